Context: an optimization exercise on an open-source flow, tuned for small area and a short achievable clock period. The choices shown serve that exercise and are no tape-out recipe.
Where RTL was checked, it was by simulation tests only, not by an equivalence proof against the original.
Runs are listed by start time; runs that overlapped did not see each other's results, and the first one shown may already differ from the original design.
Not every run is shown, and edits may drop behaviour that the tests do not exercise.
The RTL of runs 22, 30, 31, 33, 34, 36, 43 to 45, 48, 50, 54 and 62 was laid out without a check of its function.
Power figures rest on the tool's default switching activity, not on a simulated workload.

===== design/flow/config.mk =====
export PLATFORM = sky130hd
export DESIGN_NAME = rdm630_core
export DESIGN_NICKNAME = rdm630_core
export VERILOG_FILES = /design/flow/design.v
export SDC_FILE = /design/flow/constraint.sdc
export NUM_CORES = 4
export LEC_CHECK = 0
export CAP_MARGIN = 20
export CORE_MARGIN = 2
export CORE_UTILIZATION = 40
export SLEW_MARGIN = 20

===== design/flow/constraint.sdc =====
create_clock -name core_clock -period 10.0 [get_ports {clk}]
set_input_delay 2.0000 -clock core_clock [delete_from_list [all_inputs] [get_ports {clk}]]
set_output_delay 2.0000 -clock core_clock [all_outputs]
set_load 0.01 [all_outputs]

===== design/flow/design.v =====
module rdm630_core (
    input  wire         clk,
    input  wire         rst,         
    input  wire         rx_valid,
    input  wire [7:0]   rx_data,
    output wire         rx_ready,
    input  wire         eval,
    output wire         res_valid,
    output wire [1:0]   res,
    output wire         fvalid,
    output wire [111:0] frame,
    output wire         xst,
    output wire [39:0]  card,
    output wire [7:0]   csum,
    output wire [7:0]   p6
);
    localparam [7:0] START_B = 8'h02;
    localparam [7:0] END_B   = 8'h03;
    reg [4:0]   cursor;      
    reg         in_frame;
    reg         ok;          
    reg [111:0] sr;          
    reg [111:0] frame_q;     
    reg         fvalid_q;
    wire full = cursor[4];                   
    assign rx_ready = !full && !rst;
    wire fire     = rx_valid && rx_ready;
    wire is_start = (rx_data == START_B);
    wire is_end   = (rx_data == END_B);
    wire is_hex   = ((rx_data >= 8'h30) && (rx_data <= 8'h39)) ||
                    ((rx_data >= 8'h41) && (rx_data <= 8'h46));
    wire st    = fire && is_start;               
    wire app   = fire && in_frame && !is_start;  
    wire shift = fire && (in_frame || is_start);
    wire c13 = (cursor == 5'd13);
    wire c14 = (cursor == 5'd14);
    wire c15 = (cursor >= 5'd15);
    wire [4:0] cursor_rx   = st ? 5'd1 : app ? cursor + 5'd1 : cursor;
    wire       in_frame_rx = st ? 1'b1 : (app && is_end) ? 1'b0 : in_frame;
    wire       ok_rx       = st ? 1'b1 :
                             app ? (ok && (c13 ? is_end : is_hex)) : ok;
    wire [111:0] sr_next = ({112{shift}}  & {sr[103:0], rx_data}) |
                           ({112{!shift}} & sr);
    wire do_eval = eval && !rst;
    wire r_fire = rx_valid && !full;
    wire r_st   = r_fire && is_start;
    wire r_app  = r_fire && in_frame && !is_start;
    wire len_full = !r_st && (r_app ? c13 : c14);
    wire len_over = !r_st && (r_app ? (c14 || c15) : c15);
    wire r_ok     = (r_app && c13) ? (ok && is_end) : ok;
    assign res_valid = do_eval;
    assign res = {len_over || (len_full && !r_ok),
                  len_over || (len_full &&  r_ok)};
    wire cap  = do_eval && (cursor_rx == 5'd14);
    wire over = do_eval && (cursor_rx >  5'd14);
    always @(posedge clk) begin
        if (rst) begin
            cursor   <= 5'd0;
            in_frame <= 1'b0;
            fvalid_q <= 1'b0;
            ok       <= 1'b0;
        end else begin
            in_frame <= in_frame_rx;
            if (cap || over) begin
                cursor   <= 5'd0;
                ok       <= 1'b0;
                fvalid_q <= cap && ok_rx;
            end else begin
                cursor   <= cursor_rx;
                ok       <= ok_rx;
            end
        end
    end
    always @(posedge clk) begin
        sr <= sr_next;
        if (cap)
            frame_q <= sr_next;
    end
    assign fvalid = fvalid_q;
    assign xst    = !fvalid_q;
    assign frame  = frame_q;
    function [3:0] hexval;
        input [7:0] c;
        begin
            hexval = {c[3] | c[6],
                      c[2] | (c[6] & c[1] & c[0]),
                      c[1] ^ (c[6] & c[0]),
                      c[0] ^ c[6]};
        end
    endfunction
    wire [7:0] pair [0:5];
    genvar g;
    generate
        for (g = 0; g < 6; g = g + 1) begin : g_pair
            assign pair[g] = {hexval(frame_q[111-8*(1+2*g) -: 8]),
                              hexval(frame_q[111-8*(2+2*g) -: 8])};
        end
        for (g = 0; g < 5; g = g + 1) begin : g_card
            assign card[39-8*g -: 8] = pair[g];
        end
    endgenerate
    assign csum = pair[0] ^ pair[1] ^ pair[2] ^ pair[3] ^ pair[4];
    assign p6   = pair[5];
endmodule

===== design/flow/run.sh =====
#!/bin/bash
# synth_recipe.tcl (not shown) runs the flow's synth.tcl, then flattens the netlist and writes it again
# the make line also repeats each setting of config.mk as NAME=value (left out here)
make -C /OpenROAD-flow-scripts/flow DESIGN_CONFIG=/design/flow/config.mk WORK_HOME=/design/flow/orfs CLKGATE_MAP_FILE= SYNTH_SCRIPT=/design/flow/synth_recipe.tcl finish

==> results of run 1 <==
## registers in the layout, indices dropped and copies added, names as in the netlist
name and count:
cursor 5, fvalid_q 1, sr 112, frame_q 112
in_frame 1, ok 1
## layout make-up
class | count | area (um2)
Inverter | 8 | 32.5
Clock inverter | 11 | 116
Sequential cell | 232 | 5770
Timing Repair Buffer | 188 | 1870
Fill cell | 1766 | 9520
Tap cell | 275 | 344
Multi-Input combinational cell | 265 | 2640
Clock buffer | 32 | 662
## worst reg2reg max path: cells and delay by family, from the launching register on
kind            cells  cell delay (ns)
buf+inv             3             1.44
compound gates      2             0.56
fa+ha+maj           2             0.52
flops               1             0.38
simple gates        3             0.32
## metrics by stage
| stage | hold WS [ns] | setup slack (ns) | instance area, um2 | util (%) | instances |
|---|---|---|---|---|---|
| 2_1_floorplan | 0.429 | 4.04 | 8500 | - | 521 |
| 3_3_place_gp | 0.442 | 3.81 | 10700 | 50.8 | 968 |
| 5_1_grt | 0.479 | 3.55 | 11400 | 54.5 | 1011 |
| 6_report | 0.457 | 3.64 | 11400 | 54.5 | 1011 |
| 3_5_place_dp | 0.446 | 3.69 | 10700 | 50.8 | 968 |
| 4_1_cts | 0.459 | 3.68 | 11400 | 54.5 | 1011 |
## layer usage
metal / vias up / share of wire (%) / global-route usage [%]
li1: 2352 / - / -
met1: 2424 / 40 / 18.4
met2: 179 / 50 / 26.8
met3: 38 / 6.8 / 3.29
met4: 0 / 2.8 / 5.47
met5: - / 0 / 0
## cell usage after synthesis (5+ instances only)
| master | n | area (um2) |
|---|---|---|
| mux2_2 | 109 | 1230 |
| inv_1 | 8 | 30.0 |
| dfxtp_1 | 120 | 2400 |
| a31o_2 | 12 | 105 |
| or2_2 | 12 | 75.1 |
| nor2_1 | 11 | 41.3 |
| ha_1 | 16 | 200 |
| edfxtp_1 | 112 | 3360 |
| xor2_1 | 17 | 149 |
| xnor2_1 | 13 | 114 |
| nand4_1 | 5 | 31.3 |
| buf_2 | 11 | 55.1 |
| a211oi_1 | 5 | 37.5 |
## logic make-up after synthesis
group | Yosys count
compound gates | 47
xor+xnor | 38
fa+ha+maj | 16
buf+inv | 24
flops | 232
mux | 112
simple gates | 52
## how the worst max path moves through the flow
stage               start                    to  slack (ns)  depth (start not counted)
2_1_floorplan        eval  frame_q[0]$_DFFE_PP_        4.04                          6
6_report       rx_data[2]                res[1]        3.64                          7
3_3_place_gp   rx_data[2]                res[0]        3.81                          7
3_5_place_dp   rx_data[2]                res[0]        3.69                          7
4_1_cts        rx_data[2]                res[0]        3.68                          7
5_1_grt        rx_data[2]                res[0]        3.55                          7
==> run summary, run 1 <==
outcome finished clean; CP bufs+invs 2; HP Class flip-flop to flip-flop; critical path required time approximately 8 ns; Die Area between 20000 and 25000 um2; commonest non-fill, non-tap cell in the layout clkdlybuf4s50_1; post-synthesis simple-gate area fraction 3.87%; starting DRC count in detailed routing 202; vias per cell 4.94; Netlist Area Pre-Place 8500 um2; multiplexer share of the synthesized area between 10% and 20%; max incr delay on CP about 0.62 ns; setup bufs post-CTS 0; Final period util 63.6%; flop-to-flop setup slack 6.34 ns; root buffer cell clkbuf_16; Synth async-reset ratio 0%; H-tree levels 1; CP arrival 4.36 ns; sequential cell area fraction in the yosys report 67.8%; nets 747; Die Wd 150 um; CTS sink count roughly 230; worst r2r src cursor[0]$_SDFF_PP0_; CP delay by family, top buffers and inverters; Detail Route Antenna Nets 0; max-capacitance violation count 0; vias in the first global route about 5000; Hold EP sr[107]$_DFF_P_; post-route minimum period roughly 6.4 ns; Clock Skew 0.00857 ns; RR Endpoint frame_q[28]$_DFFE_PP_; Hold Path Depth 1; IO Pins 186; die height about 150 um; Syn-to-layout area delta 34.4%; initial core utilization 40.6%; most frequent cells in the layout 185 x clkdlybuf4s50_1, 120 x dfxtp_1, 112 x edfxtp_1; grt ovf 0; GRT Total Usage 15.2%; gpl congestion about 0.93; Setup Viol. Count Final 0; worst min-delay path startpoint sr[107]$_DFF_P_; largest family of logic cells by synthesized area multiplexers; wire per inst 17.4 um; largest net degree at the start of global routing between 60 and 70; row count 53; Routed WL approximately 18000 um; # DRC 0; Worst-path clk slew 0.06 ns; # hold bufs at CTS 0; syn avg cell area between 15 and 20 um2; count of synthesis-stage warnings from yosys 1; Clock Path Buffers 3; Slew HR 43.0%; post-synthesis net count roughly 550; final setup TNS 0 ns; number of clock buffers inserted by TritonCTS 24; Fmax achieved 0.157 GHz; adder-cell share of the synthesized area 2.35%; flop and latch count out of synthesis 232; Reg2Reg Depth 10; critical path peak fanout 10; distinct cell type count after synthesis 52; # diodes 0; first-pass GRT wire length 26600 um; detailed-route via count 4993; Least-Margin Pin Slew 0.855 ns; initial antenna violation count 0; CP Cell Sequence clkdlybuf4s50_1, nor4b_4, a21oi_2, o21ai_0, a211o_1, o21ai_0, clkdlybuf4s50_1; slowest stage cell, crit path nor4b_4; unrepaired setup endpoints after global routing false; core area 21000 um2; Fin. Hold Viols 0; share of layout cells above drive strength 1 25.0%; post-synthesis compound-gate area fraction 4.62%; xor/xnor cell area share of the yosys netlist 5.27%; count of final max-slew check failures 0; post_cts resized 0; crit path kind primary input to output port; HPWL Detailed about 13000 um; TritonCTS clock tree built; Critical Path Source Type primary input; First-pass DRT Iterations 5; synthesized instance count 521; most used flip-flop cell after synthesis dfxtp_1; clock latency on the worst-skew pair 0.50 ns; EDFF count, synth 112; crit end category output port; IO buf count 185
Power of run 1 is not shown: the default activity estimate is doubtful for this run.
==> inputs of run 2 (changes only) <==
--- a/design/flow/design.v
+++ b/design/flow/design.v
@@ -21,3 +21,3 @@
     reg         ok;          
-    reg [111:0] sr;          
+    reg [7:0]   buf_q [0:13];
     reg [111:0] frame_q;     
@@ -33,3 +33,2 @@
     wire app   = fire && in_frame && !is_start;  
-    wire shift = fire && (in_frame || is_start);
     wire c13 = (cursor == 5'd13);
@@ -41,4 +40,12 @@
                              app ? (ok && (c13 ? is_end : is_hex)) : ok;
-    wire [111:0] sr_next = ({112{shift}}  & {sr[103:0], rx_data}) |
-                           ({112{!shift}} & sr);
+    wire [13:0] we;
+    genvar g;
+    generate
+        for (g = 0; g < 14; g = g + 1) begin : g_we
+            if (g == 0)
+                assign we[g] = st || (app && cursor == 5'd0);
+            else
+                assign we[g] = app && (cursor == g);
+        end
+    endgenerate
     wire do_eval = eval && !rst;
@@ -73,6 +80,15 @@
     end
+    integer i;
     always @(posedge clk) begin
-        sr <= sr_next;
-        if (cap)
-            frame_q <= sr_next;
+        for (i = 0; i < 14; i = i + 1)
+            if (we[i])
+                buf_q[i] <= rx_data;
+    end
+    wire [7:0] byte13 = we[13] ? rx_data : buf_q[13];
+    always @(posedge clk) begin
+        if (cap) begin
+            for (i = 0; i < 13; i = i + 1)
+                frame_q[111-8*i -: 8] <= buf_q[i];
+            frame_q[7:0] <= byte13;
+        end
     end
@@ -91,3 +107,2 @@
     wire [7:0] pair [0:5];
-    genvar g;
     generate
==> run 2 against run 1 <==
Net effect:
- non-clock buffer count shrank 1
- critical endpoint is now res[0]
- worst setup slack lost 0.44 ns
- critical path type unchanged
- still clean on timing, DRC and antenna
- critical path depth unchanged
==> run summary, run 2 <==
critical path required time around 8 ns; # hold bufs at CTS 0; commonest non-fill, non-tap cell in the layout edfxtp_1; initial antenna violation count 0; worst min-delay path startpoint buf_q[4][4]$_DFFE_PP_; unrepaired setup endpoints after global routing false; H-tree levels 1; post-route minimum period 6.79 ns; Fin. Hold Viols 0; setup bufs post-CTS 0; Reg area 6810 um2; Detail Route Antenna Nets 0; CP arrival 4.79 ns; row count 52; largest registers buf_q: 112 flops, frame_q: 112 flops, cursor: 5 flops; crit path kind primary input to output port; initial core utilization 41.0%; most frequent cells in the layout 216 x edfxtp_1, 185 x clkdlybuf4s50_1, 23 x clkbuf_16; Least-Margin Pin Slew about 1.1 ns; Routed WL 16900 um; die height 149 um; Clock Skew 0.0153 ns; Hold EP frame_q[76]$_DFFE_PP_; first-pass GRT wire length 25500 um; Reg2Reg Depth 8; PwrDens 161 nW/um2; detailed-route via count 4394; Setup Viol. Count Final 0; final std cells w/o fill about 900; hold_ws 0.408 ns; Inst Count DP between 800 and 900; Die Area 22100 um2; multi-input logic area 1590 um2; Synth async-reset ratio 0%; Final period util 67.9%; RR Endpoint frame_q[110]$_DFFE_PP_; number of clock buffers inserted by TritonCTS 22; Die Wd 149 um; Netlist Area Pre-Place roughly 8400 um2; top post-synthesis cells by area edfxtp_1 77%, dfxtp_1 3.8%, ha_1 2.5%; maximum VDD drop 121 uV; vias per cell 4.87; # DRC 0; outcome finished clean; distinct cell type count after synthesis 52; most frequent cell after synthesis edfxtp_1; flop-to-flop setup slack 6.13 ns; grt ovf 0; wire per inst roughly 19 um; max-capacitance violation count 0; final setup TNS 0 ns; CTS sink count 232; Clock Path Buffers 3; GRT Total Usage around 15%; starting DRC count in detailed routing roughly 210; HP Class flip-flop to flip-flop; critical path peak fanout 20; vias in the first global route 4454; count of synthesis-stage warnings from yosys 2; Leakage 3.76 nW; Fmax achieved 0.147 GHz; root buffer cell clkbuf_16; nets between 600 and 700; worst r2r src cursor[2]$_SDFF_PP0_; syn avg cell area 20.3 um2; post_cts resized 0; gpl congestion 0.892; HPWL Detailed 11800 um; IO buf count 185; CP startpoint rx_data[0]; flop and latch count out of synthesis 232; TritonCTS clock tree built; share of layout cells above drive strength 1 about an eighth; clock latency on the worst-skew pair 0.49 ns; most used flip-flop cell after synthesis edfxtp_1; core area between 20000 and 25000 um2; crit end category output port; Syn-to-layout area delta 34.2%; Worst-path clk slew about 0.06 ns; Critical Path Source Type primary input; First-pass DRT Iterations 4; crit path to res[0]; largest net degree at the start of global routing 83; post-synth top area share 77.4%; Yosys top cell by area edfxtp_1; Filler cells 1611; Hold Path Depth 0; IO Pins 186; Synth top cells by count 216 x edfxtp_1, 17 x ha_1, 16 x dfxtp_1, 16 x nor2_1, 16 x xor2_1; count of final max-slew check failures 0; # diodes 0; sequential cell area fraction in the yosys report about four fifths; EDFF count, synth 216; synthesized instance count between 400 and 500; post-synthesis net count 443; Slew HR 26.7%
[run 2: routing by layer]
metal  GRT usage (%)  routed length [um]  up-vias
li1                -                   -     2033
met1            19.3                6860     2159
met2            26.2                8550      172
met3            2.69                1140       30
met4            4.67                 342        0
met5               0                   0        -
[run 2: through the flow]
step / util [%] / cell area (um2) / total power [mW] / setup WS [ns]
2_1_floorplan: - / 8390 / 1.08 / 3.64
3_3_place_gp: 51.9 / 10600 / 1.09 / 3.25
3_5_place_dp: 51.9 / 10600 / 1.09 / 3.21
4_1_cts: 55.0 / 11200 / 1.83 / 3.20
5_1_grt: 55.1 / 11300 / 1.86 / 3.04
6_report: 55.1 / 11300 / 1.81 / 3.21
[run 2: logic make-up after synthesis]
| logic type | after synthesis | share of synthesized area, % |
|---|---|---|
| fa+ha+maj | 17 | 2.54 |
| simple gates | 72 | 5.66 |
| compound gates | 37 | 3.51 |
| flops | 232 | 81.2 |
| xor+xnor | 39 | 5.54 |
| buf+inv | 8 | 0.403 |
| mux | 9 | 1.19 |
[run 2: where the power goes]
group	switching (mW)	internal [mW]	total [mW]
Sequential	0.0000522	1.05	1.05
Combinational	0.0152	0.00690	0.0221
Clock	0.317	0.417	0.734
[run 2: critical path, stage by stage]
cell and delay, ns:
clkdlybuf4s50_1 0.90, or4b_4 0.77, nor2_1 0.11, o21ai_0 0.09
a22o_1 0.27, a21o_1 0.17, clkdlybuf4s50_1 0.47
[run 2: layout make-up]
class,count,share of cell area (%)
clock buffer,27,5.25
clock inverter,7,0.378
inverter,5,0.167
multi-input combinational,174,14.1
sequential,232,60.5
tap,270,3.00
timing repair buffer,187,16.6
==> inputs of run 3 (changes only) <==
--- a/design/flow/config.mk
+++ b/design/flow/config.mk
@@ -10,2 +10,3 @@
 export CORE_UTILIZATION = 40
+export SETUP_SLACK_MARGIN = 5
 export SLEW_MARGIN = 20
==> run 3 against run 2 <==
Net effect:
- worst hold slack improved by 0.0018 ns
- core utilization rose by 1.6 points
- sequential share of layout area fell by 1.7 points
- die area did not move
- global-route usage rose by 1.4 points
- power rose by 2.6%
- still clean
- clock skew barely moved
- critical path depth rose by 1
- routed wire length rose by 9.6%
- non-clock buffer count rose by 22
==> run summary, run 3 <==
NetSw 345 uW; Worst-path clk slew 0.06 ns; Routed WL 18500 um; maximum VDD drop 108 uV; Least-Margin Pin Slew a little over 1 ns; critical path peak fanout 3; H-tree levels 1; outcome finished clean; Fmax achieved around 0.18 GHz; Final period util 55.1%; IO buf count 185; Leakage 3.95 nW; CP bufs+invs 3; P_clk just under 800 uW; internal power 1.51 mW; starting DRC count in detailed routing between 200 and 250; count of synthesis-stage warnings from yosys 2; detailed-route via count ~4500; # DRC 0; unrepaired setup endpoints after global routing true; initial antenna violation count 0; PwrDens 160 nW/um2; vias in the first global route about 4500; Clock Path Buffers 3; global routing's busiest layer met2; sequential cell area fraction in the yosys report 81.2%; Comb pwr share between 1.5 and 2%; Core Util, Final 56.7%; design area 11600 um2; Comb group 35.8 uW; DP Worst Slack 3.16 ns; share of layout cells above drive strength 1 between 10% and 20%; post-synth top area share 77.4%; most frequent cells in the layout 216 x edfxtp_1, 172 x clkdlybuf4s50_1, 23 x clkbuf_16; # hold bufs at CTS 0; crit end category output port; commonest non-fill, non-tap cell in the layout edfxtp_1; count of final max-slew check failures 0; syn avg cell area slightly above 20 um2; P_seq 1.05 mW; GRT Total Usage 16.4%; Netlist Area Pre-Place 8390 um2; total power between 1.5 and 2 mW; critical path required time 8.00 ns; die height 149 um; Inst Count DP 872; met3 usage ~2.8%; DP Area around 11000 um2; IO Pins 186; row count 52; crit path kind primary input to output port; gpl congestion 0.814; flop and latch count out of synthesis ~230; synthesized instance count 414; EDFF count, synth approximately 220; Die Area 22100 um2; Detail Route Antenna Nets 0; Syn-to-layout area delta 38.0%; clock share of power 41.4%; most used flip-flop cell after synthesis edfxtp_1; CP arrival 3.51 ns; Yosys top cell by area edfxtp_1; HP Class flip-flop to flip-flop; most frequent cell after synthesis edfxtp_1; number of clock buffers inserted by TritonCTS 22; most used cell, CP buf_6; CP Cell Sequence buf_6, buf_12, or4b_4, nor2_4, o21ai_2, a22o_1, a21o_1, buf_6; Synth async-reset ratio 0%; clock latency on the worst-skew pair 0.50 ns; post-synthesis net count 443; initial core utilization 41.0%; distinct cell type count after synthesis 52; root buffer cell clkbuf_16; Setup Viol. Count Final 0; CP delay by family, top simple AND/OR/NAND/NOR gates; largest registers buf_q: 112 flops, frame_q: 112 flops, cursor: 5 flops; grt ovf 0; CTS sink count 232; sequential power share 56.7%; met1 Resource Use GR 22.0%; final worst-path setup slack ~4.5 ns; Synth top cells by count 216 x edfxtp_1, 17 x ha_1, 16 x dfxtp_1, 16 x nor2_1, 16 x xor2_1; Sw Share 18.6%; vias per cell 4.83; Critical Path Source Type primary input; slowest stage cell, crit path or4b_4; Die Wd 149 um; HPWL Detailed 12000 um; final setup TNS 0 ns; hold_ws just over 0.4 ns; top post-synthesis cells by area edfxtp_1 77%, dfxtp_1 3.8%, ha_1 2.5%; First-pass DRT Iterations 4; heaviest power group registers; Clock Skew 0.0154 ns; Slew HR between 30% and 40%; max-capacitance violation count 0; Fin. Hold Viols 0; post-route minimum period 5.51 ns; first-pass GRT wire length 27300 um; # diodes 0; final std cells w/o fill roughly 930; M2 GR Usage between 20% and 30%
[run 3: cell count changes in the layout (fill, tap and decap cells not counted), moves of 2 or more]
cell / delta
buf_12: +5
buf_2: +3
buf_4: +15
buf_6: +8
clkdlybuf4s50_1: -13
clkinv_1: +6
dlygate4sd2_1: +2
o21ai_0: -2
[run 3: repair_timing]
| item | CTS | global route |
|---|---|---|
| setup buffers | 14 | 2 |
| setup endpoints to repair | 79 | 50 |
| cloned | 1 | 1 |
| pin swaps | 7 | 7 |
| resized for setup | 74 | 7 |
[run 3: path summary, 6_finish.rpt]
check / startpoint / end / slack, ns / depth (start not counted)
hold / removal: buf_q[4][5]$_DFFE_PP_ / frame_q[77]$_DFFE_PP_ / 0.41 / 0
hold reg to reg: buf_q[4][5]$_DFFE_PP_ / frame_q[77]$_DFFE_PP_ / 0.41 / 0
setup reg to reg: cursor[2]$_SDFF_PP0_ / frame_q[108]$_DFFE_PP_ / 6.50 / 8
setup / recovery: rx_data[6] / res[0] / 4.49 / 8
[run 3: final cells by class]
type / instances / area, um2
timing repair buffer: 209 / 2120
multi-input combinational: 175 / 1610
inverter: 5 / 18.8
fill: 1588 / 8850
sequential: 232 / 6810
clock inverter: 14 / 91.3
clock buffer: 26 / 587
tap: 270 / 338
[run 3: routing by layer]
layer	wire [um]	vias to the layer above
met1	7920	2221
met5	0	-
met4	361	0
li1	-	2091
met3	1190	26
met2	9040	163
[run 3: cells by family (layout without fill, tap and decap cells)]
logic type	Yosys count	count (layout)	synth area share, %
adders and majority gates	17	17	2.54
AOI/OAI and AO/OA	37	37	3.51
xor gates and xnor gates	39	39	5.54
DFF	232	232	81.2
muxes	9	9	1.19
and+or+nand+nor	72	73	5.66
buffers and inverters	8	254	0.403
==> inputs of run 4 (changes only) <==
--- a/design/flow/config.mk
+++ b/design/flow/config.mk
@@ -9,4 +9,4 @@
 export CORE_MARGIN = 2
-export CORE_UTILIZATION = 40
-export SETUP_SLACK_MARGIN = 5
+export CORE_UTILIZATION = 60
+export CTS_BUF_LIST = sky130_fd_sc_hd__clkbuf_4 sky130_fd_sc_hd__clkbuf_8
 export SLEW_MARGIN = 20
==> run 4 against run 3 <==
Net effect:
- power decreased by 2.8%
- design area fell by 3.4%
- non-clock buffer count decreased by 22
- worst hold slack worse by 0.0026 ns
- routed wire length down 9.5%
- worst setup slack worse by 1.3 ns
- critical path depth decreased by 1
- synthesized cell count unchanged
==> run summary, run 4 <==
gpl congestion 0.864; Inst Count DP 778; Clock Skew about 0.026 ns; post-route minimum period 6.80 ns; synthesized instance count ~410; Netlist Area Pre-Place 8390 um2; Final period util 68.0%; Synth async-reset ratio 0%; # DRC 0; First-pass DRT Iterations 6; final std cells w/o fill 839; final worst-path setup slack 3.20 ns; # diodes 0; commonest non-fill, non-tap cell in the layout edfxtp_1; Core Util, Final 81.2%; detailed-route via count ~4600; adder-cell share of the synthesized area 2.54%; # hold bufs at CTS 0; multiplexer share of the synthesized area about 1.2%; number of clock buffers inserted by TritonCTS 34; first-pass GRT wire length 25000 um; HPWL Detailed about 11000 um; post-synthesis net count 443; maximum VDD drop 118 uV; GRT Total Usage 22.5%; final setup TNS 0 ns; crit path kind primary input to output port; EDFF count, synth about 220; Worst-path clk slew 0.06 ns; sequential cell area fraction in the yosys report between 80% and 90%; root buffer cell clkbuf_8; post-synthesis compound-gate area fraction around 3.5%; Synth top cells by count 216 x edfxtp_1, 17 x ha_1, 16 x dfxtp_1, 16 x nor2_1, 16 x xor2_1; wire per inst between 15 and 20 um; Fin. Hold Viols 0; most frequent cell after synthesis edfxtp_1; syn avg cell area 20.3 um2; Routed WL 16700 um; distinct cell type count after synthesis 52; count of final max-slew check failures 0; starting DRC count in detailed routing 341; IO Pins 186; most frequent cells in the layout 216 x edfxtp_1, 185 x clkdlybuf4s50_1, 36 x clkbuf_8; IO buf count about 190; die height 122 um; TritonCTS clock tree built; Detail Route Antenna Nets 0; clock latency on the worst-skew pair 0.49 ns; Syn-to-layout area delta 33.3%; Die Area 14900 um2; count of synthesis-stage warnings from yosys 2; row count 43; Setup Viol. Count Final 0; Fmax achieved 0.147 GHz; Slew HR slightly below 30%; vias per cell 5.49; design area 11200 um2; total power 1.80 mW; outcome finished clean; critical path peak fanout 21; DP Worst Slack 3.29 ns; most used flip-flop cell after synthesis edfxtp_1; setup bufs post-CTS 0; Yosys top cell by area edfxtp_1; largest net degree at the start of global routing 66; hold_ws 0.407 ns; Die Wd 122 um; initial antenna violation count 0; grt ovf 0; PwrDens 161 nW/um2; vias in the first global route 4561; Least-Margin Pin Slew 1.05 ns; Clock Path Buffers 3; largest registers buf_q: 112 flops, frame_q: 112 flops, cursor: 5 flops; crit end category output port; core area 13800 um2; CP arrival roughly 4.8 ns; initial core utilization 60.9%; flop and latch count out of synthesis 232; Critical Path Source Type primary input; nets 663; post_cts resized 0; CTS sink count 232; H-tree levels 2; unrepaired setup endpoints after global routing false; post-synthesis simple-gate area fraction 5.66%; post-synth top area share 77.4%; max-capacitance violation count 0; DP Area ~10000 um2; xor/xnor cell area share of the yosys netlist 5.54%; largest family of logic cells by synthesized area simple AND/OR/NAND/NOR gates; critical path required time 8.00 ns; HP Class flip-flop to flip-flop; Leakage 3.79 nW; share of layout cells above drive strength 1 16.5%; top post-synthesis cells by area edfxtp_1 77%, dfxtp_1 3.8%, ha_1 2.5%
## run 4: critical path, cell delays in order
cell and delay [ns]:
clkdlybuf4s50_1 1.11, or4b_4 0.59, nor2_1 0.11, o21ai_0 0.08
a22o_1 0.27, a21o_1 0.16, clkdlybuf4s50_1 0.47
## run 4: logic make-up after synthesis
kind of cell | count (synthesis)
multiplexers | 9
buffers and inverters | 8
AND/OR/NAND/NOR | 72
adder cells (fa/ha/maj) | 17
XOR/XNOR | 39
AO/OA/AOI/OAI | 37
flip-flops | 232
## run 4: power by group
group | total (mW) | leakage, nW | switching [mW] | internal, mW
Combinational | 0.0225 | 1.39 | 0.0154 | 0.00715
Clock | 0.730 | 0.351 | 0.325 | 0.405
Sequential | 1.05 | 2.05 | 0.0000666 | 1.05
## run 4: final timing paths
| path | from | to | slack (ns) | cells past startpoint |
|---|---|---|---|---|
| worst max-delay path | rx_data[1] | res[0] | 3.20 | 7 |
| worst min-delay path | buf_q[6][5]$_DFFE_PP_ | frame_q[61]$_DFFE_PP_ | 0.41 | 0 |
| worst max register to register | cursor[2]$_SDFF_PP0_ | frame_q[21]$_DFFE_PP_ | 6.13 | 8 |
| worst min register to register | buf_q[6][5]$_DFFE_PP_ | frame_q[61]$_DFFE_PP_ | 0.41 | 0 |
## run 4: per-layer routing
layer,track usage (%),up-vias,share of wire (%)
met5,0,-,0
met4,8.26,0,2.0
met3,4.18,32,6.8
met2,36.6,221,50
met1,30.8,2281,41
li1,-,2070,-
## run 4: cell type report
| type | instances | area [um2] |
|---|---|---|
| tap | 180 | 225 |
| fill | 722 | 2600 |
| clock buffer | 48 | 586 |
| multi-input combinational | 174 | 1590 |
| sequential | 232 | 6810 |
| clock inverter | 13 | 86.3 |
| inverter | 5 | 18.8 |
| timing repair buffer | 187 | 1870 |
==> inputs of run 5 (changes only) <==
==> design/flow/flow/run.sh (new file) <==
#!/bin/bash
set -euo pipefail
bash standard.sh \
    "BUFFER_PORTS_ARGS=-buffer_cell sky130_fd_sc_hd__buf_1" \
    SETUP_SLACK_MARGIN=5 \
    finish > flow_make.log 2>&1
==> design/flow/standard.sh (new file) <==
#!/bin/bash
# synth_recipe.tcl (not shown) runs the flow's synth.tcl, then flattens the netlist and writes it again
# the make line also repeats each setting of config.mk as NAME=value (left out here)
make -C /OpenROAD-flow-scripts/flow DESIGN_CONFIG=/design/flow/config.mk WORK_HOME=/design/flow/orfs CLKGATE_MAP_FILE= SYNTH_SCRIPT=/design/flow/synth_recipe.tcl "${@:-finish}"
--- a/design/flow/config.mk
+++ b/design/flow/config.mk
@@ -9,4 +9,3 @@
 export CORE_MARGIN = 2
-export CORE_UTILIZATION = 60
-export CTS_BUF_LIST = sky130_fd_sc_hd__clkbuf_4 sky130_fd_sc_hd__clkbuf_8
+export CORE_UTILIZATION = 40
 export SLEW_MARGIN = 20
removed: design/flow/run.sh
==> run 5 against run 4 <==
Net effect:
- fmax is 23% higher
- area after synthesis stayed put
- routed wire length is 7.2% higher
- worst setup slack better by 1.2 ns
- clock-buffer cell count is 19 lower
- core utilization is 30 points lower
- critical path type unchanged
- largest cell class unchanged
==> run summary, run 5 <==
outcome finished clean; starting DRC count in detailed routing between 300 and 400; root buffer cell clkbuf_16; sequential cell area fraction in the yosys report 81.2%; Leakage 3.39 nW; row count 52; synthesized instance count 414; post-synth top area share 77.4%; Synth top cells by count 216 x edfxtp_1, 17 x ha_1, 16 x dfxtp_1, 16 x nor2_1, 16 x xor2_1; flop and latch count out of synthesis 232; Critical Path Source Type primary input; Least-Margin Pin Slew approximately 1.1 ns; First-pass DRT Iterations 5; maximum VDD drop between 100 and 150 uV; Fin. Hold Viols 0; Worst-path clk slew about 0.06 ns; Final period util 55.5%; final setup TNS 0 ns; Synth async-reset ratio 0%; IO buf count 185; TritonCTS clock tree built; RR Endpoint frame_q[67]$_DFFE_PP_; most frequent cells in the layout 216 x edfxtp_1, 180 x buf_1, 23 x clkbuf_16; final worst-path setup slack 4.45 ns; clock latency on the worst-skew pair around 0.50 ns; core area 20400 um2; slowest stage cell, crit path or4b_4; Setup Viol. Count Final 0; CTS sink count 232; number of clock buffers inserted by TritonCTS 22; HP Class flip-flop to flip-flop; vias in the first global route approximately 4500; Die Wd between 100 and 150 um; Netlist Area Pre-Place about 8400 um2; Clock Path Buffers 3; crit path to res[0]; critical path peak fanout 3; Core Util, Final 50.7%; initial antenna violation count 0; most frequent cell after synthesis edfxtp_1; Hold Path Depth 0; IO Pins ~190; post_cts resized 22; Fmax achieved 0.180 GHz; EDFF count, synth 216; max-capacitance violation count 0; CP startpoint rx_data[6]; count of synthesis-stage warnings from yosys 2; crit path kind primary input to output port; Routed WL around 18000 um; CP delay by family, top simple AND/OR/NAND/NOR gates; gpl congestion 0.913; die height approximately 150 um; CP arrival roughly 3.6 ns; flop-to-flop setup slack between 6 and 7 ns; critical path depth 8; HPWL Detailed 11800 um; largest net degree at the start of global routing 82; count of final max-slew check failures 0; Yosys top cell by area edfxtp_1; unrepaired setup endpoints after global routing true; DP Worst Slack 3.95 ns; GRT Total Usage 15.9%; setup bufs post-CTS 10; share of layout cells above drive strength 1 16.7%; critical path required time 8.00 ns; nets 671; CP Cell Sequence buf_1, buf_6, or4b_4, nor2_4, o21ai_2, a22o_1, a21o_1, buf_2; Die Area 22100 um2; detailed-route via count approximately 4500; post-route minimum period 5.55 ns; Slew HR 25.2%; Detail Route Antenna Nets 0; H-tree levels 1; initial core utilization 41.0%; syn avg cell area a little over 20 um2; max incr delay on CP 0.54 ns; vias per cell 4.90; distinct cell type count after synthesis 52; first-pass GRT wire length around 27000 um; Syn-to-layout area delta 23.5%; # hold bufs at CTS 0; Clock Skew 0.0180 ns; worst min-delay path startpoint buf_q[1][2]$_DFFE_PP_; top post-synthesis cells by area edfxtp_1 77%, dfxtp_1 3.8%, ha_1 2.5%; most used flip-flop cell after synthesis edfxtp_1; PwrDens 179 nW/um2; grt ovf 0; commonest non-fill, non-tap cell in the layout edfxtp_1; wire per inst 19.4 um; Reg2Reg Depth 8; # DRC 0; Hold EP frame_q[98]$_DFFE_PP_; CP bufs+invs 3; post-synthesis net count between 400 and 500; largest registers buf_q: 112 flops, frame_q: 112 flops, cursor: 5 flops; # diodes 0; worst r2r src cursor[2]$_SDFF_PP0_; crit end category output port
## run 5: changes by cell type in the layout (fill, tap and decap cells not counted), moves of 2 or more
cell	change
buf_1	+180
clkbuf_4	-12
buf_4	+13
clkdlybuf4s50_1	-185
clkbuf_16	+23
buf_2	+3
buf_8	+2
clkinvlp_4	-2
clkbuf_1	+6
buf_6	+5
clkinv_1	-3
clkbuf_8	-36
o21ai_0	-2
## run 5: layer usage
layer	global-route usage (%)	vias to the layer above	wire, um
li1	-	2086	-
met1	21.2	2232	7470
met2	27.1	195	8870
met3	2.66	30	1260
met4	5.10	0	349
met5	0	-	0
## run 5: per-stage QoR
stage	hold WS, ns	power, mW	cell area [um2]	instances
2_1_floorplan	0.400	1.08	8390	414
3_3_place_gp	0.403	1.09	9480	873
3_5_place_dp	0.405	1.09	9490	874
4_1_cts	0.414	1.88	10300	924
5_1_grt	0.420	1.92	10400	927
6_report	0.407	1.86	10400	927
## run 5: final cells by class
cell class / instances / area, um2
Tap cell: 270 / 338
Sequential cell: 232 / 6810
Clock inverter: 10 / 80.1
Fill cell: 1741 / 10100
Inverter: 5 / 18.8
Clock buffer: 29 / 598
Timing Repair Buffer: 207 / 915
Multi-Input combinational cell: 174 / 1600
## run 5: cell families (layout without fill, tap and decap cells)
family          count (synthesis)  count (layout)  synth area share, %
compound gates                 37              37                 3.51
flops                         232             232                 81.2
xor+xnor                       39              39                 5.54
fa+ha+maj                      17              17                 2.54
simple gates                   72              72                 5.66
buf+inv                         8             251                0.403
mux                             9               9                 1.19
## run 5: report_power, final
group / switching (mW) / internal (mW) / total [mW]
clock network: 0.329 / 0.449 / 0.778
logic: 0.0187 / 0.00946 / 0.0282
registers: 0.0000566 / 1.05 / 1.05
==> inputs of run 6 (changes only) <==
--- a/design/flow/design.v
+++ b/design/flow/design.v
@@ -51,11 +51,14 @@
     wire do_eval = eval && !rst;
-    wire r_fire = rx_valid && !full;
-    wire r_st   = r_fire && is_start;
-    wire r_app  = r_fire && in_frame && !is_start;
-    wire len_full = !r_st && (r_app ? c13 : c14);
-    wire len_over = !r_st && (r_app ? (c14 || c15) : c15);
-    wire r_ok     = (r_app && c13) ? (ok && is_end) : ok;
+    wire mark  = (rx_data[7:1] == 7'b0000001);       
+    wire apnd  = in_frame && !full;                  
+    wire [1:0] r0 = c15 ? 2'd3 : c14 ? (ok ? 2'd1 : 2'd2) : 2'd0;
+    wire [1:0] ra = (c14 || c15) ? 2'd3 : c13 ? 2'd2 : 2'd0;   
+    wire [1:0] re = (c14 || c15) ? 2'd3 : c13 ? (ok ? 2'd1 : 2'd2) : 2'd0;
+    wire [1:0] pn = apnd ? ra : r0;
+    wire [1:0] pe = apnd ? re : r0;
+    wire [1:0] ps = full ? r0 : 2'd0;
+    wire [1:0] res_mark  = !rx_valid ? r0 : rx_data[0] ? pe : ps;
+    wire [1:0] res_other = !rx_valid ? r0 : pn;
     assign res_valid = do_eval;
-    assign res = {len_over || (len_full && !r_ok),
-                  len_over || (len_full &&  r_ok)};
+    assign res = mark ? res_mark : res_other;
     wire cap  = do_eval && (cursor_rx == 5'd14);
==> run 6 against run 5 <==
Net effect:
- power grew 3.0%
- clock skew is 0.0070 ns lower
- sequential share of layout area decreased by 0.86 points
- critical endpoint is now res[1]
- worst hold slack better by 0.0042 ns
==> run summary, run 6 <==
max-capacitance violation count 0; die height 150 um; hold_ws 0.411 ns; Clock Path Buffers 3; Routed WL 17800 um; crit path to res[1]; GRT Total Usage 15.2%; most frequent cells in the layout 216 x edfxtp_1, 179 x buf_1, 23 x clkbuf_16; crit end category output port; Least-Margin Pin Slew 0.877 ns; Die Wd 150 um; RR Endpoint frame_q[0]$_DFFE_PP_; post_cts resized 19; CP startpoint rx_data[2]; CP Cell Sequence buf_6, buf_12, nor4_4, buf_4, nand2_4, o21ai_2, o221ai_2, buf_2; H-tree levels 1; post-synth top area share 76.5%; First-pass DRT Iterations 4; PwrDens 182 nW/um2; met3 usage 2.23%; Fmax achieved 0.190 GHz; CP arrival 3.26 ns; final setup TNS 0 ns; met1 Resource Use GR 21.4%; CTS sink count 232; worst r2r src cursor[4]$_SDFF_PP0_; IO buf count 185; M2 GR Usage between 20% and 30%; maximum VDD drop between 80 and 90 uV; flop and latch count out of synthesis 232; starting DRC count in detailed routing 304; largest net degree at the start of global routing 59; share of layout cells above drive strength 1 14.9%; crit path kind primary input to output port; Netlist Area Pre-Place 8480 um2; sequential cell area fraction in the yosys report between 80% and 90%; clock latency on the worst-skew pair approximately 0.50 ns; Hold EP frame_q[83]$_DFFE_PP_; max incr delay on CP 0.35 ns; gpl congestion between 0.7 and 0.8; outcome finished clean; syn avg cell area 19.6 um2; row count 53; initial core utilization just over 40%; # DRC 0; initial antenna violation count 0; TritonCTS clock tree built; Synth top cells by count 216 x edfxtp_1, 17 x ha_1, 16 x dfxtp_1, 16 x xor2_1; Yosys top cell by area edfxtp_1; flop-to-flop setup slack 6.70 ns; critical path peak fanout 5; top post-synthesis cells by area edfxtp_1 76%, dfxtp_1 3.8%, ha_1 2.5%; # hold bufs at CTS 0; post-route minimum period 5.26 ns; Syn-to-layout area delta 23.7%; core area 20900 um2; final std cells w/o fill 945; most frequent cell after synthesis edfxtp_1; Slew HR between 40% and 50%; count of synthesis-stage warnings from yosys 2; most used flip-flop cell after synthesis edfxtp_1; vias in the first global route 4391; HPWL Detailed 12000 um; largest registers buf_q: 112 flops, frame_q: 112 flops, cursor: 5 flops; Die Area 22400 um2; number of clock buffers inserted by TritonCTS 23; global routing's busiest layer met2; Worst-path clk slew 0.06 ns; nets just under 700; Detail Route Antenna Nets 0; distinct cell type count after synthesis 53; setup bufs post-CTS 2; slowest stage cell, crit path nor4_4; grt ovf 0; Critical Path Source Type primary input; Leakage 3.46 nW; first-pass GRT wire length 25700 um; Setup Viol. Count Final 0; Inst Count DP 896; count of final max-slew check failures 0; Core Util, Final 50.2%; detailed-route via count between 4000 and 5000; post-synthesis net count 462; HP Class flip-flop to flip-flop; root buffer cell clkbuf_16; # diodes 0; Reg2Reg Depth 6; wire per inst 18.9 um; Clock Skew around 0.011 ns; EDFF count, synth 216; unrepaired setup endpoints after global routing true; critical path required time 8.00 ns; worst min-delay path startpoint buf_q[3][3]$_DFFE_PP_; synthesized instance count 433; IO Pins 186; Synth async-reset ratio 0%; Final period util 52.6%; Fin. Hold Viols 0; commonest non-fill, non-tap cell in the layout edfxtp_1; vias per cell 4.82; Hold Path Depth 0
run 6: cell types whose count changed in the layout (fill, tap and decap cells not counted), moves of 5 or more:
cell	delta
mux2_1	+8
mux2_2	-8
buf_4	-6
a21oi_1	+5
run 6: power breakdown:
group / total [mW] / internal [mW] / switching (mW)
combinational: 0.0253 / 0.00790 / 0.0174
sequential: 1.05 / 1.05 / 0.0000514
clock: 0.837 / 0.499 / 0.338
total: 1.91 / 1.56 / 0.355
run 6: per-stage QoR:
stage,total power [mW],instance area (um2),setup slack (ns)
CTS,1.93,10400,4.60
finish,1.91,10500,4.74
detailed placement,1.09,9570,4.16
global placement,1.09,9570,4.22
floorplan,1.08,8480,5.00
global route,1.98,10500,4.62
run 6: cell type report:
class / count / area, um2
Clock inverter: 15 / 153
Multi-Input combinational cell: 189 / 1700
Tap cell: 275 / 344
Fill cell: 1745 / 10400
Clock buffer: 26 / 587
Sequential cell: 232 / 6810
Timing Repair Buffer: 200 / 868
Inverter: 8 / 30.0
run 6: per-layer routing:
| layer | part of all wire [%] | routed length [um] | vias up |
|---|---|---|---|
| li1 | - | - | 2135 |
| met1 | 43 | 7700 | 2239 |
| met2 | 49 | 8760 | 161 |
| met3 | 6.5 | 1160 | 16 |
| met4 | 1.1 | 199 | 0 |
| met5 | 0 | 0 | - |
run 6: worst max-delay path: cells and delay by family:
family	cells	cell delay [ns]
buffers and inverters	4	0.57
AND/OR/NAND/NOR	2	0.42
AO/OA/AOI/OAI	2	0.26
run 6: cell families after synthesis:
kind of cell / synth area share, %
AOI/OAI and AO/OA: 3.73
and+or+nand+nor: 6.26
xor gates and xnor gates: 5.37
buffers and inverters: 0.693
muxes: 1.18
adders and majority gates: 2.51
DFF: 80.3
==> inputs of run 7 (changes only) <==
==> design/flow/flow/run.sh (replaced) <==
#!/bin/bash
set -euo pipefail
bash standard.sh \
    "BUFFER_PORTS_ARGS=-buffer_cell sky130_fd_sc_hd__buf_1" \
    "SETUP_SLACK_MARGIN=5" \
    "ABC_AREA=1" \
    finish > flow_make.log 2>&1
==> run 7 against run 6 <==
Net effect:
- still clean on timing, DRC and antenna
- combinational power increased by 21%
- worst setup slack improved by 0.25 ns
- non-clock buffer count decreased by 3
- power increased by 2.5%
- die area increased by 1.7%
- critical path depth increased by 2
- fmax increased by 5.0%
- sequential power about the same
- critical path type unchanged
==> run summary, run 7 <==
crit path to res[1]; Sw Share a little under a fifth; row count 53; sequential power share 53.6%; Comb group 30.7 uW; Setup Viol. Count Final 0; die height 151 um; multi-input logic area 1670 um2; # hold bufs at CTS 0; NetSw 354 uW; DP Area 9710 um2; grt ovf 0; Reg area 6810 um2; H-tree levels 1; Leakage between 3 and 4 nW; crit path kind primary input to output port; Filler cells 1819; syn avg cell area 16.0 um2; Syn-to-layout area delta 24.3%; Netlist Area Pre-Place 8630 um2; unrepaired setup endpoints after global routing true; top post-synthesis cells by area edfxtp_1 75%, dfxtp_1 3.7%, nand2_1 2.6%; Hold Path Depth 0; Least-Margin Pin Slew 1.01 ns; Reg2Reg Depth 11; total power slightly below 2 mW; worst r2r src cursor[0]$_SDFF_PP0_; IO buf count about 190; most frequent cell after synthesis edfxtp_1; CP startpoint rx_data[0]; largest net degree at the start of global routing 80; Critical Path Source Type primary input; Core Util, Final around half; outcome finished clean; Final period util 50.1%; IO Pins 186; share of layout cells above drive strength 1 17.2%; crit end category output port; Die Wd 151 um; nets 787; CP arrival 3.01 ns; Die Area 22800 um2; initial core utilization between 40% and 50%; vias per cell 4.71; detailed-route via count 4941; Routed WL 18100 um; starting DRC count in detailed routing 265; synthesized instance count between 500 and 600; post-synthesis net count 567; internal power approximately 1.6 mW; Worst-path clk slew 0.07 ns; Synth top cells by count 216 x edfxtp_1, 60 x nand2_1, 46 x inv_1; First-pass DRT Iterations 4; flop-to-flop setup slack 6.67 ns; number of clock buffers inserted by TritonCTS 22; HP Class flip-flop to flip-flop; design area 10700 um2; CTS sink count between 200 and 250; Slew HR 32.4%; distinct cell type count after synthesis 31; post-synth top area share 75.2%; root buffer cell clkbuf_16; commonest non-fill, non-tap cell in the layout edfxtp_1; EDFF count, synth 216; P_seq 1.05 mW; final worst-path setup slack 4.99 ns; first-pass GRT wire length 26800 um; Fmax achieved 0.200 GHz; initial antenna violation count 0; Detail Route Antenna Nets 0; max-capacitance violation count 0; PwrDens around 180 nW/um2; RR Endpoint frame_q[15]$_DFFE_PP_; Clock Skew 0.00952 ns; # DRC 0; heaviest power group registers; TritonCTS clock tree built; maximum VDD drop 102 uV; Hold EP frame_q[105]$_DFFE_PP_; critical path required time 8.00 ns; DP Worst Slack 4.17 ns; Synth async-reset ratio 0%; wire per inst 17.3 um; GRT Total Usage 15.6%; Comb pwr share 1.6%; worst min-delay path startpoint buf_q[0][1]$_DFFE_PP_; critical path peak fanout 19; count of synthesis-stage warnings from yosys 2; flop and latch count out of synthesis between 200 and 250; gpl congestion 0.872; clock share of power 44.9%; Yosys top cell by area edfxtp_1; most used flip-flop cell after synthesis edfxtp_1; vias in the first global route about 4800; clock latency on the worst-skew pair 0.49 ns; P_clk roughly 880 uW; Fin. Hold Viols 0; post-route minimum period 5.01 ns; final setup TNS 0 ns; core area 21100 um2; count of final max-slew check failures 0; largest registers buf_q: 112 flops, frame_q: 112 flops, cursor: 5 flops; sequential cell area fraction in the yosys report between 70% and 80%; HPWL Detailed approximately 12000 um; most frequent cells in the layout 216 x edfxtp_1, 175 x buf_1, 56 x nand2_1; Clock Path Buffers 3
run 7: stage by stage:
stage	std cells	hold slack, ns
2_1_floorplan	538	0.400
3_3_place_gp	1003	0.402
3_5_place_dp	1003	0.405
4_1_cts	1046	0.414
5_1_grt	1049	0.420
6_report	1050	0.413
run 7: routing by layer:
layer | track usage, % | vias to the layer above | share of wire [%]
met3 | 2.38 | 23 | 5.7
met4 | 4.86 | 0 | 1.4
met2 | 26.8 | 156 | 51
met5 | 0 | - | 0
met1 | 20.4 | 2418 | 42
li1 | - | 2344 | -
run 7: cells by family (layout without fill, tap and decap cells):
| group | after synthesis | in the layout | synth area share [%] |
|---|---|---|---|
| adder cells (fa/ha/maj) | 17 | 17 | 2.47 |
| XOR/XNOR | 37 | 37 | 3.76 |
| AND/OR/NAND/NOR | 158 | 158 | 9.18 |
| buffers and inverters | 57 | 293 | 2.62 |
| AO/OA/AOI/OAI | 37 | 37 | 3.09 |
| other | 0 | 1 | 0 |
| flip-flops | 232 | 232 | 78.9 |
run 7: critical path, stage by stage:
cell     delay, ns
buf_6         0.15
nor2_4        0.16
nand2_4       0.07
nor2_8        0.10
nor3_2        0.05
o21ai_1       0.10
nand3_1       0.09
nand2_1       0.06
o21ai_1       0.06
buf_2         0.13
run 7: layout make-up:
| class | count | share of cell area (%) |
|---|---|---|
| Timing Repair Buffer | 197 | 8.35 |
| Tap cell | 275 | 3.21 |
| Inverter | 56 | 2.12 |
| Sequential cell | 232 | 63.4 |
| Clock buffer | 31 | 5.92 |
| Antenna cell | 1 | 0.0233 |
| Clock inverter | 9 | 1.38 |
| Multi-Input combinational cell | 249 | 15.5 |
run 7: repair_timing:
action | CTS | global route
pin swaps | 6 | 9
resized for setup | 69 | 18
setup buffers | 3 | 3
endpoints found under the setup margin | 81 | 81
==> inputs of run 8 (changes only) <==
--- a/design/flow/flow/run.sh
+++ b/design/flow/flow/run.sh
@@ -5,3 +5,5 @@
     "SETUP_SLACK_MARGIN=5" \
-    "ABC_AREA=1" \
+    "CTS_CLUSTER_SIZE=30" \
+    "CTS_CLUSTER_DIAMETER=80" \
+    "CTS_BUF_LIST=sky130_fd_sc_hd__clkbuf_16" \
     finish > flow_make.log 2>&1
==> run 8 against run 7 <==
Net effect:
- still clean on timing, DRC and antenna
- via count decreased by 8.4%
- worst hold slack improved by 0.0068 ns
- largest cell class unchanged
- non-clock buffer count increased by 3
- worst setup slack got worse by 0.26 ns
- global-route usage decreased by 0.72 points
- final cell count decreased by 12%
==> run summary, run 8 <==
Die Area between 20000 and 25000 um2; highest metal layer with signal wires met4; flop and latch count out of synthesis 232; most used cell, CP buf_2; Worst-path clk slew ~0.11 ns; synthesized instance count between 400 and 500; GRT Total Usage 14.8%; crit path kind primary input to output port; Filler cells around 1800; detailed-route via count approximately 4500; CP Cell Sequence buf_2, nor3b_4, a311oi_2, o21ai_1, o21a_1, o221ai_2, buf_2; distinct cell type count after synthesis 53; total power 1.62 mW; wire per inst 19.0 um; gpl congestion approximately 0.80; P_seq 1.05 mW; Least-Margin Pin Slew 1.06 ns; Routed WL about 18000 um; top post-synthesis cells by area edfxtp_1 76%, dfxtp_1 3.8%, ha_1 2.5%; Fin. Hold Viols 0; Fmax achieved 0.190 GHz; HP Class flip-flop to flip-flop; most used flip-flop cell after synthesis edfxtp_1; DP Worst Slack between 4 and 5 ns; P_clk 542 uW; largest family of logic cells by synthesized area simple AND/OR/NAND/NOR gates; nets 672; met2 routed WL 8620 um; EDFF count, synth 216; IO Pins roughly 190; First-pass DRT Iterations 5; TritonCTS clock tree built; HPWL Detailed 12000 um; grt ovf 0; Comb pwr share 1.6%; Setup Viol. Count Final 0; starting DRC count in detailed routing 330; outcome finished clean; largest net degree at the start of global routing 59; Final period util 52.6%; multiplexer share of the synthesized area 1.18%; Clock Path Buffers 3; CP arrival 3.26 ns; count of final max-slew check failures 0; vias in the first global route 4240; Die Wd 150 um; CTS sink count between 200 and 250; final setup TNS 0 ns; Syn-to-layout area delta 19.4%; Synth top cells by count 216 x edfxtp_1, 17 x ha_1, 16 x dfxtp_1, 16 x xor2_1; Synth async-reset ratio 0%; most frequent cell after synthesis edfxtp_1; Comb group 25.5 uW; share of layout cells above drive strength 1 around an eighth; sequential power share 64.9%; # hold bufs at CTS 0; slowest stage cell, crit path buf_2; Netlist Area Pre-Place around 8500 um2; Critical Path Source Type primary input; post-synthesis simple-gate area fraction 6.26%; post-route minimum period 5.26 ns; sequential cell area fraction in the yosys report 80.3%; IO buf count 185; unrepaired setup endpoints after global routing true; multi-input logic area about 1700 um2; root buffer cell clkbuf_16; DP Area roughly 9600 um2; syn avg cell area 19.6 um2; max-capacitance violation count 0; critical path peak fanout 18; count of synthesis-stage warnings from yosys 2; # diodes 0; NetSw 312 uW; met3 wire len 914 um; H-tree levels 1; clock share of power between 30% and 40%; Reg area between 6000 and 7000 um2; Slew HR 28.7%; heaviest power group registers; xor/xnor cell area share of the yosys netlist between 5 and 6%; first-pass GRT wire length 25200 um; critical path required time 8.00 ns; crit end category output port; maximum VDD drop between 100 and 150 uV; clock latency on the worst-skew pair about 0.47 ns; vias per cell between 4 and 5; post-synthesis compound-gate area fraction 3.73%; # DRC 0; post-synth top area share between 70% and 80%; PwrDens 160 nW/um2; Sw Share 19.3%; core area 20900 um2; final worst-path setup slack approximately 4.7 ns; Leakage approximately 3.3 nW; Clock Skew 0.0133 ns; DRT met1 WL 7850 um; initial core utilization 40.6%; row count 53; commonest non-fill, non-tap cell in the layout edfxtp_1; internal power approximately 1.3 mW; largest registers buf_q: 112 flops, frame_q: 112 flops, cursor: 5 flops; post-synthesis net count 462
==> run 8: changes by cell type after synthesis, moves of 6 or more <==
cell     before  now
inv_2         9    0
nor2_1       35   13
o21ai_2       8    0
inv_1        46    8
o21ai_0       9    3
mux2_1        0    8
nand2_1      60   10
nor2_2        9    1
nand3_1      23    5
==> run 8: what timing repair did <==
action / in CTS / in global routing
gates resized for setup: 19 / 16
setup endpoints to repair: 57 / 57
gates cloned: 0 / 1
setup buffers: 2 / 5
pin swaps: 4 / 7
==> run 8: layer usage <==
layer  global-route usage (%)  vias to the layer above
li1                         -                     2095
met1                     21.4                     2254
met2                     24.6                      160
met3                     1.74                       17
met4                     3.00                        0
met5                        0                        -
==> run 8: worst paths after layout <==
kind | depth (start not counted) | from | to | slack (ns)
worst min-delay path | 0 | buf_q[3][3]$_DFFE_PP_ | frame_q[83]$_DFFE_PP_ | 0.42
worst max-delay path | 7 | rx_data[7] | res[1] | 4.74
worst min register to register | 0 | buf_q[3][3]$_DFFE_PP_ | frame_q[83]$_DFFE_PP_ | 0.42
worst max register to register | 6 | cursor[4]$_SDFF_PP0_ | frame_q[63]$_DFFE_PP_ | 6.72
==> run 8: metrics by stage <==
step	hold WS, ns	util, %	instances
after floorplan	0.400	-	433
after global placement	0.403	45.8	896
after detailed placement	0.405	45.8	896
after CTS	0.412	47.9	918
after global routing	0.425	48.5	924
final	0.420	48.5	924
==> run 8: critical path: cells and delay by family <==
family | cells | cell delay, ns
buf+inv | 2 | 0.52
compound gates | 4 | 0.63
simple gates | 1 | 0.10
==> run 8: layout make-up <==
cell class              instances  area share, %
clock inverters                 7          0.568
well taps                     275           3.40
clock buffers                  13           3.21
multi-input cells             189           16.7
inverters                       8          0.297
flip-flops and latches        232           67.2
repair buffers                200           8.58
==> inputs of run 9 (changes only) <==
--- a/design/flow/flow/run.sh
+++ b/design/flow/flow/run.sh
@@ -8,2 +8,3 @@
     "CTS_BUF_LIST=sky130_fd_sc_hd__clkbuf_16" \
+    "ABC_AREA=1" \
     finish > flow_make.log 2>&1
==> run 9 against run 8 <==
Net effect:
- synthesized cell count increased by 24%
- non-clock buffer count decreased by 5
- fmax increased by 5.6%
- core utilization about the same
- critical path depth increased by 3
- power decreased by 4.2%
- clock skew decreased by 0.0010 ns
- sequential share of layout area decreased by 0.60 points
- worst hold slack improved by 0.0055 ns
- critical path type unchanged
- final cell count increased by 11%
- area after synthesis increased by 1.7%
- critical endpoint unchanged
- highest routed layer unchanged
- largest cell class unchanged
==> run summary, run 9 <==
Synth async-reset ratio 0%; Detail Route Antenna Nets 0; Sw Share 18.5%; top post-synthesis cells by area edfxtp_1 75%, dfxtp_1 3.7%, nand2_1 2.6%; count of synthesis-stage warnings from yosys 2; Synth top cells by count 216 x edfxtp_1, 60 x nand2_1, 46 x inv_1; distinct cell type count after synthesis 31; starting DRC count in detailed routing 268; setup bufs post-CTS 3; Fmax achieved 0.201 GHz; root buffer cell clkbuf_16; commonest non-fill, non-tap cell in the layout edfxtp_1; NetSw 287 uW; post-synthesis net count 567; grt ovf 0; H-tree levels 1; first-pass GRT wire length 26100 um; share of layout cells above drive strength 1 14.6%; maximum VDD drop around 90 uV; First-pass DRT Iterations 5; outcome finished clean; Routed WL 17600 um; Syn-to-layout area delta 18.4%; hold_ws 0.425 ns; Die Area 22800 um2; clock latency on the worst-skew pair ~0.45 ns; largest net degree at the start of global routing 80; gpl congestion 0.872; wire per inst 17.3 um; EDFF count, synth ~220; internal power 1.26 mW; initial core utilization 40.9%; post_cts resized 69; max-capacitance violation count 0; Comb pwr share 1.9%; post-route minimum period 4.98 ns; HP Class flip-flop to flip-flop; vias in the first global route 4652; die height 151 um; GRT Total Usage 15.1%; most used flip-flop cell after synthesis edfxtp_1; post-synth top area share 75.2%; number of clock buffers inserted by TritonCTS 11; largest registers buf_q: 112 flops, frame_q: 112 flops, cursor: 5 flops; CP delay by family, top simple AND/OR/NAND/NOR gates; TritonCTS clock tree built; PwrDens between 150 and 200 nW/um2; nets 774; critical path peak fanout 16; synthesized instance count 538; Worst-path clk slew 0.10 ns; Clock Skew around 0.012 ns; Fin. Hold Viols 0; Slew HR 32.8%; Leakage between 3 and 4 nW; Clock Path Buffers 3; Setup Viol. Count Final 0; # hold bufs at CTS 0; sequential power share 67.8%; row count 53; unrepaired setup endpoints after global routing true; IO Pins 186; initial antenna violation count 0; count of final max-slew check failures 0; DP Worst Slack 4.17 ns; # DRC 0; Netlist Area Pre-Place 8630 um2; CTS sink count 232; total power about 1.5 mW; crit path kind primary input to output port; syn avg cell area 16.0 um2; CP bufs+invs 2; most frequent cell after synthesis edfxtp_1; IO buf count between 150 and 200; crit end category output port; Least-Margin Pin Slew 1.01 ns; most frequent cells in the layout 216 x edfxtp_1, 175 x buf_1, 56 x nand2_1; flop and latch count out of synthesis 232; CP arrival 2.98 ns; Inst Count DP 1003; critical path required time 8.00 ns; Yosys top cell by area edfxtp_1; sequential cell area fraction in the yosys report 78.9%; Critical Path Source Type primary input; Die Wd between 150 and 200 um; vias per cell 4.71; slowest stage cell, crit path nor2_4; final std cells w/o fill 1022; final worst-path setup slack 5.02 ns; CP Cell Sequence buf_12, nor2_4, nand2_4, nor2_8, nor3_2, o21ai_1, nand3_1, nand2_1, o21ai_1, buf_2; HPWL Detailed 12400 um; clock share of power 30.3%; core area 21100 um2; max incr delay on CP around 0.15 ns; detailed-route via count roughly 4800; most used cell, CP o21ai_1; # diodes 0; final setup TNS 0 ns; Final period util approximately half
==> run 9: final cells by class <==
class	instances	area, um2
inverter	56	230
sequential	232	6810
fill	1857	10900
clock inverter	4	20.0
clock buffer	11	275
timing repair buffer	195	873
tap	275	344
multi-input combinational	249	1670
==> run 9: worst paths after layout <==
kind	slack [ns]	from	to	depth (start not counted)
worst min-delay path	0.43	buf_q[8][3]$_DFFE_PP_	frame_q[43]$_DFFE_PP_	0
worst max register to register	6.68	cursor[0]$_SDFF_PP0_	frame_q[107]$_DFFE_PP_	11
worst max-delay path	5.02	rx_data[3]	res[1]	10
worst min register to register	0.43	buf_q[8][3]$_DFFE_PP_	frame_q[43]$_DFFE_PP_	0
==> run 9: per-layer routing <==
metal  vias to the layer above  GRT usage [%]  wire length, um
met5                         -              0                0
met1                      2359           20.5             7640
met2                       135           25.9             8830
li1                       2307              -                -
met4                         0           3.93              247
met3                        17           2.05              921
==> run 9: stage by stage <==
step           cell area (um2)  utilization [%]
2_1_floorplan             8640                -
3_3_place_gp              9710             46.0
3_5_place_dp              9710             46.0
4_1_cts                  10100             48.1
5_1_grt                  10200             48.5
6_report                 10200             48.5
==> run 9: logic make-up (layout without fill, tap and decap cells) <==
group	count (synthesis)	after routing	share of synthesized area, %
buffers and inverters	57	266	2.62
AOI/OAI and AO/OA	37	37	3.09
and+or+nand+nor	158	158	9.18
xor gates and xnor gates	37	37	3.76
DFF	232	232	78.9
adders and majority gates	17	17	2.47
==> run 9: power groups by stage <==
stage	registers [mW]	logic [mW]	clock network (mW)
after floorplan	1.07	0.00681	0
after global placement	1.07	0.0203	0
after CTS	1.05	0.0274	0.482
final	1.05	0.0298	0.469
after global routing	1.05	0.0326	0.520
after detailed placement	1.07	0.0216	0
==> inputs of run 10 (changes only) <==
==> design/flow/flow/run.sh (replaced) <==
#!/bin/bash
set -euo pipefail
bash standard.sh \
    "BUFFER_PORTS_ARGS=-buffer_cell sky130_fd_sc_hd__buf_1" \
    "SETUP_SLACK_MARGIN=5" \
    "CTS_CLUSTER_SIZE=50" \
    "CTS_CLUSTER_DIAMETER=60" \
    "CTS_BUF_LIST=sky130_fd_sc_hd__clkbuf_16" \
    finish > flow_make.log 2>&1
==> run 10 against run 9 <==
Net effect:
- clock power increased by 26%
- largest cell class unchanged
- fmax decreased by 5.3%
- first-iteration DRC count increased by 25%
- largest power group unchanged
==> run summary, run 10 <==
Least-Margin Pin Slew 1.02 ns; Comb group 26.1 uW; total power 1.67 mW; final setup TNS 0 ns; Core Util, Final roughly 50%; sequential power share 63.0%; post-synthesis simple-gate area fraction 6.26%; PwrDens 163 nW/um2; multiplexer share of the synthesized area ~1.2%; largest registers buf_q: 112 flops, frame_q: 112 flops, cursor: 5 flops; crit end category output port; first-pass GRT wire length 25200 um; flop and latch count out of synthesis 232; TritonCTS clock tree built; post-synthesis compound-gate area fraction 3.73%; IO Pins between 150 and 200; Syn-to-layout area delta 20.5%; CP delay by family, top buffers and inverters; unrepaired setup endpoints after global routing true; Reg2Reg Depth 6; most frequent cells in the layout 216 x edfxtp_1, 179 x buf_1, 17 x ha_1; GRT Total Usage about 15%; highest metal layer with signal wires met4; largest family of logic cells by synthesized area simple AND/OR/NAND/NOR gates; Hold Path Depth 0; HP Class flip-flop to flip-flop; critical path required time ~8.0 ns; Yosys top cell by area edfxtp_1; most frequent cell after synthesis edfxtp_1; flop-to-flop setup slack 6.77 ns; outcome finished clean; initial core utilization 40.6%; met3 usage 1.95%; heaviest power group registers; Inst Count DP 896; CP Cell Sequence buf_1, buf_6, nor4b_4, buf_4, and2_1, o221ai_2, buf_2; H-tree levels 1; Setup Viol. Count Final 0; gpl congestion 0.799; commonest non-fill, non-tap cell in the layout edfxtp_1; initial antenna violation count 0; clock share of power between 30 and 40%; Filler cells 1772; syn avg cell area 19.6 um2; Leakage 3.30 nW; clock latency on the worst-skew pair 0.48 ns; met3 wire len around 1200 um; IO buf count 185; post-synthesis net count about 460; # DRC 0; Final period util 52.6%; starting DRC count in detailed routing 334; HPWL Detailed 12000 um; Synth top cells by count 216 x edfxtp_1, 17 x ha_1, 16 x dfxtp_1, 16 x xor2_1; most used flip-flop cell after synthesis edfxtp_1; CP arrival 3.26 ns; max incr delay on CP a little over 0.3 ns; Clock Skew 0.0247 ns; count of synthesis-stage warnings from yosys 2; vias per cell 4.86; Sw Share approximately a fifth; xor/xnor cell area share of the yosys netlist 5.37%; Fmax achieved about 0.19 GHz; global routing's busiest layer met2; Netlist Area Pre-Place 8480 um2; internal power 1.32 mW; P_seq 1.05 mW; EDFF count, synth 216; core area 20900 um2; First-pass DRT Iterations 4; count of final max-slew check failures 0; largest net degree at the start of global routing 59; Die Wd 150 um; sequential cell area fraction in the yosys report 80.3%; M2 GR Usage 24.7%; CP bufs+invs 4; final std cells w/o fill 925; maximum VDD drop approximately 90 uV; grt ovf 0; Slew HR 31.4%; max-capacitance violation count 0; Comb pwr share 1.6%; distinct cell type count after synthesis 53; DRT met1 WL 7570 um; met2 routed WL 8660 um; Fin. Hold Viols 0; crit path kind primary input to output port; share of layout cells above drive strength 1 between 10% and 20%; top post-synthesis cells by area edfxtp_1 76%, dfxtp_1 3.8%, ha_1 2.5%; synthesized instance count around 430; CTS sink count 232; adder-cell share of the synthesized area approximately 2.5%; die height around 150 um; nets 673; Routed WL 17600 um; post-synth top area share 76.5%; critical path peak fanout 18; met1 Resource Use GR 21.2%; critical path depth 7; Detail Route Antenna Nets 0; P_clk roughly 590 uW; detailed-route via count approximately 4500
## run 10: cell count changes after synthesis, moves of 9 or more
| cell | delta |
|---|---|
| nor2_1 | -22 |
| nand3_1 | -18 |
| inv_2 | -9 |
| nand2_1 | -50 |
| inv_1 | -38 |
## run 10: what timing repair did
item	in CTS	in global routing
hold buffers	0	0
pin swaps	4	6
setup buffers	3	4
cloned	0	1
setup endpoints to repair	57	57
gates resized for setup	19	18
## run 10: per-stage QoR
stage / hold WS [ns] / instance area, um2
2_1_floorplan: 0.400 / 8480
6_report: 0.405 / 10200
3_5_place_dp: 0.405 / 9570
5_1_grt: 0.407 / 10200
3_3_place_gp: 0.403 / 9570
4_1_cts: 0.409 / 10100
## run 10: final timing paths
path / from / to
setup / recovery: rx_data[6] / res[1]
hold / removal: buf_q[0][5]$_DFFE_PP_ / frame_q[109]$_DFFE_PP_
setup reg to reg: cursor[4]$_SDFF_PP0_ / frame_q[4]$_DFFE_PP_
hold reg to reg: buf_q[0][5]$_DFFE_PP_ / frame_q[109]$_DFFE_PP_
## run 10: cells by family (layout without fill, tap and decap cells)
kind of cell / after synthesis / after routing
simple gates: 82 / 83
flops: 232 / 232
buf+inv: 13 / 229
mux: 9 / 9
fa+ha+maj: 17 / 17
xor+xnor: 38 / 38
compound gates: 42 / 42
## run 10: area by class of cell
| cell class | instances | area (um2) | share of cell area, % |
|---|---|---|---|
| Sequential cell | 232 | 6810 | 66.6 |
| Multi-Input combinational cell | 189 | 1700 | 16.7 |
| Timing Repair Buffer | 200 | 872 | 8.54 |
| Tap cell | 275 | 344 | 3.37 |
| Clock buffer | 13 | 325 | 3.18 |
| Clock inverter | 8 | 136 | 1.33 |
| Inverter | 8 | 30.0 | 0.294 |
==> inputs of run 11 (changes only) <==
==> design/flow/flow/run.sh (replaced) <==
#!/bin/bash
set -euo pipefail
bash standard.sh \
    "BUFFER_PORTS_ARGS=-buffer_cell sky130_fd_sc_hd__buf_1" \
    "SETUP_SLACK_MARGIN=6" \
    "CTS_CLUSTER_SIZE=30" \
    "CTS_CLUSTER_DIAMETER=80" \
    "CTS_BUF_LIST=sky130_fd_sc_hd__clkbuf_16" \
    "ABC_AREA=1" \
    "CORE_UTILIZATION=65" \
    finish > flow_make.log 2>&1
==> run 11 against run 10 <==
Net effect:
- combinational power increased by 42%
- die area decreased by 37%
- sequential share of layout area decreased by 2.2 points
- sequential power about the same
- non-clock buffer count increased by 19
- design area increased by 3.4%
- sequential cell count unchanged
- routed wire length increased by 2.5%
- synthesized cell count increased by 24%
- critical path type unchanged
- highest routed layer unchanged
==> run summary, run 11 <==
outcome finished clean; crit path kind primary input to output port; most used flip-flop cell after synthesis edfxtp_1; PwrDens 147 nW/um2; M2 GR Usage 44.4%; EDFF count, synth roughly 220; met3 usage 2.68%; syn avg cell area 16.0 um2; IO buf count approximately 190; clock latency on the worst-skew pair between 0.4 and 0.5 ns; flop-to-flop setup slack roughly 7.4 ns; Die Area approximately 14000 um2; met1 Resource Use GR 31.6%; synthesized instance count about 540; TritonCTS clock tree built; max incr delay on CP around 0.13 ns; sequential cell area fraction in the yosys report 78.9%; die height 119 um; hold_ws between 0.4 and 0.5 ns; wire per inst about 19 um; commonest non-fill, non-tap cell in the layout edfxtp_1; root buffer cell clkbuf_16; top post-synthesis cells by area edfxtp_1 75%, dfxtp_1 3.7%, nand2_1 2.6%; Clock Skew 0.0167 ns; Worst-path clk slew 0.11 ns; Clock Path Buffers 3; Fmax achieved 0.198 GHz; Filler cells 686; Critical Path Source Type primary input; count of final max-slew check failures 0; row count between 40 and 50; first-pass GRT wire length 26400 um; Routed WL 18000 um; GRT Total Usage 24.5%; number of clock buffers inserted by TritonCTS 11; Netlist Area Pre-Place between 8000 and 9000 um2; grt ovf 0; post-synth top area share 75.2%; DP Area 9720 um2; CP arrival 3.04 ns; initial antenna violation count 0; design area 10600 um2; crit end category output port; count of synthesis-stage warnings from yosys 2; Synth async-reset ratio 0%; post-synthesis net count 567; CTS sink count 232; Setup Viol. Count Final 0; Yosys top cell by area edfxtp_1; largest net degree at the start of global routing 73; slowest stage cell, crit path nor2_4; critical path required time 8.00 ns; highest metal layer with signal wires met4; Least-Margin Pin Slew 0.891 ns; most frequent cell after synthesis edfxtp_1; HP Class flip-flop to flip-flop; vias in the first global route 5012; unrepaired setup endpoints after global routing true; # DRC 0; distinct cell type count after synthesis 31; DP Worst Slack about 4.1 ns; post-route minimum period 5.04 ns; CP Cell Sequence buf_8, buf_12, nor2_4, nand2_4, nor2_8, nor3_2, o21ai_1, nand3_1, nand2_1, o21ai_2, buf_2; global routing's busiest layer met2; nets 800; total power 1.55 mW; Detail Route Antenna Nets 0; Synth top cells by count 216 x edfxtp_1, 60 x nand2_1, 46 x inv_1; flop and latch count out of synthesis 232; final worst-path setup slack around 5 ns; H-tree levels 1; gpl congestion 0.867; CP delay by family, top simple AND/OR/NAND/NOR gates; Fin. Hold Viols 0; max-capacitance violation count 0; share of layout cells above drive strength 1 22.1%; met3 wire len 980 um; IO Pins 186; # diodes 0; Core Util, Final between 80% and 90%; Slew HR 40.4%; starting DRC count in detailed routing 364; vias per cell 5.40; most frequent cells in the layout 216 x edfxtp_1, 165 x buf_1, 53 x nand2_1; DRT met1 WL 7110 um; core area 13100 um2; Inst Count DP 903; initial core utilization between 60 and 70%; final setup TNS 0 ns; Die Wd 119 um; HPWL Detailed 11500 um; final std cells w/o fill 951; detailed-route via count 5140; met2 routed WL 9590 um; Syn-to-layout area delta 22.4%; maximum VDD drop about 98 uV; critical path peak fanout 3; # hold bufs at CTS 0; Final period util 50.4%; CP bufs+invs 3; First-pass DRT Iterations 5; Leakage 3.71 nW; largest registers buf_q: 112 flops, frame_q: 112 flops, cursor: 5 flops
-- run 11: changes by cell type after synthesis, moves of 6 or more --
cell	delta
inv_1	+38
o21ai_0	+6
inv_2	+9
nand3_1	+18
nor2_2	+8
o21ai_2	+8
mux2_1	-8
nor2_1	+22
nand2_1	+50
-- run 11: area by class of cell --
class | instances | area [um2] | share of cell area, %
clock inverter | 6 | 27.5 | 0.261
clock buffer | 11 | 275 | 2.61
multi-input combinational | 251 | 1870 | 17.7
timing repair buffer | 219 | 1110 | 10.6
sequential | 232 | 6810 | 64.4
inverter | 56 | 255 | 2.42
tap | 176 | 220 | 2.08
-- run 11: final timing paths --
path                    startpoint                     to  cells after the start
min          buf_q[9][5]$_DFFE_PP_  frame_q[37]$_DFFE_PP_                      0
min reg2reg  buf_q[9][5]$_DFFE_PP_  frame_q[37]$_DFFE_PP_                      0
max reg2reg   cursor[4]$_SDFF_PP0_  frame_q[10]$_DFFE_PP_                      8
max                     rx_data[0]                 res[1]                     11
-- run 11: cells by family after synthesis --
logic type / after synthesis / synth area share, %
xor+xnor: 37 / 3.76
simple gates: 158 / 9.18
compound gates: 37 / 3.09
buf+inv: 57 / 2.62
flops: 232 / 78.9
fa+ha+maj: 17 / 2.47
-- run 11: timing repair --
item,4_1_cts,5_1_grt
setup endpoints to repair,138,11
pin swaps,10,14
setup buffers,18,11
cloned,2,0
gates resized for setup,77,27
-- run 11: report_power, final --
group          leakage (nW)  total, mW  switching [mW]  internal, mW
combinational          1.49     0.0371          0.0230        0.0142
sequential             2.05       1.05       0.0000473          1.05
clock                 0.167      0.467           0.263         0.204
total                  3.71       1.55           0.286          1.27
==> inputs of run 12 (changes only) <==
--- a/design/flow/flow/run.sh
+++ b/design/flow/flow/run.sh
@@ -9,3 +9,2 @@
     "ABC_AREA=1" \
-    "CORE_UTILIZATION=65" \
     finish > flow_make.log 2>&1
==> run 12 against run 11 <==
Net effect:
- synthesized cell count is the same
- still clean
- critical path type unchanged
- global-route usage is 8.2 points lower
- sequential power about the same
- die area up 60%
- first-iteration DRC count decreased by 35%
- critical path depth increased by 1
- worst hold slack worse by 0.019 ns
- routed wire length grew 7.2%
- area after synthesis unchanged
- sequential share of layout area fell by 2.0 points
- register-to-register slack gained 0.03 ns
- power increased by 4.6%
==> run summary, run 12 <==
Final period util 50.8%; P_seq between 1 and 1.5 mW; IO buf count approximately 190; Syn-to-layout area delta 26.4%; Yosys top cell by area edfxtp_1; First-pass DRT Iterations 4; grt ovf 0; critical path required time 8.00 ns; outcome finished clean; largest net degree at the start of global routing 82; HPWL Detailed 12600 um; maximum VDD drop 85.0 uV; row count 53; detailed-route via count 5024; unrepaired setup endpoints after global routing true; HP Class flip-flop to flip-flop; Comb pwr share 2.5%; vias in the first global route 4932; max-capacitance violation count 0; Inst Count DP 1007; most frequent cells in the layout 216 x edfxtp_1, 167 x buf_1, 52 x nand2_1; # hold bufs at CTS 0; heaviest power group registers; share of layout cells above drive strength 1 between 20% and 30%; NetSw 314 uW; nets 810; total power 1.63 mW; adder-cell share of the synthesized area 2.47%; Clock Skew between 0.02 and 0.025 ns; # diodes 0; initial antenna violation count 0; syn avg cell area 16.0 um2; multiplexer share of the synthesized area 0%; crit end category output port; IO Pins ~190; Synth async-reset ratio 0%; Setup Viol. Count Final 0; die height between 150 and 200 um; most frequent cell after synthesis edfxtp_1; TritonCTS clock tree built; internal power 1.31 mW; critical path peak fanout 3; post-synthesis net count 567; Hold Path Depth 0; Comb group slightly above 40 uW; top post-synthesis cells by area edfxtp_1 75%, dfxtp_1 3.7%, nand2_1 2.6%; vias per cell roughly 4.7; Routed WL 19300 um; starting DRC count in detailed routing roughly 240; sequential cell area fraction in the yosys report around four fifths; commonest non-fill, non-tap cell in the layout edfxtp_1; H-tree levels 1; Detail Route Antenna Nets 0; post-synthesis compound-gate area fraction 3.09%; Netlist Area Pre-Place 8630 um2; PwrDens 149 nW/um2; largest registers buf_q: 112 flops, frame_q: 112 flops, cursor: 5 flops; initial core utilization 40.9%; post-synth top area share 75.2%; clock share of power 32.9%; final std cells w/o fill roughly 1100; setup bufs post-CTS 24; P_clk 535 uW; xor/xnor cell area share of the yosys netlist 3.76%; count of final max-slew check failures 0; Fmax achieved just under 0.2 GHz; Sw Share 19.3%; Leakage about 3.8 nW; most used flip-flop cell after synthesis edfxtp_1; Fin. Hold Viols 0; gpl congestion 0.878; synthesized instance count about 540; final setup TNS 0 ns; sequential power share 64.6%; clock latency on the worst-skew pair 0.47 ns; post-route minimum period between 5 and 6 ns; post_cts resized 57; Die Area 22800 um2; count of synthesis-stage warnings from yosys 2; CP arrival 3.08 ns; crit path kind primary input to output port; distinct cell type count after synthesis 31; wire per inst 18.2 um; Slew HR 41.4%; largest family of logic cells by synthesized area simple AND/OR/NAND/NOR gates; number of clock buffers inserted by TritonCTS 12; Critical Path Source Type primary input; core area 21100 um2; root buffer cell clkbuf_16; flop and latch count out of synthesis 232; Least-Margin Pin Slew roughly 0.88 ns; EDFF count, synth 216; GRT Total Usage between 10% and 20%; # DRC 0; Reg2Reg Depth 10; post-synthesis simple-gate area fraction 9.18%; Worst-path clk slew 0.11 ns; CTS sink count between 200 and 250; Synth top cells by count 216 x edfxtp_1, 60 x nand2_1, 46 x inv_1; Die Wd 151 um; first-pass GRT wire length 27700 um; Clock Path Buffers 3
-- run 12: cell counts after synthesis --
Identical to the previous run, type by type.
-- run 12: stage by stage --
stage                     setup slack [ns]  area [um2]  hold slack (ns)  utilization [%]
after floorplan                       5.15        8770            0.400                -
after global placement                4.40        9880            0.401             46.8
after detailed placement              4.28        9880            0.405             46.9
after CTS                             4.92       10700            0.410             50.5
after global routing                  4.81       10900            0.407             51.7
final                                 4.92       10900            0.406             51.7
-- run 12: final timing paths --
path	startpoint	to	slack (ns)
min reg2reg	buf_q[10][4]$_DFFE_PP_	frame_q[28]$_DFFE_PP_	0.41
max reg2reg	cursor[0]$_SDFF_PP0_	frame_q[3]$_DFFE_PP_	7.45
min	buf_q[10][4]$_DFFE_PP_	frame_q[28]$_DFFE_PP_	0.41
max	rx_data[1]	res[1]	4.92
-- run 12: worst max-delay path, stage by stage --
cell	delay, ns
buf_6	0.08
buf_12	0.12
inv_12	0.03
nor2_4	0.13
nand2_4	0.08
nor2_8	0.13
nor3_2	0.04
o21ai_1	0.11
nand3_1	0.09
nand2_1	0.08
o21ai_2	0.05
buf_2	0.13
-- run 12: final cells by class --
class | count | area [um2]
repair buffers | 229 | 1170
well taps | 275 | 344
flip-flops and latches | 232 | 6810
inverters | 56 | 255
clock buffers | 13 | 325
fillers | 1768 | 10200
clock inverters | 7 | 63.8
multi-input cells | 250 | 1940
-- run 12: routing by layer --
layer | part of all wire, % | up-vias | track usage [%]
met5 | 0 | - | 0
li1 | - | 2375 | -
met2 | 51 | 154 | 29.3
met1 | 42 | 2468 | 20.6
met4 | 2.2 | 0 | 4.86
met3 | 5.0 | 27 | 2.38
==> inputs of run 13 (changes only) <==
==> design/flow/flow/run.sh (replaced) <==
#!/bin/bash
set -euo pipefail
bash standard.sh \
    "BUFFER_PORTS_ARGS=-buffer_cell sky130_fd_sc_hd__buf_1" \
    finish > flow_make.log 2>&1
--- a/design/flow/config.mk
+++ b/design/flow/config.mk
@@ -7,2 +7,3 @@
 export LEC_CHECK = 0
+export ABC_AREA = 1
 export CAP_MARGIN = 20
@@ -10,2 +11,6 @@
 export CORE_UTILIZATION = 40
+export CTS_BUF_LIST = sky130_fd_sc_hd__clkbuf_16
+export CTS_CLUSTER_DIAMETER = 80
+export CTS_CLUSTER_SIZE = 30
+export SETUP_SLACK_MARGIN = 5
 export SLEW_MARGIN = 20
==> run 13 against run 12 <==
Net effect:
- routed wire length fell by 8.7%
- register-to-register slack worse by 0.77 ns
- core utilization is 3.3 points lower
- clock skew shrank 0.0087 ns
- design area down 6.3%
- global-route usage down 1.2 points
- first-iteration DRC count increased by 13%
- non-clock buffer count shrank 34
- area after synthesis did not move
- via count down 4.1%
- critical path type unchanged
- critical endpoint unchanged
- highest routed layer unchanged
==> run summary, run 13 <==
maximum VDD drop between 90 and 100 uV; vias per cell 4.71; buffering overhead 8.55%; # hold bufs at CTS 0; internal power approximately 1.3 mW; Sw Share 18.5%; Critical Path Source Type primary input; PwrDens 152 nW/um2; Reg area just under 7000 um2; number of well taps 275; CP Cell Sequence buf_12, nor2_4, nand2_4, nor2_8, nor3_2, o21ai_1, nand3_1, nand2_1, o21ai_1, buf_2; # DRC 0; unrepaired setup endpoints after global routing true; Netlist Area Pre-Place 8630 um2; xor/xnor cell area share of the yosys netlist 3.76%; final setup TNS 0 ns; number of sequential cells 232; Fmax achieved between 0.2 and 0.25 GHz; max-capacitance violation count 0; commonest non-fill, non-tap cell in the layout edfxtp_1; Clock Path Buffers 3; grt ovf 0; HPWL Detailed 12400 um; post-synthesis compound-gate area fraction approximately 3%; DP Area 9710 um2; Synth async-reset ratio 0%; top post-synthesis cells by area edfxtp_1 75%, dfxtp_1 3.7%, nand2_1 2.6%; post-synth top area share about 75%; Routed WL 17600 um; crit path kind primary input to output port; detailed-route via count 4818; Detail Route Antenna Nets 0; Logic inverters 56; outcome finished clean; multi-input logic area 1670 um2; core area around 21000 um2; CTS sink count about 230; TritonCTS clock tree built; initial core utilization about two fifths; count of final max-slew check failures 0; largest family of logic cells by synthesized area simple AND/OR/NAND/NOR gates; multiplexer share of the synthesized area 0%; multi-input combinational area share approximately 16%; row count 53; post-synthesis simple-gate area fraction 9.18%; number of clock buffers in the layout 11; Fin. Hold Viols 0; Worst-path clk slew around 0.1 ns; Filler cells around 1900; count of synthesis-stage warnings from yosys 2; root buffer cell clkbuf_16; critical path required time 8.00 ns; die height roughly 150 um; Die Area 22800 um2; clock latency on the worst-skew pair 0.45 ns; design area 10200 um2; First-pass DRT Iterations 5; HP Class flip-flop to flip-flop; starting DRC count in detailed routing 268; most frequent cell after synthesis edfxtp_1; comb_multi_in 249; max incr delay on CP approximately 0.15 ns; IO Pins 186; synthesized instance count around 540; adder-cell share of the synthesized area ~2.5%; IO buf count 185; Die Wd between 150 and 200 um; post-synthesis net count 567; crit end category output port; Setup Viol. Count Final 0; most frequent cells in the layout 216 x edfxtp_1, 175 x buf_1, 56 x nand2_1; Slew HR 32.8%; Syn-to-layout area delta 18.4%; clock share of power 30.3%; most used flip-flop cell after synthesis edfxtp_1; EDFF count, synth 216; NetSw 287 uW; initial antenna violation count 0; sequential power share between 60% and 70%; Least-Margin Pin Slew between 1 and 1.5 ns; gpl congestion 0.872; distinct cell type count after synthesis 31; sequential cell area fraction in the yosys report 78.9%; nets slightly below 800; Final clock-cell share roughly 2.9%; GRT Total Usage 15.1%; sequential cell area share between 60% and 70%; most used cell, CP o21ai_1; hold_ws about 0.43 ns; Yosys top cell by area edfxtp_1; syn avg cell area 16.0 um2; first-pass GRT wire length 26100 um; largest registers buf_q: 112 flops, frame_q: 112 flops, cursor: 5 flops; Core Util, Final 48.5%; wire per inst between 15 and 20 um; Non-clk bufs approximately 200; flop and latch count out of synthesis 232; Final period util 49.8%; slowest stage cell, crit path nor2_4; largest net degree at the start of global routing 80; Synth top cells by count 216 x edfxtp_1, 60 x nand2_1, 46 x inv_1; total power 1.55 mW
run 13: cell types whose count changed in the layout (fill, tap and decap cells not counted), sizes merged:
cell / before / now
buf: 226 / 195
clkbuf: 16 / 11
clkinv: 2 / 1
clkinvlp: 1 / 0
inv: 60 / 59
nor2: 50 / 49
run 13: critical path: cells and delay by family:
kind / cells / cell delay, ns
AO/OA/AOI/OAI: 2 / 0.16
buffers and inverters: 2 / 0.26
AND/OR/NAND/NOR: 6 / 0.55
run 13: per-stage QoR:
step	worst slack (ns)	instances
2_1_floorplan	5.11	538
3_3_place_gp	4.23	1003
3_5_place_dp	4.17	1003
4_1_cts	4.96	1021
5_1_grt	4.89	1022
6_report	5.02	1022
run 13: path summary, 6_finish.rpt:
kind / startpoint / cells past startpoint / endpoint
min reg2reg: buf_q[8][3]$_DFFE_PP_ / 0 / frame_q[43]$_DFFE_PP_
max: rx_data[3] / 10 / res[1]
min: buf_q[8][3]$_DFFE_PP_ / 0 / frame_q[43]$_DFFE_PP_
max reg2reg: cursor[0]$_SDFF_PP0_ / 11 / frame_q[107]$_DFFE_PP_
run 13: power groups by stage:
stage,clock network [mW],logic [mW],registers [mW]
2_1_floorplan,0,0.00681,1.07
3_3_place_gp,0,0.0203,1.07
3_5_place_dp,0,0.0216,1.07
4_1_cts,0.482,0.0274,1.05
5_1_grt,0.520,0.0326,1.05
6_report,0.469,0.0298,1.05
run 13: layer usage:
metal	wire (um)	global-route usage [%]	vias to the layer above
li1	-	-	2307
met1	7640	20.5	2359
met2	8830	25.9	135
met3	921	2.05	17
met4	247	3.93	0
met5	0	0	-
run 13: timing repair:
item	in CTS	in global routing
setup buffers	3	1
setup endpoints to repair	81	81
gates resized for setup	69	18
pin swaps	6	9
==> inputs of run 14 (changes only) <==
--- a/design/flow/design.v
+++ b/design/flow/design.v
@@ -51,3 +51,2 @@
     wire do_eval = eval && !rst;
-    wire mark  = (rx_data[7:1] == 7'b0000001);       
     wire apnd  = in_frame && !full;                  
@@ -59,6 +58,12 @@
     wire [1:0] ps = full ? r0 : 2'd0;
-    wire [1:0] res_mark  = !rx_valid ? r0 : rx_data[0] ? pe : ps;
-    wire [1:0] res_other = !rx_valid ? r0 : pn;
     assign res_valid = do_eval;
-    assign res = mark ? res_mark : res_other;
+    rdm630_res u_res (
+        .rx_valid (rx_valid),
+        .rx_data  (rx_data),
+        .r0       (r0),
+        .pn       (pn),
+        .pe       (pe),
+        .ps       (ps),
+        .res      (res)
+    );
     wire cap  = do_eval && (cursor_rx == 5'd14);
@@ -122 +127,15 @@
 endmodule
+module rdm630_res (
+    input  wire       rx_valid,
+    input  wire [7:0] rx_data,
+    input  wire [1:0] r0,
+    input  wire [1:0] pn,
+    input  wire [1:0] pe,
+    input  wire [1:0] ps,
+    output wire [1:0] res
+);
+    wire mark = (rx_data[7:1] == 7'b0000001);    
+    wire [1:0] res_mark  = !rx_valid ? r0 : rx_data[0] ? pe : ps;
+    wire [1:0] res_other = !rx_valid ? r0 : pn;
+    assign res = mark ? res_mark : res_other;
+endmodule
--- a/design/flow/config.mk
+++ b/design/flow/config.mk
@@ -7,3 +7,2 @@
 export LEC_CHECK = 0
-export ABC_AREA = 1
 export CAP_MARGIN = 20
@@ -16 +15,3 @@
 export SLEW_MARGIN = 20
+export SYNTH_HIERARCHICAL = 1
+export SYNTH_MINIMUM_KEEP_SIZE = 0
==> run 14 against run 13 <==
Net effect:
- worst setup slack got worse by 0.21 ns
- register-to-register slack better by 0.10 ns
- worst hold slack got worse by 0.0087 ns
- first-iteration DRC count up 32%
- routed wire length rose by 5.8%
- non-clock buffer count up 16
- fmax is 4.1% lower
- die area down 1.2%
- design area up 0.21%
==> run summary, run 14 <==
initial core utilization 40.6%; crit end category output port; critical path required time 8.00 ns; most used flip-flop cell after synthesis edfxtp_1; critical path peak fanout 3; row count 53; outcome finished clean; clock latency on the worst-skew pair 0.47 ns; CP bufs+invs 3; DP Worst Slack 4.14 ns; largest net degree at the start of global routing 58; most frequent cells in the layout 216 x edfxtp_1, 177 x buf_1, 19 x buf_4; final worst-path setup slack 4.80 ns; IO Pins between 150 and 200; gpl congestion 0.790; CP Cell Sequence buf_6, buf_8, or4_4, o211ai_1, nand3_1, buf_2; Critical Path Source Type primary input; CTS sink count between 200 and 250; commonest non-fill, non-tap cell in the layout edfxtp_1; H-tree levels 1; xor/xnor cell area share of the yosys netlist 5.26%; setup bufs post-CTS 13; Synth async-reset ratio 0%; count of final max-slew check failures 0; adder-cell share of the synthesized area 2.50%; Routed WL 18700 um; CP delay by family, top simple AND/OR/NAND/NOR gates; total power 1.62 mW; Die Area 22500 um2; post-route minimum period around 5.2 ns; post-synth top area share 76.1%; Inst Count DP 902; highest metal layer with signal wires met4; hold_ws 0.417 ns; Fmax achieved 0.192 GHz; root buffer cell clkbuf_16; largest family of logic cells by synthesized area simple AND/OR/NAND/NOR gates; CP arrival 3.20 ns; DRT met1 WL 7750 um; syn avg cell area 19.3 um2; # hold bufs at CTS 0; sequential cell area fraction in the yosys report 79.9%; wire per inst slightly below 20 um; flop and latch count out of synthesis approximately 230; count of synthesis-stage warnings from yosys 8; HPWL Detailed 12100 um; detailed-route via count about 4700; vias per cell 4.97; Synth top cells by count 216 x edfxtp_1, 17 x ha_1, 17 x xor2_1; design area 10200 um2; Setup Viol. Count Final 0; Detail Route Antenna Nets 0; post-synthesis simple-gate area fraction around 6.6%; share of layout cells above drive strength 1 14.7%; Worst-path clk slew 0.11 ns; grt ovf 0; synthesized instance count 441; # DRC 0; Final period util 52.0%; vias in the first global route 4483; maximum VDD drop 90.5 uV; HP Class flip-flop to flip-flop; most frequent cell after synthesis edfxtp_1; multiplexer share of the synthesized area 1.31%; starting DRC count in detailed routing 353; First-pass DRT Iterations 5; initial antenna violation count 0; post_cts resized 27; Netlist Area Pre-Place 8520 um2; PwrDens roughly 160 nW/um2; unrepaired setup endpoints after global routing true; TritonCTS clock tree built; DP Area roughly 9600 um2; first-pass GRT wire length 26400 um; Die Wd between 100 and 150 um; nets 691; Leakage ~3.4 nW; Least-Margin Pin Slew 0.803 ns; max-capacitance violation count 0; post-synthesis compound-gate area fraction 3.86%; met2 routed WL 9180 um; largest registers buf_q: 112 flops, frame_q: 112 flops, cursor: 5 flops; Yosys top cell by area edfxtp_1; Filler cells 1799; Slew HR between 40% and 50%; Syn-to-layout area delta 20.2%; GRT Total Usage 15.6%; final setup TNS 0 ns; Clock Path Buffers 3; Fin. Hold Viols 0; number of clock buffers inserted by TritonCTS 12; slowest stage cell, crit path or4_4; Clock Skew 0.0127 ns; top post-synthesis cells by area edfxtp_1 76%, dfxtp_1 3.8%, ha_1 2.5%; met3 wire len 1240 um; EDFF count, synth 216; final std cells w/o fill about 940; core area ~21000 um2; die height 150 um; max incr delay on CP about 0.53 ns; post-synthesis net count between 400 and 500; distinct cell type count after synthesis 56
==> run 14: cell types whose count changed after synthesis, sizes merged, moves of 6 or more <==
cell / before / now
nor2: 49 / 14
o21ai: 18 / 6
and2: 0 / 6
inv: 55 / 6
nand3: 25 / 6
mux2: 0 / 9
nand2: 69 / 14
==> run 14: power by group <==
group | leakage, nW | switching, mW | internal (mW) | total (mW)
clock | 0.190 | 0.291 | 0.246 | 0.537
sequential | 2.09 | 0.0000613 | 1.05 | 1.05
combinational | 1.13 | 0.0211 | 0.0129 | 0.0340
total | 3.41 | 0.313 | 1.31 | 1.62
==> run 14: final cells by class <==
cell class | instances | area, um2 | share of cell area [%]
inverters | 6 | 22.5 | 0.220
flip-flops and latches | 232 | 6810 | 66.5
clock inverters | 6 | 52.6 | 0.513
clock buffers | 13 | 325 | 3.18
repair buffers | 211 | 982 | 9.59
well taps | 275 | 344 | 3.36
multi-input cells | 199 | 1710 | 16.7
==> run 14: per-module statistics from Yosys (local to each module, per instance) <==
module / flops+latches / cell area, um2 / cells inside / times used
rdm630_core: 232 / 8410 / 427 / 1
rdm630_res: 0 / 106 / 14 / 1
==> run 14: metal layers <==
layer | global-route usage, % | vias up
met1 | 20.6 | 2308
li1 | - | 2148
met4 | 4.53 | 0
met5 | 0 | -
met3 | 2.01 | 23
met2 | 27.1 | 202
==> run 14: worst paths after layout <==
check                               from               endpoint  slack [ns]  cells after the start
setup / recovery              rx_data[3]                 res[0]        4.80                      6
hold / removal    buf_q[12][4]$_DFFE_PP_  frame_q[12]$_DFFE_PP_        0.42                      0
setup reg to reg    cursor[0]$_SDFF_PP0_  frame_q[43]$_DFFE_PP_        6.78                      8
hold reg to reg   buf_q[12][4]$_DFFE_PP_  frame_q[12]$_DFFE_PP_        0.42                      0
==> inputs of run 15 (changes only) <==
--- a/design/flow/design.v
+++ b/design/flow/design.v
@@ -51,2 +51,3 @@
     wire do_eval = eval && !rst;
+    wire mark  = (rx_data[7:1] == 7'b0000001);       
     wire apnd  = in_frame && !full;                  
@@ -58,12 +59,6 @@
     wire [1:0] ps = full ? r0 : 2'd0;
+    wire [1:0] res_mark  = !rx_valid ? r0 : rx_data[0] ? pe : ps;
+    wire [1:0] res_other = !rx_valid ? r0 : pn;
     assign res_valid = do_eval;
-    rdm630_res u_res (
-        .rx_valid (rx_valid),
-        .rx_data  (rx_data),
-        .r0       (r0),
-        .pn       (pn),
-        .pe       (pe),
-        .ps       (ps),
-        .res      (res)
-    );
+    assign res = mark ? res_mark : res_other;
     wire cap  = do_eval && (cursor_rx == 5'd14);
@@ -127,15 +122 @@
 endmodule
-module rdm630_res (
-    input  wire       rx_valid,
-    input  wire [7:0] rx_data,
-    input  wire [1:0] r0,
-    input  wire [1:0] pn,
-    input  wire [1:0] pe,
-    input  wire [1:0] ps,
-    output wire [1:0] res
-);
-    wire mark = (rx_data[7:1] == 7'b0000001);    
-    wire [1:0] res_mark  = !rx_valid ? r0 : rx_data[0] ? pe : ps;
-    wire [1:0] res_other = !rx_valid ? r0 : pn;
-    assign res = mark ? res_mark : res_other;
-endmodule
==> design/flow/flow/run.sh (replaced) <==
#!/bin/bash
set -euo pipefail
bash standard.sh \
    "BUFFER_PORTS_ARGS=-buffer_cell sky130_fd_sc_hd__buf_1" \
    "SETUP_SLACK_MARGIN=5.3" \
    finish > flow_make.log 2>&1
--- a/design/flow/config.mk
+++ b/design/flow/config.mk
@@ -7,2 +7,3 @@
 export LEC_CHECK = 0
+export ABC_AREA = 1
 export CAP_MARGIN = 20
@@ -15,3 +16 @@
 export SLEW_MARGIN = 20
-export SYNTH_HIERARCHICAL = 1
-export SYNTH_MINIMUM_KEEP_SIZE = 0
==> run 15 against run 14 <==
Net effect:
- power fell by 0.26%
- worst setup slack improved by 0.12 ns
- via count rose by 4.3%
- first-iteration DRC count fell by 10%
- still clean on timing, DRC and antenna
- clock skew rose by 0.0057 ns
- global-route usage fell by 0.24 points
- highest routed layer unchanged
- critical path type unchanged
- sequential cell count did not move
- synthesized cell count rose by 22%
- clock-buffer cell count did not move
- combinational power fell by 4%
- largest power group unchanged
==> run summary, run 15 <==
Critical Path Source Type primary input; most used flip-flop cell after synthesis edfxtp_1; critical path depth 11; RR Endpoint frame_q[9]$_DFFE_PP_; Hold EP frame_q[103]$_DFFE_PP_; vias in the first global route around 4700; Hold Path Depth 0; critical path required time 8.00 ns; design area about 10000 um2; count of final max-slew check failures 0; detailed-route via count 4882; xor/xnor cell area share of the yosys netlist 3.76%; slowest stage cell, crit path buf_12; largest net degree at the start of global routing 83; max-capacitance violation count 0; post-synthesis simple-gate area fraction 9.18%; commonest non-fill, non-tap cell in the layout edfxtp_1; clock latency on the worst-skew pair approximately 0.47 ns; Die Area 22800 um2; Netlist Area Pre-Place 8630 um2; distinct cell type count after synthesis 31; GRT Total Usage ~15%; post-synthesis compound-gate area fraction 3.09%; HPWL Detailed 12700 um; Syn-to-layout area delta 20.7%; worst r2r src cursor[0]$_SDFF_PP0_; CP delay by family, top simple AND/OR/NAND/NOR gates; Least-Margin Pin Slew 0.872 ns; initial antenna violation count 0; Routed WL 18400 um; Synth top cells by count 216 x edfxtp_1, 60 x nand2_1, 46 x inv_1; crit end category output port; TritonCTS clock tree built; unrepaired setup endpoints after global routing true; top post-synthesis cells by area edfxtp_1 75%, dfxtp_1 3.7%, nand2_1 2.6%; EDFF count, synth 216; most frequent cell after synthesis edfxtp_1; Worst-path clk slew 0.10 ns; Reg2Reg Depth 11; post-synthesis net count ~570; Inst Count DP 1005; Fin. Hold Viols 0; PwrDens between 150 and 200 nW/um2; DP Area 9840 um2; crit path to res[0]; outcome finished clean; hold_ws 0.411 ns; wire per inst around 18 um; post-synth top area share 75.2%; Yosys top cell by area edfxtp_1; # DRC 0; met2 routed WL 9450 um; Comb pwr share 2.0%; # hold bufs at CTS 0; Sw Share 19.3%; crit path kind primary input to output port; IO Pins ~190; row count 53; Fmax achieved 0.197 GHz; post-route minimum period 5.07 ns; first-pass GRT wire length between 20000 and 30000 um; First-pass DRT Iterations 4; met3 wire len 852 um; final std cells w/o fill 1033; number of clock buffers inserted by TritonCTS 12; adder-cell share of the synthesized area 2.47%; CP startpoint rx_data[2]; critical path peak fanout 4; Final period util 50.7%; core area 21100 um2; max incr delay on CP ~0.13 ns
run 15: changes by cell type after synthesis, moves of 6 or more:
cell     delta
nor2_1     +21
o21ai_0     +6
nand2_1    +47
nand3_1    +17
and2_1      -6
o21ai_2     +8
mux2_2      -6
inv_1      +40
nor2_2      +9
inv_2       +9
run 15: metrics by stage:
stage | utilization, % | worst slack, ns
2_1_floorplan | - | 5.15
3_3_place_gp | 46.7 | 4.29
3_5_place_dp | 46.7 | 4.13
4_1_cts | 49.2 | 4.95
5_1_grt | 49.4 | 4.88
6_report | 49.4 | 4.93
run 15: final cells by class:
cell class | count | area (um2) | share of cell area, %
Sequential cell | 232 | 6810 | 65.3
Inverter | 56 | 243 | 2.33
Multi-Input combinational cell | 250 | 1730 | 16.6
Clock buffer | 13 | 325 | 3.12
Timing Repair Buffer | 202 | 913 | 8.77
Tap cell | 275 | 344 | 3.30
Clock inverter | 5 | 56.3 | 0.541
run 15: logic make-up after synthesis:
logic type	after synthesis
AND/OR/NAND/NOR	158
XOR/XNOR	37
flip-flops	232
adder cells (fa/ha/maj)	17
AO/OA/AOI/OAI	37
buffers and inverters	57
run 15: repair_timing:
item	in CTS	in global routing
gates resized for setup	47	3
setup buffers	7	2
endpoints found under the hold margin	0	0
cloned	0	1
setup endpoints to repair	84	84
pin swaps	8	6
run 15: power by group through the flow:
stage	Combinational, mW	Sequential [mW]	Clock, mW
floorplan	0.00902	1.07	0
global placement	0.0244	1.07	0
detailed placement	0.0251	1.07	0
CTS	0.0321	1.05	0.552
global route	0.0349	1.05	0.589
finish	0.0325	1.05	0.535
run 15: routing by layer:
metal	up-vias	GRT usage, %
met3	30	1.81
met4	0	4.39
met5	-	0
li1	2324	-
met2	137	27.4
met1	2391	19.8
==> inputs of run 16 (changes only) <==
--- a/design/flow/design.v
+++ b/design/flow/design.v
@@ -51,3 +51,2 @@
     wire do_eval = eval && !rst;
-    wire mark  = (rx_data[7:1] == 7'b0000001);       
     wire apnd  = in_frame && !full;                  
@@ -59,6 +58,12 @@
     wire [1:0] ps = full ? r0 : 2'd0;
-    wire [1:0] res_mark  = !rx_valid ? r0 : rx_data[0] ? pe : ps;
-    wire [1:0] res_other = !rx_valid ? r0 : pn;
     assign res_valid = do_eval;
-    assign res = mark ? res_mark : res_other;
+    rdm630_res u_res (
+        .rx_valid (rx_valid),
+        .rx_data  (rx_data),
+        .r0       (r0),
+        .pn       (pn),
+        .pe       (pe),
+        .ps       (ps),
+        .res      (res)
+    );
     wire cap  = do_eval && (cursor_rx == 5'd14);
@@ -122 +127,15 @@
 endmodule
+module rdm630_res (
+    input  wire       rx_valid,
+    input  wire [7:0] rx_data,
+    input  wire [1:0] r0,
+    input  wire [1:0] pn,
+    input  wire [1:0] pe,
+    input  wire [1:0] ps,
+    output wire [1:0] res
+);
+    wire mark = (rx_data[7:1] == 7'b0000001);    
+    wire [1:0] res_mark  = !rx_valid ? r0 : rx_data[0] ? pe : ps;
+    wire [1:0] res_other = !rx_valid ? r0 : pn;
+    assign res = mark ? res_mark : res_other;
+endmodule
==> design/flow/flow/run.sh (replaced) <==
#!/bin/bash
set -euo pipefail
bash standard.sh \
    "BUFFER_PORTS_ARGS=-buffer_cell sky130_fd_sc_hd__buf_1" \
    finish > flow_make.log 2>&1
--- a/design/flow/config.mk
+++ b/design/flow/config.mk
@@ -10,3 +10,3 @@
 export CORE_MARGIN = 2
-export CORE_UTILIZATION = 40
+export CORE_UTILIZATION = 55
 export CTS_BUF_LIST = sky130_fd_sc_hd__clkbuf_16
@@ -16 +16,3 @@
 export SLEW_MARGIN = 20
+export SYNTH_HIERARCHICAL = 1
+export SYNTH_MINIMUM_KEEP_SIZE = 0
==> run 16 against run 15 <==
Net effect:
- still clean
- design area fell by 4.9%
- global-route usage is 3.7 points higher
- worst hold slack improved by 0.013 ns
- sequential power is essentially flat
- die area decreased by 27%
- synthesized cell count up 0.37%
- clock power is 14% lower
- non-clock buffer count decreased by 10
- fmax rose by 3.6%
- clock-buffer cell count decreased by 2
- sequential cell count unchanged
==> run summary, run 16 <==
outcome finished clean; critical path required time ~8 ns; largest net degree at the start of global routing 69; synthesized instance count 540; flop and latch count out of synthesis 232; number of clock buffers inserted by TritonCTS 11; row count 45; Clock Skew 0.0147 ns; die height between 100 and 150 um; most frequent cell after synthesis edfxtp_1; multiplexer share of the synthesized area 0%; setup bufs post-CTS 0; HP Class flip-flop to flip-flop; max-capacitance violation count 0; Worst-path clk slew 0.10 ns; DRT met1 WL 6550 um; unrepaired setup endpoints after global routing false; initial core utilization 56.4%; critical path peak fanout 17; Fmax achieved between 0.2 and 0.25 GHz; wire per inst 17.0 um; final setup TNS 0 ns; Syn-to-layout area delta 15.6%; NetSw 278 uW; crit path kind primary input to output port; M2 GR Usage 34.8%; PwrDens 155 nW/um2; DP Area around 9600 um2; largest family of logic cells by synthesized area simple AND/OR/NAND/NOR gates; post-synthesis net count 569; flop-to-flop setup slack 7.23 ns; H-tree levels 1; post-synth top area share 75.7%; worst min-delay path startpoint buf_q[5][2]$_DFFE_PP_; Setup Viol. Count Final 0; IO buf count between 150 and 200; Leakage 3.39 nW; adder-cell share of the synthesized area 2.48%; post-synthesis compound-gate area fraction 2.64%; multi-input combinational area share 15.9%; Clock Path Buffers 3; largest registers buf_q: 112 flops, frame_q: 112 flops, cursor: 5 flops; worst r2r src cursor[4]$_SDFF_PP0_; Detail Route Antenna Nets 0; EDFF count, synth 216; Inst Count DP 916; xor/xnor cell area share of the yosys netlist 4.19%; Final period util 49.0%; sequential power share 68.4%; most used cell, CP nand2_1; first-pass GRT wire length 24000 um; Least-Margin Pin Slew roughly 0.90 ns; share of layout cells above drive strength 1 10.9%; Slew HR 40.0%; slowest stage cell, crit path clkbuf_4; CP startpoint rx_data[5]; GRT Total Usage about a fifth; post-route minimum period 4.90 ns; Critical Path Source Type primary input; Reg2Reg Depth 9; CP bufs+invs 2; crit path to res[1]; syn avg cell area 15.9 um2; design area 9910 um2; Comb pwr share 1.7%; Synth top cells by count 216 x edfxtp_1, 70 x nand2_1, 51 x inv_1; Sw Share 18.1%; gpl congestion approximately 0.85; critical path depth 7; comb_multi_in 248; Filler cells 1130; global routing's busiest layer met2; CTS sink count 232; RR Endpoint frame_q[90]$_DFFE_PP_; CP delay by family, top simple AND/OR/NAND/NOR gates; met3 usage ~2.6%; number of well taps 188; number of clock buffers in the layout 11; # DRC 0; nets 770; top post-synthesis cells by area edfxtp_1 76%, dfxtp_1 3.7%, nand2_1 3.1%; Final clock-cell share 2.98%; detailed-route via count between 4000 and 5000; Die Wd 129 um; starting DRC count in detailed routing 205; First-pass DRT Iterations 4; vias per cell 5.10; met1 Resource Use GR 24.5%; CP arrival 2.90 ns; # hold bufs at CTS 0; met3 wire len just over 900 um; count of final max-slew check failures 0; Fin. Hold Viols 0; most used flip-flop cell after synthesis edfxtp_1; internal power 1.26 mW; sequential cell area fraction in the yosys report around 79%; root buffer cell clkbuf_16; IO Pins about 190; Yosys top cell by area edfxtp_1; buffering overhead 7.81%; clock latency on the worst-skew pair 0.45 ns; max incr delay on CP roughly 0.21 ns
run 16: cell types whose count changed in the layout (fill, tap and decap cells not counted), moves of 4 or more:
| cell | previous run | this run |
|---|---|---|
| nand2_1 | 52 | 68 |
| nor2_2 | 9 | 1 |
| nand2_4 | 10 | 4 |
| o21ai_2 | 10 | 1 |
| nor2_4 | 10 | 5 |
| nand3_1 | 22 | 17 |
| inv_1 | 43 | 50 |
| buf_6 | 8 | 1 |
| buf_4 | 13 | 9 |
| o21ai_1 | 2 | 7 |
run 16: worst min path at each step:
stage / endpoint / slack (ns) / cells after the start
final: frame_q[66]$_DFFE_PP_ / 0.42 / 0
after floorplan: frame_q[100]$_DFFE_PP_ / 0.40 / 0
after global routing: frame_q[45]$_DFFE_PP_ / 0.43 / 0
after CTS: frame_q[66]$_DFFE_PP_ / 0.43 / 0
after global placement: frame_q[60]$_DFFE_PP_ / 0.40 / 0
after detailed placement: frame_q[37]$_DFFE_PP_ / 0.40 / 0
run 16: cells by family after synthesis:
| family | count (synthesis) |
|---|---|
| fa+ha+maj | 17 |
| buf+inv | 60 |
| compound gates | 34 |
| simple gates | 156 |
| xor+xnor | 41 |
| flops | 232 |
run 16: power by group through the flow:
stage	Combinational (mW)	Sequential (mW)	Clock, mW
global route	0.0289	1.05	0.506
floorplan	0.00920	1.07	0
finish	0.0257	1.05	0.461
CTS	0.0257	1.05	0.477
global placement	0.0234	1.07	0
detailed placement	0.0250	1.07	0
run 16: per-stage QoR:
step	hold slack [ns]	worst slack [ns]	power, mW	util [%]
detailed placement	0.405	4.47	1.10	63.0
global route	0.429	5.00	1.59	65.2
global placement	0.402	4.62	1.10	62.9
floorplan	0.400	5.00	1.08	-
finish	0.424	5.10	1.54	65.2
CTS	0.427	5.06	1.56	65.0
==> inputs of run 17 (changes only) <==
==> design/flow/flow/run.sh (replaced) <==
#!/bin/bash
set -euo pipefail
bash standard.sh \
    "BUFFER_PORTS_ARGS=-buffer_cell sky130_fd_sc_hd__buf_1" \
    "SETUP_SLACK_MARGIN=5.4" \
    finish > flow_make.log 2>&1
--- a/design/flow/config.mk
+++ b/design/flow/config.mk
@@ -10,3 +10,3 @@
 export CORE_MARGIN = 2
-export CORE_UTILIZATION = 55
+export CORE_UTILIZATION = 40
 export CTS_BUF_LIST = sky130_fd_sc_hd__clkbuf_16
==> run 17 against run 16 <==
Net effect:
- core utilization shrank 15 points
- first-iteration DRC count grew 54%
- design area grew 5.6%
- non-clock buffer count grew 27
- final cell count grew 12%
- global-route usage shrank 3.1 points
- clock-buffer cell count is the same
- power grew 1.6%
- sequential cell count is the same
- critical path type unchanged
- largest power group unchanged
==> run summary, run 17 <==
worst min-delay path startpoint buf_q[0][3]$_DFFE_PP_; IO buf count between 150 and 200; row count 53; synthesized instance count 540; Least-Margin Pin Slew 0.883 ns; Synth top cells by count 216 x edfxtp_1, 70 x nand2_1, 51 x inv_1; post-synth top area share roughly 76%; vias per cell roughly 4.8; most used flip-flop cell after synthesis edfxtp_1; Fmax achieved 0.211 GHz; Routed WL 18700 um; Worst-path clk slew around 0.11 ns; P_seq 1.05 mW; Leakage 3.61 nW; post-synthesis compound-gate area fraction 2.64%; CP delay by family, top simple AND/OR/NAND/NOR gates; crit end category output port; xor/xnor cell area share of the yosys netlist 4.19%; adder-cell share of the synthesized area 2.48%; post-synthesis net count 569; maximum VDD drop 104 uV; root buffer cell clkbuf_16; Detail Route Antenna Nets 0; Critical Path Source Type primary input; # DRC 0; Comb pwr share under 10%; Clock Path Buffers 3; hold_ws 0.420 ns; post-synthesis simple-gate area fraction 8.54%; # hold bufs at CTS 0; most used cell, CP nand2_1; Inst Count DP 1008; initial core utilization 40.8%; share of layout cells above drive strength 1 16.7%; CP bufs+invs 3; post-route minimum period around 4.7 ns; grt ovf 0; CP arrival 2.73 ns; critical path peak fanout 4; largest family of logic cells by synthesized area simple AND/OR/NAND/NOR gates; total power 1.56 mW; final std cells w/o fill 1046; Clock Skew 0.0160 ns; sequential power share between 60% and 70%; multiplexer share of the synthesized area 0%; count of final max-slew check failures 0; distinct cell type count after synthesis 31; Yosys top cell by area edfxtp_1; starting DRC count in detailed routing around 320; NetSw 289 uW; HPWL Detailed 12200 um; vias in the first global route 4807; DP Worst Slack 4.21 ns; P_clk 466 uW; core area 21000 um2; die height 150 um; largest net degree at the start of global routing roughly 80; wire per inst 17.9 um; nets approximately 800; count of synthesis-stage warnings from yosys 8; heaviest power group registers; HP Class flip-flop to flip-flop; Final period util a little under half; critical path required time 8.00 ns; CP startpoint rx_data[2]; Synth async-reset ratio 0%; First-pass DRT Iterations 4; Core Util, Final 49.8%; design area ~10000 um2; clock share of power between 20 and 30%; EDFF count, synth 216; Comb group around 46 uW; Netlist Area Pre-Place 8570 um2; sequential cell area fraction in the yosys report 79.4%; TritonCTS clock tree built; gpl congestion 0.876; # diodes 0; final worst-path setup slack 5.27 ns; top post-synthesis cells by area edfxtp_1 76%, dfxtp_1 3.7%, nand2_1 3.1%; outcome finished clean; clock latency on the worst-skew pair 0.46 ns; Reg area ~7000 um2; number of clock buffers inserted by TritonCTS 11; DP Area 9730 um2; Die Wd 150 um; unrepaired setup endpoints after global routing true; syn avg cell area 15.9 um2; largest registers buf_q: 112 flops, frame_q: 112 flops, cursor: 5 flops; Syn-to-layout area delta 22.0%; PwrDens 149 nW/um2; worst r2r src cursor[0]$_SDFF_PP0_; Slew HR 40.9%; GRT Total Usage about 16%; internal power 1.27 mW; Filler cells 1815; slowest stage cell, crit path buf_8; most frequent cell after synthesis edfxtp_1; initial antenna violation count 0; Fin. Hold Viols 0; CP Cell Sequence buf_6, buf_8, nor2_4, nand2_2, nor2_2, nand2_1, nand2_1, buf_2; max-capacitance violation count 0; H-tree levels 1
==> run 17: timing repair <==
item / CTS / global route
pin swaps: 13 / 5
resized for setup: 48 / 22
cloned: 3 / 0
setup buffers: 18 / 2
endpoints found under the setup margin: 83 / 83
endpoints found under the hold margin: 0 / 0
==> run 17: per-module statistics from Yosys (local to each module, per instance) <==
module | flip-flops and latches | area (um2) | cells inside | times used
rdm630_core | 232 | 8410 | 498 | 1
rdm630_res | 0 | 163 | 42 | 1
==> run 17: logic make-up (layout without fill, tap and decap cells) <==
kind of cell	count (synthesis)	after routing
fa+ha+maj	17	17
xor+xnor	41	41
compound gates	34	34
simple gates	156	157
buf+inv	60	290
flops	232	232
==> run 17: layer usage <==
layer	wire (um)	global-route usage, %	vias up
li1	-	-	2350
met1	7780	21.0	2435
met2	9510	28.1	178
met3	1050	1.73	21
met4	354	4.34	0
met5	0	0	-
==> run 17: path summary, 6_finish.rpt <==
path	to	slack, ns	cells past startpoint
hold / removal	frame_q[107]$_DFFE_PP_	0.42	0
setup reg to reg	frame_q[16]$_DFFE_PP_	7.12	11
hold reg to reg	frame_q[107]$_DFFE_PP_	0.42	0
setup / recovery	res[1]	5.27	8
==> run 17: worst register-to-register path: stages (launching register included) <==
cell and delay, ns:
dfxtp_4 0.39, ha_4 0.18, inv_1 0.07, nor2_2 0.05, ha_1 0.28, nand2_1 0.05, nand2_1 0.14, nand2_1 0.08
nor2_1 0.18, nand3_4 0.16, nor2_4 0.48, buf_12 0.42
==> run 17: cell type report <==
class / count / share of cell area (%)
Clock buffer: 11 / 2.63
Clock inverter: 4 / 0.191
Inverter: 56 / 2.11
Multi-Input combinational cell: 249 / 15.9
Sequential cell: 232 / 65.2
Tap cell: 275 / 3.29
Timing Repair Buffer: 219 / 10.7
==> inputs of run 18 (changes only) <==
--- a/design/flow/design.v
+++ b/design/flow/design.v
@@ -105,23 +105,8 @@
     assign frame  = frame_q;
-    function [3:0] hexval;
-        input [7:0] c;
-        begin
-            hexval = {c[3] | c[6],
-                      c[2] | (c[6] & c[1] & c[0]),
-                      c[1] ^ (c[6] & c[0]),
-                      c[0] ^ c[6]};
-        end
-    endfunction
-    wire [7:0] pair [0:5];
-    generate
-        for (g = 0; g < 6; g = g + 1) begin : g_pair
-            assign pair[g] = {hexval(frame_q[111-8*(1+2*g) -: 8]),
-                              hexval(frame_q[111-8*(2+2*g) -: 8])};
-        end
-        for (g = 0; g < 5; g = g + 1) begin : g_card
-            assign card[39-8*g -: 8] = pair[g];
-        end
-    endgenerate
-    assign csum = pair[0] ^ pair[1] ^ pair[2] ^ pair[3] ^ pair[4];
-    assign p6   = pair[5];
+    rdm630_xtr u_xtr (
+        .frame (frame_q),
+        .card  (card),
+        .csum  (csum),
+        .p6    (p6)
+    );
 endmodule
@@ -141 +126,30 @@
 endmodule
+module rdm630_xtr (
+    input  wire [111:0] frame,
+    output wire [39:0]  card,
+    output wire [7:0]   csum,
+    output wire [7:0]   p6
+);
+    function [3:0] hexval;
+        input [7:0] c;
+        begin
+            hexval = {c[3] | c[6],
+                      c[2] | (c[6] & c[1] & c[0]),
+                      c[1] ^ (c[6] & c[0]),
+                      c[0] ^ c[6]};
+        end
+    endfunction
+    wire [7:0] pair [0:5];
+    genvar g;
+    generate
+        for (g = 0; g < 6; g = g + 1) begin : g_pair
+            assign pair[g] = {hexval(frame[111-8*(1+2*g) -: 8]),
+                              hexval(frame[111-8*(2+2*g) -: 8])};
+        end
+        for (g = 0; g < 5; g = g + 1) begin : g_card
+            assign card[39-8*g -: 8] = pair[g];
+        end
+    endgenerate
+    assign csum = pair[0] ^ pair[1] ^ pair[2] ^ pair[3] ^ pair[4];
+    assign p6   = pair[5];
+endmodule
==> design/flow/flow/run.sh (replaced) <==
#!/bin/bash
set -euo pipefail
bash standard.sh \
    "BUFFER_PORTS_ARGS=-buffer_cell sky130_fd_sc_hd__buf_1" \
    finish > flow_make.log 2>&1
==> run 18 against run 17 <==
Net effect:
- design area grew 0.17%
- final cell count grew 10%
- worst setup slack lost 0.16 ns
- sequential cell count is the same
- register-to-register slack lost 0.42 ns
- combinational power shrank 42%
- core utilization shrank 1.7 points
- non-clock buffer count shrank 19
- power grew 2.9%
- clock power grew 14%
- fmax shrank 3.2%
- critical path type unchanged
==> run summary, run 18 <==
outcome finished clean; adder-cell share of the synthesized area 2.38%; Netlist Area Pre-Place 8920 um2; count of synthesis-stage warnings from yosys 9; met2 routed WL 8460 um; Fmax achieved roughly 0.2 GHz; core area 21800 um2; HPWL Detailed around 13000 um; share of layout cells above drive strength 1 9.50%; die height 153 um; most frequent cell after synthesis edfxtp_1; Reg2Reg Depth 9; post-synthesis net count between 600 and 700; maximum VDD drop 84.6 uV; initial core utilization about two fifths; Syn-to-layout area delta 17.5%; highest metal layer with signal wires met4; M2 GR Usage 24.9%; IO buf count 185; Detail Route Antenna Nets 0; final worst-path setup slack 5.11 ns; EDFF count, synth between 200 and 250; Critical Path Source Type primary input; critical path peak fanout 21; CP startpoint rx_data[1]; # diodes 0; Clock Skew around 0.02 ns; largest family of logic cells by synthesized area simple AND/OR/NAND/NOR gates; max incr delay on CP approximately 0.20 ns; met3 wire len 976 um; Yosys top cell by area edfxtp_1; First-pass DRT Iterations 7; Worst-path clk slew 0.10 ns; Final period util 48.9%; internal power 1.30 mW; flop and latch count out of synthesis between 200 and 250; multiplexer share of the synthesized area 0%; Reg area 6810 um2; IO Pins 186; # hold bufs at CTS 0; Die Area 23500 um2; nets 898; commonest non-fill, non-tap cell in the layout edfxtp_1; Leakage roughly 3.8 nW; vias per cell 4.58; Routed WL 17600 um; max-capacitance violation count 0; HP Class flip-flop to flip-flop; largest registers buf_q: 112 flops, frame_q: 112 flops, cursor: 5 flops; Hold Path Depth 0; xor/xnor cell area share of the yosys netlist 1.67%; unrepaired setup endpoints after global routing false; multi-input logic area 1740 um2; design area about 10000 um2; sequential cell area fraction in the yosys report 76.3%; total power 1.61 mW; DP Area 10000 um2; TritonCTS clock tree built; post-synth top area share 72.7%; largest net degree at the start of global routing 86; post-synthesis simple-gate area fraction 13.3%; most used cell, CP nand2_1; starting DRC count in detailed routing 376; # DRC 0; Die Wd 153 um; wire per inst 15.3 um; row count 54; first-pass GRT wire length ~27000 um; CTS sink count ~230; CP arrival 2.89 ns; synthesized instance count 659; sequential power share 65.4%; clock share of power 33.0%; crit path kind primary input to output port; post-synthesis compound-gate area fraction 1.98%; Filler cells approximately 2000; count of final max-slew check failures 0; met3 usage 2.32%; crit end category output port; hold_ws 0.420 ns; global routing's busiest layer met2; Clock Path Buffers 3; root buffer cell clkbuf_16; Fin. Hold Viols 0; worst r2r src cursor[4]$_SDFF_PP0_; worst min-delay path startpoint buf_q[2][4]$_DFFE_PP_; most frequent cells in the layout 216 x edfxtp_1, 182 x buf_1, 142 x nand2_1; detailed-route via count roughly 5300; most used flip-flop cell after synthesis edfxtp_1; initial antenna violation count 0; met1 Resource Use GR 20.2%; Synth async-reset ratio 0%; Setup Viol. Count Final 0; Sw Share 18.9%; final setup TNS 0 ns; clock latency on the worst-skew pair 0.47 ns; gpl congestion 0.829; PwrDens around 150 nW/um2; Least-Margin Pin Slew 0.801 ns; Core Util, Final about half; CP Cell Sequence buf_1, buf_8, inv_1, nor2_1, nand2_1, nor2_2, nand2_1, nand2_1, buf_1; vias in the first global route 4866
-- run 18: cell types whose count changed in the layout (fill, tap and decap cells not counted), moves of 6 or more --
cell / before / now
a31o_2: 12 / 2
buf_1: 176 / 182
buf_4: 24 / 11
inv_1: 48 / 89
nand2_1: 62 / 142
nand3_1: 17 / 35
nor2_1: 27 / 43
or2_2: 8 / 2
xnor2_1: 19 / 11
xor2_1: 22 / 6
-- run 18: final cells by class --
| cell class | count | area share [%] |
|---|---|---|
| well taps | 280 | 3.34 |
| multi-input cells | 327 | 16.6 |
| clock inverters | 6 | 0.597 |
| flip-flops and latches | 232 | 65.0 |
| clock buffers | 13 | 3.10 |
| inverters | 96 | 3.44 |
| repair buffers | 200 | 7.94 |
-- run 18: final timing paths --
check	end	slack (ns)
setup / recovery	res[1]	5.11
hold reg to reg	frame_q[92]$_DFFE_PP_	0.42
setup reg to reg	frame_q[26]$_DFFE_PP_	6.70
hold / removal	frame_q[92]$_DFFE_PP_	0.42
-- run 18: critical path, delay by kind of cell --
kind | cells | cell delay, ns
and+or+nand+nor | 5 | 0.36
buffers and inverters | 4 | 0.51
-- run 18: cell families after synthesis --
kind of cell	count (synthesis)
AOI/OAI and AO/OA	29
xor gates and xnor gates	17
adders and majority gates	17
buffers and inverters	100
DFF	232
and+or+nand+nor	264
-- run 18: power groups by stage --
stage / combinational, mW / sequential (mW) / clock [mW]
final: 0.0265 / 1.05 / 0.530
after global routing: 0.0299 / 1.05 / 0.585
after CTS: 0.0254 / 1.05 / 0.549
after detailed placement: 0.0252 / 1.07 / 0
after global placement: 0.0250 / 1.07 / 0
after floorplan: 0.00833 / 1.07 / 0
==> inputs of run 19 (changes only) <==
==> design/flow/flow/run.sh (replaced) <==
#!/bin/bash
set -euo pipefail
bash standard.sh \
    "SYNTH_SCRIPT=$PWD/flow/my_synth.tcl" \
    "BUFFER_PORTS_ARGS=-buffer_cell sky130_fd_sc_hd__buf_1" \
    finish > flow_make.log 2>&1
==> design/flow/flow/my_synth.tcl (new file) <==
# The standard flow's synthesis script (synth_recipe.tcl) with one change: ABC maps the
# result-code module (the input-to-output path) with ORFS's area script,
# whose small NAND/NOR gates time better there, and every other module with
# ORFS's default (speed) script.
proc synth {args} { yosys synth -nofsm -noshare {*}$args }
proc abc {args} {
  set i [expr {[lsearch -exact $args -script] + 1}]
  set speed [lreplace $args $i $i $::env(SCRIPTS_DIR)/abc_speed.script]
  set area  [lreplace $args $i $i $::env(SCRIPTS_DIR)/abc_area.script]
  yosys abc {*}$speed rdm630_core rdm630_xtr
  yosys abc {*}$area rdm630_res
}
source $::env(SCRIPTS_DIR)/synth.tcl
# left out here: clear keep_hierarchy, flatten, clean up, hide names made inside functions, write 1_2_yosys.v
--- a/design/flow/config.mk
+++ b/design/flow/config.mk
@@ -7,3 +7,2 @@
 export LEC_CHECK = 0
-export ABC_AREA = 1
 export CAP_MARGIN = 20
==> run 19 against run 18 <==
Net effect:
- still clean
- clock skew is 0.0036 ns higher
- first-iteration DRC count is 0.53% lower
- register-to-register slack better by 0.39 ns
- combinational power is 34% higher
- critical endpoint is now res[0]
- largest power group unchanged
==> run summary, run 19 <==
outcome finished clean; Netlist Area Pre-Place about 8500 um2; max-capacitance violation count 0; # diodes 0; number of clock buffers inserted by TritonCTS 11; HPWL Detailed 11700 um; sequential power share about two thirds; commonest non-fill, non-tap cell in the layout edfxtp_1; Detail Route Antenna Nets 0; crit path kind primary input to output port; maximum VDD drop roughly 78 uV; wire per inst 18.0 um; Filler cells 1800; core area 21000 um2; post-synthesis compound-gate area fraction 4.01%; post-route minimum period 4.91 ns; Die Wd 150 um; Least-Margin Pin Slew 0.855 ns; Slew HR 42.8%; multiplexer share of the synthesized area 0.925%; root buffer cell clkbuf_16; # DRC 0; critical path required time 8.00 ns; top post-synthesis cells by area edfxtp_1 76%, dfxtp_1 3.8%, ha_1 2.5%; Final period util 49.1%; IO Pins 186; Syn-to-layout area delta 17.6%; Sw Share 18.2%; xor/xnor cell area share of the yosys netlist under 10%; Worst-path clk slew 0.11 ns; EDFF count, synth 216; final worst-path setup slack 5.09 ns; largest registers buf_q: 112 flops, frame_q: 112 flops, cursor: 5 flops; final setup TNS 0 ns; count of synthesis-stage warnings from yosys 9; DP Area roughly 9600 um2; starting DRC count in detailed routing roughly 370; Hold Path Depth 0; Clock Path Buffers 3; total power 1.61 mW; CP arrival 2.91 ns; crit end category output port; DP Worst Slack 4.68 ns; most frequent cell after synthesis edfxtp_1; critical path peak fanout 10; most frequent cells in the layout 216 x edfxtp_1, 179 x buf_1, 43 x nand2_1; Fin. Hold Viols 0; worst r2r src in_frame$_SDFFE_PP0P_; initial core utilization 40.6%; NetSw 293 uW; unrepaired setup endpoints after global routing false; Comb pwr share 2.2%; largest family of logic cells by synthesized area simple AND/OR/NAND/NOR gates; first-pass GRT wire length approximately 25000 um; TritonCTS clock tree built; Routed WL 17000 um; CP startpoint rx_data[1]; Setup Viol. Count Final 0; Inst Count DP ~930; crit path to res[0]; Leakage between 3 and 4 nW; design area 10000 um2; CTS sink count 232; die height ~150 um; IO buf count 185; Reg area about 6800 um2; hold_ws around 0.42 ns; post-synthesis net count 497; largest net degree at the start of global routing 64; adder-cell share of the synthesized area 2.50%; post-synthesis simple-gate area fraction 6.43%; nets 697; post-synth top area share between 70% and 80%; Synth top cells by count 216 x edfxtp_1, 43 x nand2_1, 26 x nor2_1; initial antenna violation count 0; syn avg cell area around 18 um2; worst min-delay path startpoint buf_q[9][1]$_DFFE_PP_; Clock Skew 0.0232 ns; multi-input logic area 1640 um2; flop-to-flop setup slack 7.09 ns; vias per cell 4.81; RR Endpoint frame_q[44]$_DFFE_PP_; clock share of power between 30% and 40%; Fmax achieved 0.204 GHz; gpl congestion about 0.83; clock latency on the worst-skew pair 0.47 ns; Synth async-reset ratio 0%; vias in the first global route 4447; row count 53; most used flip-flop cell after synthesis edfxtp_1; final std cells w/o fill 946; Yosys top cell by area edfxtp_1; Reg2Reg Depth 6; detailed-route via count around 4600; count of final max-slew check failures 0; First-pass DRT Iterations 4; sequential cell area fraction in the yosys report 79.9%; Hold EP frame_q[33]$_DFFE_PP_; GRT Total Usage 14.4%; internal power 1.32 mW; Core Util, Final between 40% and 50%; PwrDens 161 nW/um2; share of layout cells above drive strength 1 a little over a tenth; Die Area 22500 um2; Critical Path Source Type primary input; grt ovf 0; H-tree levels 1; HP Class flip-flop to flip-flop; distinct cell type count after synthesis 48; flop and latch count out of synthesis 232; synthesized instance count 468
-- run 19: power by group through the flow --
stage,clock network [mW],registers [mW],logic (mW)
floorplan,0,1.07,0.0131
global placement,0,1.07,0.0312
detailed placement,0,1.07,0.0326
CTS,0.536,1.05,0.0330
global route,0.567,1.05,0.0396
finish,0.520,1.05,0.0354
-- run 19: timing repair --
| action | CTS | global route |
|---|---|---|
| hold buffers | 0 | 0 |
| resized for setup | 13 | 11 |
| gates cloned | 0 | 1 |
| setup endpoints to repair | 2 | 2 |
| setup buffers | 0 | 0 |
-- run 19: routing by layer --
metal | part of all wire [%] | wire length, um | global-route usage, %
met1 | 43 | 7270 | 18.6
met2 | 51 | 8610 | 25.4
met3 | 4.9 | 835 | 1.83
met4 | 1.7 | 284 | 4.25
met5 | 0 | 0 | 0
-- run 19: cell families after synthesis --
| kind of cell | Yosys count |
|---|---|
| AOI/OAI and AO/OA | 42 |
| and+or+nand+nor | 110 |
| buffers and inverters | 24 |
| xor gates and xnor gates | 36 |
| adders and majority gates | 17 |
| muxes | 7 |
| DFF | 232 |
-- run 19: critical path: stages --
cell and delay (ns):
clkbuf_2 0.17, buf_12 0.17, inv_1 0.04, nor2_1 0.08, nand2_1 0.07, nor2_2 0.11, nand2_1 0.07, nand2_1 0.06
clkbuf_2 0.13
-- run 19: final cells by class --
cell class,count,share of cell area (%)
inverter,18,0.675
sequential,232,68.0
clock inverter,5,0.712
timing repair buffer,193,8.07
multi-input combinational,212,16.4
tap,275,3.44
clock buffer,11,2.75
-- run 19: per-module statistics from Yosys (local to each module, per instance) --
module       cells inside  copies in the design  flip-flops and latches
rdm630_core           354                     1                     232
rdm630_xtr             72                     1                       0
rdm630_res             42                     1                       0
==> inputs of run 20 (changes only) <==
--- a/design/flow/design.v
+++ b/design/flow/design.v
@@ -105,8 +105,23 @@
     assign frame  = frame_q;
-    rdm630_xtr u_xtr (
-        .frame (frame_q),
-        .card  (card),
-        .csum  (csum),
-        .p6    (p6)
-    );
+    function [3:0] hexval;
+        input [7:0] c;
+        begin
+            hexval = {c[3] | c[6],
+                      c[2] | (c[6] & c[1] & c[0]),
+                      c[1] ^ (c[6] & c[0]),
+                      c[0] ^ c[6]};
+        end
+    endfunction
+    wire [7:0] pair [0:5];
+    generate
+        for (g = 0; g < 6; g = g + 1) begin : g_pair
+            assign pair[g] = {hexval(frame_q[111-8*(1+2*g) -: 8]),
+                              hexval(frame_q[111-8*(2+2*g) -: 8])};
+        end
+        for (g = 0; g < 5; g = g + 1) begin : g_card
+            assign card[39-8*g -: 8] = pair[g];
+        end
+    endgenerate
+    assign csum = pair[0] ^ pair[1] ^ pair[2] ^ pair[3] ^ pair[4];
+    assign p6   = pair[5];
 endmodule
@@ -126,30 +141 @@
 endmodule
-module rdm630_xtr (
-    input  wire [111:0] frame,
-    output wire [39:0]  card,
-    output wire [7:0]   csum,
-    output wire [7:0]   p6
-);
-    function [3:0] hexval;
-        input [7:0] c;
-        begin
-            hexval = {c[3] | c[6],
-                      c[2] | (c[6] & c[1] & c[0]),
-                      c[1] ^ (c[6] & c[0]),
-                      c[0] ^ c[6]};
-        end
-    endfunction
-    wire [7:0] pair [0:5];
-    genvar g;
-    generate
-        for (g = 0; g < 6; g = g + 1) begin : g_pair
-            assign pair[g] = {hexval(frame[111-8*(1+2*g) -: 8]),
-                              hexval(frame[111-8*(2+2*g) -: 8])};
-        end
-        for (g = 0; g < 5; g = g + 1) begin : g_card
-            assign card[39-8*g -: 8] = pair[g];
-        end
-    endgenerate
-    assign csum = pair[0] ^ pair[1] ^ pair[2] ^ pair[3] ^ pair[4];
-    assign p6   = pair[5];
-endmodule
==> design/flow/flow/run.sh (replaced) <==
#!/bin/bash
set -euo pipefail
bash standard.sh \
    "BUFFER_PORTS_ARGS=-buffer_cell sky130_fd_sc_hd__buf_1" \
    finish > flow_make.log 2>&1
--- a/design/flow/config.mk
+++ b/design/flow/config.mk
@@ -7,2 +7,3 @@
 export LEC_CHECK = 0
+export ABC_AREA = 1
 export CAP_MARGIN = 20
removed: design/flow/flow/my_synth.tcl
==> run 20 against run 19 <==
Net effect:
- still clean
- register-to-register slack lost 0.32 ns
- sequential share of layout area barely moved
- global-route usage up 0.35 points
- clock skew fell by 0.0035 ns
- fmax is 0.17% higher
- combinational power down 23%
- via count rose by 5.8%
- highest routed layer unchanged
==> run summary, run 20 <==
CP Cell Sequence buf_1, buf_6, inv_1, nand2_1, nand3_1, nand2_1, nand2_1, nand2_1, buf_1; outcome finished clean; Leakage 3.40 nW; crit end category output port; crit path kind primary input to output port; critical path required time 8.00 ns; Slew HR between 40% and 50%; count of final max-slew check failures 0; share of layout cells above drive strength 1 10.3%; initial core utilization 40.8%; Die Area 22600 um2; sequential power share 68.3%; Comb group 27.2 uW; DP Area 9700 um2; TritonCTS clock tree built; number of clock buffers inserted by TritonCTS 11; gpl congestion ~0.84; sequential cell area fraction in the yosys report 79.4%; critical path peak fanout 20; root buffer cell clkbuf_16; most used cell, CP nand2_1; DP Worst Slack 4.32 ns; die height 150 um; nets 774; count of synthesis-stage warnings from yosys 8; largest net degree at the start of global routing 90; HPWL Detailed 12400 um; synthesized instance count 540; final setup TNS 0 ns; starting DRC count in detailed routing between 300 and 400; Synth async-reset ratio 0%; Setup Viol. Count Final 0; max-capacitance violation count 0; final std cells w/o fill 1022; flop-to-flop setup slack 6.77 ns; post-route minimum period 4.90 ns; syn avg cell area 15.9 um2; top post-synthesis cells by area edfxtp_1 76%, dfxtp_1 3.7%, nand2_1 3.1%; final worst-path setup slack a little over 5 ns; wire per inst 17.0 um; commonest non-fill, non-tap cell in the layout edfxtp_1; CP bufs+invs 4; post-synthesis net count 569; Fin. Hold Viols 0; Netlist Area Pre-Place 8570 um2; post-synth top area share around 76%; IO Pins 186; Syn-to-layout area delta 17.0%; Filler cells 1849; hold_ws 0.422 ns; core area 21000 um2; first-pass GRT wire length 25200 um; Die Wd 150 um; Detail Route Antenna Nets 0; design area between 10000 and 15000 um2; unrepaired setup endpoints after global routing true; Least-Margin Pin Slew 0.867 ns; HP Class flip-flop to flip-flop; EDFF count, synth 216; Clock Path Buffers 3; Yosys top cell by area edfxtp_1; CP delay by family, top buffers and inverters; slowest stage cell, crit path buf_6; detailed-route via count about 4800; Routed WL 17300 um; Core Util, Final ~48%; CTS sink count 232; PwrDens 154 nW/um2; Synth top cells by count 216 x edfxtp_1, 70 x nand2_1, 51 x inv_1; CP arrival between 2 and 3 ns; most frequent cells in the layout 216 x edfxtp_1, 183 x buf_1, 68 x nand2_1; GRT Total Usage 14.7%; H-tree levels 1; Final period util 49.0%; setup bufs post-CTS 0; initial antenna violation count 0; distinct cell type count after synthesis 31; # DRC 0; total power 1.54 mW; largest registers buf_q: 112 flops, frame_q: 112 flops, cursor: 5 flops; grt ovf 0; most frequent cell after synthesis edfxtp_1; NetSw between 200 and 300 uW; clock latency on the worst-skew pair 0.46 ns; Fmax achieved 0.204 GHz; Comb pwr share 1.8%; clock share of power around 30%; row count 53; maximum VDD drop 100 uV; P_seq 1.05 mW; heaviest power group registers; Clock Skew 0.0198 ns; vias per cell 4.71; internal power 1.26 mW; IO buf count 185; First-pass DRT Iterations 4; Worst-path clk slew 0.11 ns; vias in the first global route between 4000 and 5000; P_clk between 400 and 500 uW; Critical Path Source Type primary input; # diodes 0; Inst Count DP between 1000 and 1500; max incr delay on CP 0.22 ns; most used flip-flop cell after synthesis edfxtp_1; Sw Share between 15 and 20%; # hold bufs at CTS 0; flop and latch count out of synthesis 232
## run 20: kinds of logic after synthesis
logic type / share of synthesized area [%]
AOI/OAI and AO/OA: 2.64
DFF: 79.4
buffers and inverters: 2.73
xor gates and xnor gates: 4.19
adders and majority gates: 2.48
and+or+nand+nor: 8.54
## run 20: metal layers
| layer | global-route usage, % | share of wire (%) | vias up |
|---|---|---|---|
| li1 | - | - | 2306 |
| met1 | 18.8 | 41 | 2329 |
| met2 | 27.1 | 52 | 164 |
| met3 | 2.03 | 5.6 | 15 |
| met4 | 2.41 | 1.3 | 0 |
| met5 | 0 | 0 | - |
## run 20: timing repair
| item | in CTS | in global routing |
|---|---|---|
| resized for setup | 7 | 8 |
| setup endpoints to repair | 91 | 2 |
| hold endpoints to repair | 0 | 0 |
## run 20: Yosys stat by module (local to each module, per instance)
module       cells  flops+latches  times used
rdm630_core    498            232           1
rdm630_res      42              0           1
## run 20: path summary, 6_finish.rpt
path,from,to,depth (start not counted)
worst max register to register,cursor[0]$_SDFF_PP0_,frame_q[74]$_DFFE_PP_,11
worst max-delay path,rx_data[0],res[0],9
worst min register to register,buf_q[0][3]$_DFFE_PP_,frame_q[107]$_DFFE_PP_,0
worst min-delay path,buf_q[0][3]$_DFFE_PP_,frame_q[107]$_DFFE_PP_,0
## run 20: area by class of cell
| type | count | area (um2) | area share [%] |
|---|---|---|---|
| Tap cell | 275 | 344 | 3.43 |
| Sequential cell | 232 | 6810 | 67.9 |
| Inverter | 56 | 215 | 2.15 |
| Multi-Input combinational cell | 248 | 1570 | 15.6 |
| Timing Repair Buffer | 196 | 795 | 7.93 |
| Clock inverter | 4 | 20.0 | 0.200 |
| Clock buffer | 11 | 275 | 2.75 |
==> inputs of run 21 (changes only) <==
--- a/design/flow/design.v
+++ b/design/flow/design.v
@@ -105,23 +105,8 @@
     assign frame  = frame_q;
-    function [3:0] hexval;
-        input [7:0] c;
-        begin
-            hexval = {c[3] | c[6],
-                      c[2] | (c[6] & c[1] & c[0]),
-                      c[1] ^ (c[6] & c[0]),
-                      c[0] ^ c[6]};
-        end
-    endfunction
-    wire [7:0] pair [0:5];
-    generate
-        for (g = 0; g < 6; g = g + 1) begin : g_pair
-            assign pair[g] = {hexval(frame_q[111-8*(1+2*g) -: 8]),
-                              hexval(frame_q[111-8*(2+2*g) -: 8])};
-        end
-        for (g = 0; g < 5; g = g + 1) begin : g_card
-            assign card[39-8*g -: 8] = pair[g];
-        end
-    endgenerate
-    assign csum = pair[0] ^ pair[1] ^ pair[2] ^ pair[3] ^ pair[4];
-    assign p6   = pair[5];
+    rdm630_xtr u_xtr (
+        .frame (frame_q),
+        .card  (card),
+        .csum  (csum),
+        .p6    (p6)
+    );
 endmodule
@@ -141 +126,30 @@
 endmodule
+module rdm630_xtr (
+    input  wire [111:0] frame,
+    output wire [39:0]  card,
+    output wire [7:0]   csum,
+    output wire [7:0]   p6
+);
+    function [3:0] hexval;
+        input [7:0] c;
+        begin
+            hexval = {c[3] | c[6],
+                      c[2] | (c[6] & c[1] & c[0]),
+                      c[1] ^ (c[6] & c[0]),
+                      c[0] ^ c[6]};
+        end
+    endfunction
+    wire [7:0] pair [0:5];
+    genvar g;
+    generate
+        for (g = 0; g < 6; g = g + 1) begin : g_pair
+            assign pair[g] = {hexval(frame[111-8*(1+2*g) -: 8]),
+                              hexval(frame[111-8*(2+2*g) -: 8])};
+        end
+        for (g = 0; g < 5; g = g + 1) begin : g_card
+            assign card[39-8*g -: 8] = pair[g];
+        end
+    endgenerate
+    assign csum = pair[0] ^ pair[1] ^ pair[2] ^ pair[3] ^ pair[4];
+    assign p6   = pair[5];
+endmodule
==> design/flow/flow/run.sh (replaced) <==
#!/bin/bash
set -euo pipefail
bash standard.sh \
    "SYNTH_SCRIPT=$PWD/flow/my_synth.tcl" \
    "BUFFER_PORTS_ARGS=-buffer_cell sky130_fd_sc_hd__buf_1" \
    SETUP_SLACK_MARGIN=5.15 \
    finish > flow_make.log 2>&1
==> design/flow/flow/my_synth.tcl (new file) <==
# The standard flow's synthesis script (synth_recipe.tcl) with one change: ABC maps the
# result-code module (the input-to-output path) with ORFS's area script,
# whose small NAND/NOR gates time better there, and every other module with
# ORFS's default (speed) script.
proc synth {args} { yosys synth -nofsm -noshare {*}$args }
proc abc {args} {
  set i [expr {[lsearch -exact $args -script] + 1}]
  set speed [lreplace $args $i $i $::env(SCRIPTS_DIR)/abc_speed.script]
  set area  [lreplace $args $i $i $::env(SCRIPTS_DIR)/abc_area.script]
  yosys abc {*}$speed rdm630_core rdm630_xtr
  yosys abc {*}$area rdm630_res
}
source $::env(SCRIPTS_DIR)/synth.tcl
# left out here: clear keep_hierarchy, flatten, clean up, hide names made inside functions, write 1_2_yosys.v
--- a/design/flow/config.mk
+++ b/design/flow/config.mk
@@ -7,3 +7,2 @@
 export LEC_CHECK = 0
-export ABC_AREA = 1
 export CAP_MARGIN = 20
==> run 21 against run 20 <==
Net effect:
- still clean on timing, DRC and antenna
- non-clock buffer count grew 8
- routed wire length increased by 1.0%
- clock skew increased by 0.00098 ns
- final cell count is 6.4% lower
- global-route usage rose by 0.17 points
- clock power is 13% higher
- worst hold slack got worse by 0.0046 ns
- core utilization grew 1.2 points
- synthesized cell count down 13%
- design area rose by 2.1%
- first-iteration DRC count increased by 13%
- critical path type unchanged
- largest cell class unchanged
- highest routed layer unchanged
==> run summary, run 21 <==
nets 708; Detail Route Antenna Nets 0; CP bufs+invs 3; Final period util around 48%; initial antenna violation count 0; sequential power share 65.0%; sequential cell area fraction in the yosys report 79.9%; # DRC 0; Clock Skew 0.0207 ns; CP Cell Sequence buf_4, buf_12, nor2_4, nand2_2, nor2_4, nand2_1, nand2_2, buf_6; Die Area between 20000 and 25000 um2; Die Wd ~150 um; Leakage roughly 3.5 nW; Critical Path Source Type primary input; post_cts resized 26; DP Area 9600 um2; final setup TNS 0 ns; Clock Path Buffers 3; PwrDens approximately 160 nW/um2; Reg2Reg Depth 6; Least-Margin Pin Slew 0.886 ns; worst min-delay path startpoint buf_q[9][1]$_DFFE_PP_; Filler cells 1780; HP Class flip-flop to flip-flop; Comb pwr share 2.8%; design area 10200 um2; clock share of power 32.1%; Setup Viol. Count Final 0; die height 150 um; largest net degree at the start of global routing 64; max-capacitance violation count 0; Fin. Hold Viols 0; slowest stage cell, crit path buf_4; share of layout cells above drive strength 1 13.9%; flop and latch count out of synthesis between 200 and 250; Fmax achieved roughly 0.21 GHz; # diodes 0; initial core utilization 40.6%; largest registers buf_q: 112 flops, frame_q: 112 flops, cursor: 5 flops; detailed-route via count approximately 4600; First-pass DRT Iterations 4; starting DRC count in detailed routing 352; wire per inst around 18 um; DP Worst Slack 4.68 ns; post-synth top area share 76.1%; most used flip-flop cell after synthesis edfxtp_1; core area roughly 21000 um2; Routed WL 17500 um; outcome finished clean; CP startpoint rx_data[2]; number of clock buffers inserted by TritonCTS 11; Slew HR 40.7%; unrepaired setup endpoints after global routing true; CP arrival 2.79 ns; Sw Share 18.2%; HPWL Detailed 11700 um; crit path kind primary input to output port; EDFF count, synth ~220; most frequent cells in the layout 216 x edfxtp_1, 176 x buf_1, 38 x nand2_1; vias in the first global route about 4500; CTS sink count 232; most frequent cell after synthesis edfxtp_1; flop-to-flop setup slack 7.10 ns; crit path to res[0]; clock latency on the worst-skew pair around 0.47 ns; gpl congestion 0.830; grt ovf 0; critical path required time about 8.0 ns; Worst-path clk slew 0.11 ns; count of final max-slew check failures 0; synthesized instance count 468
## run 21: logic make-up (layout without fill, tap and decap cells)
logic type | Yosys count | in the layout | synth area share, %
buffers and inverters | 24 | 238 | 1.06
XOR/XNOR | 36 | 36 | 5.17
flip-flops | 232 | 232 | 79.9
AO/OA/AOI/OAI | 42 | 42 | 4.01
AND/OR/NAND/NOR | 110 | 110 | 6.43
adder cells (fa/ha/maj) | 17 | 17 | 2.50
multiplexers | 7 | 7 | 0.925
## run 21: final cells by class
cell class / instances / area, um2 / share of cell area [%]
flip-flops and latches: 232 / 6810 / 66.5
multi-input cells: 212 / 1670 / 16.3
repair buffers: 204 / 1000 / 9.77
well taps: 275 / 344 / 3.36
clock buffers: 11 / 275 / 2.69
clock inverters: 5 / 71.3 / 0.697
inverters: 18 / 67.6 / 0.660
## run 21: metrics by stage
stage	std cells	utilization (%)	hold WS, ns
2_1_floorplan	468	-	0.400
3_3_place_gp	929	45.8	0.401
3_5_place_dp	929	45.8	0.405
4_1_cts	949	48.1	0.414
5_1_grt	957	48.8	0.425
6_report	957	48.8	0.417
## run 21: modules after synthesis (local to each module, per instance)
module	cells	copies in the design	area [um2]
rdm630_xtr	72	1	782
rdm630_res	42	1	163
rdm630_core	354	1	7570
## run 21: power groups by stage
stage | logic [mW] | clock network, mW | registers, mW
CTS | 0.0400 | 0.536 | 1.05
global route | 0.0505 | 0.567 | 1.05
floorplan | 0.0131 | 0 | 1.07
finish | 0.0460 | 0.520 | 1.05
detailed placement | 0.0326 | 0 | 1.07
global placement | 0.0312 | 0 | 1.07
## run 21: per-layer routing
layer	share of wire [%]	GRT usage [%]	vias to the layer above
met4	1.8	4.25	0
met1	42	19.4	2233
met2	51	26.3	166
li1	-	-	2169
met5	0	0	-
met3	5.9	1.83	21
==> inputs of run 22 (changes only) <==
--- a/design/flow/design.v
+++ b/design/flow/design.v
@@ -21,3 +21,3 @@
     reg         ok;          
-    reg [7:0]   buf_q [0:13];
+    reg [111:0] sr;          
     reg [111:0] frame_q;     
@@ -40,12 +40,5 @@
                              app ? (ok && (c13 ? is_end : is_hex)) : ok;
-    wire [13:0] we;
-    genvar g;
-    generate
-        for (g = 0; g < 14; g = g + 1) begin : g_we
-            if (g == 0)
-                assign we[g] = st || (app && cursor == 5'd0);
-            else
-                assign we[g] = app && (cursor == g);
-        end
-    endgenerate
+    wire shift = fire && (in_frame || is_start);
+    wire [111:0] sr_next = ({112{shift}}  & {sr[103:0], rx_data}) |
+                           ({112{!shift}} & sr);
     wire do_eval = eval && !rst;
@@ -88,15 +81,6 @@
     end
-    integer i;
     always @(posedge clk) begin
-        for (i = 0; i < 14; i = i + 1)
-            if (we[i])
-                buf_q[i] <= rx_data;
-    end
-    wire [7:0] byte13 = we[13] ? rx_data : buf_q[13];
-    always @(posedge clk) begin
-        if (cap) begin
-            for (i = 0; i < 13; i = i + 1)
-                frame_q[111-8*i -: 8] <= buf_q[i];
-            frame_q[7:0] <= byte13;
-        end
+        sr <= sr_next;
+        if (cap)
+            frame_q <= sr_next;
     end
==> design/flow/flow/run.sh (replaced) <==
#!/bin/bash
set -euo pipefail
bash standard.sh \
    "SYNTH_SCRIPT=$PWD/flow/my_synth.tcl" \
    "BUFFER_PORTS_ARGS=-buffer_cell sky130_fd_sc_hd__buf_1" \
    finish > flow_make.log 2>&1
==> run 22 against run 21 <==
Net effect:
- core utilization down 2.1 points
- area after synthesis up 2.4%
- final cell count up 8.2%
- power down 4.6%
- register-to-register slack worse by 0.63 ns
- critical path type is now primary input to flip-flop
- largest cell class unchanged
==> run summary, run 22 <==
sequential cell area fraction in the yosys report about two thirds; Yosys top cell by area edfxtp_1; Hold Path Depth 1; most frequent cells in the layout 184 x buf_1, 120 x dfxtp_1, 112 x mux2_2, 112 x edfxtp_1, 29 x nand2_1; gpl congestion 0.827; Synth top cells by count 120 x dfxtp_1, 112 x edfxtp_1, 112 x mux2_2; critical path peak fanout 55; slowest stage cell, crit path or3b_1; root buffer cell clkbuf_16; worst min-delay path startpoint sr[111]$_DFF_P_; core area 21600 um2; design area about 10000 um2; Routed WL roughly 18000 um; nets 778; crit path to frame_q[43]$_DFFE_PP_; Inst Count DP 1015; EDFF count, synth 112; critical path required time 10.12 ns; crit path kind primary input to flip-flop; top post-synthesis cells by area edfxtp_1 39%, dfxtp_1 28%, mux2_2 14%; most used flip-flop cell after synthesis dfxtp_1; crit end category flip-flop; CP startpoint rx_valid; IO buf count 185; TritonCTS clock tree built; outcome finished clean; worst r2r src cursor[4]$_SDFF_PP0_; Leakage 4.11 nW; Syn-to-layout area delta 15.8%; # hold bufs at CTS 0; DP Worst Slack 4.37 ns; row count 54; post-synth top area share 38.6%; Slew HR 42.0%; Critical Path Source Type primary input; Clock Skew 0.0300 ns; HP Class flip-flop to flip-flop; final std cells w/o fill between 1000 and 1500; Least-Margin Pin Slew 0.871 ns; final setup TNS 0 ns; number of clock buffers inserted by TritonCTS 12; # diodes 0; grt ovf 0; Setup Viol. Count Final 0; CP arrival 4.98 ns; Die Area 23000 um2; wire per inst 17.9 um; largest registers frame_q: 112 flops, sr: 112 flops, cursor: 5 flops; Hold EP sr[111]$_DFF_P_; Final period util between 40% and 50%; syn avg cell area 15.4 um2; IO Pins 186; Core Util, Final 46.7%; DP Area 9700 um2; GRT Total Usage 15.2%; largest net degree at the start of global routing 65; detailed-route via count 5135; synthesized instance count 567; hold_ws between 0.4 and 0.5 ns; count of final max-slew check failures 0; distinct cell type count after synthesis 62; initial antenna violation count 0; # DRC 0; first-pass GRT wire length 27200 um; total power 1.54 mW; final worst-path setup slack 5.14 ns; initial core utilization between 40% and 50%; Synth async-reset ratio 0%; flop-to-flop setup slack 6.47 ns; First-pass DRT Iterations 4; maximum VDD drop 127 uV; most frequent cell after synthesis dfxtp_1; H-tree levels 1; count of synthesis-stage warnings from yosys 8; Clock Path Buffers 3; post-synthesis net count 595; post-route minimum period 4.86 ns; setup bufs post-CTS 0; flop and latch count out of synthesis approximately 230; CTS sink count 232; unrepaired setup endpoints after global routing false; die height 152 um; max-capacitance violation count 0; PwrDens 153 nW/um2; share of layout cells above drive strength 1 between 20% and 30%; clock latency on the worst-skew pair 0.46 ns; commonest non-fill, non-tap cell in the layout buf_1; Filler cells 1942; Netlist Area Pre-Place 8720 um2; Reg2Reg Depth 6; HPWL Detailed 13200 um; Detail Route Antenna Nets 0; CP Cell Sequence buf_1, or3b_1, a2111oi_2, a211oi_4, nor4_2, and2_4, buf_6; RR Endpoint frame_q[43]$_DFFE_PP_; vias in the first global route a little over 5000; starting DRC count in detailed routing 203; max incr delay on CP around 0.55 ns; vias per cell a little under 5; Die Wd 152 um; Fin. Hold Viols 0; Worst-path clk slew 0.10 ns; Fmax achieved 0.206 GHz
-- run 22: cells by family (layout without fill, tap and decap cells) --
logic type,Yosys count,count (layout),share of synthesized area (%)
AO/OA/AOI/OAI,50,50,4.88
XOR/XNOR,36,36,5.05
adder cells (fa/ha/maj),16,16,2.29
buffers and inverters,39,226,2.01
flip-flops,232,232,66.1
multiplexers,113,113,14.6
AND/OR/NAND/NOR,81,82,5.05
-- run 22: routing by layer --
layer / part of all wire [%] / track usage (%)
met5: 0 / 0
met4: 2.1 / 3.43
met3: 5.3 / 2.49
met2: 50 / 27.9
met1: 42 / 18.7
-- run 22: final cells by class --
class                   instances  area, um2  area share (%)
clock buffers                  13        325            3.22
clock inverters                 6       55.1           0.545
inverters                      19       71.3           0.706
multi-input cells             297       2810            27.8
flip-flops and latches        232       5770            57.1
well taps                     280        350            3.47
repair buffers                188        722            7.15
-- run 22: per-module statistics from Yosys, one instance, submodules excluded --
module / copies in the design / flip-flops and latches
rdm630_core: 1 / 232
rdm630_xtr: 1 / 0
rdm630_res: 1 / 0
-- run 22: timing repair --
| action | CTS | global route |
|---|---|---|
| endpoints found under the hold margin | 0 | 0 |
| endpoints found under the setup margin | 57 | 0 |
| resized for setup | 3 | 0 |
-- run 22: report_power, final --
group / internal [mW] / total, mW / switching, mW / leakage, nW
clock: 0.244 / 0.533 / 0.289 / 0.190
combinational: 0.00647 / 0.0184 / 0.0119 / 1.68
sequential: 0.989 / 0.992 / 0.00260 / 2.24
total: 1.24 / 1.54 / 0.303 / 4.11
-- run 22: worst max-delay path, delay by kind of cell --
family | cells | cell delay [ns]
AND/OR/NAND/NOR | 3 | 1.59
buffers and inverters | 2 | 0.81
AO/OA/AOI/OAI | 2 | 0.54
==> inputs of run 23 (changes only) <==
==> design/flow/design.v: back to that of run 14 <==
==> design/flow/flow/run.sh (replaced) <==
#!/bin/bash
set -euo pipefail
bash standard.sh \
    "BUFFER_PORTS_ARGS=-buffer_cell sky130_fd_sc_hd__buf_1" \
    finish > flow_make.log 2>&1
--- a/design/flow/config.mk
+++ b/design/flow/config.mk
@@ -7,2 +7,3 @@
 export LEC_CHECK = 0
+export ABC_AREA = 1
 export CAP_MARGIN = 20
@@ -12,3 +13,3 @@
 export CTS_CLUSTER_DIAMETER = 80
-export CTS_CLUSTER_SIZE = 30
+export CTS_CLUSTER_SIZE = 35
 export SETUP_SLACK_MARGIN = 5
removed: design/flow/flow/my_synth.tcl
==> run 23 against run 22 <==
Net effect:
- worst setup slack worse by 0.050 ns
- global-route usage is 0.46 points lower
- still clean
- sequential share of layout area is 10 points higher
- via count is 6.4% lower
- combinational power is 48% higher
- non-clock buffer count is 8 higher
- largest power group unchanged
- routed wire length is 5.7% lower
- critical endpoint is now res[0]
- core utilization is 1.3 points higher
==> run summary, run 23 <==
outcome finished clean; HPWL Detailed 12400 um; Fmax achieved 0.204 GHz; row count 53; unrepaired setup endpoints after global routing true; flop and latch count out of synthesis around 230; nets 774; dominant class by area sequential cells; crit path to res[0]; comb_multi_in ~250; number of well taps 275; CP startpoint rx_data[0]; Final clock-cell share 3.61%; syn avg cell area approximately 16 um2; distinct cell type count after synthesis 31; worst min-delay path startpoint buf_q[0][3]$_DFFE_PP_; starting DRC count in detailed routing 289; first-pass GRT wire length about 25000 um; RR Endpoint frame_q[36]$_DFFE_PP_; # diodes 0; # DRC 0; clock latency on the worst-skew pair 0.46 ns; setup bufs post-CTS 0; Filler cells 1836; Fin. Hold Viols 0; Hold EP frame_q[107]$_DFFE_PP_; First-pass DRT Iterations 4; multi-input logic area 1570 um2; Clock Skew between 0.02 and 0.025 ns; largest net degree at the start of global routing 90; xor/xnor cell area share of the yosys netlist 4.19%; CP bufs+invs 4; buffering overhead 7.87%; Syn-to-layout area delta 17.8%; worst r2r src cursor[0]$_SDFF_PP0_; largest registers buf_q: 112 flops, frame_q: 112 flops, cursor: 5 flops; H-tree levels 1; Hold Path Depth 0; post-synthesis compound-gate area fraction 2.64%; most frequent cells in the layout 216 x edfxtp_1, 183 x buf_1, 68 x nand2_1; number of clock buffers in the layout 11; post-synthesis net count around 570; Critical Path Source Type primary input; commonest non-fill, non-tap cell in the layout edfxtp_1; die height around 150 um; number of sequential cells 232; synthesized instance count 540; critical path peak fanout 20; Least-Margin Pin Slew around 0.86 ns; Slew HR 42.7%; initial core utilization about two fifths; IO buf count 185; root buffer cell clkbuf_16; hold_ws approximately 0.42 ns; sequential cell area share 67.5%; crit path kind primary input to output port; GRT Total Usage 14.8%; Detail Route Antenna Nets 0; Clock Path Buffers 3; most frequent cell after synthesis edfxtp_1; critical path required time roughly 8.0 ns; Yosys top cell by area edfxtp_1; post-synth top area share 75.7%; Netlist Area Pre-Place 8570 um2; Logic inverters 56; max-capacitance violation count 0; Reg area 6810 um2; CTS sink count 232; EDFF count, synth between 200 and 250; top post-synthesis cells by area edfxtp_1 76%, dfxtp_1 3.7%, nand2_1 3.1%; multiplexer share of the synthesized area 0%; critical path depth 9; adder-cell share of the synthesized area between 2 and 2.5%; post-route minimum period 4.91 ns; sequential cell area fraction in the yosys report 79.4%; Setup Viol. Count Final 0; number of clock buffers inserted by TritonCTS 11; slowest stage cell, crit path buf_6; crit end category output port; share of layout cells above drive strength 1 between 10 and 15%; Synth async-reset ratio 0%; Die Area 22600 um2; Worst-path clk slew 0.12 ns; gpl congestion 0.843; max incr delay on CP 0.23 ns; maximum VDD drop 96.0 uV; most used flip-flop cell after synthesis edfxtp_1; CP Cell Sequence buf_1, buf_6, inv_1, nand2_1, nand3_1, nand2_1, nand2_1, nand2_1, buf_1; Non-clk bufs 196; IO Pins 186; count of synthesis-stage warnings from yosys 8; Routed WL 17400 um; core area around 21000 um2; CP delay by family, top buffers and inverters; grt ovf 0; most used cell, CP nand2_1; wire per inst 17.0 um; TritonCTS clock tree built; Synth top cells by count 216 x edfxtp_1, 70 x nand2_1, 51 x inv_1; CP arrival 2.91 ns; HP Class flip-flop to flip-flop; flop-to-flop setup slack around 6.8 ns
==> run 23: repair_timing <==
item | CTS | global route
setup endpoints to repair | 91 | 2
gates cloned | 0 | 0
gates resized for setup | 7 | 8
==> run 23: routing by layer <==
| layer | vias to the layer above | routed length (um) | GRT usage [%] |
|---|---|---|---|
| met2 | 160 | 9080 | 27.2 |
| met4 | 0 | 184 | 2.22 |
| li1 | 2307 | - | - |
| met1 | 2325 | 7140 | 18.9 |
| met5 | - | 0 | 0 |
| met3 | 15 | 1020 | 2.00 |
==> run 23: per-module statistics from Yosys (local to each module, per instance) <==
| module | copies in the design | flops+latches | cells |
|---|---|---|---|
| rdm630_core | 1 | 232 | 498 |
| rdm630_res | 1 | 0 | 42 |
==> run 23: power by group <==
| group | switching (mW) | total [mW] | internal [mW] |
|---|---|---|---|
| Clock | 0.283 | 0.522 | 0.239 |
| Sequential | 0.000350 | 1.05 | 1.05 |
| Combinational | 0.0205 | 0.0273 | 0.00680 |
| Total | 0.304 | 1.60 | 1.30 |
==> run 23: metrics by stage <==
| step | power, mW | util (%) | setup WS (ns) | instance area, um2 | std cells |
|---|---|---|---|---|---|
| 2_1_floorplan | 1.08 | - | 5.00 | 8600 | 540 |
| 3_3_place_gp | 1.10 | 46.1 | 4.52 | 9690 | 1006 |
| 3_5_place_dp | 1.10 | 46.1 | 4.32 | 9700 | 1007 |
| 4_1_cts | 1.62 | 47.9 | 4.96 | 10100 | 1024 |
| 5_1_grt | 1.66 | 48.0 | 4.96 | 10100 | 1024 |
| 6_report | 1.60 | 48.0 | 5.09 | 10100 | 1024 |
==> inputs of run 24 (changes only) <==
--- a/design/flow/config.mk
+++ b/design/flow/config.mk
@@ -12,4 +12,4 @@
 export CTS_BUF_LIST = sky130_fd_sc_hd__clkbuf_16
-export CTS_CLUSTER_DIAMETER = 80
-export CTS_CLUSTER_SIZE = 35
+export CTS_CLUSTER_DIAMETER = 50
+export CTS_CLUSTER_SIZE = 45
 export SETUP_SLACK_MARGIN = 5
==> run 24 against run 23 <==
Net effect:
- still clean
- sequential power about the same
- worst hold slack worse by 0.014 ns
- fmax about the same
- via count up 1.7%
- synthesized cell count unchanged
- sequential share of layout area down 1.8 points
==> run summary, run 24 <==
Die Wd 150 um; Hold Path Depth 0; design area 10400 um2; PwrDens about 180 nW/um2; root buffer cell clkbuf_16; post_cts resized 7; met3 usage 2.30%; CP delay by family, top buffers and inverters; outcome finished clean; met3 wire len ~1100 um; TritonCTS clock tree built; Leakage 3.56 nW; global routing's busiest layer met2; Critical Path Source Type primary input; syn avg cell area 15.9 um2; worst min-delay path startpoint buf_q[0][3]$_DFFE_PP_; flop and latch count out of synthesis around 230; P_clk 751 uW; distinct cell type count after synthesis 31; count of final max-slew check failures 0; Reg2Reg Depth 9; NetSw 375 uW; most used cell, CP nand2_1; IO Pins 186; first-pass GRT wire length 25900 um; critical path peak fanout 20; starting DRC count in detailed routing 344; count of synthesis-stage warnings from yosys 8; crit path kind primary input to output port; Worst-path clk slew 0.08 ns; Comb group 27.3 uW; DRT met1 WL 7220 um; Clock Skew around 0.016 ns; Netlist Area Pre-Place 8570 um2; most used flip-flop cell after synthesis edfxtp_1; DP Area roughly 9700 um2; core area roughly 21000 um2; share of layout cells above drive strength 1 12.7%; post-route minimum period roughly 5 ns; M2 GR Usage 28.0%; Fmax achieved 0.204 GHz; heaviest power group registers; Die Area approximately 23000 um2; Syn-to-layout area delta 21.0%; Routed WL between 15000 and 20000 um; CP bufs+invs 4; highest metal layer with signal wires met4; initial antenna violation count 0; crit end category output port; wire per inst 17.1 um; IO buf count ~190; Comb pwr share 1.5%; Final period util 49.1%; total power 1.83 mW; post-synth top area share about three quarters; Yosys top cell by area edfxtp_1; EDFF count, synth between 200 and 250; gpl congestion 0.843; H-tree levels 1; Fin. Hold Viols 0; internal power roughly 1.5 mW; met1 Resource Use GR 18.8%; unrepaired setup endpoints after global routing true; Clock Path Buffers 3; commonest non-fill, non-tap cell in the layout edfxtp_1; flop-to-flop setup slack between 6 and 7 ns; largest registers buf_q: 112 flops, frame_q: 112 flops, cursor: 5 flops; Setup Viol. Count Final 0; Synth top cells by count 216 x edfxtp_1, 70 x nand2_1, 51 x inv_1; Hold EP frame_q[107]$_DFFE_PP_; CP arrival 2.91 ns; final setup TNS 0 ns; # diodes 0; P_seq 1.05 mW; number of clock buffers inserted by TritonCTS 18; RR Endpoint frame_q[23]$_DFFE_PP_; synthesized instance count between 500 and 600; clock share of power around two fifths; Sw Share 20.5%; vias in the first global route ~4700; die height about 150 um; most frequent cells in the layout 216 x edfxtp_1, 183 x buf_1, 68 x nand2_1; post-synthesis net count 569; slowest stage cell, crit path buf_6; CTS sink count 232; GRT Total Usage between 10% and 20%; sequential cell area fraction in the yosys report 79.4%; critical path required time 8.00 ns; largest net degree at the start of global routing 90; Least-Margin Pin Slew 0.853 ns; Detail Route Antenna Nets 0; sequential power share 57.5%; vias per cell ~4.7; # DRC 0; maximum VDD drop roughly 120 uV; worst r2r src cursor[4]$_SDFF_PP0_; critical path depth 9; CP Cell Sequence buf_1, buf_6, inv_1, nand2_1, nand3_1, nand2_1, nand2_1, nand2_1, buf_1; detailed-route via count a little under 5000; Synth async-reset ratio 0%; row count between 50 and 60; HP Class flip-flop to flip-flop
==> run 24: cell counts after synthesis <==
Identical to the previous run, type by type.
==> run 24: how the worst max path moves through the flow <==
stage	from	end	slack (ns)
after CTS	cursor[0]$_SDFF_PP0_	res[0]	4.94
after detailed placement	rx_data[5]	frame_q[50]$_DFFE_PP_	4.32
after global placement	rx_data[5]	frame_q[1]$_DFFE_PP_	4.52
final	rx_data[0]	res[0]	5.09
after global routing	cursor[0]$_SDFF_PP0_	res[0]	4.98
after floorplan	rx_data[6]	frame_q[0]$_DFFE_PP_	5.00
==> run 24: cell families (layout without fill, tap and decap cells) <==
kind of cell	Yosys count	count (layout)	synth area share (%)
compound gates	34	34	2.64
simple gates	156	156	8.54
flops	232	232	79.4
xor+xnor	41	41	4.19
fa+ha+maj	17	17	2.48
buf+inv	60	284	2.73
==> run 24: metrics by stage <==
stage / instances / util [%] / hold WS, ns / setup WS, ns
final: 1039 / 49.3 / 0.408 / 5.09
after global placement: 1006 / 46.1 / 0.402 / 4.52
after CTS: 1039 / 49.2 / 0.409 / 4.94
after global routing: 1039 / 49.3 / 0.406 / 4.98
after detailed placement: 1007 / 46.1 / 0.405 / 4.32
after floorplan: 540 / - / 0.400 / 5.00
==> run 24: layout make-up <==
cell class | count | area (um2)
fillers | 1810 | 10700
inverters | 56 | 215
multi-input cells | 248 | 1570
clock buffers | 19 | 475
flip-flops and latches | 232 | 6810
well taps | 275 | 344
clock inverters | 13 | 164
repair buffers | 196 | 795
==> run 24: per-module statistics from Yosys (local to each module, per instance) <==
module | flip-flops and latches | times used | cells inside | area [um2]
rdm630_res | 0 | 1 | 42 | 163
rdm630_core | 232 | 1 | 498 | 8410
==> inputs of run 25 (changes only) <==
--- a/design/flow/design.v
+++ b/design/flow/design.v
@@ -105,23 +105,8 @@
     assign frame  = frame_q;
-    function [3:0] hexval;
-        input [7:0] c;
-        begin
-            hexval = {c[3] | c[6],
-                      c[2] | (c[6] & c[1] & c[0]),
-                      c[1] ^ (c[6] & c[0]),
-                      c[0] ^ c[6]};
-        end
-    endfunction
-    wire [7:0] pair [0:5];
-    generate
-        for (g = 0; g < 6; g = g + 1) begin : g_pair
-            assign pair[g] = {hexval(frame_q[111-8*(1+2*g) -: 8]),
-                              hexval(frame_q[111-8*(2+2*g) -: 8])};
-        end
-        for (g = 0; g < 5; g = g + 1) begin : g_card
-            assign card[39-8*g -: 8] = pair[g];
-        end
-    endgenerate
-    assign csum = pair[0] ^ pair[1] ^ pair[2] ^ pair[3] ^ pair[4];
-    assign p6   = pair[5];
+    rdm630_xtr u_xtr (
+        .frame (frame_q),
+        .card  (card),
+        .csum  (csum),
+        .p6    (p6)
+    );
 endmodule
@@ -141 +126,30 @@
 endmodule
+module rdm630_xtr (
+    input  wire [111:0] frame,
+    output wire [39:0]  card,
+    output wire [7:0]   csum,
+    output wire [7:0]   p6
+);
+    function [3:0] hexval;
+        input [7:0] c;
+        begin
+            hexval = {c[3] | c[6],
+                      c[2] | (c[6] & c[1] & c[0]),
+                      c[1] ^ (c[6] & c[0]),
+                      c[0] ^ c[6]};
+        end
+    endfunction
+    wire [7:0] pair [0:5];
+    genvar g;
+    generate
+        for (g = 0; g < 6; g = g + 1) begin : g_pair
+            assign pair[g] = {hexval(frame[111-8*(1+2*g) -: 8]),
+                              hexval(frame[111-8*(2+2*g) -: 8])};
+        end
+        for (g = 0; g < 5; g = g + 1) begin : g_card
+            assign card[39-8*g -: 8] = pair[g];
+        end
+    endgenerate
+    assign csum = pair[0] ^ pair[1] ^ pair[2] ^ pair[3] ^ pair[4];
+    assign p6   = pair[5];
+endmodule
==> design/flow/flow/run.sh (replaced) <==
#!/bin/bash
set -euo pipefail
bash standard.sh \
    "SYNTH_SCRIPT=$PWD/flow/my_synth.tcl" \
    "BUFFER_PORTS_ARGS=-buffer_cell sky130_fd_sc_hd__buf_1" \
    SETUP_SLACK_MARGIN=5.15 \
    finish > flow_make.log 2>&1
==> design/flow/flow/my_synth.tcl (new file) <==
# The standard flow's synthesis script (synth_recipe.tcl) with one change: ABC maps the
# result-code module (the input-to-output path) with ORFS's area script,
# whose small NAND/NOR gates time better there, and every other module with
# ORFS's default (speed) script.
proc synth {args} { yosys synth -nofsm -noshare {*}$args }
proc abc {args} {
  set i [expr {[lsearch -exact $args -script] + 1}]
  set speed [lreplace $args $i $i $::env(SCRIPTS_DIR)/abc_speed.script]
  set area  [lreplace $args $i $i $::env(SCRIPTS_DIR)/abc_area.script]
  yosys abc {*}$speed rdm630_core rdm630_xtr
  yosys abc {*}$area rdm630_res
}
source $::env(SCRIPTS_DIR)/synth.tcl
# left out here: clear keep_hierarchy, flatten, clean up, hide names made inside functions, write 1_2_yosys.v
--- a/design/flow/config.mk
+++ b/design/flow/config.mk
@@ -7,3 +7,2 @@
 export LEC_CHECK = 0
-export ABC_AREA = 1
 export CAP_MARGIN = 20
@@ -12,4 +11,5 @@
 export CTS_BUF_LIST = sky130_fd_sc_hd__clkbuf_16
-export CTS_CLUSTER_DIAMETER = 50
-export CTS_CLUSTER_SIZE = 45
+export CTS_CLUSTER_DIAMETER = 80
+export CTS_CLUSTER_SIZE = 30
+export PLACE_DENSITY = 0.35
 export SETUP_SLACK_MARGIN = 5
==> run 25 against run 24 <==
Net effect:
- worst hold slack better by 0.014 ns
- register-to-register slack better by 0.09 ns
- fmax is 2.7% higher
- non-clock buffer count is 20 higher
- die area is 0.60% lower
- clock-buffer cell count is 6 lower
- sequential cell count stayed put
- sequential share of layout area is 0.38 points higher
- critical endpoint unchanged
- area after synthesis is 0.61% lower
- clock skew hardly changed
- synthesized cell count is 13% lower
==> run summary, run 25 <==
Leakage 3.51 nW; final setup TNS 0 ns; sequential cell area fraction in the yosys report 79.9%; Sw Share 19.7%; CP bufs+invs 4; most used cell, CP nand2_1; unrepaired setup endpoints after global routing true; Synth async-reset ratio 0%; Synth top cells by count 216 x edfxtp_1, 43 x nand2_1, 26 x nor2_1; Die Area 22500 um2; post-synthesis net count 497; synthesized instance count 468; Clock Skew 0.0159 ns; syn avg cell area 18.2 um2; # hold bufs at CTS 0; HPWL Detailed 11600 um; Routed WL 17700 um; sequential power share 64.3%; wire per inst ~18 um; Slew HR 39.4%; starting DRC count in detailed routing approximately 310; detailed-route via count 4680; EDFF count, synth 216; Yosys top cell by area edfxtp_1; CTS sink count roughly 230; post-synth top area share 76.1%; Setup Viol. Count Final 0; most frequent cell after synthesis edfxtp_1; distinct cell type count after synthesis 48; vias in the first global route between 4000 and 5000; HP Class flip-flop to flip-flop; max-capacitance violation count 0; crit end category output port; Die Wd 150 um; IO buf count 185; core area 21000 um2; max incr delay on CP 0.12 ns; slowest stage cell, crit path buf_12; Detail Route Antenna Nets 0; number of clock buffers inserted by TritonCTS 12; share of layout cells above drive strength 1 between 10% and 20%; initial core utilization 40.6%; critical path peak fanout 7; root buffer cell clkbuf_16; initial antenna violation count 0; P_clk 538 uW; Fmax achieved ~0.21 GHz; internal power 1.31 mW; Core Util, Final 49.2%; Worst-path clk slew 0.11 ns; gpl congestion 0.866; GRT Total Usage 15.1%; P_seq 1.05 mW; CP Cell Sequence buf_6, buf_12, inv_1, nor2_2, nand2_1, nor2_2, nand2_1, nand2_1, buf_2; critical path required time 8.00 ns; Final period util between 40% and 50%; design area 10300 um2; DP Area 9630 um2; CP delay by family, top buffers and inverters; maximum VDD drop 132 uV; Critical Path Source Type primary input; nets 721; clock latency on the worst-skew pair 0.47 ns; Syn-to-layout area delta 21.0%; IO Pins 186; count of synthesis-stage warnings from yosys 9; most frequent cells in the layout 216 x edfxtp_1, 180 x buf_1, 43 x nand2_1; heaviest power group registers; clock share of power 32.8%; Comb pwr share 2.9%; setup bufs post-CTS 2; total power 1.64 mW; commonest non-fill, non-tap cell in the layout edfxtp_1; largest net degree at the start of global routing 64; die height 150 um; NetSw roughly 320 uW; flop and latch count out of synthesis roughly 230; largest registers buf_q: 112 flops, frame_q: 112 flops, cursor: 5 flops; CP arrival between 2 and 3 ns; post_cts resized 20; Netlist Area Pre-Place 8520 um2; Fin. Hold Viols 0; most used flip-flop cell after synthesis edfxtp_1; Least-Margin Pin Slew between 0.9 and 1 ns; top post-synthesis cells by area edfxtp_1 76%, dfxtp_1 3.8%, ha_1 2.5%; # DRC 0; grt ovf 0; Comb group 46.9 uW; post-route minimum period 4.78 ns; # diodes 0; row count between 50 and 60; First-pass DRT Iterations 4; Clock Path Buffers 3; H-tree levels 1; crit path kind primary input to output port; TritonCTS clock tree built; PwrDens 159 nW/um2; outcome finished clean; count of final max-slew check failures 0; first-pass GRT wire length 25400 um; hold_ws 0.422 ns; vias per cell 4.82
run 25: final cells by class:
type / count / area (um2)
Timing Repair Buffer: 216 / 1070
Multi-Input combinational cell: 212 / 1640
Sequential cell: 232 / 6810
Tap cell: 275 / 344
Fill cell: 1843 / 10600
Clock buffer: 13 / 325
Clock inverter: 5 / 53.8
Inverter: 18 / 67.6
run 25: logic make-up after synthesis:
group                    share of synthesized area [%]
flip-flops                                        79.9
AND/OR/NAND/NOR                                   6.43
AO/OA/AOI/OAI                                     4.01
XOR/XNOR                                          5.17
buffers and inverters                             1.06
adder cells (fa/ha/maj)                           2.50
multiplexers                                     0.925
run 25: metal layers:
layer  routed length (um)  track usage [%]  up-vias
li1                     -                -     2201
met1                 7710             20.5     2279
met3                  927             2.10       28
met5                    0                0        -
met2                 8760             25.9      172
met4                  350             3.77        0
run 25: stage by stage:
step / instances / setup WS [ns]
floorplan: 468 / 3.62
global placement: 933 / 4.42
detailed placement: 934 / 4.35
CTS: 956 / 5.17
global route: 971 / 5.13
finish: 971 / 5.22
run 25: modules after synthesis (local to each module, per instance):
module	area, um2	flops+latches	times used	cells inside
rdm630_res	163	0	1	42
rdm630_xtr	782	0	1	72
rdm630_core	7570	232	1	354
run 25: worst paths after layout:
check / from / end / slack (ns) / depth (start not counted)
worst min-delay path: buf_q[0][0]$_DFFE_PP_ / frame_q[104]$_DFFE_PP_ / 0.42 / 0
worst max register to register: cursor[4]$_SDFF_PP0_ / frame_q[24]$_DFFE_PP_ / 6.87 / 7
worst max-delay path: rx_data[1] / res[0] / 5.22 / 9
worst min register to register: buf_q[0][0]$_DFFE_PP_ / frame_q[104]$_DFFE_PP_ / 0.42 / 0
==> inputs of run 26 (changes only) <==
==> design/flow/flow/run.sh (replaced) <==
#!/bin/bash
set -euo pipefail
bash standard.sh \
    "SYNTH_SCRIPT=$PWD/flow/my_synth.tcl" \
    "BUFFER_PORTS_ARGS=-buffer_cell sky130_fd_sc_hd__buf_1" \
    SETUP_SLACK_MARGIN=5.3 \
    finish > flow_make.log 2>&1
--- a/design/flow/config.mk
+++ b/design/flow/config.mk
@@ -9,3 +9,3 @@
 export CORE_MARGIN = 2
-export CORE_UTILIZATION = 40
+export CORE_UTILIZATION = 60
 export CTS_BUF_LIST = sky130_fd_sc_hd__clkbuf_16
@@ -13,3 +13,3 @@
 export CTS_CLUSTER_SIZE = 30
-export PLACE_DENSITY = 0.35
+export PLACE_DENSITY = 0.9
 export SETUP_SLACK_MARGIN = 5
==> run 26 against run 25 <==
Net effect:
- first-iteration DRC count is 110% higher
- fmax is 0.34% higher
- routed wire length is 7.1% higher
- clock-buffer cell count is 2 lower
- die area is 33% lower
- global-route usage is 9.5 points higher
- sequential cell count stayed put
- combinational power is 5.5% lower
==> run summary, run 26 <==
outcome finished clean; multiplexer share of the synthesized area 0.925%; wire per inst 22.2 um; detailed-route via count 4943; xor/xnor cell area share of the yosys netlist under 10%; total power 1.62 mW; Detail Route Antenna Nets 0; critical path required time about 8.0 ns; syn avg cell area roughly 18 um2; Worst-path clk slew roughly 0.11 ns; design area 10100 um2; Clock Path Buffers 3; Synth top cells by count 216 x edfxtp_1, 43 x nand2_1, 26 x nor2_1; Inst Count DP 831; post-synthesis simple-gate area fraction 6.43%; critical path peak fanout 18; # hold bufs at CTS 0; final setup TNS 0 ns; crit path kind primary input to output port; sequential power share 65.1%; initial core utilization 61.4%; starting DRC count in detailed routing around 650; Fin. Hold Viols 0; post-synthesis compound-gate area fraction 4.01%; Yosys top cell by area edfxtp_1; count of final max-slew check failures 0; unrepaired setup endpoints after global routing true; # diodes 0; slowest stage cell, crit path buf_6; EDFF count, synth between 200 and 250; Die Wd 123 um; initial antenna violation count 0; post-route minimum period ~4.8 ns; synthesized instance count 468; first-pass GRT wire length 27100 um; Clock Skew 0.0191 ns; CP bufs+invs 3; HPWL Detailed approximately 12000 um; top post-synthesis cells by area edfxtp_1 76%, dfxtp_1 3.8%, ha_1 2.5%; CTS sink count roughly 230; Comb pwr share about 2.7%; Leakage about 3.4 nW; internal power between 1 and 1.5 mW; crit end category output port; Critical Path Source Type primary input; post-synthesis net count between 400 and 500; GRT Total Usage between 20% and 30%; number of clock buffers inserted by TritonCTS 11; DP Area 9460 um2; Final period util 47.7%; CP arrival 2.77 ns; flop and latch count out of synthesis about 230; final worst-path setup slack 5.23 ns; Fmax achieved 0.210 GHz; TritonCTS clock tree built; DP Worst Slack 3.68 ns; share of layout cells above drive strength 1 a little over an eighth; H-tree levels 1; clock share of power 32.2%; Slew HR 28.0%; final std cells w/o fill approximately 860; flop-to-flop setup slack a little under 7 ns; commonest non-fill, non-tap cell in the layout edfxtp_1; distinct cell type count after synthesis 48; core area 13900 um2; hold_ws 0.422 ns; Die Area 15200 um2; count of synthesis-stage warnings from yosys 9; largest family of logic cells by synthesized area simple AND/OR/NAND/NOR gates; most frequent cell after synthesis edfxtp_1; post-synth top area share 76.1%; nets ~700; Least-Margin Pin Slew 1.07 ns; adder-cell share of the synthesized area 2.50%; Core Util, Final 72.5%; maximum VDD drop 94.5 uV; die height 123 um; Synth async-reset ratio 0%; Setup Viol. Count Final 0; CP Cell Sequence buf_6, inv_1, nand2_2, nor2_4, nand2_2, nand2_1, nand2_1, buf_2; vias per cell 5.77; First-pass DRT Iterations 5; row count 43; Routed WL 19000 um; largest registers buf_q: 112 flops, frame_q: 112 flops, cursor: 5 flops; CP delay by family, top simple AND/OR/NAND/NOR gates; largest net degree at the start of global routing 91; NetSw 297 uW; Netlist Area Pre-Place 8520 um2; HP Class flip-flop to flip-flop; # DRC 0; max-capacitance violation count 0; most used flip-flop cell after synthesis edfxtp_1; grt ovf 0; clock latency on the worst-skew pair 0.46 ns; vias in the first global route 4648; root buffer cell clkbuf_16; sequential cell area fraction in the yosys report 79.9%; PwrDens 161 nW/um2; most frequent cells in the layout 216 x edfxtp_1, 175 x buf_1, 39 x nand2_1; gpl congestion 0.987; IO Pins 186; Syn-to-layout area delta 18.1%; max incr delay on CP 0.15 ns; IO buf count 185; Sw Share between 10% and 20%
==> run 26: cell counts after synthesis <==
No cell type changed its count.
==> run 26: power by group through the flow <==
stage / clock [mW] / sequential (mW) / combinational, mW
detailed placement: 0 / 1.07 / 0.0308
global placement: 0 / 1.07 / 0.0280
finish: 0.520 / 1.05 / 0.0443
global route: 0.552 / 1.05 / 0.0468
CTS: 0.517 / 1.05 / 0.0405
floorplan: 0 / 1.07 / 0.0131
==> run 26: final timing paths <==
kind,start,to,depth (start not counted)
worst max register to register,cursor[4]$_SDFF_PP0_,frame_q[6]$_DFFE_PP_,5
worst min register to register,buf_q[8][5]$_DFFE_PP_,frame_q[45]$_DFFE_PP_,0
worst max-delay path,rx_data[4],res[0],8
worst min-delay path,buf_q[8][5]$_DFFE_PP_,frame_q[45]$_DFFE_PP_,0
==> run 26: cell type report <==
class | instances | area [um2]
clock buffer | 11 | 275
clock inverter | 4 | 67.6
fill | 800 | 3820
inverter | 18 | 76.3
multi-input combinational | 213 | 1700
sequential | 232 | 6810
tap | 180 | 225
timing repair buffer | 198 | 912
==> run 26: routing by layer <==
| layer | up-vias | share of wire, % | GRT usage [%] |
|---|---|---|---|
| met1 | 2392 | 36 | 30.6 |
| met5 | - | 0 | 0 |
| met2 | 333 | 52 | 42.9 |
| met3 | 61 | 8.6 | 4.57 |
| met4 | 0 | 3.5 | 9.94 |
| li1 | 2157 | - | - |
==> run 26: what timing repair did <==
| item | in CTS | in global routing |
|---|---|---|
| cloned | 4 | 0 |
| setup buffers | 6 | 0 |
| pin swaps | 6 | 3 |
| endpoints found under the setup margin | 114 | 2 |
| resized for setup | 48 | 14 |
==> inputs of run 27 (changes only) <==
==> design/flow/flow/run.sh (replaced) <==
#!/bin/bash
set -euo pipefail
bash standard.sh \
    "SYNTH_SCRIPT=$PWD/flow/my_synth.tcl" \
    "BUFFER_PORTS_ARGS=-buffer_cell sky130_fd_sc_hd__buf_1" \
    SETUP_SLACK_MARGIN=5.15 \
    finish > flow_make.log 2>&1
--- a/design/flow/config.mk
+++ b/design/flow/config.mk
@@ -9,3 +9,3 @@
 export CORE_MARGIN = 2
-export CORE_UTILIZATION = 60
+export CORE_UTILIZATION = 70
 export CTS_BUF_LIST = sky130_fd_sc_hd__clkbuf_16
==> run 27 against run 26 <==
Net effect:
- power shrank 3.0%
- register-to-register slack lost 0.02 ns
- clock skew shrank 0.0051 ns
- first-iteration DRC count shrank 31%
- die area shrank 14%
- sequential power is essentially flat
- sequential cell count is the same
- synthesized cell count is the same
- non-clock buffer count grew 6
- sequential share of layout area grew 0.86 points
- core utilization grew 11 points
- largest cell class unchanged
- largest power group unchanged
==> run summary, run 27 <==
CP arrival ~2.8 ns; post-synth top area share 76.1%; most frequent cell after synthesis edfxtp_1; EDFF count, synth approximately 220; first-pass GRT wire length 26100 um; synthesized instance count 468; M2 GR Usage a little under half; wire per inst 22.2 um; clock latency on the worst-skew pair 0.47 ns; Detail Route Antenna Nets 0; number of clock buffers inserted by TritonCTS 11; DP Worst Slack 4.25 ns; max incr delay on CP ~0.14 ns; DRT met1 WL ~6700 um; Least-Margin Pin Slew 1.06 ns; row count 40; HPWL Detailed 11600 um; IO Pins 186; core area 12000 um2; P_clk between 400 and 500 uW; Synth async-reset ratio 0%; unrepaired setup endpoints after global routing false; Leakage 3.41 nW; met3 wire len 1600 um; P_seq 1.05 mW; CTS sink count 232; Syn-to-layout area delta 16.6%; Comb pwr share 2.7%; Clock Path Buffers 3; maximum VDD drop 132 uV; IO buf count 185; CP bufs+invs 3; PwrDens 158 nW/um2; CP Cell Sequence clkbuf_2, buf_6, nor2_2, nand2_1, nor2_2, nand2_1, nand2_1, buf_1; root buffer cell clkbuf_16; critical path required time 8.00 ns; initial core utilization 71.2%; # diodes 0; Critical Path Source Type primary input; NetSw 299 uW; most frequent cells in the layout 216 x edfxtp_1, 176 x buf_1, 43 x nand2_1; HP Class flip-flop to flip-flop; clock share of power 30.2%; crit path kind primary input to output port; First-pass DRT Iterations 5; final worst-path setup slack approximately 5.2 ns; count of synthesis-stage warnings from yosys 9; distinct cell type count after synthesis 48; H-tree levels 1; most used cell, CP nand2_1; internal power 1.27 mW; highest metal layer with signal wires met4; syn avg cell area 18.2 um2; Sw Share 19.1%; share of layout cells above drive strength 1 12.9%; vias per cell around 5.9; top post-synthesis cells by area edfxtp_1 76%, dfxtp_1 3.8%, ha_1 2.5%; Fmax achieved 0.209 GHz; detailed-route via count 4904; Comb group 41.9 uW; # DRC 0; Die Area 13100 um2; die height 114 um; sequential power share 67.1%; GRT Total Usage 27.2%; Filler cells 574; outcome finished clean; Slew HR 29.1%; Worst-path clk slew 0.12 ns; gpl congestion 0.912; global routing's busiest layer met2; nets 708; post-synthesis net count 497; vias in the first global route 4522; largest net degree at the start of global routing 65; Fin. Hold Viols 0; critical path peak fanout 7; initial antenna violation count 0; Routed WL about 18000 um; Die Wd 114 um; count of final max-slew check failures 0; most used flip-flop cell after synthesis edfxtp_1; Setup Viol. Count Final 0; grt ovf 0; slowest stage cell, crit path buf_6; heaviest power group registers; Yosys top cell by area edfxtp_1; commonest non-fill, non-tap cell in the layout edfxtp_1; met2 routed WL around 9600 um; max-capacitance violation count 0; TritonCTS clock tree built; largest registers buf_q: 112 flops, frame_q: 112 flops, cursor: 5 flops; final setup TNS 0 ns; Clock Skew 0.0139 ns; Synth top cells by count 216 x edfxtp_1, 43 x nand2_1, 26 x nor2_1; Netlist Area Pre-Place 8520 um2; Final period util 47.9%; post-route minimum period 4.79 ns; # hold bufs at CTS 0; met1 Resource Use GR around 36%; CP delay by family, top buffers and inverters; flop and latch count out of synthesis 232; met3 usage 3.76%; starting DRC count in detailed routing 448; sequential cell area fraction in the yosys report 79.9%; crit end category output port
[run 27: layout make-up]
class / instances / area (um2) / share of cell area [%]
tap: 147 / 184 / 1.85
clock buffer: 11 / 275 / 2.77
timing repair buffer: 204 / 926 / 9.32
multi-input combinational: 212 / 1650 / 16.6
sequential: 232 / 6810 / 68.5
inverter: 18 / 67.6 / 0.680
clock inverter: 6 / 27.5 / 0.277
[run 27: final timing paths]
check,slack [ns],startpoint,cells past startpoint,to
min,0.42,buf_q[7][5]$_DFFE_PP_,0,frame_q[53]$_DFFE_PP_
max,5.21,rx_data[2],8,res[1]
max reg2reg,6.91,in_frame$_SDFFE_PP0P_,7,frame_q[111]$_DFFE_PP_
min reg2reg,0.42,buf_q[7][5]$_DFFE_PP_,0,frame_q[53]$_DFFE_PP_
[run 27: cells by family after synthesis]
family	synth area share [%]
AO/OA/AOI/OAI	4.01
multiplexers	0.925
flip-flops	79.9
XOR/XNOR	5.17
AND/OR/NAND/NOR	6.43
adder cells (fa/ha/maj)	2.50
buffers and inverters	1.06
[run 27: timing repair]
| action | in CTS | in global routing |
|---|---|---|
| gates resized for setup | 21 | 25 |
| cloned | 1 | 2 |
| pin swaps | 0 | 4 |
| endpoints found under the setup margin | 66 | 66 |
| setup buffers | 2 | 8 |
[run 27: per-stage QoR]
step	hold slack (ns)	instance area, um2	util [%]	power, mW	cells
2_1_floorplan	0.400	8530	-	1.09	468
3_3_place_gp	0.402	9430	78.8	1.10	800
3_5_place_dp	0.405	9430	78.8	1.11	800
4_1_cts	0.427	9790	81.8	1.56	820
5_1_grt	0.433	9930	83.0	1.61	830
6_report	0.422	9930	83.0	1.57	830
[run 27: Yosys stat by module (local to each module, per instance)]
module       times used  flops+latches
rdm630_core           1            232
rdm630_res            1              0
rdm630_xtr            1              0
==> inputs of run 28 (changes only) <==
--- a/design/flow/config.mk
+++ b/design/flow/config.mk
@@ -9,3 +9,3 @@
 export CORE_MARGIN = 2
-export CORE_UTILIZATION = 70
+export CORE_UTILIZATION = 60
 export CTS_BUF_LIST = sky130_fd_sc_hd__clkbuf_16
@@ -13,3 +13,3 @@
 export CTS_CLUSTER_SIZE = 30
-export PLACE_DENSITY = 0.9
+export PLACE_DENSITY = 0.8
 export SETUP_SLACK_MARGIN = 5
==> run 28 against run 27 <==
Net effect:
- highest routed layer unchanged
- worst hold slack worse by 0.00080 ns
- die area increased by 16%
- global-route usage shrank 7.1 points
- critical path depth stayed put
- combinational power down 13%
- fmax about the same
==> run summary, run 28 <==
HP Class flip-flop to flip-flop; met1 Resource Use GR about 27%; Fmax achieved 0.209 GHz; distinct cell type count after synthesis 48; Slew HR a little over two fifths; starting DRC count in detailed routing 373; IO buf count between 150 and 200; Critical Path Source Type primary input; hold_ws 0.421 ns; wire per inst 18.8 um; root buffer cell clkbuf_16; detailed-route via count about 4600; # DRC 0; Hold Path Depth 0; # diodes 0; total power 1.55 mW; unrepaired setup endpoints after global routing false; initial core utilization 61.4%; max incr delay on CP 0.14 ns; post-route minimum period 4.79 ns; crit path kind primary input to output port; gpl congestion 0.821; syn avg cell area 18.2 um2; slowest stage cell, crit path buf_6; Clock Path Buffers 3; Routed WL between 15000 and 20000 um; Setup Viol. Count Final 0; row count 43; crit end category output port; post-synthesis compound-gate area fraction 4.01%; flop-to-flop setup slack approximately 7 ns; Syn-to-layout area delta 16.2%; adder-cell share of the synthesized area approximately 2.5%; worst min-delay path startpoint buf_q[8][4]$_DFFE_PP_; Final period util 47.9%; CP Cell Sequence clkbuf_2, buf_6, nor2_2, nand2_1, nor2_2, nand2_1, nand2_1, buf_2; synthesized instance count 468; CP bufs+invs 3; grt ovf 0; Die Wd 123 um; CTS sink count between 200 and 250; met3 usage 2.44%; First-pass DRT Iterations 4; count of synthesis-stage warnings from yosys 9; Die Area 15200 um2; multiplexer share of the synthesized area 0.925%; final setup TNS 0 ns; commonest non-fill, non-tap cell in the layout edfxtp_1; CP delay by family, top simple AND/OR/NAND/NOR gates; largest net degree at the start of global routing 64; top post-synthesis cells by area edfxtp_1 76%, dfxtp_1 3.8%, ha_1 2.5%; Fin. Hold Viols 0; vias in the first global route 4240; sequential cell area fraction in the yosys report 79.9%; critical path required time 8.00 ns; most frequent cells in the layout 216 x edfxtp_1, 176 x buf_1, 43 x nand2_1; Synth top cells by count 216 x edfxtp_1, 43 x nand2_1, 26 x nor2_1; Hold EP frame_q[44]$_DFFE_PP_; Reg2Reg Depth 6; most used cell, CP nand2_1; post-synthesis net count approximately 500; critical path depth 8; Synth async-reset ratio 0%; first-pass GRT wire length 22900 um; crit path to res[1]; count of final max-slew check failures 0; Clock Skew 0.0120 ns; maximum VDD drop 99.0 uV; EDFF count, synth 216; max-capacitance violation count 0; vias per cell 5.44; PwrDens 156 nW/um2; RR Endpoint frame_q[33]$_DFFE_PP_; post-synthesis simple-gate area fraction 6.43%; CP startpoint rx_data[2]; flop and latch count out of synthesis 232; Yosys top cell by area edfxtp_1; critical path peak fanout 5; initial antenna violation count 0; outcome finished clean; HPWL Detailed 10900 um; most used flip-flop cell after synthesis edfxtp_1; largest family of logic cells by synthesized area simple AND/OR/NAND/NOR gates; die height between 100 and 150 um; global routing's busiest layer met2; nets 702; GRT Total Usage 20.1%; worst r2r src in_frame$_SDFFE_PP0P_; largest registers buf_q: 112 flops, frame_q: 112 flops, cursor: 5 flops; Worst-path clk slew 0.11 ns; core area 13900 um2; number of clock buffers inserted by TritonCTS 11; CP arrival around 2.8 ns; Core Util, Final between 70% and 80%; Reg area 6810 um2; Netlist Area Pre-Place 8520 um2; IO Pins 186; Least-Margin Pin Slew 0.856 ns; share of layout cells above drive strength 1 11.9%; post-synth top area share between 70% and 80%; Detail Route Antenna Nets 0; Filler cells 867
## run 28: cell counts after synthesis
Identical to the previous run, type by type.
## run 28: timing repair
item	4_1_cts	5_1_grt
resized for setup	24	8
pin swaps	0	1
setup buffers	2	3
setup endpoints to repair	49	2
endpoints found under the hold margin	0	0
hold buffers	0	0
cloned	1	1
## run 28: area by class of cell
| class | count | share of cell area, % |
|---|---|---|
| sequential | 232 | 68.8 |
| multi-input combinational | 212 | 16.6 |
| timing repair buffer | 198 | 8.64 |
| clock buffer | 11 | 2.78 |
| tap | 180 | 2.28 |
| inverter | 18 | 0.683 |
| clock inverter | 4 | 0.202 |
## run 28: Yosys stat by module, one instance, submodules excluded
module | flops+latches | times used | area (um2)
rdm630_xtr | 0 | 1 | 782
rdm630_res | 0 | 1 | 163
rdm630_core | 232 | 1 | 7570
## run 28: power by group
group | internal (mW) | switching (mW)
Sequential | 1.05 | 0.00150
Clock | 0.203 | 0.255
Combinational | 0.0117 | 0.0246
## run 28: routing by layer
metal / vias to the layer above / routed length [um]
met1: 2280 / 6360
li1: 2153 / -
met4: 0 / 200
met2: 197 / 8430
met3: 17 / 1120
met5: - / 0
## run 28: cell families after synthesis
| kind of cell | after synthesis |
|---|---|
| multiplexers | 7 |
| AND/OR/NAND/NOR | 110 |
| buffers and inverters | 24 |
| XOR/XNOR | 36 |
| flip-flops | 232 |
| AO/OA/AOI/OAI | 42 |
| adder cells (fa/ha/maj) | 17 |
## run 28: through the flow
stage	worst slack [ns]	cell area (um2)	cells
floorplan	3.62	8530	468
global placement	4.70	9470	833
detailed placement	4.65	9480	833
CTS	5.15	9830	851
global route	5.16	9890	855
finish	5.21	9890	855
==> inputs of run 29 (changes only) <==
--- a/design/flow/design.v
+++ b/design/flow/design.v
@@ -105,8 +105,23 @@
     assign frame  = frame_q;
-    rdm630_xtr u_xtr (
-        .frame (frame_q),
-        .card  (card),
-        .csum  (csum),
-        .p6    (p6)
-    );
+    function [3:0] hexval;
+        input [7:0] c;
+        begin
+            hexval = {c[3] | c[6],
+                      c[2] | (c[6] & c[1] & c[0]),
+                      c[1] ^ (c[6] & c[0]),
+                      c[0] ^ c[6]};
+        end
+    endfunction
+    wire [7:0] pair [0:5];
+    generate
+        for (g = 0; g < 6; g = g + 1) begin : g_pair
+            assign pair[g] = {hexval(frame_q[111-8*(1+2*g) -: 8]),
+                              hexval(frame_q[111-8*(2+2*g) -: 8])};
+        end
+        for (g = 0; g < 5; g = g + 1) begin : g_card
+            assign card[39-8*g -: 8] = pair[g];
+        end
+    endgenerate
+    assign csum = pair[0] ^ pair[1] ^ pair[2] ^ pair[3] ^ pair[4];
+    assign p6   = pair[5];
 endmodule
@@ -126,30 +141 @@
 endmodule
-module rdm630_xtr (
-    input  wire [111:0] frame,
-    output wire [39:0]  card,
-    output wire [7:0]   csum,
-    output wire [7:0]   p6
-);
-    function [3:0] hexval;
-        input [7:0] c;
-        begin
-            hexval = {c[3] | c[6],
-                      c[2] | (c[6] & c[1] & c[0]),
-                      c[1] ^ (c[6] & c[0]),
-                      c[0] ^ c[6]};
-        end
-    endfunction
-    wire [7:0] pair [0:5];
-    genvar g;
-    generate
-        for (g = 0; g < 6; g = g + 1) begin : g_pair
-            assign pair[g] = {hexval(frame[111-8*(1+2*g) -: 8]),
-                              hexval(frame[111-8*(2+2*g) -: 8])};
-        end
-        for (g = 0; g < 5; g = g + 1) begin : g_card
-            assign card[39-8*g -: 8] = pair[g];
-        end
-    endgenerate
-    assign csum = pair[0] ^ pair[1] ^ pair[2] ^ pair[3] ^ pair[4];
-    assign p6   = pair[5];
-endmodule
==> design/flow/flow/run.sh (replaced) <==
#!/bin/bash
set -euo pipefail
bash standard.sh \
    "BUFFER_PORTS_ARGS=-buffer_cell sky130_fd_sc_hd__buf_1" \
    finish > flow_make.log 2>&1
--- a/design/flow/config.mk
+++ b/design/flow/config.mk
@@ -7,2 +7,3 @@
 export LEC_CHECK = 0
+export ABC_AREA = 1
 export CAP_MARGIN = 20
removed: design/flow/flow/my_synth.tcl
==> run 29 against run 28 <==
Net effect:
- non-clock buffer count fell by 4
- worst hold slack improved by 0.00084 ns
- die area rose by 0.59%
- final cell count rose by 8.2%
- clock skew rose by 0.00063 ns
- design area rose by 0.42%
- sequential cell count did not move
- area after synthesis rose by 0.62%
- routed wire length rose by 0.84%
==> run summary, run 29 <==
outcome finished clean; sequential cell area share 68.5%; First-pass DRT Iterations 5; starting DRC count in detailed routing 459; first-pass GRT wire length 23200 um; IO Pins 186; HP Class flip-flop to flip-flop; row count between 40 and 50; most used cell, CP nand2_1; PwrDens between 150 and 200 nW/um2; Comb pwr share under 10%; post-route minimum period 4.93 ns; synthesized instance count 540; clock latency on the worst-skew pair 0.45 ns; hold_ws 0.422 ns; crit end category output port; core area around 14000 um2; # hold bufs at CTS 0; Synth top cells by count 216 x edfxtp_1, 70 x nand2_1, 51 x inv_1; Leakage between 3 and 4 nW; Core Util, Final 71.3%; count of synthesis-stage warnings from yosys 8; maximum VDD drop around 96 uV; # DRC 0; unrepaired setup endpoints after global routing false; multi-input combinational area share 15.9%; initial antenna violation count 0; H-tree levels 1; met3 wire len around 1300 um; Die Wd 124 um; Non-clk bufs 194; Syn-to-layout area delta 15.9%; CTS sink count approximately 230; critical path peak fanout 19; setup bufs post-CTS 0; die height approximately 120 um; grt ovf 0; final worst-path setup slack 5.07 ns; nets 772; multi-input logic area 1580 um2; TritonCTS clock tree built; Yosys top cell by area edfxtp_1; most used flip-flop cell after synthesis edfxtp_1; post-synthesis net count 569; HPWL Detailed 10900 um; most frequent cells in the layout 216 x edfxtp_1, 178 x buf_1, 68 x nand2_1; Worst-path clk slew 0.10 ns; commonest non-fill, non-tap cell in the layout edfxtp_1; syn avg cell area 15.9 um2; global routing's busiest layer met2; largest registers buf_q: 112 flops, frame_q: 112 flops, cursor: 5 flops; slowest stage cell, crit path buf_2; clock share of power 29.9%; buffering overhead 8.20%; NetSw 278 uW; design area just under 10000 um2; number of sequential cells 232; Detail Route Antenna Nets 0; post-synth top area share 75.7%; Slew HR between 30% and 40%; total power 1.54 mW; number of well taps 180; wire per inst 17.6 um; count of final max-slew check failures 0; Netlist Area Pre-Place between 8000 and 9000 um2; IO buf count 185; vias per cell about 5.3; Clock Path Buffers 3; share of layout cells above drive strength 1 11.1%; met2 routed WL 8090 um; CP delay by family, top buffers and inverters; Setup Viol. Count Final 0; max-capacitance violation count 0; Critical Path Source Type primary input; largest net degree at the start of global routing 62; Final period util 49.3%; flop and latch count out of synthesis 232; CP Cell Sequence buf_2, inv_1, nand2_1, nor2_1, nand2_1, nand2_1, nand2_1, buf_1; most frequent cell after synthesis edfxtp_1; Fmax achieved 0.203 GHz; final std cells w/o fill 925; Reg area roughly 7000 um2; # diodes 0; Final clock-cell share 2.97%; met1 Resource Use GR 26.6%; internal power 1.26 mW; Filler cells 866; sequential power share 68.3%; Inst Count DP 909; CP bufs+invs 3; met3 usage 2.77%; highest metal layer with signal wires met4; max incr delay on CP 0.35 ns; root buffer cell clkbuf_16; gpl congestion 0.934; detailed-route via count 4905; critical path required time around 8.0 ns; comb_multi_in 248; EDFF count, synth 216; sequential cell area fraction in the yosys report 79.4%; CP arrival 2.93 ns; distinct cell type count after synthesis 31
-- run 29: changes by cell type in the layout (fill, tap and decap cells not counted), moves of 8 or more --
| cell | before | now |
|---|---|---|
| nand2_1 | 43 | 68 |
| o21ai_1 | 0 | 8 |
| xnor2_1 | 10 | 19 |
| xnor3_1 | 8 | 0 |
| inv_1 | 20 | 51 |
| nand3_1 | 4 | 17 |
-- run 29: power by group through the flow --
| stage | clock (mW) | combinational [mW] | sequential, mW |
|---|---|---|---|
| after floorplan | 0 | 0.00920 | 1.07 |
| after global placement | 0 | 0.0236 | 1.07 |
| after detailed placement | 0 | 0.0246 | 1.07 |
| after CTS | 0.471 | 0.0253 | 1.05 |
| after global routing | 0.499 | 0.0305 | 1.05 |
| final | 0.460 | 0.0279 | 1.05 |
-- run 29: Yosys stat by module, one instance, submodules excluded --
module / flip-flops and latches / area [um2]
rdm630_core: 232 / 8410
rdm630_res: 0 / 163
-- run 29: cell families (layout without fill, tap and decap cells) --
logic type	after synthesis	after routing	synth area share (%)
AND/OR/NAND/NOR	156	156	8.54
XOR/XNOR	41	41	4.19
flip-flops	232	232	79.4
AO/OA/AOI/OAI	34	34	2.64
adder cells (fa/ha/maj)	17	17	2.48
buffers and inverters	60	265	2.73
-- run 29: final timing paths --
check	startpoint	endpoint	slack (ns)	cells after the start
worst min-delay path	buf_q[11][0]$_DFFE_PP_	frame_q[16]$_DFFE_PP_	0.42	0
worst min register to register	buf_q[11][0]$_DFFE_PP_	frame_q[16]$_DFFE_PP_	0.42	0
worst max-delay path	rx_data[3]	res[0]	5.07	8
worst max register to register	cursor[4]$_SDFF_PP0_	frame_q[51]$_DFFE_PP_	7.29	9
-- run 29: repair_timing --
action | CTS | global route
resized for setup | 18 | 15
gates cloned | 0 | 1
endpoints found under the setup margin | 2 | 2
==> inputs of run 30 (changes only) <==
--- a/design/flow/design.v
+++ b/design/flow/design.v
@@ -27,6 +27,10 @@
     wire fire     = rx_valid && rx_ready;
-    wire is_start = (rx_data == START_B);
-    wire is_end   = (rx_data == END_B);
-    wire is_hex   = ((rx_data >= 8'h30) && (rx_data <= 8'h39)) ||
-                    ((rx_data >= 8'h41) && (rx_data <= 8'h46));
+    wire mark, is_hex;
+    rdm630_dec u_dec (
+        .rx_data (rx_data),
+        .mark    (mark),
+        .is_hex  (is_hex)
+    );
+    wire is_start = mark && !rx_data[0];
+    wire is_end   = mark &&  rx_data[0];
     wire st    = fire && is_start;               
@@ -61,3 +65,4 @@
         .rx_valid (rx_valid),
-        .rx_data  (rx_data),
+        .mark     (mark),
+        .d0       (rx_data[0]),
         .r0       (r0),
@@ -105,2 +110,29 @@
     assign frame  = frame_q;
+    rdm630_xtr u_xtr (
+        .frame (frame_q),
+        .card  (card),
+        .csum  (csum),
+        .p6    (p6)
+    );
+endmodule
+module rdm630_res (
+    input  wire       rx_valid,
+    input  wire       mark,
+    input  wire       d0,
+    input  wire [1:0] r0,
+    input  wire [1:0] pn,
+    input  wire [1:0] pe,
+    input  wire [1:0] ps,
+    output wire [1:0] res
+);
+    wire [1:0] res_mark  = !rx_valid ? r0 : d0 ? pe : ps;
+    wire [1:0] res_other = !rx_valid ? r0 : pn;
+    assign res = mark ? res_mark : res_other;
+endmodule
+module rdm630_xtr (
+    input  wire [111:0] frame,
+    output wire [39:0]  card,
+    output wire [7:0]   csum,
+    output wire [7:0]   p6
+);
     function [3:0] hexval;
@@ -115,6 +147,7 @@
     wire [7:0] pair [0:5];
+    genvar g;
     generate
         for (g = 0; g < 6; g = g + 1) begin : g_pair
-            assign pair[g] = {hexval(frame_q[111-8*(1+2*g) -: 8]),
-                              hexval(frame_q[111-8*(2+2*g) -: 8])};
+            assign pair[g] = {hexval(frame[111-8*(1+2*g) -: 8]),
+                              hexval(frame[111-8*(2+2*g) -: 8])};
         end
@@ -127,15 +160,10 @@
 endmodule
-module rdm630_res (
-    input  wire       rx_valid,
+module rdm630_dec (
     input  wire [7:0] rx_data,
-    input  wire [1:0] r0,
-    input  wire [1:0] pn,
-    input  wire [1:0] pe,
-    input  wire [1:0] ps,
-    output wire [1:0] res
+    output wire       mark,
+    output wire       is_hex
 );
-    wire mark = (rx_data[7:1] == 7'b0000001);    
-    wire [1:0] res_mark  = !rx_valid ? r0 : rx_data[0] ? pe : ps;
-    wire [1:0] res_other = !rx_valid ? r0 : pn;
-    assign res = mark ? res_mark : res_other;
+    assign mark   = (rx_data[7:1] == 7'b0000001);
+    assign is_hex = ((rx_data >= 8'h30) && (rx_data <= 8'h39)) ||
+                    ((rx_data >= 8'h41) && (rx_data <= 8'h46));
 endmodule
==> design/flow/flow/run.sh (replaced) <==
#!/bin/bash
set -euo pipefail
bash standard.sh \
    "SYNTH_SCRIPT=$PWD/flow/my_synth.tcl" \
    "BUFFER_PORTS_ARGS=-buffer_cell sky130_fd_sc_hd__buf_1" \
    SETUP_SLACK_MARGIN=5.15 \
    finish > flow_make.log 2>&1
==> design/flow/flow/my_synth.tcl (new file) <==
# The standard flow's synthesis script (synth_recipe.tcl) with one change: ABC maps the
# result-code and byte-decode modules (the input-to-output path) with
# ORFS's area script,
# whose small NAND/NOR gates time better there, and every other module with
# ORFS's default (speed) script.
proc synth {args} { yosys synth -nofsm -noshare {*}$args }
proc abc {args} {
  set i [expr {[lsearch -exact $args -script] + 1}]
  set speed [lreplace $args $i $i $::env(SCRIPTS_DIR)/abc_speed.script]
  set area  [lreplace $args $i $i $::env(SCRIPTS_DIR)/abc_area.script]
  yosys abc {*}$speed rdm630_core rdm630_xtr
  yosys abc {*}$area rdm630_res rdm630_dec
}
source $::env(SCRIPTS_DIR)/synth.tcl
# left out here: clear keep_hierarchy, flatten, clean up, hide names made inside functions, write 1_2_yosys.v
--- a/design/flow/config.mk
+++ b/design/flow/config.mk
@@ -7,3 +7,2 @@
 export LEC_CHECK = 0
-export ABC_AREA = 1
 export CAP_MARGIN = 20
==> run 30 against run 29 <==
Net effect:
- worst hold slack better by 0.0054 ns
- critical path depth grew 1
- still clean on timing, DRC and antenna
- via count down 5.9%
- critical endpoint is now res[1]
- critical path type unchanged
- non-clock buffer count down 1
- first-iteration DRC count fell by 36%
- routed wire length increased by 1.3%
- clock power is 2% higher
- sequential share of layout area down 0.41 points
==> run summary, run 30 <==
outcome finished clean; CP delay by family, top simple AND/OR/NAND/NOR gates; most frequent cells in the layout 216 x edfxtp_1, 177 x buf_1, 28 x nand2_1; core area 13900 um2; crit end category output port; IO buf count approximately 190; HP Class flip-flop to flip-flop; met3 wire len 1080 um; grt ovf 0; EDFF count, synth 216; row count 43; worst min-delay path startpoint buf_q[6][6]$_DFFE_PP_; hold_ws around 0.43 ns; CP arrival 3.01 ns; design area between 9000 and 10000 um2; most used flip-flop cell after synthesis edfxtp_1; critical path peak fanout 5; worst r2r src cursor[4]$_SDFF_PP0_; final setup TNS 0 ns; Clock Skew ~0.011 ns; nets around 700; Critical Path Source Type primary input; RR Endpoint frame_q[79]$_DFFE_PP_; global routing's busiest layer met2; clock latency on the worst-skew pair 0.45 ns; # diodes 0; vias in the first global route about 4200; distinct cell type count after synthesis 54; highest metal layer with signal wires met4; TritonCTS clock tree built; syn avg cell area 18.3 um2; Fin. Hold Viols 0; most frequent cell after synthesis edfxtp_1; Fmax achieved roughly 0.20 GHz; met2 routed WL 8350 um; Inst Count DP approximately 830; Final period util 50.1%; max-capacitance violation count 0; starting DRC count in detailed routing 293; initial core utilization 61.6%; Synth async-reset ratio 0%; DRT met1 WL 6750 um; Core Util, Final 71.7%; Die Wd 124 um; final std cells w/o fill 847; number of clock buffers inserted by TritonCTS 11; CP startpoint rx_data[7]; crit path kind primary input to output port; slowest stage cell, crit path or2_4; multi-input logic area 1740 um2; DP Area 9530 um2; critical path depth 9; Yosys top cell by area edfxtp_1; count of synthesis-stage warnings from yosys 9; count of final max-slew check failures 0; Die Area 15300 um2; gpl congestion 0.846; met3 usage 2.34%; flop-to-flop setup slack just under 7 ns; HPWL Detailed 11100 um; commonest non-fill, non-tap cell in the layout edfxtp_1; First-pass DRT Iterations 7; sequential cell area fraction in the yosys report about four fifths; # DRC 0; Setup Viol. Count Final 0; unrepaired setup endpoints after global routing true; total power 1.54 mW; Detail Route Antenna Nets 0; first-pass GRT wire length around 24000 um; IO Pins 186; wire per inst 19.4 um; vias per cell 5.45; Netlist Area Pre-Place 8590 um2; DP Worst Slack 4.16 ns; Reg area 6810 um2; CTS sink count 232; Slew HR a little over a third; final worst-path setup slack 4.99 ns; Worst-path clk slew 0.11 ns; Synth top cells by count 216 x edfxtp_1, 30 x nand2_1, 20 x inv_1; Hold Path Depth 0; CP bufs+invs 4; top post-synthesis cells by area edfxtp_1 76%, dfxtp_1 3.7%, ha_1 2.5%; Filler cells roughly 900; largest registers buf_q: 112 flops, frame_q: 112 flops, cursor: 5 flops; Reg2Reg Depth 6; flop and latch count out of synthesis between 200 and 250; H-tree levels 1; M2 GR Usage 35.5%; met1 Resource Use GR 29.1%; Syn-to-layout area delta 16.4%; post-synth top area share between 70 and 80%; maximum VDD drop 131 uV; share of layout cells above drive strength 1 10.6%; PwrDens 154 nW/um2; Routed WL 16500 um; Hold EP frame_q[62]$_DFFE_PP_; CP Cell Sequence buf_12, or2_4, nor3_4, inv_1, nand3_1, nand2_1, inv_1, nand2_1, buf_2; Least-Margin Pin Slew 0.947 ns; post-synthesis net count ~500; GRT Total Usage 20.8%; Clock Path Buffers 3
==> run 30: modules after synthesis (local to each module, per instance) <==
module,flops+latches,times used,cells,area [um2]
rdm630_xtr,0,1,72,782
rdm630_dec,0,1,21,85.1
rdm630_core,232,1,351,7620
rdm630_res,0,1,25,98.8
==> run 30: report_power, final <==
group / leakage (nW) / switching, mW / internal, mW
registers: 2.05 / 0.0000485 / 1.05
logic: 1.14 / 0.0159 / 0.00851
clock network: 0.151 / 0.266 / 0.202
==> run 30: worst register-to-register path: cells and delay by family (launching register included) <==
family | cells | cell delay, ns
and+or+nand+nor | 4 | 1.40
buffers and inverters | 1 | 0.68
DFF | 1 | 0.48
xor gates and xnor gates | 1 | 0.20
==> run 30: timing repair <==
item | 4_1_cts | 5_1_grt
setup buffers | 4 | 0
cloned | 0 | 0
hold buffers | 0 | 0
endpoints found under the setup margin | 96 | 2
pin swaps | 4 | 0
gates resized for setup | 47 | 2
==> run 30: kinds of logic (layout without fill, tap and decap cells) <==
family | count (synthesis) | count (layout) | synth area share (%)
DFF | 232 | 232 | 79.3
adders and majority gates | 17 | 17 | 2.48
AOI/OAI and AO/OA | 43 | 43 | 4.09
buffers and inverters | 30 | 228 | 1.41
xor gates and xnor gates | 39 | 39 | 5.52
muxes | 9 | 9 | 1.15
and+or+nand+nor | 99 | 99 | 6.08
==> run 30: cell type report <==
class,instances,share of cell area (%)
Sequential cell,232,68.1
Multi-Input combinational cell,207,17.4
Timing Repair Buffer,193,8.48
Clock buffer,11,2.75
Tap cell,180,2.25
Inverter,21,0.789
Clock inverter,3,0.163
==> inputs of run 31 (changes only) <==
==> design/flow/flow/run.sh (replaced) <==
#!/bin/bash
set -euo pipefail
bash standard.sh \
    "SYNTH_SCRIPT=$PWD/flow/my_synth.tcl" \
    "BUFFER_PORTS_ARGS=-buffer_cell sky130_fd_sc_hd__buf_1" \
    SETUP_SLACK_MARGIN=5.3 \
    finish > flow_make.log 2>&1
==> run 31 against run 30 <==
Net effect:
- still clean on timing, DRC and antenna
- largest power group unchanged
- worst setup slack worse by 0.044 ns
- synthesized cell count unchanged
- first-iteration DRC count up 35%
==> run summary, run 31 <==
outcome finished clean; final worst-path setup slack between 4 and 5 ns; Die Area 15300 um2; Slew HR 29.6%; max-capacitance violation count 0; HPWL Detailed 11300 um; Critical Path Source Type primary input; maximum VDD drop 97.7 uV; CP Cell Sequence buf_6, buf_6, or2_4, nor3_4, inv_1, nand3_1, nand2_1, inv_1, nand2_1, buf_2; initial antenna violation count 0; root buffer cell clkbuf_16; IO buf count 185; DRT met1 WL 6210 um; DP Area between 9000 and 10000 um2; post_cts resized 35; vias in the first global route 4436; share of layout cells above drive strength 1 10.5%; starting DRC count in detailed routing 395; count of final max-slew check failures 0; Die Wd 124 um; Synth top cells by count 216 x edfxtp_1, 30 x nand2_1, 20 x inv_1; PwrDens 154 nW/um2; Inst Count DP 828; CP bufs+invs 5; CP arrival 3.06 ns; M2 GR Usage 38.1%; Least-Margin Pin Slew 1.04 ns; # diodes 0; IO Pins 186; largest registers buf_q: 112 flops, frame_q: 112 flops, cursor: 5 flops; GRT Total Usage 21.2%; detailed-route via count between 4000 and 5000; CP delay by family, top simple AND/OR/NAND/NOR gates; crit path kind primary input to output port; met1 Resource Use GR about a quarter; Final period util 50.6%; first-pass GRT wire length 23900 um; final setup TNS 0 ns; row count 43; post-route minimum period 5.06 ns; clock latency on the worst-skew pair 0.46 ns; DP Worst Slack 4.12 ns; met2 routed WL 8960 um; Fin. Hold Viols 0; CTS sink count 232; most used flip-flop cell after synthesis edfxtp_1; syn avg cell area 18.3 um2; flop and latch count out of synthesis 232; critical path peak fanout 3; post-synth top area share 75.5%; # DRC 0; H-tree levels 1; top post-synthesis cells by area edfxtp_1 76%, dfxtp_1 3.7%, ha_1 2.5%; met3 usage 2.38%; Fmax achieved 0.198 GHz; EDFF count, synth 216; core area 13900 um2; grt ovf 0; Worst-path clk slew 0.10 ns; post-synthesis net count around 500; global routing's busiest layer met2; vias per cell 5.54; HP Class flip-flop to flip-flop; nets between 600 and 700; highest metal layer with signal wires met4; initial core utilization 61.6%; Setup Viol. Count Final 0; Core Util, Final 71.4%; commonest non-fill, non-tap cell in the layout edfxtp_1; most frequent cell after synthesis edfxtp_1; max incr delay on CP 0.24 ns; Synth async-reset ratio 0%; Routed WL 16700 um; distinct cell type count after synthesis 54; Detail Route Antenna Nets 0; slowest stage cell, crit path or2_4; gpl congestion 0.821; wire per inst 19.7 um; Syn-to-layout area delta 15.8%; synthesized instance count 469; TritonCTS clock tree built; # hold bufs at CTS 0; count of synthesis-stage warnings from yosys 9; Clock Path Buffers 3; critical path required time 8.00 ns; unrepaired setup endpoints after global routing true; Netlist Area Pre-Place 8590 um2; hold_ws 0.422 ns; sequential cell area fraction in the yosys report 79.3%; total power 1.53 mW; number of clock buffers inserted by TritonCTS 11; largest net degree at the start of global routing 90; Yosys top cell by area edfxtp_1; First-pass DRT Iterations 5; met3 wire len between 1000 and 1500 um; die height between 100 and 150 um; Clock Skew 0.0156 ns; most frequent cells in the layout 216 x edfxtp_1, 175 x buf_1, 28 x nand2_1; final std cells w/o fill 845; Leakage 3.33 nW; crit end category output port; design area 9950 um2; setup bufs post-CTS 2
run 31: cell types whose count changed in the layout (fill, tap and decap cells not counted):
cell     before  now
nor3_2        0    1
buf_6         2    7
inv_1        21   23
buf_1       177  175
nor3_1        5    4
buf_4         6    5
buf_12        3    1
buf_8         3    0
inv_2         1    0
o41ai_4       1    0
o41ai_2       0    1
run 31: cell families (layout without fill, tap and decap cells):
kind of cell	after synthesis	after routing	synth area share, %
fa+ha+maj	17	17	2.48
xor+xnor	39	39	5.52
flops	232	232	79.3
mux	9	9	1.15
simple gates	99	99	6.08
compound gates	43	43	4.09
buf+inv	30	226	1.41
run 31: power breakdown:
| part | switching (mW) | internal (mW) | total (mW) |
|---|---|---|---|
| sequential | 0.0000506 | 1.05 | 1.05 |
| combinational | 0.0153 | 0.00617 | 0.0215 |
| clock | 0.259 | 0.203 | 0.462 |
| total | 0.274 | 1.26 | 1.53 |
run 31: final timing paths:
| check | cells after the start | start | slack [ns] | end |
|---|---|---|---|---|
| setup reg to reg | 6 | cursor[4]$_SDFF_PP0_ | 7.04 | frame_q[65]$_DFFE_PP_ |
| hold / removal | 0 | buf_q[9][2]$_DFFE_PP_ | 0.42 | frame_q[34]$_DFFE_PP_ |
| hold reg to reg | 0 | buf_q[9][2]$_DFFE_PP_ | 0.42 | frame_q[34]$_DFFE_PP_ |
| setup / recovery | 10 | rx_data[6] | 4.94 | res[1] |
run 31: final cells by class:
cell class / instances / area, um2
clock inverter: 4 / 20.0
multi-input combinational: 207 / 1740
timing repair buffer: 190 / 803
tap: 180 / 225
fill: 869 / 3990
clock buffer: 11 / 275
inverter: 21 / 78.8
sequential: 232 / 6810
==> inputs of run 32 (changes only) <==
--- a/design/flow/design.v
+++ b/design/flow/design.v
@@ -27,10 +27,6 @@
     wire fire     = rx_valid && rx_ready;
-    wire mark, is_hex;
-    rdm630_dec u_dec (
-        .rx_data (rx_data),
-        .mark    (mark),
-        .is_hex  (is_hex)
-    );
-    wire is_start = mark && !rx_data[0];
-    wire is_end   = mark &&  rx_data[0];
+    wire is_start = (rx_data == START_B);
+    wire is_end   = (rx_data == END_B);
+    wire is_hex   = ((rx_data >= 8'h30) && (rx_data <= 8'h39)) ||
+                    ((rx_data >= 8'h41) && (rx_data <= 8'h46));
     wire st    = fire && is_start;               
@@ -65,4 +61,3 @@
         .rx_valid (rx_valid),
-        .mark     (mark),
-        .d0       (rx_data[0]),
+        .rx_data  (rx_data),
         .r0       (r0),
@@ -119,4 +114,3 @@
     input  wire       rx_valid,
-    input  wire       mark,
-    input  wire       d0,
+    input  wire [7:0] rx_data,
     input  wire [1:0] r0,
@@ -127,3 +121,4 @@
 );
-    wire [1:0] res_mark  = !rx_valid ? r0 : d0 ? pe : ps;
+    wire mark = (rx_data[7:1] == 7'b0000001);    
+    wire [1:0] res_mark  = !rx_valid ? r0 : rx_data[0] ? pe : ps;
     wire [1:0] res_other = !rx_valid ? r0 : pn;
@@ -160,10 +155 @@
 endmodule
-module rdm630_dec (
-    input  wire [7:0] rx_data,
-    output wire       mark,
-    output wire       is_hex
-);
-    assign mark   = (rx_data[7:1] == 7'b0000001);
-    assign is_hex = ((rx_data >= 8'h30) && (rx_data <= 8'h39)) ||
-                    ((rx_data >= 8'h41) && (rx_data <= 8'h46));
-endmodule
==> design/flow/flow/run.sh (replaced) <==
#!/bin/bash
set -euo pipefail
bash standard.sh \
    "SYNTH_SCRIPT=$PWD/flow/my_synth.tcl" \
    "BUFFER_PORTS_ARGS=-buffer_cell sky130_fd_sc_hd__buf_1" \
    SETUP_SLACK_MARGIN=5.15 \
    finish > flow_make.log 2>&1
==> design/flow/flow/my_synth.tcl (replaced) <==
proc synth {args} { yosys synth -nofsm -noshare {*}$args }
proc abc {args} {
  set i [expr {[lsearch -exact $args -script] + 1}]
  set speed [lreplace $args $i $i $::env(SCRIPTS_DIR)/abc_speed.script]
  set area  [lreplace $args $i $i $::env(SCRIPTS_DIR)/abc_area.script]
  set def [lreplace $args [expr {$i-1}] $i]
  set j [lsearch -exact $def -D]
  set def [lreplace $def $j [expr {$j+1}]]
  yosys abc {*}$def rdm630_core rdm630_xtr
  yosys abc {*}$area rdm630_res
}
source $::env(SCRIPTS_DIR)/synth.tcl
# left out here: clear keep_hierarchy, flatten, clean up, hide names made inside functions, write 1_2_yosys.v
==> run 32 against run 31 <==
Net effect:
- critical path depth fell by 2
- register-to-register slack improved by 0.10 ns
- design area rose by 1.4%
- via count rose by 3.0%
- core utilization rose by 1.9 points
- clock power barely moved
- synthesized cell count fell by 2.6%
- highest routed layer unchanged
- combinational power rose by 73%
==> run summary, run 32 <==
NetSw 284 uW; Fmax achieved between 0.2 and 0.25 GHz; Critical Path Source Type primary input; Detail Route Antenna Nets 0; most frequent cells in the layout 216 x edfxtp_1, 177 x buf_1, 35 x nand2_1; clock share of power 30.0%; M2 GR Usage 38.1%; maximum VDD drop 135 uV; worst r2r src cursor[4]$_SDFF_PP0_; Inst Count DP 824; root buffer cell clkbuf_16; CP arrival 2.81 ns; Netlist Area Pre-Place 8420 um2; DP Worst Slack 4.05 ns; count of synthesis-stage warnings from yosys 9; Comb pwr share approximately 2.4%; top post-synthesis cells by area edfxtp_1 77%, dfxtp_1 3.8%, xor2_1 2.7%; PwrDens 154 nW/um2; met3 wire len roughly 1400 um; flop and latch count out of synthesis 232; final std cells w/o fill 865; vias in the first global route 4393; Clock Skew 0.0298 ns; flop-to-flop setup slack approximately 7.1 ns; DRT met1 WL roughly 6700 um; syn avg cell area about 18 um2; # DRC 0; wire per inst 20.5 um; HP Class flip-flop to flip-flop; largest net degree at the start of global routing 79; RR Endpoint frame_q[96]$_DFFE_PP_; HPWL Detailed 11100 um; Yosys top cell by area edfxtp_1; crit end category output port; critical path peak fanout 6; Hold Path Depth 0; max incr delay on CP 0.13 ns; Hold EP frame_q[32]$_DFFE_PP_; initial core utilization between 60% and 70%; Leakage 3.43 nW; Setup Viol. Count Final 0; adder-cell share of the synthesized area 2.53%; critical path required time 8.00 ns; count of final max-slew check failures 0; Reg2Reg Depth 6; initial antenna violation count 0; highest metal layer with signal wires met4; EDFF count, synth 216; met2 routed WL 9060 um; Core Util, Final 73.3%; unrepaired setup endpoints after global routing false; nets 712; total power around 1.6 mW; commonest non-fill, non-tap cell in the layout edfxtp_1; Final period util between 40% and 50%; CTS sink count 232; H-tree levels 1; DP Area 9400 um2; starting DRC count in detailed routing 634; row count 43; First-pass DRT Iterations 5; distinct cell type count after synthesis 41; sequential cell area fraction in the yosys report 80.8%; IO Pins 186; Die Wd 122 um; gpl congestion 0.910; # diodes 0; outcome finished clean; Clock Path Buffers 3; Syn-to-layout area delta 19.8%; grt ovf 0; max-capacitance violation count 0; crit path kind primary input to output port; post-synthesis net count 486; IO buf count between 150 and 200; post-synthesis compound-gate area fraction 3.16%; met1 Resource Use GR between 20% and 30%; sequential power share between 60% and 70%; final worst-path setup slack 5.19 ns; post-synth top area share 77.0%; # hold bufs at CTS 0; most frequent cell after synthesis edfxtp_1; Die Area 15000 um2; clock latency on the worst-skew pair between 0.4 and 0.5 ns; Fin. Hold Viols 0; TritonCTS clock tree built; internal power between 1 and 1.5 mW; CP Cell Sequence buf_1, buf_6, nor2_2, nand2_2, nor2_4, nand2_1, nand2_1, buf_2; met3 usage 2.88%; design area 10100 um2; slowest stage cell, crit path buf_6; core area 13800 um2; multiplexer share of the synthesized area less than 1%; most used flip-flop cell after synthesis edfxtp_1; share of layout cells above drive strength 1 between 10% and 20%; largest family of logic cells by synthesized area simple AND/OR/NAND/NOR gates; Worst-path clk slew ~0.11 ns; post-synthesis simple-gate area fraction ~6.2%; hold_ws ~0.41 ns; final setup TNS 0 ns; Slew HR 23.7%; Synth async-reset ratio 0%
## run 32: changes by cell type in the layout (fill, tap and decap cells not counted), sizes merged, moves of 3 or more
cell,previous run,this run
buf,189,214
xnor3,8,0
xor2,18,26
nand2,31,37
o21ai,10,4
xor3,0,6
nor2,17,21
xnor2,13,9
or3,3,0
## run 32: timing repair
item,4_1_cts,5_1_grt
gates cloned,2,3
pin swaps,1,12
setup buffers,3,18
endpoints found under the setup margin,80,80
resized for setup,18,34
## run 32: area by class of cell
class                      count  area, um2  area share [%]
clock buffer                  11        275            2.73
clock inverter                 4       20.0           0.198
inverter                      18       67.6           0.670
multi-input combinational    203       1630            16.2
sequential                   232       6810            67.5
tap                          180        225            2.23
timing repair buffer         217       1060            10.5
## run 32: worst max path at each step
stage                         start                     to  slack [ns]
2_1_floorplan            rx_data[4]   frame_q[0]$_DFFE_PP_        5.32
6_report                 rx_data[6]                 res[0]        5.19
3_3_place_gp             rx_data[7]  frame_q[48]$_DFFE_PP_        4.27
4_1_cts        cursor[1]$_SDFF_PP0_                 res[1]        5.15
3_5_place_dp             rx_data[7]  frame_q[48]$_DFFE_PP_        4.05
5_1_grt                  rx_data[6]                 res[0]        5.13
## run 32: critical path: cells and delay by family
kind                   cells  cell delay, ns
and+or+nand+nor            5            0.47
buffers and inverters      3            0.33
## run 32: power by group through the flow
| stage | logic [mW] | registers [mW] | clock network [mW] |
|---|---|---|---|
| after floorplan | 0.00476 | 1.07 | 0 |
| after global placement | 0.0194 | 1.07 | 0 |
| after detailed placement | 0.0202 | 1.07 | 0 |
| after CTS | 0.0258 | 1.05 | 0.473 |
| after global routing | 0.0395 | 1.05 | 0.500 |
| final | 0.0372 | 1.05 | 0.465 |
==> inputs of run 33 (changes only) <==
--- a/design/flow/design.v
+++ b/design/flow/design.v
@@ -27,6 +27,10 @@
     wire fire     = rx_valid && rx_ready;
-    wire is_start = (rx_data == START_B);
-    wire is_end   = (rx_data == END_B);
-    wire is_hex   = ((rx_data >= 8'h30) && (rx_data <= 8'h39)) ||
-                    ((rx_data >= 8'h41) && (rx_data <= 8'h46));
+    wire mark, is_hex;
+    rdm630_dec u_dec (
+        .rx_data (rx_data),
+        .mark    (mark),
+        .is_hex  (is_hex)
+    );
+    wire is_start = mark && !rx_data[0];
+    wire is_end   = mark &&  rx_data[0];
     wire st    = fire && is_start;               
@@ -61,3 +65,4 @@
         .rx_valid (rx_valid),
-        .rx_data  (rx_data),
+        .mark     (mark),
+        .d0       (rx_data[0]),
         .r0       (r0),
@@ -114,3 +119,4 @@
     input  wire       rx_valid,
-    input  wire [7:0] rx_data,
+    input  wire       mark,
+    input  wire       d0,
     input  wire [1:0] r0,
@@ -121,4 +127,3 @@
 );
-    wire mark = (rx_data[7:1] == 7'b0000001);    
-    wire [1:0] res_mark  = !rx_valid ? r0 : rx_data[0] ? pe : ps;
+    wire [1:0] res_mark  = !rx_valid ? r0 : d0 ? pe : ps;
     wire [1:0] res_other = !rx_valid ? r0 : pn;
@@ -155 +160,10 @@
 endmodule
+module rdm630_dec (
+    input  wire [7:0] rx_data,
+    output wire       mark,
+    output wire       is_hex
+);
+    assign mark   = (rx_data[7:1] == 7'b0000001);
+    assign is_hex = ((rx_data >= 8'h30) && (rx_data <= 8'h39)) ||
+                    ((rx_data >= 8'h41) && (rx_data <= 8'h46));
+endmodule
--- a/design/flow/flow/my_synth.tcl
+++ b/design/flow/flow/my_synth.tcl
@@ -1 +1,5 @@
+# The standard flow's synthesis script (synth_recipe.tcl) with one change: ABC maps the
+# result-code module (the input-to-output path) with ORFS's area script,
+# whose small NAND/NOR gates time better there, and every other module with
+# ORFS's default (speed) script.
 proc synth {args} { yosys synth -nofsm -noshare {*}$args }
@@ -5,6 +9,3 @@
   set area  [lreplace $args $i $i $::env(SCRIPTS_DIR)/abc_area.script]
-  set def [lreplace $args [expr {$i-1}] $i]
-  set j [lsearch -exact $def -D]
-  set def [lreplace $def $j [expr {$j+1}]]
-  yosys abc {*}$def rdm630_core rdm630_xtr
+  yosys abc {*}$speed rdm630_core rdm630_xtr rdm630_dec
   yosys abc {*}$area rdm630_res
==> run 33 against run 32 <==
Net effect:
- sequential power is essentially flat
- critical path depth grew 2
- highest routed layer unchanged
- combinational power shrank 46%
- clock skew shrank 0.020 ns
- power shrank 0.86%
- largest cell class unchanged
- still clean on timing, DRC and antenna
- sequential cell count is the same
- final cell count shrank 1.8%
- die area grew 1.7%
==> run summary, run 33 <==
design area approximately 10000 um2; M2 GR Usage 39.0%; Critical Path Source Type primary input; outcome finished clean; detailed-route via count about 4800; crit end category output port; unrepaired setup endpoints after global routing true; PwrDens 153 nW/um2; CP delay by family, top simple AND/OR/NAND/NOR gates; vias per cell 5.60; starting DRC count in detailed routing between 300 and 400; final std cells w/o fill roughly 850; critical path depth 10; row count 43; RR Endpoint frame_q[18]$_DFFE_PP_; critical path peak fanout 4; worst r2r src cursor[2]$_SDFF_PP0_; CP arrival around 3.5 ns; Inst Count DP 818; Clock Skew 0.00972 ns; hold_ws 0.422 ns; final worst-path setup slack 4.48 ns; DP Worst Slack 3.95 ns; Slew HR 30.7%; crit path kind primary input to output port; flop and latch count out of synthesis 232; Die Wd 124 um; die height between 100 and 150 um; syn avg cell area 18.8 um2; number of clock buffers inserted by TritonCTS 11; max-capacitance violation count 0; Least-Margin Pin Slew 1.03 ns; initial core utilization 61.5%; IO Pins 186; Setup Viol. Count Final 0; Clock Path Buffers 3; clock latency on the worst-skew pair 0.45 ns; synthesized instance count roughly 460; H-tree levels 1; CTS sink count 232; maximum VDD drop 90.5 uV; Synth top cells by count 216 x edfxtp_1, 20 x nand2_1, 17 x ha_1, 17 x inv_1, 17 x xor2_1; sequential cell area fraction in the yosys report between 70% and 80%; DP Area 9530 um2; Leakage roughly 3.4 nW; wire per inst 20.5 um; commonest non-fill, non-tap cell in the layout edfxtp_1; core area 13900 um2; HPWL Detailed 11200 um; IO buf count 185; First-pass DRT Iterations 5; Core Util, Final 72.0%; final setup TNS 0 ns; most used flip-flop cell after synthesis edfxtp_1; Routed WL 17400 um; Fin. Hold Viols 0; post_cts resized 14; CP Cell Sequence buf_1, buf_6, or4_4, nor4b_4, inv_1, nand3_1, nand2_1, inv_1, nand2_2, buf_1; Hold EP frame_q[22]$_DFFE_PP_; Netlist Area Pre-Place 8570 um2; initial antenna violation count 0; Yosys top cell by area edfxtp_1; crit path to res[0]; Filler cells 848; first-pass GRT wire length 24700 um; most frequent cells in the layout 216 x edfxtp_1, 180 x buf_1, 21 x inv_1; Hold Path Depth 0; Fmax achieved 0.181 GHz; largest registers buf_q: 112 flops, frame_q: 112 flops, cursor: 5 flops; met1 Resource Use GR 28.1%; Die Area 15300 um2; post-route minimum period 5.52 ns; CP bufs+invs 5; total power around 1.5 mW; count of final max-slew check failures 0; met3 usage 3.23%; critical path required time 8.00 ns; count of synthesis-stage warnings from yosys 9; root buffer cell clkbuf_16; CP startpoint rx_data[3]; Final period util 55.2%; post-synthesis net count 486; TritonCTS clock tree built; vias in the first global route between 4000 and 5000; max incr delay on CP 0.53 ns; Reg2Reg Depth 6; Synth async-reset ratio 0%; HP Class flip-flop to flip-flop; global routing's busiest layer met2; # diodes 0; # DRC 0; Detail Route Antenna Nets 0; Syn-to-layout area delta 17.1%; EDFF count, synth 216; GRT Total Usage 22.0%; largest net degree at the start of global routing 66; most frequent cell after synthesis edfxtp_1; share of layout cells above drive strength 1 approximately an eighth; post-synth top area share 75.7%; slowest stage cell, crit path or4_4; distinct cell type count after synthesis 58; setup bufs post-CTS 3
[run 33: per-layer routing]
layer / vias to the layer above / share of wire (%)
met5: - / 0
met1: 2349 / 38
met2: 222 / 53
li1: 2149 / -
met3: 34 / 6.7
met4: 0 / 2.8
[run 33: area by class of cell]
type                       count  area [um2]  share of cell area [%]
timing repair buffer         202         885                    8.81
inverter                      18        67.6                   0.673
sequential                   232        6810                    67.8
clock buffer                  11         275                    2.74
multi-input combinational    200        1750                    17.5
clock inverter                 6        27.5                   0.274
tap                          180         225                    2.24
[run 33: cell families (layout without fill, tap and decap cells)]
| group | Yosys count | in the layout | share of synthesized area, % |
|---|---|---|---|
| buffers and inverters | 27 | 237 | 1.28 |
| DFF | 232 | 232 | 79.4 |
| and+or+nand+nor | 90 | 92 | 5.90 |
| adders and majority gates | 17 | 17 | 2.48 |
| AOI/OAI and AO/OA | 43 | 43 | 4.23 |
| xor gates and xnor gates | 39 | 39 | 5.53 |
| muxes | 9 | 9 | 1.15 |
[run 33: power by group]
group | total [mW] | internal (mW) | leakage [nW] | switching, mW
Combinational | 0.0201 | 0.00519 | 1.15 | 0.0150
Clock | 0.469 | 0.204 | 0.167 | 0.265
Sequential | 1.05 | 1.05 | 2.05 | 0.0000558
[run 33: worst register-to-register path: cells and delay by family (launching register included)]
kind	cells	cell delay [ns]
simple gates	4	1.13
xor+xnor	1	0.22
flops	1	0.80
buf+inv	1	0.30
[run 33: modules after synthesis, one instance, submodules excluded]
module / cells inside / flip-flops and latches / times used / area, um2
rdm630_res: 25 / 0 / 1 / 98.8
rdm630_xtr: 72 / 0 / 1 / 782
rdm630_core: 351 / 232 / 1 / 7620
rdm630_dec: 9 / 0 / 1 / 68.8
==> inputs of run 34 (changes only) <==
--- a/design/flow/design.v
+++ b/design/flow/design.v
@@ -21,3 +21,3 @@
     reg         ok;          
-    reg [7:0]   buf_q [0:13];
+    reg [111:0] sr;          
     reg [111:0] frame_q;     
@@ -44,12 +44,5 @@
                              app ? (ok && (c13 ? is_end : is_hex)) : ok;
-    wire [13:0] we;
-    genvar g;
-    generate
-        for (g = 0; g < 14; g = g + 1) begin : g_we
-            if (g == 0)
-                assign we[g] = st || (app && cursor == 5'd0);
-            else
-                assign we[g] = app && (cursor == g);
-        end
-    endgenerate
+    wire shift = fire && (in_frame || is_start);
+    wire [111:0] sr_next = ({112{shift}}  & {sr[103:0], rx_data}) |
+                           ({112{!shift}} & sr);
     wire do_eval = eval && !rst;
@@ -93,15 +86,6 @@
     end
-    integer i;
     always @(posedge clk) begin
-        for (i = 0; i < 14; i = i + 1)
-            if (we[i])
-                buf_q[i] <= rx_data;
-    end
-    wire [7:0] byte13 = we[13] ? rx_data : buf_q[13];
-    always @(posedge clk) begin
-        if (cap) begin
-            for (i = 0; i < 13; i = i + 1)
-                frame_q[111-8*i -: 8] <= buf_q[i];
-            frame_q[7:0] <= byte13;
-        end
+        sr <= sr_next;
+        if (cap)
+            frame_q <= sr_next;
     end
==> run 34 against run 33 <==
Net effect:
- area after synthesis grew 1.2%
- die area grew 1.2%
- worst setup slack improved by 0.39 ns
- still clean on timing, DRC and antenna
- clock-buffer cell count stayed put
- sequential share of layout area decreased by 9.7 points
- final cell count increased by 35%
- fmax rose by 7.6%
- routed wire length grew 0.87%
- highest routed layer unchanged
- clock skew grew 0.0034 ns
- design area down 1.2%
==> run summary, run 34 <==
commonest non-fill, non-tap cell in the layout nand2_1; number of clock buffers inserted by TritonCTS 11; Fmax achieved 0.195 GHz; unrepaired setup endpoints after global routing true; critical path required time 8.00 ns; largest registers frame_q: 112 flops, sr: 112 flops, cursor: 5 flops; critical path peak fanout 3; CP Cell Sequence buf_6, or3_4, nor4_4, nand2_1, clkinv_1, nand3_1, nand2_2, buf_1; sequential cell area fraction in the yosys report about two thirds; Reg area 5770 um2; gpl congestion 0.896; clock latency on the worst-skew pair 0.45 ns; share of layout cells above drive strength 1 6.20%; max-capacitance violation count 0; Final period util 51.4%; critical path depth 8; CP startpoint rx_data[7]; HP Class flip-flop to flip-flop; top post-synthesis cells by area edfxtp_1 39%, dfxtp_1 28%, nand2_1 15%; count of synthesis-stage warnings from yosys 8; largest net degree at the start of global routing 107; vias per cell 5.20; max incr delay on CP 0.39 ns; post-synthesis net count 815; CP delay by family, top simple AND/OR/NAND/NOR gates; row count 43; initial antenna violation count 0; final std cells w/o fill 1148; EDFF count, synth 112; grt ovf 0; Hold Path Depth 2; core area 14000 um2; vias in the first global route roughly 5600; TritonCTS clock tree built; Clock Skew 0.0131 ns; Detail Route Antenna Nets 0; design area 9920 um2; Syn-to-layout area delta 14.3%; GRT Total Usage 21.9%; post-route minimum period between 5 and 6 ns; RR Endpoint frame_q[89]$_DFFE_PP_; Routed WL between 15000 and 20000 um; Netlist Area Pre-Place 8670 um2; die height 124 um; syn avg cell area 11.0 um2; highest metal layer with signal wires met4; count of final max-slew check failures 0; Yosys top cell by area edfxtp_1; multi-input logic area approximately 2700 um2; met3 wire len 1170 um; # diodes 0; Clock Path Buffers 3; Synth async-reset ratio 0%; worst r2r src cursor[0]$_SDFF_PP0_; crit path kind primary input to output port; initial core utilization 62.0%; worst min-delay path startpoint sr[111]$_DFF_P_; nets 992; root buffer cell clkbuf_16; # hold bufs at CTS 0; DRT met1 WL between 7000 and 8000 um; DP Area 9520 um2; outcome finished clean; most used flip-flop cell after synthesis dfxtp_1; most frequent cell after synthesis nand2_1; Die Area 15400 um2; Critical Path Source Type primary input; IO Pins 186; Reg2Reg Depth 9; HPWL Detailed 12400 um; starting DRC count in detailed routing 483; # DRC 0; Fin. Hold Viols 0; post-synth top area share around 39%; final setup TNS 0 ns; most frequent cells in the layout 347 x nand2_1, 181 x buf_1, 120 x dfxtp_1; wire per inst 15.3 um; distinct cell type count after synthesis 58; Least-Margin Pin Slew 0.590 ns; flop and latch count out of synthesis between 200 and 250; flop-to-flop setup slack 7.05 ns; slowest stage cell, crit path or3_4; CTS sink count approximately 230; Setup Viol. Count Final 0; detailed-route via count approximately 6000; met2 routed WL 8740 um; CP bufs+invs 3; Filler cells 1044; First-pass DRT Iterations 5; Worst-path clk slew 0.11 ns; CP arrival 3.14 ns; Hold EP sr[111]$_DFF_P_; IO buf count 185; Die Wd between 100 and 150 um; crit path to res[1]; crit end category output port; first-pass GRT wire length about 28000 um; H-tree levels 1; Inst Count DP 1125; Synth top cells by count 349 x nand2_1, 120 x dfxtp_1, 112 x edfxtp_1; synthesized instance count 787; Slew HR around three fifths
[run 34: cell count changes after synthesis, moves of 4 or more]
cell	previous run	this run
nand2_1	20	349
edfxtp_1	216	112
nor3_1	6	1
o21ai_0	4	8
buf_2	1	20
clkbuf_1	7	11
mux2_1	5	0
nor2_1	14	6
dfxtp_1	16	120
[run 34: cell type report]
cell class	instances	share of cell area, %
clock inverter	6	0.278
sequential	232	58.1
inverter	19	0.757
clock buffer	11	2.78
timing repair buffer	195	8.25
tap	180	2.27
multi-input combinational	505	27.5
[run 34: logic make-up after synthesis]
| family | after synthesis | synth area share [%] |
|---|---|---|
| xor+xnor | 36 | 5.08 |
| simple gates | 399 | 18.9 |
| fa+ha+maj | 16 | 2.31 |
| compound gates | 54 | 4.82 |
| flops | 232 | 66.5 |
| buf+inv | 50 | 2.45 |
[run 34: stage by stage]
| stage | utilization (%) | hold slack [ns] | worst slack, ns |
|---|---|---|---|
| 3_5_place_dp | 68.1 | 0.433 | 3.82 |
| 5_1_grt | 70.9 | 0.465 | 4.79 |
| 4_1_cts | 70.6 | 0.458 | 4.85 |
| 2_1_floorplan | - | 0.414 | 4.41 |
| 6_report | 70.9 | 0.454 | 4.86 |
| 3_3_place_gp | 68.1 | 0.426 | 3.88 |
[run 34: per-layer routing]
layer  vias up  global-route usage (%)
li1       2958                       -
met3        18                    4.17
met2       196                    36.9
met4         0                    5.55
met5         -                       0
met1      2801                    29.6
[run 34: what timing repair did]
action / 4_1_cts / 5_1_grt
cloned: 0 / 0
pin swaps: 3 / 1
resized for setup: 9 / 5
setup endpoints to repair: 114 / 96
setup buffers: 3 / 3
[run 34: tightest hold or removal path, delay by kind of cell, from the launching register on]
kind | cells | cell delay (ns)
flip-flops | 1 | 0.32
AND/OR/NAND/NOR | 2 | 0.10
Power of run 34 is not shown: the default activity estimate is doubtful for this run.
==> inputs of run 35 (changes only) <==
--- a/design/flow/design.v
+++ b/design/flow/design.v
@@ -27,10 +27,11 @@
     wire fire     = rx_valid && rx_ready;
-    wire mark, is_hex;
-    rdm630_dec u_dec (
-        .rx_data (rx_data),
-        .mark    (mark),
-        .is_hex  (is_hex)
+    wire mark_n;
+    rdm630_mark u_mark (
+        .d      (rx_data[7:1]),
+        .mark_n (mark_n)
     );
-    wire is_start = mark && !rx_data[0];
-    wire is_end   = mark &&  rx_data[0];
+    wire is_start = !mark_n && !rx_data[0];
+    wire is_end   = !mark_n &&  rx_data[0];
+    wire is_hex   = ((rx_data >= 8'h30) && (rx_data <= 8'h39)) ||
+                    ((rx_data >= 8'h41) && (rx_data <= 8'h46));
     wire st    = fire && is_start;               
@@ -58,3 +59,3 @@
         .rx_valid (rx_valid),
-        .mark     (mark),
+        .mark_n   (mark_n),
         .d0       (rx_data[0]),
@@ -103,3 +104,3 @@
     input  wire       rx_valid,
-    input  wire       mark,
+    input  wire       mark_n,      
     input  wire       d0,
@@ -113,3 +114,3 @@
     wire [1:0] res_other = !rx_valid ? r0 : pn;
-    assign res = mark ? res_mark : res_other;
+    assign res = mark_n ? res_other : res_mark;
 endmodule
@@ -144,10 +145,7 @@
 endmodule
-module rdm630_dec (
-    input  wire [7:0] rx_data,
-    output wire       mark,
-    output wire       is_hex
+module rdm630_mark (
+    input  wire [7:1] d,
+    output wire       mark_n
 );
-    assign mark   = (rx_data[7:1] == 7'b0000001);
-    assign is_hex = ((rx_data >= 8'h30) && (rx_data <= 8'h39)) ||
-                    ((rx_data >= 8'h41) && (rx_data <= 8'h46));
+    assign mark_n = !(d == 7'b0000001);
 endmodule
==> design/flow/flow/hand_cells.v (new file) <==
// Hand-mapped sky130hd netlists for the two small modules on the design's
// input-to-output path (rdm630_mark, rdm630_res). They implement exactly the
// RTL modules of the same names; my_synth.tcl puts them in place of ABC's
// mapping of those modules.

// mark_n = !(d[7:1] == 7'b0000001)
module rdm630_mark (d, mark_n);
    input  [7:1] d;
    output       mark_n;
    wire a, b, c;
    sky130_fd_sc_hd__nor2_1  u_a (.A(d[7]), .B(d[6]), .Y(a));
    sky130_fd_sc_hd__nor2_1  u_b (.A(d[5]), .B(d[4]), .Y(b));
    sky130_fd_sc_hd__nor3b_1 u_c (.A(d[3]), .B(d[2]), .C_N(d[1]), .Y(c));
    sky130_fd_sc_hd__nand3_1 u_m (.A(a), .B(b), .C(c), .Y(mark_n));
endmodule

// res = mark_n ? (rx_valid ? pn : r0) : (rx_valid ? (d0 ? pe : ps) : r0)
module rdm630_res (rx_valid, mark_n, d0, r0, pn, pe, ps, res);
    input        rx_valid, mark_n, d0;
    input  [1:0] r0, pn, pe, ps;
    output [1:0] res;
    wire   [1:0] xs, xn, yn;
    sky130_fd_sc_hd__mux2_1  u_x0_0 (.A0(ps[0]), .A1(pe[0]), .S(d0), .X(xs[0]));
    sky130_fd_sc_hd__mux2_1  u_x0_1 (.A0(ps[1]), .A1(pe[1]), .S(d0), .X(xs[1]));
    sky130_fd_sc_hd__mux2i_1 u_x1_0 (.A0(r0[0]), .A1(xs[0]), .S(rx_valid), .Y(xn[0]));
    sky130_fd_sc_hd__mux2i_1 u_x1_1 (.A0(r0[1]), .A1(xs[1]), .S(rx_valid), .Y(xn[1]));
    sky130_fd_sc_hd__mux2i_1 u_y_0  (.A0(r0[0]), .A1(pn[0]), .S(rx_valid), .Y(yn[0]));
    sky130_fd_sc_hd__mux2i_1 u_y_1  (.A0(r0[1]), .A1(pn[1]), .S(rx_valid), .Y(yn[1]));
    sky130_fd_sc_hd__mux2i_1 u_r_0  (.A0(xn[0]), .A1(yn[0]), .S(mark_n), .Y(res[0]));
    sky130_fd_sc_hd__mux2i_1 u_r_1  (.A0(xn[1]), .A1(yn[1]), .S(mark_n), .Y(res[1]));
endmodule
==> design/flow/flow/my_synth.tcl (replaced) <==
# The standard flow's synthesis script (synth_recipe.tcl) with one change: after ABC has
# mapped every module, the two small modules on the input-to-output path
# (rdm630_mark, rdm630_res) are replaced by the hand-mapped netlists in
# hand_cells.v, which implement the same functions; then the design is
# flattened and written as the standard flow's script does.
proc synth {args} { yosys synth -nofsm -noshare {*}$args }
source $::env(SCRIPTS_DIR)/synth.tcl
delete rdm630_mark rdm630_res
read_verilog [file join [file dirname [info script]] hand_cells.v]
hierarchy -top $::env(DESIGN_NAME)
tee -o $::env(REPORTS_DIR)/synth_stat_hand.txt stat {*}$lib_args
# left out here: clear keep_hierarchy, flatten, clean up, hide names made inside functions, write 1_2_yosys.v
==> run 35 against run 34 <==
Net effect:
- still clean on timing, DRC and antenna
- die area fell by 0.71%
- area after synthesis fell by 0.74%
- sequential cell count did not move
- clock-buffer cell count rose by 1
- synthesized cell count fell by 2.0%
- via count fell by 0.39%
- routed wire length rose by 4.2%
- first-iteration DRC count rose by 6.2%
- core utilization fell by 0.11 points
- critical endpoint unchanged
- largest cell class unchanged
- highest routed layer unchanged
==> run summary, run 35 <==
outcome finished clean; most frequent cells in the layout 338 x nand2_1, 180 x buf_1, 120 x dfxtp_1; detailed-route via count 5950; vias per cell roughly 5.3; H-tree levels 1; setup bufs post-CTS 1; crit path to res[1]; distinct cell type count after synthesis 56; post-route minimum period 4.80 ns; critical path required time 8.00 ns; # hold bufs at CTS 0; RR Endpoint frame_q[1]$_DFFE_PP_; die height 124 um; final worst-path setup slack about 5.2 ns; most frequent cell after synthesis nand2_1; First-pass DRT Iterations 5; design area 9860 um2; GRT Total Usage between 20% and 30%; Die Wd 124 um; Die Area between 15000 and 20000 um2; Synth top cells by count 339 x nand2_1, 120 x dfxtp_1, 112 x edfxtp_1; largest registers frame_q: 112 flops, sr: 112 flops, cursor: 5 flops; Worst-path clk slew 0.11 ns; flop-to-flop setup slack 7.11 ns; area reported by Yosys stat 8590 um2; Reg area 5770 um2; first-pass GRT wire length 27500 um; worst r2r src cursor[4]$_SDFF_PP0_; Fin. Hold Viols 0; post_cts resized 2; top post-synthesis cells by area edfxtp_1 39%, dfxtp_1 28%, nand2_1 15%; Least-Margin Pin Slew roughly 0.94 ns; DP Area about 9500 um2; max-capacitance violation count 0; Critical Path Source Type primary input; CP arrival 2.80 ns; Reg2Reg Depth 7; vias in the first global route between 5000 and 6000; nets 972; Filler cells 1017; unrepaired setup endpoints after global routing true; IO buf count 185; DP Worst Slack just under 5 ns; Core Util, Final 70.8%; most used flip-flop cell after synthesis dfxtp_1; TritonCTS clock tree built; post-synth top area share approximately two fifths; IO Pins 186; crit end category output port; Syn-to-layout area delta 14.6%; count of synthesis-stage warnings from yosys 8; Detail Route Antenna Nets 0; syn avg cell area about 11 um2; EDFF count, synth about 110; row count 43; Clock Skew approximately 0.0084 ns; # diodes 0; largest net degree at the start of global routing 93; Slew HR 37.5%; grt ovf 0; sequential cell area fraction in the yosys report 67.1%; initial core utilization 61.8%; share of layout cells above drive strength 1 6.33%; commonest non-fill, non-tap cell in the layout nand2_1; Inst Count DP about 1100; HPWL Detailed 13000 um; HP Class flip-flop to flip-flop; root buffer cell clkbuf_16; core area roughly 14000 um2; wire per inst 16.2 um; multi-input logic area approximately 2700 um2; hold_ws approximately 0.45 ns; gpl congestion between 0.8 and 0.9; CP startpoint rx_data[0]; count of final max-slew check failures 0; Routed WL 18300 um; starting DRC count in detailed routing 513; clock latency on the worst-skew pair 0.45 ns; synthesized instance count 771; Clock Path Buffers 3; # DRC 0; initial antenna violation count 0; Yosys top cell by area edfxtp_1; CTS sink count 232; critical path peak fanout 11; final std cells w/o fill 1128; flop and latch count out of synthesis 232; crit path kind primary input to output port; post-synthesis net count ~800; Fmax achieved 0.208 GHz; number of clock buffers inserted by TritonCTS 11; Netlist Area Pre-Place 8610 um2; Setup Viol. Count Final 0; Final period util between 40% and 50%; final setup TNS 0 ns; Synth async-reset ratio 0%
-- run 35: area by class of cell --
class	count	area share, %
flip-flops and latches	232	58.5
multi-input cells	500	27.8
inverters	8	0.304
repair buffers	191	7.62
clock buffers	12	3.04
well taps	180	2.28
clock inverters	5	0.457
-- run 35: how the worst min path moves through the flow --
| stage | start | end | slack, ns | cells after the start |
|---|---|---|---|---|
| floorplan | sr[104]$_DFF_P_ | sr[104]$_DFF_P_ | 0.41 | 2 |
| global placement | sr[107]$_DFF_P_ | sr[107]$_DFF_P_ | 0.43 | 2 |
| detailed placement | sr[104]$_DFF_P_ | sr[104]$_DFF_P_ | 0.43 | 2 |
| CTS | sr[104]$_DFF_P_ | sr[104]$_DFF_P_ | 0.45 | 2 |
| global route | sr[67]$_DFF_P_ | sr[75]$_DFF_P_ | 0.48 | 2 |
| finish | sr[110]$_DFF_P_ | sr[110]$_DFF_P_ | 0.45 | 2 |
-- run 35: cell families (layout without fill, tap and decap cells) --
family,after synthesis,in the layout,synth area share [%]
and+or+nand+nor,396,392,18.9
adders and majority gates,16,16,2.33
xor gates and xnor gates,36,36,5.12
muxes,2,8,0.233
AOI/OAI and AO/OA,50,48,4.38
DFF,232,232,67.1
buffers and inverters,39,216,1.98
-- run 35: critical path, stage by stage --
cell      delay [ns]
buf_6           0.12
mux2_1          0.32
mux2i_1         0.15
mux2i_1         0.08
clkbuf_2        0.13
-- run 35: layer usage --
metal / global-route usage (%) / wire length [um] / vias to the layer above
li1: - / - / 2913
met1: 31.8 / 7790 / 2820
met2: 40.9 / 9180 / 193
met3: 2.66 / 918 / 24
met4: 5.33 / 381 / 0
met5: 0 / 0 / -
Power of run 35 is not shown: the default activity estimate is doubtful for this run.
==> inputs of run 36 (changes only) <==
--- a/design/flow/design.v
+++ b/design/flow/design.v
@@ -21,3 +21,3 @@
     reg         ok;          
-    reg [111:0] sr;          
+    reg [7:0]   buf_q [0:13];
     reg [111:0] frame_q;     
@@ -45,5 +45,12 @@
                              app ? (ok && (c13 ? is_end : is_hex)) : ok;
-    wire shift = fire && (in_frame || is_start);
-    wire [111:0] sr_next = ({112{shift}}  & {sr[103:0], rx_data}) |
-                           ({112{!shift}} & sr);
+    wire [13:0] we;
+    genvar g;
+    generate
+        for (g = 0; g < 14; g = g + 1) begin : g_we
+            if (g == 0)
+                assign we[g] = st || (app && cursor == 5'd0);
+            else
+                assign we[g] = app && (cursor == g);
+        end
+    endgenerate
     wire do_eval = eval && !rst;
@@ -87,6 +94,15 @@
     end
+    integer i;
     always @(posedge clk) begin
-        sr <= sr_next;
-        if (cap)
-            frame_q <= sr_next;
+        for (i = 0; i < 14; i = i + 1)
+            if (we[i])
+                buf_q[i] <= rx_data;
+    end
+    wire [7:0] byte13 = we[13] ? rx_data : buf_q[13];
+    always @(posedge clk) begin
+        if (cap) begin
+            for (i = 0; i < 13; i = i + 1)
+                frame_q[111-8*i -: 8] <= buf_q[i];
+            frame_q[7:0] <= byte13;
+        end
     end
==> run 36 against run 35 <==
Net effect:
- sequential cell count unchanged
- first-iteration DRC count decreased by 23%
- via count decreased by 23%
- largest cell class unchanged
- still clean
- clock-buffer cell count decreased by 1
==> run summary, run 36 <==
outcome finished clean; Comb pwr share about 1.7%; worst min-delay path startpoint buf_q[6][3]$_DFFE_PP_; grt ovf 0; Final clock-cell share 3.02%; post-route minimum period between 4 and 5 ns; Least-Margin Pin Slew ~1 ns; critical path peak fanout 3; syn avg cell area between 15 and 20 um2; M2 GR Usage 38.2%; Core Util, Final between 70% and 80%; CP arrival roughly 2.9 ns; CTS sink count 232; dominant class by area sequential cells; area reported by Yosys stat 8520 um2; H-tree levels 1; crit path kind primary input to output port; IO buf count 185; Leakage 3.37 nW; Die Area 15200 um2; commonest non-fill, non-tap cell in the layout edfxtp_1; Clock Path Buffers 3; met1 Resource Use GR roughly 29%; critical path required time 8.00 ns; # diodes 0; Fin. Hold Viols 0; RR Endpoint frame_q[77]$_DFFE_PP_; top post-synthesis cells by area edfxtp_1 76%, dfxtp_1 3.8%, ha_1 2.5%; number of well taps 180; largest net degree at the start of global routing 74; initial antenna violation count 0; post-synth top area share 76.1%; initial core utilization between 60% and 70%; GRT Total Usage 21.3%; Setup Viol. Count Final 0; vias in the first global route between 4000 and 5000; Non-clk bufs 202; gpl congestion 0.902; buffering overhead 8.98%; most used flip-flop cell after synthesis edfxtp_1; Clock Skew 0.0197 ns; Hold EP frame_q[59]$_DFFE_PP_; root buffer cell clkbuf_16; Logic inverters 9; max-capacitance violation count 0; Reg2Reg Depth 9; share of layout cells above drive strength 1 approximately 14%; IO Pins 186; xor/xnor cell area share of the yosys netlist 5.48%; met2 routed WL between 8000 and 9000 um; clock share of power 30.4%; sequential cell area fraction in the yosys report 79.9%; Synth async-reset ratio 0%; clock latency on the worst-skew pair 0.46 ns; Netlist Area Pre-Place 8530 um2; NetSw around 280 uW; nets between 600 and 700; number of clock buffers in the layout 11; final setup TNS 0 ns; P_clk between 400 and 500 uW; HP Class flip-flop to flip-flop; core area 13900 um2; distinct cell type count after synthesis between 50 and 60; flop-to-flop setup slack 6.67 ns; DRT met1 WL 6640 um; Critical Path Source Type primary input; Comb group between 20 and 30 uW; count of final max-slew check failures 0; Reg area between 6000 and 7000 um2; Filler cells about 830; P_seq 1.05 mW; comb_multi_in 191; post-synthesis compound-gate area fraction 3.61%; EDFF count, synth 216; count of synthesis-stage warnings from yosys 9; met3 wire len 961 um; wire per inst between 20 and 25 um; maximum VDD drop 90.2 uV; row count 43; Die Wd roughly 120 um; Hold Path Depth 0; Yosys top cell by area edfxtp_1; global routing's busiest layer met2; detailed-route via count 4577; Slew HR 32.8%; post-synthesis net count 466; Final period util 48.7%; most frequent cell after synthesis edfxtp_1; multi-input combinational area share 17.5%; most frequent cells in the layout 216 x edfxtp_1, 180 x buf_1, 17 x xor2_1, 17 x ha_1, 16 x dfxtp_1; PwrDens 154 nW/um2; unrepaired setup endpoints after global routing true; HPWL Detailed 11000 um; sequential cell area share 67.9%; Routed WL 16600 um; first-pass GRT wire length 24100 um; die height 123 um; highest metal layer with signal wires met4; flop and latch count out of synthesis 232; Syn-to-layout area delta 17.5%; # DRC 0; vias per cell ~5.5
==> run 36: modules after synthesis (local to each module, per instance) <==
| module | cell area, um2 | cells inside | copies in the design | flip-flops and latches |
|---|---|---|---|---|
| rdm630_core | 7650 | 353 | 1 | 232 |
| rdm630_xtr | 782 | 72 | 1 | 0 |
| rdm630_mark | 23.8 | 3 | 1 | 0 |
| rdm630_res | 63.8 | 9 | 1 | 0 |
==> run 36: worst max-delay path by stage <==
| stage | startpoint | end | slack, ns | cells after the start |
|---|---|---|---|---|
| global route | rx_data[0] | res[0] | 5.07 | 6 |
| finish | rx_data[2] | res[1] | 5.13 | 6 |
| global placement | rx_data[7] | frame_q[72]$_DFFE_PP_ | 4.66 | 9 |
| CTS | rx_data[0] | res[0] | 5.12 | 6 |
| floorplan | rx_data[3] | fvalid_q$_SDFFE_PP0P_ | 3.02 | 7 |
| detailed placement | rx_data[7] | frame_q[88]$_DFFE_PP_ | 4.41 | 9 |
==> run 36: per-stage QoR <==
step / hold WS [ns] / area (um2) / instances / worst slack [ns]
4_1_cts: 0.419 / 10000 / 831 / 5.12
3_5_place_dp: 0.405 / 9570 / 807 / 4.41
5_1_grt: 0.433 / 10000 / 831 / 5.07
2_1_floorplan: 0.400 / 8580 / 437 / 3.02
3_3_place_gp: 0.401 / 9570 / 807 / 4.66
6_report: 0.414 / 10000 / 831 / 5.13
==> run 36: critical path, cell delays in order <==
cell and delay, ns:
buf_1 0.08, buf_6 0.12, nor3b_2 0.21, nand3_2 0.15
mux2i_1 0.17, buf_2 0.15
==> run 36: timing repair <==
item / 4_1_cts / 5_1_grt
setup buffers: 6 / 0
pin swaps: 2 / 1
hold buffers: 0 / 0
endpoints found under the setup margin: 75 / 75
gates resized for setup: 20 / 1
gates cloned: 1 / 0
==> inputs of run 37 (changes only) <==
--- a/design/flow/design.v
+++ b/design/flow/design.v
@@ -21,3 +21,3 @@
     reg         ok;          
-    reg [7:0]   buf_q [0:13];
+    reg [111:0] sr;          
     reg [111:0] frame_q;     
@@ -45,12 +45,5 @@
                              app ? (ok && (c13 ? is_end : is_hex)) : ok;
-    wire [13:0] we;
-    genvar g;
-    generate
-        for (g = 0; g < 14; g = g + 1) begin : g_we
-            if (g == 0)
-                assign we[g] = st || (app && cursor == 5'd0);
-            else
-                assign we[g] = app && (cursor == g);
-        end
-    endgenerate
+    wire shift = fire && (in_frame || is_start);
+    wire [111:0] sr_next = ({112{shift}}  & {sr[103:0], rx_data}) |
+                           ({112{!shift}} & sr);
     wire do_eval = eval && !rst;
@@ -94,15 +87,6 @@
     end
-    integer i;
     always @(posedge clk) begin
-        for (i = 0; i < 14; i = i + 1)
-            if (we[i])
-                buf_q[i] <= rx_data;
-    end
-    wire [7:0] byte13 = we[13] ? rx_data : buf_q[13];
-    always @(posedge clk) begin
-        if (cap) begin
-            for (i = 0; i < 13; i = i + 1)
-                frame_q[111-8*i -: 8] <= buf_q[i];
-            frame_q[7:0] <= byte13;
-        end
+        sr <= sr_next;
+        if (cap)
+            frame_q <= sr_next;
     end
--- a/design/flow/flow/hand_cells.v
+++ b/design/flow/flow/hand_cells.v
@@ -21,11 +21,21 @@
     output [1:0] res;
-    wire   [1:0] xs, xn, yn;
-    sky130_fd_sc_hd__mux2_1  u_x0_0 (.A0(ps[0]), .A1(pe[0]), .S(d0), .X(xs[0]));
-    sky130_fd_sc_hd__mux2_1  u_x0_1 (.A0(ps[1]), .A1(pe[1]), .S(d0), .X(xs[1]));
-    sky130_fd_sc_hd__mux2i_1 u_x1_0 (.A0(r0[0]), .A1(xs[0]), .S(rx_valid), .Y(xn[0]));
-    sky130_fd_sc_hd__mux2i_1 u_x1_1 (.A0(r0[1]), .A1(xs[1]), .S(rx_valid), .Y(xn[1]));
-    sky130_fd_sc_hd__mux2i_1 u_y_0  (.A0(r0[0]), .A1(pn[0]), .S(rx_valid), .Y(yn[0]));
-    sky130_fd_sc_hd__mux2i_1 u_y_1  (.A0(r0[1]), .A1(pn[1]), .S(rx_valid), .Y(yn[1]));
-    sky130_fd_sc_hd__mux2i_1 u_r_0  (.A0(xn[0]), .A1(yn[0]), .S(mark_n), .Y(res[0]));
-    sky130_fd_sc_hd__mux2i_1 u_r_1  (.A0(xn[1]), .A1(yn[1]), .S(mark_n), .Y(res[1]));
+    wire         vn;
+    wire   [1:0] t, r0n, a, b, mn, nn;
+    sky130_fd_sc_hd__inv_1 u_vn (.A(rx_valid), .Y(vn));
+    genvar i;
+    generate
+        for (i = 0; i < 2; i = i + 1) begin : g_bit
+            // t = !(d0 ? pe : ps)
+            sky130_fd_sc_hd__mux2i_1 u_t   (.A0(ps[i]), .A1(pe[i]), .S(d0), .Y(t[i]));
+            sky130_fd_sc_hd__inv_1   u_r0n (.A(r0[i]), .Y(r0n[i]));
+            // mn = rx_valid ? t : !r0 = !(rx_valid ? (d0 ? pe : ps) : r0)
+            sky130_fd_sc_hd__nand2_1 u_a   (.A(rx_valid), .B(t[i]), .Y(a[i]));
+            sky130_fd_sc_hd__nand2_1 u_b   (.A(vn), .B(r0n[i]), .Y(b[i]));
+            sky130_fd_sc_hd__nand2_1 u_m   (.A(a[i]), .B(b[i]), .Y(mn[i]));
+            // nn = !(rx_valid ? pn : r0)
+            sky130_fd_sc_hd__mux2i_1 u_n   (.A0(r0[i]), .A1(pn[i]), .S(rx_valid), .Y(nn[i]));
+            // res = !(mark_n ? nn : mn)
+            sky130_fd_sc_hd__mux2i_1 u_r   (.A0(mn[i]), .A1(nn[i]), .S(mark_n), .Y(res[i]));
+        end
+    endgenerate
 endmodule
==> run 37 against run 36 <==
Net effect:
- sequential cell count unchanged
- design area decreased by 2.1%
- clock skew decreased by 0.0064 ns
- still clean
==> run summary, run 37 <==
outcome finished clean; Critical Path Source Type primary input; # hold bufs at CTS 0; CP Cell Sequence buf_1, nor3b_2, nand3_2, mux2i_1, clkbuf_2; most frequent cells in the layout 344 x nand2_1, 180 x buf_1, 120 x dfxtp_1; Clock Skew 0.0132 ns; largest net degree at the start of global routing 94; Filler cells 1041; wire per inst 16.2 um; DP Area 9500 um2; count of final max-slew check failures 0; Netlist Area Pre-Place 8620 um2; # DRC 0; share of layout cells above drive strength 1 under 10%; core area around 14000 um2; row count 43; vias in the first global route 5544; post-synthesis net count 806; detailed-route via count 5999; starting DRC count in detailed routing between 500 and 600; root buffer cell clkbuf_16; synthesized instance count 778; First-pass DRT Iterations 5; Final period util 47.7%; crit path kind primary input to output port; final setup TNS 0 ns; critical path required time 8.00 ns; HPWL Detailed 12900 um; Die Area 15300 um2; slowest stage cell, crit path nor3b_2; IO buf count approximately 190; H-tree levels 1; vias per cell 5.29; Worst-path clk slew ~0.11 ns; die height around 120 um; Slew HR 38.0%; crit end category output port; design area 9810 um2; CP arrival 2.77 ns; syn avg cell area between 10 and 15 um2; nets 978; grt ovf 0; CTS sink count 232; gpl congestion a little under 0.9; IO Pins 186; Clock Path Buffers 3; GRT Total Usage 23.7%; Detail Route Antenna Nets 0; Syn-to-layout area delta 13.8%; count of synthesis-stage warnings from yosys 8; Setup Viol. Count Final 0; Fmax achieved approximately 0.21 GHz; clock latency on the worst-skew pair between 0.4 and 0.5 ns; number of clock buffers inserted by TritonCTS 11; commonest non-fill, non-tap cell in the layout nand2_1; first-pass GRT wire length 27900 um; flop-to-flop setup slack 7.08 ns; TritonCTS clock tree built; largest registers frame_q: 112 flops, sr: 112 flops, cursor: 5 flops; unrepaired setup endpoints after global routing true; max-capacitance violation count 0; Fin. Hold Viols 0; post-route minimum period 4.77 ns; hold_ws around 0.45 ns; Die Wd 124 um; max incr delay on CP roughly 0.2 ns; HP Class flip-flop to flip-flop; Routed WL about 18000 um; initial antenna violation count 0; Least-Margin Pin Slew 0.931 ns; initial core utilization 61.9%; critical path peak fanout 5; # diodes 0
run 37: stage by stage:
step / worst slack, ns / util [%] / cells
floorplan: 4.86 / - / 778
global placement: 5.10 / 68.2 / 1116
detailed placement: 5.05 / 68.2 / 1116
CTS: 5.16 / 70.4 / 1134
global route: 5.15 / 70.4 / 1134
finish: 5.23 / 70.4 / 1134
run 37: repair_timing:
| action | 4_1_cts | 5_1_grt |
|---|---|---|
| cloned | 0 | 0 |
| setup endpoints to repair | 2 | 2 |
| resized for setup | 1 | 4 |
| setup buffers | 1 | 0 |
| pin swaps | 1 | 2 |
run 37: per-layer routing:
metal	up-vias	global-route usage, %	share of wire, %
li1	2922	-	-
met1	2863	30.8	42
met2	189	42.0	50
met3	25	3.94	6.2
met4	0	5.04	1.6
met5	-	0	0
run 37: cell type report:
class / count / area (um2) / area share [%]
multi-input combinational: 504 / 2740 / 27.9
tap: 180 / 225 / 2.30
clock buffer: 11 / 275 / 2.81
sequential: 232 / 5770 / 58.8
clock inverter: 6 / 27.5 / 0.281
inverter: 11 / 41.3 / 0.421
timing repair buffer: 190 / 738 / 7.52
run 37: critical path, delay by kind of cell:
kind	cells	cell delay [ns]
buf+inv	2	0.27
mux	1	0.17
simple gates	2	0.32
run 37: worst paths after layout:
path	start	endpoint	cells past startpoint
setup / recovery	rx_data[2]	res[1]	5
hold / removal	sr[111]$_DFF_P_	sr[111]$_DFF_P_	2
setup reg to reg	cursor[4]$_SDFF_PP0_	frame_q[27]$_DFFE_PP_	5
hold reg to reg	sr[111]$_DFF_P_	sr[111]$_DFF_P_	2
Power of run 37 is not shown: the default activity estimate is doubtful for this run.
==> inputs of run 38 (changes only) <==
==> design/flow/flow/run.sh (replaced) <==
#!/bin/bash
set -euo pipefail
bash standard.sh \
    "SYNTH_SCRIPT=$PWD/flow/my_synth.tcl" \
    "BUFFER_PORTS_ARGS=-buffer_cell sky130_fd_sc_hd__buf_1" \
    SETUP_SLACK_MARGIN=5.5 \
    finish > flow_make.log 2>&1
==> run 38 against run 37 <==
Net effect:
- global-route usage up 0.080 points
- worst setup slack better by 0.034 ns
- synthesized cell count is the same
- first-iteration DRC count shrank 7.5%
- non-clock buffer count is 4 higher
- fmax rose by 0.72%
- via count grew 0.73%
- critical path type unchanged
- critical endpoint unchanged
==> run summary, run 38 <==
outcome finished clean; H-tree levels 1; # hold bufs at CTS 0; number of clock buffers inserted by TritonCTS 11; crit end category output port; largest registers frame_q: 112 flops, sr: 112 flops, cursor: 5 flops; worst min-delay path startpoint sr[111]$_DFF_P_; multi-input logic area about 2800 um2; Die Wd 124 um; initial antenna violation count 0; final setup TNS 0 ns; max-capacitance violation count 0; CTS sink count about 230; count of synthesis-stage warnings from yosys 8; Syn-to-layout area delta 14.8%; critical path peak fanout 3; crit path kind primary input to output port; Critical Path Source Type primary input; Final period util ~47%; vias in the first global route between 5000 and 6000; First-pass DRT Iterations 5; count of final max-slew check failures 0; # diodes 0; root buffer cell clkbuf_16; Routed WL 18500 um; met3 usage 3.94%; die height 124 um; clock latency on the worst-skew pair roughly 0.45 ns; Reg2Reg Depth 5; Clock Skew 0.0137 ns; nets 982; Hold EP sr[111]$_DFF_P_; M2 GR Usage approximately 42%; Netlist Area Pre-Place 8620 um2; share of layout cells above drive strength 1 7.10%; critical path required time 8.00 ns; core area 13900 um2; global routing's busiest layer met2; IO Pins between 150 and 200; gpl congestion 0.876; post-route minimum period about 4.7 ns; Detail Route Antenna Nets 0; syn avg cell area 11.1 um2; IO buf count 185; HP Class flip-flop to flip-flop; worst r2r src cursor[4]$_SDFF_PP0_; Reg area about 5800 um2; detailed-route via count 6043; row count between 40 and 50; Fin. Hold Viols 0; post-synthesis net count 806; RR Endpoint frame_q[27]$_DFFE_PP_; Filler cells around 1000; most frequent cells in the layout 344 x nand2_1, 176 x buf_1, 120 x dfxtp_1; HPWL Detailed roughly 13000 um; wire per inst 16.3 um; Hold Path Depth 2; GRT Total Usage 23.7%; Least-Margin Pin Slew just over 0.9 ns; largest net degree at the start of global routing 94; Clock Path Buffers 3; Slew HR 37.7%; unrepaired setup endpoints after global routing true; Die Area 15300 um2; synthesized instance count about 780; initial core utilization 61.9%; first-pass GRT wire length roughly 28000 um; Worst-path clk slew 0.10 ns; CP arrival 2.74 ns; flop-to-flop setup slack 7.04 ns; commonest non-fill, non-tap cell in the layout nand2_1; met1 Resource Use GR 30.8%; Fmax achieved 0.211 GHz; vias per cell approximately 5.3; starting DRC count in detailed routing between 500 and 600; # DRC 0; TritonCTS clock tree built; hold_ws 0.454 ns; Setup Viol. Count Final 0; Core Util, Final a little under three quarters; grt ovf 0
-- run 38: how the worst max path moves through the flow --
stage,start,end
finish,rx_data[2],res[1]
global route,rx_data[2],res[0]
CTS,rx_data[2],res[1]
detailed placement,rx_data[0],res[1]
global placement,rx_data[0],res[0]
floorplan,rx_data[1],frame_q[0]$_DFFE_PP_
-- run 38: per-stage QoR --
stage	instances	cell area, um2	worst slack (ns)
after floorplan	778	8690	4.86
after global placement	1116	9500	5.10
after detailed placement	1116	9500	5.05
after CTS	1136	9860	5.28
after global routing	1138	9890	5.20
final	1138	9890	5.26
-- run 38: area by class of cell --
class                      count  share of cell area [%]
sequential                   232                    58.3
multi-input combinational    504                    27.9
timing repair buffer         194                    8.11
clock buffer                  11                    2.78
tap                          180                    2.28
inverter                      11                   0.417
clock inverter                 6                   0.278
-- run 38: per-layer routing --
| metal | wire length (um) | share of wire (%) |
|---|---|---|
| met5 | 0 | 0 |
| met4 | 302 | 1.6 |
| met3 | 1040 | 5.6 |
| met2 | 9400 | 51 |
| met1 | 7770 | 42 |
-- run 38: what timing repair did --
action,in CTS,in global routing
endpoints found under the setup margin,4,3
resized for setup,16,7
setup buffers,3,2
pin swaps,3,3
-- run 38: worst max-delay path: stages --
cell and delay [ns]:
buf_8 0.10, nor3b_4 0.18, nand3_2 0.14, mux2i_1 0.17
buf_2 0.14
Power of run 38 is not shown: the default activity estimate is doubtful for this run.
==> inputs of run 39 (changes only) <==
==> design/flow/flow/run.sh (replaced) <==
#!/bin/bash
set -euo pipefail
bash standard.sh \
    "SYNTH_SCRIPT=$PWD/flow/my_synth.tcl" \
    "BUFFER_PORTS_ARGS=-buffer_cell sky130_fd_sc_hd__buf_1" \
    SETUP_SLACK_MARGIN=5.35 \
    finish > flow_make.log 2>&1
==> run 39 against run 38 <==
Net effect:
- clock-buffer cell count stayed put
- core utilization is 0.16 points lower
- worst hold slack hardly changed
- routed wire length is 0.17% lower
- final cell count is 0.18% lower
- sequential share of layout area is 0.13 points higher
- design area is 0.23% lower
- synthesized cell count stayed put
- critical path depth stayed put
==> run summary, run 39 <==
critical path peak fanout 3; detailed-route via count 6042; Die Area between 15000 and 20000 um2; Detail Route Antenna Nets 0; Fmax achieved 0.211 GHz; Setup Viol. Count Final 0; First-pass DRT Iterations 5; largest registers frame_q: 112 flops, sr: 112 flops, cursor: 5 flops; worst min-delay path startpoint sr[111]$_DFF_P_; syn avg cell area 11.1 um2; Reg2Reg Depth 5; # DRC 0; critical path required time 8.00 ns; CP arrival 2.74 ns; count of synthesis-stage warnings from yosys 8; Slew HR 37.1%; commonest non-fill, non-tap cell in the layout nand2_1; count of final max-slew check failures 0; Routed WL 18500 um; Worst-path clk slew 0.11 ns; core area 13900 um2; largest net degree at the start of global routing 94; post-synthesis net count between 800 and 900; # diodes 0; share of layout cells above drive strength 1 6.49%; GRT Total Usage 23.7%; nets 980; HPWL Detailed 12900 um; wire per inst 16.3 um; number of clock buffers inserted by TritonCTS 11; crit path to res[1]; Fin. Hold Viols 0; Die Wd 124 um; post-route minimum period roughly 4.7 ns; synthesized instance count 778; HP Class flip-flop to flip-flop; crit end category output port; Syn-to-layout area delta 14.5%; worst r2r src cursor[4]$_SDFF_PP0_; Critical Path Source Type primary input; row count 43; vias per cell approximately 5.3; crit path kind primary input to output port; outcome finished clean; RR Endpoint frame_q[27]$_DFFE_PP_; # hold bufs at CTS 0; CP startpoint rx_data[2]; initial antenna violation count 0; initial core utilization 61.9%; unrepaired setup endpoints after global routing true; first-pass GRT wire length roughly 28000 um; IO buf count 185; most frequent cells in the layout 344 x nand2_1, 178 x buf_1, 120 x dfxtp_1; vias in the first global route ~5600; flop-to-flop setup slack 7.07 ns; Hold Path Depth 2; die height 124 um; Least-Margin Pin Slew 0.944 ns; gpl congestion 0.876; Final period util a little under half; final setup TNS 0 ns; clock latency on the worst-skew pair 0.46 ns; Netlist Area Pre-Place 8620 um2; Clock Skew 0.0146 ns; Clock Path Buffers 3; max-capacitance violation count 0; starting DRC count in detailed routing 528; IO Pins 186; CTS sink count 232; root buffer cell clkbuf_16; grt ovf 0; TritonCTS clock tree built; H-tree levels 1
==> run 39: final cells by class <==
| class | count | area, um2 |
|---|---|---|
| fillers | 1031 | 4060 |
| multi-input cells | 504 | 2750 |
| clock buffers | 11 | 275 |
| flip-flops and latches | 232 | 5770 |
| repair buffers | 192 | 785 |
| well taps | 180 | 225 |
| clock inverters | 6 | 27.5 |
| inverters | 11 | 41.3 |
==> run 39: worst min-delay path by stage <==
| stage | slack, ns | end |
|---|---|---|
| global placement | 0.43 | sr[104]$_DFF_P_ |
| CTS | 0.46 | sr[106]$_DFF_P_ |
| floorplan | 0.41 | sr[104]$_DFF_P_ |
| detailed placement | 0.43 | sr[105]$_DFF_P_ |
| finish | 0.45 | sr[111]$_DFF_P_ |
| global route | 0.48 | sr[105]$_DFF_P_ |
==> run 39: layer usage <==
metal	GRT usage, %	vias to the layer above	share of wire (%)
met5	0	-	0
met4	5.04	0	1.6
met3	3.94	25	6.1
met2	42.1	196	51
met1	30.8	2893	41
li1	-	2928	-
==> run 39: per-stage QoR <==
stage	hold slack, ns	cells	area, um2	util (%)	setup WS, ns
after floorplan	0.414	778	8690	-	4.86
after global placement	0.428	1116	9500	68.2	5.10
after detailed placement	0.434	1116	9500	68.2	5.05
after CTS	0.457	1135	9840	70.6	5.28
after global routing	0.480	1136	9870	70.8	5.20
final	0.454	1136	9870	70.8	5.26
==> run 39: repair_timing <==
action | in CTS | in global routing
gates resized for setup | 14 | 4
setup buffers | 2 | 1
hold endpoints to repair | 0 | 0
pin swaps | 2 | 2
cloned | 0 | 0
setup endpoints to repair | 2 | 2
==> run 39: worst max-delay path, cell delays in order <==
cell,delay [ns]
buf_8,0.10
nor3b_4,0.19
nand3_2,0.14
mux2i_1,0.17
buf_2,0.15
Power of run 39 is not shown: the default activity estimate is doubtful for this run.
==> inputs of run 40 (changes only) <==
--- a/design/flow/design.v
+++ b/design/flow/design.v
@@ -27,9 +27,9 @@
     wire fire     = rx_valid && rx_ready;
-    wire mark_n;
+    wire mark;
     rdm630_mark u_mark (
-        .d      (rx_data[7:1]),
-        .mark_n (mark_n)
+        .d    (rx_data[7:1]),
+        .mark (mark)
     );
-    wire is_start = !mark_n && !rx_data[0];
-    wire is_end   = !mark_n &&  rx_data[0];
+    wire is_start = mark && !rx_data[0];
+    wire is_end   = mark &&  rx_data[0];
     wire is_hex   = ((rx_data >= 8'h30) && (rx_data <= 8'h39)) ||
@@ -59,3 +59,3 @@
         .rx_valid (rx_valid),
-        .mark_n   (mark_n),
+        .mark     (mark),
         .d0       (rx_data[0]),
@@ -104,3 +104,3 @@
     input  wire       rx_valid,
-    input  wire       mark_n,      
+    input  wire       mark,        
     input  wire       d0,
@@ -114,3 +114,3 @@
     wire [1:0] res_other = !rx_valid ? r0 : pn;
-    assign res = mark_n ? res_other : res_mark;
+    assign res = mark ? res_mark : res_other;
 endmodule
@@ -147,5 +147,5 @@
     input  wire [7:1] d,
-    output wire       mark_n
+    output wire       mark
 );
-    assign mark_n = !(d == 7'b0000001);
+    assign mark = (d == 7'b0000001);
 endmodule
--- a/design/flow/flow/hand_cells.v
+++ b/design/flow/flow/hand_cells.v
@@ -5,16 +5,18 @@
 
-// mark_n = !(d[7:1] == 7'b0000001)
-module rdm630_mark (d, mark_n);
+// mark = (d[7:1] == 7'b0000001)
+module rdm630_mark (d, mark);
     input  [7:1] d;
-    output       mark_n;
-    wire a, b, c;
+    output       mark;
+    wire a, b, c, e, f;
     sky130_fd_sc_hd__nor2_1  u_a (.A(d[7]), .B(d[6]), .Y(a));
     sky130_fd_sc_hd__nor2_1  u_b (.A(d[5]), .B(d[4]), .Y(b));
-    sky130_fd_sc_hd__nor3b_1 u_c (.A(d[3]), .B(d[2]), .C_N(d[1]), .Y(c));
-    sky130_fd_sc_hd__nand3_1 u_m (.A(a), .B(b), .C(c), .Y(mark_n));
+    sky130_fd_sc_hd__nor2_1  u_c (.A(d[3]), .B(d[2]), .Y(c));
+    sky130_fd_sc_hd__nand2_1 u_e (.A(a), .B(b), .Y(e));
+    sky130_fd_sc_hd__nand2_1 u_f (.A(c), .B(d[1]), .Y(f));
+    sky130_fd_sc_hd__nor2_1  u_m (.A(e), .B(f), .Y(mark));
 endmodule
 
-// res = mark_n ? (rx_valid ? pn : r0) : (rx_valid ? (d0 ? pe : ps) : r0)
-module rdm630_res (rx_valid, mark_n, d0, r0, pn, pe, ps, res);
-    input        rx_valid, mark_n, d0;
+// res = mark ? (rx_valid ? (d0 ? pe : ps) : r0) : (rx_valid ? pn : r0)
+module rdm630_res (rx_valid, mark, d0, r0, pn, pe, ps, res);
+    input        rx_valid, mark, d0;
     input  [1:0] r0, pn, pe, ps;
@@ -36,4 +38,4 @@
             sky130_fd_sc_hd__mux2i_1 u_n   (.A0(r0[i]), .A1(pn[i]), .S(rx_valid), .Y(nn[i]));
-            // res = !(mark_n ? nn : mn)
-            sky130_fd_sc_hd__mux2i_1 u_r   (.A0(mn[i]), .A1(nn[i]), .S(mark_n), .Y(res[i]));
+            // res = !(mark ? mn : nn)
+            sky130_fd_sc_hd__mux2i_1 u_r   (.A0(nn[i]), .A1(mn[i]), .S(mark), .Y(res[i]));
         end
==> run 40 against run 39 <==
Net effect:
- still clean on timing, DRC and antenna
- die area fell by 0.53%
- core utilization rose by 0.88 points
- first-iteration DRC count fell by 32%
- worst setup slack got worse by 0.022 ns
- fmax fell by 0.47%
- area after synthesis fell by 0.55%
- final cell count fell by 19%
- clock-buffer cell count rose by 2
- critical endpoint unchanged
- highest routed layer unchanged
==> run summary, run 40 <==
Worst-path clk slew 0.10 ns; # hold bufs at CTS 0; largest registers frame_q: 112 flops, sr: 112 flops, cursor: 5 flops; Slew HR 47.2%; Fin. Hold Viols 0; First-pass DRT Iterations 4; CTS sink count approximately 230; worst min-delay path startpoint sr[111]$_DFF_P_; Syn-to-layout area delta 16.6%; unrepaired setup endpoints after global routing true; commonest non-fill, non-tap cell in the layout buf_1; # DRC 0; count of synthesis-stage warnings from yosys 8; crit path kind primary input to output port; Fmax achieved 0.210 GHz; Final period util about 48%; root buffer cell clkbuf_16; Reg area 5770 um2; HP Class flip-flop to flip-flop; final setup TNS 0 ns; largest net degree at the start of global routing 64; HPWL Detailed 12700 um; Least-Margin Pin Slew 0.792 ns; share of layout cells above drive strength 1 16.2%; multi-input logic area ~2700 um2; Clock Skew 0.0244 ns; critical path peak fanout 4; initial core utilization 61.5%; Routed WL 17400 um; Netlist Area Pre-Place 8570 um2; most used cell, CP nor2_4; Critical Path Source Type primary input; gpl congestion 0.892; initial antenna violation count 0; most frequent cells in the layout 172 x buf_1, 120 x dfxtp_1, 112 x edfxtp_1; Filler cells around 940; count of final max-slew check failures 0; grt ovf 0; Detail Route Antenna Nets 0; IO Pins 186; Die Wd 124 um; Hold Path Depth 1; crit end category output port; vias per cell around 5.5; vias in the first global route 4879; number of clock buffers inserted by TritonCTS 12; slowest stage cell, crit path mux2i_1; core area 13900 um2; wire per inst 19.0 um; IO buf count roughly 190; post-route minimum period 4.76 ns; # diodes 0; RR Endpoint frame_q[37]$_DFFE_PP_; post-synthesis net count around 570; CP arrival between 2 and 3 ns; Reg2Reg Depth 6; outcome finished clean; Hold EP sr[111]$_DFF_P_; die height 124 um; Setup Viol. Count Final 0; worst r2r src cursor[4]$_SDFF_PP0_; Clock Path Buffers 3; clock latency on the worst-skew pair 0.47 ns; GRT Total Usage 22.5%; first-pass GRT wire length 25800 um; H-tree levels 1; syn avg cell area 15.8 um2; TritonCTS clock tree built; max-capacitance violation count 0; critical path required time 8.00 ns; Die Area 15300 um2; row count 43; starting DRC count in detailed routing 357; synthesized instance count 543; flop-to-flop setup slack 6.97 ns; detailed-route via count 5025; nets 760; max incr delay on CP around 0.19 ns; CP Cell Sequence buf_8, nor2_4, nand2_2, nor2_4, mux2i_1, buf_2
run 40: stage by stage:
step / cell area (um2) / hold WS, ns / utilization [%] / worst slack, ns / std cells
6_report: 9990 / 0.476 / 71.7 / 5.24 / 916
5_1_grt: 9990 / 0.485 / 71.7 / 5.19 / 916
4_1_cts: 9980 / 0.476 / 71.6 / 5.26 / 916
3_5_place_dp: 9490 / 0.451 / 68.1 / 4.78 / 894
3_3_place_gp: 9490 / 0.446 / 68.1 / 4.87 / 894
2_1_floorplan: 8620 / 0.435 / - / 3.32 / 543
run 40: repair_timing:
item	CTS	global route
setup buffers	4	0
resized for setup	29	5
pin swaps	5	2
setup endpoints to repair	115	115
run 40: worst max-delay path by stage:
stage,from,to,slack [ns],cells past startpoint
after global placement,rx_data[7],frame_q[47]$_DFFE_PP_,4.87,11
after global routing,rx_data[3],res[1],5.19,6
final,rx_data[3],res[1],5.24,6
after floorplan,rx_data[3],frame_q[0]$_DFFE_PP_,3.32,9
after CTS,rx_data[4],res[1],5.26,6
after detailed placement,rx_data[3],frame_q[23]$_DFFE_PP_,4.78,11
run 40: per-layer routing:
metal	part of all wire (%)	track usage, %	vias to the layer above
li1	-	-	2372
met4	1.9	4.76	0
met1	43	30.6	2462
met5	0	0	-
met2	49	38.6	175
met3	5.5	3.32	16
run 40: cell type report:
class	count	share of cell area (%)
Clock buffer	13	3.26
Multi-Input combinational cell	283	27.5
Inverter	10	0.376
Timing Repair Buffer	193	8.34
Tap cell	180	2.25
Sequential cell	232	57.7
Clock inverter	5	0.576
run 40: worst max-delay path: cells and delay by family:
| family | cells | cell delay (ns) |
|---|---|---|
| multiplexers | 1 | 0.19 |
| AND/OR/NAND/NOR | 3 | 0.32 |
| buffers and inverters | 2 | 0.24 |
Power of run 40 is not shown: the default activity estimate is doubtful for this run.
==> inputs of run 41 (changes only) <==
--- a/design/flow/design.v
+++ b/design/flow/design.v
@@ -27,9 +27,9 @@
     wire fire     = rx_valid && rx_ready;
-    wire mark;
+    wire mark_n;
     rdm630_mark u_mark (
-        .d    (rx_data[7:1]),
-        .mark (mark)
+        .d      (rx_data[7:1]),
+        .mark_n (mark_n)
     );
-    wire is_start = mark && !rx_data[0];
-    wire is_end   = mark &&  rx_data[0];
+    wire is_start = !mark_n && !rx_data[0];
+    wire is_end   = !mark_n &&  rx_data[0];
     wire is_hex   = ((rx_data >= 8'h30) && (rx_data <= 8'h39)) ||
@@ -59,3 +59,3 @@
         .rx_valid (rx_valid),
-        .mark     (mark),
+        .mark_n   (mark_n),
         .d0       (rx_data[0]),
@@ -104,3 +104,3 @@
     input  wire       rx_valid,
-    input  wire       mark,        
+    input  wire       mark_n,      
     input  wire       d0,
@@ -114,3 +114,3 @@
     wire [1:0] res_other = !rx_valid ? r0 : pn;
-    assign res = mark ? res_mark : res_other;
+    assign res = mark_n ? res_other : res_mark;
 endmodule
@@ -147,5 +147,5 @@
     input  wire [7:1] d,
-    output wire       mark
+    output wire       mark_n
 );
-    assign mark = (d == 7'b0000001);
+    assign mark_n = !(d == 7'b0000001);
 endmodule
--- a/design/flow/flow/hand_cells.v
+++ b/design/flow/flow/hand_cells.v
@@ -5,18 +5,16 @@
 
-// mark = (d[7:1] == 7'b0000001)
-module rdm630_mark (d, mark);
+// mark_n = !(d[7:1] == 7'b0000001)
+module rdm630_mark (d, mark_n);
     input  [7:1] d;
-    output       mark;
-    wire a, b, c, e, f;
+    output       mark_n;
+    wire a, b, c;
     sky130_fd_sc_hd__nor2_1  u_a (.A(d[7]), .B(d[6]), .Y(a));
     sky130_fd_sc_hd__nor2_1  u_b (.A(d[5]), .B(d[4]), .Y(b));
-    sky130_fd_sc_hd__nor2_1  u_c (.A(d[3]), .B(d[2]), .Y(c));
-    sky130_fd_sc_hd__nand2_1 u_e (.A(a), .B(b), .Y(e));
-    sky130_fd_sc_hd__nand2_1 u_f (.A(c), .B(d[1]), .Y(f));
-    sky130_fd_sc_hd__nor2_1  u_m (.A(e), .B(f), .Y(mark));
+    sky130_fd_sc_hd__nor3b_1 u_c (.A(d[3]), .B(d[2]), .C_N(d[1]), .Y(c));
+    sky130_fd_sc_hd__nand3_1 u_m (.A(a), .B(b), .C(c), .Y(mark_n));
 endmodule
 
-// res = mark ? (rx_valid ? (d0 ? pe : ps) : r0) : (rx_valid ? pn : r0)
-module rdm630_res (rx_valid, mark, d0, r0, pn, pe, ps, res);
-    input        rx_valid, mark, d0;
+// res = mark_n ? (rx_valid ? pn : r0) : (rx_valid ? (d0 ? pe : ps) : r0)
+module rdm630_res (rx_valid, mark_n, d0, r0, pn, pe, ps, res);
+    input        rx_valid, mark_n, d0;
     input  [1:0] r0, pn, pe, ps;
@@ -38,4 +36,4 @@
             sky130_fd_sc_hd__mux2i_1 u_n   (.A0(r0[i]), .A1(pn[i]), .S(rx_valid), .Y(nn[i]));
-            // res = !(mark ? mn : nn)
-            sky130_fd_sc_hd__mux2i_1 u_r   (.A0(nn[i]), .A1(mn[i]), .S(mark), .Y(res[i]));
+            // res = !(mark_n ? nn : mn)
+            sky130_fd_sc_hd__mux2i_1 u_r   (.A0(mn[i]), .A1(nn[i]), .S(mark_n), .Y(res[i]));
         end
--- a/design/flow/config.mk
+++ b/design/flow/config.mk
@@ -10,5 +10,5 @@
 export CORE_UTILIZATION = 60
-export CTS_BUF_LIST = sky130_fd_sc_hd__clkbuf_16
-export CTS_CLUSTER_DIAMETER = 80
-export CTS_CLUSTER_SIZE = 30
+export CTS_BUF_LIST = sky130_fd_sc_hd__clkbuf_8
+export CTS_CLUSTER_DIAMETER = 60
+export CTS_CLUSTER_SIZE = 16
 export PLACE_DENSITY = 0.8
==> run 41 against run 40 <==
Net effect:
- clock skew fell by 0.013 ns
- sequential share of layout area is 0.64 points higher
- highest routed layer unchanged
- first-iteration DRC count up 33%
- worst setup slack better by 0.0082 ns
- design area shrank 1.1%
==> run summary, run 41 <==
# DRC 0; Reg2Reg Depth 5; vias per cell 5.25; Routed WL 18500 um; HPWL Detailed between 10000 and 15000 um; final setup TNS 0 ns; most frequent cells in the layout 344 x nand2_1, 178 x buf_1, 120 x dfxtp_1; nets 987; Die Wd 124 um; post-route minimum period 4.75 ns; share of layout cells above drive strength 1 slightly above 7%; row count 43; initial core utilization 61.9%; design area 9880 um2; Least-Margin Pin Slew about 0.96 ns; syn avg cell area 11.1 um2; Syn-to-layout area delta 14.6%; count of final max-slew check failures 0; critical path required time 8.00 ns; Hold EP sr[111]$_DFF_P_; Clock Skew ~0.012 ns; # hold bufs at CTS 0; detailed-route via count 6044; IO buf count 185; outcome finished clean; Fmax achieved around 0.21 GHz; Final period util between 40% and 50%; Filler cells between 1000 and 1500; grt ovf 0; # diodes 0; crit end category output port; RR Endpoint frame_q[27]$_DFFE_PP_; Slew HR 36.2%; CTS sink count approximately 230; Setup Viol. Count Final 0; wire per inst 16.1 um; Fin. Hold Viols 0; First-pass DRT Iterations 5; Reg area between 5000 and 6000 um2; DP Area 9500 um2; crit path kind primary input to output port; IO Pins 186; unrepaired setup endpoints after global routing true; worst r2r src cursor[4]$_SDFF_PP0_; number of clock buffers inserted by TritonCTS 18; initial antenna violation count 0; Worst-path clk slew 0.10 ns; starting DRC count in detailed routing around 480; gpl congestion 0.876; worst min-delay path startpoint sr[111]$_DFF_P_; CP startpoint rx_data[7]; largest net degree at the start of global routing between 90 and 100; vias in the first global route 5605; Detail Route Antenna Nets 0; multi-input logic area 2750 um2; synthesized instance count 778; Hold Path Depth 2; CP arrival 2.75 ns; root buffer cell clkbuf_8; Critical Path Source Type primary input; core area 13900 um2; flop-to-flop setup slack 7.08 ns; HP Class flip-flop to flip-flop; GRT Total Usage 23.6%; TritonCTS clock tree built; die height around 120 um; Die Area 15300 um2; commonest non-fill, non-tap cell in the layout nand2_1; critical path peak fanout 4; Clock Path Buffers 3; first-pass GRT wire length 27700 um; count of synthesis-stage warnings from yosys 8; Netlist Area Pre-Place 8620 um2; max-capacitance violation count 0; clock latency on the worst-skew pair ~0.50 ns; H-tree levels 1; post-synthesis net count 806; largest registers frame_q: 112 flops, sr: 112 flops, cursor: 5 flops
run 41: worst max-delay path by stage:
stage                           end  slack (ns)
2_1_floorplan  frame_q[0]$_DFFE_PP_        4.86
3_3_place_gp                 res[0]        5.10
3_5_place_dp                 res[1]        5.05
4_1_cts                      res[1]        5.28
5_1_grt                      res[0]        5.18
6_report                     res[1]        5.25
run 41: critical path, cell delays in order:
cell and delay, ns:
buf_1 0.11, nor2_1 0.18, nand3_2 0.14, mux2i_1 0.17, buf_2 0.14
run 41: metrics by stage:
step           setup WS [ns]  instances  utilization [%]  hold slack (ns)
2_1_floorplan           4.86        778                -            0.414
3_3_place_gp            5.10       1116             68.2            0.428
3_5_place_dp            5.05       1116             68.2            0.434
4_1_cts                 5.28       1150             70.7            0.456
5_1_grt                 5.18       1151             70.9            0.478
6_report                5.25       1151             70.9            0.454
run 41: layer usage:
layer  global-route usage, %  wire [um]
met5                       0          0
met4                    5.68        349
met3                    4.26       1130
met2                    41.3       9280
met1                    30.8       7760
run 41: final cells by class:
type                       instances  area share, %
clock inverter                    13          0.544
inverter                          11          0.418
sequential                       232           58.3
tap                              180           2.28
timing repair buffer             192           7.94
clock buffer                      19           2.65
multi-input combinational        504           27.8
run 41: what timing repair did:
item,4_1_cts,5_1_grt
endpoints found under the setup margin,2,2
setup buffers,2,1
gates cloned,0,0
pin swaps,2,2
resized for setup,14,4
Power of run 41 is not shown: the default activity estimate is doubtful for this run.
==> run 42: too many edits to list; what changed since run 41 <==
changed, not shown: design/flow/flow/hand_cells.v
--- a/design/flow/design.v
+++ b/design/flow/design.v
@@ -27,9 +27,9 @@
     wire fire     = rx_valid && rx_ready;
-    wire mark_n;
+    wire mark;
     rdm630_mark u_mark (
-        .d      (rx_data[7:1]),
-        .mark_n (mark_n)
+        .d    (rx_data[7:1]),
+        .mark (mark)
     );
-    wire is_start = !mark_n && !rx_data[0];
-    wire is_end   = !mark_n &&  rx_data[0];
+    wire is_start = mark && !rx_data[0];
+    wire is_end   = mark &&  rx_data[0];
     wire is_hex   = ((rx_data >= 8'h30) && (rx_data <= 8'h39)) ||
@@ -59,3 +59,3 @@
         .rx_valid (rx_valid),
-        .mark_n   (mark_n),
+        .mark     (mark),
         .d0       (rx_data[0]),
@@ -104,3 +104,3 @@
     input  wire       rx_valid,
-    input  wire       mark_n,      
+    input  wire       mark,        
     input  wire       d0,
@@ -114,3 +114,3 @@
     wire [1:0] res_other = !rx_valid ? r0 : pn;
-    assign res = mark_n ? res_other : res_mark;
+    assign res = mark ? res_mark : res_other;
 endmodule
@@ -147,5 +147,5 @@
     input  wire [7:1] d,
-    output wire       mark_n
+    output wire       mark
 );
-    assign mark_n = !(d == 7'b0000001);
+    assign mark = (d == 7'b0000001);
 endmodule
==> design/flow/flow/my_synth.tcl (replaced) <==
# The standard flow's synthesis script (synth_recipe.tcl) with one change: after ABC has
# mapped every module, three combinational modules (rdm630_mark and
# rdm630_res, on the input-to-output path, and the extractor rdm630_xtr)
# are replaced by the hand-mapped netlists in hand_cells.v, which implement
# the same functions; then the design is flattened and written as the standard flow's
# script does. The registers, all in the top module, are untouched.
proc synth {args} { yosys synth -nofsm -noshare {*}$args }
source $::env(SCRIPTS_DIR)/synth.tcl
delete rdm630_mark rdm630_res rdm630_xtr
read_verilog [file join [file dirname [info script]] hand_cells.v]
hierarchy -top $::env(DESIGN_NAME)
tee -o $::env(REPORTS_DIR)/synth_stat_hand.txt stat {*}$lib_args
# left out here: clear keep_hierarchy, flatten, clean up, hide names made inside functions, write 1_2_yosys.v
--- a/design/flow/config.mk
+++ b/design/flow/config.mk
@@ -10,5 +10,5 @@
 export CORE_UTILIZATION = 60
-export CTS_BUF_LIST = sky130_fd_sc_hd__clkbuf_8
-export CTS_CLUSTER_DIAMETER = 60
-export CTS_CLUSTER_SIZE = 16
+export CTS_BUF_LIST = sky130_fd_sc_hd__clkbuf_16
+export CTS_CLUSTER_DIAMETER = 80
+export CTS_CLUSTER_SIZE = 30
 export PLACE_DENSITY = 0.8
==> run 42 against run 41 <==
Net effect:
- die area is 1.3% lower
- non-clock buffer count rose by 4
- sequential cell count did not move
- via count decreased by 16%
- global-route usage decreased by 1.4 points
==> run summary, run 42 <==
HP Class flip-flop to flip-flop; Routed WL 17200 um; clock latency on the worst-skew pair 0.46 ns; crit path kind primary input to output port; crit end category output port; row count 43; grt ovf 0; slowest stage cell, crit path mux2i_1; max incr delay on CP 0.19 ns; Least-Margin Pin Slew between 0.7 and 0.8 ns; synthesized instance count 551; nets between 700 and 800; most frequent cells in the layout 173 x buf_1, 120 x dfxtp_1, 112 x edfxtp_1; unrepaired setup endpoints after global routing true; Fin. Hold Viols 0; outcome finished clean; vias per cell 5.48; first-pass GRT wire length 25500 um; Clock Skew 0.0141 ns; CTS sink count 232; critical path depth 5; commonest non-fill, non-tap cell in the layout buf_1; final setup TNS 0 ns; syn avg cell area between 15 and 20 um2; Die Wd 123 um; count of final max-slew check failures 0; HPWL Detailed between 10000 and 15000 um; gpl congestion 0.874; Hold Path Depth 1; # diodes 0; GRT Total Usage 22.3%; Critical Path Source Type primary input; Clock Path Buffers 3; H-tree levels 1; root buffer cell clkbuf_16; Fmax achieved 0.211 GHz; largest registers frame_q: 112 flops, sr: 112 flops, cursor: 5 flops; Worst-path clk slew 0.10 ns; number of clock buffers inserted by TritonCTS 11; Netlist Area Pre-Place 8510 um2; Reg2Reg Depth 7; Setup Viol. Count Final 0; CP Cell Sequence buf_1, nand2_2, nor2_4, mux2i_1, buf_2; CP arrival 2.73 ns; largest net degree at the start of global routing 64; Die Area 15100 um2; # hold bufs at CTS 0; count of synthesis-stage warnings from yosys 8; initial core utilization 61.3%; Syn-to-layout area delta 16.6%; critical path peak fanout 5; IO Pins 186; critical path required time 8.00 ns; CP bufs+invs 2; detailed-route via count 5071; vias in the first global route 4892; CP delay by family, top buffers and inverters; starting DRC count in detailed routing just under 400; initial antenna violation count 1; IO buf count around 190; First-pass DRT Iterations 5; TritonCTS clock tree built; post-route minimum period between 4 and 5 ns; Slew HR 47.9%; die height 123 um; wire per inst 18.6 um; post-synthesis net count 579; max-capacitance violation count 0; share of layout cells above drive strength 1 approximately 14%; # DRC 0; Detail Route Antenna Nets 0; Final period util 47.3%; core area 13900 um2
run 42: stage by stage:
step                setup slack [ns]  instances  area (um2)  utilization [%]  hold slack (ns)
floorplan                       3.32        551        8550                -            0.435
global placement                4.29        902        9430             67.9            0.448
detailed placement              4.22        902        9430             67.9            0.452
CTS                             5.26        922        9850             70.9            0.477
global route                    5.16        925        9920             71.4            0.496
finish                          5.27        925        9920             71.4            0.472
run 42: repair_timing:
action | CTS | global route
setup buffers | 4 | 2
setup endpoints to repair | 66 | 66
pin swaps | 5 | 2
cloned | 0 | 1
resized for setup | 33 | 8
run 42: path summary, 6_finish.rpt:
kind / startpoint / end / slack, ns
max: rx_data[1] / res[0] / 5.27
max reg2reg: cursor[4]$_SDFF_PP0_ / frame_q[108]$_DFFE_PP_ / 6.95
min: sr[111]$_DFF_P_ / sr[111]$_DFF_P_ / 0.47
min reg2reg: sr[111]$_DFF_P_ / sr[111]$_DFF_P_ / 0.47
run 42: layout make-up:
class	instances	area (um2)
repair buffers	196	901
well taps	180	225
clock buffers	11	275
fillers	939	3970
flip-flops and latches	232	5770
clock inverters	5	23.8
multi-input cells	291	2690
inverters	10	37.5
run 42: per-layer routing:
metal,part of all wire (%),global-route usage [%]
met1,42,29.5
met2,49,38.3
met3,6.7,3.55
met4,2.4,6.53
met5,0,0
Power of run 42 is not shown: the default activity estimate is doubtful for this run.
==> inputs of run 43 (changes only) <==
--- a/design/flow/design.v
+++ b/design/flow/design.v
@@ -21,3 +21,3 @@
     reg         ok;          
-    reg [111:0] sr;          
+    reg [7:0]   buf_q [0:13];
     reg [111:0] frame_q;     
@@ -45,5 +45,12 @@
                              app ? (ok && (c13 ? is_end : is_hex)) : ok;
-    wire shift = fire && (in_frame || is_start);
-    wire [111:0] sr_next = ({112{shift}}  & {sr[103:0], rx_data}) |
-                           ({112{!shift}} & sr);
+    wire [13:0] we;
+    genvar g;
+    generate
+        for (g = 0; g < 14; g = g + 1) begin : g_we
+            if (g == 0)
+                assign we[g] = st || (app && cursor == 5'd0);
+            else
+                assign we[g] = app && (cursor == g);
+        end
+    endgenerate
     wire do_eval = eval && !rst;
@@ -87,6 +94,15 @@
     end
+    integer i;
     always @(posedge clk) begin
-        sr <= sr_next;
-        if (cap)
-            frame_q <= sr_next;
+        for (i = 0; i < 14; i = i + 1)
+            if (we[i])
+                buf_q[i] <= rx_data;
+    end
+    wire [7:0] byte13 = we[13] ? rx_data : buf_q[13];
+    always @(posedge clk) begin
+        if (cap) begin
+            for (i = 0; i < 13; i = i + 1)
+                frame_q[111-8*i -: 8] <= buf_q[i];
+            frame_q[7:0] <= byte13;
+        end
     end
==> run 43 against run 42 <==
Net effect:
- still clean on timing, DRC and antenna
- design area up 0.44%
- core utilization up 0.59 points
- area after synthesis is 0.44% lower
- final cell count shrank 8.3%
- fmax decreased by 2.7%
- non-clock buffer count increased by 11
- clock skew down 0.0042 ns
- worst setup slack lost 0.13 ns
- first-iteration DRC count shrank 11%
- sequential share of layout area grew 10 points
- critical path type unchanged
==> run summary, run 43 <==
Leakage 3.27 nW; Fmax achieved 0.206 GHz; Fin. Hold Viols 0; CP delay by family, top buffers and inverters; Inst Count DP 819; first-pass GRT wire length between 20000 and 25000 um; multi-input logic area between 1500 and 2000 um2; flop-to-flop setup slack 7.00 ns; Hold EP frame_q[48]$_DFFE_PP_; most used cell, CP nor2_4; Sw Share 18.2%; Setup Viol. Count Final 0; crit end category output port; starting DRC count in detailed routing 351; largest registers buf_q: 112 flops, frame_q: 112 flops, cursor: 5 flops; number of clock buffers inserted by TritonCTS 11; PwrDens 155 nW/um2; Die Wd approximately 120 um; vias in the first global route 4336; Final period util 48.7%; grt ovf 0; root buffer cell clkbuf_16; design area ~10000 um2; hold_ws between 0.4 and 0.5 ns; DP Worst Slack 4.81 ns; max incr delay on CP 0.19 ns; # DRC 0; Reg area roughly 6800 um2; NetSw 282 uW; synthesized instance count 451; nets about 700; gpl congestion 0.829; Critical Path Source Type primary input; TritonCTS clock tree built; First-pass DRT Iterations 5; total power 1.55 mW; largest net degree at the start of global routing 72; post-synthesis net count 480; worst min-delay path startpoint buf_q[7][0]$_DFFE_PP_; Filler cells 838; Worst-path clk slew 0.10 ns; Core Util, Final 72.0%; Routed WL between 15000 and 20000 um; Hold Path Depth 0; post-route minimum period between 4 and 5 ns; initial antenna violation count 0; Clock Path Buffers 3; CP arrival 2.87 ns; Least-Margin Pin Slew 1.00 ns; maximum VDD drop ~100 uV; slowest stage cell, crit path mux2i_1; core area 13800 um2; Die Area 15100 um2; HPWL Detailed 10700 um; worst r2r src cursor[1]$_SDFF_PP0_; CTS sink count 232; vias per cell 5.38; IO buf count around 190; Clock Skew 0.00989 ns; final setup TNS 0 ns; H-tree levels 1; Comb pwr share 1.9%; syn avg cell area 18.8 um2; critical path peak fanout 4; CP bufs+invs 3; HP Class flip-flop to flip-flop; commonest non-fill, non-tap cell in the layout edfxtp_1; IO Pins 186; count of final max-slew check failures 0; final std cells w/o fill around 850; most frequent cells in the layout 216 x edfxtp_1, 178 x buf_1, 46 x xor2_1; CP Cell Sequence buf_1, buf_6, nor2_4, nand2_2, nor2_4, mux2i_1, buf_2; crit path kind primary input to output port; Detail Route Antenna Nets 0; Slew HR between 30% and 40%; Reg2Reg Depth 8; row count 43; wire per inst around 19 um; GRT Total Usage 21.1%; clock latency on the worst-skew pair 0.45 ns; clock share of power a little under a third; critical path required time 8.00 ns; sequential power share 67.9%; internal power 1.26 mW; DP Area 9480 um2; unrepaired setup endpoints after global routing true; final worst-path setup slack around 5.1 ns; detailed-route via count 4562; share of layout cells above drive strength 1 10.6%; outcome finished clean; max-capacitance violation count 0; count of synthesis-stage warnings from yosys 9; Syn-to-layout area delta 17.6%; RR Endpoint frame_q[39]$_DFFE_PP_; # diodes 0; initial core utilization 61.3%; die height 123 um; Netlist Area Pre-Place 8470 um2
run 43: final cells by class:
type                            instances  area share (%)
Inverter                               10           0.377
Tap cell                              180            2.26
Timing Repair Buffer                  207            9.36
Sequential cell                       232            68.3
Multi-Input combinational cell        202            16.6
Clock buffer                           11            2.76
Clock inverter                          6           0.276
run 43: metal layers:
layer / track usage, % / part of all wire, % / vias to the layer above / wire [um]
met3: 2.93 / 5.8 / 26 / 937
met4: 5.68 / 2.1 / 0 / 342
met2: 36.0 / 51 / 163 / 8300
met5: 0 / 0 / - / 0
li1: - / - / 2124 / -
met1: 28.8 / 41 / 2249 / 6680
run 43: power by group through the flow:
| stage | Clock (mW) | Combinational (mW) | Sequential, mW |
|---|---|---|---|
| floorplan | 0 | 0.00493 | 1.07 |
| global placement | 0 | 0.0196 | 1.07 |
| detailed placement | 0 | 0.0206 | 1.07 |
| CTS | 0.476 | 0.0270 | 1.05 |
| global route | 0.506 | 0.0312 | 1.05 |
| finish | 0.467 | 0.0290 | 1.05 |
run 43: worst max path at each step:
stage                    start                   end  depth (start not counted)
floorplan           rx_data[3]  frame_q[0]$_DFFE_PP_                          8
global placement    rx_data[7]                res[0]                          6
detailed placement  rx_data[4]                res[0]                          6
CTS                 rx_data[5]                res[0]                          7
global route        rx_data[6]                res[1]                          7
finish              rx_data[2]                res[0]                          7
run 43: repair_timing:
item	4_1_cts	5_1_grt
hold buffers	0	0
setup buffers	6	5
resized for setup	17	5
pin swaps	3	4
cloned	1	0
endpoints found under the hold margin	0	0
setup endpoints to repair	3	2
==> inputs of run 44 (changes only) <==
--- a/design/flow/design.v
+++ b/design/flow/design.v
@@ -21,3 +21,3 @@
     reg         ok;          
-    reg [7:0]   buf_q [0:13];
+    reg [111:0] sr;          
     reg [111:0] frame_q;     
@@ -26,12 +26,17 @@
     assign rx_ready = !full && !rst;
-    wire fire     = rx_valid && rx_ready;
-    wire mark;
-    rdm630_mark u_mark (
-        .d    (rx_data[7:1]),
-        .mark (mark)
+    wire       mark;
+    wire       rxv;      
+    wire [7:0] rxd;      
+    rdm630_in u_in (
+        .rx_valid (rx_valid),
+        .rx_data  (rx_data),
+        .mark     (mark),
+        .rxv      (rxv),
+        .rxd      (rxd)
     );
-    wire is_start = mark && !rx_data[0];
-    wire is_end   = mark &&  rx_data[0];
-    wire is_hex   = ((rx_data >= 8'h30) && (rx_data <= 8'h39)) ||
-                    ((rx_data >= 8'h41) && (rx_data <= 8'h46));
+    wire fire     = rxv && rx_ready;
+    wire is_start = mark && !rxd[0];
+    wire is_end   = mark &&  rxd[0];
+    wire is_hex   = ((rxd >= 8'h30) && (rxd <= 8'h39)) ||
+                    ((rxd >= 8'h41) && (rxd <= 8'h46));
     wire st    = fire && is_start;               
@@ -45,12 +50,5 @@
                              app ? (ok && (c13 ? is_end : is_hex)) : ok;
-    wire [13:0] we;
-    genvar g;
-    generate
-        for (g = 0; g < 14; g = g + 1) begin : g_we
-            if (g == 0)
-                assign we[g] = st || (app && cursor == 5'd0);
-            else
-                assign we[g] = app && (cursor == g);
-        end
-    endgenerate
+    wire shift = fire && (in_frame || is_start);
+    wire [111:0] sr_next = ({112{shift}}  & {sr[103:0], rxd}) |
+                           ({112{!shift}} & sr);
     wire do_eval = eval && !rst;
@@ -94,15 +92,6 @@
     end
-    integer i;
     always @(posedge clk) begin
-        for (i = 0; i < 14; i = i + 1)
-            if (we[i])
-                buf_q[i] <= rx_data;
-    end
-    wire [7:0] byte13 = we[13] ? rx_data : buf_q[13];
-    always @(posedge clk) begin
-        if (cap) begin
-            for (i = 0; i < 13; i = i + 1)
-                frame_q[111-8*i -: 8] <= buf_q[i];
-            frame_q[7:0] <= byte13;
-        end
+        sr <= sr_next;
+        if (cap)
+            frame_q <= sr_next;
     end
@@ -161,7 +150,12 @@
 endmodule
-module rdm630_mark (
-    input  wire [7:1] d,
-    output wire       mark
+module rdm630_in (
+    input  wire       rx_valid,
+    input  wire [7:0] rx_data,
+    output wire       mark,
+    output wire       rxv,
+    output wire [7:0] rxd
 );
-    assign mark = (d == 7'b0000001);
+    assign mark = (rx_data[7:1] == 7'b0000001);
+    assign rxv  = rx_valid;
+    assign rxd  = rx_data;
 endmodule
--- a/design/flow/flow/hand_cells.v
+++ b/design/flow/flow/hand_cells.v
@@ -1,3 +1,3 @@
 // Hand-mapped sky130hd netlists for three combinational modules of
-// rtl/rdm630_core.v: rdm630_mark and rdm630_res (the input-to-output path)
+// rtl/rdm630_core.v: rdm630_in and rdm630_res (the input-to-output path)
 // and rdm630_xtr (the extractor; generated by gen/gen_xtr.py). They
@@ -6,13 +6,24 @@
 
-// mark = (d[7:1] == 7'b0000001)
-module rdm630_mark (d, mark);
-    input  [7:1] d;
-    output       mark;
+// mark = (rx_data[7:1] == 7'b0000001); rxv = rx_valid; rxd = rx_data.
+// The copies go through buffers, so that the input ports' own buffers see
+// only the marker decode and the result-code select.
+module rdm630_in (rx_valid, rx_data, mark, rxv, rxd);
+    input        rx_valid;
+    input  [7:0] rx_data;
+    output       mark, rxv;
+    output [7:0] rxd;
     wire a, b, c, e, f;
-    sky130_fd_sc_hd__nor2_1  u_a (.A(d[7]), .B(d[6]), .Y(a));
-    sky130_fd_sc_hd__nor2_1  u_b (.A(d[5]), .B(d[4]), .Y(b));
-    sky130_fd_sc_hd__nor2_1  u_c (.A(d[3]), .B(d[2]), .Y(c));
+    sky130_fd_sc_hd__nor2_1  u_a (.A(rx_data[7]), .B(rx_data[6]), .Y(a));
+    sky130_fd_sc_hd__nor2_1  u_b (.A(rx_data[5]), .B(rx_data[4]), .Y(b));
+    sky130_fd_sc_hd__nor2_1  u_c (.A(rx_data[3]), .B(rx_data[2]), .Y(c));
     sky130_fd_sc_hd__nand2_1 u_e (.A(a), .B(b), .Y(e));
-    sky130_fd_sc_hd__nand2_1 u_f (.A(c), .B(d[1]), .Y(f));
+    sky130_fd_sc_hd__nand2_1 u_f (.A(c), .B(rx_data[1]), .Y(f));
     sky130_fd_sc_hd__nor2_1  u_m (.A(e), .B(f), .Y(mark));
+    sky130_fd_sc_hd__buf_1   u_v (.A(rx_valid), .X(rxv));
+    genvar i;
+    generate
+        for (i = 0; i < 8; i = i + 1) begin : g_d
+            sky130_fd_sc_hd__buf_1 u_d (.A(rx_data[i]), .X(rxd[i]));
+        end
+    endgenerate
 endmodule
--- a/design/flow/flow/my_synth.tcl
+++ b/design/flow/flow/my_synth.tcl
@@ -1,3 +1,3 @@
 # The standard flow's synthesis script (synth_recipe.tcl) with one change: after ABC has
-# mapped every module, three combinational modules (rdm630_mark and
+# mapped every module, three combinational modules (rdm630_in and
 # rdm630_res, on the input-to-output path, and the extractor rdm630_xtr)
@@ -8,3 +8,3 @@
 source $::env(SCRIPTS_DIR)/synth.tcl
-delete rdm630_mark rdm630_res rdm630_xtr
+delete rdm630_in rdm630_res rdm630_xtr
 read_verilog [file join [file dirname [info script]] hand_cells.v]
==> run 44 against run 43 <==
Net effect:
- sequential cell count stayed put
- global-route usage grew 1.0 points
- final cell count rose by 8.8%
- design area hardly changed
- critical path depth down 1
- core utilization fell by 0.32 points
- register-to-register slack lost 0.02 ns
- critical path type unchanged
- critical endpoint unchanged
==> run summary, run 44 <==
outcome finished clean; count of synthesis-stage warnings from yosys 8; max-capacitance violation count 0; Core Util, Final 71.7%; crit end category output port; Least-Margin Pin Slew 0.919 ns; Clock Skew 0.0102 ns; largest net degree at the start of global routing 71; flop-to-flop setup slack 6.98 ns; GRT Total Usage around 22%; DP Worst Slack 4.28 ns; die height 123 um; post-synthesis net count 588; first-pass GRT wire length ~25000 um; Final period util 47.5%; TritonCTS clock tree built; most used cell, CP nor2_4; Worst-path clk slew 0.10 ns; First-pass DRT Iterations 4; Clock Path Buffers 3; nets 769; H-tree levels 1; gpl congestion 0.890; IO buf count 185; Detail Route Antenna Nets 0; Die Area 15200 um2; most frequent cells in the layout 172 x buf_1, 120 x dfxtp_1, 112 x edfxtp_1; Hold EP sr[108]$_DFF_P_; Fmax achieved 0.211 GHz; Reg2Reg Depth 7; worst min-delay path startpoint sr[108]$_DFF_P_; Inst Count DP 902; row count 43; syn avg cell area around 15 um2; number of clock buffers inserted by TritonCTS 11; clock latency on the worst-skew pair 0.45 ns; initial antenna violation count 0; starting DRC count in detailed routing between 200 and 300; wire per inst 18.9 um; CP Cell Sequence buf_8, nor2_4, nand2_2, nor2_4, mux2i_1, buf_2; critical path required time 8.00 ns; critical path peak fanout 3; Syn-to-layout area delta 16.6%; Die Wd 123 um; largest registers frame_q: 112 flops, sr: 112 flops, cursor: 5 flops; core area 13900 um2; initial core utilization 61.5%; hold_ws between 0.4 and 0.5 ns; # hold bufs at CTS 0; RR Endpoint frame_q[62]$_DFFE_PP_; Setup Viol. Count Final 0; HPWL Detailed 12500 um; IO Pins 186; final std cells w/o fill approximately 920; share of layout cells above drive strength 1 approximately 14%; crit path kind primary input to output port; design area 9950 um2; CP delay by family, top simple AND/OR/NAND/NOR gates; Slew HR 38.7%; Filler cells slightly below 1000; CP arrival 2.75 ns; post-route minimum period 4.75 ns; HP Class flip-flop to flip-flop; CP bufs+invs 2; vias per cell 5.48; Routed WL 17400 um; count of final max-slew check failures 0; Fin. Hold Viols 0; Hold Path Depth 1; commonest non-fill, non-tap cell in the layout buf_1; unrepaired setup endpoints after global routing true; vias in the first global route 4826; root buffer cell clkbuf_16; max incr delay on CP 0.19 ns; # DRC 0; detailed-route via count between 5000 and 6000; synthesized instance count 560; worst r2r src cursor[4]$_SDFF_PP0_; Netlist Area Pre-Place 8540 um2; Critical Path Source Type primary input; slowest stage cell, crit path mux2i_1; final worst-path setup slack roughly 5.3 ns; CTS sink count 232; # diodes 0; DP Area 9430 um2; grt ovf 0; final setup TNS 0 ns
-- run 44: repair_timing --
| action | CTS | global route |
|---|---|---|
| resized for setup | 32 | 9 |
| pin swaps | 5 | 2 |
| setup buffers | 2 | 2 |
| endpoints found under the setup margin | 61 | 61 |
| gates cloned | 0 | 2 |
-- run 44: routing by layer --
metal	part of all wire, %	GRT usage, %
met5	0	0
met4	1.9	5.47
met3	5.9	3.69
met2	50	37.9
met1	42	29.5
-- run 44: final cells by class --
| class | instances | area (um2) | share of cell area (%) |
|---|---|---|---|
| clock buffer | 12 | 300 | 3.02 |
| sequential | 232 | 5770 | 57.9 |
| multi-input combinational | 291 | 2690 | 27.0 |
| clock inverter | 3 | 37.5 | 0.377 |
| timing repair buffer | 195 | 896 | 9.00 |
| inverter | 10 | 37.5 | 0.377 |
| tap | 180 | 225 | 2.26 |
-- run 44: worst register-to-register path: stages (launching register included) --
cell and delay, ns:
dfxtp_1 0.47, nand4bb_4 0.31, or4_4 0.45, o21a_1 0.15, or4_4 0.51, nor3_4 0.29, clkbuf_16 0.29, clkbuf_16 0.27
-- run 44: worst max path at each step --
stage	depth (start not counted)	endpoint	start	slack, ns
5_1_grt	6	res[0]	rx_data[3]	5.20
4_1_cts	6	res[0]	rx_data[4]	5.24
3_3_place_gp	11	frame_q[103]$_DFFE_PP_	rx_data[3]	4.35
3_5_place_dp	11	frame_q[109]$_DFFE_PP_	rx_data[2]	4.28
6_report	6	res[0]	rx_data[3]	5.25
2_1_floorplan	9	frame_q[0]$_DFFE_PP_	rx_data[3]	3.32
Power of run 44 is not shown: the default activity estimate is doubtful for this run.
==> inputs of run 45 (changes only) <==
--- a/design/flow/design.v
+++ b/design/flow/design.v
@@ -21,3 +21,3 @@
     reg         ok;          
-    reg [111:0] sr;          
+    reg [7:0]   buf_q [0:13];
     reg [111:0] frame_q;     
@@ -50,5 +50,12 @@
                              app ? (ok && (c13 ? is_end : is_hex)) : ok;
-    wire shift = fire && (in_frame || is_start);
-    wire [111:0] sr_next = ({112{shift}}  & {sr[103:0], rxd}) |
-                           ({112{!shift}} & sr);
+    wire [13:0] we;
+    genvar g;
+    generate
+        for (g = 0; g < 14; g = g + 1) begin : g_we
+            if (g == 0)
+                assign we[g] = st || (app && cursor == 5'd0);
+            else
+                assign we[g] = app && (cursor == g);
+        end
+    endgenerate
     wire do_eval = eval && !rst;
@@ -92,6 +99,15 @@
     end
+    integer i;
     always @(posedge clk) begin
-        sr <= sr_next;
-        if (cap)
-            frame_q <= sr_next;
+        for (i = 0; i < 14; i = i + 1)
+            if (we[i])
+                buf_q[i] <= rxd;
+    end
+    wire [7:0] byte13 = we[13] ? rxd : buf_q[13];
+    always @(posedge clk) begin
+        if (cap) begin
+            for (i = 0; i < 13; i = i + 1)
+                frame_q[111-8*i -: 8] <= buf_q[i];
+            frame_q[7:0] <= byte13;
+        end
     end
==> run 45 against run 44 <==
Net effect:
- via count fell by 8.9%
- area after synthesis fell by 0.44%
- critical endpoint unchanged
- worst hold slack got worse by 0.063 ns
- largest cell class unchanged
- still clean
- core utilization rose by 0.21 points
- sequential cell count did not move
==> run summary, run 45 <==
wire per inst around 19 um; sequential cell area share roughly two thirds; post-synthesis net count 489; IO Pins 186; number of clock buffers inserted by TritonCTS 11; synthesized instance count 460; Critical Path Source Type primary input; most frequent cells in the layout 216 x edfxtp_1, 174 x buf_1, 46 x xor2_1; crit path kind primary input to output port; Least-Margin Pin Slew 1.13 ns; Final clock-cell share 2.96%; final setup TNS 0 ns; vias in the first global route ~4300; number of clock buffers in the layout 11; vias per cell 5.51; Detail Route Antenna Nets 0; IO buf count ~190; Reg area just under 7000 um2; die height between 100 and 150 um; PwrDens 154 nW/um2; dominant class by area sequential cells; total power between 1.5 and 2 mW; CP arrival around 2.8 ns; Logic inverters 10; GRT Total Usage 20.9%; commonest non-fill, non-tap cell in the layout edfxtp_1; gpl congestion ~0.9; critical path required time 8.00 ns; CTS sink count 232; maximum VDD drop 112 uV; initial antenna violation count 0; # hold bufs at CTS 0; syn avg cell area 18.5 um2; first-pass GRT wire length 23500 um; Routed WL roughly 16000 um; number of well taps 180; post-route minimum period 4.76 ns; multi-input logic area 1690 um2; Leakage ~3.3 nW; Final period util a little under half; crit end category output port; Worst-path clk slew 0.10 ns; count of final max-slew check failures 0; HPWL Detailed approximately 11000 um; # diodes 0; initial core utilization 61.3%; Hold Path Depth 0; multi-input combinational area share 16.9%; Clock Path Buffers 3; grt ovf 0; Slew HR about a quarter; largest net degree at the start of global routing between 90 and 100; Setup Viol. Count Final 0; Clock Skew ~0.021 ns; Netlist Area Pre-Place approximately 8500 um2; Syn-to-layout area delta 17.4%; Non-clk bufs 196; Fmax achieved around 0.21 GHz; nets 682; largest registers buf_q: 112 flops, frame_q: 112 flops, cursor: 5 flops; Fin. Hold Viols 0; Filler cells 847; comb_multi_in 202; count of synthesis-stage warnings from yosys 9; detailed-route via count 4605; max-capacitance violation count 0; row count 43; clock latency on the worst-skew pair between 0.4 and 0.5 ns; H-tree levels 1; Die Area 15100 um2; share of layout cells above drive strength 1 10.2%; # DRC 0; buffering overhead a little under a tenth; core area 13900 um2; Reg2Reg Depth 8; First-pass DRT Iterations 5; critical path peak fanout 3; HP Class flip-flop to flip-flop; starting DRC count in detailed routing 436; TritonCTS clock tree built; Die Wd 123 um; number of sequential cells around 230; root buffer cell clkbuf_16; outcome finished clean; unrepaired setup endpoints after global routing true
[run 45: layer usage]
layer | global-route usage, % | share of wire [%] | wire (um) | vias to the layer above
li1 | - | - | - | 2107
met1 | 27.8 | 39 | 6320 | 2236
met2 | 37.4 | 52 | 8450 | 241
met3 | 2.58 | 7.3 | 1190 | 21
met4 | 4.76 | 1.6 | 267 | 0
met5 | 0 | 0 | 0 | -
[run 45: critical path: stages]
cell and delay, ns:
buf_16 0.11, nor2_4 0.09, nand2_2 0.07, nor2_4 0.15, mux2i_1 0.19, buf_2 0.15
[run 45: repair_timing]
item	CTS	global route
resized for setup	69	3
endpoints found under the hold margin	0	0
pin swaps	6	2
setup endpoints to repair	100	3
setup buffers	9	1
[run 45: worst paths after layout]
| kind | slack, ns | start | to |
|---|---|---|---|
| hold / removal | 0.41 | buf_q[11][0]$_DFFE_PP_ | frame_q[16]$_DFFE_PP_ |
| hold reg to reg | 0.41 | buf_q[11][0]$_DFFE_PP_ | frame_q[16]$_DFFE_PP_ |
| setup / recovery | 5.24 | rx_data[7] | res[0] |
| setup reg to reg | 6.81 | cursor[1]$_SDFF_PP0_ | frame_q[74]$_DFFE_PP_ |
[run 45: stage by stage]
stage / std cells / setup WS (ns) / area [um2] / hold WS, ns / util [%]
floorplan: 460 / 3.05 / 8550 / 0.400 / -
global placement: 810 / 4.12 / 9410 / 0.400 / 67.8
detailed placement: 810 / 3.95 / 9410 / 0.405 / 67.8
CTS: 834 / 5.25 / 9950 / 0.420 / 71.7
global route: 835 / 5.20 / 9980 / 0.435 / 71.9
finish: 835 / 5.24 / 9980 / 0.412 / 71.9
[run 45: report_power, final]
group          switching [mW]  internal [mW]  leakage (nW)
registers           0.0000642           1.05          2.05
logic                  0.0166         0.0118          1.05
clock network           0.258          0.203         0.156
==> inputs of run 46 (changes only) <==
==> design/flow/design.v: back to that of run 35 <==
==> design/flow/flow/hand_cells.v (replaced) <==
// Hand-mapped sky130hd netlists for the two small modules on the design's
// input-to-output path (rdm630_mark, rdm630_res). They implement exactly the
// RTL modules of the same names; my_synth.tcl puts them in place of ABC's
// mapping of those modules.

// mark_n = !(d[7:1] == 7'b0000001)
module rdm630_mark (d, mark_n);
    input  [7:1] d;
    output       mark_n;
    wire a, b, c;
    sky130_fd_sc_hd__nor2_1  u_a (.A(d[7]), .B(d[6]), .Y(a));
    sky130_fd_sc_hd__nor2_1  u_b (.A(d[5]), .B(d[4]), .Y(b));
    sky130_fd_sc_hd__nor3b_1 u_c (.A(d[3]), .B(d[2]), .C_N(d[1]), .Y(c));
    sky130_fd_sc_hd__nand3_1 u_m (.A(a), .B(b), .C(c), .Y(mark_n));
endmodule

// res = mark_n ? (rx_valid ? pn : r0) : (rx_valid ? (d0 ? pe : ps) : r0)
module rdm630_res (rx_valid, mark_n, d0, r0, pn, pe, ps, res);
    input        rx_valid, mark_n, d0;
    input  [1:0] r0, pn, pe, ps;
    output [1:0] res;
    wire         vn;
    wire   [1:0] t, r0n, a, b, mn, nn;
    sky130_fd_sc_hd__inv_1 u_vn (.A(rx_valid), .Y(vn));
    genvar i;
    generate
        for (i = 0; i < 2; i = i + 1) begin : g_bit
            // t = !(d0 ? pe : ps)
            sky130_fd_sc_hd__mux2i_1 u_t   (.A0(ps[i]), .A1(pe[i]), .S(d0), .Y(t[i]));
            sky130_fd_sc_hd__inv_1   u_r0n (.A(r0[i]), .Y(r0n[i]));
            // mn = rx_valid ? t : !r0 = !(rx_valid ? (d0 ? pe : ps) : r0)
            sky130_fd_sc_hd__nand2_1 u_a   (.A(rx_valid), .B(t[i]), .Y(a[i]));
            sky130_fd_sc_hd__nand2_1 u_b   (.A(vn), .B(r0n[i]), .Y(b[i]));
            sky130_fd_sc_hd__nand2_1 u_m   (.A(a[i]), .B(b[i]), .Y(mn[i]));
            // nn = !(rx_valid ? pn : r0)
            sky130_fd_sc_hd__mux2i_1 u_n   (.A0(r0[i]), .A1(pn[i]), .S(rx_valid), .Y(nn[i]));
            // res = !(mark_n ? nn : mn)
            sky130_fd_sc_hd__mux2i_1 u_r   (.A0(mn[i]), .A1(nn[i]), .S(mark_n), .Y(res[i]));
        end
    endgenerate
endmodule
==> design/flow/flow/my_synth.tcl (replaced) <==
# The standard flow's synthesis script (synth_recipe.tcl) with one change: after ABC has
# mapped every module, the two small modules on the input-to-output path
# (rdm630_mark, rdm630_res) are replaced by the hand-mapped netlists in
# hand_cells.v, which implement the same functions; then the design is
# flattened and written as the standard flow's script does.
proc synth {args} { yosys synth -nofsm -noshare {*}$args }
source $::env(SCRIPTS_DIR)/synth.tcl
delete rdm630_mark rdm630_res
read_verilog [file join [file dirname [info script]] hand_cells.v]
hierarchy -top $::env(DESIGN_NAME)
tee -o $::env(REPORTS_DIR)/synth_stat_hand.txt stat {*}$lib_args
# left out here: clear keep_hierarchy, flatten, clean up, hide names made inside functions, write 1_2_yosys.v
--- a/design/flow/config.mk
+++ b/design/flow/config.mk
@@ -11,4 +11,4 @@
 export CTS_BUF_LIST = sky130_fd_sc_hd__clkbuf_16
-export CTS_CLUSTER_DIAMETER = 80
-export CTS_CLUSTER_SIZE = 30
+export CTS_CLUSTER_DIAMETER = 100
+export CTS_CLUSTER_SIZE = 24
 export PLACE_DENSITY = 0.8
==> run 46 against run 45 <==
Net effect:
- sequential cell count unchanged
- via count is 32% higher
- register-to-register slack gained 0.26 ns
- largest cell class unchanged
- design area down 0.63%
- still clean
- die area grew 1.3%
- critical path type unchanged
- clock-buffer cell count increased by 2
==> run summary, run 46 <==
outcome finished clean; # DRC 0; Core Util, Final 71.2%; clock latency on the worst-skew pair 0.45 ns; starting DRC count in detailed routing 560; unrepaired setup endpoints after global routing true; GRT Total Usage 23.8%; initial antenna violation count 0; Routed WL roughly 19000 um; Worst-path clk slew 0.08 ns; Detail Route Antenna Nets 0; CP arrival 2.72 ns; most frequent cells in the layout 344 x nand2_1, 178 x buf_1, 120 x dfxtp_1; Netlist Area Pre-Place between 8000 and 9000 um2; # diodes 0; commonest non-fill, non-tap cell in the layout nand2_1; wire per inst 16.3 um; final setup TNS 0 ns; Slew HR 37.9%; IO buf count roughly 190; critical path peak fanout 3; crit end category output port; CTS sink count 232; Fin. Hold Viols 0; post-route minimum period 4.72 ns; Critical Path Source Type primary input; H-tree levels 1; detailed-route via count 6071; synthesized instance count slightly below 800; first-pass GRT wire length 28000 um; share of layout cells above drive strength 1 6.68%; Clock Path Buffers 3; crit path kind primary input to output port; grt ovf 0; Final period util a little under half; Die Area 15300 um2; count of final max-slew check failures 0; number of clock buffers inserted by TritonCTS 13; Setup Viol. Count Final 0; IO Pins 186; count of synthesis-stage warnings from yosys 8; Syn-to-layout area delta 15.1%; HP Class flip-flop to flip-flop; Fmax achieved roughly 0.21 GHz; row count 43; post-synthesis net count a little over 800; Least-Margin Pin Slew 0.931 ns; largest net degree at the start of global routing 94; vias per cell 5.33; initial core utilization 61.9%; die height 124 um; nets 982; gpl congestion 0.876; DP Area 9500 um2; Die Wd 124 um; root buffer cell clkbuf_16; vias in the first global route roughly 5700; critical path required time 8.00 ns; design area around 9900 um2; hold_ws 0.452 ns; largest registers frame_q: 112 flops, sr: 112 flops, cursor: 5 flops; max-capacitance violation count 0; Clock Skew 0.00821 ns; HPWL Detailed 12900 um; TritonCTS clock tree built; core area between 10000 and 15000 um2; First-pass DRT Iterations 5; syn avg cell area around 11 um2
## run 46: final cells by class
cell class                 instances  area [um2]
timing repair buffer             192         785
tap                              180         225
fill                            1037        4010
clock inverter                     6        27.5
inverter                          11        41.3
sequential                       232        5770
multi-input combinational        504        2750
clock buffer                      13         325
## run 46: what timing repair did
item                                    4_1_cts  5_1_grt
gates resized for setup                      14        4
endpoints found under the setup margin        2        2
pin swaps                                     2        2
setup buffers                                 2        1
hold buffers                                  0        0
## run 46: path summary, 6_finish.rpt
kind,from,endpoint,slack [ns],cells past startpoint
worst min register to register,sr[111]$_DFF_P_,sr[111]$_DFF_P_,0.45,2
worst max-delay path,rx_data[2],res[1],5.28,5
worst min-delay path,sr[111]$_DFF_P_,sr[111]$_DFF_P_,0.45,2
worst max register to register,cursor[4]$_SDFF_PP0_,frame_q[78]$_DFFE_PP_,7.07,5
## run 46: critical path: stages
cell and delay, ns:
buf_8 0.10, nor3b_4 0.18, nand3_2 0.13, mux2i_1 0.17, buf_2 0.15
## run 46: through the flow
stage	std cells	worst slack, ns
2_1_floorplan	778	4.86
3_3_place_gp	1116	5.10
3_5_place_dp	1116	5.05
4_1_cts	1137	5.28
5_1_grt	1138	5.21
6_report	1138	5.28
## run 46: layer usage
metal	global-route usage (%)	vias up	share of wire, %
met3	3.98	30	5.9
met5	0	-	0
met2	41.2	201	50
li1	-	2931	-
met1	31.1	2909	42
met4	6.53	0	2.2
Power of run 46 is not shown: the default activity estimate is doubtful for this run.
==> inputs of run 47 (changes only) <==
--- a/design/flow/design.v
+++ b/design/flow/design.v
@@ -27,9 +27,9 @@
     wire fire     = rx_valid && rx_ready;
-    wire mark_n;
+    wire mark;
     rdm630_mark u_mark (
-        .d      (rx_data[7:1]),
-        .mark_n (mark_n)
+        .d    (rx_data[7:1]),
+        .mark (mark)
     );
-    wire is_start = !mark_n && !rx_data[0];
-    wire is_end   = !mark_n &&  rx_data[0];
+    wire is_start = mark && !rx_data[0];
+    wire is_end   = mark &&  rx_data[0];
     wire is_hex   = ((rx_data >= 8'h30) && (rx_data <= 8'h39)) ||
@@ -59,3 +59,3 @@
         .rx_valid (rx_valid),
-        .mark_n   (mark_n),
+        .mark     (mark),
         .d0       (rx_data[0]),
@@ -104,3 +104,3 @@
     input  wire       rx_valid,
-    input  wire       mark_n,      
+    input  wire       mark,        
     input  wire       d0,
@@ -114,3 +114,3 @@
     wire [1:0] res_other = !rx_valid ? r0 : pn;
-    assign res = mark_n ? res_other : res_mark;
+    assign res = mark ? res_mark : res_other;
 endmodule
@@ -147,5 +147,5 @@
     input  wire [7:1] d,
-    output wire       mark_n
+    output wire       mark
 );
-    assign mark_n = !(d == 7'b0000001);
+    assign mark = (d == 7'b0000001);
 endmodule
==> design/flow/flow/hand_cells.v: back to that of run 42 <==
==> design/flow/flow/my_synth.tcl (replaced) <==
# The standard flow's synthesis script (synth_recipe.tcl) with one change: after ABC has
# mapped every module, three combinational modules (rdm630_mark and
# rdm630_res, on the input-to-output path, and the extractor rdm630_xtr)
# are replaced by the hand-mapped netlists in hand_cells.v, which implement
# the same functions; then the design is flattened and written as the standard flow's
# script does. The registers, all in the top module, are untouched.
proc synth {args} { yosys synth -nofsm -noshare {*}$args }
# ABC runs yosys's own default script (without ORFS's -script and -D).
proc abc {args} {
  set i [lsearch -exact $args -script]
  set args [lreplace $args $i [expr {$i + 1}]]
  set j [lsearch -exact $args -D]
  if {$j >= 0} { set args [lreplace $args $j [expr {$j + 1}]] }
  yosys abc {*}$args
}
source $::env(SCRIPTS_DIR)/synth.tcl
delete rdm630_mark rdm630_res rdm630_xtr
read_verilog [file join [file dirname [info script]] hand_cells.v]
hierarchy -top $::env(DESIGN_NAME)
tee -o $::env(REPORTS_DIR)/synth_stat_hand.txt stat {*}$lib_args
# left out here: clear keep_hierarchy, flatten, clean up, hide names made inside functions, write 1_2_yosys.v
--- a/design/flow/config.mk
+++ b/design/flow/config.mk
@@ -11,4 +11,4 @@
 export CTS_BUF_LIST = sky130_fd_sc_hd__clkbuf_16
-export CTS_CLUSTER_DIAMETER = 100
-export CTS_CLUSTER_SIZE = 24
+export CTS_CLUSTER_DIAMETER = 80
+export CTS_CLUSTER_SIZE = 30
 export PLACE_DENSITY = 0.8
==> run 47 against run 46 <==
Net effect:
- still clean
- clock-buffer cell count shrank 2
- critical path type unchanged
- global-route usage shrank 3.7 points
- synthesized cell count shrank 31%
- area after synthesis shrank 1.7%
- design area shrank 1.1%
- largest cell class unchanged
==> run summary, run 47 <==
outcome finished clean; number of clock buffers inserted by TritonCTS 11; CTS sink count 232; vias per cell 5.37; Syn-to-layout area delta 15.8%; most frequent cells in the layout 173 x buf_1, 118 x dfxtp_1, 112 x edfxtp_1; # DRC 0; initial antenna violation count 0; GRT Total Usage 20.1%; row count 43; max-capacitance violation count 0; IO Pins 186; largest net degree at the start of global routing 65; core area approximately 14000 um2; synthesized instance count approximately 530; post-route minimum period 4.81 ns; H-tree levels 1; IO buf count between 150 and 200; Slew HR 45.7%; vias in the first global route approximately 4700; TritonCTS clock tree built; Clock Skew roughly 0.0087 ns; # diodes 0; final worst-path setup slack 5.19 ns; Final period util 48.1%; wire per inst 17.5 um; final setup TNS 0 ns; Die Wd 123 um; Core Util, Final 71.0%; Die Area about 15000 um2; DP Worst Slack 4.28 ns; clock latency on the worst-skew pair 0.45 ns; Netlist Area Pre-Place 8480 um2; commonest non-fill, non-tap cell in the layout buf_1; Setup Viol. Count Final 0; count of synthesis-stage warnings from yosys 8; initial core utilization 61.3%; HP Class flip-flop to flip-flop; hold_ws 0.486 ns; Routed WL 15900 um; First-pass DRT Iterations 4; Fmax achieved around 0.21 GHz; critical path required time 8.00 ns; Fin. Hold Viols 0; Filler cells 931; die height approximately 120 um; HPWL Detailed 11100 um; grt ovf 0; critical path peak fanout 5; count of final max-slew check failures 0; crit path kind primary input to output port; Critical Path Source Type primary input; detailed-route via count just under 5000; root buffer cell clkbuf_16; syn avg cell area 15.9 um2; Clock Path Buffers 3; nets 752; first-pass GRT wire length 23400 um; gpl congestion slightly below 0.8; crit end category output port; starting DRC count in detailed routing 341; Detail Route Antenna Nets 0; Least-Margin Pin Slew just over 0.8 ns; post-synthesis net count 562; CP arrival approximately 2.8 ns; unrepaired setup endpoints after global routing true; share of layout cells above drive strength 1 23.5%; Worst-path clk slew approximately 0.1 ns; largest registers frame_q: 112 flops, sr: 112 flops, cursor: 5 flops
run 47: metal layers:
metal	wire length [um]	up-vias	part of all wire (%)	global-route usage, %
met5	0	-	0	0
met1	6490	2383	41	24.8
met4	225	0	1.4	4.89
met2	8240	158	52	36.5
li1	-	2314	-	-
met3	953	17	6.0	3.39
run 47: path summary, 6_finish.rpt:
kind                         from              endpoint  slack, ns  depth (start not counted)
max reg2reg  cursor[4]$_SDFF_PP0_  frame_q[2]$_DFFE_PP_       6.80                          5
min               sr[104]$_DFF_P_       sr[104]$_DFF_P_       0.49                          1
min reg2reg       sr[104]$_DFF_P_       sr[104]$_DFF_P_       0.49                          1
max                    rx_data[3]                res[0]       5.19                          6
run 47: what timing repair did:
| item | 4_1_cts | 5_1_grt |
|---|---|---|
| pin swaps | 5 | 3 |
| resized for setup | 30 | 8 |
| setup buffers | 2 | 2 |
| setup endpoints to repair | 64 | 64 |
| cloned | 1 | 1 |
| hold buffers | 0 | 0 |
run 47: per-stage QoR:
stage,instances,area (um2)
2_1_floorplan,534,8520
5_1_grt,908,9820
4_1_cts,905,9770
3_3_place_gp,885,9340
6_report,908,9820
3_5_place_dp,885,9340
run 47: layout make-up:
cell class                 instances  area, um2  share of cell area, %
tap                              180        225                   2.29
inverter                          11       45.0                  0.459
clock inverter                     6       50.0                  0.510
timing repair buffer             192        822                   8.37
multi-input combinational        274       2620                   26.7
timing repair inverter             2       12.5                  0.127
clock buffer                      11        275                   2.80
sequential                       232       5770                   58.8
run 47: worst max-delay path, stage by stage:
cell	delay [ns]
buf_8	0.10
nor2_4	0.09
nand2_2	0.07
nor2_4	0.19
mux2i_1	0.20
buf_2	0.15
Power of run 47 is not shown: the default activity estimate is doubtful for this run.
==> inputs of run 48 (changes only) <==
--- a/design/flow/design.v
+++ b/design/flow/design.v
@@ -26,12 +26,19 @@
     assign rx_ready = !full && !rst;
-    wire fire     = rx_valid && rx_ready;
-    wire mark;
-    rdm630_mark u_mark (
-        .d    (rx_data[7:1]),
-        .mark (mark)
+    wire       mark;     
+    wire       markc;    
+    wire       rxv;      
+    wire [7:0] rxd;      
+    rdm630_in u_in (
+        .rx_valid (rx_valid),
+        .rx_data  (rx_data),
+        .mark     (mark),
+        .markc    (markc),
+        .rxv      (rxv),
+        .rxd      (rxd)
     );
-    wire is_start = mark && !rx_data[0];
-    wire is_end   = mark &&  rx_data[0];
-    wire is_hex   = ((rx_data >= 8'h30) && (rx_data <= 8'h39)) ||
-                    ((rx_data >= 8'h41) && (rx_data <= 8'h46));
+    wire fire     = rxv && rx_ready;
+    wire is_start = markc && !rxd[0];
+    wire is_end   = markc &&  rxd[0];
+    wire is_hex   = ((rxd >= 8'h30) && (rxd <= 8'h39)) ||
+                    ((rxd >= 8'h41) && (rxd <= 8'h46));
     wire st    = fire && is_start;               
@@ -46,3 +53,3 @@
     wire shift = fire && (in_frame || is_start);
-    wire [111:0] sr_next = ({112{shift}}  & {sr[103:0], rx_data}) |
+    wire [111:0] sr_next = ({112{shift}}  & {sr[103:0], rxd}) |
                            ({112{!shift}} & sr);
@@ -145,7 +152,14 @@
 endmodule
-module rdm630_mark (
-    input  wire [7:1] d,
-    output wire       mark
+module rdm630_in (
+    input  wire       rx_valid,
+    input  wire [7:0] rx_data,
+    output wire       mark,
+    output wire       markc,
+    output wire       rxv,
+    output wire [7:0] rxd
 );
-    assign mark = (d == 7'b0000001);
+    assign mark  = (rx_data[7:1] == 7'b0000001);
+    assign markc = mark;
+    assign rxv  = rx_valid;
+    assign rxd  = rx_data;
 endmodule
--- a/design/flow/flow/hand_cells.v
+++ b/design/flow/flow/hand_cells.v
@@ -1,3 +1,3 @@
 // Hand-mapped sky130hd netlists for three combinational modules of
-// rtl/rdm630_core.v: rdm630_mark and rdm630_res (the input-to-output path)
+// rtl/rdm630_core.v: rdm630_in and rdm630_res (the input-to-output path)
 // and rdm630_xtr (the extractor; generated by gen/gen_xtr.py). They
@@ -6,13 +6,25 @@
 
-// mark = (d[7:1] == 7'b0000001)
-module rdm630_mark (d, mark);
-    input  [7:1] d;
-    output       mark;
+// mark = (rx_data[7:1] == 7'b0000001); markc = mark; rxv = rx_valid;
+// rxd = rx_data. The copies go through buffers, so that the input ports'
+// own buffers and mark see only the marker decode and the result-code select.
+module rdm630_in (rx_valid, rx_data, mark, markc, rxv, rxd);
+    input        rx_valid;
+    input  [7:0] rx_data;
+    output       mark, markc, rxv;
+    output [7:0] rxd;
     wire a, b, c, e, f;
-    sky130_fd_sc_hd__nor2_1  u_a (.A(d[7]), .B(d[6]), .Y(a));
-    sky130_fd_sc_hd__nor2_1  u_b (.A(d[5]), .B(d[4]), .Y(b));
-    sky130_fd_sc_hd__nor2_1  u_c (.A(d[3]), .B(d[2]), .Y(c));
+    sky130_fd_sc_hd__nor2_1  u_a (.A(rx_data[7]), .B(rx_data[6]), .Y(a));
+    sky130_fd_sc_hd__nor2_1  u_b (.A(rx_data[5]), .B(rx_data[4]), .Y(b));
+    sky130_fd_sc_hd__nor2_1  u_c (.A(rx_data[3]), .B(rx_data[2]), .Y(c));
     sky130_fd_sc_hd__nand2_1 u_e (.A(a), .B(b), .Y(e));
-    sky130_fd_sc_hd__nand2_1 u_f (.A(c), .B(d[1]), .Y(f));
+    sky130_fd_sc_hd__nand2_1 u_f (.A(c), .B(rx_data[1]), .Y(f));
     sky130_fd_sc_hd__nor2_1  u_m (.A(e), .B(f), .Y(mark));
+    sky130_fd_sc_hd__buf_1   u_mc (.A(mark), .X(markc));
+    sky130_fd_sc_hd__buf_1   u_v (.A(rx_valid), .X(rxv));
+    genvar i;
+    generate
+        for (i = 0; i < 8; i = i + 1) begin : g_d
+            sky130_fd_sc_hd__buf_1 u_d (.A(rx_data[i]), .X(rxd[i]));
+        end
+    endgenerate
 endmodule
==> design/flow/flow/my_synth.tcl (replaced) <==
# The standard flow's synthesis script (synth_recipe.tcl) with one change: after ABC has
# mapped every module, three combinational modules (rdm630_in and
# rdm630_res, on the input-to-output path, and the extractor rdm630_xtr)
# are replaced by the hand-mapped netlists in hand_cells.v, which implement
# the same functions; then the design is flattened and written as the standard flow's
# script does. The registers, all in the top module, are untouched.
proc synth {args} { yosys synth -nofsm -noshare {*}$args }
source $::env(SCRIPTS_DIR)/synth.tcl
delete rdm630_in rdm630_res rdm630_xtr
read_verilog [file join [file dirname [info script]] hand_cells.v]
hierarchy -top $::env(DESIGN_NAME)
tee -o $::env(REPORTS_DIR)/synth_stat_hand.txt stat {*}$lib_args
# left out here: clear keep_hierarchy, flatten, clean up, hide names made inside functions, write 1_2_yosys.v
==> run 48 against run 47 <==
Net effect:
- largest cell class unchanged
- global-route usage grew 2.2 points
- design area rose by 1.7%
- clock skew rose by 0.014 ns
- highest routed layer unchanged
- critical path type unchanged
- routed wire length grew 10%
==> run summary, run 48 <==
outcome finished clean; vias per cell 5.54; post_cts resized 31; count of final max-slew check failures 0; Final period util 49.0%; largest registers frame_q: 112 flops, sr: 112 flops, cursor: 5 flops; max-capacitance violation count 0; Routed WL about 18000 um; TritonCTS clock tree built; post-route minimum period 4.90 ns; Fmax achieved 0.204 GHz; critical path peak fanout 3; number of clock buffers inserted by TritonCTS 12; commonest non-fill, non-tap cell in the layout buf_1; Worst-path clk slew 0.10 ns; Critical Path Source Type primary input; # DRC 0; share of layout cells above drive strength 1 13.9%; slowest stage cell, crit path mux2i_1; crit path kind primary input to output port; initial antenna violation count 0; DRT met1 WL 7330 um; Slew HR between 40% and 50%; Clock Skew 0.0225 ns; HPWL Detailed 12300 um; met2 routed WL 8740 um; GRT Total Usage 22.2%; Filler cells 923; die height 123 um; critical path required time roughly 8.0 ns; CTS sink count around 230; synthesized instance count 561; Fin. Hold Viols 0; hold_ws 0.474 ns; clock latency on the worst-skew pair 0.47 ns; detailed-route via count 5144; first-pass GRT wire length 25500 um; # hold bufs at CTS 0; IO buf count 185; CP Cell Sequence buf_8, nor2_4, nand2_2, nor2_4, mux2i_1, buf_2; HP Class flip-flop to flip-flop; largest net degree at the start of global routing 68; root buffer cell clkbuf_16; crit end category output port; CP arrival about 2.9 ns; Syn-to-layout area delta 16.9%; most frequent cells in the layout 173 x buf_1, 120 x dfxtp_1, 112 x edfxtp_1; syn avg cell area 15.2 um2; count of synthesis-stage warnings from yosys 8; grt ovf 0; Netlist Area Pre-Place 8540 um2; H-tree levels 1; post-synthesis net count 589; wire per inst 18.9 um; final setup TNS 0 ns; vias in the first global route 4774; gpl congestion approximately 0.9; Least-Margin Pin Slew 0.877 ns; nets a little under 800; Die Wd 123 um; setup bufs post-CTS 3; core area 13900 um2; unrepaired setup endpoints after global routing true; IO Pins 186; # diodes 0; initial core utilization 61.6%; met3 wire len 1040 um; Die Area 15200 um2; Detail Route Antenna Nets 0; starting DRC count in detailed routing 312; row count 43; Clock Path Buffers 3; max incr delay on CP 0.27 ns; highest metal layer with signal wires met4; most used cell, CP nor2_4; First-pass DRT Iterations 4; Setup Viol. Count Final 0
==> run 48: final timing paths <==
kind / startpoint / endpoint / slack (ns) / cells after the start
worst max-delay path: rx_data[3] / res[0] / 5.10 / 6
worst min-delay path: sr[106]$_DFF_P_ / sr[106]$_DFF_P_ / 0.47 / 1
worst max register to register: cursor[0]$_SDFF_PP0_ / frame_q[12]$_DFFE_PP_ / 6.89 / 8
worst min register to register: sr[106]$_DFF_P_ / sr[106]$_DFF_P_ / 0.47 / 1
==> run 48: metal layers <==
layer  global-route usage [%]  up-vias
met3                     3.41       31
li1                         -     2401
met1                     29.7     2518
met2                     37.8      194
met4                     6.46        0
met5                        0        -
==> run 48: critical path, delay by kind of cell <==
| kind | cells | cell delay (ns) |
|---|---|---|
| buf+inv | 2 | 0.28 |
| mux | 1 | 0.27 |
| simple gates | 3 | 0.34 |
==> run 48: final cells by class <==
class,instances,area (um2),area share [%]
clock buffer,13,325,3.26
clock inverter,7,65.1,0.652
inverter,10,37.5,0.376
multi-input combinational,291,2690,26.9
sequential,232,5770,57.7
tap,180,225,2.26
timing repair buffer,195,877,8.78
==> run 48: stage by stage <==
| stage | instances | instance area (um2) | utilization [%] | setup slack [ns] |
|---|---|---|---|---|
| 2_1_floorplan | 561 | 8580 | - | 3.22 |
| 3_3_place_gp | 902 | 9410 | 67.8 | 4.37 |
| 3_5_place_dp | 902 | 9410 | 67.8 | 4.29 |
| 4_1_cts | 925 | 9910 | 71.4 | 5.19 |
| 5_1_grt | 928 | 9980 | 71.9 | 5.12 |
| 6_report | 928 | 9980 | 71.9 | 5.10 |
Power of run 48 is not shown: the default activity estimate is doubtful for this run.
==> inputs of run 49 (changes only) <==
--- a/design/flow/design.v
+++ b/design/flow/design.v
@@ -26,19 +26,12 @@
     assign rx_ready = !full && !rst;
-    wire       mark;     
-    wire       markc;    
-    wire       rxv;      
-    wire [7:0] rxd;      
-    rdm630_in u_in (
-        .rx_valid (rx_valid),
-        .rx_data  (rx_data),
-        .mark     (mark),
-        .markc    (markc),
-        .rxv      (rxv),
-        .rxd      (rxd)
+    wire fire     = rx_valid && rx_ready;
+    wire mark_n;
+    rdm630_mark u_mark (
+        .d      (rx_data[7:1]),
+        .mark_n (mark_n)
     );
-    wire fire     = rxv && rx_ready;
-    wire is_start = markc && !rxd[0];
-    wire is_end   = markc &&  rxd[0];
-    wire is_hex   = ((rxd >= 8'h30) && (rxd <= 8'h39)) ||
-                    ((rxd >= 8'h41) && (rxd <= 8'h46));
+    wire is_start = !mark_n && !rx_data[0];
+    wire is_end   = !mark_n &&  rx_data[0];
+    wire is_hex   = ((rx_data >= 8'h30) && (rx_data <= 8'h39)) ||
+                    ((rx_data >= 8'h41) && (rx_data <= 8'h46));
     wire st    = fire && is_start;               
@@ -53,3 +46,3 @@
     wire shift = fire && (in_frame || is_start);
-    wire [111:0] sr_next = ({112{shift}}  & {sr[103:0], rxd}) |
+    wire [111:0] sr_next = ({112{shift}}  & {sr[103:0], rx_data}) |
                            ({112{!shift}} & sr);
@@ -66,3 +59,3 @@
         .rx_valid (rx_valid),
-        .mark     (mark),
+        .mark_n   (mark_n),
         .d0       (rx_data[0]),
@@ -111,3 +104,3 @@
     input  wire       rx_valid,
-    input  wire       mark,        
+    input  wire       mark_n,      
     input  wire       d0,
@@ -121,3 +114,3 @@
     wire [1:0] res_other = !rx_valid ? r0 : pn;
-    assign res = mark ? res_mark : res_other;
+    assign res = mark_n ? res_other : res_mark;
 endmodule
@@ -152,14 +145,7 @@
 endmodule
-module rdm630_in (
-    input  wire       rx_valid,
-    input  wire [7:0] rx_data,
-    output wire       mark,
-    output wire       markc,
-    output wire       rxv,
-    output wire [7:0] rxd
+module rdm630_mark (
+    input  wire [7:1] d,
+    output wire       mark_n
 );
-    assign mark  = (rx_data[7:1] == 7'b0000001);
-    assign markc = mark;
-    assign rxv  = rx_valid;
-    assign rxd  = rx_data;
+    assign mark_n = !(d == 7'b0000001);
 endmodule
--- a/design/flow/flow/run.sh
+++ b/design/flow/flow/run.sh
@@ -5,2 +5,3 @@
     "BUFFER_PORTS_ARGS=-buffer_cell sky130_fd_sc_hd__buf_1" \
+    "PRE_IO_PLACEMENT_TCL=$PWD/flow/io.tcl" \
     SETUP_SLACK_MARGIN=5.35 \
==> design/flow/flow/hand_cells.v (replaced) <==
// Hand-mapped sky130hd netlists for the two small modules on the design's
// input-to-output path (rdm630_mark, rdm630_res). They implement exactly the
// RTL modules of the same names; my_synth.tcl puts them in place of ABC's
// mapping of those modules.

// mark_n = !(d[7:1] == 7'b0000001)
module rdm630_mark (d, mark_n);
    input  [7:1] d;
    output       mark_n;
    wire a, b, c;
    sky130_fd_sc_hd__nor2_1  u_a (.A(d[7]), .B(d[6]), .Y(a));
    sky130_fd_sc_hd__nor2_1  u_b (.A(d[5]), .B(d[4]), .Y(b));
    sky130_fd_sc_hd__nor3b_1 u_c (.A(d[3]), .B(d[2]), .C_N(d[1]), .Y(c));
    sky130_fd_sc_hd__nand3_1 u_m (.A(a), .B(b), .C(c), .Y(mark_n));
endmodule

// res = mark_n ? (rx_valid ? pn : r0) : (rx_valid ? (d0 ? pe : ps) : r0)
module rdm630_res (rx_valid, mark_n, d0, r0, pn, pe, ps, res);
    input        rx_valid, mark_n, d0;
    input  [1:0] r0, pn, pe, ps;
    output [1:0] res;
    wire         vn;
    wire   [1:0] t, r0n, a, b, mn, nn;
    sky130_fd_sc_hd__inv_1 u_vn (.A(rx_valid), .Y(vn));
    genvar i;
    generate
        for (i = 0; i < 2; i = i + 1) begin : g_bit
            // t = !(d0 ? pe : ps)
            sky130_fd_sc_hd__mux2i_1 u_t   (.A0(ps[i]), .A1(pe[i]), .S(d0), .Y(t[i]));
            sky130_fd_sc_hd__inv_1   u_r0n (.A(r0[i]), .Y(r0n[i]));
            // mn = rx_valid ? t : !r0 = !(rx_valid ? (d0 ? pe : ps) : r0)
            sky130_fd_sc_hd__nand2_1 u_a   (.A(rx_valid), .B(t[i]), .Y(a[i]));
            sky130_fd_sc_hd__nand2_1 u_b   (.A(vn), .B(r0n[i]), .Y(b[i]));
            sky130_fd_sc_hd__nand2_1 u_m   (.A(a[i]), .B(b[i]), .Y(mn[i]));
            // nn = !(rx_valid ? pn : r0)
            sky130_fd_sc_hd__mux2i_1 u_n   (.A0(r0[i]), .A1(pn[i]), .S(rx_valid), .Y(nn[i]));
            // res = !(mark_n ? nn : mn)
            sky130_fd_sc_hd__mux2i_1 u_r   (.A0(mn[i]), .A1(nn[i]), .S(mark_n), .Y(res[i]));
        end
    endgenerate
endmodule
==> design/flow/flow/io.tcl (new file) <==
# Pin placement constraint: the ports on the input-to-output paths (the
# byte input, the strobes and reset, and the outputs combinational in
# them) are kept together on one stretch of the left edge, so that those
# paths need no long wires.
set_io_pin_constraint -region left:30-90 -pin_names {
  rx_valid rx_data[0] rx_data[1] rx_data[2] rx_data[3] rx_data[4]
  rx_data[5] rx_data[6] rx_data[7] eval rst
  res[0] res[1] res_valid rx_ready
}
==> design/flow/flow/my_synth.tcl (replaced) <==
# The standard flow's synthesis script (synth_recipe.tcl) with one change: after ABC has
# mapped every module, the two small modules on the input-to-output path
# (rdm630_mark, rdm630_res) are replaced by the hand-mapped netlists in
# hand_cells.v, which implement the same functions; then the design is
# flattened and written as the standard flow's script does.
proc synth {args} { yosys synth -nofsm -noshare {*}$args }
source $::env(SCRIPTS_DIR)/synth.tcl
delete rdm630_mark rdm630_res
read_verilog [file join [file dirname [info script]] hand_cells.v]
hierarchy -top $::env(DESIGN_NAME)
tee -o $::env(REPORTS_DIR)/synth_stat_hand.txt stat {*}$lib_args
# left out here: clear keep_hierarchy, flatten, clean up, hide names made inside functions, write 1_2_yosys.v
==> run 49 against run 48 <==
Net effect:
- still clean
- clock skew up 0.0015 ns
- via count grew 15%
- die area increased by 0.86%
- design area shrank 0.16%
- worst setup slack improved by 0.18 ns
- area after synthesis is 0.89% higher
- first-iteration DRC count rose by 71%
- clock-buffer cell count did not move
- synthesized cell count up 39%
- sequential share of layout area grew 0.094 points
- critical path type unchanged
- largest cell class unchanged
==> run summary, run 49 <==
outcome finished clean; core area between 10000 and 15000 um2; design area 9970 um2; post-route minimum period 4.72 ns; DRT met1 WL 8330 um; initial antenna violation count 0; first-pass GRT wire length 28200 um; GRT Total Usage 24.3%; post-synthesis net count between 800 and 900; Clock Path Buffers 3; DP Area 9500 um2; Clock Skew 0.0240 ns; met2 routed WL 9160 um; wire per inst 16.8 um; detailed-route via count 5918; final setup TNS 0 ns; share of layout cells above drive strength 1 approximately 6.9%; CP startpoint rx_data[2]; Setup Viol. Count Final 0; Netlist Area Pre-Place 8620 um2; number of clock buffers inserted by TritonCTS 12; First-pass DRT Iterations 5; Fmax achieved 0.212 GHz; max incr delay on CP 0.18 ns; count of synthesis-stage warnings from yosys 8; crit path kind primary input to output port; critical path required time 8.00 ns; HP Class flip-flop to flip-flop; # diodes 0; Fin. Hold Viols 0; vias in the first global route about 5400; gpl congestion 0.825; CP bufs+invs 2; # hold bufs at CTS 0; Inst Count DP 1116; synthesized instance count 778; Die Area roughly 15000 um2; root buffer cell clkbuf_16; unrepaired setup endpoints after global routing true; critical path peak fanout 3; largest registers frame_q: 112 flops, sr: 112 flops, cursor: 5 flops; clock latency on the worst-skew pair ~0.47 ns; slowest stage cell, crit path nor3b_4; Critical Path Source Type primary input; count of final max-slew check failures 0; Slew HR ~32%; grt ovf 0; Final period util 47.2%; HPWL Detailed approximately 13000 um; # DRC 0; die height 124 um; worst min-delay path startpoint sr[5]$_DFF_P_; max-capacitance violation count 0; Syn-to-layout area delta 15.6%; H-tree levels 1; most frequent cells in the layout 344 x nand2_1, 178 x buf_1, 120 x dfxtp_1; CP arrival 2.72 ns; syn avg cell area 11.1 um2; vias per cell around 5.2; initial core utilization 61.9%; met3 wire len 1190 um; crit end category output port; commonest non-fill, non-tap cell in the layout nand2_1; highest metal layer with signal wires met4; Routed WL approximately 19000 um; TritonCTS clock tree built; Die Wd 124 um; Detail Route Antenna Nets 0; IO Pins 186; starting DRC count in detailed routing 532; CP delay by family, top simple AND/OR/NAND/NOR gates; worst r2r src cursor[4]$_SDFF_PP0_; CTS sink count around 230; final std cells w/o fill 1139; IO buf count 185; largest net degree at the start of global routing 90; CP Cell Sequence buf_8, nor3b_4, nand3_2, mux2i_1, buf_2; row count 43; Least-Margin Pin Slew 1.01 ns; nets 981; Worst-path clk slew 0.11 ns; Core Util, Final 71.5%
run 49: per-stage QoR:
step	worst slack [ns]	hold slack (ns)
finish	5.28	0.439
global route	5.21	0.475
floorplan	4.86	0.414
CTS	5.29	0.444
global placement	4.50	0.429
detailed placement	4.45	0.430
run 49: metal layers:
metal | global-route usage [%] | vias up
met5 | 0 | -
met2 | 39.8 | 187
met4 | 6.61 | 0
li1 | - | 2928
met3 | 3.94 | 28
met1 | 33.9 | 2775
run 49: repair_timing:
item | 4_1_cts | 5_1_grt
gates resized for setup | 16 | 5
endpoints found under the setup margin | 114 | 114
cloned | 0 | 1
pin swaps | 1 | 2
setup buffers | 2 | 0
run 49: path summary, 6_finish.rpt:
kind / depth (start not counted) / to / slack [ns]
max: 5 / res[0] / 5.28
min: 2 / sr[13]$_DFF_P_ / 0.44
max reg2reg: 7 / frame_q[83]$_DFFE_PP_ / 6.96
min reg2reg: 2 / sr[13]$_DFF_P_ / 0.44
run 49: worst reg2reg max path, delay by kind of cell (launching register included):
family          cells  cell delay [ns]
compound gates      2             0.72
simple gates        3             0.70
buf+inv             2             0.84
flops               1             0.43
run 49: layout make-up:
class	count	area, um2
Clock buffer	13	325
Clock inverter	7	58.8
Fill cell	1035	3970
Inverter	11	41.3
Multi-Input combinational cell	505	2770
Sequential cell	232	5770
Tap cell	180	225
Timing Repair Buffer	191	785
Power of run 49 is not shown: the default activity estimate is doubtful for this run.
==> inputs of run 50 (changes only) <==
--- a/design/flow/design.v
+++ b/design/flow/design.v
@@ -26,12 +26,17 @@
     assign rx_ready = !full && !rst;
-    wire fire     = rx_valid && rx_ready;
-    wire mark_n;
-    rdm630_mark u_mark (
-        .d      (rx_data[7:1]),
-        .mark_n (mark_n)
+    wire       mark;
+    wire       rxv;      
+    wire [7:0] rxd;      
+    rdm630_in u_in (
+        .rx_valid (rx_valid),
+        .rx_data  (rx_data),
+        .mark     (mark),
+        .rxv      (rxv),
+        .rxd      (rxd)
     );
-    wire is_start = !mark_n && !rx_data[0];
-    wire is_end   = !mark_n &&  rx_data[0];
-    wire is_hex   = ((rx_data >= 8'h30) && (rx_data <= 8'h39)) ||
-                    ((rx_data >= 8'h41) && (rx_data <= 8'h46));
+    wire fire     = rxv && rx_ready;
+    wire is_start = mark && !rxd[0];
+    wire is_end   = mark &&  rxd[0];
+    wire is_hex   = ((rxd >= 8'h30) && (rxd <= 8'h39)) ||
+                    ((rxd >= 8'h41) && (rxd <= 8'h46));
     wire st    = fire && is_start;               
@@ -46,3 +51,3 @@
     wire shift = fire && (in_frame || is_start);
-    wire [111:0] sr_next = ({112{shift}}  & {sr[103:0], rx_data}) |
+    wire [111:0] sr_next = ({112{shift}}  & {sr[103:0], rxd}) |
                            ({112{!shift}} & sr);
@@ -59,3 +64,3 @@
         .rx_valid (rx_valid),
-        .mark_n   (mark_n),
+        .mark     (mark),
         .d0       (rx_data[0]),
@@ -104,3 +109,3 @@
     input  wire       rx_valid,
-    input  wire       mark_n,      
+    input  wire       mark,        
     input  wire       d0,
@@ -114,3 +119,3 @@
     wire [1:0] res_other = !rx_valid ? r0 : pn;
-    assign res = mark_n ? res_other : res_mark;
+    assign res = mark ? res_mark : res_other;
 endmodule
@@ -145,7 +150,12 @@
 endmodule
-module rdm630_mark (
-    input  wire [7:1] d,
-    output wire       mark_n
+module rdm630_in (
+    input  wire       rx_valid,
+    input  wire [7:0] rx_data,
+    output wire       mark,
+    output wire       rxv,
+    output wire [7:0] rxd
 );
-    assign mark_n = !(d == 7'b0000001);
+    assign mark = (rx_data[7:1] == 7'b0000001);
+    assign rxv  = rx_valid;
+    assign rxd  = rx_data;
 endmodule
==> design/flow/flow/hand_cells.v: back to that of run 44 <==
==> design/flow/flow/my_synth.tcl (replaced) <==
# The standard flow's synthesis script (synth_recipe.tcl) with one change: after ABC has
# mapped every module, three combinational modules (rdm630_in and
# rdm630_res, on the input-to-output path, and the extractor rdm630_xtr)
# are replaced by the hand-mapped netlists in hand_cells.v, which implement
# the same functions; then the design is flattened and written as the standard flow's
# script does. The registers, all in the top module, are untouched.
proc synth {args} { yosys synth -nofsm -noshare {*}$args }
source $::env(SCRIPTS_DIR)/synth.tcl
delete rdm630_in rdm630_res rdm630_xtr
read_verilog [file join [file dirname [info script]] hand_cells.v]
hierarchy -top $::env(DESIGN_NAME)
tee -o $::env(REPORTS_DIR)/synth_stat_hand.txt stat {*}$lib_args
# left out here: clear keep_hierarchy, flatten, clean up, hide names made inside functions, write 1_2_yosys.v
==> run 50 against run 49 <==
Net effect:
- still clean on timing, DRC and antenna
- worst setup slack worse by 0.044 ns
- clock skew fell by 0.0074 ns
- final cell count down 19%
- area after synthesis decreased by 0.93%
- sequential cell count stayed put
- design area fell by 0.18%
- synthesized cell count is 28% lower
- largest cell class unchanged
==> run summary, run 50 <==
IO Pins 186; Routed WL 17600 um; First-pass DRT Iterations 4; hold_ws 0.472 ns; Clock Path Buffers 3; Fmax achieved between 0.2 and 0.25 GHz; critical path peak fanout 3; Syn-to-layout area delta 16.5%; Clock Skew ~0.017 ns; H-tree levels 1; met3 wire len 1010 um; wire per inst 19.0 um; met2 routed WL between 8000 and 9000 um; largest registers frame_q: 112 flops, sr: 112 flops, cursor: 5 flops; count of final max-slew check failures 0; max-capacitance violation count 0; TritonCTS clock tree built; vias per cell 5.51; crit path kind primary input to output port; final setup TNS 0 ns; row count 43; CP arrival between 2 and 3 ns; Die Wd 123 um; synthesized instance count 560; highest metal layer with signal wires met4; HP Class flip-flop to flip-flop; unrepaired setup endpoints after global routing true; first-pass GRT wire length 25500 um; commonest non-fill, non-tap cell in the layout buf_1; # DRC 0; syn avg cell area 15.3 um2; HPWL Detailed 12800 um; # diodes 0; post-synthesis net count about 590; initial antenna violation count 0; gpl congestion 0.870; detailed-route via count a little over 5000; Worst-path clk slew 0.10 ns; IO buf count 185; Critical Path Source Type primary input; Setup Viol. Count Final 0; most frequent cells in the layout 173 x buf_1, 120 x dfxtp_1, 112 x edfxtp_1; CTS sink count 232; die height 123 um; critical path required time 8.00 ns; grt ovf 0; core area 13900 um2; starting DRC count in detailed routing 386; count of synthesis-stage warnings from yosys 8; Final period util between 40% and 50%; Netlist Area Pre-Place 8540 um2; Slew HR a little over half; root buffer cell clkbuf_16; vias in the first global route 4853; number of clock buffers inserted by TritonCTS 12; Die Area roughly 15000 um2; design area about 10000 um2; DP Area 9430 um2; initial core utilization 61.5%; post-route minimum period 4.77 ns; share of layout cells above drive strength 1 13.8%; nets a little under 800; crit end category output port; outcome finished clean; GRT Total Usage 22.3%; Fin. Hold Viols 0; Detail Route Antenna Nets 0; largest net degree at the start of global routing 70; DRT met1 WL 7450 um; clock latency on the worst-skew pair 0.46 ns; Least-Margin Pin Slew 0.670 ns
## run 50: layout make-up
cell class	count	area (um2)
sequential	232	5770
fill	965	3930
multi-input combinational	291	2690
timing repair buffer	194	840
clock buffer	13	325
tap	180	225
clock inverter	6	65.1
inverter	10	37.5
## run 50: metrics by stage
stage	util (%)	instances	setup slack [ns]
finish	71.7	926	5.23
global route	71.7	926	5.16
CTS	71.5	925	5.26
detailed placement	67.9	902	4.76
global placement	67.9	902	4.86
floorplan	-	560	3.32
## run 50: layer usage
layer	vias to the layer above	global-route usage (%)
met5	-	0
met4	0	5.47
met3	12	3.00
met2	179	38.6
met1	2520	30.0
li1	2389	-
## run 50: final timing paths
kind         depth (start not counted)                    end            startpoint  slack (ns)
max                                  6                 res[0]            rx_data[6]        5.23
min reg2reg                          1        sr[111]$_DFF_P_       sr[111]$_DFF_P_        0.47
min                                  1        sr[111]$_DFF_P_       sr[111]$_DFF_P_        0.47
max reg2reg                          7  frame_q[20]$_DFFE_PP_  cursor[4]$_SDFF_PP0_        6.86
## run 50: worst max-delay path, cell delays in order
cell and delay (ns):
buf_8 0.10, nor2_4 0.10, nand2_2 0.08, nor2_4 0.13, mux2i_1 0.20, buf_2 0.15
## run 50: timing repair
| action | in CTS | in global routing |
|---|---|---|
| setup endpoints to repair | 115 | 115 |
| gates resized for setup | 29 | 6 |
| pin swaps | 5 | 2 |
| endpoints found under the hold margin | 0 | 0 |
| hold buffers | 0 | 0 |
| setup buffers | 4 | 1 |
Power of run 50 is not shown: the default activity estimate is doubtful for this run.
==> inputs of run 51 (changes only) <==
--- a/design/flow/design.v
+++ b/design/flow/design.v
@@ -26,17 +26,12 @@
     assign rx_ready = !full && !rst;
-    wire       mark;
-    wire       rxv;      
-    wire [7:0] rxd;      
-    rdm630_in u_in (
-        .rx_valid (rx_valid),
-        .rx_data  (rx_data),
-        .mark     (mark),
-        .rxv      (rxv),
-        .rxd      (rxd)
+    wire fire     = rx_valid && rx_ready;
+    wire mark;
+    rdm630_mark u_mark (
+        .d    (rx_data[7:1]),
+        .mark (mark)
     );
-    wire fire     = rxv && rx_ready;
-    wire is_start = mark && !rxd[0];
-    wire is_end   = mark &&  rxd[0];
-    wire is_hex   = ((rxd >= 8'h30) && (rxd <= 8'h39)) ||
-                    ((rxd >= 8'h41) && (rxd <= 8'h46));
+    wire is_start = mark && !rx_data[0];
+    wire is_end   = mark &&  rx_data[0];
+    wire is_hex   = ((rx_data >= 8'h30) && (rx_data <= 8'h39)) ||
+                    ((rx_data >= 8'h41) && (rx_data <= 8'h46));
     wire st    = fire && is_start;               
@@ -51,3 +46,3 @@
     wire shift = fire && (in_frame || is_start);
-    wire [111:0] sr_next = ({112{shift}}  & {sr[103:0], rxd}) |
+    wire [111:0] sr_next = ({112{shift}}  & {sr[103:0], rx_data}) |
                            ({112{!shift}} & sr);
@@ -150,12 +145,7 @@
 endmodule
-module rdm630_in (
-    input  wire       rx_valid,
-    input  wire [7:0] rx_data,
-    output wire       mark,
-    output wire       rxv,
-    output wire [7:0] rxd
+module rdm630_mark (
+    input  wire [7:1] d,
+    output wire       mark
 );
-    assign mark = (rx_data[7:1] == 7'b0000001);
-    assign rxv  = rx_valid;
-    assign rxd  = rx_data;
+    assign mark = (d == 7'b0000001);
 endmodule
--- a/design/flow/flow/hand_cells.v
+++ b/design/flow/flow/hand_cells.v
@@ -1,3 +1,3 @@
 // Hand-mapped sky130hd netlists for three combinational modules of
-// rtl/rdm630_core.v: rdm630_in and rdm630_res (the input-to-output path)
+// rtl/rdm630_core.v: rdm630_mark and rdm630_res (the input-to-output path)
 // and rdm630_xtr (the extractor; generated by gen/gen_xtr.py). They
@@ -6,24 +6,13 @@
 
-// mark = (rx_data[7:1] == 7'b0000001); rxv = rx_valid; rxd = rx_data.
-// The copies go through buffers, so that the input ports' own buffers see
-// only the marker decode and the result-code select.
-module rdm630_in (rx_valid, rx_data, mark, rxv, rxd);
-    input        rx_valid;
-    input  [7:0] rx_data;
-    output       mark, rxv;
-    output [7:0] rxd;
+// mark = (d[7:1] == 7'b0000001)
+module rdm630_mark (d, mark);
+    input  [7:1] d;
+    output       mark;
     wire a, b, c, e, f;
-    sky130_fd_sc_hd__nor2_1  u_a (.A(rx_data[7]), .B(rx_data[6]), .Y(a));
-    sky130_fd_sc_hd__nor2_1  u_b (.A(rx_data[5]), .B(rx_data[4]), .Y(b));
-    sky130_fd_sc_hd__nor2_1  u_c (.A(rx_data[3]), .B(rx_data[2]), .Y(c));
+    sky130_fd_sc_hd__nor2_1  u_a (.A(d[7]), .B(d[6]), .Y(a));
+    sky130_fd_sc_hd__nor2_1  u_b (.A(d[5]), .B(d[4]), .Y(b));
+    sky130_fd_sc_hd__nor2_1  u_c (.A(d[3]), .B(d[2]), .Y(c));
     sky130_fd_sc_hd__nand2_1 u_e (.A(a), .B(b), .Y(e));
-    sky130_fd_sc_hd__nand2_1 u_f (.A(c), .B(rx_data[1]), .Y(f));
+    sky130_fd_sc_hd__nand2_1 u_f (.A(c), .B(d[1]), .Y(f));
     sky130_fd_sc_hd__nor2_1  u_m (.A(e), .B(f), .Y(mark));
-    sky130_fd_sc_hd__buf_1   u_v (.A(rx_valid), .X(rxv));
-    genvar i;
-    generate
-        for (i = 0; i < 8; i = i + 1) begin : g_d
-            sky130_fd_sc_hd__buf_1 u_d (.A(rx_data[i]), .X(rxd[i]));
-        end
-    endgenerate
 endmodule
--- a/design/flow/flow/my_synth.tcl
+++ b/design/flow/flow/my_synth.tcl
@@ -1,3 +1,3 @@
 # The standard flow's synthesis script (synth_recipe.tcl) with one change: after ABC has
-# mapped every module, three combinational modules (rdm630_in and
+# mapped every module, three combinational modules (rdm630_mark and
 # rdm630_res, on the input-to-output path, and the extractor rdm630_xtr)
@@ -8,3 +8,3 @@
 source $::env(SCRIPTS_DIR)/synth.tcl
-delete rdm630_in rdm630_res rdm630_xtr
+delete rdm630_mark rdm630_res rdm630_xtr
 read_verilog [file join [file dirname [info script]] hand_cells.v]
==> run 51 against run 50 <==
Net effect:
- design area up 0.25%
- routed wire length increased by 2.1%
- critical path type unchanged
- first-iteration DRC count down 3.9%
- worst setup slack got worse by 0.036 ns
- worst hold slack improved by 0.0074 ns
- global-route usage increased by 1.0 points
==> run summary, run 51 <==
outcome finished clean; critical path peak fanout 10; syn avg cell area between 15 and 20 um2; crit path kind primary input to output port; CP Cell Sequence buf_4, mux2i_1, nand2_1, nand2_1, mux2i_1, buf_2; Die Area 15100 um2; Least-Margin Pin Slew around 0.67 ns; Worst-path clk slew around 0.1 ns; share of layout cells above drive strength 1 13.9%; # DRC 0; synthesized instance count 551; grt ovf 0; HP Class flip-flop to flip-flop; initial antenna violation count 0; Reg2Reg Depth 8; Slew HR 55.0%; die height 123 um; Detail Route Antenna Nets 0; row count 43; CP delay by family, top multiplexers; First-pass DRT Iterations 5; Fin. Hold Viols 0; CP arrival 2.80 ns; IO buf count 185; initial core utilization 61.3%; critical path required time 8.00 ns; Final period util 48.0%; H-tree levels 1; TritonCTS clock tree built; post-synthesis net count 579; post-route minimum period 4.80 ns; crit end category output port; nets 769; Netlist Area Pre-Place 8510 um2; slowest stage cell, crit path mux2i_1; count of final max-slew check failures 0; vias in the first global route 4946; starting DRC count in detailed routing roughly 370; number of clock buffers inserted by TritonCTS 12; RR Endpoint frame_q[57]$_DFFE_PP_; Syn-to-layout area delta 17.3%; Clock Skew 0.0220 ns; vias per cell 5.57; hold_ws 0.480 ns; flop-to-flop setup slack about 7 ns; max-capacitance violation count 0; count of synthesis-stage warnings from yosys 8; final worst-path setup slack ~5.2 ns; worst min-delay path startpoint sr[105]$_DFF_P_; DP Worst Slack 4.25 ns; design area between 9000 and 10000 um2; HPWL Detailed 12700 um; final setup TNS 0 ns; CP bufs+invs 2; commonest non-fill, non-tap cell in the layout buf_1; largest net degree at the start of global routing 74; first-pass GRT wire length 26700 um; max incr delay on CP 0.26 ns; unrepaired setup endpoints after global routing true; GRT Total Usage 23.3%; Setup Viol. Count Final 0; Die Wd 123 um; CTS sink count ~230; Routed WL 18000 um; DP Area 9430 um2; detailed-route via count 5172; worst r2r src cursor[0]$_SDFF_PP0_; largest registers frame_q: 112 flops, sr: 112 flops, cursor: 5 flops; Clock Path Buffers 3; Fmax achieved about 0.21 GHz; clock latency on the worst-skew pair 0.48 ns; Hold EP sr[105]$_DFF_P_; wire per inst 19.4 um; root buffer cell clkbuf_16; IO Pins 186; gpl congestion between 0.8 and 0.9; core area 13900 um2; Hold Path Depth 1; most frequent cells in the layout 173 x buf_1, 119 x dfxtp_1, 112 x edfxtp_1; Critical Path Source Type primary input
==> run 51: layout make-up <==
class / count / area (um2)
tap: 180 / 225
timing repair buffer: 194 / 866
fill: 957 / 3910
antenna: 1 / 2.50
sequential: 232 / 5770
inverter: 10 / 37.5
clock buffer: 13 / 325
multi-input combinational: 291 / 2690
clock inverter: 7 / 58.8
==> run 51: worst max-delay path by stage <==
stage                                    start               endpoint  cells past startpoint
final                               rx_data[0]                 res[0]                      6
after global routing      cursor[0]$_SDFF_PP0_                 res[0]                     11
after CTS                           rx_data[4]                 res[0]                      6
after detailed placement            rx_data[2]  frame_q[60]$_DFFE_PP_                     11
after global placement              rx_data[2]  frame_q[60]$_DFFE_PP_                     11
after floorplan                     rx_data[3]   frame_q[0]$_DFFE_PP_                      9
==> run 51: layer usage <==
layer	vias to the layer above	share of wire, %	track usage [%]
met5	-	0	0
met4	0	2.1	5.54
met3	34	6.8	3.27
met2	218	50	40.1
met1	2523	41	31.7
li1	2397	-	-
==> run 51: timing repair <==
item | in CTS | in global routing
resized for setup | 31 | 11
endpoints found under the setup margin | 57 | 120
pin swaps | 5 | 3
hold buffers | 0 | 0
cloned | 0 | 1
setup buffers | 2 | 2
==> run 51: through the flow <==
stage          std cells  util (%)
2_1_floorplan        551         -
3_3_place_gp         902      67.9
3_5_place_dp         902      67.9
4_1_cts              924      71.4
5_1_grt              927      71.8
6_report             928      71.9
Power of run 51 is not shown: the default activity estimate is doubtful for this run.
==> inputs of run 52 (changes only) <==
--- a/design/flow/config.mk
+++ b/design/flow/config.mk
@@ -9,3 +9,3 @@
 export CORE_MARGIN = 2
-export CORE_UTILIZATION = 60
+export CORE_UTILIZATION = 70
 export CTS_BUF_LIST = sky130_fd_sc_hd__clkbuf_16
@@ -13,3 +13,3 @@
 export CTS_CLUSTER_SIZE = 30
-export PLACE_DENSITY = 0.8
+export PLACE_DENSITY = 0.85
 export SETUP_SLACK_MARGIN = 5
==> run 52 against run 51 <==
Net effect:
- still clean on timing, DRC and antenna
- via count fell by 0.70%
- worst setup slack better by 0.065 ns
- clock skew is 0.011 ns lower
- area after synthesis stayed put
- sequential share of layout area rose by 0.94 points
- synthesized cell count unchanged
- global-route usage is 2.3 points higher
==> run summary, run 52 <==
max-capacitance violation count 0; met3 usage between 3 and 4%; post-synthesis net count 579; die height around 110 um; CP startpoint rx_data[2]; post-route minimum period 4.74 ns; row count 40; Clock Path Buffers 3; GRT Total Usage ~26%; Final period util 47.4%; Fin. Hold Viols 0; count of final max-slew check failures 0; outcome finished clean; grt ovf 0; commonest non-fill, non-tap cell in the layout buf_1; worst r2r src in_frame$_SDFFE_PP0P_; # DRC 0; root buffer cell clkbuf_16; flop-to-flop setup slack approximately 7.0 ns; IO Pins about 190; global routing's busiest layer met2; Die Wd 114 um; share of layout cells above drive strength 1 13.3%; core area 12000 um2; met1 Resource Use GR 34.8%; first-pass GRT wire length 25500 um; RR Endpoint frame_q[9]$_DFFE_PP_; starting DRC count in detailed routing ~340; TritonCTS clock tree built; Routed WL 17400 um; Hold Path Depth 1; Filler cells approximately 650; crit path kind primary input to output port; IO buf count 185; Critical Path Source Type primary input; Slew HR between 40% and 50%; vias in the first global route 4833; worst min-delay path startpoint sr[106]$_DFF_P_; crit end category output port; unrepaired setup endpoints after global routing true; Detail Route Antenna Nets 0; largest net degree at the start of global routing 88; final setup TNS 0 ns; largest registers frame_q: 112 flops, sr: 112 flops, cursor: 5 flops; most frequent cells in the layout 173 x buf_1, 119 x dfxtp_1, 112 x edfxtp_1; vias per cell 5.77; initial core utilization 71.1%; Reg2Reg Depth 6; Die Area 13100 um2; Hold EP sr[106]$_DFF_P_; nets 767; Syn-to-layout area delta 15.4%; number of clock buffers inserted by TritonCTS 11; initial antenna violation count 0; # diodes 0; Least-Margin Pin Slew 0.830 ns; HP Class flip-flop to flip-flop; Netlist Area Pre-Place 8510 um2; CP arrival 2.74 ns; syn avg cell area 15.4 um2; M2 GR Usage 44.8%; critical path required time 8.00 ns; H-tree levels 1; wire per inst 19.6 um; First-pass DRT Iterations 6; crit path to res[0]; detailed-route via count 5136; critical path peak fanout 5; HPWL Detailed 12000 um; clock latency on the worst-skew pair 0.45 ns; Setup Viol. Count Final 0; Clock Skew ~0.011 ns; Worst-path clk slew 0.11 ns; CTS sink count 232; count of synthesis-stage warnings from yosys 8; gpl congestion 0.871; synthesized instance count between 500 and 600; Fmax achieved 0.211 GHz
[run 52: final cells by class]
cell class | instances | area (um2) | share of cell area (%)
Timing Repair Buffer | 192 | 822 | 8.37
Tap cell | 147 | 184 | 1.87
Sequential cell | 232 | 5770 | 58.7
Clock inverter | 6 | 27.5 | 0.280
Clock buffer | 11 | 275 | 2.80
Inverter | 10 | 37.5 | 0.382
Multi-Input combinational cell | 292 | 2700 | 27.5
[run 52: per-layer routing]
| layer | wire length, um | up-vias | share of wire [%] |
|---|---|---|---|
| li1 | - | 2388 | - |
| met1 | 7500 | 2520 | 43 |
| met2 | 8700 | 205 | 50 |
| met3 | 857 | 23 | 4.9 |
| met4 | 360 | 0 | 2.1 |
| met5 | 0 | - | 0 |
[run 52: what timing repair did]
item	in CTS	in global routing
gates cloned	1	0
hold buffers	0	0
setup endpoints to repair	115	15
resized for setup	30	4
pin swaps	6	0
setup buffers	4	0
[run 52: worst max-delay path, stage by stage]
cell and delay, ns:
buf_6 0.11, nor2_4 0.10, nand2_2 0.07, nor2_4 0.12, mux2i_1 0.18, buf_2 0.14
[run 52: metrics by stage]
| stage | cells | hold WS (ns) | area (um2) | util (%) | worst slack [ns] |
|---|---|---|---|---|---|
| after CTS | 890 | 0.478 | 9800 | 82.0 | 5.27 |
| after global routing | 890 | 0.495 | 9820 | 82.1 | 5.20 |
| after global placement | 868 | 0.445 | 9380 | 78.4 | 3.87 |
| after floorplan | 551 | 0.435 | 8550 | - | 3.32 |
| final | 890 | 0.478 | 9820 | 82.1 | 5.26 |
| after detailed placement | 868 | 0.453 | 9380 | 78.4 | 3.74 |
Power of run 52 is not shown: the default activity estimate is doubtful for this run.
==> inputs of run 53 (changes only) <==
--- a/design/flow/config.mk
+++ b/design/flow/config.mk
@@ -11,4 +11,4 @@
 export CTS_BUF_LIST = sky130_fd_sc_hd__clkbuf_16
-export CTS_CLUSTER_DIAMETER = 80
-export CTS_CLUSTER_SIZE = 30
+export CTS_CLUSTER_DIAMETER = 50
+export CTS_CLUSTER_SIZE = 36
 export PLACE_DENSITY = 0.85
==> run 53 against run 52 <==
Net effect:
- non-clock buffer count rose by 1
- area after synthesis did not move
- routed wire length rose by 10%
- fmax fell by 0.38%
- via count rose by 3.8%
- critical path depth did not move
- register-to-register slack got worse by 0.21 ns
- first-iteration DRC count rose by 26%
- sequential share of layout area fell by 1.7 points
- global-route usage rose by 3.2 points
- worst hold slack got worse by 0.0045 ns
==> run summary, run 53 <==
wire per inst 21.3 um; root buffer cell clkbuf_16; CP arrival 2.75 ns; largest registers frame_q: 112 flops, sr: 112 flops, cursor: 5 flops; count of synthesis-stage warnings from yosys 8; max incr delay on CP 0.24 ns; # DRC 0; most frequent cells in the layout 173 x buf_1, 120 x dfxtp_1, 112 x edfxtp_1; outcome finished clean; TritonCTS clock tree built; largest net degree at the start of global routing 88; # hold bufs at CTS 0; CTS sink count 232; Least-Margin Pin Slew between 0.8 and 0.9 ns; Fin. Hold Viols 0; gpl congestion a little under 0.9; Slew HR 44.0%; first-pass GRT wire length 28200 um; crit path kind primary input to output port; clock latency on the worst-skew pair 0.49 ns; max-capacitance violation count 0; vias in the first global route 5111; synthesized instance count 551; share of layout cells above drive strength 1 roughly 15%; starting DRC count in detailed routing between 400 and 500; HPWL Detailed between 10000 and 15000 um; GRT Total Usage 28.8%; IO Pins 186; Routed WL 19200 um; crit end category output port; count of final max-slew check failures 0; post-synthesis net count 579; vias per cell around 5.9; final setup TNS 0 ns; nets just under 800; Critical Path Source Type primary input; Clock Path Buffers 3; First-pass DRT Iterations 5; Die Area 13100 um2; HP Class flip-flop to flip-flop; initial antenna violation count 0; Setup Viol. Count Final 0; # diodes 0; H-tree levels 1; syn avg cell area 15.4 um2; design area around 10000 um2; CP Cell Sequence buf_4, mux2i_1, nand2_1, nand2_1, mux2i_1, buf_2; core area 12000 um2; critical path required time 8.00 ns; row count 40; Clock Skew 0.0295 ns; Fmax achieved 0.210 GHz; initial core utilization 71.1%; Die Wd 114 um; slowest stage cell, crit path mux2i_1; commonest non-fill, non-tap cell in the layout buf_1; number of clock buffers inserted by TritonCTS 16; post-route minimum period 4.75 ns; DP Area 9380 um2; Syn-to-layout area delta 18.8%; Netlist Area Pre-Place 8510 um2; Detail Route Antenna Nets 0; Final period util 47.5%; detailed-route via count 5330; Worst-path clk slew 0.11 ns; die height 114 um; grt ovf 0; unrepaired setup endpoints after global routing true; IO buf count 185; critical path peak fanout 10
==> run 53: path summary, 6_finish.rpt <==
| check | start | to | slack [ns] | depth (start not counted) |
|---|---|---|---|---|
| worst min-delay path | sr[59]$_DFF_P_ | sr[67]$_DFF_P_ | 0.47 | 1 |
| worst max register to register | cursor[4]$_SDFF_PP0_ | frame_q[43]$_DFFE_PP_ | 6.83 | 7 |
| worst max-delay path | rx_data[0] | res[1] | 5.25 | 6 |
| worst min register to register | sr[59]$_DFF_P_ | sr[67]$_DFF_P_ | 0.47 | 1 |
==> run 53: layout make-up <==
cell class,instances,area (um2)
clock buffers,17,425
repair buffers,193,833
fillers,587,1850
flip-flops and latches,232,5770
well taps,147,184
inverters,10,37.5
multi-input cells,292,2710
clock inverters,11,154
==> run 53: through the flow <==
stage | std cells | setup slack, ns | hold WS [ns] | utilization, %
after global routing | 902 | 5.14 | 0.491 | 84.5
after detailed placement | 868 | 3.74 | 0.453 | 78.4
after global placement | 868 | 3.87 | 0.445 | 78.4
final | 902 | 5.25 | 0.473 | 84.5
after CTS | 901 | 5.26 | 0.476 | 84.3
after floorplan | 551 | 3.32 | 0.435 | -
==> run 53: worst max-delay path, delay by kind of cell <==
family	cells	cell delay [ns]
buffers and inverters	2	0.30
and+or+nand+nor	2	0.15
muxes	2	0.29
==> run 53: what timing repair did <==
action | in CTS | in global routing
endpoints found under the setup margin | 115 | 15
cloned | 1 | 0
setup buffers | 4 | 1
gates resized for setup | 31 | 5
pin swaps | 6 | 2
==> run 53: routing by layer <==
metal / vias up / GRT usage, % / share of wire, %
li1: 2409 / - / -
met1: 2610 / 37.9 / 40
met2: 276 / 50.4 / 51
met3: 35 / 3.60 / 6.1
met4: 0 / 9.19 / 2.5
met5: - / 0 / 0
Power of run 53 is not shown: the default activity estimate is doubtful for this run.
==> inputs of run 54 (changes only) <==
--- a/design/flow/design.v
+++ b/design/flow/design.v
@@ -27,6 +27,7 @@
     wire fire     = rx_valid && rx_ready;
-    wire mark;
+    wire mark, mark_n;
     rdm630_mark u_mark (
-        .d    (rx_data[7:1]),
-        .mark (mark)
+        .d      (rx_data[7:1]),
+        .mark   (mark),
+        .mark_n (mark_n)
     );
@@ -60,2 +61,3 @@
         .mark     (mark),
+        .mark_n   (mark_n),
         .d0       (rx_data[0]),
@@ -105,2 +107,3 @@
     input  wire       mark,        
+    input  wire       mark_n,      
     input  wire       d0,
@@ -114,3 +117,3 @@
     wire [1:0] res_other = !rx_valid ? r0 : pn;
-    assign res = mark ? res_mark : res_other;
+    assign res = ~(({2{mark}} & ~res_mark) | ({2{mark_n}} & ~res_other));
 endmodule
@@ -147,5 +150,7 @@
     input  wire [7:1] d,
-    output wire       mark
+    output wire       mark,
+    output wire       mark_n
 );
-    assign mark = (d == 7'b0000001);
+    assign mark   = (d == 7'b0000001);
+    assign mark_n = !mark;
 endmodule
--- a/design/flow/flow/hand_cells.v
+++ b/design/flow/flow/hand_cells.v
@@ -6,13 +6,16 @@
 
-// mark = (d[7:1] == 7'b0000001)
-module rdm630_mark (d, mark);
+// mark = (d[7:1] == 7'b0000001); mark_n = !mark, formed in parallel.
+module rdm630_mark (d, mark, mark_n);
     input  [7:1] d;
-    output       mark;
-    wire a, b, c, e, f;
-    sky130_fd_sc_hd__nor2_1  u_a (.A(d[7]), .B(d[6]), .Y(a));
-    sky130_fd_sc_hd__nor2_1  u_b (.A(d[5]), .B(d[4]), .Y(b));
-    sky130_fd_sc_hd__nor2_1  u_c (.A(d[3]), .B(d[2]), .Y(c));
-    sky130_fd_sc_hd__nand2_1 u_e (.A(a), .B(b), .Y(e));
-    sky130_fd_sc_hd__nand2_1 u_f (.A(c), .B(d[1]), .Y(f));
-    sky130_fd_sc_hd__nor2_1  u_m (.A(e), .B(f), .Y(mark));
+    output       mark, mark_n;
+    wire a, b, c, e, f, ep, fp;
+    sky130_fd_sc_hd__nor2_1  u_a  (.A(d[7]), .B(d[6]), .Y(a));
+    sky130_fd_sc_hd__nor2_1  u_b  (.A(d[5]), .B(d[4]), .Y(b));
+    sky130_fd_sc_hd__nor2_1  u_c  (.A(d[3]), .B(d[2]), .Y(c));
+    sky130_fd_sc_hd__nand2_1 u_e  (.A(a), .B(b), .Y(e));
+    sky130_fd_sc_hd__nand2_1 u_f  (.A(c), .B(d[1]), .Y(f));
+    sky130_fd_sc_hd__nor2_1  u_m  (.A(e), .B(f), .Y(mark));
+    sky130_fd_sc_hd__and2_1  u_ep (.A(a), .B(b), .X(ep));
+    sky130_fd_sc_hd__and2_1  u_fp (.A(c), .B(d[1]), .X(fp));
+    sky130_fd_sc_hd__nand2_1 u_mn (.A(ep), .B(fp), .Y(mark_n));
 endmodule
@@ -20,4 +23,4 @@
 // res = mark ? (rx_valid ? (d0 ? pe : ps) : r0) : (rx_valid ? pn : r0)
-module rdm630_res (rx_valid, mark, d0, r0, pn, pe, ps, res);
-    input        rx_valid, mark, d0;
+module rdm630_res (rx_valid, mark, mark_n, d0, r0, pn, pe, ps, res);
+    input        rx_valid, mark, mark_n, d0;
     input  [1:0] r0, pn, pe, ps;
@@ -39,4 +42,4 @@
             sky130_fd_sc_hd__mux2i_1 u_n   (.A0(r0[i]), .A1(pn[i]), .S(rx_valid), .Y(nn[i]));
-            // res = !(mark ? mn : nn)
-            sky130_fd_sc_hd__mux2i_1 u_r   (.A0(nn[i]), .A1(mn[i]), .S(mark), .Y(res[i]));
+            // res = !((mark & mn) | (mark_n & nn))
+            sky130_fd_sc_hd__a22oi_1 u_r   (.A1(mark), .A2(mn[i]), .B1(mark_n), .B2(nn[i]), .Y(res[i]));
         end
@@ -55,4 +58,4 @@
     sky130_fd_sc_hd__or2_1  u_n3_0 (.A(frame[99]), .B(frame[102]), .X(nib[47]));
-    sky130_fd_sc_hd__a31o_1 u_n2_0 (.A1(frame[102]), .A2(frame[97]), .A3(frame[96]), .B1(frame[98]), .X(nib[46]));
     sky130_fd_sc_hd__ha_1   u_n0_0 (.A(frame[96]), .B(frame[102]), .SUM(nib[44]), .COUT(t[0]));
+    sky130_fd_sc_hd__a21o_1 u_n2_0 (.A1(frame[97]), .A2(t[0]), .B1(frame[98]), .X(nib[46]));
     sky130_fd_sc_hd__xor2_1 u_n1_0 (.A(frame[97]), .B(t[0]), .X(nib[45]));
@@ -60,4 +63,4 @@
     sky130_fd_sc_hd__or2_1  u_n3_1 (.A(frame[91]), .B(frame[94]), .X(nib[43]));
-    sky130_fd_sc_hd__a31o_1 u_n2_1 (.A1(frame[94]), .A2(frame[89]), .A3(frame[88]), .B1(frame[90]), .X(nib[42]));
     sky130_fd_sc_hd__ha_1   u_n0_1 (.A(frame[88]), .B(frame[94]), .SUM(nib[40]), .COUT(t[1]));
+    sky130_fd_sc_hd__a21o_1 u_n2_1 (.A1(frame[89]), .A2(t[1]), .B1(frame[90]), .X(nib[42]));
     sky130_fd_sc_hd__xor2_1 u_n1_1 (.A(frame[89]), .B(t[1]), .X(nib[41]));
@@ -65,4 +68,4 @@
     sky130_fd_sc_hd__or2_1  u_n3_2 (.A(frame[83]), .B(frame[86]), .X(nib[39]));
-    sky130_fd_sc_hd__a31o_1 u_n2_2 (.A1(frame[86]), .A2(frame[81]), .A3(frame[80]), .B1(frame[82]), .X(nib[38]));
     sky130_fd_sc_hd__ha_1   u_n0_2 (.A(frame[80]), .B(frame[86]), .SUM(nib[36]), .COUT(t[2]));
+    sky130_fd_sc_hd__a21o_1 u_n2_2 (.A1(frame[81]), .A2(t[2]), .B1(frame[82]), .X(nib[38]));
     sky130_fd_sc_hd__xor2_1 u_n1_2 (.A(frame[81]), .B(t[2]), .X(nib[37]));
@@ -70,4 +73,4 @@
     sky130_fd_sc_hd__or2_1  u_n3_3 (.A(frame[75]), .B(frame[78]), .X(nib[35]));
-    sky130_fd_sc_hd__a31o_1 u_n2_3 (.A1(frame[78]), .A2(frame[73]), .A3(frame[72]), .B1(frame[74]), .X(nib[34]));
     sky130_fd_sc_hd__ha_1   u_n0_3 (.A(frame[72]), .B(frame[78]), .SUM(nib[32]), .COUT(t[3]));
+    sky130_fd_sc_hd__a21o_1 u_n2_3 (.A1(frame[73]), .A2(t[3]), .B1(frame[74]), .X(nib[34]));
     sky130_fd_sc_hd__xor2_1 u_n1_3 (.A(frame[73]), .B(t[3]), .X(nib[33]));
@@ -75,4 +78,4 @@
     sky130_fd_sc_hd__or2_1  u_n3_4 (.A(frame[67]), .B(frame[70]), .X(nib[31]));
-    sky130_fd_sc_hd__a31o_1 u_n2_4 (.A1(frame[70]), .A2(frame[65]), .A3(frame[64]), .B1(frame[66]), .X(nib[30]));
     sky130_fd_sc_hd__ha_1   u_n0_4 (.A(frame[64]), .B(frame[70]), .SUM(nib[28]), .COUT(t[4]));
+    sky130_fd_sc_hd__a21o_1 u_n2_4 (.A1(frame[65]), .A2(t[4]), .B1(frame[66]), .X(nib[30]));
     sky130_fd_sc_hd__xor2_1 u_n1_4 (.A(frame[65]), .B(t[4]), .X(nib[29]));
@@ -80,4 +83,4 @@
     sky130_fd_sc_hd__or2_1  u_n3_5 (.A(frame[59]), .B(frame[62]), .X(nib[27]));
-    sky130_fd_sc_hd__a31o_1 u_n2_5 (.A1(frame[62]), .A2(frame[57]), .A3(frame[56]), .B1(frame[58]), .X(nib[26]));
     sky130_fd_sc_hd__ha_1   u_n0_5 (.A(frame[56]), .B(frame[62]), .SUM(nib[24]), .COUT(t[5]));
+    sky130_fd_sc_hd__a21o_1 u_n2_5 (.A1(frame[57]), .A2(t[5]), .B1(frame[58]), .X(nib[26]));
     sky130_fd_sc_hd__xor2_1 u_n1_5 (.A(frame[57]), .B(t[5]), .X(nib[25]));
@@ -85,4 +88,4 @@
     sky130_fd_sc_hd__or2_1  u_n3_6 (.A(frame[51]), .B(frame[54]), .X(nib[23]));
-    sky130_fd_sc_hd__a31o_1 u_n2_6 (.A1(frame[54]), .A2(frame[49]), .A3(frame[48]), .B1(frame[50]), .X(nib[22]));
     sky130_fd_sc_hd__ha_1   u_n0_6 (.A(frame[48]), .B(frame[54]), .SUM(nib[20]), .COUT(t[6]));
+    sky130_fd_sc_hd__a21o_1 u_n2_6 (.A1(frame[49]), .A2(t[6]), .B1(frame[50]), .X(nib[22]));
     sky130_fd_sc_hd__xor2_1 u_n1_6 (.A(frame[49]), .B(t[6]), .X(nib[21]));
@@ -90,4 +93,4 @@
     sky130_fd_sc_hd__or2_1  u_n3_7 (.A(frame[43]), .B(frame[46]), .X(nib[19]));
-    sky130_fd_sc_hd__a31o_1 u_n2_7 (.A1(frame[46]), .A2(frame[41]), .A3(frame[40]), .B1(frame[42]), .X(nib[18]));
     sky130_fd_sc_hd__ha_1   u_n0_7 (.A(frame[40]), .B(frame[46]), .SUM(nib[16]), .COUT(t[7]));
+    sky130_fd_sc_hd__a21o_1 u_n2_7 (.A1(frame[41]), .A2(t[7]), .B1(frame[42]), .X(nib[18]));
     sky130_fd_sc_hd__xor2_1 u_n1_7 (.A(frame[41]), .B(t[7]), .X(nib[17]));
@@ -95,4 +98,4 @@
     sky130_fd_sc_hd__or2_1  u_n3_8 (.A(frame[35]), .B(frame[38]), .X(nib[15]));
-    sky130_fd_sc_hd__a31o_1 u_n2_8 (.A1(frame[38]), .A2(frame[33]), .A3(frame[32]), .B1(frame[34]), .X(nib[14]));
     sky130_fd_sc_hd__ha_1   u_n0_8 (.A(frame[32]), .B(frame[38]), .SUM(nib[12]), .COUT(t[8]));
+    sky130_fd_sc_hd__a21o_1 u_n2_8 (.A1(frame[33]), .A2(t[8]), .B1(frame[34]), .X(nib[14]));
     sky130_fd_sc_hd__xor2_1 u_n1_8 (.A(frame[33]), .B(t[8]), .X(nib[13]));
@@ -100,4 +103,4 @@
     sky130_fd_sc_hd__or2_1  u_n3_9 (.A(frame[27]), .B(frame[30]), .X(nib[11]));
-    sky130_fd_sc_hd__a31o_1 u_n2_9 (.A1(frame[30]), .A2(frame[25]), .A3(frame[24]), .B1(frame[26]), .X(nib[10]));
     sky130_fd_sc_hd__ha_1   u_n0_9 (.A(frame[24]), .B(frame[30]), .SUM(nib[8]), .COUT(t[9]));
+    sky130_fd_sc_hd__a21o_1 u_n2_9 (.A1(frame[25]), .A2(t[9]), .B1(frame[26]), .X(nib[10]));
     sky130_fd_sc_hd__xor2_1 u_n1_9 (.A(frame[25]), .B(t[9]), .X(nib[9]));
@@ -105,4 +108,4 @@
     sky130_fd_sc_hd__or2_1  u_n3_10 (.A(frame[19]), .B(frame[22]), .X(nib[7]));
-    sky130_fd_sc_hd__a31o_1 u_n2_10 (.A1(frame[22]), .A2(frame[17]), .A3(frame[16]), .B1(frame[18]), .X(nib[6]));
     sky130_fd_sc_hd__ha_1   u_n0_10 (.A(frame[16]), .B(frame[22]), .SUM(nib[4]), .COUT(t[10]));
+    sky130_fd_sc_hd__a21o_1 u_n2_10 (.A1(frame[17]), .A2(t[10]), .B1(frame[18]), .X(nib[6]));
     sky130_fd_sc_hd__xor2_1 u_n1_10 (.A(frame[17]), .B(t[10]), .X(nib[5]));
@@ -110,4 +113,4 @@
     sky130_fd_sc_hd__or2_1  u_n3_11 (.A(frame[11]), .B(frame[14]), .X(nib[3]));
-    sky130_fd_sc_hd__a31o_1 u_n2_11 (.A1(frame[14]), .A2(frame[9]), .A3(frame[8]), .B1(frame[10]), .X(nib[2]));
     sky130_fd_sc_hd__ha_1   u_n0_11 (.A(frame[8]), .B(frame[14]), .SUM(nib[0]), .COUT(t[11]));
+    sky130_fd_sc_hd__a21o_1 u_n2_11 (.A1(frame[9]), .A2(t[11]), .B1(frame[10]), .X(nib[2]));
     sky130_fd_sc_hd__xor2_1 u_n1_11 (.A(frame[9]), .B(t[11]), .X(nib[1]));
--- a/design/flow/config.mk
+++ b/design/flow/config.mk
@@ -11,4 +11,4 @@
 export CTS_BUF_LIST = sky130_fd_sc_hd__clkbuf_16
-export CTS_CLUSTER_DIAMETER = 50
-export CTS_CLUSTER_SIZE = 36
+export CTS_CLUSTER_DIAMETER = 80
+export CTS_CLUSTER_SIZE = 30
 export PLACE_DENSITY = 0.85
==> run 54 against run 53 <==
Net effect:
- global-route usage shrank 2.9 points
- final cell count down 1.1%
- non-clock buffer count fell by 1
- sequential cell count stayed put
- die area barely moved
- critical path type unchanged
==> run summary, run 54 <==
outcome finished clean; synthesized instance count 554; count of final max-slew check failures 0; hold_ws 0.475 ns; vias per cell 5.73; core area 11900 um2; CP startpoint rx_data[0]; CP Cell Sequence buf_6, mux2i_1, nand2_1, nand2_1, a22oi_2, buf_2; setup bufs post-CTS 2; row count 40; TritonCTS clock tree built; post-synthesis net count 582; Setup Viol. Count Final 0; clock latency on the worst-skew pair between 0.4 and 0.5 ns; max incr delay on CP about 0.2 ns; Least-Margin Pin Slew roughly 0.65 ns; critical path required time 8.00 ns; Die Wd 114 um; GRT Total Usage 25.9%; first-pass GRT wire length around 26000 um; HP Class flip-flop to flip-flop; unrepaired setup endpoints after global routing true; H-tree levels 1; most used cell, CP nand2_1; CP arrival 2.71 ns; count of synthesis-stage warnings from yosys 8; DRT met1 WL 7140 um; # diodes 0; post_cts resized 35; gpl congestion 0.836; worst r2r src cursor[4]$_SDFF_PP0_; root buffer cell clkbuf_16; syn avg cell area between 15 and 20 um2; Syn-to-layout area delta 16.0%; Reg2Reg Depth 7; Clock Path Buffers 3; Slew HR 56.9%; crit path kind primary input to output port; largest net degree at the start of global routing 70; Die Area approximately 13000 um2; # DRC 0; Final period util approximately 47%; # hold bufs at CTS 0; wire per inst roughly 20 um; largest registers frame_q: 112 flops, sr: 112 flops, cursor: 5 flops; Routed WL 17400 um; highest metal layer with signal wires met4; flop-to-flop setup slack slightly below 7 ns; RR Endpoint frame_q[6]$_DFFE_PP_; Clock Skew 0.00902 ns; HPWL Detailed 12200 um; crit path to res[0]; Detail Route Antenna Nets 0; critical path peak fanout 10; CTS sink count 232; Worst-path clk slew ~0.1 ns; share of layout cells above drive strength 1 between 10% and 20%; post-route minimum period 4.71 ns; crit end category output port; detailed-route via count between 5000 and 6000; Fin. Hold Viols 0; final setup TNS 0 ns; grt ovf 0; IO buf count 185; commonest non-fill, non-tap cell in the layout buf_1; Netlist Area Pre-Place 8500 um2; slowest stage cell, crit path mux2i_1; number of clock buffers inserted by TritonCTS 11; vias in the first global route approximately 5000; Critical Path Source Type primary input; initial core utilization 71.4%; most frequent cells in the layout 172 x buf_1, 120 x dfxtp_1, 112 x edfxtp_1; die height 114 um; met3 wire len 1020 um; nets ~770; First-pass DRT Iterations 4; initial antenna violation count 0; met2 routed WL 8990 um; max-capacitance violation count 0; starting DRC count in detailed routing 274; IO Pins 186; Fmax achieved 0.212 GHz
[run 54: area by class of cell]
type                       instances  area [um2]
tap                              147         184
sequential                       232        5770
clock buffer                      11         275
multi-input combinational        294        2700
fill                             638        2050
clock inverter                     6        27.5
inverter                          10        37.5
timing repair buffer             192         870
[run 54: how the worst min path moves through the flow]
stage / start / slack, ns / cells after the start / to
global placement: sr[108]$_DFF_P_ / 0.44 / 1 / sr[108]$_DFF_P_
detailed placement: sr[110]$_DFF_P_ / 0.45 / 1 / sr[110]$_DFF_P_
global route: sr[108]$_DFF_P_ / 0.50 / 1 / sr[108]$_DFF_P_
floorplan: sr[104]$_DFF_P_ / 0.43 / 1 / sr[104]$_DFF_P_
finish: sr[110]$_DFF_P_ / 0.48 / 1 / sr[110]$_DFF_P_
CTS: sr[110]$_DFF_P_ / 0.48 / 1 / sr[110]$_DFF_P_
[run 54: routing by layer]
layer / vias to the layer above / GRT usage [%]
li1: 2380 / -
met1: 2504 / 33.2
met2: 202 / 46.8
met3: 23 / 4.13
met4: 0 / 6.10
met5: - / 0
[run 54: metrics by stage]
| stage | instances | setup WS, ns | utilization, % | area (um2) |
|---|---|---|---|---|
| global placement | 872 | 4.42 | 78.8 | 9380 |
| CTS | 891 | 5.29 | 82.2 | 9790 |
| detailed placement | 872 | 4.32 | 78.8 | 9380 |
| floorplan | 554 | 3.32 | - | 8550 |
| global route | 892 | 5.25 | 82.8 | 9860 |
| finish | 892 | 5.29 | 82.8 | 9860 |
[run 54: worst max-delay path: cells and delay by family]
kind,cells,cell delay (ns)
buf+inv,2,0.27
mux,1,0.20
compound gates,1,0.07
simple gates,2,0.17
Power of run 54 is not shown: the default activity estimate is doubtful for this run.
==> inputs of run 55 (changes only) <==
--- a/design/flow/design.v
+++ b/design/flow/design.v
@@ -69,4 +69,4 @@
     );
-    wire cap  = do_eval && (cursor_rx == 5'd14);
-    wire over = do_eval && (cursor_rx >  5'd14);
+    wire cap  = do_eval && !st && (app ? c13 : c14);
+    wire over = do_eval && !st && (app ? (c14 || c15) : c15);
     always @(posedge clk) begin
--- a/design/flow/flow/hand_cells.v
+++ b/design/flow/flow/hand_cells.v
@@ -23,2 +23,3 @@
 // res = mark ? (rx_valid ? (d0 ? pe : ps) : r0) : (rx_valid ? pn : r0)
+// The late inputs (mark, then rx_valid and d0) drive the last gates.
 module rdm630_res (rx_valid, mark, mark_n, d0, r0, pn, pe, ps, res);
@@ -27,5 +28,3 @@
     output [1:0] res;
-    wire         vn;
-    wire   [1:0] t, r0n, a, b, mn, nn;
-    sky130_fd_sc_hd__inv_1 u_vn (.A(rx_valid), .Y(vn));
+    wire   [1:0] r0n, pen, psn, me, ms, mn, nn;
     genvar i;
@@ -33,11 +32,12 @@
         for (i = 0; i < 2; i = i + 1) begin : g_bit
-            // t = !(d0 ? pe : ps)
-            sky130_fd_sc_hd__mux2i_1 u_t   (.A0(ps[i]), .A1(pe[i]), .S(d0), .Y(t[i]));
             sky130_fd_sc_hd__inv_1   u_r0n (.A(r0[i]), .Y(r0n[i]));
-            // mn = rx_valid ? t : !r0 = !(rx_valid ? (d0 ? pe : ps) : r0)
-            sky130_fd_sc_hd__nand2_1 u_a   (.A(rx_valid), .B(t[i]), .Y(a[i]));
-            sky130_fd_sc_hd__nand2_1 u_b   (.A(vn), .B(r0n[i]), .Y(b[i]));
-            sky130_fd_sc_hd__nand2_1 u_m   (.A(a[i]), .B(b[i]), .Y(mn[i]));
+            sky130_fd_sc_hd__inv_1   u_pen (.A(pe[i]), .Y(pen[i]));
+            sky130_fd_sc_hd__inv_1   u_psn (.A(ps[i]), .Y(psn[i]));
+            // me = rx_valid ? pe : r0;  ms = rx_valid ? ps : r0
+            sky130_fd_sc_hd__mux2i_1 u_me  (.A0(r0n[i]), .A1(pen[i]), .S(rx_valid), .Y(me[i]));
+            sky130_fd_sc_hd__mux2i_1 u_ms  (.A0(r0n[i]), .A1(psn[i]), .S(rx_valid), .Y(ms[i]));
+            // mn = !(d0 ? me : ms) = !(rx_valid ? (d0 ? pe : ps) : r0)
+            sky130_fd_sc_hd__mux2i_1 u_mn  (.A0(ms[i]), .A1(me[i]), .S(d0), .Y(mn[i]));
             // nn = !(rx_valid ? pn : r0)
-            sky130_fd_sc_hd__mux2i_1 u_n   (.A0(r0[i]), .A1(pn[i]), .S(rx_valid), .Y(nn[i]));
+            sky130_fd_sc_hd__mux2i_1 u_nn  (.A0(r0[i]), .A1(pn[i]), .S(rx_valid), .Y(nn[i]));
             // res = !((mark & mn) | (mark_n & nn))
==> run 55 against run 54 <==
Net effect:
- still clean on timing, DRC and antenna
- final cell count decreased by 0.78%
- sequential cell count unchanged
- die area decreased by 0.14%
- routed wire length decreased by 4.4%
==> run summary, run 55 <==
CP arrival 2.76 ns; Netlist Area Pre-Place 8490 um2; RR Endpoint frame_q[81]$_DFFE_PP_; final setup TNS 0 ns; commonest non-fill, non-tap cell in the layout buf_1; synthesized instance count between 500 and 600; Routed WL ~17000 um; starting DRC count in detailed routing 250; max incr delay on CP roughly 0.21 ns; H-tree levels 1; Hold EP sr[107]$_DFF_P_; Fin. Hold Viols 0; GRT Total Usage 25.3%; count of final max-slew check failures 0; Fmax achieved 0.210 GHz; slowest stage cell, crit path mux2i_2; Clock Skew 0.0106 ns; Clock Path Buffers 3; CTS sink count around 230; die height 114 um; share of layout cells above drive strength 1 22.6%; largest net degree at the start of global routing 90; # DRC 0; root buffer cell clkbuf_16; initial core utilization 71.3%; Final period util 47.6%; Setup Viol. Count Final 0; critical path peak fanout 8; wire per inst between 15 and 20 um; post-route minimum period ~4.8 ns; crit end category output port; unrepaired setup endpoints after global routing true; nets 763; critical path required time 8.00 ns; First-pass DRT Iterations 5; vias per cell ~5.6; Reg2Reg Depth 5; CP delay by family, top multiplexers; grt ovf 0; TritonCTS clock tree built; row count 40; flop-to-flop setup slack 6.94 ns; post-synthesis net count 569; crit path kind primary input to output port; IO Pins 186; IO buf count 185; CP bufs+invs 2; count of synthesis-stage warnings from yosys 8; core area between 10000 and 15000 um2; syn avg cell area roughly 16 um2; detailed-route via count around 5000; initial antenna violation count 0; HPWL Detailed approximately 12000 um; Die Wd 114 um; outcome finished clean; largest registers frame_q: 112 flops, sr: 112 flops, cursor: 5 flops; most frequent cells in the layout 174 x buf_1, 119 x dfxtp_1, 112 x edfxtp_1; gpl congestion 0.831; Die Area 13000 um2; Slew HR 57.5%; HP Class flip-flop to flip-flop; Detail Route Antenna Nets 0; Critical Path Source Type primary input; vias in the first global route 4935; worst min-delay path startpoint sr[107]$_DFF_P_; clock latency on the worst-skew pair 0.45 ns; Least-Margin Pin Slew 0.636 ns; number of clock buffers inserted by TritonCTS 11; # diodes 0; Hold Path Depth 1; Worst-path clk slew roughly 0.10 ns; CP Cell Sequence buf_12, mux2i_2, mux2i_1, a22oi_1, buf_2; worst r2r src cursor[4]$_SDFFE_PP0P_; first-pass GRT wire length 25500 um; max-capacitance violation count 0; Syn-to-layout area delta 16.0%
[run 55: worst reg2reg max path: cells and delay by family (launching register included)]
| kind | cells | cell delay, ns |
|---|---|---|
| AND/OR/NAND/NOR | 2 | 1.00 |
| buffers and inverters | 2 | 0.96 |
| flip-flops | 1 | 0.46 |
| AO/OA/AOI/OAI | 1 | 0.23 |
[run 55: worst max-delay path by stage]
stage	from	to	slack (ns)	cells after the start
3_3_place_gp	rx_valid	frame_q[17]$_DFFE_PP_	4.44	6
5_1_grt	rx_valid	res[1]	5.20	5
3_5_place_dp	rx_valid	frame_q[18]$_DFFE_PP_	4.65	6
4_1_cts	rx_valid	res[0]	5.24	5
6_report	rx_valid	res[1]	5.24	5
2_1_floorplan	rx_data[3]	frame_q[0]$_DFFE_PP_	5.16	7
[run 55: routing by layer]
metal,wire (um),GRT usage (%),up-vias
li1,-,-,2337
met3,1110,4.55,25
met5,0,0,-
met2,8500,44.9,214
met1,6730,32.6,2411
met4,316,6.26,0
[run 55: stage by stage]
step	area (um2)	worst slack, ns	hold WS, ns	cells	utilization (%)
global route	9850	5.20	0.499	885	82.7
floorplan	8540	5.16	0.447	541	-
finish	9850	5.24	0.484	885	82.7
CTS	9810	5.24	0.486	884	82.3
global placement	9330	4.44	0.456	859	78.3
detailed placement	9350	4.65	0.461	860	78.5
[run 55: layout make-up]
class                           instances  area, um2
Multi-Input combinational cell        280       2640
Tap cell                              147        184
Sequential cell                       232       5770
Clock buffer                           11        275
Timing Repair Buffer                  197        903
Clock inverter                          5       23.8
Inverter                               13       52.6
Fill cell                             666       2060
[run 55: timing repair]
item,CTS,global route
setup buffers,8,0
resized for setup,37,4
pin swaps,9,2
endpoints found under the setup margin,146,59
hold buffers,0,0
Power of run 55 is not shown: the default activity estimate is doubtful for this run.
==> inputs of run 56 (changes only) <==
--- a/design/flow/flow/hand_cells.v
+++ b/design/flow/flow/hand_cells.v
@@ -23,3 +23,2 @@
 // res = mark ? (rx_valid ? (d0 ? pe : ps) : r0) : (rx_valid ? pn : r0)
-// The late inputs (mark, then rx_valid and d0) drive the last gates.
 module rdm630_res (rx_valid, mark, mark_n, d0, r0, pn, pe, ps, res);
@@ -28,3 +27,5 @@
     output [1:0] res;
-    wire   [1:0] r0n, pen, psn, me, ms, mn, nn;
+    wire         vn;
+    wire   [1:0] t, r0n, a, b, mn, nn;
+    sky130_fd_sc_hd__inv_1 u_vn (.A(rx_valid), .Y(vn));
     genvar i;
@@ -32,12 +33,11 @@
         for (i = 0; i < 2; i = i + 1) begin : g_bit
+            // t = !(d0 ? pe : ps)
+            sky130_fd_sc_hd__mux2i_1 u_t   (.A0(ps[i]), .A1(pe[i]), .S(d0), .Y(t[i]));
             sky130_fd_sc_hd__inv_1   u_r0n (.A(r0[i]), .Y(r0n[i]));
-            sky130_fd_sc_hd__inv_1   u_pen (.A(pe[i]), .Y(pen[i]));
-            sky130_fd_sc_hd__inv_1   u_psn (.A(ps[i]), .Y(psn[i]));
-            // me = rx_valid ? pe : r0;  ms = rx_valid ? ps : r0
-            sky130_fd_sc_hd__mux2i_1 u_me  (.A0(r0n[i]), .A1(pen[i]), .S(rx_valid), .Y(me[i]));
-            sky130_fd_sc_hd__mux2i_1 u_ms  (.A0(r0n[i]), .A1(psn[i]), .S(rx_valid), .Y(ms[i]));
-            // mn = !(d0 ? me : ms) = !(rx_valid ? (d0 ? pe : ps) : r0)
-            sky130_fd_sc_hd__mux2i_1 u_mn  (.A0(ms[i]), .A1(me[i]), .S(d0), .Y(mn[i]));
+            // mn = rx_valid ? t : !r0 = !(rx_valid ? (d0 ? pe : ps) : r0)
+            sky130_fd_sc_hd__nand2_1 u_a   (.A(rx_valid), .B(t[i]), .Y(a[i]));
+            sky130_fd_sc_hd__nand2_1 u_b   (.A(vn), .B(r0n[i]), .Y(b[i]));
+            sky130_fd_sc_hd__nand2_1 u_m   (.A(a[i]), .B(b[i]), .Y(mn[i]));
             // nn = !(rx_valid ? pn : r0)
-            sky130_fd_sc_hd__mux2i_1 u_nn  (.A0(r0[i]), .A1(pn[i]), .S(rx_valid), .Y(nn[i]));
+            sky130_fd_sc_hd__mux2i_1 u_n   (.A0(r0[i]), .A1(pn[i]), .S(rx_valid), .Y(nn[i]));
             // res = !((mark & mn) | (mark_n & nn))
==> run 56 against run 55 <==
Net effect:
- clock skew grew 0.0031 ns
- via count shrank 2.7%
- clock-buffer cell count is the same
- worst setup slack gained 0.022 ns
- first-iteration DRC count shrank 16%
==> run summary, run 56 <==
outcome finished clean; critical path peak fanout 4; unrepaired setup endpoints after global routing true; Fin. Hold Viols 0; CP startpoint rx_data[5]; HP Class flip-flop to flip-flop; Die Area 13000 um2; crit end category output port; gpl congestion around 0.82; Final period util a little under half; worst min-delay path startpoint sr[105]$_DFF_P_; critical path required time around 8 ns; synthesized instance count 540; count of final max-slew check failures 0; syn avg cell area 15.7 um2; first-pass GRT wire length about 25000 um; initial core utilization 71.0%; Die Wd 114 um; Slew HR 46.7%; vias in the first global route approximately 4800; share of layout cells above drive strength 1 21.7%; core area 11900 um2; wire per inst roughly 18 um; crit path kind primary input to output port; number of clock buffers inserted by TritonCTS 11; # diodes 0; H-tree levels 1; # hold bufs at CTS 0; largest net degree at the start of global routing 76; TritonCTS clock tree built; nets 756; Core Util, Final about four fifths; die height ~110 um; starting DRC count in detailed routing around 210; Least-Margin Pin Slew 0.795 ns; Clock Path Buffers 3; vias per cell 5.52; IO Pins between 150 and 200; Detail Route Antenna Nets 0; clock latency on the worst-skew pair between 0.4 and 0.5 ns; # DRC 0; final setup TNS 0 ns; detailed-route via count ~4900; max-capacitance violation count 0; GRT Total Usage 24.5%; post-synthesis net count 568; IO buf count 185; Setup Viol. Count Final 0; Syn-to-layout area delta 15.1%; count of synthesis-stage warnings from yosys 8; worst r2r src cursor[4]$_SDFFE_PP0P_; largest registers frame_q: 112 flops, sr: 112 flops, cursor: 5 flops; Fmax achieved 0.211 GHz; First-pass DRT Iterations 4; post-route minimum period ~4.7 ns; Filler cells about 680; CP arrival 2.73 ns; Netlist Area Pre-Place 8460 um2; grt ovf 0; Routed WL between 15000 and 20000 um; commonest non-fill, non-tap cell in the layout buf_1; most frequent cells in the layout 174 x buf_1, 119 x dfxtp_1, 112 x edfxtp_1; Critical Path Source Type primary input; root buffer cell clkbuf_16; Clock Skew ~0.014 ns; Worst-path clk slew 0.10 ns; row count 40; initial antenna violation count 1; HPWL Detailed 11500 um; CTS sink count around 230
-- run 56: changes by cell type in the layout (fill, tap and decap cells not counted), moves of 2 or more --
cell and delta:
nand2_1 +7, buf_4 -4, mux2i_1 -3, buf_12 -2, buf_2 -2, buf_6 +2
inv_1 -2
-- run 56: worst paths after layout --
| path | depth (start not counted) | to | slack, ns |
|---|---|---|---|
| min | 1 | sr[105]$_DFF_P_ | 0.48 |
| min reg2reg | 1 | sr[105]$_DFF_P_ | 0.48 |
| max reg2reg | 5 | frame_q[43]$_DFFE_PP_ | 6.93 |
| max | 6 | res[1] | 5.27 |
-- run 56: cell type report --
type	count	area [um2]	share of cell area, %
clock buffers	11	275	2.83
repair inverters	1	5.00	0.0514
clock inverters	6	27.5	0.283
multi-input cells	282	2620	26.9
inverters	10	41.3	0.424
repair buffers	190	818	8.40
well taps	147	184	1.89
flip-flops and latches	232	5770	59.2
-- run 56: metal layers --
layer  up-vias  track usage [%]  part of all wire (%)
met5         -                0                     0
met4         0             5.85                   1.7
met3        19             5.10                   6.6
met2       167             44.4                    52
met1      2343             30.1                    40
li1       2324                -                     -
-- run 56: stage by stage --
step,cell area [um2],cells,hold WS [ns],worst slack [ns]
after floorplan,8510,540,0.447,5.16
after global placement,9300,858,0.455,4.66
after detailed placement,9300,858,0.462,4.53
after CTS,9720,878,0.487,5.30
after global routing,9740,879,0.499,5.23
final,9740,879,0.484,5.27
-- run 56: worst max-delay path, cell delays in order --
cell and delay [ns]:
buf_6 0.11, nor2_4 0.11, and2_4 0.17, nand2_4 0.05, a22oi_2 0.13, buf_2 0.15
-- run 56: timing repair --
action                                 CTS  global route
pin swaps                               10             3
gates cloned                             0             1
gates resized for setup                 36             4
setup buffers                            3             0
setup endpoints to repair              151           178
endpoints found under the hold margin    0             0
Power of run 56 is not shown: the default activity estimate is doubtful for this run.
==> inputs of run 57 (changes only) <==
--- a/design/flow/design.v
+++ b/design/flow/design.v
@@ -18,3 +18,3 @@
     localparam [7:0] END_B   = 8'h03;
-    reg [4:0]   cursor;      
+    reg [4:0]   cpos;        
     reg         in_frame;
@@ -24,3 +24,3 @@
     reg         fvalid_q;
-    wire full = cursor[4];                   
+    wire full = cpos[4] && cpos[1];          
     assign rx_ready = !full && !rst;
@@ -39,6 +39,6 @@
     wire app   = fire && in_frame && !is_start;  
-    wire c13 = (cursor == 5'd13);
-    wire c14 = (cursor == 5'd14);
-    wire c15 = (cursor >= 5'd15);
-    wire [4:0] cursor_rx   = st ? 5'd1 : app ? cursor + 5'd1 : cursor;
+    wire c13 = (cpos == 5'd15);                          
+    wire c14 = cpos[4] && !cpos[1] && !cpos[0];          
+    wire c15 = cpos[4] && (cpos[1] || cpos[0]);          
+    wire [4:0] cpos_rx     = st ? 5'd3 : app ? cpos + 5'd1 : cpos;
     wire       in_frame_rx = st ? 1'b1 : (app && is_end) ? 1'b0 : in_frame;
@@ -73,3 +73,3 @@
         if (rst) begin
-            cursor   <= 5'd0;
+            cpos     <= 5'd2;
             in_frame <= 1'b0;
@@ -80,3 +80,3 @@
             if (cap || over) begin
-                cursor   <= 5'd0;
+                cpos     <= 5'd2;
                 ok       <= 1'b0;
@@ -84,3 +84,3 @@
             end else begin
-                cursor   <= cursor_rx;
+                cpos     <= cpos_rx;
                 ok       <= ok_rx;
==> run 57 against run 56 <==
Net effect:
- via count increased by 2.6%
- clock skew increased by 0.013 ns
- first-iteration DRC count increased by 52%
- final cell count increased by 0.91%
- die area decreased by 0.53%
- non-clock buffer count increased by 3
- worst hold slack got worse by 0.0091 ns
- still clean on timing, DRC and antenna
- critical path depth unchanged
==> run summary, run 57 <==
outcome finished clean; Hold Path Depth 1; max-capacitance violation count 0; Critical Path Source Type primary input; total power 1.55 mW; final std cells w/o fill 887; RR Endpoint frame_q[71]$_DFFE_PP_; Filler cells 647; maximum VDD drop 168 uV; critical path peak fanout 2; GRT Total Usage 25.0%; Slew HR 42.3%; Netlist Area Pre-Place roughly 8400 um2; gpl congestion ~0.91; worst r2r src cpos[1]$_SDFFE_PP1N_; critical path required time approximately 8.0 ns; largest registers frame_q: 112 flops, sr: 112 flops, cpos: 5 flops; Clock Skew 0.0266 ns; die height 114 um; starting DRC count in detailed routing 320; commonest non-fill, non-tap cell in the layout buf_1; internal power ~1.2 mW; Fmax achieved 0.212 GHz; wire per inst 18.8 um; # DRC 0; Leakage 4.05 nW; number of clock buffers inserted by TritonCTS 12; First-pass DRT Iterations 4; synthesized instance count 539; core area 11900 um2; largest net degree at the start of global routing 94; M2 GR Usage 43.2%; initial core utilization 70.9%; Clock Path Buffers 3; vias in the first global route 4878; CTS sink count 232; Detail Route Antenna Nets 0; Final period util 47.3%; IO buf count 185; heaviest power group registers; post-route minimum period 4.73 ns; share of layout cells above drive strength 1 between 20% and 30%; HPWL Detailed 11700 um; root buffer cell clkbuf_16; Die Wd 114 um; P_clk 536 uW; crit end category output port; Inst Count DP 861; Reg2Reg Depth 7; HP Class flip-flop to flip-flop; PwrDens 157 nW/um2; vias per cell between 5 and 6; sequential power share about 64%; met1 Resource Use GR 33.2%; first-pass GRT wire length 25000 um; clock latency on the worst-skew pair 0.47 ns; Sw Share 19.5%; Syn-to-layout area delta 17.1%; count of synthesis-stage warnings from yosys 8; detailed-route via count 4981; IO Pins 186; syn avg cell area approximately 16 um2; Hold EP sr[107]$_DFF_P_; # hold bufs at CTS 0; Comb group ~23 uW; initial antenna violation count 0; Routed WL 16700 um; design area 9850 um2; global routing's busiest layer met2; CP arrival 2.73 ns; count of final max-slew check failures 0; met3 usage ~5.2%; post-synthesis net count 566; H-tree levels 1; final setup TNS 0 ns; Comb pwr share roughly 1.5%; unrepaired setup endpoints after global routing true; Worst-path clk slew 0.10 ns; Least-Margin Pin Slew 0.866 ns; TritonCTS clock tree built; Fin. Hold Viols 0; DP Area 9290 um2; # diodes 0; hold_ws between 0.4 and 0.5 ns; Die Area 12900 um2; nets 761; NetSw 302 uW; row count 40; Setup Viol. Count Final 0; flop-to-flop setup slack 6.88 ns; crit path kind primary input to output port; worst min-delay path startpoint sr[107]$_DFF_P_; most frequent cells in the layout 173 x buf_1, 120 x dfxtp_1, 112 x edfxtp_1; clock share of power 34.6%; grt ovf 0; P_seq approximately 1000 uW
run 57: cell types whose count changed in the layout (fill, tap and decap cells not counted), sizes merged, moves of 2 or more:
cell and delta:
inv +5, clkbuf +3, o21ai -3, a211oi +2, and3 +2, buf +2, nand2b +2, nand3 -2
nand4bb -2, nor2 +2, nor2b -2
run 57: per-layer routing:
| layer | part of all wire (%) | wire length, um |
|---|---|---|
| met3 | 6.7 | 1110 |
| met5 | 0 | 0 |
| met2 | 51 | 8430 |
| met1 | 41 | 6870 |
| met4 | 1.6 | 270 |
run 57: worst max-delay path: stages:
cell and delay [ns]:
buf_8 0.10, nor2_4 0.12, and2_4 0.17, nand2_4 0.05
a22oi_2 0.13, buf_2 0.15
run 57: layout make-up:
cell class              instances  area, um2  area share, %
inverters                      14       56.3          0.572
repair buffers                193        856           8.69
multi-input cells             281       2610           26.5
flip-flops and latches        232       5770           58.5
clock buffers                  13        325           3.30
well taps                     147        184           1.87
clock inverters                 7       57.6          0.584
run 57: worst max path at each step:
stage                     from                   end  slack (ns)
floorplan           rx_data[3]  frame_q[0]$_DFFE_PP_        5.01
global placement           rst  frame_q[1]$_DFFE_PP_        4.97
detailed placement         rst  frame_q[2]$_DFFE_PP_        4.89
CTS                 rx_data[6]                res[0]        5.27
global route        rx_data[3]                res[1]        5.25
finish              rx_data[3]                res[1]        5.27
run 57: through the flow:
stage	worst slack, ns	utilization (%)
global placement	4.97	78.4
global route	5.25	83.1
finish	5.27	83.1
detailed placement	4.89	78.4
CTS	5.27	82.4
floorplan	5.01	-
run 57: what timing repair did:
action	CTS	global route
endpoints found under the hold margin	0	0
setup endpoints to repair	3	4
resized for setup	29	14
pin swaps	7	9
setup buffers	3	3
==> inputs of run 58 (changes only) <==
--- a/design/flow/config.mk
+++ b/design/flow/config.mk
@@ -11,4 +11,4 @@
 export CTS_BUF_LIST = sky130_fd_sc_hd__clkbuf_16
-export CTS_CLUSTER_DIAMETER = 80
-export CTS_CLUSTER_SIZE = 30
+export CTS_CLUSTER_DIAMETER = 120
+export CTS_CLUSTER_SIZE = 28
 export PLACE_DENSITY = 0.85
==> run 58 against run 57 <==
Net effect:
- largest power group unchanged
- clock skew is 0.0042 ns higher
- final cell count down 0.11%
- via count about the same
- still clean on timing, DRC and antenna
- clock-buffer cell count did not move
- non-clock buffer count decreased by 1
- global-route usage is 0.32 points higher
==> run summary, run 58 <==
critical path peak fanout 2; Worst-path clk slew 0.10 ns; detailed-route via count 4979; IO buf count 185; Routed WL ~17000 um; GRT Total Usage 25.3%; # hold bufs at CTS 0; root buffer cell clkbuf_16; Clock Path Buffers 3; Die Wd 114 um; post-synthesis net count about 570; clock latency on the worst-skew pair about 0.46 ns; H-tree levels 1; worst min-delay path startpoint sr[107]$_DFF_P_; Reg2Reg Depth 7; crit end category output port; flop-to-flop setup slack 6.89 ns; commonest non-fill, non-tap cell in the layout buf_1; Slew HR 42.8%; Detail Route Antenna Nets 0; CP Cell Sequence buf_8, nor2_4, and2_4, nand2_4, a22oi_2, buf_2; Netlist Area Pre-Place around 8400 um2; final worst-path setup slack 5.27 ns; wire per inst 19.2 um; crit path kind primary input to output port; Final period util 47.3%; CP bufs+invs 2; CP delay by family, top simple AND/OR/NAND/NOR gates; max-capacitance violation count 0; largest net degree at the start of global routing between 90 and 100; Critical Path Source Type primary input; die height 114 um; first-pass GRT wire length 25400 um; syn avg cell area 15.6 um2; CTS sink count between 200 and 250; PwrDens 156 nW/um2; initial core utilization 70.9%; setup bufs post-CTS 3; unrepaired setup endpoints after global routing true; CP arrival 2.73 ns; gpl congestion 0.907; Fmax achieved roughly 0.21 GHz; final std cells w/o fill just under 900; count of final max-slew check failures 0; HPWL Detailed 11700 um; # DRC 0; Least-Margin Pin Slew between 0.8 and 0.9 ns; Clock Skew 0.0308 ns; final setup TNS 0 ns; initial antenna violation count 0; max incr delay on CP 0.17 ns; vias in the first global route roughly 5000; Hold Path Depth 1; First-pass DRT Iterations 4; slowest stage cell, crit path and2_4; Inst Count DP ~860; maximum VDD drop 163 uV; post-route minimum period 4.73 ns; RR Endpoint frame_q[79]$_DFFE_PP_; Hold EP sr[107]$_DFF_P_; vias per cell 5.62; row count 40; count of synthesis-stage warnings from yosys 8; number of clock buffers inserted by TritonCTS 12; Setup Viol. Count Final 0; Fin. Hold Viols 0; post_cts resized 28; share of layout cells above drive strength 1 approximately a fifth; core area approximately 12000 um2; critical path required time 8.00 ns; Leakage 4.05 nW; total power 1.54 mW; Syn-to-layout area delta 16.7%; TritonCTS clock tree built; most frequent cells in the layout 172 x buf_1, 120 x dfxtp_1, 112 x edfxtp_1; worst r2r src cpos[1]$_SDFFE_PP1N_; starting DRC count in detailed routing 344; Die Area 12900 um2; nets 760; critical path depth 6; IO Pins about 190; largest registers frame_q: 112 flops, sr: 112 flops, cpos: 5 flops; # diodes 0; outcome finished clean; HP Class flip-flop to flip-flop; grt ovf 0; synthesized instance count 539; DP Worst Slack 4.89 ns
run 58: worst max path at each step:
| stage | startpoint | to | slack (ns) |
|---|---|---|---|
| 6_report | rx_data[7] | res[1] | 5.27 |
| 5_1_grt | rx_data[7] | res[0] | 5.26 |
| 4_1_cts | rx_data[6] | res[0] | 5.27 |
| 3_5_place_dp | rst | frame_q[2]$_DFFE_PP_ | 4.89 |
| 3_3_place_gp | rst | frame_q[1]$_DFFE_PP_ | 4.97 |
| 2_1_floorplan | rx_data[3] | frame_q[0]$_DFFE_PP_ | 5.01 |
run 58: report_power, final:
group	switching, mW	internal [mW]
Sequential	0.00151	0.988
Clock	0.282	0.242
Combinational	0.0118	0.0100
run 58: final cells by class:
| cell class | count | area [um2] |
|---|---|---|
| Timing Repair Buffer | 192 | 836 |
| Tap cell | 147 | 184 |
| Inverter | 14 | 56.3 |
| Multi-Input combinational cell | 281 | 2610 |
| Sequential cell | 232 | 5770 |
| Clock inverter | 7 | 42.5 |
| Clock buffer | 13 | 325 |
| Fill cell | 660 | 2040 |
run 58: metal layers:
| layer | routed length (um) | GRT usage [%] | share of wire [%] | vias up |
|---|---|---|---|---|
| met5 | 0 | 0 | 0 | - |
| met4 | 248 | 4.80 | 1.5 | 0 |
| met3 | 1210 | 5.15 | 7.1 | 20 |
| met2 | 8560 | 43.6 | 50 | 199 |
| met1 | 6990 | 34.1 | 41 | 2440 |
| li1 | - | - | - | 2320 |
run 58: stage by stage:
stage	instance area, um2	hold slack (ns)	utilization (%)
5_1_grt	9820	0.495	82.8
2_1_floorplan	8480	0.435	-
3_3_place_gp	9290	0.443	78.4
6_report	9820	0.479	82.8
3_5_place_dp	9290	0.453	78.4
4_1_cts	9750	0.477	82.2
==> inputs of run 59 (changes only) <==
--- a/design/flow/config.mk
+++ b/design/flow/config.mk
@@ -11,4 +11,4 @@
 export CTS_BUF_LIST = sky130_fd_sc_hd__clkbuf_16
-export CTS_CLUSTER_DIAMETER = 120
-export CTS_CLUSTER_SIZE = 28
+export CTS_CLUSTER_DIAMETER = 250
+export CTS_CLUSTER_SIZE = 30
 export PLACE_DENSITY = 0.85
==> run 59 against run 58 <==
Net effect:
- sequential power is essentially flat
- critical endpoint is now res[0]
- worst setup slack improved by 0.023 ns
- still clean on timing, DRC and antenna
- critical path type unchanged
- register-to-register slack barely moved
==> run summary, run 59 <==
outcome finished clean; worst min-delay path startpoint sr[107]$_DFF_P_; max-capacitance violation count 0; GRT Total Usage 24.5%; critical path depth 6; worst r2r src cpos[1]$_SDFFE_PP1N_; Slew HR 43.7%; die height 114 um; post-synthesis net count 566; DP Worst Slack 4.89 ns; HP Class flip-flop to flip-flop; share of layout cells above drive strength 1 20.6%; critical path required time 8.00 ns; root buffer cell clkbuf_16; Clock Path Buffers 3; RR Endpoint frame_q[52]$_DFFE_PP_; # hold bufs at CTS 0; count of final max-slew check failures 0; crit path to res[0]; Routed WL 16600 um; largest registers frame_q: 112 flops, sr: 112 flops, cpos: 5 flops; Critical Path Source Type primary input; CP delay by family, top simple AND/OR/NAND/NOR gates; Leakage 4.00 nW; vias per cell 5.65; Filler cells 674; slowest stage cell, crit path and2_4; initial core utilization 70.9%; # DRC 0; Reg2Reg Depth 7; PwrDens 151 nW/um2; Fin. Hold Viols 0; Final period util approximately 47%; vias in the first global route 4784; grt ovf 0; Worst-path clk slew 0.10 ns; CP startpoint rx_data[3]; largest net degree at the start of global routing 94; CP arrival 2.71 ns; initial antenna violation count 0; Hold Path Depth 1; starting DRC count in detailed routing 400; TritonCTS clock tree built; Setup Viol. Count Final 0; count of synthesis-stage warnings from yosys 8; syn avg cell area 15.6 um2; max incr delay on CP 0.16 ns; First-pass DRT Iterations 5; final worst-path setup slack around 5.3 ns; Fmax achieved 0.212 GHz; H-tree levels 1; # diodes 0; crit end category output port; critical path peak fanout 2; gpl congestion 0.907; nets 758; CP Cell Sequence buf_8, nor2_4, and2_4, nand2_4, a22oi_2, buf_2; maximum VDD drop 228 uV; Die Area 12900 um2; IO buf count 185; CTS sink count approximately 230; unrepaired setup endpoints after global routing true; crit path kind primary input to output port; commonest non-fill, non-tap cell in the layout buf_1; post-route minimum period between 4 and 5 ns; Die Wd 114 um; Syn-to-layout area delta 15.6%; number of clock buffers inserted by TritonCTS 11; flop-to-flop setup slack 6.89 ns; hold_ws around 0.47 ns; IO Pins 186; row count 40; first-pass GRT wire length 24500 um; core area 11900 um2; final setup TNS 0 ns; detailed-route via count between 4000 and 5000; Least-Margin Pin Slew 0.844 ns; CP bufs+invs 2; HPWL Detailed between 10000 and 15000 um; Clock Skew 0.0237 ns; wire per inst 18.8 um; Detail Route Antenna Nets 0; synthesized instance count 539; clock latency on the worst-skew pair between 0.4 and 0.5 ns; most frequent cells in the layout 172 x buf_1, 120 x dfxtp_1, 112 x edfxtp_1; Netlist Area Pre-Place approximately 8400 um2
[run 59: changes by cell type in the layout (fill, tap and decap cells not counted), sizes merged]
cell and delta:
clkbuf -2, inv -2, buf -1
[run 59: routing by layer]
layer	global-route usage (%)	up-vias	wire [um]
li1	-	2322	-
met1	33.3	2442	6730
met2	42.1	193	8570
met3	4.68	22	1070
met4	4.96	0	225
met5	0	-	0
[run 59: what timing repair did]
action	4_1_cts	5_1_grt
setup buffers	3	1
pin swaps	7	6
endpoints found under the setup margin	3	3
gates resized for setup	28	10
[run 59: report_power, final]
part	leakage, nW	total (mW)	internal [mW]	switching [mW]
Clock	0.161	0.463	0.203	0.260
Sequential	2.02	0.989	0.988	0.00148
Combinational	1.81	0.0212	0.00956	0.0116
[run 59: through the flow]
step	instances	util [%]	cell area [um2]	total power [mW]
after detailed placement	861	78.4	9290	1.03
final	881	82.0	9730	1.47
after CTS	880	81.6	9680	1.48
after floorplan	539	-	8480	1.02
after global placement	861	78.4	9290	1.03
after global routing	881	82.0	9730	1.52
[run 59: how the worst min path moves through the flow]
stage / slack, ns / endpoint
after floorplan: 0.43 / sr[104]$_DFF_P_
after global placement: 0.44 / sr[109]$_DFF_P_
after detailed placement: 0.45 / sr[104]$_DFF_P_
after CTS: 0.48 / sr[107]$_DFF_P_
after global routing: 0.49 / sr[107]$_DFF_P_
final: 0.47 / sr[107]$_DFF_P_
[run 59: layout make-up]
| cell class | count | area (um2) | area share [%] |
|---|---|---|---|
| sequential | 232 | 5770 | 59.3 |
| clock inverter | 5 | 23.8 | 0.244 |
| multi-input combinational | 281 | 2600 | 26.7 |
| inverter | 14 | 56.3 | 0.579 |
| clock buffer | 11 | 275 | 2.83 |
| timing repair buffer | 191 | 825 | 8.47 |
| tap | 147 | 184 | 1.89 |
==> inputs of run 60 (changes only) <==
--- a/design/flow/config.mk
+++ b/design/flow/config.mk
@@ -11,3 +11,3 @@
 export CTS_BUF_LIST = sky130_fd_sc_hd__clkbuf_16
-export CTS_CLUSTER_DIAMETER = 250
+export CTS_CLUSTER_DIAMETER = 150
 export CTS_CLUSTER_SIZE = 30
==> run 60 against run 59 <==
Net effect:
- die area unchanged
- non-clock buffer count did not move
- via count is the same
- combinational power barely moved
- design area unchanged
- register-to-register slack about the same
- fmax is the same
- clock power is essentially flat
- highest routed layer unchanged
==> run summary, run 60 <==
CTS sink count between 200 and 250; HP Class flip-flop to flip-flop; maximum VDD drop 228 uV; largest registers frame_q: 112 flops, sr: 112 flops, cpos: 5 flops; row count 40; starting DRC count in detailed routing 400; first-pass GRT wire length 24500 um; unrepaired setup endpoints after global routing true; synthesized instance count 539; Worst-path clk slew 0.10 ns; DP Worst Slack 4.89 ns; Slew HR 43.7%; CP arrival 2.71 ns; Die Wd 114 um; Netlist Area Pre-Place 8420 um2; # diodes 0; post-synthesis net count 566; count of final max-slew check failures 0; grt ovf 0; Syn-to-layout area delta 15.6%; # DRC 0; slowest stage cell, crit path and2_4; Least-Margin Pin Slew 0.844 ns; share of layout cells above drive strength 1 20.6%; IO Pins 186; PwrDens 151 nW/um2; Leakage 4.00 nW; Routed WL 16600 um; final setup TNS 0 ns; design area approximately 9700 um2; Detail Route Antenna Nets 0; gpl congestion approximately 0.91; initial core utilization 70.9%; flop-to-flop setup slack 6.89 ns; syn avg cell area 15.6 um2; number of clock buffers inserted by TritonCTS 11; Clock Skew 0.0237 ns; CP bufs+invs 2; crit end category output port; First-pass DRT Iterations 5; most frequent cells in the layout 172 x buf_1, 120 x dfxtp_1, 112 x edfxtp_1; hold_ws 0.472 ns; Filler cells 674; # hold bufs at CTS 0; nets between 700 and 800; DP Area 9290 um2; vias per cell 5.65; max incr delay on CP ~0.16 ns; post-route minimum period 4.71 ns; Fmax achieved 0.212 GHz; Reg area 5770 um2; Inst Count DP 861; critical path required time 8.00 ns; wire per inst 18.8 um; CP delay by family, top simple AND/OR/NAND/NOR gates; final worst-path setup slack between 5 and 6 ns; outcome finished clean; die height 114 um; Final period util between 40 and 50%; vias in the first global route 4784; GRT Total Usage 24.5%; final std cells w/o fill 881; total power 1.47 mW; HPWL Detailed 11700 um; Setup Viol. Count Final 0; largest net degree at the start of global routing 94; detailed-route via count around 5000; Fin. Hold Viols 0; Clock Path Buffers 3; critical path peak fanout 2; Die Area 12900 um2; TritonCTS clock tree built; count of synthesis-stage warnings from yosys 8; CP Cell Sequence buf_8, nor2_4, and2_4, nand2_4, a22oi_2, buf_2; Core Util, Final slightly above 80%; clock latency on the worst-skew pair 0.46 ns; commonest non-fill, non-tap cell in the layout buf_1; crit path kind primary input to output port; root buffer cell clkbuf_16; H-tree levels 1; max-capacitance violation count 0; core area 11900 um2; IO buf count 185; Critical Path Source Type primary input; multi-input logic area 2600 um2; initial antenna violation count 0
==> run 60: what timing repair did <==
action | 4_1_cts | 5_1_grt
setup buffers | 3 | 1
setup endpoints to repair | 3 | 3
gates resized for setup | 28 | 10
pin swaps | 7 | 6
==> run 60: cell type report <==
type | instances | share of cell area, %
multi-input combinational | 281 | 26.7
clock buffer | 11 | 2.83
sequential | 232 | 59.3
inverter | 14 | 0.579
tap | 147 | 1.89
clock inverter | 5 | 0.244
timing repair buffer | 191 | 8.47
==> run 60: path summary, 6_finish.rpt <==
check | to | start | depth (start not counted)
setup / recovery | res[0] | rx_data[3] | 6
hold / removal | sr[107]$_DFF_P_ | sr[107]$_DFF_P_ | 1
setup reg to reg | frame_q[52]$_DFFE_PP_ | cpos[1]$_SDFFE_PP1N_ | 7
hold reg to reg | sr[107]$_DFF_P_ | sr[107]$_DFF_P_ | 1
==> run 60: where the power goes <==
part | switching, mW | total [mW] | leakage (nW) | internal [mW]
Combinational | 0.0116 | 0.0212 | 1.81 | 0.00956
Sequential | 0.00148 | 0.989 | 2.02 | 0.988
Clock | 0.260 | 0.463 | 0.161 | 0.203
==> run 60: metal layers <==
layer / vias up / GRT usage (%) / share of wire (%)
met1: 2442 / 33.3 / 41
met5: - / 0 / 0
met2: 193 / 42.1 / 52
met3: 22 / 4.68 / 6.5
met4: 0 / 4.96 / 1.4
li1: 2322 / - / -
==> inputs of run 61 (changes only) <==
--- a/design/flow/flow/hand_cells.v
+++ b/design/flow/flow/hand_cells.v
@@ -6,3 +6,3 @@
 
-// mark = (d[7:1] == 7'b0000001); mark_n = !mark, formed in parallel.
+// mark = (d[7:1] == 7'b0000001); mark_n = !mark.
 module rdm630_mark (d, mark, mark_n);
@@ -10,3 +10,3 @@
     output       mark, mark_n;
-    wire a, b, c, e, f, ep, fp;
+    wire a, b, c;
     sky130_fd_sc_hd__nor2_1  u_a  (.A(d[7]), .B(d[6]), .Y(a));
@@ -14,8 +14,4 @@
     sky130_fd_sc_hd__nor2_1  u_c  (.A(d[3]), .B(d[2]), .Y(c));
-    sky130_fd_sc_hd__nand2_1 u_e  (.A(a), .B(b), .Y(e));
-    sky130_fd_sc_hd__nand2_1 u_f  (.A(c), .B(d[1]), .Y(f));
-    sky130_fd_sc_hd__nor2_1  u_m  (.A(e), .B(f), .Y(mark));
-    sky130_fd_sc_hd__and2_1  u_ep (.A(a), .B(b), .X(ep));
-    sky130_fd_sc_hd__and2_1  u_fp (.A(c), .B(d[1]), .X(fp));
-    sky130_fd_sc_hd__nand2_1 u_mn (.A(ep), .B(fp), .Y(mark_n));
+    sky130_fd_sc_hd__nand4_1 u_mn (.A(a), .B(b), .C(c), .D(d[1]), .Y(mark_n));
+    sky130_fd_sc_hd__inv_1   u_m  (.A(mark_n), .Y(mark));
 endmodule
==> run 61 against run 60 <==
Net effect:
- area after synthesis shrank 0.21%
- register-to-register slack got worse by 0.12 ns
- non-clock buffer count did not move
- sequential cell count stayed put
- design area decreased by 0.55%
- die area shrank 0.20%
- sequential share of layout area rose by 0.33 points
- worst hold slack improved by 0.0046 ns
- core utilization is 0.45 points lower
- critical path depth unchanged
- clock-buffer cell count did not move
- global-route usage is 0.59 points higher
==> run summary, run 61 <==
HPWL Detailed 11800 um; Slew HR 44.0%; core area 11900 um2; post-synthesis net count 562; met3 wire len 1170 um; Least-Margin Pin Slew 0.839 ns; clock latency on the worst-skew pair between 0.4 and 0.5 ns; Worst-path clk slew 0.09 ns; largest registers frame_q: 112 flops, sr: 112 flops, cpos: 5 flops; # hold bufs at CTS 0; root buffer cell clkbuf_16; outcome finished clean; initial antenna violation count 0; syn avg cell area 15.7 um2; GRT Total Usage 25.1%; starting DRC count in detailed routing 263; most frequent cells in the layout 173 x buf_1, 120 x dfxtp_1, 112 x edfxtp_1; HP Class flip-flop to flip-flop; Detail Route Antenna Nets 0; crit end category output port; gpl congestion slightly above 0.9; initial core utilization 70.8%; final worst-path setup slack 5.29 ns; Fin. Hold Viols 0; Final period util 47.1%; First-pass DRT Iterations 4; max-capacitance violation count 0; count of final max-slew check failures 0; final setup TNS 0 ns; highest metal layer with signal wires met4; CP Cell Sequence buf_8, nor2_2, nand4_1, inv_2, a22oi_1, buf_2; Critical Path Source Type primary input; post-route minimum period 4.71 ns; max incr delay on CP approximately 0.17 ns; first-pass GRT wire length 25100 um; crit path kind primary input to output port; # DRC 0; Setup Viol. Count Final 0; IO Pins ~190; number of clock buffers inserted by TritonCTS 11; commonest non-fill, non-tap cell in the layout buf_1; TritonCTS clock tree built; IO buf count 185; critical path required time 8.00 ns; CP arrival about 2.7 ns; Routed WL 16500 um; unrepaired setup endpoints after global routing true; Netlist Area Pre-Place 8400 um2; DP Worst Slack 4.76 ns; flop-to-flop setup slack 6.77 ns; Clock Path Buffers 3; met2 routed WL 8210 um; die height roughly 110 um; vias per cell 5.51; Fmax achieved 0.212 GHz; Syn-to-layout area delta 15.2%; Die Wd 114 um; Hold EP sr[108]$_DFF_P_; worst r2r src cpos[0]$_SDFFE_PP0P_; Clock Skew 0.0171 ns; count of synthesis-stage warnings from yosys 8; DRT met1 WL roughly 7000 um; Hold Path Depth 1; worst min-delay path startpoint sr[108]$_DFF_P_; row count 40; CTS sink count around 230; Die Area between 10000 and 15000 um2; Reg2Reg Depth 7; largest net degree at the start of global routing 89; RR Endpoint frame_q[38]$_DFFE_PP_; # diodes 0; critical path peak fanout 3; share of layout cells above drive strength 1 20.1%; detailed-route via count 4835; synthesized instance count 535; wire per inst 18.8 um; H-tree levels 1; nets 755; slowest stage cell, crit path nand4_1; vias in the first global route 4799; grt ovf 0
## run 61: timing repair
item                       in CTS  in global routing
gates cloned                    1                  0
setup endpoints to repair      69                  3
pin swaps                       5                  1
gates resized for setup        28                  3
setup buffers                   3                  1
## run 61: worst max-delay path by stage
stage	cells past startpoint	startpoint	end	slack, ns
floorplan	8	rx_data[3]	frame_q[0]$_DFFE_PP_	4.99
global placement	6	rx_valid	frame_q[50]$_DFFE_PP_	4.90
detailed placement	10	rx_data[3]	frame_q[105]$_DFFE_PP_	4.76
CTS	6	rx_data[6]	res[0]	5.27
global route	6	rx_data[6]	res[1]	5.21
finish	6	rx_data[6]	res[1]	5.29
## run 61: through the flow
step	util, %	hold slack (ns)	cell area [um2]	std cells
after floorplan	-	0.435	8440	535
after global placement	78.0	0.444	9250	857
after detailed placement	78.0	0.452	9250	857
after CTS	81.4	0.474	9650	877
after global routing	81.6	0.497	9680	878
final	81.6	0.477	9680	878
## run 61: cell type report
type                    instances  area (um2)
clock buffers                  11         275
well taps                     147         184
repair inverters                1        7.51
repair buffers                191         808
multi-input cells             276        2550
inverters                      15        60.1
clock inverters                 5        23.8
fillers                       698        2190
flip-flops and latches        232        5770
## run 61: worst max-delay path, delay by kind of cell
family	cells	cell delay [ns]
buffers and inverters	3	0.37
AND/OR/NAND/NOR	2	0.26
AO/OA/AOI/OAI	1	0.08
## run 61: layer usage
layer	GRT usage, %	vias to the layer above
met1	33.4	2324
met4	5.93	0
met3	4.78	22
li1	-	2316
met2	43.4	173
met5	0	-
Power of run 61 is not shown: the default activity estimate is doubtful for this run.
==> inputs of run 62 (changes only) <==
--- a/design/flow/design.v
+++ b/design/flow/design.v
@@ -27,3 +27,4 @@
     wire fire     = rx_valid && rx_ready;
-    wire mark, mark_n;
+    wire mark, mark_n;   
+    wire markc;          
     rdm630_mark u_mark (
@@ -31,6 +32,7 @@
         .mark   (mark),
-        .mark_n (mark_n)
+        .mark_n (mark_n),
+        .markc  (markc)
     );
-    wire is_start = mark && !rx_data[0];
-    wire is_end   = mark &&  rx_data[0];
+    wire is_start = markc && !rx_data[0];
+    wire is_end   = markc &&  rx_data[0];
     wire is_hex   = ((rx_data >= 8'h30) && (rx_data <= 8'h39)) ||
@@ -151,3 +153,4 @@
     output wire       mark,
-    output wire       mark_n
+    output wire       mark_n,
+    output wire       markc
 );
@@ -155,2 +158,3 @@
     assign mark_n = !mark;
+    assign markc  = mark;
 endmodule
--- a/design/flow/flow/hand_cells.v
+++ b/design/flow/flow/hand_cells.v
@@ -6,6 +6,7 @@
 
-// mark = (d[7:1] == 7'b0000001); mark_n = !mark.
-module rdm630_mark (d, mark, mark_n);
+// mark = (d[7:1] == 7'b0000001); mark_n = !mark; markc = mark (a second
+// inverter, so that mark itself drives only the result-code gates).
+module rdm630_mark (d, mark, mark_n, markc);
     input  [7:1] d;
-    output       mark, mark_n;
+    output       mark, mark_n, markc;
     wire a, b, c;
@@ -16,2 +17,3 @@
     sky130_fd_sc_hd__inv_1   u_m  (.A(mark_n), .Y(mark));
+    sky130_fd_sc_hd__inv_1   u_mc (.A(mark_n), .Y(markc));
 endmodule
==> run 62 against run 61 <==
Net effect:
- still clean
- core utilization is 0.11 points higher
- critical path depth down 1
- first-iteration DRC count grew 11%
- worst setup slack got worse by 0.023 ns
- routed wire length is 2.3% lower
- global-route usage down 0.62 points
- non-clock buffer count up 2
- sequential cell count unchanged
- synthesized cell count up 0.19%
- design area grew 0.13%
- fmax shrank 0.49%
- critical path type unchanged
- critical endpoint unchanged
==> run summary, run 62 <==
outcome finished clean; HPWL Detailed 11900 um; Final period util 47.3%; CP arrival 2.73 ns; Die Area 12900 um2; Least-Margin Pin Slew 0.949 ns; crit end category output port; vias per cell 5.45; post_cts resized 33; H-tree levels 1; crit path kind primary input to output port; largest net degree at the start of global routing 79; First-pass DRT Iterations 4; IO Pins 186; unrepaired setup endpoints after global routing true; detailed-route via count 4792; starting DRC count in detailed routing slightly below 300; Syn-to-layout area delta 15.3%; commonest non-fill, non-tap cell in the layout buf_1; Clock Path Buffers 3; first-pass GRT wire length 24600 um; Slew HR 36.6%; number of clock buffers inserted by TritonCTS 11; Clock Skew 0.0130 ns; Die Wd 114 um; count of final max-slew check failures 0; hold_ws 0.478 ns; largest registers frame_q: 112 flops, sr: 112 flops, cpos: 5 flops; met3 wire len 1080 um; Worst-path clk slew around 0.11 ns; # hold bufs at CTS 0; highest metal layer with signal wires met4; setup bufs post-CTS 4; Fin. Hold Viols 0; critical path required time 8.00 ns; row count 40; share of layout cells above drive strength 1 19.9%; # diodes 0; GRT Total Usage 24.5%; core area roughly 12000 um2; Reg area ~5800 um2; count of synthesis-stage warnings from yosys 8; Filler cells 681; CTS sink count 232; post-synthesis net count approximately 560; gpl congestion 0.849; initial core utilization 70.8%; # DRC 0; clock latency on the worst-skew pair 0.45 ns; most frequent cells in the layout 173 x buf_1, 120 x dfxtp_1, 112 x edfxtp_1; wire per inst 18.4 um; grt ovf 0; final setup TNS 0 ns; nets 757; Fmax achieved 0.211 GHz; Routed WL 16200 um; met2 routed WL slightly above 8000 um; Detail Route Antenna Nets 0; Setup Viol. Count Final 0; max-capacitance violation count 0; initial antenna violation count 0; DRT met1 WL around 6600 um; critical path peak fanout 4; HP Class flip-flop to flip-flop; final std cells w/o fill 879; Inst Count DP 859; multi-input logic area 2540 um2; IO buf count 185; die height 114 um; Netlist Area Pre-Place between 8000 and 9000 um2; synthesized instance count 536; TritonCTS clock tree built; Critical Path Source Type primary input; post-route minimum period 4.73 ns; root buffer cell clkbuf_16; syn avg cell area approximately 16 um2; vias in the first global route 4747
## run 62: cell types whose count changed in the layout (fill, tap and decap cells not counted)
| cell | previous run | this run |
|---|---|---|
| a22oi_1 | 1 | 2 |
| a21oi_1 | 5 | 6 |
| clkbuf_2 | 1 | 0 |
| buf_6 | 5 | 6 |
| a22oi_2 | 1 | 0 |
| buf_4 | 7 | 8 |
| a21oi_2 | 1 | 0 |
| buf_8 | 2 | 3 |
| clkinvlp_4 | 2 | 1 |
## run 62: cell type report
type                    count  area share, %
flip-flops and latches    232           59.5
well taps                 147           1.90
clock buffers              11           2.84
clock inverters             4          0.207
inverters                  16          0.659
repair buffers            193           8.64
multi-input cells         276           26.2
## run 62: metal layers
metal / global-route usage (%) / up-vias
met3: 5.21 / 20
met2: 43.0 / 150
met4: 5.20 / 0
li1: - / 2316
met5: 0 / -
met1: 31.8 / 2306
## run 62: critical path, cell delays in order
cell and delay (ns):
buf_8 0.10, nor2_2 0.10, nand4_1 0.16, a22oi_1 0.20, buf_2 0.18
## run 62: path summary, 6_finish.rpt
path | slack (ns) | endpoint | from | cells after the start
worst min register to register | 0.48 | sr[105]$_DFF_P_ | sr[105]$_DFF_P_ | 1
worst max register to register | 6.87 | frame_q[103]$_DFFE_PP_ | cpos[1]$_SDFFE_PP1N_ | 6
worst max-delay path | 5.27 | res[1] | rx_data[6] | 5
worst min-delay path | 0.48 | sr[105]$_DFF_P_ | sr[105]$_DFF_P_ | 1
## run 62: through the flow
stage / setup WS (ns) / utilization (%) / area [um2]
2_1_floorplan: 4.98 / - / 8440
3_3_place_gp: 4.87 / 78.1 / 9270
3_5_place_dp: 4.80 / 78.1 / 9270
4_1_cts: 5.32 / 81.5 / 9670
5_1_grt: 5.19 / 81.7 / 9690
6_report: 5.27 / 81.7 / 9690
Power of run 62 is not shown: the default activity estimate is doubtful for this run.
==> inputs of run 63 (changes only) <==
--- a/design/flow/design.v
+++ b/design/flow/design.v
@@ -27,4 +27,3 @@
     wire fire     = rx_valid && rx_ready;
-    wire mark, mark_n;   
-    wire markc;          
+    wire mark, mark_n;
     rdm630_mark u_mark (
@@ -32,7 +31,6 @@
         .mark   (mark),
-        .mark_n (mark_n),
-        .markc  (markc)
+        .mark_n (mark_n)
     );
-    wire is_start = markc && !rx_data[0];
-    wire is_end   = markc &&  rx_data[0];
+    wire is_start = mark && !rx_data[0];
+    wire is_end   = mark &&  rx_data[0];
     wire is_hex   = ((rx_data >= 8'h30) && (rx_data <= 8'h39)) ||
@@ -153,4 +151,3 @@
     output wire       mark,
-    output wire       mark_n,
-    output wire       markc
+    output wire       mark_n
 );
@@ -158,3 +155,2 @@
     assign mark_n = !mark;
-    assign markc  = mark;
 endmodule
--- a/design/flow/flow/run.sh
+++ b/design/flow/flow/run.sh
@@ -6,3 +6,3 @@
     "PRE_IO_PLACEMENT_TCL=$PWD/flow/io.tcl" \
-    SETUP_SLACK_MARGIN=5.35 \
+    SETUP_SLACK_MARGIN=5.6 \
     finish > flow_make.log 2>&1
--- a/design/flow/flow/hand_cells.v
+++ b/design/flow/flow/hand_cells.v
@@ -6,7 +6,6 @@
 
-// mark = (d[7:1] == 7'b0000001); mark_n = !mark; markc = mark (a second
-// inverter, so that mark itself drives only the result-code gates).
-module rdm630_mark (d, mark, mark_n, markc);
+// mark = (d[7:1] == 7'b0000001); mark_n = !mark.
+module rdm630_mark (d, mark, mark_n);
     input  [7:1] d;
-    output       mark, mark_n, markc;
+    output       mark, mark_n;
     wire a, b, c;
@@ -17,3 +16,2 @@
     sky130_fd_sc_hd__inv_1   u_m  (.A(mark_n), .Y(mark));
-    sky130_fd_sc_hd__inv_1   u_mc (.A(mark_n), .Y(markc));
 endmodule
==> run 63 against run 62 <==
Net effect:
- global-route usage is 0.69 points higher
- critical endpoint unchanged
- largest cell class unchanged
- sequential cell count stayed put
- first-iteration DRC count is 3.1% lower
- worst hold slack hardly changed
- area after synthesis hardly changed
- still clean
==> run summary, run 63 <==
Critical Path Source Type primary input; HPWL Detailed 11800 um; outcome finished clean; Hold Path Depth 1; Detail Route Antenna Nets 0; number of clock buffers inserted by TritonCTS 11; vias in the first global route 4808; # diodes 0; synthesized instance count roughly 540; DP Worst Slack 4.76 ns; commonest non-fill, non-tap cell in the layout buf_1; Fmax achieved 0.212 GHz; die height 114 um; vias per cell 5.51; Die Wd 114 um; Die Area 12900 um2; Least-Margin Pin Slew 0.818 ns; Setup Viol. Count Final 0; max incr delay on CP 0.18 ns; most frequent cells in the layout 171 x buf_1, 120 x dfxtp_1, 112 x edfxtp_1; syn avg cell area ~16 um2; Fin. Hold Viols 0; CP delay by family, top buffers and inverters; count of final max-slew check failures 0; CP Cell Sequence buf_6, nor2_4, nand4_1, inv_2, a22oi_1, buf_2; worst r2r src cpos[1]$_SDFFE_PP1N_; GRT Total Usage 25.2%; Filler cells 678; nets about 760; HP Class flip-flop to flip-flop; IO buf count 185; row count 40; RR Endpoint frame_q[3]$_DFFE_PP_; Slew HR 45.5%; # DRC 0; first-pass GRT wire length 25200 um; detailed-route via count just under 5000; unrepaired setup endpoints after global routing true; final worst-path setup slack 5.28 ns; post-synthesis net count 562; flop-to-flop setup slack 6.92 ns; critical path depth 6; critical path required time 8.00 ns; Worst-path clk slew roughly 0.090 ns; starting DRC count in detailed routing 283; Clock Path Buffers 3; First-pass DRT Iterations 5; largest net degree at the start of global routing 89; Inst Count DP 857; count of synthesis-stage warnings from yosys 8; final std cells w/o fill approximately 880; core area 11900 um2; Clock Skew 0.0166 ns; crit path kind primary input to output port; Final period util 47.2%; Hold EP sr[108]$_DFF_P_; final setup TNS 0 ns; hold_ws around 0.48 ns; CP bufs+invs 3; clock latency on the worst-skew pair 0.45 ns; share of layout cells above drive strength 1 21.0%; crit end category output port; post-route minimum period 4.72 ns; slowest stage cell, crit path nand4_1; gpl congestion a little over 0.9; IO Pins around 190; Syn-to-layout area delta 15.9%; worst min-delay path startpoint sr[108]$_DFF_P_; wire per inst 18.8 um; max-capacitance violation count 0; CTS sink count 232; Netlist Area Pre-Place 8400 um2; Routed WL 16600 um; CP arrival 2.72 ns; TritonCTS clock tree built; Reg2Reg Depth 7; critical path peak fanout 4; root buffer cell clkbuf_16; largest registers frame_q: 112 flops, sr: 112 flops, cpos: 5 flops; initial antenna violation count 0; grt ovf 0; initial core utilization 70.8%; H-tree levels 1
[run 63: through the flow]
step / util (%) / instance area, um2
floorplan: - / 8440
global placement: 78.0 / 9250
detailed placement: 78.0 / 9250
CTS: 81.8 / 9710
global route: 82.1 / 9740
finish: 82.1 / 9740
[run 63: worst max-delay path by stage]
stage / from / to / slack [ns]
2_1_floorplan: rx_data[3] / frame_q[0]$_DFFE_PP_ / 4.99
3_3_place_gp: rx_valid / frame_q[50]$_DFFE_PP_ / 4.90
3_5_place_dp: rx_data[3] / frame_q[105]$_DFFE_PP_ / 4.76
4_1_cts: rx_data[6] / res[0] / 5.27
5_1_grt: rx_data[4] / res[1] / 5.21
6_report: rx_data[3] / res[1] / 5.28
[run 63: cell type report]
| class | count | area (um2) | area share [%] |
|---|---|---|---|
| clock inverters | 5 | 23.8 | 0.244 |
| repair buffers | 195 | 861 | 8.84 |
| inverters | 15 | 60.1 | 0.617 |
| repair inverters | 1 | 7.51 | 0.0771 |
| flip-flops and latches | 232 | 5770 | 59.2 |
| multi-input cells | 276 | 2560 | 26.3 |
| clock buffers | 11 | 275 | 2.83 |
| well taps | 147 | 184 | 1.89 |
[run 63: repair_timing]
| item | CTS | global route |
|---|---|---|
| gates resized for setup | 38 | 3 |
| setup endpoints to repair | 246 | 70 |
| hold buffers | 0 | 0 |
| setup buffers | 6 | 2 |
| cloned | 1 | 0 |
| pin swaps | 5 | 1 |
[run 63: layer usage]
layer  vias up  global-route usage [%]  part of all wire, %
li1       2331                       -                    -
met1      2345                    33.5                   41
met2       167                    43.7                   50
met3        20                    4.89                  6.6
met4         0                    5.37                  1.8
met5         -                       0                    0
Power of run 63 is not shown: the default activity estimate is doubtful for this run.
==> inputs of run 64 (changes only) <==
--- a/design/flow/flow/run.sh
+++ b/design/flow/flow/run.sh
@@ -6,3 +6,3 @@
     "PRE_IO_PLACEMENT_TCL=$PWD/flow/io.tcl" \
-    SETUP_SLACK_MARGIN=5.6 \
+    SETUP_SLACK_MARGIN=5.05 \
     finish > flow_make.log 2>&1
==> run 64 against run 63 <==
Net effect:
- still clean
- clock-buffer cell count unchanged
- synthesized cell count stayed put
- routed wire length down 1.0%
- global-route usage is 0.54 points lower
- worst hold slack lost 0.0010 ns
- critical path depth unchanged
- first-iteration DRC count grew 12%
- final cell count is 0.91% lower
- die area stayed put
- critical path type unchanged
- largest cell class unchanged
- highest routed layer unchanged
==> run summary, run 64 <==
outcome finished clean; count of synthesis-stage warnings from yosys 8; first-pass GRT wire length 24700 um; Worst-path clk slew 0.09 ns; max incr delay on CP 0.22 ns; row count 40; gpl congestion 0.910; Syn-to-layout area delta 13.9%; grt ovf 0; crit end category output port; HP Class flip-flop to flip-flop; CP Cell Sequence buf_1, nor2_4, nand4_1, inv_2, a22oi_1, buf_1; nets 751; Critical Path Source Type primary input; critical path peak fanout 6; share of layout cells above drive strength 1 17.9%; root buffer cell clkbuf_16; slowest stage cell, crit path buf_1; largest registers frame_q: 112 flops, sr: 112 flops, cpos: 5 flops; vias per cell 5.52; CTS sink count between 200 and 250; Setup Viol. Count Final 0; starting DRC count in detailed routing ~320; CP bufs+invs 3; # DRC 0; initial antenna violation count 0; largest net degree at the start of global routing 89; Die Wd about 110 um; Routed WL 16400 um; # hold bufs at CTS 0; TritonCTS clock tree built; Least-Margin Pin Slew 1.11 ns; critical path required time 8.00 ns; most frequent cells in the layout 183 x buf_1, 120 x dfxtp_1, 112 x edfxtp_1; # diodes 0; setup bufs post-CTS 0; IO buf count 185; syn avg cell area roughly 16 um2; IO Pins 186; First-pass DRT Iterations 4; CP delay by family, top buffers and inverters; CP arrival around 2.9 ns; vias in the first global route 4726; count of final max-slew check failures 0; unrepaired setup endpoints after global routing true; most used cell, CP buf_1; number of clock buffers inserted by TritonCTS 11; Final period util 48.6%; detailed-route via count 4826; clock latency on the worst-skew pair 0.45 ns; commonest non-fill, non-tap cell in the layout buf_1; Die Area 12900 um2; Fmax achieved 0.206 GHz; initial core utilization 70.8%; GRT Total Usage 24.6%; wire per inst 18.7 um; Fin. Hold Viols 0; H-tree levels 1; Netlist Area Pre-Place 8400 um2; Slew HR 25.5%; post-route minimum period ~4.9 ns; core area 11900 um2; Clock Path Buffers 3; synthesized instance count 535; final setup TNS 0 ns; die height 114 um; crit path kind primary input to output port; Detail Route Antenna Nets 0; post-synthesis net count 562; max-capacitance violation count 0; Clock Skew 0.0174 ns; HPWL Detailed 11800 um
-- run 64: area by class of cell --
cell class	instances	area (um2)
sequential	232	5770
multi-input combinational	276	2530
clock inverter	5	23.8
inverter	15	60.1
fill	710	2300
timing repair buffer	187	716
tap	147	184
timing repair inverter	1	5.00
clock buffer	11	275
-- run 64: per-stage QoR --
stage / worst slack (ns) / hold WS, ns / util [%] / instance area [um2] / cells
global route: 5.04 / 0.497 / 80.6 / 9560 / 874
CTS: 5.08 / 0.474 / 80.5 / 9550 / 873
finish: 5.14 / 0.477 / 80.6 / 9560 / 874
detailed placement: 4.76 / 0.452 / 78.0 / 9250 / 857
floorplan: 4.99 / 0.435 / - / 8440 / 535
global placement: 4.90 / 0.444 / 78.0 / 9250 / 857
-- run 64: worst paths after layout --
check / startpoint / endpoint / slack (ns) / cells past startpoint
setup / recovery: rx_data[2] / res[0] / 5.14 / 6
hold / removal: sr[108]$_DFF_P_ / sr[108]$_DFF_P_ / 0.48 / 1
setup reg to reg: cpos[0]$_SDFFE_PP0P_ / frame_q[59]$_DFFE_PP_ / 6.79 / 7
hold reg to reg: sr[108]$_DFF_P_ / sr[108]$_DFF_P_ / 0.48 / 1
-- run 64: per-layer routing --
| layer | global-route usage, % | wire (um) | vias up |
|---|---|---|---|
| li1 | - | - | 2307 |
| met2 | 42.6 | 8180 | 176 |
| met3 | 4.84 | 1130 | 18 |
| met5 | 0 | 0 | - |
| met1 | 33.0 | 6810 | 2325 |
| met4 | 5.04 | 255 | 0 |
-- run 64: timing repair --
action                     4_1_cts  5_1_grt
setup endpoints to repair        2       68
cloned                           0        1
resized for setup                1        1
Power of run 64 is not shown: the default activity estimate is doubtful for this run.
==> inputs of run 65 (changes only) <==
--- a/design/flow/flow/run.sh
+++ b/design/flow/flow/run.sh
@@ -6,3 +6,3 @@
     "PRE_IO_PLACEMENT_TCL=$PWD/flow/io.tcl" \
-    SETUP_SLACK_MARGIN=5.05 \
+    SETUP_SLACK_MARGIN=4.8 \
     finish > flow_make.log 2>&1
==> run 65 against run 64 <==
Net effect:
- still clean
- die area unchanged
- sequential share of layout area up 0.21 points
- first-iteration DRC count down 18%
- register-to-register slack worse by 0.24 ns
- clock-buffer cell count unchanged
- via count up 0.85%
- non-clock buffer count up 1
- worst hold slack worse by 0.0035 ns
- area after synthesis unchanged
- core utilization down 0.28 points
- clock skew down 0.0039 ns
- synthesized cell count unchanged
==> run summary, run 65 <==
largest registers frame_q: 112 flops, sr: 112 flops, cpos: 5 flops; row count 40; grt ovf 0; Filler cells ~660; IO buf count ~190; vias in the first global route 4877; # hold bufs at CTS 0; Setup Viol. Count Final 0; max-capacitance violation count 0; flop-to-flop setup slack between 6 and 7 ns; HPWL Detailed 11700 um; Fin. Hold Viols 0; CP delay by family, top buffers and inverters; synthesized instance count about 540; die height between 100 and 150 um; Hold EP sr[109]$_DFF_P_; Syn-to-layout area delta 13.5%; Detail Route Antenna Nets 0; unrepaired setup endpoints after global routing false; IO Pins between 150 and 200; nets 751; First-pass DRT Iterations 4; Clock Skew 0.0135 ns; initial core utilization roughly 71%; count of synthesis-stage warnings from yosys 8; max incr delay on CP ~0.40 ns; DP Area about 9200 um2; crit path kind primary input to output port; DP Worst Slack 4.47 ns; H-tree levels 1; final setup TNS 0 ns; setup bufs post-CTS 0; core area 11900 um2; Die Wd around 110 um; commonest non-fill, non-tap cell in the layout buf_1; critical path required time 8.00 ns; post_cts resized 0; HP Class flip-flop to flip-flop; Critical Path Source Type primary input; CP arrival 3.03 ns; critical path peak fanout 10; vias per cell 5.57; initial antenna violation count 0; Reg2Reg Depth 8; share of layout cells above drive strength 1 16.9%; CTS sink count 232; Routed WL roughly 16000 um; root buffer cell clkbuf_16; most frequent cells in the layout 185 x buf_1, 120 x dfxtp_1, 112 x edfxtp_1; first-pass GRT wire length about 25000 um; worst min-delay path startpoint sr[109]$_DFF_P_; syn avg cell area 15.7 um2; outcome finished clean; Die Area 12900 um2; Slew HR between 20% and 30%; Final period util approximately half; RR Endpoint frame_q[93]$_DFFE_PP_; Inst Count DP 858; # diodes 0; Netlist Area Pre-Place 8400 um2; CP Cell Sequence buf_1, inv_1, nand2_1, nand2_1, a22oi_1, buf_1; worst r2r src cpos[1]$_SDFFE_PP1N_; detailed-route via count slightly below 5000; largest net degree at the start of global routing 87; # DRC 0; clock latency on the worst-skew pair about 0.45 ns; slowest stage cell, crit path buf_1; count of final max-slew check failures 0; GRT Total Usage between 20% and 30%; Least-Margin Pin Slew 1.10 ns; TritonCTS clock tree built; Core Util, Final about 80%; Hold Path Depth 1; number of clock buffers inserted by TritonCTS 11; post-route minimum period 5.03 ns; starting DRC count in detailed routing 260; crit end category output port; Clock Path Buffers 3; design area between 9000 and 10000 um2; CP bufs+invs 3; hold_ws 0.473 ns; Fmax achieved 0.199 GHz; final std cells w/o fill about 900; Worst-path clk slew 0.09 ns; wire per inst between 15 and 20 um; post-synthesis net count 562; gpl congestion 0.924; final worst-path setup slack 4.97 ns
[run 65: metal layers]
layer / global-route usage, % / up-vias / routed length (um)
li1: - / 2310 / -
met1: 33.2 / 2357 / 6660
met2: 42.7 / 176 / 7990
met3: 5.84 / 24 / 1230
met4: 6.75 / 0 / 361
met5: 0 / - / 0
[run 65: worst max-delay path by stage]
stage | to | from | cells after the start | slack (ns)
final | res[0] | rx_valid | 6 | 4.97
after floorplan | frame_q[0]$_DFFE_PP_ | rx_data[3] | 8 | 4.85
after global routing | frame_q[84]$_DFFE_PP_ | rx_data[2] | 11 | 4.82
after CTS | frame_q[92]$_DFFE_PP_ | rx_data[2] | 11 | 4.93
after global placement | frame_q[100]$_DFFE_PP_ | rx_data[2] | 11 | 4.66
after detailed placement | frame_q[100]$_DFFE_PP_ | rx_data[2] | 11 | 4.47
[run 65: final cells by class]
class	count	area, um2	area share [%]
clock buffers	11	275	2.89
clock inverters	5	23.8	0.249
inverters	15	60.1	0.630
multi-input cells	276	2500	26.2
flip-flops and latches	232	5770	60.5
well taps	147	184	1.93
repair buffers	188	721	7.56
[run 65: worst reg2reg max path, cell delays in order, from the launching register on]
cell and delay [ns]:
dfxtp_1 0.49, ha_1 0.23, and3_1 0.17, ha_1 0.31
mux2i_1 0.16, or2_2 0.36, clkinvlp_4 0.31, buf_4 0.53
buf_6 0.50
Power of run 65 is not shown: the default activity estimate is doubtful for this run.
==> inputs of run 66 (changes only) <==
--- a/design/flow/flow/run.sh
+++ b/design/flow/flow/run.sh
@@ -6,3 +6,3 @@
     "PRE_IO_PLACEMENT_TCL=$PWD/flow/io.tcl" \
-    SETUP_SLACK_MARGIN=4.8 \
+    SETUP_SLACK_MARGIN=5.2 \
     finish > flow_make.log 2>&1
==> run 66 against run 65 <==
Net effect:
- design area is 0.66% higher
- critical path depth is 2 lower
- clock-buffer cell count stayed put
- routed wire length is 1.0% higher
- sequential share of layout area is 0.39 points lower
==> run summary, run 66 <==
Die Wd roughly 110 um; HP Class flip-flop to flip-flop; crit path kind primary input to output port; die height 114 um; RR Endpoint frame_q[38]$_DFFE_PP_; Fmax achieved 0.212 GHz; critical path required time 8.00 ns; detailed-route via count 4832; DP Area 9250 um2; vias in the first global route 4720; multi-input logic area around 2500 um2; root buffer cell clkbuf_16; flop-to-flop setup slack approximately 7 ns; unrepaired setup endpoints after global routing false; CTS sink count 232; first-pass GRT wire length between 20000 and 25000 um; worst r2r src cpos[0]$_SDFFE_PP0P_; initial core utilization a little over two thirds; Netlist Area Pre-Place approximately 8400 um2; commonest non-fill, non-tap cell in the layout buf_1; Fin. Hold Viols 0; # hold bufs at CTS 0; Setup Viol. Count Final 0; number of clock buffers inserted by TritonCTS 11; design area 9590 um2; share of layout cells above drive strength 1 19.2%; Inst Count DP 857; Clock Path Buffers 3; Hold EP sr[108]$_DFF_P_; crit end category output port; H-tree levels 1; vias per cell 5.52; syn avg cell area ~16 um2; core area approximately 12000 um2; largest registers frame_q: 112 flops, sr: 112 flops, cpos: 5 flops; Die Area between 10000 and 15000 um2; hold_ws 0.477 ns; # DRC 0; Critical Path Source Type primary input; HPWL Detailed 11800 um; Routed WL 16400 um; Reg area 5770 um2; grt ovf 0; final setup TNS 0 ns; IO Pins 186; Slew HR 25.5%; row count 40; starting DRC count in detailed routing ~300; First-pass DRT Iterations 4; most frequent cells in the layout 175 x buf_1, 120 x dfxtp_1, 112 x edfxtp_1; Detail Route Antenna Nets 0; max-capacitance violation count 0; nets between 700 and 800; outcome finished clean; count of final max-slew check failures 0; synthesized instance count 535; gpl congestion 0.910; CP startpoint rst; Syn-to-layout area delta 14.2%; initial antenna violation count 0; CP arrival 2.73 ns; GRT Total Usage between 20% and 30%; TritonCTS clock tree built; worst min-delay path startpoint sr[108]$_DFF_P_; count of synthesis-stage warnings from yosys 8; Least-Margin Pin Slew 1.11 ns; Hold Path Depth 1; wire per inst 18.7 um; IO buf count about 190; critical path peak fanout 5; Reg2Reg Depth 7; Worst-path clk slew 0.09 ns; Filler cells 713; post-route minimum period 4.73 ns; Final period util 47.3%; post-synthesis net count between 500 and 600; Clock Skew 0.0176 ns; largest net degree at the start of global routing 89; clock latency on the worst-skew pair between 0.4 and 0.5 ns; final std cells w/o fill 875; # diodes 0
## run 66: critical path, cell delays in order
cell and delay, ns:
buf_1 0.25, a21o_1 0.24, inv_2 0.10, buf_1 0.14
## run 66: stage by stage
stage / setup WS, ns / utilization, %
finish: 5.27 / 80.9
global route: 5.20 / 80.9
CTS: 5.20 / 80.6
detailed placement: 4.76 / 78.0
global placement: 4.90 / 78.0
floorplan: 4.99 / -
## run 66: timing repair
action,CTS,global route
gates cloned,0,1
resized for setup,6,9
setup buffers,0,1
pin swaps,0,3
endpoints found under the setup margin,2,68
## run 66: worst max-delay path by stage
stage | to | depth (start not counted) | slack (ns)
final | rx_ready | 4 | 5.27
after global routing | res[0] | 6 | 5.20
after CTS | res[0] | 6 | 5.20
after detailed placement | frame_q[105]$_DFFE_PP_ | 10 | 4.76
after global placement | frame_q[50]$_DFFE_PP_ | 6 | 4.90
after floorplan | frame_q[0]$_DFFE_PP_ | 8 | 4.99
## run 66: cell type report
class | instances | share of cell area (%)
Sequential cell | 232 | 60.1
Multi-Input combinational cell | 276 | 26.5
Timing Repair inverter | 1 | 0.0522
Clock inverter | 5 | 0.248
Clock buffer | 11 | 2.87
Timing Repair Buffer | 188 | 7.72
Inverter | 15 | 0.626
Tap cell | 147 | 1.92
## run 66: per-layer routing
layer,vias to the layer above,wire length [um],global-route usage (%)
met2,164,8190,42.6
met5,-,0,0
li1,2310,-,-
met4,0,255,5.04
met1,2340,6890,33.0
met3,18,1070,4.84
Power of run 66 is not shown: the default activity estimate is doubtful for this run.
==> inputs of run 67 (changes only) <==
--- a/design/flow/config.mk
+++ b/design/flow/config.mk
@@ -9,3 +9,3 @@
 export CORE_MARGIN = 2
-export CORE_UTILIZATION = 70
+export CORE_UTILIZATION = 78
 export CTS_BUF_LIST = sky130_fd_sc_hd__clkbuf_16
@@ -13,3 +13,3 @@
 export CTS_CLUSTER_SIZE = 30
-export PLACE_DENSITY = 0.85
+export PLACE_DENSITY = 0.9
 export SETUP_SLACK_MARGIN = 5
==> run 67 against run 66 <==
Net effect:
- area after synthesis is the same
- non-clock buffer count rose by 2
- worst setup slack worse by 0.049 ns
- clock-buffer cell count is the same
- die area decreased by 9.9%
- critical path type unchanged
- highest routed layer unchanged
==> run summary, run 67 <==
Slew HR 46.8%; number of clock buffers in the layout 11; post-synthesis net count 562; multi-input combinational area share 26.4%; RR Endpoint frame_q[48]$_DFFE_PP_; synthesized instance count 535; sequential cell area share 59.8%; initial core utilization 81.0%; max-capacitance violation count 0; critical path peak fanout 4; final std cells w/o fill between 800 and 900; syn avg cell area 15.7 um2; Reg2Reg Depth 6; Non-clk bufs 190; largest net degree at the start of global routing 87; buffering overhead 8.31%; Inst Count DP around 850; GRT Total Usage 33.9%; core area 10400 um2; HPWL Detailed 13100 um; Core Util, Final between 90% and 100%; Syn-to-layout area delta 14.9%; Final clock-cell share around 3.1%; Logic inverters 15; # DRC 0; wire per inst 25.5 um; number of well taps 136; outcome finished clean; count of synthesis-stage warnings from yosys 8; most frequent cells in the layout 173 x buf_1, 120 x dfxtp_1, 112 x edfxtp_1; Final period util 47.7%; comb_multi_in 276; post-route minimum period around 4.8 ns; Reg area 5770 um2; global routing's busiest layer met2; HP Class flip-flop to flip-flop; Routed WL around 22000 um; starting DRC count in detailed routing 514; Die Area 11600 um2; number of sequential cells between 200 and 250; detailed-route via count ~5400; Critical Path Source Type primary input; CP bufs+invs 3; Clock Path Buffers 3; worst r2r src cpos[1]$_SDFFE_PP1N_; count of final max-slew check failures 0; # diodes 0; crit path kind primary input to output port; vias in the first global route 5244; slowest stage cell, crit path nand4_1; met3 usage 7.63%; crit end category output port; commonest non-fill, non-tap cell in the layout buf_1; Fmax achieved 0.209 GHz; CTS sink count 232; clock latency on the worst-skew pair between 0.4 and 0.5 ns; Setup Viol. Count Final 0; gpl congestion 0.865; max incr delay on CP ~0.20 ns; Least-Margin Pin Slew 0.798 ns; Filler cells 301; IO buf count 185; first-pass GRT wire length 29000 um; share of layout cells above drive strength 1 between 10% and 20%; Hold EP sr[109]$_DFF_P_; nets 753; M2 GR Usage around 59%; IO Pins approximately 190; # hold bufs at CTS 0; vias per cell ~6.3; Die Wd 108 um; H-tree levels 1; initial antenna violation count 0; CP delay by family, top buffers and inverters; First-pass DRT Iterations 5; hold_ws 0.487 ns; final setup TNS 0 ns; number of clock buffers inserted by TritonCTS 11; largest registers frame_q: 112 flops, sr: 112 flops, cpos: 5 flops; Worst-path clk slew 0.10 ns; Detail Route Antenna Nets 0; critical path required time 8.00 ns; TritonCTS clock tree built; met1 Resource Use GR between 40% and 50%; worst min-delay path startpoint sr[109]$_DFF_P_; flop-to-flop setup slack 6.73 ns; CP arrival 2.77 ns; Hold Path Depth 1; die height 108 um; Netlist Area Pre-Place 8400 um2; Clock Skew ~0.029 ns; grt ovf 0; row count 37; CP Cell Sequence buf_6, nor2_4, nand4_1, inv_2, a22oi_1, buf_2; root buffer cell clkbuf_16; dominant class by area sequential cells; Fin. Hold Viols 0; unrepaired setup endpoints after global routing true; multi-input logic area 2550 um2
==> run 67: worst max path at each step <==
stage                               from                     to  slack (ns)  cells past startpoint
global route        cpos[0]$_SDFFE_PP0P_                 res[1]        5.13                     12
global placement              rx_data[3]  frame_q[23]$_DFFE_PP_        4.88                     10
finish                        rx_data[3]                 res[1]        5.23                      6
detailed placement            rx_data[3]  frame_q[23]$_DFFE_PP_        4.70                     10
floorplan                     rx_data[3]   frame_q[0]$_DFFE_PP_        4.99                      8
CTS                           rx_data[6]                 res[0]        5.20                      6
==> run 67: worst reg2reg max path: stages (launching register included) <==
cell	delay, ns
dfxtp_1	0.50
a21o_1	0.30
inv_2	0.11
and3_1	0.28
nor2_4	0.61
buf_6	0.73
mux2_2	0.49
==> run 67: metrics by stage <==
| step | area (um2) | setup WS (ns) |
|---|---|---|
| 6_report | 9650 | 5.23 |
| 5_1_grt | 9650 | 5.13 |
| 4_1_cts | 9560 | 5.20 |
| 3_5_place_dp | 9240 | 4.70 |
| 3_3_place_gp | 9240 | 4.88 |
| 2_1_floorplan | 8440 | 4.99 |
==> run 67: timing repair <==
| item | in CTS | in global routing |
|---|---|---|
| resized for setup | 8 | 27 |
| pin swaps | 0 | 4 |
| setup buffers | 1 | 1 |
| endpoints found under the setup margin | 62 | 89 |
==> run 67: metal layers <==
| layer | wire length (um) | share of wire [%] |
|---|---|---|
| met5 | 0 | 0 |
| met2 | 11500 | 52 |
| met4 | 934 | 4.2 |
| met1 | 7550 | 34 |
| met3 | 2140 | 9.7 |
Power of run 67 is not shown: the default activity estimate is doubtful for this run.
==> inputs of run 68 (changes only) <==
--- a/design/flow/config.mk
+++ b/design/flow/config.mk
@@ -9,3 +9,3 @@
 export CORE_MARGIN = 2
-export CORE_UTILIZATION = 78
+export CORE_UTILIZATION = 64
 export CTS_BUF_LIST = sky130_fd_sc_hd__clkbuf_16
@@ -13,3 +13,3 @@
 export CTS_CLUSTER_SIZE = 30
-export PLACE_DENSITY = 0.9
+export PLACE_DENSITY = 0.8
 export SETUP_SLACK_MARGIN = 5
==> run 68 against run 67 <==
Net effect:
- synthesized cell count unchanged
- global-route usage down 12 points
- area after synthesis unchanged
- design area up 0.66%
- register-to-register slack better by 0.10 ns
- worst hold slack worse by 0.017 ns
- sequential share of layout area down 0.39 points
- worst setup slack worse by 0.0055 ns
- die area up 21%
- core utilization down 17 points
==> run summary, run 68 <==
share of layout cells above drive strength 1 between 10% and 20%; RR Endpoint frame_q[95]$_DFFE_PP_; largest registers frame_q: 112 flops, sr: 112 flops, cpos: 5 flops; H-tree levels 1; post-synthesis net count 562; detailed-route via count 4881; Detail Route Antenna Nets 0; outcome finished clean; slowest stage cell, crit path a22oi_2; Die Area 14100 um2; IO buf count roughly 190; initial core utilization between 60% and 70%; final worst-path setup slack 5.22 ns; die height 119 um; IO Pins 186; DP Worst Slack 4.81 ns; crit path kind primary input to output port; count of synthesis-stage warnings from yosys 8; Hold Path Depth 1; Final period util 47.8%; Netlist Area Pre-Place 8400 um2; initial antenna violation count 0; starting DRC count in detailed routing 244; core area 12700 um2; Routed WL 16100 um; synthesized instance count roughly 540; # DRC 0; Fmax achieved 0.209 GHz; vias in the first global route 4848; commonest non-fill, non-tap cell in the layout buf_1; HP Class flip-flop to flip-flop; worst r2r src cpos[1]$_SDFFE_PP1N_; crit end category output port; Clock Skew ~0.018 ns; First-pass DRT Iterations 4; multi-input logic area 2550 um2; root buffer cell clkbuf_16; Filler cells 839; first-pass GRT wire length 24800 um; grt ovf 0; # diodes 0; Worst-path clk slew roughly 0.1 ns; Reg2Reg Depth 6; post-route minimum period 4.78 ns; clock latency on the worst-skew pair 0.45 ns; critical path peak fanout 8; critical path required time 8.00 ns; largest net degree at the start of global routing 94; max-capacitance violation count 0; final setup TNS 0 ns; nets 754; Clock Path Buffers 3; Core Util, Final 76.3%; Fin. Hold Viols 0; syn avg cell area 15.7 um2; GRT Total Usage between 20 and 25%; Critical Path Source Type primary input; Least-Margin Pin Slew a little under 0.9 ns; wire per inst between 15 and 20 um; CP Cell Sequence clkbuf_4, mux2i_1, nand2_1, nand2_1, a22oi_2, buf_2; row count 41; worst min-delay path startpoint sr[106]$_DFF_P_; max incr delay on CP approximately 0.18 ns; most used cell, CP nand2_1; number of clock buffers inserted by TritonCTS 11; # hold bufs at CTS 0; CP delay by family, top buffers and inverters; CTS sink count 232; unrepaired setup endpoints after global routing false; CP bufs+invs 2; vias per cell 5.41; Reg area 5770 um2; HPWL Detailed 11500 um; Setup Viol. Count Final 0; flop-to-flop setup slack 6.83 ns; Slew HR approximately two fifths; CP arrival 2.78 ns; Syn-to-layout area delta 15.6%; gpl congestion 0.866; Die Wd around 120 um; most frequent cells in the layout 174 x buf_1, 120 x dfxtp_1, 112 x edfxtp_1; Hold EP sr[106]$_DFF_P_; TritonCTS clock tree built; count of final max-slew check failures 0
## run 68: final cells by class
class,count,share of cell area [%]
sequential,232,59.4
multi-input combinational,276,26.3
timing repair buffer,191,8.44
clock buffer,11,2.83
tap,172,2.22
inverter,15,0.618
clock inverter,5,0.245
## run 68: worst max-delay path by stage
stage,from,to,slack [ns],cells after the start
global route,rx_data[6],res[1],5.17,5
global placement,rx_data[2],frame_q[7]$_DFFE_PP_,4.89,9
floorplan,rx_data[3],frame_q[0]$_DFFE_PP_,4.99,8
detailed placement,rx_data[2],frame_q[55]$_DFFE_PP_,4.81,9
CTS,rx_data[2],res[0],5.23,5
finish,rx_data[0],res[0],5.22,6
## run 68: per-layer routing
metal	up-vias	track usage (%)	routed length, um	share of wire (%)
li1	2314	-	-	-
met1	2385	27.4	6440	40
met2	164	40.6	8370	52
met3	18	4.54	1020	6.4
met4	0	3.94	230	1.4
met5	-	0	0	0
## run 68: worst register-to-register path, cell delays in order (launching register included)
cell	delay [ns]
dfxtp_1	0.48
a21o_1	0.28
inv_2	0.10
and3_1	0.25
nor2_4	0.65
buf_6	0.65
mux2_2	0.51
## run 68: repair_timing
action | in CTS | in global routing
hold endpoints to repair | 0 | 0
setup endpoints to repair | 2 | 84
setup buffers | 1 | 3
pin swaps | 0 | 6
resized for setup | 9 | 32
## run 68: per-stage QoR
| step | area (um2) | cells | hold slack, ns |
|---|---|---|---|
| after global routing | 9710 | 902 | 0.489 |
| after floorplan | 8440 | 535 | 0.435 |
| after global placement | 9290 | 882 | 0.442 |
| after CTS | 9600 | 899 | 0.477 |
| final | 9710 | 902 | 0.470 |
| after detailed placement | 9290 | 882 | 0.452 |
Power of run 68 is not shown: the default activity estimate is doubtful for this run.

what the ideal ports hide:
The results above use ideal ports. As a check the final layouts listed here were re-extracted and re-timed, cells and wires unchanged.
Step 1 assumes that a clkbuf_16 drives the clock port and a buf_2 every other input.
Step 2 moves the port delays by t, midway between the first and last clock arrival at a register: inputs arrive t later, outputs are due t later. That takes back most of the time a late clock gives input paths.
Three values: ideal, step 1, step 2; two values: the first two.
run	t, ns	slack for setup (ns)	hold slack, ns	worst setup path at the end	pins driven straight from the clock port
run 1	0.541	3.644 / 3.612 / 3.612	0.457 / 0.457 / 0.457	input to output	1
run 2	0.530	3.208 / 3.183 / 3.183	0.408 / 0.408 / 0.408	input to output	1
run 3	0.530	4.487 / 4.456 / 4.456	0.410 / 0.410 / 0.410	input to output	1
run 4	0.517	3.199 / 3.175 / 3.175	0.407 / 0.407 / 0.407	input to output	1
run 5	0.534	4.448 / 4.419 / 4.419	0.407 / 0.407 / 0.407	input to output	1
run 6	0.535	4.741 / 4.709 / 4.709	0.411 / 0.411 / 0.411	input to output	1
run 7	0.529	4.993 / 4.948 / 4.839	0.413 / 0.413 / 0.413	input to register	1
run 8	0.502	4.738 / 4.713 / 4.713	0.420 / 0.420 / 0.420	input to output	1
run 9	0.491	5.018 / 4.968 / 4.858	0.425 / 0.425 / 0.425	input to register	1
run 10	0.511	4.737 / 4.715 / 4.715	0.405 / 0.405 / 0.405	input to output	1
run 11	0.488	4.957 / 4.912 / 4.912	0.424 / 0.424 / 0.424	input to output	1
run 12	0.502	4.918 / 4.873 / 4.873	0.406 / 0.406 / 0.406	input to output	1
run 13	0.491	5.018 / 4.968 / 4.858	0.425 / 0.425 / 0.425	input to register	1
run 14	0.502	4.804 / 4.772 / 4.772	0.417 / 0.417 / 0.417	input to output	1
run 15	0.505	4.927 / 4.894 / 4.894	0.411 / 0.411 / 0.411	input to output	1
run 16	0.489	5.102 / 5.083 / 5.083	0.424 / 0.424 / 0.424	input to output	1
run 17	0.493	5.269 / 5.235 / 5.124	0.420 / 0.420 / 0.420	input to register	1
run 18	0.496	5.113 / 5.088 / 4.947	0.420 / 0.420 / 0.420	input to register	1
run 19	0.499	5.090 / 5.062 / 5.048	0.419 / 0.419 / 0.419	input to register	1
run 20	0.487	5.099 / 5.074 / 4.906	0.422 / 0.422 / 0.422	input to register	1
run 21	0.498	5.212 / 5.187 / 4.899	0.417 / 0.417 / 0.417	input to register	1
run 22	0.499	5.139 / 5.142 / 4.663	0.487 / 0.487 / 0.487	input to register	1
run 23	0.494	5.089 / 5.064 / 4.901	0.423 / 0.423 / 0.423	input to register	1
run 24	0.525	5.088 / 5.064 / 4.864	0.408 / 0.408 / 0.408	input to register	1
run 25	0.507	5.217 / 5.180 / 4.870	0.422 / 0.422 / 0.422	input to register	1
run 26	0.498	5.233 / 5.188 / 4.966	0.422 / 0.422 / 0.422	input to register	1
run 27	0.493	5.213 / 5.164 / 4.842	0.422 / 0.422 / 0.422	input to register	1
run 28	0.481	5.210 / 5.174 / 4.945	0.421 / 0.421 / 0.421	input to register	1
run 29	0.484	5.065 / 5.022 / 5.022	0.422 / 0.422 / 0.422	input to output	1
run 30	0.492	4.987 / 4.937 / 4.937	0.427 / 0.427 / 0.427	input to output	1
run 31	0.494	4.943 / 4.909 / 4.909	0.422 / 0.422 / 0.422	input to output	1
run 32	0.488	5.190 / 5.156 / 4.804	0.411 / 0.411 / 0.411	input to register	1
run 33	0.486	4.475 / 4.456 / 4.456	0.422 / 0.422 / 0.422	input to output	1
run 34	0.486	4.864 / 4.827 / 4.827	0.454 / 0.454 / 0.454	input to output	1
run 35	0.489	5.202 / 5.163 / 5.163	0.453 / 0.453 / 0.453	input to output	1
run 36	0.489	5.132 / 5.095 / 4.951	0.414 / 0.414 / 0.414	input to register	1
run 37	0.490	5.229 / 5.208 / 5.196	0.454 / 0.454 / 0.454	input to register	1
run 38	0.490	5.264 / 5.216 / 5.026	0.454 / 0.454 / 0.454	input to register	1
run 39	0.490	5.263 / 5.216 / 5.059	0.454 / 0.454 / 0.454	input to register	1
run 40	0.498	5.241 / 5.202 / 5.050	0.476 / 0.476 / 0.476	input to register	1
run 41	0.532	5.249 / 5.213 / 5.051	0.454 / 0.454 / 0.454	input to register	1
run 42	0.495	5.265 / 5.228 / 5.075	0.472 / 0.472 / 0.472	input to register	1
run 43	0.487	5.134 / 5.112 / 5.112	0.424 / 0.424 / 0.424	input to output	1
run 44	0.488	5.253 / 5.208 / 4.963	0.475 / 0.475 / 0.475	input to register	1
run 45	0.483	5.239 / 5.176 / 5.176	0.412 / 0.412 / 0.412	input to output	1
run 46	0.486	5.278 / 5.230 / 5.072	0.452 / 0.452 / 0.452	input to register	1
run 47	0.490	5.188 / 5.147 / 5.036	0.486 / 0.486 / 0.486	input to register	1
run 48	0.504	5.100 / 5.057 / 4.884	0.474 / 0.474 / 0.474	input to register	1
run 49	0.504	5.279 / 5.231 / 5.027	0.439 / 0.439 / 0.439	input to register	1
run 50	0.497	5.235 / 5.197 / 5.048	0.472 / 0.472 / 0.472	input to register	1
run 51	0.506	5.199 / 5.171 / 4.987	0.480 / 0.480 / 0.480	input to register	1
run 52	0.489	5.264 / 5.216 / 5.011	0.478 / 0.478 / 0.478	input to register	1
run 53	0.514	5.246 / 5.222 / 4.977	0.473 / 0.473 / 0.473	input to register	1
run 54	0.499	5.289 / 5.234 / 5.099	0.475 / 0.475 / 0.475	input to register	1
run 55	0.485	5.244 / 5.181 / 5.024	0.484 / 0.484 / 0.484	input to register	1
run 56	0.486	5.266 / 5.229 / 5.008	0.484 / 0.484 / 0.484	input to register	1
run 57	0.494	5.274 / 5.227 / 5.227	0.475 / 0.475 / 0.475	input to output	1
run 58	0.488	5.268 / 5.226 / 5.213	0.479 / 0.479 / 0.479	input to register	1
run 59	0.484	5.291 / 5.252 / 5.252	0.472 / 0.472 / 0.472	input to output	1
run 60	0.484	5.291 / 5.252 / 5.252	0.472 / 0.472 / 0.472	input to output	1
run 61	0.483	5.290 / 5.245 / 5.119	0.477 / 0.477 / 0.477	input to register	1
run 62	0.479	5.267 / 5.222 / 5.135	0.478 / 0.478 / 0.478	input to register	1
run 63	0.482	5.281 / 5.245 / 5.245	0.478 / 0.478 / 0.478	input to output	1
run 64	0.483	5.142 / 5.119 / 5.119	0.477 / 0.477 / 0.477	input to output	1
run 65	0.482	4.974 / 4.946 / 4.644	0.473 / 0.473 / 0.473	input to register	1
run 66	0.482	5.275 / 5.252 / 5.116	0.477 / 0.477 / 0.477	input to register	1
run 67	0.505	5.225 / 5.188 / 5.071	0.487 / 0.487 / 0.487	input to register	1
run 68	0.486	5.220 / 5.199 / 5.014	0.470 / 0.470 / 0.470	input to register	1
After both steps every run listed still meets setup and hold. For run 22, which loses most, drivers alone change the setup slack by +0.003 ns; drivers and shift together by -0.476 ns.
